Background: an optimization exercise with open tools, aiming at small area, a short achievable clock period and few clock cycles. Do not read the settings as production practice. RTL that was checked went through simulation tests only; none was proved equivalent to the original. The runs stand in the order in which they began. Some may have run side by side, so a run need not build on the results above it, and the first need not be the original design. Not every run is shown, and edits may drop behaviour that the tests do not exercise. Function not checked in runs 6, 7, 11, 13, 17 to 19, 22 and 24: the RTL went through the layout flow alone.

===== flow/config.mk =====
export PLATFORM = sky130hd
export DESIGN_NAME = vm16_core
export DESIGN_NICKNAME = vm16_core
export VERILOG_FILES = /design/flow/design.v
export SDC_FILE = /design/flow/constraint.sdc
export NUM_CORES = 4
export LEC_CHECK = 0
export CAP_MARGIN = 20
export CORE_MARGIN = 2
export CORE_UTILIZATION = 40
export SLEW_MARGIN = 20

===== flow/constraint.sdc =====
create_clock -name core_clock -period 8.0 [get_ports {clk}]
set_input_delay 1.6000 -clock core_clock [delete_from_list [all_inputs] [get_ports {clk}]]
set_output_delay 1.6000 -clock core_clock [all_outputs]
set_load 0.01 [all_outputs]

===== flow/design.v =====
module vm16_core (
    input  wire        clk,
    input  wire        rst,         
    output reg         mem_req,
    output reg         mem_we,
    output reg  [15:0] mem_addr,
    output wire [15:0] mem_wdata,
    input  wire [15:0] mem_rdata,
    input  wire        mem_ready,
    input  wire        in_valid,
    input  wire [7:0]  in_data,
    output reg         in_ready,
    output reg         out_valid,
    output reg  [7:0]  out_data,
    input  wire        out_ready,
    output wire        halted
);
    localparam [15:0] RESET_PC = 16'h3000;
    localparam [2:0] F_POS = 3'b001, F_ZRO = 3'b010, F_NEG = 3'b100;
    localparam [3:0] OP_BR   = 4'h0, OP_ADD = 4'h1, OP_LD  = 4'h2, OP_ST   = 4'h3,
                     OP_JSR  = 4'h4, OP_AND = 4'h5, OP_LDR = 4'h6, OP_STR  = 4'h7,
                     OP_RTI  = 4'h8, OP_NOT = 4'h9, OP_LDI = 4'hA, OP_STI  = 4'hB,
                     OP_JMP  = 4'hC, OP_RES = 4'hD, OP_LEA = 4'hE, OP_TRAP = 4'hF;
    localparam [3:0] S_FETCH   = 4'd0,   
                     S_RUN     = 4'd1,   
                     S_IND     = 4'd2,   
                     S_STR_RD  = 4'd3,   
                     S_STR_LO  = 4'd4,   
                     S_STR_HI  = 4'd5,   
                     S_IN_SP   = 4'd6,   
                     S_IN_WAIT = 4'd7,   
                     S_IN_ECHO = 4'd8,   
                     S_H_A     = 4'd9,   
                     S_H_L     = 4'd10,  
                     S_H_T     = 4'd11,  
                     S_H_NL    = 4'd12,  
                     S_HALTED  = 4'd13;
    reg [15:0] regs [0:7];
    reg [15:0] pc;        
    reg [2:0]  cond;
    reg [3:0]  state;
    reg [15:0] ir;        
    reg [15:0] addr;      
    reg        putsp;
    wire [3:0]  opcode = ir[15:12];
    wire [2:0]  dr     = ir[11:9];
    wire [2:0]  sr1    = ir[8:6];
    wire [15:0] imm5   = {{11{ir[4]}},  ir[4:0]};
    wire [15:0] off6   = {{10{ir[5]}},  ir[5:0]};
    wire [15:0] off9   = {{7{ir[8]}},   ir[8:0]};
    wire [15:0] off11  = {{5{ir[10]}},  ir[10:0]};
    wire [7:0]  vector = ir[7:0];
    wire run = (state == S_RUN);
    wire op_br   = opcode == OP_BR;
    wire op_add  = opcode == OP_ADD;
    wire op_ld   = opcode == OP_LD;
    wire op_st   = opcode == OP_ST;
    wire op_jsr  = opcode == OP_JSR;
    wire op_and  = opcode == OP_AND;
    wire op_ldr  = opcode == OP_LDR;
    wire op_str  = opcode == OP_STR;
    wire op_not  = opcode == OP_NOT;
    wire op_ldi  = opcode == OP_LDI;
    wire op_sti  = opcode == OP_STI;
    wire op_jmp  = opcode == OP_JMP;
    wire op_lea  = opcode == OP_LEA;
    wire op_trap = opcode == OP_TRAP;
    wire tr_getc  = op_trap & (vector == 8'h20);
    wire tr_out   = op_trap & (vector == 8'h21);
    wire tr_puts  = op_trap & (vector == 8'h22);
    wire tr_in    = op_trap & (vector == 8'h23);
    wire tr_putsp = op_trap & (vector == 8'h24);
    wire tr_halt  = op_trap & (vector == 8'h25);
    wire op_mem  = op_ld | op_st | op_ldr | op_str | op_ldi | op_sti;
    wire op_long = tr_puts | tr_putsp | tr_in | tr_halt;
    reg  [15:0] opa, opb;
    wire [15:0] r0_val = regs[0];
    wire [15:0] sum   = opa + opb;
    wire [15:0] ea    = opa + off6;
    wire [15:0] pcrel = pc + (op_jsr ? off11 : off9);
    wire taken = op_br & ((dr & cond) != 3'b000);
    reg  [15:0] run_addr;
    always @(*) begin
        if (op_ldr | op_str)
            run_addr = ea;
        else if (op_ld | op_st | op_ldi | op_sti | taken | (op_jsr & ir[11]))
            run_addr = pcrel;
        else if (op_jmp | op_jsr)
            run_addr = opa;
        else
            run_addr = pc;
    end
    wire use_addr = (state == S_IND) | (state == S_STR_RD) |
                    (state == S_STR_LO) | (state == S_STR_HI);
    wire [15:0] fetch_addr = run ? run_addr : pc;
    wire run_out = run & (tr_out | tr_in | tr_halt);
    wire run_in  = run & tr_getc;
    wire mem_done = mem_req & mem_ready;
    wire out_done = out_valid & out_ready;
    wire in_done  = in_ready & in_valid;
    wire hi_next = putsp & (ir[15:8] != 8'h00);
    assign mem_wdata = opb;
    assign halted    = (state == S_HALTED) | ((state == S_H_NL) & out_ready);
    always @(*) begin
        mem_req   = 1'b0;
        mem_we    = 1'b0;
        mem_addr  = use_addr ? addr : fetch_addr;
        in_ready  = 1'b0;
        out_valid = 1'b0;
        out_data  = r0_val[7:0];
        case (state)
            S_FETCH:   mem_req = 1'b1;
            S_RUN: begin
                mem_req   = ~op_long;
                mem_we    = op_st | op_str;
                in_ready  = tr_getc;
                out_valid = tr_out | tr_in | tr_halt;
                if (tr_in)   out_data = 8'h3E;  
                if (tr_halt) out_data = 8'h48;  
            end
            S_IND: begin
                mem_req = 1'b1;
                mem_we  = op_sti;
            end
            S_STR_RD:  mem_req = 1'b1;
            S_STR_LO: begin
                mem_req   = ~hi_next;
                out_valid = 1'b1;
                out_data  = ir[7:0];
            end
            S_STR_HI: begin
                mem_req   = 1'b1;
                out_valid = 1'b1;
                out_data  = ir[15:8];
            end
            S_IN_SP:   begin out_valid = 1'b1; out_data = 8'h20; end
            S_IN_WAIT: in_ready = 1'b1;
            S_IN_ECHO: begin mem_req = 1'b1; out_valid = 1'b1; end
            S_H_A:     begin out_valid = 1'b1; out_data = 8'h41; end
            S_H_L:     begin out_valid = 1'b1; out_data = 8'h4C; end
            S_H_T:     begin out_valid = 1'b1; out_data = 8'h54; end
            S_H_NL:    begin out_valid = 1'b1; out_data = 8'h0A; end
            default: ;
        endcase
    end
    wire stall = (run_out & ~out_ready) | (run_in & ~in_valid);
    reg        we;
    reg [2:0]  widx;
    reg [15:0] wdata;
    reg        setcc;
    always @(*) begin
        we    = 1'b0;
        widx  = dr;
        wdata = mem_rdata;
        setcc = 1'b0;
        if (run) begin
            case (opcode)
                OP_ADD: begin we = 1'b1; setcc = 1'b1; wdata = sum; end
                OP_AND: begin we = 1'b1; setcc = 1'b1; wdata = opa & opb; end
                OP_NOT: begin we = 1'b1; setcc = 1'b1; wdata = ~opa; end
                OP_LEA: begin we = 1'b1; setcc = 1'b1; wdata = pcrel; end
                OP_LD, OP_LDR: begin we = mem_ready; setcc = mem_ready; end
                OP_JSR: begin we = 1'b1; widx = 3'd7; wdata = pc; end
                OP_TRAP: if (tr_getc) begin
                    we = in_valid; widx = 3'd0; wdata = {8'h00, in_data};
                end
                default: ;
            endcase
        end else if (state == S_IND) begin
            we = op_ldi & mem_ready; setcc = op_ldi & mem_ready;
        end else if (state == S_IN_WAIT) begin
            we = in_valid; widx = 3'd0; wdata = {8'h00, in_data};
        end
    end
    wire [2:0] flags = (wdata == 16'h0000) ? F_ZRO : wdata[15] ? F_NEG : F_POS;
    wire fetch_cyc = (state == S_FETCH) | (state == S_IN_ECHO & out_ready) |
                     (run & ~op_mem & ~op_long & ~stall);
    wire [3:0]  nop    = mem_rdata[15:12];
    wire        nb_sr  = (nop == OP_ST) | (nop == OP_STR) | (nop == OP_STI);
    wire        nimm   = mem_rdata[5] & ((nop == OP_ADD) | (nop == OP_AND));
    wire [2:0]  na_idx = mem_rdata[8:6];
    wire [2:0]  nb_idx = nb_sr ? mem_rdata[11:9] : mem_rdata[2:0];
    wire [15:0] na_val = (we && widx == na_idx) ? wdata : regs[na_idx];
    wire [15:0] nb_val = nimm ? {{11{mem_rdata[4]}}, mem_rdata[4:0]} :
                         (we && widx == nb_idx) ? wdata : regs[nb_idx];
    integer i;
    always @(posedge clk) begin
        if (rst) begin
            for (i = 0; i < 8; i = i + 1)
                regs[i] <= 16'h0000;
            cond  <= 3'b000;
            pc    <= RESET_PC;
            state <= S_FETCH;
        end else begin
            if (we) regs[widx] <= wdata;
            if (setcc) cond <= flags;
            if (fetch_cyc) begin
                pc <= fetch_addr + {15'd0, mem_ready};
                if (mem_ready) begin
                    ir    <= mem_rdata;
                    opa   <= na_val;
                    opb   <= nb_val;
                    state <= S_RUN;
                end else begin
                    state <= S_FETCH;
                end
            end else begin
                case (state)
                    S_RUN: begin
                        if (op_mem) begin
                            addr <= mem_rdata;
                            if (mem_ready)
                                state <= (op_ldi | op_sti) ? S_IND : S_FETCH;
                        end else if (tr_puts | tr_putsp) begin
                            addr  <= r0_val;
                            putsp <= vector[2];
                            state <= S_STR_RD;
                        end else if (tr_in) begin
                            if (out_ready) state <= S_IN_SP;
                        end else if (tr_halt) begin
                            if (out_ready) state <= S_H_A;
                        end
                    end
                    S_IND: if (mem_ready) state <= S_FETCH;
                    S_STR_RD: if (mem_ready) begin
                        ir    <= mem_rdata;
                        addr  <= addr + 16'd1;
                        state <= (mem_rdata == 16'h0000) ? S_FETCH : S_STR_LO;
                    end
                    S_STR_LO, S_STR_HI: if (out_ready) begin
                        if (state == S_STR_LO && hi_next) begin
                            state <= S_STR_HI;
                        end else if (mem_ready) begin
                            ir    <= mem_rdata;
                            addr  <= addr + 16'd1;
                            state <= (mem_rdata == 16'h0000) ? S_FETCH : S_STR_LO;
                        end else begin
                            state <= S_STR_RD;
                        end
                    end
                    S_IN_SP:   if (out_ready) state <= S_IN_WAIT;
                    S_IN_WAIT: if (in_valid)  state <= S_IN_ECHO;
                    S_H_A:     if (out_ready) state <= S_H_L;
                    S_H_L:     if (out_ready) state <= S_H_T;
                    S_H_T:     if (out_ready) state <= S_H_NL;
                    S_H_NL:    if (out_ready) state <= S_HALTED;
                    S_IN_ECHO: ;   
                    S_HALTED:  ;
                    default:   state <= S_FETCH;
                endcase
            end
        end
    end
endmodule

===== flow/run.sh =====
#!/bin/bash
# synth_recipe.tcl (not shown) runs the flow's synth.tcl, then flattens the netlist and writes it again
# the make line also repeats each setting of config.mk as NAME=value (left out here)
make -C /OpenROAD-flow-scripts/flow DESIGN_CONFIG=/design/flow/config.mk WORK_HOME=/design/flow/orfs CLKGATE_MAP_FILE= SYNTH_SCRIPT=/design/flow/synth_recipe.tcl finish

==> out/qor_table.md, run 1 <==
| Metric | Value |
| --- | --- |
| Worst hold path startpoint | cond[1]$_SDFFE_PP0P_ |
| Clock H-tree levels | 1 |
| Number of max-slew violations in the final report | 0 |
| Reg clk slew, reported paths | 0.06 ns |
| Max Fanout on Critical Path | 26 |
| Dominant cell by count in the synthesized netlist | sky130_fd_sc_hd__nor2_1 |
| Layout overhead on the synthesized area | 13.2% |
| Dominant cell type by area after synthesis | sky130_fd_sc_hd__edfxtp_1 |
| Worst-Margin Slew | 1.11 ns |
| Die width | 203 um |
| DIE HEIGHT | 203 um |
| Number of iterations in the first detailed-routing pass | 8 |
| Initial antenna violation count | 1 |
| Total vias in the final route | 14126 |
| Number of antenna-violating nets in the routed design | 0 |
| Mapped Area | 15800 um2 |
| Total wirelength of the detailed-routed design | 60.2 mm |
| Arrival @ worst endpoint | 5.25 ns |
| Setup repair after global routing missed its margin | no |
| Post-CTS Repair Setup Buffers | 0 |
| PostCTS Resize Cnt | 0 |
| Worst reg2reg path endpoint | regs[7][0]$_SDFFCE_PN0P_ |
| Via count normalized by instance count | 6.46 |
| Capturing element type of the critical path | primary output |
| Residual overflow from global routing | 0 |
| Result of the run | complete, no violations |
| Cells taking the most area after synthesis | sky130_fd_sc_hd__edfxtp_1 37%, sky130_fd_sc_hd__mux4_2 9.1%, sky130_fd_sc_hd__nor2_1 5.7% |
| TritonCTS clock tree | done |
| Worst-case setup margin in the final layout | 1.15 ns |
| Drt initial violations | 1559 |
| Number of antenna cells inserted | 0 |
| Number of unique standard cell types used by synthesis | 90 |
| Clock Sink Count | 216 |
| Post-synthesis register bit count | 216 |
| Net count of the mapped netlist | 1705 |
| Pre-CTS setup slack | 1.75 ns |
| Number of synthesized flops with an enable pin | 193 |
| DIE AREA | 41200 um2 |
| Final clock skew | 0.0250 ns |
| Setup violation total in the final timing report | 0 |
| Core Rows | 72 |
| Clock period minus final worst setup slack | 6.85 ns |
| Clk Latency, worst-skew pair | 0.56 ns |
| Flip-flop cell with the highest count after synthesis | sky130_fd_sc_hd__edfxtp_1 |
| Count of endpoints failing hold in the final timing report | 0 |
| Placeable Area | 38800 um2 |
| Detailed placer's ending HPWL | 44.2 mm |
| Share of layout cells above drive strength 1 | 13.0% |
| Sum of negative setup slack | 0 ns |
| Remaining DRCs | 0 |
| Wire length of the first global-routing pass | 88.3 mm |
| Number of global-route vias before repair | 13459 |
| Starting Density | 40.8% |
| Cts bufs inserted | 25 |
| RR Startpoint | ir[12]$_DFFE_PP_ |
| Average size of a mapped cell | 9.77 um2 |
| Mapped Cells | 1622 |
| Share of Yosys cell area claimed by the top area cell type | 36.6% |
| Pin count of the biggest net entering global routing | 40 |
| Highest-delay cell along the critical path | sky130_fd_sc_hd__edfxtp_1 |
| Max Root-Sink Buffers | 3 |
| Data required time of the worst path | 6.40 ns |
| Part of the cycle the worst path needs | 85.6% |
| Cell repeated most along the worst path | sky130_fd_sc_hd__nor2_1 |
| Longest individual stage delay on the worst path | 0.95 ns |
| Relative slew slack | 26.1% |
| Fill cell count | 3662 |
| Leading post-synthesis cells by instance count | 239 x sky130_fd_sc_hd__nor2_1, 193 x sky130_fd_sc_hd__edfxtp_1, 164 x sky130_fd_sc_hd__nand2_1 |
| Flop2flop setup slack | 2.63 ns |
| Count of port buffers added during placement | 73 |
| Routed length per instance | 27.5 um |
| Yosys Warn Count | 1 |
| Startpoint types | flop |
| Worst hold path stage count | 2 |
| Critical path start-end classification | flop to primary output |
| Fraction of registers with async set/reset | 0% |
| MaxCap Viol Count | 0 |
| Count of hold-fix buffers inserted at cts | 0 |
| Number of cells traversed by the worst register-to-register path | 9 |
| Routability cong. | 1.00 |
| Root buffer cell | sky130_fd_sc_hd__clkbuf_16 |
| Chain of cells forming the critical path | nor4b_2 > mux2_2 > ha_1 > a21o_1 > a2111o_1 > a31oi_1 > nor2_1 > o211ai_1 > a21oi_1 > o221ai_1 > nor2_1 > nor2_1 > clkdlybuf4s50_1 |
| Sequential element share of the synthesized area | 39.5% |
| Maximum clock frequency | 146 MHz |
| Worst Hold Class | flop to flop |
| Final layout net count | 1734 |
| End point of the worst hold path | cond[1]$_SDFFE_PP0P_ |
| Total global-route track usage | 28.7% |
| Largest delay contributor family on the critical path | compound AO/OA/AOI/OAI gates |
| Buf/Inv on CP | 1 |
| Boundary Pins | 74 |
## worst register-to-register path, delay by kind of cell, from the launching register on
family	cells	cell delay [ns]
AND/OR/NAND/NOR	5	2.75
flip-flops	1	1.01
AO/OA/AOI/OAI	3	0.94
buffers and inverters	1	0.28
## worst max path at each step
stage                                 from      endpoint  slack, ns  cells after the start
after floorplan           ir[12]$_DFFE_PP_  mem_addr[13]       2.64                     12
after global placement    ir[14]$_DFFE_PP_  mem_addr[15]       1.81                     13
after detailed placement  ir[14]$_DFFE_PP_  mem_addr[15]       1.75                     13
after CTS                 ir[14]$_DFFE_PP_  mem_addr[15]       1.18                     13
after global routing      ir[14]$_DFFE_PP_  mem_addr[15]       0.86                     13
final                     ir[14]$_DFFE_PP_  mem_addr[15]       1.15                     13
## metrics by stage
stage	hold slack [ns]	instance area, um2	utilization (%)	std cells
final	0.482	17900	46.2	2188
after global routing	0.494	17900	46.2	2188
after CTS	0.482	17900	46.2	2188
after detailed placement	0.473	17100	44.1	2142
after global placement	0.459	17100	44.1	2142
after floorplan	0.454	15800	-	1622
## cell type report
class | instances | area (um2) | area share, %
inverter | 19 | 71.3 | 0.398
timing repair buffer | 110 | 998 | 5.57
clock buffer | 30 | 654 | 3.65
multi-input combinational | 1279 | 9140 | 51.0
sequential | 216 | 6260 | 34.9
tap | 518 | 648 | 3.61
clock inverter | 16 | 163 | 0.907
## metal layers
layer  part of all wire, %  up-vias  GRT usage (%)
met5                 0.022        -              0
met4                   5.3        2           13.3
met3                   8.4      172           3.48
met2                    47      827           47.9
met1                    39     6884           37.4
li1                      -     6241              -
## cell usage in the layout (no fill, tap or decap), types with 8 or more instances in the layout
cell type	synthesis	layout
sky130_fd_sc_hd__a211oi_1	37	37
sky130_fd_sc_hd__a21o_1	19	19
sky130_fd_sc_hd__a21oi_1	113	111
sky130_fd_sc_hd__a22oi_1	8	8
sky130_fd_sc_hd__a31oi_1	18	18
sky130_fd_sc_hd__and3_1	16	16
sky130_fd_sc_hd__buf_4	3	37
sky130_fd_sc_hd__clkbuf_16	0	25
sky130_fd_sc_hd__clkdlybuf4s50_1	0	71
sky130_fd_sc_hd__clkinv_1	2	8
sky130_fd_sc_hd__dfxtp_1	23	23
sky130_fd_sc_hd__edfxtp_1	193	193
sky130_fd_sc_hd__ha_1	51	51
sky130_fd_sc_hd__inv_1	17	17
sky130_fd_sc_hd__mux2_2	27	27
sky130_fd_sc_hd__mux2i_1	51	48
sky130_fd_sc_hd__mux4_2	64	64
sky130_fd_sc_hd__nand2_1	164	164
sky130_fd_sc_hd__nand2b_1	15	15
sky130_fd_sc_hd__nand3_1	38	38
sky130_fd_sc_hd__nand4_1	10	10
sky130_fd_sc_hd__nor2_1	239	237
sky130_fd_sc_hd__nor2b_1	24	24
sky130_fd_sc_hd__nor3_1	21	20
sky130_fd_sc_hd__nor4_1	8	8
sky130_fd_sc_hd__o211ai_1	12	12
sky130_fd_sc_hd__o21a_1	10	10
sky130_fd_sc_hd__o21ai_0	96	96
sky130_fd_sc_hd__o221ai_1	8	8
sky130_fd_sc_hd__o22ai_1	15	15
sky130_fd_sc_hd__o31ai_1	10	10
sky130_fd_sc_hd__or2_2	9	9
sky130_fd_sc_hd__or3_1	9	9
sky130_fd_sc_hd__xnor2_1	34	34
sky130_fd_sc_hd__xor2_1	23	23
## cell families after synthesis
group	after synthesis	synth area share (%)
and+or+nand+nor	587	17.1
AOI/OAI and AO/OA	437	18.1
DFF	216	39.5
muxes	144	14.4
buffers and inverters	127	3.29
xor gates and xnor gates	57	3.15
adders and majority gates	54	4.41
## registers in the layout, summed over array words and instances, names as in the netlist
name,flops
addr,16
cond,3
ir,16
opa,16
opb,16
pc,16
putsp,1
regs,128
state,4
Testbench counts, summed over its fixed seeds: cycles 151,879.
Power of run 1 is not shown: the default activity estimate is doubtful for this run.
==> run 2, diff against run 1 <==
--- a/flow/design.v
+++ b/flow/design.v
@@ -40,30 +40,24 @@
     reg [2:0]  cond;
     reg [3:0]  state;
     reg [15:0] ir;        
-    reg [15:0] addr;      
     reg        putsp;
+    reg [15:0] opa, opb;
+    reg        d_ea;      
+    reg        d_pcrel;   
+    reg        d_br;      
+    reg        d_opa;     
+    reg        d_jsr;     
     wire [3:0]  opcode = ir[15:12];
     wire [2:0]  dr     = ir[11:9];
-    wire [2:0]  sr1    = ir[8:6];
-    wire [15:0] imm5   = {{11{ir[4]}},  ir[4:0]};
     wire [15:0] off6   = {{10{ir[5]}},  ir[5:0]};
     wire [15:0] off9   = {{7{ir[8]}},   ir[8:0]};
     wire [15:0] off11  = {{5{ir[10]}},  ir[10:0]};
     wire [7:0]  vector = ir[7:0];
     wire run = (state == S_RUN);
-    wire op_br   = opcode == OP_BR;
-    wire op_add  = opcode == OP_ADD;
-    wire op_ld   = opcode == OP_LD;
     wire op_st   = opcode == OP_ST;
-    wire op_jsr  = opcode == OP_JSR;
-    wire op_and  = opcode == OP_AND;
-    wire op_ldr  = opcode == OP_LDR;
     wire op_str  = opcode == OP_STR;
-    wire op_not  = opcode == OP_NOT;
     wire op_ldi  = opcode == OP_LDI;
     wire op_sti  = opcode == OP_STI;
-    wire op_jmp  = opcode == OP_JMP;
-    wire op_lea  = opcode == OP_LEA;
     wire op_trap = opcode == OP_TRAP;
     wire tr_getc  = op_trap & (vector == 8'h20);
     wire tr_out   = op_trap & (vector == 8'h21);
@@ -71,40 +65,33 @@
     wire tr_in    = op_trap & (vector == 8'h23);
     wire tr_putsp = op_trap & (vector == 8'h24);
     wire tr_halt  = op_trap & (vector == 8'h25);
-    wire op_mem  = op_ld | op_st | op_ldr | op_str | op_ldi | op_sti;
+    wire op_mem  = d_ea | (d_pcrel & ~d_jsr);
     wire op_long = tr_puts | tr_putsp | tr_in | tr_halt;
-    reg  [15:0] opa, opb;
     wire [15:0] r0_val = regs[0];
     wire [15:0] sum   = opa + opb;
     wire [15:0] ea    = opa + off6;
-    wire [15:0] pcrel = pc + (op_jsr ? off11 : off9);
-    wire taken = op_br & ((dr & cond) != 3'b000);
-    reg  [15:0] run_addr;
+    wire [15:0] pcrel = pc + (d_jsr ? off11 : off9);
+    wire taken = d_br & ((dr & cond) != 3'b000);
+    wire use_opa = (state == S_IND) | (state == S_STR_RD) |
+                   (state == S_STR_LO) | (state == S_STR_HI);
     always @(*) begin
-        if (op_ldr | op_str)
-            run_addr = ea;
-        else if (op_ld | op_st | op_ldi | op_sti | taken | (op_jsr & ir[11]))
-            run_addr = pcrel;
-        else if (op_jmp | op_jsr)
-            run_addr = opa;
+        if (run & d_ea)
+            mem_addr = ea;
+        else if (run & (d_pcrel | taken))
+            mem_addr = pcrel;
+        else if ((run & d_opa) | use_opa)
+            mem_addr = opa;
         else
-            run_addr = pc;
-    end
-    wire use_addr = (state == S_IND) | (state == S_STR_RD) |
-                    (state == S_STR_LO) | (state == S_STR_HI);
-    wire [15:0] fetch_addr = run ? run_addr : pc;
+            mem_addr = pc;
+    end
     wire run_out = run & (tr_out | tr_in | tr_halt);
     wire run_in  = run & tr_getc;
-    wire mem_done = mem_req & mem_ready;
-    wire out_done = out_valid & out_ready;
-    wire in_done  = in_ready & in_valid;
     wire hi_next = putsp & (ir[15:8] != 8'h00);
     assign mem_wdata = opb;
     assign halted    = (state == S_HALTED) | ((state == S_H_NL) & out_ready);
     always @(*) begin
         mem_req   = 1'b0;
         mem_we    = 1'b0;
-        mem_addr  = use_addr ? addr : fetch_addr;
         in_ready  = 1'b0;
         out_valid = 1'b0;
         out_data  = r0_val[7:0];
@@ -183,6 +170,7 @@
     wire [15:0] na_val = (we && widx == na_idx) ? wdata : regs[na_idx];
     wire [15:0] nb_val = nimm ? {{11{mem_rdata[4]}}, mem_rdata[4:0]} :
                          (we && widx == nb_idx) ? wdata : regs[nb_idx];
+    wire [15:0] opa_inc = opa + 16'd1;
     integer i;
     always @(posedge clk) begin
         if (rst) begin
@@ -195,12 +183,18 @@
             if (we) regs[widx] <= wdata;
             if (setcc) cond <= flags;
             if (fetch_cyc) begin
-                pc <= fetch_addr + {15'd0, mem_ready};
+                pc <= mem_addr + {15'd0, mem_ready};
                 if (mem_ready) begin
-                    ir    <= mem_rdata;
-                    opa   <= na_val;
-                    opb   <= nb_val;
-                    state <= S_RUN;
+                    ir      <= mem_rdata;
+                    opa     <= na_val;
+                    opb     <= nb_val;
+                    d_ea    <= (nop == OP_LDR) | (nop == OP_STR);
+                    d_pcrel <= (nop == OP_LD) | (nop == OP_ST) | (nop == OP_LDI) |
+                               (nop == OP_STI) | ((nop == OP_JSR) & mem_rdata[11]);
+                    d_br    <= (nop == OP_BR);
+                    d_opa   <= (nop == OP_JMP) | ((nop == OP_JSR) & ~mem_rdata[11]);
+                    d_jsr   <= (nop == OP_JSR);
+                    state   <= S_RUN;
                 end else begin
                     state <= S_FETCH;
                 end
@@ -208,11 +202,12 @@
                 case (state)
                     S_RUN: begin
                         if (op_mem) begin
-                            addr <= mem_rdata;
-                            if (mem_ready)
+                            if (mem_ready) begin
+                                opa   <= mem_rdata;
                                 state <= (op_ldi | op_sti) ? S_IND : S_FETCH;
+                            end
                         end else if (tr_puts | tr_putsp) begin
-                            addr  <= r0_val;
+                            opa   <= r0_val;
                             putsp <= vector[2];
                             state <= S_STR_RD;
                         end else if (tr_in) begin
@@ -224,7 +219,7 @@
                     S_IND: if (mem_ready) state <= S_FETCH;
                     S_STR_RD: if (mem_ready) begin
                         ir    <= mem_rdata;
-                        addr  <= addr + 16'd1;
+                        opa   <= opa_inc;
                         state <= (mem_rdata == 16'h0000) ? S_FETCH : S_STR_LO;
                     end
                     S_STR_LO, S_STR_HI: if (out_ready) begin
@@ -232,7 +227,7 @@
                             state <= S_STR_HI;
                         end else if (mem_ready) begin
                             ir    <= mem_rdata;
-                            addr  <= addr + 16'd1;
+                            opa   <= opa_inc;
                             state <= (mem_rdata == 16'h0000) ? S_FETCH : S_STR_LO;
                         end else begin
                             state <= S_STR_RD;
--- a/flow/config.mk
+++ b/flow/config.mk
@@ -5,7 +5,9 @@
 export SDC_FILE = /design/flow/constraint.sdc
 export NUM_CORES = 4
 export LEC_CHECK = 0
+export ABC_CLOCK_PERIOD_IN_PS = 4000
 export CAP_MARGIN = 20
 export CORE_MARGIN = 2
 export CORE_UTILIZATION = 40
+export SETUP_SLACK_MARGIN = 3.6
 export SLEW_MARGIN = 20
==> run 2 against run 1 <==
  * Still clean on timing, DRC and antenna
  * Wire length increased by 1.3%
  * Clock skew up 0.0019 ns
  * Synthesized area is 1.6% lower
  * First-iteration DRC count grew 2.7%
  * Via count is 5.9% higher
  * Critical endpoint unchanged
==> out/qor_table.md, run 2 <==
| Metric | Value | Change |
| --- | --- | --- |
| Clk Latency, worst-skew pair | 0.57 ns | was 0.56 ns |
| Net count of the mapped netlist | 1665 | was 1705 |
| Mapped Cells | 1584 | was 1622 |
| Routed length per instance | 25.9 um | was 27.5 um |
| Max reg flops | 128 | unchanged |
| DIE HEIGHT | 201 um | was 203 um |
| Wire length of the first global-routing pass | 89.4 mm | was 88.3 mm |
| Most flops, register | regs | unchanged |
| Cts bufs inserted | 25 | unchanged |
| Fill cell count | 3383 | was 3662 |
| Crit path to | mem_addr[15] | unchanged |
| DIE AREA | 40600 um2 | was 41200 um2 |
| Minimum hold slack | 0.494 ns | was 0.482 ns |
| Critical path launch point | ir[6]$_DFFE_PP_ | was ir[14]$_DFFE_PP_ |
| Commonest non-fill, non-tap cells in the layout | 213 x sky130_fd_sc_hd__nor2_1, 182 x sky130_fd_sc_hd__edfxtp_1, 149 x sky130_fd_sc_hd__buf_4, 135 x sky130_fd_sc_hd__nand2_1, 94 x sky130_fd_sc_hd__buf_6 | was 237 x sky130_fd_sc_hd__nor2_1, 193 x sky130_fd_sc_hd__edfxtp_1, 164 x sky130_fd_sc_hd__nand2_1, 111 x sky130_fd_sc_hd__a21oi_1, 96 x sky130_fd_sc_hd__o21ai_0 |
| Clock H-tree levels | 1 | unchanged |
| Top Metal Used | met4 | was met5 |
| Part of the cycle the worst path needs | 62.2% | was 85.6% |
| Dominant cell by count in the synthesized netlist | sky130_fd_sc_hd__nor2_1 | unchanged |
| Total wirelength of the detailed-routed design | 61.0 mm | was 60.2 mm |
| Final layout net count | 1901 | was 1734 |
| Cells taking the most area after synthesis | sky130_fd_sc_hd__edfxtp_1 35%, sky130_fd_sc_hd__mux4_2 9.3%, sky130_fd_sc_hd__nor2_1 5.3% | was sky130_fd_sc_hd__edfxtp_1 37%, sky130_fd_sc_hd__mux4_2 9.1%, sky130_fd_sc_hd__nor2_1 5.7% |
| Detailed placer's ending HPWL | 39.6 mm | was 44.2 mm |
| Sequential element share of the synthesized area | 38.0% | was 39.5% |
| Average size of a mapped cell | 9.84 um2 | was 9.77 um2 |
| Startpoint types | flop | unchanged |
| Flop2flop setup slack | 3.29 ns | was 2.63 ns |
| Count of port buffers added during placement | 73 | unchanged |
| Mux share of post-synthesis cell area | 16.0% | was 14.4% |
| Final clock skew | 0.0269 ns | was 0.0250 ns |
| Setup violation total in the final timing report | 0 | unchanged |
| Max Fanout on Critical Path | 4 | was 26 |
| Number of unique standard cell types used by synthesis | 102 | was 90 |
| Count of endpoints failing hold in the final timing report | 0 | unchanged |
| Total global-route track usage | 28.6% | was 28.7% |
| Leading post-synthesis cells by instance count | 219 x sky130_fd_sc_hd__nor2_1, 182 x sky130_fd_sc_hd__edfxtp_1, 153 x sky130_fd_sc_hd__nand2_1 | was 239 x sky130_fd_sc_hd__nor2_1, 193 x sky130_fd_sc_hd__edfxtp_1, 164 x sky130_fd_sc_hd__nand2_1 |
| Worst Hold Class | flop to flop | unchanged |
| Worst-case setup margin in the final layout | 3.03 ns | was 1.15 ns |
| Number of max-slew violations in the final report | 0 | unchanged |
| Total vias in the final route | 14960 | was 14126 |
| Number of antenna-violating nets in the routed design | 0 | unchanged |
| Share of Yosys cell area claimed by the top area cell type | 35.1% | was 36.6% |
| Relative slew slack | 27.3% | was 26.1% |
| Yosys Warn Count | 1 | unchanged |
| Result of the run | complete, no violations | unchanged |
| Via count normalized by instance count | 6.35 | was 6.46 |
| Sum of negative setup slack | 0 ns | unchanged |
| Dominant cell type by area after synthesis | sky130_fd_sc_hd__edfxtp_1 | unchanged |
| MaxCap Viol Count | 0 | unchanged |
| RR Startpoint | ir[0]$_DFFE_PP_ | was ir[12]$_DFFE_PP_ |
| Clock Sink Count | 205 | was 216 |
| Pin count of the biggest net entering global routing | 49 | was 40 |
| Maximum clock frequency | 201 MHz | was 146 MHz |
| Count of hold-fix buffers inserted at cts | 0 | unchanged |
| Critical path start-end classification | flop to primary output | unchanged |
| Clock period minus final worst setup slack | 4.97 ns | was 6.85 ns |
| Share of layout cells above drive strength 1 | 33.1% | was 13.0% |
| Reg clk slew, reported paths | 0.06 ns | about the same |
| Worst-Margin Slew | 1.09 ns | was 1.11 ns |
| Pre-CTS setup slack | 2.26 ns | was 1.75 ns |
| Leading cell type in the layout, fill and taps excluded | sky130_fd_sc_hd__nor2_1 | unchanged |
| Cell Area, Placed | 16900 um2 | was 17100 um2 |
| Share of the synthesized netlist area taken by xor and xnor gates | 3.41% | was 3.15% |
| Total routed wire length on the met1 layer | 24.5 mm | was 23.6 mm |
| Flip-flop cell with the highest count after synthesis | sky130_fd_sc_hd__edfxtp_1 | unchanged |
| TritonCTS clock tree | done | unchanged |
| DR WL met2 | 28.8 mm | was 28.4 mm |
| Residual overflow from global routing | 0 | unchanged |
| Post-Layout Inst Area | 20600 um2 | was 17900 um2 |
| Mapped Area | 15600 um2 | was 15800 um2 |
| Met3 wirelength from detailed routing | 4.99 mm | was 5.05 mm |
| Number of synthesized flops with an enable pin | 182 | was 193 |
| Max Root-Sink Buffers | 3 | unchanged |
| Post-synthesis simple-gate area fraction | 16.4% | was 17.1% |
| Worst reg2reg path endpoint | pc[10]$_SDFFE_PP0N_ | was regs[7][0]$_SDFFCE_PN0P_ |
| Layout overhead on the synthesized area | 32.1% | was 13.2% |
| Root buffer cell | sky130_fd_sc_hd__clkbuf_16 | unchanged |
| Arrival @ worst endpoint | 3.37 ns | was 5.25 ns |
| Number of cells traversed by the worst register-to-register path | 30 | was 9 |
| Drt initial violations | 1601 | was 1559 |
| Main combinational cell family by area after synthesis | compound AO/OA/AOI/OAI gates | unchanged |
| Arithmetic-cell share of the synthesized area counting full adders, half adders and majority gates | 4.32% | was 4.41% |
| Setup repair after global routing missed its margin | yes | was no |
| Starting Density | 40.4% | was 40.8% |
| Die width | 201 um | was 203 um |
| Data required time of the worst path | 6.40 ns | about the same |
| Capturing element type of the critical path | primary output | unchanged |
| Number of iterations in the first detailed-routing pass | 7 | was 8 |
| Compound-cell area share of the yosys netlist | 18.3% | was 18.1% |
| Fraction of registers with async set/reset | 0% | unchanged |
| Placeable Area | 38600 um2 | was 38800 um2 |
| Initial antenna violation count | 0 | was 1 |
| Remaining DRCs | 0 | unchanged |
| Number of global-route vias before repair | 14615 | was 13459 |
| Post-synthesis register bit count | 205 | was 216 |
| Routability cong. | 0.973 | was 1.00 |
| Core Rows | 72 | unchanged |
| Boundary Pins | 74 | unchanged |
run 2: changes by cell type in the layout (fill, tap and decap cells not counted), sizes merged, moves of 11 or more:
| cell | before | now |
|---|---|---|
| buf | 39 | 272 |
| clkdlybuf4s50 | 71 | 38 |
| nor2 | 241 | 219 |
| a211oi | 37 | 22 |
| mux2 | 29 | 43 |
| edfxtp | 193 | 182 |
| nand2 | 164 | 153 |
| nor2b | 24 | 13 |
run 2: metrics by stage:
stage,instances,utilization [%]
detailed placement,2097,43.7
finish,2357,53.4
floorplan,1584,-
global route,2356,53.4
CTS,2313,51.4
global placement,2097,43.6
run 2: worst min path at each step:
stage | cells past startpoint | start | end
finish | 2 | cond[1]$_SDFFE_PP0P_ | cond[1]$_SDFFE_PP0P_
global route | 2 | cond[1]$_SDFFE_PP0P_ | cond[1]$_SDFFE_PP0P_
CTS | 2 | cond[1]$_SDFFE_PP0P_ | cond[1]$_SDFFE_PP0P_
detailed placement | 2 | cond[1]$_SDFFE_PP0P_ | cond[1]$_SDFFE_PP0P_
global placement | 2 | cond[1]$_SDFFE_PP0P_ | cond[1]$_SDFFE_PP0P_
floorplan | 2 | cond[1]$_SDFFE_PP0P_ | cond[1]$_SDFFE_PP0P_
run 2: layer usage:
metal  vias up  GRT usage (%)
met3       197           4.65
li1       6531              -
met5         -              0
met4         0           10.7
met1      7396           37.5
met2       836           47.5
run 2: cells by family (layout without fill, tap and decap cells):
group / after synthesis / in the layout
multiplexers: 163 / 163
flip-flops: 205 / 205
XOR/XNOR: 59 / 59
AO/OA/AOI/OAI: 420 / 420
buffers and inverters: 137 / 391
other: 0 / 1
AND/OR/NAND/NOR: 548 / 548
adder cells (fa/ha/maj): 52 / 52
run 2: cell type report:
class                   instances  area, um2  share of cell area [%]
well taps                     518        648                    3.15
clock inverters                14        216                    1.05
multi-input cells            1242      10100                    49.0
diodes                          1       2.50                  0.0122
inverters                      23       86.3                   0.419
flip-flops and latches        205       5940                    28.8
clock buffers                  31        648                    3.15
repair buffers                323       2960                    14.4
run 2: timing repair:
item                       4_1_cts  5_1_grt
setup buffers                  167       43
gates cloned                     4        0
gates resized for setup        285      133
setup endpoints to repair      174       83
pin swaps                       81       61
run 2: worst max-delay path, stage by stage (launching register included):
cell	delay [ns]
sky130_fd_sc_hd__edfxtp_1	0.46
sky130_fd_sc_hd__buf_4	0.20
sky130_fd_sc_hd__ha_1	0.23
sky130_fd_sc_hd__a21o_4	0.27
sky130_fd_sc_hd__a2111o_1	0.41
sky130_fd_sc_hd__a31o_2	0.24
sky130_fd_sc_hd__a31o_1	0.18
sky130_fd_sc_hd__a21oi_2	0.12
sky130_fd_sc_hd__xor3_1	0.25
sky130_fd_sc_hd__nand2_1	0.09
sky130_fd_sc_hd__a22o_1	0.19
sky130_fd_sc_hd__buf_2	0.15
Testbench counts for the RTL of run 2, summed over its fixed seeds: cycles 151,879.
Power of run 2 is not shown: the default activity estimate is doubtful for this run.
==> run 3, diff against run 2 <==
--- a/flow/config.mk
+++ b/flow/config.mk
@@ -9,5 +9,6 @@
 export CAP_MARGIN = 20
 export CORE_MARGIN = 2
 export CORE_UTILIZATION = 40
-export SETUP_SLACK_MARGIN = 3.6
+export SETUP_SLACK_MARGIN = 3.3
 export SLEW_MARGIN = 20
+export TNS_END_PERCENT = 20
==> run 3 against run 2 <==
  * Sequential share of layout area is 2.4 points higher
  * Fmax is 1.2% lower
  * Highest routed layer unchanged
  * Still clean
  * Utilization is 4.2 points lower
  * Clock skew is 0.0036 ns lower
  * Synthesized area stayed put
  * Count of clock-buffer cells in the layout stayed put
  * Synthesized cell count stayed put
==> out/qor_table.md, run 3 <==
| Metric | Value | Change |
| --- | --- | --- |
| RR Startpoint | pc[0]$_SDFFE_PP0N_ | was ir[0]$_DFFE_PP_ |
| Number of global-route vias before repair | 13947 | was 14615 |
| Flop2flop setup slack | 3.01 ns | was 3.29 ns |
| Share of Yosys cell area claimed by the top area cell type | 35.1% | unchanged |
| Remaining DRCs | 0 | unchanged |
| Area of combinational cells with multiple inputs | 9670 um2 | was 10100 um2 |
| Worst reg2reg path endpoint | opb[12]$_DFFE_PP_ | was pc[10]$_SDFFE_PP0N_ |
| Clock Sink Count | 205 | unchanged |
| Leading post-synthesis cells by instance count | 219 x sky130_fd_sc_hd__nor2_1, 182 x sky130_fd_sc_hd__edfxtp_1, 153 x sky130_fd_sc_hd__nand2_1 | unchanged |
| Cts bufs inserted | 25 | unchanged |
| Number of antenna-violating nets in the routed design | 0 | unchanged |
| Number of cells traversed by the worst register-to-register path | 28 | was 30 |
| Count of endpoints failing hold in the final timing report | 0 | unchanged |
| Number of max-slew violations in the final report | 0 | unchanged |
| Routability cong. | 0.973 | unchanged |
| Dominant cell by count in the synthesized netlist | sky130_fd_sc_hd__nor2_1 | unchanged |
| Layout overhead on the synthesized area | 21.8% | was 32.1% |
| Commonest non-fill, non-tap cells in the layout | 216 x sky130_fd_sc_hd__nor2_1, 182 x sky130_fd_sc_hd__edfxtp_1, 144 x sky130_fd_sc_hd__nand2_1, 117 x sky130_fd_sc_hd__buf_4, 97 x sky130_fd_sc_hd__a21oi_1 | was 213 x sky130_fd_sc_hd__nor2_1, 182 x sky130_fd_sc_hd__edfxtp_1, 149 x sky130_fd_sc_hd__buf_4, 135 x sky130_fd_sc_hd__nand2_1, 94 x sky130_fd_sc_hd__buf_6 |
| Highest-delay cell along the critical path | sky130_fd_sc_hd__edfxtp_1 | unchanged |
| Critical path start-end classification | flop to primary output | unchanged |
| Arrival @ worst endpoint | 3.43 ns | was 3.37 ns |
| Via count normalized by instance count | 6.35 | about the same |
| Cells taking the most area after synthesis | sky130_fd_sc_hd__edfxtp_1 35%, sky130_fd_sc_hd__mux4_2 9.3%, sky130_fd_sc_hd__nor2_1 5.3% | unchanged |
| Maximum clock frequency | 199 MHz | was 201 MHz |
| Drt initial violations | 1400 | was 1601 |
| Flip-flop cell with the highest count after synthesis | sky130_fd_sc_hd__edfxtp_1 | unchanged |
| Sum of negative setup slack | 0 ns | unchanged |
| Pin count of the biggest net entering global routing | 49 | unchanged |
| Post-synthesis register bit count | 205 | unchanged |
| Fraction of registers with async set/reset | 0% | unchanged |
| Post-Place Cells | 2097 | unchanged |
| Worst Hold Class | flop to flop | unchanged |
| Fill cell count | 3613 | was 3383 |
| Detailed placer's ending HPWL | 39.6 mm | unchanged |
| Sequential element share of the synthesized area | 38.0% | unchanged |
| Combined flip-flop and latch cell area | 5930 um2 | was 5940 um2 |
| Setup repair after global routing missed its margin | yes | unchanged |
| Worst hold path startpoint | cond[1]$_SDFFE_PP0P_ | unchanged |
| Root buffer cell | sky130_fd_sc_hd__clkbuf_16 | unchanged |
| Final clock skew | 0.0233 ns | was 0.0269 ns |
| Worst hold path stage count | 2 | unchanged |
| Worst-Margin Slew | 1.06 ns | was 1.09 ns |
| Residual overflow from global routing | 0 | unchanged |
| Clk Latency, worst-skew pair | 0.57 ns | about the same |
| Final layout net count | 1784 | was 1901 |
| Total routed wire length on the met1 layer | 23.3 mm | was 24.5 mm |
| Initial antenna violation count | 0 | unchanged |
| Number of unique standard cell types used by synthesis | 102 | unchanged |
| Number of synthesized flops with an enable pin | 182 | unchanged |
| Total vias in the final route | 14219 | was 14960 |
| Top Metal Used | met4 | unchanged |
| Share of layout cells above drive strength 1 | 23.8% | was 33.1% |
| Count of port buffers added during placement | 73 | unchanged |
| Mapped Cells | 1584 | unchanged |
| TritonCTS clock tree | done | unchanged |
| MaxCap Viol Count | 0 | unchanged |
| Starting Density | 40.4% | unchanged |
| Dominant cell type by area after synthesis | sky130_fd_sc_hd__edfxtp_1 | unchanged |
| End point of the worst hold path | cond[1]$_SDFFE_PP0P_ | unchanged |
| Setup violation total in the final timing report | 0 | unchanged |
| Net count of the mapped netlist | 1665 | unchanged |
| Leading cell type in the layout, fill and taps excluded | sky130_fd_sc_hd__nor2_1 | unchanged |
| DIE AREA | 40600 um2 | unchanged |
| Routed length per instance | 25.3 um | was 25.9 um |
| Part of the cycle the worst path needs | 62.9% | was 62.2% |
| Relative slew slack | 29.3% | was 27.3% |
| Total wirelength of the detailed-routed design | 56.6 mm | was 61.0 mm |
| Result of the run | complete, no violations | unchanged |
| Cell Count, Final, Fillers Out | 2239 | was 2357 |
| Max Root-Sink Buffers | 3 | unchanged |
| DR WL met2 | 26.4 mm | was 28.8 mm |
| Mapped Area | 15600 um2 | unchanged |
| Clock period minus final worst setup slack | 5.03 ns | was 4.97 ns |
| Reg clk slew, reported paths | 0.06 ns | about the same |
| Met3 wirelength from detailed routing | 4.57 mm | was 4.99 mm |
| Data required time of the worst path | 6.40 ns | about the same |
| Yosys Warn Count | 1 | unchanged |
| Chain of cells forming the critical path | buf_6 > ha_4 > a21o_4 > a2111o_1 > a31o_2 > a31o_1 > a21oi_2 > xor3_1 > nand2_1 > a22o_1 > buf_2 | was buf_4 > ha_1 > a21o_4 > a2111o_1 > a31o_2 > a31o_1 > a21oi_2 > xor3_1 > nand2_1 > a22o_1 > buf_2 |
| Number of antenna cells inserted | 0 | was 1 |
| Max Fanout on Critical Path | 5 | was 4 |
| Startpoint types | flop | unchanged |
| Capturing element type of the critical path | primary output | unchanged |
| Most flops, register | regs | unchanged |
| Clock H-tree levels | 1 | unchanged |
| Core Rows | 72 | unchanged |
| Average size of a mapped cell | 9.84 um2 | unchanged |
| Boundary Pins | 74 | unchanged |
| Number of iterations in the first detailed-routing pass | 6 | was 7 |
| Longest individual stage delay on the worst path | 0.47 ns | was 0.46 ns |
| Placeable Area | 38600 um2 | unchanged |
| Max reg flops | 128 | unchanged |
| Wire length of the first global-routing pass | 85.6 mm | was 89.4 mm |
| Total global-route track usage | 27.4% | was 28.6% |
| DIE HEIGHT | 201 um | unchanged |
| Die width | 201 um | unchanged |
[run 3: cell counts after synthesis]
Identical to the previous run, type by type.
[run 3: kinds of logic after synthesis]
logic type                 Yosys count  share of synthesized area, %
DFF                                205                          38.0
adders and majority gates           52                          4.32
xor gates and xnor gates            59                          3.41
buffers and inverters              137                          3.54
muxes                              163                          16.0
AOI/OAI and AO/OA                  420                          18.3
and+or+nand+nor                    548                          16.4
[run 3: repair_timing]
| action | 4_1_cts | 5_1_grt |
|---|---|---|
| setup buffers | 91 | 5 |
| pin swaps | 48 | 1 |
| gates cloned | 1 | 0 |
| setup endpoints to repair | 172 | 164 |
| hold buffers | 0 | 0 |
| resized for setup | 151 | 5 |
[run 3: worst max path at each step]
stage / start / endpoint / slack [ns] / depth (start not counted)
finish: ir[7]$_DFFE_PP_ / mem_addr[15] / 2.97 / 11
floorplan: ir[1]$_DFFE_PP_ / mem_addr[14] / 3.60 / 10
detailed placement: ir[0]$_DFFE_PP_ / mem_addr[14] / 2.26 / 11
global route: mem_ready / regs[7][8]$_SDFFCE_PN0P_ / 2.85 / 9
CTS: ir[10]$_DFFE_PP_ / mem_addr[15] / 2.98 / 12
global placement: ir[0]$_DFFE_PP_ / mem_addr[14] / 2.27 / 11
[run 3: stage by stage]
step                      area, um2  utilization, %  hold slack [ns]  setup slack, ns
final                         19000            49.2            0.485             2.97
after global routing          19000            49.2            0.518             2.85
after CTS                     18900            49.1            0.478             2.98
after detailed placement      16900            43.7            0.469             2.26
after global placement        16800            43.6            0.462             2.27
after floorplan               15600               -            0.454             3.60
[run 3: layout make-up]
class	instances	area share, %
multi-input cells	1242	51.0
flip-flops and latches	205	31.2
repair buffers	206	9.39
clock buffers	31	3.41
well taps	518	3.41
clock inverters	14	1.14
inverters	23	0.455
[run 3: critical path: cells and delay by family, from the launching register on]
kind | cells | cell delay, ns
adders and majority gates | 1 | 0.25
buffers and inverters | 2 | 0.32
DFF | 1 | 0.47
and+or+nand+nor | 1 | 0.09
xor gates and xnor gates | 1 | 0.35
AOI/OAI and AO/OA | 6 | 1.39
[run 3: metal layers]
layer | vias up | global-route usage [%]
li1 | 6299 | -
met1 | 7004 | 37.0
met2 | 754 | 44.9
met3 | 162 | 3.92
met4 | 0 | 9.82
met5 | - | 0
Power of run 3 is not shown: the default activity estimate is doubtful for this run.
==> run 4, diff against run 3 <==
--- a/flow/config.mk
+++ b/flow/config.mk
@@ -9,6 +9,6 @@
 export CAP_MARGIN = 20
 export CORE_MARGIN = 2
 export CORE_UTILIZATION = 40
-export SETUP_SLACK_MARGIN = 3.3
+export SETUP_SLACK_MARGIN = 3.6
 export SLEW_MARGIN = 20
-export TNS_END_PERCENT = 20
+export TNS_END_PERCENT = 0
==> run 4 against run 3 <==
  * Register-to-register slack better by 0.10 ns
  * Fmax up 0.10%
  * Non-clock buffer count down 30
  * Critical path depth up 1
  * Synthesized area unchanged
  * Final area down 2.0%
  * Critical endpoint unchanged
==> out/qor_table.md, run 4 <==
| Metric | Value | Change |
| --- | --- | --- |
| Result of the run | complete, no violations | unchanged |
| MaxCap Viol Count | 0 | unchanged |
| End point of the worst hold path | cond[1]$_SDFFE_PP0P_ | unchanged |
| Fill cell count | 3674 | was 3613 |
| Buf/Inv on CP | 3 | was 2 |
| Root buffer cell | sky130_fd_sc_hd__clkbuf_16 | unchanged |
| Minimum hold slack | 0.484 ns | was 0.485 ns |
| Die width | 201 um | unchanged |
| Dominant cell by count in the synthesized netlist | sky130_fd_sc_hd__nor2_1 | unchanged |
| Core Rows | 72 | unchanged |
| Clk Latency, worst-skew pair | 0.57 ns | about the same |
| Placeable Area | 38600 um2 | unchanged |
| Setup violation total in the final timing report | 0 | unchanged |
| Longest individual stage delay on the worst path | 0.49 ns | was 0.47 ns |
| Count of endpoints failing hold in the final timing report | 0 | unchanged |
| Commonest non-fill, non-tap cells in the layout | 217 x sky130_fd_sc_hd__nor2_1, 182 x sky130_fd_sc_hd__edfxtp_1, 144 x sky130_fd_sc_hd__nand2_1, 98 x sky130_fd_sc_hd__a21oi_1, 98 x sky130_fd_sc_hd__buf_4 | was 216 x sky130_fd_sc_hd__nor2_1, 182 x sky130_fd_sc_hd__edfxtp_1, 144 x sky130_fd_sc_hd__nand2_1, 117 x sky130_fd_sc_hd__buf_4, 97 x sky130_fd_sc_hd__a21oi_1 |
| Starting Density | 40.4% | unchanged |
| Clock H-tree levels | 1 | unchanged |
| Worst Hold Class | flop to flop | unchanged |
| Number of synthesized flops with an enable pin | 182 | unchanged |
| Capturing element type of the critical path | primary output | unchanged |
| Clock period minus final worst setup slack | 5.03 ns | about the same |
| Pin count of the biggest net entering global routing | 49 | unchanged |
| Worst-Margin Slew | 1.06 ns | about the same |
| Number of iterations in the first detailed-routing pass | 6 | unchanged |
| Post-synthesis register bit count | 205 | unchanged |
| Flip-flop cell with the highest count after synthesis | sky130_fd_sc_hd__edfxtp_1 | unchanged |
| Remaining DRCs | 0 | unchanged |
| Chain of cells forming the critical path | buf_4 > ha_1 > a21oi_2 > o221ai_2 > a311oi_2 > buf_4 > o31ai_4 > a21o_1 > a21oi_1 > xnor2_1 > a22o_1 > buf_2 | was buf_6 > ha_4 > a21o_4 > a2111o_1 > a31o_2 > a31o_1 > a21oi_2 > xor3_1 > nand2_1 > a22o_1 > buf_2 |
| Relative slew slack | 29.0% | was 29.3% |
| Routed length per instance | 25.3 um | about the same |
| Mapped Cells | 1584 | unchanged |
| Number of antenna-violating nets in the routed design | 0 | unchanged |
| Total global-route track usage | 27.0% | was 27.4% |
| Residual overflow from global routing | 0 | unchanged |
| Critical path start-end classification | flop to primary output | unchanged |
| Worst hold path stage count | 2 | unchanged |
| Highest-delay cell along the critical path | sky130_fd_sc_hd__edfxtp_1 | unchanged |
| Mapped Area | 15600 um2 | unchanged |
| Startpoint types | flop | unchanged |
| Max reg flops | 128 | unchanged |
| Initial antenna violation count | 0 | unchanged |
| Drt initial violations | 1256 | was 1400 |
| Data required time of the worst path | 6.40 ns | about the same |
| Largest delay contributor family on the critical path | compound AO/OA/AOI/OAI gates | unchanged |
| Maximum clock frequency | 199 MHz | about the same |
| DIE AREA | 40600 um2 | unchanged |
| Final clock skew | 0.0211 ns | was 0.0233 ns |
| Via count normalized by instance count | 6.36 | was 6.35 |
| Cells taking the most area after synthesis | sky130_fd_sc_hd__edfxtp_1 35%, sky130_fd_sc_hd__mux4_2 9.3%, sky130_fd_sc_hd__nor2_1 5.3% | unchanged |
| TritonCTS clock tree | done | unchanged |
| RR Startpoint | ir[5]$_DFFE_PP_ | was pc[0]$_SDFFE_PP0N_ |
| Boundary Pins | 74 | unchanged |
| Total wirelength of the detailed-routed design | 56.0 mm | was 56.6 mm |
| Count of port buffers added during placement | 73 | unchanged |
| Yosys Warn Count | 1 | unchanged |
| Flop2flop setup slack | 3.11 ns | was 3.01 ns |
| Number of unique standard cell types used by synthesis | 102 | unchanged |
| Number of global-route vias before repair | 13776 | was 13947 |
| Fraction of registers with async set/reset | 0% | unchanged |
| Share of Yosys cell area claimed by the top area cell type | 35.1% | unchanged |
| Sequential element share of the synthesized area | 38.0% | unchanged |
| Leading post-synthesis cells by instance count | 219 x sky130_fd_sc_hd__nor2_1, 182 x sky130_fd_sc_hd__edfxtp_1, 153 x sky130_fd_sc_hd__nand2_1 | unchanged |
| Worst hold path startpoint | cond[1]$_SDFFE_PP0P_ | unchanged |
| DIE HEIGHT | 201 um | unchanged |
| Wire length of the first global-routing pass | 84.5 mm | was 85.6 mm |
| Max Root-Sink Buffers | 3 | unchanged |
| Routability cong. | 0.973 | unchanged |
| Cell repeated most along the worst path | sky130_fd_sc_hd__buf_4 |  |
| Sum of negative setup slack | 0 ns | unchanged |
| Arrival @ worst endpoint | 3.43 ns | about the same |
| Share of layout cells above drive strength 1 | 21.2% | was 23.8% |
| Count of hold-fix buffers inserted at cts | 0 | unchanged |
| Total vias in the final route | 14049 | was 14219 |
| Average size of a mapped cell | 9.84 um2 | unchanged |
| Number of antenna cells inserted | 0 | unchanged |
| Final core area utilization | 48.3% | was 49.2% |
| Setup repair after global routing missed its margin | yes | unchanged |
| Final layout net count | 1754 | was 1784 |
| Number of cells traversed by the worst register-to-register path | 26 | was 28 |
| Worst reg2reg path endpoint | opb[12]$_DFFE_PP_ | unchanged |
| Part of the cycle the worst path needs | 62.8% | was 62.9% |
| Reg clk slew, reported paths | 0.06 ns | about the same |
| Net count of the mapped netlist | 1665 | unchanged |
| Layout overhead on the synthesized area | 19.4% | was 21.8% |
| Detailed placer's ending HPWL | 39.6 mm | unchanged |
| Clock Sink Count | 205 | unchanged |
| Cts bufs inserted | 25 | unchanged |
| Number of max-slew violations in the final report | 0 | unchanged |
| Max Fanout on Critical Path | 4 | was 5 |
| Dominant cell type by area after synthesis | sky130_fd_sc_hd__edfxtp_1 | unchanged |
| Leading cell type in the layout, fill and taps excluded | sky130_fd_sc_hd__nor2_1 | unchanged |
| Most flops, register | regs | unchanged |
run 4: cell counts after synthesis:
No cell type changed its count.
run 4: cells by family after synthesis:
family                   Yosys count  share of synthesized area, %
XOR/XNOR                          59                          3.41
flip-flops                       205                          38.0
AO/OA/AOI/OAI                    420                          18.3
AND/OR/NAND/NOR                  548                          16.4
adder cells (fa/ha/maj)           52                          4.32
buffers and inverters            137                          3.54
multiplexers                     163                          16.0
run 4: how the worst max path moves through the flow:
stage / end / from / slack (ns) / depth (start not counted)
floorplan: mem_addr[14] / ir[1]$_DFFE_PP_ / 3.60 / 10
global placement: mem_addr[14] / ir[0]$_DFFE_PP_ / 2.27 / 11
detailed placement: mem_addr[14] / ir[0]$_DFFE_PP_ / 2.26 / 11
CTS: mem_addr[15] / ir[10]$_DFFE_PP_ / 2.98 / 12
global route: out_data[2] / ir[4]$_DFFE_PP_ / 2.87 / 11
finish: mem_addr[15] / ir[5]$_DFFE_PP_ / 2.97 / 12
run 4: area by class of cell:
cell class              count  area, um2  share of cell area (%)
flip-flops and latches    205       5930                    31.9
multi-input cells        1242       9570                    51.4
inverters                  23       86.3                   0.464
clock buffers              31        648                    3.48
clock inverters            14        216                    1.16
well taps                 518        648                    3.48
repair buffers            176       1510                    8.11
run 4: layer usage:
metal  part of all wire [%]  wire length (um)  track usage [%]  vias up
li1                       -                 -                -     6252
met1                     41             23100             36.4     6899
met2                     47             26200             44.6      766
met3                    8.2              4600             3.89      132
met4                    3.7              2050             9.14        0
met5                      0                 0                0        -
run 4: worst register-to-register path, stage by stage, from the launching register on:
cell and delay, ns:
sky130_fd_sc_hd__edfxtp_1 0.49, sky130_fd_sc_hd__buf_4 0.20, sky130_fd_sc_hd__ha_4 0.23, sky130_fd_sc_hd__or2_2 0.32
sky130_fd_sc_hd__a31oi_4 0.18, sky130_fd_sc_hd__a211oi_2 0.07, sky130_fd_sc_hd__o41ai_2 0.33, sky130_fd_sc_hd__xor2_1 0.13
sky130_fd_sc_hd__buf_4 0.15, sky130_fd_sc_hd__buf_4 0.12, sky130_fd_sc_hd__buf_4 0.12, sky130_fd_sc_hd__buf_4 0.12
sky130_fd_sc_hd__buf_4 0.12, sky130_fd_sc_hd__buf_4 0.12, sky130_fd_sc_hd__buf_4 0.12, sky130_fd_sc_hd__buf_4 0.12
sky130_fd_sc_hd__buf_4 0.12, sky130_fd_sc_hd__buf_4 0.12, sky130_fd_sc_hd__buf_4 0.12, sky130_fd_sc_hd__buf_4 0.12
sky130_fd_sc_hd__buf_4 0.12, sky130_fd_sc_hd__buf_4 0.13, sky130_fd_sc_hd__buf_4 0.13, sky130_fd_sc_hd__o2bb2ai_1 0.18
sky130_fd_sc_hd__a31oi_2 0.18, sky130_fd_sc_hd__mux2_1 0.45, sky130_fd_sc_hd__o21ai_0 0.14
run 4: timing repair:
action,4_1_cts,5_1_grt
setup endpoints to repair,174,230
setup buffers,66,1
resized for setup,80,10
cloned,0,0
pin swaps,28,3
run 4: stage by stage:
stage	worst slack [ns]	instances	area, um2
2_1_floorplan	3.60	1584	15600
5_1_grt	2.87	2209	18600
3_3_place_gp	2.27	2097	16800
4_1_cts	2.98	2208	18600
3_5_place_dp	2.26	2097	16900
6_report	2.97	2209	18600
Power of run 4 is not shown: the default activity estimate is doubtful for this run.
==> run 5, diff against run 4 <==
==> flow/config.mk (replaced) <==
export PLATFORM = sky130hd
export DESIGN_NAME = vm16_core
export DESIGN_NICKNAME = vm16_core
export VERILOG_FILES = /design/flow/design.v
export SDC_FILE = /design/flow/constraint.sdc
export NUM_CORES = 4
export LEC_CHECK = 0
export ABC_CLOCK_PERIOD_IN_PS = 3500
export CAP_MARGIN = 20
export CORE_MARGIN = 2
export CORE_UTILIZATION = 40
export SETUP_SLACK_MARGIN = 4.0
export SLEW_MARGIN = 20
export TNS_END_PERCENT = 0
==> run 5 against run 4 <==
  * Still clean
  * Die area stayed put
  * Non-clock buffer count fell by 3
  * Worst setup slack worse by 0.12 ns
  * Final area is 0.52% lower
  * Synthesized area did not move
==> out/qor_table.md, run 5 <==
| Metric | Value | Change |
| --- | --- | --- |
| Number of global-route vias before repair | 13559 | was 13776 |
| Part of the cycle the worst path needs | 64.4% | was 62.8% |
| Starting Density | 40.4% | unchanged |
| Most flops, register | regs | unchanged |
| Longest individual stage delay on the worst path | 0.59 ns | was 0.49 ns |
| Total global-route track usage | 27.0% | about the same |
| Sequential element share of the synthesized area | 38.0% | unchanged |
| DIE AREA | 40600 um2 | unchanged |
| Reg clk slew, reported paths | 0.06 ns | about the same |
| Drt initial violations | 1316 | was 1256 |
| Worst Hold Class | flop to flop | unchanged |
| Pin count of the biggest net entering global routing | 49 | unchanged |
| Routability cong. | 1.02 | was 0.973 |
| Detailed placer's ending HPWL | 39.7 mm | was 39.6 mm |
| MaxCap Viol Count | 0 | unchanged |
| Clock H-tree levels | 1 | unchanged |
| Remaining DRCs | 0 | unchanged |
| Number of max-slew violations in the final report | 0 | unchanged |
| Result of the run | complete, no violations | unchanged |
| Die width | 201 um | unchanged |
| Layout overhead on the synthesized area | 18.8% | was 19.4% |
| Core Rows | 72 | unchanged |
| Maximum clock frequency | 194 MHz | was 199 MHz |
| Placeable Area | 38600 um2 | unchanged |
| Wire length of the first global-routing pass | 84.4 mm | was 84.5 mm |
| Sum of negative setup slack | 0 ns | unchanged |
| Share of layout cells above drive strength 1 | 20.7% | was 21.2% |
| Mapped Area | 15600 um2 | unchanged |
| Cell repeated most along the worst path | sky130_fd_sc_hd__buf_4 | unchanged |
| Leading post-synthesis cells by instance count | 219 x sky130_fd_sc_hd__nor2_1, 182 x sky130_fd_sc_hd__edfxtp_1, 153 x sky130_fd_sc_hd__nand2_1 | unchanged |
| Max Fanout on Critical Path | 32 | was 4 |
| Max reg flops | 128 | unchanged |
| Count of endpoints failing hold in the final timing report | 0 | unchanged |
| Setup violation total in the final timing report | 0 | unchanged |
| Data required time of the worst path | 6.40 ns | about the same |
| Number of synthesized flops with an enable pin | 182 | unchanged |
| Arrival @ worst endpoint | 3.55 ns | was 3.43 ns |
| Buf/Inv on CP | 4 | was 3 |
| Startpoint types | flop | unchanged |
| Residual overflow from global routing | 0 | unchanged |
| Net count of the mapped netlist | 1665 | unchanged |
| Max Root-Sink Buffers | 3 | unchanged |
| Chain of cells forming the critical path | buf_4 > or4b_4 > buf_4 > a211o_4 > nor4_1 > a221oi_2 > inv_1 > clkdlybuf4s50_1 | was buf_4 > ha_1 > a21oi_2 > o221ai_2 > a311oi_2 > buf_4 > o31ai_4 > a21o_1 > a21oi_1 > xnor2_1 > a22o_1 > buf_2 |
| Post-synthesis register bit count | 205 | unchanged |
| Capturing element type of the critical path | primary output | unchanged |
| Cells taking the most area after synthesis | sky130_fd_sc_hd__edfxtp_1 35%, sky130_fd_sc_hd__mux4_2 9.3%, sky130_fd_sc_hd__nor2_1 5.3% | unchanged |
| Mapped Cells | 1584 | unchanged |
| Setup repair after global routing missed its margin | yes | unchanged |
| Count of hold-fix buffers inserted at cts | 0 | unchanged |
| Fraction of registers with async set/reset | 0% | unchanged |
| Critical path start-end classification | flop to primary output | unchanged |
| Count of port buffers added during placement | 73 | unchanged |
| TritonCTS clock tree | done | unchanged |
| DIE HEIGHT | 201 um | unchanged |
| Initial antenna violation count | 1 | was 0 |
| Leading cell type in the layout, fill and taps excluded | sky130_fd_sc_hd__nor2_1 | unchanged |
| Highest-delay cell along the critical path | sky130_fd_sc_hd__or4b_4 | was sky130_fd_sc_hd__edfxtp_1 |
| Via count normalized by instance count | 6.35 | was 6.36 |
| Worst-Margin Slew | 1.15 ns | was 1.06 ns |
| Clock Sink Count | 205 | unchanged |
| Flip-flop cell with the highest count after synthesis | sky130_fd_sc_hd__edfxtp_1 | unchanged |
| Relative slew slack | 23.5% | was 29.0% |
| Final layout net count | 1751 | was 1754 |
| Total vias in the final route | 14025 | was 14049 |
| Dominant cell type by area after synthesis | sky130_fd_sc_hd__edfxtp_1 | unchanged |
| Final clock skew | 0.0158 ns | was 0.0211 ns |
| Dominant cell by count in the synthesized netlist | sky130_fd_sc_hd__nor2_1 | unchanged |
| Number of antenna-violating nets in the routed design | 0 | unchanged |
| Clk Latency, worst-skew pair | 0.57 ns | about the same |
| Share of Yosys cell area claimed by the top area cell type | 35.1% | unchanged |
| Yosys Warn Count | 1 | unchanged |
| Routed length per instance | 25.4 um | was 25.3 um |
| Total wirelength of the detailed-routed design | 56.1 mm | was 56.0 mm |
| Boundary Pins | 74 | unchanged |
| Average size of a mapped cell | 9.84 um2 | unchanged |
| Cts bufs inserted | 25 | unchanged |
| Clock period minus final worst setup slack | 5.15 ns | was 5.03 ns |
| Root buffer cell | sky130_fd_sc_hd__clkbuf_16 | unchanged |
| Number of unique standard cell types used by synthesis | 102 | unchanged |
| Commonest non-fill, non-tap cells in the layout | 217 x sky130_fd_sc_hd__nor2_1, 182 x sky130_fd_sc_hd__edfxtp_1, 146 x sky130_fd_sc_hd__nand2_1, 99 x sky130_fd_sc_hd__a21oi_1, 97 x sky130_fd_sc_hd__buf_4 | was 217 x sky130_fd_sc_hd__nor2_1, 182 x sky130_fd_sc_hd__edfxtp_1, 144 x sky130_fd_sc_hd__nand2_1, 98 x sky130_fd_sc_hd__a21oi_1, 98 x sky130_fd_sc_hd__buf_4 |
| Largest delay contributor family on the critical path | buffers and inverters | was compound AO/OA/AOI/OAI gates |
| Number of iterations in the first detailed-routing pass | 6 | unchanged |
run 5: cell counts after synthesis:
No cell type changed its count.
run 5: kinds of logic (layout without fill, tap and decap cells):
group | after synthesis | after routing | share of synthesized area (%)
adders and majority gates | 52 | 52 | 4.32
buffers and inverters | 137 | 242 | 3.54
and+or+nand+nor | 548 | 548 | 16.4
muxes | 163 | 163 | 16.0
other | 0 | 1 | 0
AOI/OAI and AO/OA | 420 | 420 | 18.3
xor gates and xnor gates | 59 | 59 | 3.41
DFF | 205 | 205 | 38.0
run 5: final cells by class:
cell class | count | area (um2)
clock inverter | 17 | 235
fill | 3632 | 20000
timing repair buffer | 173 | 1470
antenna | 1 | 2.50
inverter | 23 | 86.3
tap | 518 | 648
clock buffer | 29 | 651
multi-input combinational | 1242 | 9490
sequential | 205 | 5930
run 5: layer usage:
metal / share of wire, % / global-route usage (%) / wire length (um)
met3: 9.0 / 4.58 / 5070
met2: 46 / 43.4 / 25700
met4: 4.7 / 11.5 / 2640
met5: 0 / 0 / 0
met1: 40 / 36.2 / 22700
run 5: worst reg2reg max path, cell delays in order, from the launching register on:
cell	delay (ns)
sky130_fd_sc_hd__edfxtp_1	0.45
sky130_fd_sc_hd__buf_4	0.18
sky130_fd_sc_hd__ha_4	0.24
sky130_fd_sc_hd__or2_2	0.32
sky130_fd_sc_hd__a31oi_4	0.28
sky130_fd_sc_hd__a211oi_2	0.08
sky130_fd_sc_hd__o41ai_2	0.37
sky130_fd_sc_hd__xor2_1	0.13
sky130_fd_sc_hd__buf_4	0.15
sky130_fd_sc_hd__buf_4	0.12
sky130_fd_sc_hd__buf_4	0.12
sky130_fd_sc_hd__buf_4	0.12
sky130_fd_sc_hd__buf_4	0.12
sky130_fd_sc_hd__buf_4	0.12
sky130_fd_sc_hd__buf_4	0.12
sky130_fd_sc_hd__buf_4	0.12
sky130_fd_sc_hd__buf_4	0.12
sky130_fd_sc_hd__buf_4	0.12
sky130_fd_sc_hd__buf_4	0.12
sky130_fd_sc_hd__buf_4	0.12
sky130_fd_sc_hd__buf_4	0.12
sky130_fd_sc_hd__buf_4	0.12
sky130_fd_sc_hd__buf_4	0.12
sky130_fd_sc_hd__buf_4	0.12
sky130_fd_sc_hd__o2bb2ai_1	0.25
sky130_fd_sc_hd__a31oi_4	0.14
sky130_fd_sc_hd__mux2_4	0.37
sky130_fd_sc_hd__o21ai_0	0.14
run 5: through the flow:
step | worst slack (ns) | area [um2] | hold slack (ns) | cells | util, %
2_1_floorplan | 3.81 | 15600 | 0.454 | 1584 | -
3_3_place_gp | 2.51 | 16800 | 0.463 | 2097 | 43.7
3_5_place_dp | 2.46 | 16900 | 0.475 | 2097 | 43.7
4_1_cts | 2.96 | 18500 | 0.484 | 2206 | 47.9
5_1_grt | 2.72 | 18500 | 0.521 | 2207 | 48.0
6_report | 2.85 | 18500 | 0.491 | 2208 | 48.0
run 5: worst paths after layout:
| kind | from | to | slack [ns] | cells after the start |
|---|---|---|---|---|
| worst max register to register | ir[5]$_DFFE_PP_ | opb[12]$_DFFE_PP_ | 2.95 | 27 |
| worst min register to register | cond[1]$_SDFFE_PP0P_ | cond[1]$_SDFFE_PP0P_ | 0.49 | 2 |
| worst min-delay path | cond[1]$_SDFFE_PP0P_ | cond[1]$_SDFFE_PP0P_ | 0.49 | 2 |
| worst max-delay path | state[3]$_SDFFE_PP0P_ | mem_addr[3] | 2.85 | 8 |
run 5: repair_timing:
action / 4_1_cts / 5_1_grt
pin swaps: 27 / 0
endpoints found under the setup margin: 250 / 323
setup buffers: 63 / 1
resized for setup: 65 / 10
Power of run 5 is not shown: the default activity estimate is doubtful for this run.
==> run 6, diff against run 5 <==
--- a/flow/design.v
+++ b/flow/design.v
@@ -42,19 +42,20 @@
     reg [15:0] ir;        
     reg        putsp;
     reg [15:0] opa, opb;
+    reg        ea_c;
+    reg [15:0] tgt;       
     reg        d_ea;      
     reg        d_pcrel;   
     reg        d_br;      
     reg        d_opa;     
-    reg        d_jsr;     
     wire [3:0]  opcode = ir[15:12];
     wire [2:0]  dr     = ir[11:9];
-    wire [15:0] off6   = {{10{ir[5]}},  ir[5:0]};
-    wire [15:0] off9   = {{7{ir[8]}},   ir[8:0]};
-    wire [15:0] off11  = {{5{ir[10]}},  ir[10:0]};
     wire [7:0]  vector = ir[7:0];
     wire run = (state == S_RUN);
+    wire op_ld   = opcode == OP_LD;
     wire op_st   = opcode == OP_ST;
+    wire op_jsr  = opcode == OP_JSR;
+    wire op_ldr  = opcode == OP_LDR;
     wire op_str  = opcode == OP_STR;
     wire op_ldi  = opcode == OP_LDI;
     wire op_sti  = opcode == OP_STI;
@@ -65,12 +66,20 @@
     wire tr_in    = op_trap & (vector == 8'h23);
     wire tr_putsp = op_trap & (vector == 8'h24);
     wire tr_halt  = op_trap & (vector == 8'h25);
-    wire op_mem  = d_ea | (d_pcrel & ~d_jsr);
+    wire op_mem  = op_ld | op_st | op_ldr | op_str | op_ldi | op_sti;
     wire op_long = tr_puts | tr_putsp | tr_in | tr_halt;
     wire [15:0] r0_val = regs[0];
-    wire [15:0] sum   = opa + opb;
-    wire [15:0] ea    = opa + off6;
-    wire [15:0] pcrel = pc + (d_jsr ? off11 : off9);
+    wire [15:0] sum = opa + opb;
+    reg  [9:0] base_p1, base_m1;
+    integer k;
+    always @(*) begin
+        for (k = 0; k < 10; k = k + 1) begin
+            base_p1[k] = opa[6+k] ^  (&(opa[15:6] |  ({10{1'b1}} << k)));
+            base_m1[k] = opa[6+k] ^ ~(|(opa[15:6] &  ~({10{1'b1}} << k)));
+        end
+    end
+    wire [9:0]  ea_hi = (ea_c == ir[5]) ? opa[15:6] : ea_c ? base_p1 : base_m1;
+    wire [15:0] ea    = {ea_hi, opa[5:0]};
     wire taken = d_br & ((dr & cond) != 3'b000);
     wire use_opa = (state == S_IND) | (state == S_STR_RD) |
                    (state == S_STR_LO) | (state == S_STR_HI);
@@ -78,7 +87,7 @@
         if (run & d_ea)
             mem_addr = ea;
         else if (run & (d_pcrel | taken))
-            mem_addr = pcrel;
+            mem_addr = tgt;
         else if ((run & d_opa) | use_opa)
             mem_addr = opa;
         else
@@ -145,18 +154,18 @@
                 OP_ADD: begin we = 1'b1; setcc = 1'b1; wdata = sum; end
                 OP_AND: begin we = 1'b1; setcc = 1'b1; wdata = opa & opb; end
                 OP_NOT: begin we = 1'b1; setcc = 1'b1; wdata = ~opa; end
-                OP_LEA: begin we = 1'b1; setcc = 1'b1; wdata = pcrel; end
-                OP_LD, OP_LDR: begin we = mem_ready; setcc = mem_ready; end
+                OP_LEA: begin we = 1'b1; setcc = 1'b1; wdata = tgt; end
+                OP_LD, OP_LDR: begin we = 1'b1; setcc = 1'b1; end
                 OP_JSR: begin we = 1'b1; widx = 3'd7; wdata = pc; end
                 OP_TRAP: if (tr_getc) begin
-                    we = in_valid; widx = 3'd0; wdata = {8'h00, in_data};
+                    we = 1'b1; widx = 3'd0; wdata = {8'h00, in_data};
                 end
                 default: ;
             endcase
         end else if (state == S_IND) begin
-            we = op_ldi & mem_ready; setcc = op_ldi & mem_ready;
+            we = op_ldi; setcc = op_ldi;
         end else if (state == S_IN_WAIT) begin
-            we = in_valid; widx = 3'd0; wdata = {8'h00, in_data};
+            we = 1'b1; widx = 3'd0; wdata = {8'h00, in_data};
         end
     end
     wire [2:0] flags = (wdata == 16'h0000) ? F_ZRO : wdata[15] ? F_NEG : F_POS;
@@ -165,11 +174,17 @@
     wire [3:0]  nop    = mem_rdata[15:12];
     wire        nb_sr  = (nop == OP_ST) | (nop == OP_STR) | (nop == OP_STI);
     wire        nimm   = mem_rdata[5] & ((nop == OP_ADD) | (nop == OP_AND));
+    wire        n_ea   = (nop == OP_LDR) | (nop == OP_STR);
+    wire        n_jsr  = (nop == OP_JSR);
     wire [2:0]  na_idx = mem_rdata[8:6];
     wire [2:0]  nb_idx = nb_sr ? mem_rdata[11:9] : mem_rdata[2:0];
     wire [15:0] na_val = (we && widx == na_idx) ? wdata : regs[na_idx];
     wire [15:0] nb_val = nimm ? {{11{mem_rdata[4]}}, mem_rdata[4:0]} :
                          (we && widx == nb_idx) ? wdata : regs[nb_idx];
+    wire [6:0]  n_lo   = {1'b0, na_val[5:0]} + {1'b0, mem_rdata[5:0]};
+    wire [15:0] n_off  = n_jsr ? {{5{mem_rdata[10]}}, mem_rdata[10:0]}
+                               : {{7{mem_rdata[8]}},  mem_rdata[8:0]};
+    wire [16:0] n_tgt  = {mem_addr, 1'b1} + {n_off, 1'b1};
     wire [15:0] opa_inc = opa + 16'd1;
     integer i;
     always @(posedge clk) begin
@@ -186,14 +201,15 @@
                 pc <= mem_addr + {15'd0, mem_ready};
                 if (mem_ready) begin
                     ir      <= mem_rdata;
-                    opa     <= na_val;
+                    opa     <= n_ea ? {na_val[15:6], n_lo[5:0]} : na_val;
+                    ea_c    <= n_lo[6];
                     opb     <= nb_val;
-                    d_ea    <= (nop == OP_LDR) | (nop == OP_STR);
+                    tgt     <= n_tgt[16:1];
+                    d_ea    <= n_ea;
                     d_pcrel <= (nop == OP_LD) | (nop == OP_ST) | (nop == OP_LDI) |
-                               (nop == OP_STI) | ((nop == OP_JSR) & mem_rdata[11]);
+                               (nop == OP_STI) | (n_jsr & mem_rdata[11]);
                     d_br    <= (nop == OP_BR);
-                    d_opa   <= (nop == OP_JMP) | ((nop == OP_JSR) & ~mem_rdata[11]);
-                    d_jsr   <= (nop == OP_JSR);
+                    d_opa   <= (nop == OP_JMP) | (n_jsr & ~mem_rdata[11]);
                     state   <= S_RUN;
                 end else begin
                     state <= S_FETCH;
--- a/flow/config.mk
+++ b/flow/config.mk
@@ -5,7 +5,6 @@
 export SDC_FILE = /design/flow/constraint.sdc
 export NUM_CORES = 4
 export LEC_CHECK = 0
-export ABC_CLOCK_PERIOD_IN_PS = 3500
 export CAP_MARGIN = 20
 export CORE_MARGIN = 2
 export CORE_UTILIZATION = 40
==> run 6 against run 5 <==
  * Still clean
  * Count of clock-buffer cells in the layout down 3
  * Critical path depth down 1
  * Register-to-register slack better by 0.61 ns
  * Fmax up 14%
  * Non-clock buffer count up 64
  * Flip-flop and latch count up 16
  * Clock skew down 0.0078 ns
  * Cell count up 4.9%
  * Synthesized area up 2.8%
  * Sequential share of layout area up 0.45 points
  * Via count up 5.7%
  * First-iteration DRC count up 38%
  * Critical path type unchanged
  * Critical endpoint is now mem_addr[8]
==> out/qor_table.md, run 6 <==
| Metric | Value | Change |
| --- | --- | --- |
| Net count of the mapped netlist | 1709 | was 1665 |
| Worst-Margin Slew | 1.04 ns | was 1.15 ns |
| TritonCTS clock tree | done | unchanged |
| Total wirelength of the detailed-routed design | 60.9 mm | was 56.1 mm |
| Number of iterations in the first detailed-routing pass | 6 | unchanged |
| Placeable Area | 39600 um2 | was 38600 um2 |
| Total vias in the final route | 14826 | was 14025 |
| Starting Density | 40.4% | about the same |
| MaxCap Viol Count | 0 | unchanged |
| Drt initial violations | 1818 | was 1316 |
| Core Rows | 73 | was 72 |
| Sequential element share of the synthesized area | 40.0% | was 38.0% |
| Fill cell count | 3648 | was 3632 |
| Max reg flops | 128 | unchanged |
| Count of port buffers added during placement | 73 | unchanged |
| Startpoint types | flop | unchanged |
| Arrival @ worst endpoint | 2.91 ns | was 3.55 ns |
| Setup violation total in the final timing report | 0 | unchanged |
| Number of global-route vias before repair | 14284 | was 13559 |
| Number of antenna cells inserted | 0 | was 1 |
| Setup repair after global routing missed its margin | yes | unchanged |
| Met1 GRT Util | 39.9% | was 36.2% |
| Total global-route track usage | 28.7% | was 27.0% |
| Clk Latency, worst-skew pair | 0.57 ns | about the same |
| Buf/Inv on CP | 3 | was 4 |
| Part of the cycle the worst path needs | 56.4% | was 64.4% |
| Max Fanout on Critical Path | 15 | was 32 |
| Number of max-slew violations in the final report | 0 | unchanged |
| Clock H-tree levels | 1 | unchanged |
| Result of the run | complete, no violations | unchanged |
| Chain of cells forming the critical path | or4b_4 > buf_12 > a211o_4 > o21a_1 > a22oi_2 > inv_1 > dlygate4sd2_1 | was buf_4 > or4b_4 > buf_4 > a211o_4 > nor4_1 > a221oi_2 > inv_1 > clkdlybuf4s50_1 |
| Remaining DRCs | 0 | unchanged |
| Mapped Cells | 1637 | was 1584 |
| Largest delay contributor family on the critical path | compound AO/OA/AOI/OAI gates | was buffers and inverters |
| Via count normalized by instance count | 6.40 | was 6.35 |
| Detailed placer's ending HPWL | 40.9 mm | was 39.7 mm |
| Data required time of the worst path | 6.40 ns | about the same |
| Share of Yosys cell area claimed by the top area cell type | 37.1% | was 35.1% |
| Leading post-synthesis cells by instance count | 199 x sky130_fd_sc_hd__nor2_1, 198 x sky130_fd_sc_hd__edfxtp_1, 158 x sky130_fd_sc_hd__nand2_1 | was 219 x sky130_fd_sc_hd__nor2_1, 182 x sky130_fd_sc_hd__edfxtp_1, 153 x sky130_fd_sc_hd__nand2_1 |
| DIE AREA | 41600 um2 | was 40600 um2 |
| Initial antenna violation count | 1 | unchanged |
| Highest-delay cell along the critical path | sky130_fd_sc_hd__or4b_4 | unchanged |
| Longest individual stage delay on the worst path | 0.58 ns | was 0.59 ns |
| Dominant cell by count in the synthesized netlist | sky130_fd_sc_hd__nor2_1 | unchanged |
| Routability cong. | 0.936 | was 1.02 |
| Root buffer cell | sky130_fd_sc_hd__clkbuf_16 | unchanged |
| Fraction of registers with async set/reset | 0% | unchanged |
| Dominant cell type by area after synthesis | sky130_fd_sc_hd__edfxtp_1 | unchanged |
| Met3 layer usage reported by global route | 4.08% | was 4.58% |
| DIE HEIGHT | 204 um | was 201 um |
| Cts bufs inserted | 26 | was 25 |
| Critical path start-end classification | flop to primary output | unchanged |
| Clock period minus final worst setup slack | 4.51 ns | was 5.15 ns |
| Final layout net count | 1848 | was 1751 |
| Cells taking the most area after synthesis | sky130_fd_sc_hd__edfxtp_1 37%, sky130_fd_sc_hd__mux4_2 9.0%, sky130_fd_sc_hd__nor2_1 4.7% | was sky130_fd_sc_hd__edfxtp_1 35%, sky130_fd_sc_hd__mux4_2 9.3%, sky130_fd_sc_hd__nor2_1 5.3% |
| Layer carrying the most global-route usage | met2 | unchanged |
| Pin count of the biggest net entering global routing | 43 | was 49 |
| Mapped Area | 16000 um2 | was 15600 um2 |
| Max Root-Sink Buffers | 3 | unchanged |
| Count of endpoints failing hold in the final timing report | 0 | unchanged |
| Yosys Warn Count | 1 | unchanged |
| Reg clk slew, reported paths | 0.06 ns | about the same |
| Number of unique standard cell types used by synthesis | 89 | was 102 |
| Leading cell type in the layout, fill and taps excluded | sky130_fd_sc_hd__edfxtp_1 | was sky130_fd_sc_hd__nor2_1 |
| Share of layout cells above drive strength 1 | 23.5% | was 20.7% |
| Number of antenna-violating nets in the routed design | 0 | unchanged |
| Most flops, register | regs | unchanged |
| Clock Sink Count | 221 | was 205 |
| Global Route met2 Usage | 45.8% | was 43.4% |
| Die width | 204 um | was 201 um |
| Number of synthesized flops with an enable pin | 198 | was 182 |
| Final clock skew | 0.00799 ns | was 0.0158 ns |
| Routed length per instance | 26.3 um | was 25.4 um |
| Relative slew slack | 30.3% | was 23.5% |
| Residual overflow from global routing | 0 | unchanged |
| Commonest non-fill, non-tap cells in the layout | 198 x sky130_fd_sc_hd__edfxtp_1, 197 x sky130_fd_sc_hd__nor2_1, 152 x sky130_fd_sc_hd__nand2_1, 147 x sky130_fd_sc_hd__buf_4, 100 x sky130_fd_sc_hd__o21ai_0 | was 217 x sky130_fd_sc_hd__nor2_1, 182 x sky130_fd_sc_hd__edfxtp_1, 146 x sky130_fd_sc_hd__nand2_1, 99 x sky130_fd_sc_hd__a21oi_1, 97 x sky130_fd_sc_hd__buf_4 |
| Wire length of the first global-routing pass | 90.2 mm | was 84.4 mm |
| Worst Hold Class | flop to flop | unchanged |
| Flip-flop cell with the highest count after synthesis | sky130_fd_sc_hd__edfxtp_1 | unchanged |
| Maximum clock frequency | 222 MHz | was 194 MHz |
| Post-synthesis register bit count | 221 | was 205 |
| Average size of a mapped cell | 9.78 um2 | was 9.84 um2 |
| Boundary Pins | 74 | unchanged |
| Capturing element type of the critical path | primary output | unchanged |
| Layout overhead on the synthesized area | 23.3% | was 18.8% |
| Sum of negative setup slack | 0 ns | unchanged |
## run 6: cell types whose count changed in the layout (fill, tap and decap cells not counted), moves of 8 or more
cell                              previous run  this run
sky130_fd_sc_hd__inv_1                      21        40
sky130_fd_sc_hd__buf_4                      97       147
sky130_fd_sc_hd__dlygate4sd2_1               6        15
sky130_fd_sc_hd__edfxtp_1                  182       198
sky130_fd_sc_hd__o21ai_0                    90       100
sky130_fd_sc_hd__a21o_1                     23        11
sky130_fd_sc_hd__a31oi_1                     9        17
sky130_fd_sc_hd__nor2_1                    217       197
sky130_fd_sc_hd__mux2_2                     37        29
sky130_fd_sc_hd__clkdlybuf4s50_1            63        40
## run 6: cells by family (layout without fill, tap and decap cells)
group                      count (synthesis)  after routing  share of synthesized area, %
xor gates and xnor gates                  58             58                          3.26
adders and majority gates                 43             43                          3.50
DFF                                      221            221                          40.0
AOI/OAI and AO/OA                        417            420                          17.0
buffers and inverters                    175            326                          4.36
muxes                                    150            150                          14.6
and+or+nand+nor                          573            573                          17.3
## run 6: worst register-to-register path, stage by stage (launching register included)
cell                       delay (ns)
sky130_fd_sc_hd__dfxtp_4         0.42
sky130_fd_sc_hd__or4b_4          0.59
sky130_fd_sc_hd__buf_12          0.16
sky130_fd_sc_hd__a211o_4         0.35
sky130_fd_sc_hd__buf_12          0.15
sky130_fd_sc_hd__a31oi_4         0.20
sky130_fd_sc_hd__buf_12          0.15
sky130_fd_sc_hd__o22ai_4         0.09
sky130_fd_sc_hd__inv_2           0.10
sky130_fd_sc_hd__buf_4           0.10
sky130_fd_sc_hd__ha_1            0.25
sky130_fd_sc_hd__or3_1           0.39
sky130_fd_sc_hd__o21ai_2         0.09
sky130_fd_sc_hd__a211oi_2        0.09
sky130_fd_sc_hd__nor3_2          0.24
sky130_fd_sc_hd__nor3_1          0.09
sky130_fd_sc_hd__or3_1           0.37
sky130_fd_sc_hd__a21oi_2         0.15
sky130_fd_sc_hd__xnor3_1         0.21
## run 6: final timing paths
| kind | start | end | slack (ns) | depth (start not counted) |
|---|---|---|---|---|
| worst max-delay path | state[1]$_SDFFE_PP0P_ | mem_addr[8] | 3.49 | 7 |
| worst min register to register | pc[0]$_SDFFE_PP0N_ | pc[0]$_SDFFE_PP0N_ | 0.47 | 2 |
| worst max register to register | state[1]$_SDFFE_PP0P_ | tgt[15]$_DFFE_PP_ | 3.56 | 18 |
| worst min-delay path | pc[0]$_SDFFE_PP0N_ | pc[0]$_SDFFE_PP0N_ | 0.47 | 2 |
## run 6: what timing repair did
item,in CTS,in global routing
resized for setup,151,53
cloned,7,1
setup buffers,88,27
endpoints found under the setup margin,295,194
pin swaps,30,21
hold buffers,0,0
## run 6: metrics by stage
step / cells / hold WS (ns) / worst slack, ns / utilization [%] / area, um2
floorplan: 1637 / 0.424 / 3.60 / - / 16000
global placement: 2149 / 0.442 / 2.18 / 43.6 / 17300
detailed placement: 2149 / 0.452 / 2.15 / 43.6 / 17300
CTS: 2287 / 0.463 / 3.50 / 48.9 / 19400
global route: 2316 / 0.505 / 3.39 / 49.8 / 19700
finish: 2316 / 0.470 / 3.49 / 49.8 / 19700
## run 6: layout make-up
cell class	count	area [um2]	share of cell area [%]
Clock inverter	17	179	0.906
Clock buffer	26	651	3.30
Timing Repair Buffer	237	2130	10.8
Inverter	46	173	0.875
Sequential cell	221	6410	32.5
Multi-Input combinational cell	1244	9540	48.3
Tap cell	525	657	3.33
## run 6: per-layer routing
layer | share of wire, % | vias to the layer above
li1 | - | 6492
met1 | 41 | 7300
met2 | 46 | 879
met3 | 9.5 | 153
met4 | 4.1 | 2
met5 | 0.018 | -
Power of run 6 is not shown: the default activity estimate is doubtful for this run.
==> run 7, diff against run 6 <==
--- a/flow/config.mk
+++ b/flow/config.mk
@@ -7,7 +7,7 @@
 export LEC_CHECK = 0
 export CAP_MARGIN = 20
 export CORE_MARGIN = 2
-export CORE_UTILIZATION = 40
+export CORE_UTILIZATION = 60
 export SETUP_SLACK_MARGIN = 4.0
 export SLEW_MARGIN = 20
 export TNS_END_PERCENT = 0
==> run 7 against run 6 <==
  * Die area fell by 33%
  * Register-to-register slack got worse by 0.06 ns
  * Flip-flop and latch count stayed put
  * Synthesized area is the same
  * Fmax down 0.76%
  * Final area decreased by 3.3%
  * Hold slack got worse by 0.0019 ns
  * Worst setup slack worse by 0.035 ns
==> out/qor_table.md, run 7 <==
| Metric | Value | Change |
| --- | --- | --- |
| Initial antenna violation count | 0 | was 1 |
| Sequential element share of the synthesized area | 40.0% | unchanged |
| Flip-flop cell with the highest count after synthesis | sky130_fd_sc_hd__edfxtp_1 | unchanged |
| Final clock skew | 0.0194 ns | was 0.00799 ns |
| Setup repair after global routing missed its margin | yes | unchanged |
| Mapped Cells | 1637 | unchanged |
| Part of the cycle the worst path needs | 56.8% | was 56.4% |
| Area of combinational cells with multiple inputs | 9480 um2 | was 9540 um2 |
| Boundary Pins | 74 | unchanged |
| Number of antenna-violating nets in the routed design | 0 | unchanged |
| Relative slew slack | 28.8% | was 30.3% |
| DIE HEIGHT | 167 um | was 204 um |
| Final layout net count | 1800 | was 1848 |
| Number of global-route vias before repair | 13481 | was 14284 |
| Clock Sink Count | 221 | unchanged |
| Placeable Area | 26100 um2 | was 39600 um2 |
| Clk Latency, worst-skew pair | 0.56 ns | was 0.57 ns |
| Worst-Margin Slew | 1.06 ns | was 1.04 ns |
| Total vias in the final route | 14901 | was 14826 |
| Sum of negative setup slack | 0 ns | unchanged |
| Compound-cell area share of the yosys netlist | 17.0% | unchanged |
| Mux share of post-synthesis cell area | 14.6% | unchanged |
| Max Fanout on Critical Path | 3 | was 15 |
| Post-synthesis simple-gate area fraction | 17.3% | unchanged |
| Share of layout cells above drive strength 1 | 20.2% | was 23.5% |
| Count of port buffers added during placement | 73 | unchanged |
| Via count normalized by instance count | 7.16 | was 6.40 |
| Clock period minus final worst setup slack | 4.55 ns | was 4.51 ns |
| Net count of the mapped netlist | 1709 | unchanged |
| Routed length per instance | 27.1 um | was 26.3 um |
| Dominant cell type by area after synthesis | sky130_fd_sc_hd__edfxtp_1 | unchanged |
| Leading post-synthesis cells by instance count | 199 x sky130_fd_sc_hd__nor2_1, 198 x sky130_fd_sc_hd__edfxtp_1, 158 x sky130_fd_sc_hd__nand2_1 | unchanged |
| Post-Place Cells | 1954 | was 2149 |
| Remaining DRCs | 0 | unchanged |
| Cts bufs inserted | 25 | was 26 |
| Residual overflow from global routing | 0 | unchanged |
| Total wirelength of the detailed-routed design | 56.3 mm | was 60.9 mm |
| Yosys Warn Count | 1 | unchanged |
| Fill cell count | 1893 | was 3648 |
| TritonCTS clock tree | done | unchanged |
| MaxCap Viol Count | 0 | unchanged |
| Layout overhead on the synthesized area | 19.2% | was 23.3% |
| Mapped Area | 16000 um2 | unchanged |
| Starting Density | 61.3% | was 40.4% |
| Number of unique standard cell types used by synthesis | 89 | unchanged |
| Startpoint types | flop | unchanged |
| Number of synthesized flops with an enable pin | 198 | unchanged |
| Result of the run | complete, no violations | unchanged |
| Core Rows | 59 | was 73 |
| Critical path start-end classification | flop to primary output | unchanged |
| Setup violation total in the final timing report | 0 | unchanged |
| Final core area utilization | 73.0% | was 49.8% |
| Most flops, register | regs | unchanged |
| Cells taking the most area after synthesis | sky130_fd_sc_hd__edfxtp_1 37%, sky130_fd_sc_hd__mux4_2 9.0%, sky130_fd_sc_hd__nor2_1 4.7% | unchanged |
| Drt initial violations | 2170 | was 1818 |
| Main combinational cell family by area after synthesis | simple AND/OR/NAND/NOR gates | unchanged |
| Share of Yosys cell area claimed by the top area cell type | 37.1% | unchanged |
| Arrival @ worst endpoint | 2.95 ns | was 2.91 ns |
| Arithmetic-cell share of the synthesized area counting full adders, half adders and majority gates | 3.50% | unchanged |
| DIE AREA | 28000 um2 | was 41600 um2 |
| Cell Count, Final, Fillers Out | 2082 | was 2316 |
| Max Root-Sink Buffers | 3 | unchanged |
| Worst Hold Class | flop to flop | unchanged |
| Commonest non-fill, non-tap cells in the layout | 199 x sky130_fd_sc_hd__nor2_1, 198 x sky130_fd_sc_hd__edfxtp_1, 153 x sky130_fd_sc_hd__nand2_1, 102 x sky130_fd_sc_hd__buf_4, 101 x sky130_fd_sc_hd__o21ai_0 | was 198 x sky130_fd_sc_hd__edfxtp_1, 197 x sky130_fd_sc_hd__nor2_1, 152 x sky130_fd_sc_hd__nand2_1, 147 x sky130_fd_sc_hd__buf_4, 100 x sky130_fd_sc_hd__o21ai_0 |
| Combined flip-flop and latch cell area | 6410 um2 | about the same |
| Number of iterations in the first detailed-routing pass | 17 | was 6 |
| Fraction of registers with async set/reset | 0% | unchanged |
| Reg clk slew, reported paths | 0.06 ns | about the same |
| Maximum clock frequency | 220 MHz | was 222 MHz |
| Detailed placer's ending HPWL | 37.6 mm | was 40.9 mm |
| Post-synthesis register bit count | 221 | unchanged |
| Routability cong. | 0.988 | was 0.936 |
| Capturing element type of the critical path | primary output | unchanged |
| Clock H-tree levels | 1 | unchanged |
| Count of hold-fix buffers inserted at cts | 0 | unchanged |
| Dominant cell by count in the synthesized netlist | sky130_fd_sc_hd__nor2_1 | unchanged |
| Pin count of the biggest net entering global routing | 43 | unchanged |
| Wire length of the first global-routing pass | 82.1 mm | was 90.2 mm |
| Die width | 167 um | was 204 um |
| Number of antenna cells inserted | 0 | unchanged |
| Max reg flops | 128 | unchanged |
| Flop2flop setup slack | 3.50 ns | was 3.56 ns |
| Leading cell type in the layout, fill and taps excluded | sky130_fd_sc_hd__nor2_1 | was sky130_fd_sc_hd__edfxtp_1 |
| Share of the synthesized netlist area taken by xor and xnor gates | 3.26% | unchanged |
| Count of endpoints failing hold in the final timing report | 0 | unchanged |
| Root buffer cell | sky130_fd_sc_hd__clkbuf_16 | unchanged |
| Number of max-slew violations in the final report | 0 | unchanged |
| Average size of a mapped cell | 9.78 um2 | unchanged |
| Total global-route track usage | 38.1% | was 28.7% |
| Data required time of the worst path | 6.40 ns | about the same |
[run 7: cell counts after synthesis]
No cell type changed its count.
[run 7: through the flow]
stage               setup WS (ns)  cell area, um2  hold WS [ns]
floorplan                    3.60           16000         0.424
global placement             2.24           17000         0.440
detailed placement           2.10           17000         0.452
CTS                          3.16           18200         0.464
global route                 3.36           19100         0.507
finish                       3.45           19100         0.468
[run 7: layer usage]
| layer | routed length [um] | vias up | track usage, % |
|---|---|---|---|
| li1 | - | 6404 | - |
| met1 | 21300 | 7175 | 52.3 |
| met2 | 25800 | 1100 | 60.5 |
| met3 | 6230 | 222 | 6.62 |
| met4 | 2940 | 0 | 15.8 |
| met5 | 0 | - | 0 |
[run 7: final timing paths]
path / from / to / depth (start not counted)
min reg2reg: pc[0]$_SDFFE_PP0N_ / pc[0]$_SDFFE_PP0N_ / 2
min: pc[0]$_SDFFE_PP0N_ / pc[0]$_SDFFE_PP0N_ / 2
max: ea_c$_DFFE_PP_ / mem_addr[14] / 9
max reg2reg: state[2]$_SDFFE_PP0P_ / opa[5]$_DFFE_PP_ / 18
[run 7: cell type report]
cell class | instances | share of cell area, %
Inverter | 46 | 0.905
Multi-Input combinational cell | 1246 | 49.7
Timing Repair Buffer | 188 | 9.29
Sequential cell | 221 | 33.6
Clock inverter | 12 | 0.793
Clock buffer | 34 | 3.56
Tap cell | 335 | 2.20
[run 7: worst max-delay path, stage by stage (launching register included)]
cell and delay (ns):
sky130_fd_sc_hd__edfxtp_1 0.51, sky130_fd_sc_hd__or4b_4 0.59, sky130_fd_sc_hd__nor4_4 0.32, sky130_fd_sc_hd__buf_4 0.17, sky130_fd_sc_hd__nand3_2 0.08, sky130_fd_sc_hd__nor2b_4 0.14, sky130_fd_sc_hd__xnor2_1 0.12, sky130_fd_sc_hd__mux2i_1 0.21
sky130_fd_sc_hd__inv_1 0.10, sky130_fd_sc_hd__clkbuf_2 0.14
[run 7: kinds of logic (layout without fill, tap and decap cells)]
group / Yosys count / count (layout)
flops: 221 / 221
buf+inv: 175 / 280
compound gates: 417 / 421
mux: 150 / 150
fa+ha+maj: 43 / 43
simple gates: 573 / 574
xor+xnor: 58 / 58
[run 7: what timing repair did]
| action | CTS | global route |
|---|---|---|
| pin swaps | 10 | 24 |
| cloned | 2 | 5 |
| endpoints found under the setup margin | 296 | 262 |
| setup buffers | 20 | 55 |
| gates resized for setup | 50 | 100 |
Power of run 7 is not shown: the default activity estimate is doubtful for this run.
==> run 8, diff against run 7 <==
==> flow/design.v (replaced) <==
module vm16_core (
    input  wire        clk,
    input  wire        rst,         
    output reg         mem_req,
    output reg         mem_we,
    output reg  [15:0] mem_addr,
    output wire [15:0] mem_wdata,
    input  wire [15:0] mem_rdata,
    input  wire        mem_ready,
    input  wire        in_valid,
    input  wire [7:0]  in_data,
    output wire        in_ready,
    output wire        out_valid,
    output reg  [7:0]  out_data,
    input  wire        out_ready,
    output wire        halted
);
    localparam [15:0] RESET_PC = 16'h3000;
    localparam [2:0] F_POS = 3'b001, F_ZRO = 3'b010, F_NEG = 3'b100;
    localparam [3:0] OP_BR   = 4'h0, OP_ADD = 4'h1, OP_LD  = 4'h2, OP_ST   = 4'h3,
                     OP_JSR  = 4'h4, OP_AND = 4'h5, OP_LDR = 4'h6, OP_STR  = 4'h7,
                     OP_RTI  = 4'h8, OP_NOT = 4'h9, OP_LDI = 4'hA, OP_STI  = 4'hB,
                     OP_JMP  = 4'hC, OP_RES = 4'hD, OP_LEA = 4'hE, OP_TRAP = 4'hF;
    localparam [3:0] S_FETCH   = 4'b0000,  
                     S_RUN     = 4'b0001,  
                     S_IND     = 4'b0010,  
                     S_STR_RD  = 4'b0011,  
                     S_IN_WAIT = 4'b0100,  
                     S_HALTED  = 4'b0101,
                     S_STR_LO  = 4'b1000,  
                     S_STR_HI  = 4'b1001,  
                     S_IN_SP   = 4'b1010,  
                     S_IN_ECHO = 4'b1011,  
                     S_H_A     = 4'b1100,  
                     S_H_L     = 4'b1101,  
                     S_H_T     = 4'b1110,  
                     S_H_NL    = 4'b1111;  
    reg [15:0] regs [0:7];
    reg [15:0] pc;        
    reg [2:0]  cond;
    reg [3:0]  state;
    reg        run;       
    reg [15:0] ir;        
    reg        putsp;
    reg [15:0] opa, opb;
    reg        ea_c;
    reg [15:0] tgt;       
    reg        d_mem;     
    reg        d_st;      
    reg        d_long;    
    reg        d_out;     
    reg        d_getc;    
    reg        sel_ea, sel_tgt, sel_br, sel_opa;
    wire [3:0]  opcode = ir[15:12];
    wire [2:0]  dr     = ir[11:9];
    wire [7:0]  vector = ir[7:0];
    wire op_ldi  = opcode == OP_LDI;
    wire op_sti  = opcode == OP_STI;
    wire [15:0] r0_val = regs[0];
    wire [15:0] sum = opa + opb;
    reg  [9:0] base_p1, base_m1;
    integer k;
    always @(*) begin
        for (k = 0; k < 10; k = k + 1) begin
            base_p1[k] = opa[6+k] ^  (&(opa[15:6] |  ({10{1'b1}} << k)));
            base_m1[k] = opa[6+k] ^ ~(|(opa[15:6] &  ~({10{1'b1}} << k)));
        end
    end
    wire [9:0]  ea_hi = (ea_c == ir[5]) ? opa[15:6] : ea_c ? base_p1 : base_m1;
    wire [15:0] ea    = {ea_hi, opa[5:0]};
    wire taken = sel_br & ((dr & cond) != 3'b000);
    always @(*) begin
        if (sel_ea)
            mem_addr = ea;
        else if (sel_tgt | taken)
            mem_addr = tgt;
        else if (sel_opa)
            mem_addr = opa;
        else
            mem_addr = pc;
    end
    wire hi_next = putsp & (ir[15:8] != 8'h00);
    assign mem_wdata = opb;
    assign out_valid = state[3] | (run & d_out);
    assign in_ready  = (run & d_getc) | (state == S_IN_WAIT);
    assign halted    = (state == S_HALTED) | ((state == S_H_NL) & out_ready);
    always @(*) begin
        mem_req  = 1'b0;
        mem_we   = 1'b0;
        out_data = r0_val[7:0];
        case (state)
            S_FETCH:   mem_req = 1'b1;
            S_RUN: begin
                mem_req = ~d_long;
                mem_we  = d_st;
                if (vector[1:0] == 2'b11) out_data = 8'h3E;  
                if (vector[2])            out_data = 8'h48;  
            end
            S_IND: begin
                mem_req = 1'b1;
                mem_we  = op_sti;
            end
            S_STR_RD:  mem_req = 1'b1;
            S_STR_LO: begin
                mem_req  = ~hi_next;
                out_data = ir[7:0];
            end
            S_STR_HI: begin
                mem_req  = 1'b1;
                out_data = ir[15:8];
            end
            S_IN_SP:   out_data = 8'h20;
            S_IN_ECHO: mem_req = 1'b1;
            S_H_A:     out_data = 8'h41;
            S_H_L:     out_data = 8'h4C;
            S_H_T:     out_data = 8'h54;
            S_H_NL:    out_data = 8'h0A;
            default: ;
        endcase
    end
    wire stall = run & ((d_out & ~out_ready) | (d_getc & ~in_valid));
    reg        we;
    reg [2:0]  widx;
    reg [15:0] wdata;
    reg        setcc;
    always @(*) begin
        we    = 1'b0;
        widx  = dr;
        wdata = mem_rdata;
        setcc = 1'b0;
        if (run) begin
            case (opcode)
                OP_ADD: begin we = 1'b1; setcc = 1'b1; wdata = sum; end
                OP_AND: begin we = 1'b1; setcc = 1'b1; wdata = opa & opb; end
                OP_NOT: begin we = 1'b1; setcc = 1'b1; wdata = ~opa; end
                OP_LEA: begin we = 1'b1; setcc = 1'b1; wdata = tgt; end
                OP_LD, OP_LDR: begin we = 1'b1; setcc = 1'b1; end
                OP_JSR: begin we = 1'b1; widx = 3'd7; wdata = pc; end
                OP_TRAP: if (d_getc) begin
                    we = 1'b1; widx = 3'd0; wdata = {8'h00, in_data};
                end
                default: ;
            endcase
        end else if (state == S_IND) begin
            we = op_ldi; setcc = op_ldi;
        end else if (state == S_IN_WAIT) begin
            we = 1'b1; widx = 3'd0; wdata = {8'h00, in_data};
        end
    end
    wire [2:0] flags = (wdata == 16'h0000) ? F_ZRO : wdata[15] ? F_NEG : F_POS;
    wire fetch_cyc = (state == S_FETCH) | ((state == S_IN_ECHO) & out_ready) |
                     (run & ~d_mem & ~d_long & ~stall);
    wire ir_load   = fetch_cyc & mem_ready;
    reg [3:0] state_n;
    always @(*) begin
        state_n = state;
        if (fetch_cyc) begin
            state_n = mem_ready ? S_RUN : S_FETCH;
        end else begin
            case (state)
                S_RUN:
                    if (d_mem) begin
                        if (mem_ready) state_n = (op_ldi | op_sti) ? S_IND : S_FETCH;
                    end else if (d_long) begin
                        if (vector[1:0] == 2'b11) begin           
                            if (out_ready) state_n = S_IN_SP;
                        end else if (vector[0]) begin             
                            if (out_ready) state_n = S_H_A;
                        end else begin                            
                            state_n = S_STR_RD;
                        end
                    end
                S_IND:     if (mem_ready) state_n = S_FETCH;
                S_STR_RD:  if (mem_ready) state_n = (mem_rdata == 16'h0000) ? S_FETCH : S_STR_LO;
                S_STR_LO, S_STR_HI: if (out_ready) begin
                    if (state == S_STR_LO && hi_next) state_n = S_STR_HI;
                    else if (mem_ready) state_n = (mem_rdata == 16'h0000) ? S_FETCH : S_STR_LO;
                    else state_n = S_STR_RD;
                end
                S_IN_SP:   if (out_ready) state_n = S_IN_WAIT;
                S_IN_WAIT: if (in_valid)  state_n = S_IN_ECHO;
                S_H_A:     if (out_ready) state_n = S_H_L;
                S_H_L:     if (out_ready) state_n = S_H_T;
                S_H_T:     if (out_ready) state_n = S_H_NL;
                S_H_NL:    if (out_ready) state_n = S_HALTED;
                default: ;
            endcase
        end
    end
    wire [3:0]  nop    = mem_rdata[15:12];
    wire        n_trap = (nop == OP_TRAP) & (mem_rdata[7:3] == 5'b00100);
    wire [2:0]  nvec   = mem_rdata[2:0];
    wire        nb_sr  = (nop == OP_ST) | (nop == OP_STR) | (nop == OP_STI);
    wire        nimm   = mem_rdata[5] & ((nop == OP_ADD) | (nop == OP_AND));
    wire        n_ea   = (nop == OP_LDR) | (nop == OP_STR);
    wire        n_jsr  = (nop == OP_JSR);
    wire [2:0]  na_idx = mem_rdata[8:6];
    wire [2:0]  nb_idx = nb_sr ? mem_rdata[11:9] : mem_rdata[2:0];
    wire [15:0] na_val = (we && widx == na_idx) ? wdata : regs[na_idx];
    wire [15:0] nb_val = nimm ? {{11{mem_rdata[4]}}, mem_rdata[4:0]} :
                         (we && widx == nb_idx) ? wdata : regs[nb_idx];
    wire [6:0]  n_lo   = {1'b0, na_val[5:0]} + {1'b0, mem_rdata[5:0]};
    wire [15:0] n_off  = n_jsr ? {{5{mem_rdata[10]}}, mem_rdata[10:0]}
                               : {{7{mem_rdata[8]}},  mem_rdata[8:0]};
    wire [16:0] n_tgt  = {mem_addr, 1'b1} + {n_off, 1'b1};
    wire stay_run  = (state_n == S_RUN);
    wire n_use_opa = (state_n == S_IND) | (state_n == S_STR_RD) |
                     (state_n == S_STR_LO) | (state_n == S_STR_HI);
    integer i;
    always @(posedge clk) begin
        if (rst) begin
            for (i = 0; i < 8; i = i + 1)
                regs[i] <= 16'h0000;
            cond    <= 3'b000;
            pc      <= RESET_PC;
            state   <= S_FETCH;
            run     <= 1'b0;
            sel_ea  <= 1'b0;
            sel_tgt <= 1'b0;
            sel_br  <= 1'b0;
            sel_opa <= 1'b0;
        end else begin
            if (we) regs[widx] <= wdata;
            if (setcc) cond <= flags;
            state   <= state_n;
            run     <= stay_run;
            sel_ea  <= ir_load ? n_ea : (sel_ea & stay_run);
            sel_tgt <= ir_load ? ((nop == OP_LD) | (nop == OP_ST) | (nop == OP_LDI) |
                                  (nop == OP_STI) | (n_jsr & mem_rdata[11]))
                               : (sel_tgt & stay_run);
            sel_br  <= ir_load & (nop == OP_BR);
            sel_opa <= ir_load ? ((nop == OP_JMP) | (n_jsr & ~mem_rdata[11])) : n_use_opa;
            if (fetch_cyc)
                pc <= mem_addr + {15'd0, mem_ready};
            if (ir_load) begin
                ir     <= mem_rdata;
                opa    <= n_ea ? {na_val[15:6], n_lo[5:0]} : na_val;
                ea_c   <= n_lo[6];
                opb    <= nb_val;
                tgt    <= n_tgt[16:1];
                d_mem  <= n_ea | (nop == OP_LD) | (nop == OP_ST) |
                          (nop == OP_LDI) | (nop == OP_STI);
                d_st   <= (nop == OP_ST) | (nop == OP_STR);
                d_long <= n_trap & ((nvec == 3'd2) | (nvec == 3'd3) |
                                    (nvec == 3'd4) | (nvec == 3'd5));
                d_out  <= n_trap & ((nvec == 3'd1) | (nvec == 3'd3) | (nvec == 3'd5));
                d_getc <= n_trap & (nvec == 3'd0);
            end else begin
                case (state)
                    S_RUN:
                        if (d_mem) begin
                            if (mem_ready) opa <= mem_rdata;
                        end else if (d_long & ~vector[0]) begin   
                            opa   <= r0_val;
                            opb   <= 16'd1;    
                            putsp <= vector[2];
                        end
                    S_STR_RD: if (mem_ready) begin
                        ir  <= mem_rdata;
                        opa <= sum;
                    end
                    S_STR_LO, S_STR_HI:
                        if (out_ready && !(state == S_STR_LO && hi_next) && mem_ready) begin
                            ir  <= mem_rdata;
                            opa <= sum;
                        end
                    default: ;
                endcase
            end
        end
    end
endmodule
--- a/flow/config.mk
+++ b/flow/config.mk
@@ -7,7 +7,7 @@
 export LEC_CHECK = 0
 export CAP_MARGIN = 20
 export CORE_MARGIN = 2
-export CORE_UTILIZATION = 60
+export CORE_UTILIZATION = 40
 export SETUP_SLACK_MARGIN = 4.0
 export SLEW_MARGIN = 20
 export TNS_END_PERCENT = 0
==> run 8 against run 7 <==
  * Final area shrank 2.3%
  * Cell count grew 6.1%
  * Highest routed layer unchanged
  * First-iteration DRC count shrank 33%
  * Via count shrank 7.8%
  * Sequential share of layout area grew 1.5 points
  * Fmax grew 3.4%
  * Still clean on timing, DRC and antenna
  * Clock skew shrank 0.0052 ns
==> out/qor_table.md, run 8 <==
| Metric | Value | Change |
| --- | --- | --- |
| Result of the run | complete, no violations | unchanged |
| Commonest non-fill, non-tap cells in the layout | 243 x sky130_fd_sc_hd__nor2_1, 199 x sky130_fd_sc_hd__edfxtp_1, 101 x sky130_fd_sc_hd__a21oi_1, 99 x sky130_fd_sc_hd__nand2_1, 71 x sky130_fd_sc_hd__buf_4 | was 199 x sky130_fd_sc_hd__nor2_1, 198 x sky130_fd_sc_hd__edfxtp_1, 153 x sky130_fd_sc_hd__nand2_1, 102 x sky130_fd_sc_hd__buf_4, 101 x sky130_fd_sc_hd__o21ai_0 |
| Clock period minus final worst setup slack | 4.40 ns | was 4.55 ns |
| Flip-flop cell with the highest count after synthesis | sky130_fd_sc_hd__edfxtp_1 | unchanged |
| TritonCTS clock tree | done | unchanged |
| Data required time of the worst path | 6.40 ns | about the same |
| Cells taking the most area after synthesis | sky130_fd_sc_hd__edfxtp_1 37%, sky130_fd_sc_hd__mux4_2 9.0%, sky130_fd_sc_hd__nor2_1 5.7% | was sky130_fd_sc_hd__edfxtp_1 37%, sky130_fd_sc_hd__mux4_2 9.0%, sky130_fd_sc_hd__nor2_1 4.7% |
| Routability cong. | 0.955 | was 0.988 |
| Final clock skew | 0.0142 ns | was 0.0194 ns |
| Remaining DRCs | 0 | unchanged |
| Capturing element type of the critical path | primary output | unchanged |
| Number of antenna-violating nets in the routed design | 0 | unchanged |
| Total global-route track usage | 27.4% | was 38.1% |
| Max Fanout on Critical Path | 3 | unchanged |
| Reg clk slew, reported paths | 0.06 ns | about the same |
| Number of iterations in the first detailed-routing pass | 7 | was 17 |
| Max reg flops | 128 | unchanged |
| DIE AREA | 41700 um2 | was 28000 um2 |
| Core Rows | 73 | was 59 |
| Post-Place Cells | 2124 | was 1954 |
| Layout overhead on the synthesized area | 16.2% | was 19.2% |
| Drt initial violations | 1455 | was 2170 |
| Die width | 204 um | was 167 um |
| Detailed placer's ending HPWL | 40.0 mm | was 37.6 mm |
| Worst hold path startpoint | sel_tgt$_SDFF_PP0_ | was pc[0]$_SDFFE_PP0N_ |
| Sequential element share of the synthesized area | 40.7% | was 40.0% |
| Share of layout cells above drive strength 1 | 17.9% | was 20.2% |
| Number of max-slew violations in the final report | 0 | unchanged |
| Leading post-synthesis cells by instance count | 244 x sky130_fd_sc_hd__nor2_1, 199 x sky130_fd_sc_hd__edfxtp_1, 110 x sky130_fd_sc_hd__a21oi_1 | was 199 x sky130_fd_sc_hd__nor2_1, 198 x sky130_fd_sc_hd__edfxtp_1, 158 x sky130_fd_sc_hd__nand2_1 |
| Net count of the mapped netlist | 1667 | was 1709 |
| Arrival @ worst endpoint | 2.80 ns | was 2.95 ns |
| Setup repair after global routing missed its margin | yes | unchanged |
| Sum of negative setup slack | 0 ns | unchanged |
| Max Root-Sink Buffers | 3 | unchanged |
| Total vias in the final route | 13735 | was 14901 |
| Combined flip-flop and latch cell area | 6540 um2 | was 6410 um2 |
| Dominant cell by count in the synthesized netlist | sky130_fd_sc_hd__nor2_1 | unchanged |
| Worst-Margin Slew | 1.15 ns | was 1.06 ns |
| Share of Yosys cell area claimed by the top area cell type | 37.2% | was 37.1% |
| Flop2flop setup slack | 3.66 ns | was 3.50 ns |
| Setup violation total in the final timing report | 0 | unchanged |
| Final layout net count | 1735 | was 1800 |
| Clock Sink Count | 227 | was 221 |
| Number of cells traversed by the worst register-to-register path | 12 | was 18 |
| Boundary Pins | 74 | unchanged |
| Cell Area, Placed | 17300 um2 | was 17000 um2 |
| DIE HEIGHT | 204 um | was 167 um |
| Fill cell count | 3716 | was 1893 |
| RR Startpoint | opa[8]$_DFFE_PP_ | was state[2]$_SDFFE_PP0P_ |
| Leading cell type in the layout, fill and taps excluded | sky130_fd_sc_hd__nor2_1 | unchanged |
| Cts bufs inserted | 26 | was 25 |
| Residual overflow from global routing | 0 | unchanged |
| Worst Hold Class | flop to flop | unchanged |
| Part of the cycle the worst path needs | 54.9% | was 56.8% |
| Mapped Cells | 1596 | was 1637 |
| Most flops, register | regs | unchanged |
| Worst hold path stage count | 1 | was 2 |
| Count of hold-fix buffers inserted at cts | 0 | unchanged |
| Mapped Area | 16000 um2 | about the same |
| Clock H-tree levels | 1 | unchanged |
| Dominant cell type by area after synthesis | sky130_fd_sc_hd__edfxtp_1 | unchanged |
| Pin count of the biggest net entering global routing | 41 | was 43 |
| Number of global-route vias before repair | 13297 | was 13481 |
| Post-Layout Inst Area | 18600 um2 | was 19100 um2 |
| Average size of a mapped cell | 10.1 um2 | was 9.78 um2 |
| Number of unique standard cell types used by synthesis | 92 | was 89 |
| Relative slew slack | 23.0% | was 28.8% |
| Total wirelength of the detailed-routed design | 57.5 mm | was 56.3 mm |
| Cell Count, Final, Fillers Out | 2209 | was 2082 |
| Clk Latency, worst-skew pair | 0.58 ns | was 0.56 ns |
| Number of antenna cells inserted | 0 | unchanged |
| Number of synthesized flops with an enable pin | 199 | was 198 |
| Initial antenna violation count | 0 | unchanged |
| Count of port buffers added during placement | 73 | unchanged |
| Count of endpoints failing hold in the final timing report | 0 | unchanged |
| Area of combinational cells with multiple inputs | 9060 um2 | was 9480 um2 |
| Wire length of the first global-routing pass | 84.9 mm | was 82.1 mm |
| Post-synthesis register bit count | 227 | was 221 |
| Maximum clock frequency | 228 MHz | was 220 MHz |
| MaxCap Viol Count | 0 | unchanged |
| Critical path start-end classification | flop to primary output | unchanged |
| Routed length per instance | 26.0 um | was 27.1 um |
| Root buffer cell | sky130_fd_sc_hd__clkbuf_16 | unchanged |
| Yosys Warn Count | 1 | unchanged |
| Pre-CTS setup slack | 2.27 ns | was 2.10 ns |
| Via count normalized by instance count | 6.22 | was 7.16 |
| Placeable Area | 39600 um2 | was 26100 um2 |
| Worst reg2reg path endpoint | cond[0]$_SDFFE_PP0P_ | was opa[5]$_DFFE_PP_ |
| Worst-case setup margin in the final layout | 3.60 ns | was 3.45 ns |
| Fraction of registers with async set/reset | 0% | unchanged |
| Startpoint types | flop | unchanged |
| End point of the worst hold path | sel_tgt$_SDFF_PP0_ | was pc[0]$_SDFFE_PP0N_ |
| Starting Density | 40.5% | was 61.3% |
-- run 8: cell types whose count changed after synthesis, sizes merged, moves of 16 or more --
cell    before  now
mux2i       53   76
nor2       199  244
nand2      159   99
nand2b      10   26
clkbuf     100   72
o21ai      107   69
-- run 8: worst max-delay path, cell delays in order, from the launching register on --
cell	delay [ns]
sky130_fd_sc_hd__edfxtp_1	0.45
sky130_fd_sc_hd__or4_4	0.60
sky130_fd_sc_hd__nor4_4	0.18
sky130_fd_sc_hd__nor2b_2	0.19
sky130_fd_sc_hd__nor2b_1	0.13
sky130_fd_sc_hd__o21ai_0	0.11
sky130_fd_sc_hd__xor2_1	0.19
sky130_fd_sc_hd__a21oi_2	0.20
sky130_fd_sc_hd__buf_2	0.16
-- run 8: layout make-up --
cell class / count / area share, %
clock buffer: 31 / 3.81
clock inverter: 17 / 0.738
inverter: 50 / 1.03
multi-input combinational: 1206 / 48.6
sequential: 227 / 35.1
tap: 525 / 3.52
timing repair buffer: 153 / 7.19
-- run 8: routing by layer --
layer	GRT usage, %	vias up	share of wire, %
li1	-	6157	-
met1	36.7	6753	42
met2	42.6	682	44
met3	5.96	143	8.7
met4	12.1	0	5.1
met5	0	-	0
-- run 8: cells by family after synthesis --
group / count (synthesis) / share of synthesized area, %
adder cells (fa/ha/maj): 43 / 3.48
buffers and inverters: 163 / 4.20
XOR/XNOR: 55 / 3.00
AND/OR/NAND/NOR: 565 / 17.1
multiplexers: 176 / 16.3
flip-flops: 227 / 40.7
AO/OA/AOI/OAI: 367 / 15.2
-- run 8: timing repair --
action                                 4_1_cts  5_1_grt
pin swaps                                   13        2
gates resized for setup                     74        9
setup endpoints to repair                  229      227
endpoints found under the hold margin        0        0
cloned                                       1        0
setup buffers                               30        6
-- run 8: worst max path at each step --
stage,start,endpoint,slack [ns],cells after the start
3_3_place_gp,mem_rdata[13],opb[11]$_SDFFCE_PN0P_,2.40,9
2_1_floorplan,mem_rdata[6],opa[4]$_DFFE_PP_,3.67,13
3_5_place_dp,mem_rdata[13],opb[10]$_SDFFCE_PN0P_,2.27,9
6_report,opa[8]$_DFFE_PP_,mem_addr[15],3.60,8
4_1_cts,opa[9]$_DFFE_PP_,mem_addr[15],3.65,8
5_1_grt,opa[8]$_DFFE_PP_,mem_addr[15],3.49,8
-- run 8: metrics by stage --
stage	utilization (%)	hold slack, ns
3_5_place_dp	43.7	0.483
6_report	47.0	0.499
2_1_floorplan	-	0.458
3_3_place_gp	43.6	0.484
5_1_grt	47.0	0.510
4_1_cts	46.8	0.497
Testbench counts for the RTL of run 8, summed over its fixed seeds: cycles 151,879.
Power of run 8 is not shown: the default activity estimate is doubtful for this run.
==> run 9, diff against run 8 <==
--- a/flow/config.mk
+++ b/flow/config.mk
@@ -8,6 +8,6 @@
 export CAP_MARGIN = 20
 export CORE_MARGIN = 2
 export CORE_UTILIZATION = 40
-export SETUP_SLACK_MARGIN = 4.0
+export SETUP_SLACK_MARGIN = 4.5
 export SLEW_MARGIN = 20
 export TNS_END_PERCENT = 0
==> run 9 against run 8 <==
  * Still clean on timing, DRC and antenna
  * Hold slack better by 0.019 ns
  * Die area stayed put
  * Sequential share of layout area is 0.13 points lower
  * Clock skew is 0.00072 ns higher
  * Flip-flop and latch count stayed put
  * Via count is 1.1% higher
  * Global-route usage is 0.25 points higher
  * Non-clock buffer count is 2 lower
  * Register-to-register slack better by 0.13 ns
  * Cell count is 0.32% lower
  * Critical path depth is 4 lower
==> out/qor_table.md, run 9 <==
| Metric | Value | Change |
| --- | --- | --- |
| Startpoint types | input pin | was flop |
| Final clock skew | 0.0149 ns | was 0.0142 ns |
| Dominant cell type by area after synthesis | sky130_fd_sc_hd__edfxtp_1 | unchanged |
| DR WL met2 | 26.6 mm | was 25.4 mm |
| Remaining DRCs | 0 | unchanged |
| Placeable Area | 39600 um2 | unchanged |
| Final layout net count | 1733 | was 1735 |
| Arrival @ worst endpoint | 2.75 ns | was 2.80 ns |
| Cells taking the most area after synthesis | sky130_fd_sc_hd__edfxtp_1 37%, sky130_fd_sc_hd__mux4_2 9.0%, sky130_fd_sc_hd__nor2_1 5.7% | unchanged |
| Number of iterations in the first detailed-routing pass | 5 | was 7 |
| Fraction of registers with async set/reset | 0% | unchanged |
| Critical path start-end classification | input pin to primary output | was flop to primary output |
| Clock period minus final worst setup slack | 4.35 ns | was 4.40 ns |
| Setup repair after global routing missed its margin | yes | unchanged |
| Share of Yosys cell area claimed by the top area cell type | 37.2% | unchanged |
| Commonest non-fill, non-tap cells in the layout | 243 x sky130_fd_sc_hd__nor2_1, 199 x sky130_fd_sc_hd__edfxtp_1, 99 x sky130_fd_sc_hd__nand2_1, 98 x sky130_fd_sc_hd__a21oi_1, 67 x sky130_fd_sc_hd__mux2i_1 | was 243 x sky130_fd_sc_hd__nor2_1, 199 x sky130_fd_sc_hd__edfxtp_1, 101 x sky130_fd_sc_hd__a21oi_1, 99 x sky130_fd_sc_hd__nand2_1, 71 x sky130_fd_sc_hd__buf_4 |
| Total global-route track usage | 27.6% | was 27.4% |
| Mapped Cells | 1596 | unchanged |
| MaxCap Viol Count | 0 | unchanged |
| Leading post-synthesis cells by instance count | 244 x sky130_fd_sc_hd__nor2_1, 199 x sky130_fd_sc_hd__edfxtp_1, 110 x sky130_fd_sc_hd__a21oi_1 | unchanged |
| Total routed wire length on the met1 layer | 23.9 mm | was 24.1 mm |
| Total wirelength of the detailed-routed design | 57.7 mm | was 57.5 mm |
| Mapped Area | 16000 um2 | unchanged |
| Reg clk slew, reported paths | 0.06 ns | about the same |
| Starting Density | 40.5% | unchanged |
| Sum of negative setup slack | 0 ns | unchanged |
| Drt initial violations | 1664 | was 1455 |
| Detailed placer's ending HPWL | 39.5 mm | was 40.0 mm |
| DIE HEIGHT | 204 um | unchanged |
| Yosys Warn Count | 1 | unchanged |
| Max reg flops | 128 | unchanged |
| Count of endpoints failing hold in the final timing report | 0 | unchanged |
| Setup violation total in the final timing report | 0 | unchanged |
| Total vias in the final route | 13880 | was 13735 |
| Number of max-slew violations in the final report | 0 | unchanged |
| Net count of the mapped netlist | 1667 | unchanged |
| Layout overhead on the synthesized area | 16.5% | was 16.2% |
| Wire length of the first global-routing pass | 86.4 mm | was 84.9 mm |
| Top Metal Used | met4 | unchanged |
| Residual overflow from global routing | 0 | unchanged |
| Clk Latency, worst-skew pair | 0.58 ns | about the same |
| Number of antenna-violating nets in the routed design | 0 | unchanged |
| Result of the run | complete, no violations | unchanged |
| Most flops, register | regs | unchanged |
| TritonCTS clock tree | done | unchanged |
| Data required time of the worst path | 6.40 ns | about the same |
| Flip-flop cell with the highest count after synthesis | sky130_fd_sc_hd__edfxtp_1 | unchanged |
| Max Fanout on Critical Path | 12 | was 3 |
| DIE AREA | 41700 um2 | unchanged |
| Boundary Pins | 74 | unchanged |
| Maximum clock frequency | 230 MHz | was 228 MHz |
| Capturing element type of the critical path | primary output | unchanged |
| Post-synthesis register bit count | 227 | unchanged |
| Sequential element share of the synthesized area | 40.7% | unchanged |
| Number of global-route vias before repair | 13410 | was 13297 |
| Root buffer cell | sky130_fd_sc_hd__clkbuf_16 | unchanged |
| Dominant cell by count in the synthesized netlist | sky130_fd_sc_hd__nor2_1 | unchanged |
| Count of hold-fix buffers inserted at cts | 0 | unchanged |
| Number of unique standard cell types used by synthesis | 92 | unchanged |
| Share of layout cells above drive strength 1 | 18.1% | was 17.9% |
| Die width | 204 um | unchanged |
| Routed length per instance | 26.2 um | was 26.0 um |
| Worst Hold Class | flop to flop | unchanged |
| Core Rows | 73 | unchanged |
| Via count normalized by instance count | 6.30 | was 6.22 |
| Number of antenna cells inserted | 0 | unchanged |
| Fill cell count | 3724 | was 3716 |
| Relative slew slack | 25.3% | was 23.0% |
| Number of synthesized flops with an enable pin | 199 | unchanged |
| Routability cong. | 0.947 | was 0.955 |
| Cts bufs inserted | 26 | unchanged |
| Leading cell type in the layout, fill and taps excluded | sky130_fd_sc_hd__nor2_1 | unchanged |
| Pin count of the biggest net entering global routing | 41 | unchanged |
| Initial antenna violation count | 0 | unchanged |
| Met3 wirelength from detailed routing | 5.22 mm | was 5.00 mm |
| Part of the cycle the worst path needs | 54.3% | was 54.9% |
| Max Root-Sink Buffers | 3 | unchanged |
| Count of port buffers added during placement | 73 | unchanged |
| Average size of a mapped cell | 10.1 um2 | unchanged |
| Clock H-tree levels | 1 | unchanged |
| Worst-Margin Slew | 1.12 ns | was 1.15 ns |
| Clock Sink Count | 227 | unchanged |
[run 9: changes by cell type in the layout (fill, tap and decap cells not counted), moves of 3 or more]
cell                              delta
sky130_fd_sc_hd__a21oi_1             -3
sky130_fd_sc_hd__o21ai_1             +3
sky130_fd_sc_hd__clkinv_2            -3
sky130_fd_sc_hd__clkdlybuf4s50_1     -3
sky130_fd_sc_hd__o21ai_0             -3
sky130_fd_sc_hd__buf_4               -5
sky130_fd_sc_hd__clkinv_1            -4
[run 9: what timing repair did]
item / CTS / global route
hold endpoints to repair: 0 / 0
endpoints found under the setup margin: 361 / 349
pin swaps: 14 / 6
resized for setup: 72 / 19
setup buffers: 34 / 5
cloned: 0 / 1
[run 9: layer usage]
| layer | vias to the layer above | global-route usage, % |
|---|---|---|
| met5 | - | 0 |
| met4 | 0 | 8.83 |
| met3 | 117 | 4.58 |
| met2 | 742 | 44.6 |
| met1 | 6877 | 37.9 |
| li1 | 6144 | - |
[run 9: final timing paths]
kind,start,end,slack (ns),cells after the start
setup / recovery,out_ready,halted,3.65,4
hold / removal,pc[4]$_SDFFE_PP0N_,pc[4]$_SDFFE_PP0N_,0.52,2
setup reg to reg,ir[9]$_DFFE_PP_,tgt[14]$_DFFE_PP_,3.79,17
hold reg to reg,pc[4]$_SDFFE_PP0N_,pc[4]$_SDFFE_PP0N_,0.52,2
[run 9: cells by family (layout without fill, tap and decap cells)]
| kind of cell | Yosys count | count (layout) | synth area share [%] |
|---|---|---|---|
| simple gates | 565 | 565 | 17.1 |
| compound gates | 367 | 367 | 15.2 |
| flops | 227 | 227 | 40.7 |
| mux | 176 | 176 | 16.3 |
| buf+inv | 163 | 244 | 4.20 |
| xor+xnor | 55 | 55 | 3.00 |
| fa+ha+maj | 43 | 43 | 3.48 |
[run 9: through the flow]
stage / instances / cell area (um2) / setup slack (ns) / hold slack [ns] / utilization (%)
floorplan: 1596 / 16100 / 3.94 / 0.458 / -
global placement: 2119 / 17300 / 2.34 / 0.482 / 43.6
detailed placement: 2119 / 17300 / 2.22 / 0.505 / 43.6
CTS: 2196 / 18600 / 3.64 / 0.512 / 46.9
global route: 2202 / 18700 / 3.56 / 0.544 / 47.2
finish: 2202 / 18700 / 3.65 / 0.518 / 47.2
[run 9: worst max-delay path, stage by stage]
cell,delay [ns]
sky130_fd_sc_hd__clkdlybuf4s15_2,0.33
sky130_fd_sc_hd__nand3_1,0.11
sky130_fd_sc_hd__a21oi_1,0.15
sky130_fd_sc_hd__clkdlybuf4s50_1,0.56
[run 9: cell type report]
type                            instances  area [um2]  share of cell area (%)
Tap cell                              525         657                    3.51
Multi-Input combinational cell       1206        9110                    48.7
Sequential cell                       227        6540                    35.0
Clock buffer                           32         704                    3.77
Timing Repair Buffer                  151        1350                    7.22
Clock inverter                         11         139                   0.743
Inverter                               50         195                    1.04
Power of run 9 is not shown: the default activity estimate is doubtful for this run.
==> run 10, diff against run 9 <==
==> flow/flow/run.sh (new file) <==
#!/bin/bash
# The standard layout (standard.sh, unchanged synthesis), with the
# input and output ports buffered by buf_2 cells rather than the placer's
# default pick.  Each tool's output goes to its own log in this folder.
export BUFFER_PORTS_ARGS="-buffer_cell sky130_fd_sc_hd__buf_2"
bash standard.sh > standard.log 2>&1
status=$?
tail -5 standard.log
exit $status
==> flow/standard.sh (new file) <==
#!/bin/bash
# synth_recipe.tcl (not shown) runs the flow's synth.tcl, then flattens the netlist and writes it again
# the make line also repeats each setting of config.mk as NAME=value (left out here)
make -C /OpenROAD-flow-scripts/flow DESIGN_CONFIG=/design/flow/config.mk WORK_HOME=/design/flow/orfs CLKGATE_MAP_FILE= SYNTH_SCRIPT=/design/flow/synth_recipe.tcl "${@:-finish}"
--- a/flow/config.mk
+++ b/flow/config.mk
@@ -8,6 +8,6 @@
 export CAP_MARGIN = 20
 export CORE_MARGIN = 2
 export CORE_UTILIZATION = 40
-export SETUP_SLACK_MARGIN = 4.5
+export SETUP_SLACK_MARGIN = 4.0
 export SLEW_MARGIN = 20
 export TNS_END_PERCENT = 0
removed: flow/run.sh
==> run 10 against run 9 <==
  * Critical path depth increased by 4
  * Worst setup slack got worse by 0.028 ns
  * Cell count shrank 1.4%
  * Still clean
  * Wire length decreased by 1.9%
  * Count of clock-buffer cells in the layout increased by 5
  * Die area stayed put
  * Highest routed layer unchanged
  * Sequential share of layout area grew 1.4 points
  * Register-to-register slack got worse by 0.09 ns
==> out/qor_table.md, run 10 <==
| Metric | Value | Change |
| --- | --- | --- |
| Residual overflow from global routing | 0 | unchanged |
| Mapped Cells | 1596 | unchanged |
| Share of layout cells above drive strength 1 | 19.7% | was 18.1% |
| Remaining DRCs | 0 | unchanged |
| Post-synthesis simple-gate area fraction | 17.1% | unchanged |
| Sum of negative setup slack | 0 ns | unchanged |
| Routed length per instance | 26.1 um | was 26.2 um |
| Dominant cell type by area after synthesis | sky130_fd_sc_hd__edfxtp_1 | unchanged |
| Final clock skew | 0.0108 ns | was 0.0149 ns |
| Data required time of the worst path | 6.40 ns | about the same |
| Setup repair after global routing missed its margin | yes | unchanged |
| Total global-route track usage | 26.8% | was 27.6% |
| Clock Sink Count | 227 | unchanged |
| Number of synthesized flops with an enable pin | 199 | unchanged |
| Reg clk slew, reported paths | 0.06 ns | about the same |
| Root buffer cell | sky130_fd_sc_hd__clkbuf_16 | unchanged |
| Arithmetic-cell share of the synthesized area counting full adders, half adders and majority gates | 3.48% | unchanged |
| Sequential element share of the synthesized area | 40.7% | unchanged |
| Number of antenna-violating nets in the routed design | 0 | unchanged |
| Flop2flop setup slack | 3.70 ns | was 3.79 ns |
| Critical path start-end classification | flop to primary output | was input pin to primary output |
| Number of max-slew violations in the final report | 0 | unchanged |
| Number of unique standard cell types used by synthesis | 92 | unchanged |
| Capturing element type of the critical path | primary output | unchanged |
| Worst hold path startpoint | sel_tgt$_SDFF_PP0_ | was pc[4]$_SDFFE_PP0N_ |
| Final layout net count | 1700 | was 1733 |
| Detailed placer's ending HPWL | 39.4 mm | was 39.5 mm |
| Maximum clock frequency | 229 MHz | was 230 MHz |
| Worst-Margin Slew | 1.15 ns | was 1.12 ns |
| MaxCap Viol Count | 0 | unchanged |
| Clock H-tree levels | 1 | unchanged |
| Share of Yosys cell area claimed by the top area cell type | 37.2% | unchanged |
| Initial antenna violation count | 0 | unchanged |
| Worst reg2reg path endpoint | opa[5]$_DFFE_PP_ | was tgt[14]$_DFFE_PP_ |
| DIE AREA | 41700 um2 | unchanged |
| Die width | 204 um | unchanged |
| Compound-cell area share of the yosys netlist | 15.2% | unchanged |
| Net count of the mapped netlist | 1667 | unchanged |
| Part of the cycle the worst path needs | 54.7% | was 54.3% |
| Average size of a mapped cell | 10.1 um2 | unchanged |
| TritonCTS clock tree | done | unchanged |
| Worst hold path stage count | 1 | was 2 |
| Number of iterations in the first detailed-routing pass | 6 | was 5 |
| Flip-flop cell with the highest count after synthesis | sky130_fd_sc_hd__edfxtp_1 | unchanged |
| Mux share of post-synthesis cell area | 16.3% | unchanged |
| Clk Latency, worst-skew pair | 0.58 ns | about the same |
| Critical path launch point | opa[6]$_DFFE_PP_ | was out_ready |
| Yosys Warn Count | 1 | unchanged |
| Max reg flops | 128 | unchanged |
| Via count normalized by instance count | 6.31 | was 6.30 |
| Cts bufs inserted | 26 | unchanged |
| Pin count of the biggest net entering global routing | 41 | unchanged |
| Share of the synthesized netlist area taken by xor and xnor gates | 3.00% | unchanged |
| Count of hold-fix buffers inserted at cts | 0 | unchanged |
| Setup violation total in the final timing report | 0 | unchanged |
| Arrival @ worst endpoint | 2.78 ns | was 2.75 ns |
| Clock period minus final worst setup slack | 4.38 ns | was 4.35 ns |
| Starting Density | 40.5% | unchanged |
| DIE HEIGHT | 204 um | unchanged |
| Leading cell type in the layout, fill and taps excluded | sky130_fd_sc_hd__nor2_1 | unchanged |
| Placeable Area | 39600 um2 | unchanged |
| Dominant cell by count in the synthesized netlist | sky130_fd_sc_hd__nor2_1 | unchanged |
| Number of antenna cells inserted | 0 | unchanged |
| Fraction of registers with async set/reset | 0% | unchanged |
| Worst Hold Class | flop to flop | unchanged |
| Mapped Area | 16000 um2 | unchanged |
| Count of port buffers added during placement | 73 | unchanged |
| RR Startpoint | ir[12]$_DFFE_PP_ | was ir[9]$_DFFE_PP_ |
| Routability cong. | 0.967 | was 0.947 |
| End point of the worst hold path | sel_tgt$_SDFF_PP0_ | was pc[4]$_SDFFE_PP0N_ |
| Commonest non-fill, non-tap cells in the layout | 242 x sky130_fd_sc_hd__nor2_1, 199 x sky130_fd_sc_hd__edfxtp_1, 105 x sky130_fd_sc_hd__a21oi_1, 99 x sky130_fd_sc_hd__nand2_1, 72 x sky130_fd_sc_hd__buf_2 | was 243 x sky130_fd_sc_hd__nor2_1, 199 x sky130_fd_sc_hd__edfxtp_1, 99 x sky130_fd_sc_hd__nand2_1, 98 x sky130_fd_sc_hd__a21oi_1, 67 x sky130_fd_sc_hd__mux2i_1 |
| Fill cell count | 3765 | was 3724 |
| Leading post-synthesis cells by instance count | 244 x sky130_fd_sc_hd__nor2_1, 199 x sky130_fd_sc_hd__edfxtp_1, 110 x sky130_fd_sc_hd__a21oi_1 | unchanged |
| Cells taking the most area after synthesis | sky130_fd_sc_hd__edfxtp_1 37%, sky130_fd_sc_hd__mux4_2 9.0%, sky130_fd_sc_hd__nor2_1 5.7% | unchanged |
| Most flops, register | regs | unchanged |
| Main combinational cell family by area after synthesis | simple AND/OR/NAND/NOR gates | unchanged |
| Number of cells traversed by the worst register-to-register path | 15 | was 17 |
| Relative slew slack | 23.2% | was 25.3% |
| Total wirelength of the detailed-routed design | 56.6 mm | was 57.7 mm |
| Count of endpoints failing hold in the final timing report | 0 | unchanged |
| Result of the run | complete, no violations | unchanged |
| Layout overhead on the synthesized area | 12.1% | was 16.5% |
| Total vias in the final route | 13707 | was 13880 |
| Max Fanout on Critical Path | 3 | was 12 |
| Startpoint types | flop | was input pin |
| Drt initial violations | 1840 | was 1664 |
| Core Rows | 73 | unchanged |
| Wire length of the first global-routing pass | 83.7 mm | was 86.4 mm |
| Number of global-route vias before repair | 13312 | was 13410 |
| Post-synthesis register bit count | 227 | unchanged |
| Boundary Pins | 74 | unchanged |
| Max Root-Sink Buffers | 3 | unchanged |
[run 10: cell types whose count changed in the layout (fill, tap and decap cells not counted), sizes merged]
cell,delta
buf,+36
inv,+1
dlymetal6s2s,-1
clkbuf,+6
bufinv,-2
clkdlybuf4s50,-48
clkinvlp,-4
clkdlybuf4s15,-3
clkinv,+3
dlygate4sd2,-18
[run 10: worst max-delay path by stage]
stage	endpoint	slack, ns	cells after the start
after detailed placement	opb[10]$_SDFFCE_PN0P_	2.59	9
after global routing	mem_addr[15]	3.48	8
final	mem_addr[15]	3.62	8
after floorplan	opa[4]$_DFFE_PP_	3.67	13
after CTS	regs[3][3]$_SDFFCE_PN0P_	3.67	8
after global placement	opb[4]$_SDFFCE_PN0P_	2.67	9
[run 10: cell families after synthesis]
logic type,after synthesis
and+or+nand+nor,565
AOI/OAI and AO/OA,367
DFF,227
muxes,176
buffers and inverters,163
xor gates and xnor gates,55
adders and majority gates,43
[run 10: cell type report]
class                      count  area, um2  area share, %
sequential                   227       6540           36.3
multi-input combinational   1206       9060           50.4
timing repair buffer         118        728           4.05
clock inverter                 9       68.8          0.383
inverter                      50        188           1.04
tap                          525        657           3.65
clock buffer                  37        743           4.13
[run 10: through the flow]
| step | area, um2 | setup slack (ns) | instances | utilization (%) | hold WS (ns) |
|---|---|---|---|---|---|
| 2_1_floorplan | 16000 | 3.67 | 1596 | - | 0.458 |
| 6_report | 18000 | 3.62 | 2172 | 45.4 | 0.505 |
| 4_1_cts | 17900 | 3.67 | 2169 | 45.2 | 0.506 |
| 3_3_place_gp | 16800 | 2.67 | 2111 | 42.5 | 0.483 |
| 3_5_place_dp | 16900 | 2.59 | 2111 | 42.5 | 0.496 |
| 5_1_grt | 18000 | 3.48 | 2172 | 45.4 | 0.540 |
[run 10: worst max-delay path, cell delays in order (launching register included)]
cell and delay [ns]:
sky130_fd_sc_hd__edfxtp_1 0.48, sky130_fd_sc_hd__or4_4 0.61, sky130_fd_sc_hd__nor4_4 0.17, sky130_fd_sc_hd__nor2b_4 0.19, sky130_fd_sc_hd__nor2b_2 0.13, sky130_fd_sc_hd__o21ai_1 0.08, sky130_fd_sc_hd__xor2_1 0.21, sky130_fd_sc_hd__a21oi_2 0.19
sky130_fd_sc_hd__buf_2 0.15
[run 10: per-layer routing]
layer	wire length [um]	part of all wire (%)	track usage, %
met4	2310	4.1	9.89
met1	23000	41	36.1
met2	25700	45	42.5
met5	0	0	0
met3	5540	9.8	5.56
[run 10: timing repair]
item | in CTS | in global routing
pin swaps | 6 | 5
gates resized for setup | 38 | 15
endpoints found under the setup margin | 255 | 223
cloned | 0 | 1
setup buffers | 12 | 2
Power of run 10 is not shown: the default activity estimate is doubtful for this run.
==> run 11, diff against run 10 <==
--- a/flow/design.v
+++ b/flow/design.v
@@ -58,15 +58,13 @@
     wire op_sti  = opcode == OP_STI;
     wire [15:0] r0_val = regs[0];
     wire [15:0] sum = opa + opb;
-    reg  [9:0] base_p1, base_m1;
+    reg  [9:0] y_p1;
     integer k;
     always @(*) begin
-        for (k = 0; k < 10; k = k + 1) begin
-            base_p1[k] = opa[6+k] ^  (&(opa[15:6] |  ({10{1'b1}} << k)));
-            base_m1[k] = opa[6+k] ^ ~(|(opa[15:6] &  ~({10{1'b1}} << k)));
-        end
-    end
-    wire [9:0]  ea_hi = (ea_c == ir[5]) ? opa[15:6] : ea_c ? base_p1 : base_m1;
+        for (k = 0; k < 10; k = k + 1)
+            y_p1[k] = opa[6+k] ^ (&(opa[15:6] | ({10{1'b1}} << k)));
+    end
+    wire [9:0]  ea_hi = ((ea_c != ir[5]) ? y_p1 : opa[15:6]) ^ {10{ir[5]}};
     wire [15:0] ea    = {ea_hi, opa[5:0]};
     wire taken = sel_br & ((dr & cond) != 3'b000);
     always @(*) begin
@@ -196,9 +194,11 @@
     wire        n_jsr  = (nop == OP_JSR);
     wire [2:0]  na_idx = mem_rdata[8:6];
     wire [2:0]  nb_idx = nb_sr ? mem_rdata[11:9] : mem_rdata[2:0];
-    wire [15:0] na_val = (we && widx == na_idx) ? wdata : regs[na_idx];
+    wire        m_a    = we & (widx == mem_rdata[8:6]);
+    wire        m_b    = we & (nb_sr ? (widx == mem_rdata[11:9]) : (widx == mem_rdata[2:0]));
+    wire [15:0] na_val = m_a ? wdata : regs[na_idx];
     wire [15:0] nb_val = nimm ? {{11{mem_rdata[4]}}, mem_rdata[4:0]} :
-                         (we && widx == nb_idx) ? wdata : regs[nb_idx];
+                         m_b ? wdata : regs[nb_idx];
     wire [6:0]  n_lo   = {1'b0, na_val[5:0]} + {1'b0, mem_rdata[5:0]};
     wire [15:0] n_off  = n_jsr ? {{5{mem_rdata[10]}}, mem_rdata[10:0]}
                                : {{7{mem_rdata[8]}},  mem_rdata[8:0]};
@@ -234,7 +234,7 @@
                 pc <= mem_addr + {15'd0, mem_ready};
             if (ir_load) begin
                 ir     <= mem_rdata;
-                opa    <= n_ea ? {na_val[15:6], n_lo[5:0]} : na_val;
+                opa    <= n_ea ? {na_val[15:6] ^ {10{mem_rdata[5]}}, n_lo[5:0]} : na_val;
                 ea_c   <= n_lo[6];
                 opb    <= nb_val;
                 tgt    <= n_tgt[16:1];
==> flow/run.sh (new file) <==
#!/bin/bash
# synth_recipe.tcl (not shown) runs the flow's synth.tcl, then flattens the netlist and writes it again
# the make line also repeats each setting of config.mk as NAME=value (left out here)
make -C /OpenROAD-flow-scripts/flow DESIGN_CONFIG=/design/flow/config.mk WORK_HOME=/design/flow/orfs CLKGATE_MAP_FILE= SYNTH_SCRIPT=/design/flow/synth_recipe.tcl finish
removed: flow/flow/run.sh
removed: flow/standard.sh
==> run 11 against run 10 <==
  * Sequential share of layout area shrank 2.0 points
  * Non-clock buffer count grew 51
  * Clock skew barely moved
  * Utilization rose by 2.3 points
  * Wire length grew 2.4%
  * Fmax is 1.5% higher
  * Synthesized area is 1.6% higher
  * Final area up 5.9%
  * Worst setup slack improved by 0.064 ns
  * Highest routed layer unchanged
==> out/qor_table.md, run 11 <==
| Metric | Value | Change |
| --- | --- | --- |
| Result of the run | complete, no violations | unchanged |
| Total global-route track usage | 27.3% | was 26.8% |
| Share of layout cells above drive strength 1 | 19.0% | was 19.7% |
| DIE AREA | 42400 um2 | was 41700 um2 |
| Cells taking the most area after synthesis | sky130_fd_sc_hd__edfxtp_1 37%, sky130_fd_sc_hd__mux4_2 8.8%, sky130_fd_sc_hd__nor2_1 4.8% | was sky130_fd_sc_hd__edfxtp_1 37%, sky130_fd_sc_hd__mux4_2 9.0%, sky130_fd_sc_hd__nor2_1 5.7% |
| Chain of cells forming the critical path | a222oi_1 > buf_4 > buf_4 > o21ai_4 > buf_6 > and3_1 > a221o_1 > dlygate4sd2_1 | was or4_4 > nor4_4 > nor2b_4 > nor2b_2 > o21ai_1 > xor2_1 > a21oi_2 > buf_2 |
| Number of iterations in the first detailed-routing pass | 6 | unchanged |
| Core Rows | 73 | unchanged |
| Routability cong. | 0.972 | was 0.967 |
| Via count normalized by instance count | 6.19 | was 6.31 |
| Remaining DRCs | 0 | unchanged |
| Count of endpoints failing hold in the final timing report | 0 | unchanged |
| Share of Yosys cell area claimed by the top area cell type | 36.7% | was 37.2% |
| Cell Count, Final, Fillers Out | 2261 | was 2172 |
| Final layout net count | 1792 | was 1700 |
| Setup violation total in the final timing report | 0 | unchanged |
| Data required time of the worst path | 6.40 ns | about the same |
| Placeable Area | 40000 um2 | was 39600 um2 |
| Maximum clock frequency | 232 MHz | was 229 MHz |
| Leading cell type in the layout, fill and taps excluded | sky130_fd_sc_hd__nor2_1 | unchanged |
| Buf/Inv on CP | 4 | was 1 |
| Average size of a mapped cell | 9.89 um2 | was 10.1 um2 |
| Initial antenna violation count | 0 | unchanged |
| Fill cell count | 3761 | was 3765 |
| Clock Sink Count | 227 | unchanged |
| Commonest non-fill, non-tap cells in the layout | 206 x sky130_fd_sc_hd__nor2_1, 199 x sky130_fd_sc_hd__edfxtp_1, 151 x sky130_fd_sc_hd__nand2_1, 83 x sky130_fd_sc_hd__a21oi_1, 83 x sky130_fd_sc_hd__buf_4 | was 242 x sky130_fd_sc_hd__nor2_1, 199 x sky130_fd_sc_hd__edfxtp_1, 105 x sky130_fd_sc_hd__a21oi_1, 99 x sky130_fd_sc_hd__nand2_1, 72 x sky130_fd_sc_hd__buf_2 |
| Reg clk slew, reported paths | 0.06 ns | about the same |
| Cell repeated most along the worst path | sky130_fd_sc_hd__buf_4 |  |
| Starting Density | 40.8% | was 40.5% |
| Root buffer cell | sky130_fd_sc_hd__clkbuf_16 | unchanged |
| Post-Place Cells | 2154 | was 2111 |
| Max Fanout on Critical Path | 6 | was 3 |
| Number of synthesized flops with an enable pin | 199 | unchanged |
| Yosys Warn Count | 1 | unchanged |
| Startpoint types | flop | unchanged |
| TritonCTS clock tree | done | unchanged |
| Residual overflow from global routing | 0 | unchanged |
| Number of unique standard cell types used by synthesis | 90 | was 92 |
| Flop2flop setup slack | 3.79 ns | was 3.70 ns |
| Fraction of registers with async set/reset | 0% | unchanged |
| Largest delay contributor family on the critical path | buffers and inverters | was simple AND/OR/NAND/NOR gates |
| Clk Latency, worst-skew pair | 0.57 ns | was 0.58 ns |
| Part of the cycle the worst path needs | 53.9% | was 54.7% |
| Final clock skew | 0.0107 ns | was 0.0108 ns |
| Highest-delay cell along the critical path | sky130_fd_sc_hd__edfxtp_1 | was sky130_fd_sc_hd__or4_4 |
| Wire length of the first global-routing pass | 87.0 mm | was 83.7 mm |
| Max reg flops | 128 | unchanged |
| Routed length per instance | 25.6 um | was 26.1 um |
| Relative slew slack | 37.6% | was 23.2% |
| Die width | 206 um | was 204 um |
| Pin count of the biggest net entering global routing | 45 | was 41 |
| Post-synthesis register bit count | 227 | unchanged |
| Number of antenna cells inserted | 0 | unchanged |
| Number of antenna-violating nets in the routed design | 0 | unchanged |
| Drt initial violations | 1615 | was 1840 |
| Boundary Pins | 74 | unchanged |
| DIE HEIGHT | 206 um | was 204 um |
| Count of port buffers added during placement | 73 | unchanged |
| Arrival @ worst endpoint | 2.71 ns | was 2.78 ns |
| Net count of the mapped netlist | 1723 | was 1667 |
| Most flops, register | regs | unchanged |
| Number of global-route vias before repair | 13696 | was 13312 |
| Layout overhead on the synthesized area | 16.9% | was 12.1% |
| Max Root-Sink Buffers | 3 | unchanged |
| Cts bufs inserted | 26 | unchanged |
| Mapped Cells | 1648 | was 1596 |
| Dominant cell by count in the synthesized netlist | sky130_fd_sc_hd__nor2_1 | unchanged |
| Sequential element share of the synthesized area | 40.1% | was 40.7% |
| Critical path start-end classification | flop to primary output | unchanged |
| Leading post-synthesis cells by instance count | 210 x sky130_fd_sc_hd__nor2_1, 199 x sky130_fd_sc_hd__edfxtp_1, 152 x sky130_fd_sc_hd__nand2_1 | was 244 x sky130_fd_sc_hd__nor2_1, 199 x sky130_fd_sc_hd__edfxtp_1, 110 x sky130_fd_sc_hd__a21oi_1 |
| Dominant cell type by area after synthesis | sky130_fd_sc_hd__edfxtp_1 | unchanged |
| Worst-Margin Slew | 0.937 ns | was 1.15 ns |
| Longest individual stage delay on the worst path | 0.40 ns | was 0.61 ns |
| Detailed placer's ending HPWL | 41.2 mm | was 39.4 mm |
| Capturing element type of the critical path | primary output | unchanged |
| Sum of negative setup slack | 0 ns | unchanged |
| MaxCap Viol Count | 0 | unchanged |
| Number of max-slew violations in the final report | 0 | unchanged |
| Worst Hold Class | flop to flop | unchanged |
| Clock period minus final worst setup slack | 4.31 ns | was 4.38 ns |
| Mapped Area | 16300 um2 | was 16000 um2 |
| Setup repair after global routing missed its margin | yes | unchanged |
| Total vias in the final route | 13986 | was 13707 |
| Clock H-tree levels | 1 | unchanged |
| Flip-flop cell with the highest count after synthesis | sky130_fd_sc_hd__edfxtp_1 | unchanged |
| Total wirelength of the detailed-routed design | 58.0 mm | was 56.6 mm |
run 11: cell types whose count changed after synthesis, moves of 17 or more:
cell and delta:
sky130_fd_sc_hd__a211oi_1 +25, sky130_fd_sc_hd__a21oi_1 -19, sky130_fd_sc_hd__nor2_1 -34, sky130_fd_sc_hd__nand2_1 +53
sky130_fd_sc_hd__mux2_2 -17
run 11: cell families (layout without fill, tap and decap cells):
logic type,count (synthesis),in the layout,synth area share (%)
fa+ha+maj,46,46,3.67
flops,227,227,40.1
mux,144,144,13.9
xor+xnor,60,60,3.22
simple gates,575,575,16.8
buf+inv,177,265,4.76
compound gates,419,419,17.6
run 11: cell type report:
| type | instances | area (um2) | share of cell area, % |
|---|---|---|---|
| clock buffer | 36 | 718 | 3.77 |
| clock inverter | 11 | 92.6 | 0.486 |
| inverter | 49 | 191 | 1.00 |
| multi-input combinational | 1244 | 9330 | 48.9 |
| sequential | 227 | 6550 | 34.3 |
| tap | 525 | 657 | 3.45 |
| timing repair buffer | 169 | 1520 | 8.00 |
run 11: worst min-delay path: cells and delay by family, from the launching register on:
family	cells	cell delay [ns]
DFF	1	0.31
and+or+nand+nor	1	0.06
AOI/OAI and AO/OA	1	0.07
run 11: worst paths after layout:
check,start,end,cells past startpoint
worst max-delay path,ir[9]$_DFFE_PP_,mem_addr[3],8
worst min-delay path,sel_tgt$_SDFF_PP0_,sel_tgt$_SDFF_PP0_,2
worst max register to register,ir[9]$_DFFE_PP_,tgt[14]$_DFFE_PP_,19
worst min register to register,sel_tgt$_SDFF_PP0_,sel_tgt$_SDFF_PP0_,2
run 11: layer usage:
layer	vias to the layer above	share of wire (%)	global-route usage, %
li1	6316	-	-
met4	0	3.9	9.41
met2	692	46	44.7
met3	110	7.6	3.97
met5	-	0	0
met1	6868	42	37.0
run 11: repair_timing:
| action | in CTS | in global routing |
|---|---|---|
| setup buffers | 45 | 14 |
| setup endpoints to repair | 217 | 203 |
| resized for setup | 110 | 24 |
| hold buffers | 0 | 0 |
| gates cloned | 1 | 0 |
| pin swaps | 19 | 9 |
run 11: stage by stage:
stage	setup slack [ns]	hold WS [ns]	instance area, um2	util, %
2_1_floorplan	3.66	0.449	16400	-
3_3_place_gp	2.17	0.467	17400	43.6
3_5_place_dp	2.11	0.490	17400	43.6
4_1_cts	3.76	0.501	18900	47.2
5_1_grt	3.63	0.529	19100	47.6
6_report	3.69	0.497	19100	47.6
Power of run 11 is not shown: the default activity estimate is doubtful for this run.
==> run 12, diff against run 11 <==
--- a/flow/design.v
+++ b/flow/design.v
@@ -44,13 +44,12 @@
     reg        putsp;
     reg [15:0] opa, opb;
     reg        ea_c;
-    reg [15:0] tgt;       
     reg        d_mem;     
     reg        d_st;      
     reg        d_long;    
     reg        d_out;     
     reg        d_getc;    
-    reg        sel_ea, sel_tgt, sel_br, sel_opa;
+    reg        sel_ea, sel_br, sel_opa;
     wire [3:0]  opcode = ir[15:12];
     wire [2:0]  dr     = ir[11:9];
     wire [7:0]  vector = ir[7:0];
@@ -58,21 +57,21 @@
     wire op_sti  = opcode == OP_STI;
     wire [15:0] r0_val = regs[0];
     wire [15:0] sum = opa + opb;
-    reg  [9:0] y_p1;
+    reg  [9:0] base_p1, base_m1;
     integer k;
     always @(*) begin
-        for (k = 0; k < 10; k = k + 1)
-            y_p1[k] = opa[6+k] ^ (&(opa[15:6] | ({10{1'b1}} << k)));
-    end
-    wire [9:0]  ea_hi = ((ea_c != ir[5]) ? y_p1 : opa[15:6]) ^ {10{ir[5]}};
+        for (k = 0; k < 10; k = k + 1) begin
+            base_p1[k] = opa[6+k] ^  (&(opa[15:6] |  ({10{1'b1}} << k)));
+            base_m1[k] = opa[6+k] ^ ~(|(opa[15:6] &  ~({10{1'b1}} << k)));
+        end
+    end
+    wire [9:0]  ea_hi = (ea_c == ir[5]) ? opa[15:6] : ea_c ? base_p1 : base_m1;
     wire [15:0] ea    = {ea_hi, opa[5:0]};
     wire taken = sel_br & ((dr & cond) != 3'b000);
     always @(*) begin
         if (sel_ea)
             mem_addr = ea;
-        else if (sel_tgt | taken)
-            mem_addr = tgt;
-        else if (sel_opa)
+        else if (sel_opa | taken)
             mem_addr = opa;
         else
             mem_addr = pc;
@@ -131,7 +130,7 @@
                 OP_ADD: begin we = 1'b1; setcc = 1'b1; wdata = sum; end
                 OP_AND: begin we = 1'b1; setcc = 1'b1; wdata = opa & opb; end
                 OP_NOT: begin we = 1'b1; setcc = 1'b1; wdata = ~opa; end
-                OP_LEA: begin we = 1'b1; setcc = 1'b1; wdata = tgt; end
+                OP_LEA: begin we = 1'b1; setcc = 1'b1; wdata = opa; end
                 OP_LD, OP_LDR: begin we = 1'b1; setcc = 1'b1; end
                 OP_JSR: begin we = 1'b1; widx = 3'd7; wdata = pc; end
                 OP_TRAP: if (d_getc) begin
@@ -192,13 +191,13 @@
     wire        nimm   = mem_rdata[5] & ((nop == OP_ADD) | (nop == OP_AND));
     wire        n_ea   = (nop == OP_LDR) | (nop == OP_STR);
     wire        n_jsr  = (nop == OP_JSR);
+    wire        n_rel  = (nop == OP_BR) | (nop == OP_LD) | (nop == OP_ST) | (nop == OP_LDI) |
+                         (nop == OP_STI) | (nop == OP_LEA) | (n_jsr & mem_rdata[11]);
     wire [2:0]  na_idx = mem_rdata[8:6];
     wire [2:0]  nb_idx = nb_sr ? mem_rdata[11:9] : mem_rdata[2:0];
-    wire        m_a    = we & (widx == mem_rdata[8:6]);
-    wire        m_b    = we & (nb_sr ? (widx == mem_rdata[11:9]) : (widx == mem_rdata[2:0]));
-    wire [15:0] na_val = m_a ? wdata : regs[na_idx];
+    wire [15:0] na_val = (we && widx == na_idx) ? wdata : regs[na_idx];
     wire [15:0] nb_val = nimm ? {{11{mem_rdata[4]}}, mem_rdata[4:0]} :
-                         m_b ? wdata : regs[nb_idx];
+                         (we && widx == nb_idx) ? wdata : regs[nb_idx];
     wire [6:0]  n_lo   = {1'b0, na_val[5:0]} + {1'b0, mem_rdata[5:0]};
     wire [15:0] n_off  = n_jsr ? {{5{mem_rdata[10]}}, mem_rdata[10:0]}
                                : {{7{mem_rdata[8]}},  mem_rdata[8:0]};
@@ -216,7 +215,6 @@
             state   <= S_FETCH;
             run     <= 1'b0;
             sel_ea  <= 1'b0;
-            sel_tgt <= 1'b0;
             sel_br  <= 1'b0;
             sel_opa <= 1'b0;
         end else begin
@@ -225,19 +223,18 @@
             state   <= state_n;
             run     <= stay_run;
             sel_ea  <= ir_load ? n_ea : (sel_ea & stay_run);
-            sel_tgt <= ir_load ? ((nop == OP_LD) | (nop == OP_ST) | (nop == OP_LDI) |
-                                  (nop == OP_STI) | (n_jsr & mem_rdata[11]))
-                               : (sel_tgt & stay_run);
             sel_br  <= ir_load & (nop == OP_BR);
-            sel_opa <= ir_load ? ((nop == OP_JMP) | (n_jsr & ~mem_rdata[11])) : n_use_opa;
+            sel_opa <= ir_load ? ((nop == OP_JMP) | n_jsr | (nop == OP_LD) | (nop == OP_ST) |
+                                  (nop == OP_LDI) | (nop == OP_STI))
+                               : (n_use_opa | (sel_opa & stay_run));
             if (fetch_cyc)
                 pc <= mem_addr + {15'd0, mem_ready};
             if (ir_load) begin
                 ir     <= mem_rdata;
-                opa    <= n_ea ? {na_val[15:6] ^ {10{mem_rdata[5]}}, n_lo[5:0]} : na_val;
+                opa    <= n_rel ? n_tgt[16:1] :
+                          n_ea  ? {na_val[15:6], n_lo[5:0]} : na_val;
                 ea_c   <= n_lo[6];
                 opb    <= nb_val;
-                tgt    <= n_tgt[16:1];
                 d_mem  <= n_ea | (nop == OP_LD) | (nop == OP_ST) |
                           (nop == OP_LDI) | (nop == OP_STI);
                 d_st   <= (nop == OP_ST) | (nop == OP_STR);
==> flow/flow/run.sh (new file) <==
#!/bin/bash
# The standard layout (standard.sh, unchanged synthesis), with the
# input and output ports buffered by buf_2 cells rather than the placer's
# default pick.  Each tool's output goes to its own log in this folder.
export BUFFER_PORTS_ARGS="-buffer_cell sky130_fd_sc_hd__buf_2"
bash standard.sh > standard.log 2>&1
status=$?
tail -5 standard.log
exit $status
==> flow/standard.sh (new file) <==
#!/bin/bash
# synth_recipe.tcl (not shown) runs the flow's synth.tcl, then flattens the netlist and writes it again
# the make line also repeats each setting of config.mk as NAME=value (left out here)
make -C /OpenROAD-flow-scripts/flow DESIGN_CONFIG=/design/flow/config.mk WORK_HOME=/design/flow/orfs CLKGATE_MAP_FILE= SYNTH_SCRIPT=/design/flow/synth_recipe.tcl "${@:-finish}"
removed: flow/run.sh
==> run 12 against run 11 <==
  * Via count is 6.9% higher
  * Critical path depth unchanged
  * Worst setup slack gained 0.087 ns
  * Register-to-register slack improved by 0.12 ns
  * Wire length grew 2.2%
  * Count of clock-buffer cells in the layout fell by 8
  * Synthesized area fell by 2.8%
  * Fmax increased by 2.1%
  * Non-clock buffer count fell by 5
  * Highest routed layer unchanged
==> out/qor_table.md, run 12 <==
| Metric | Value | Change |
| --- | --- | --- |
| Result of the run | complete, no violations | unchanged |
| Startpoint types | flop | unchanged |
| Max reg flops | 128 | unchanged |
| Worst Hold Class | flop to flop | unchanged |
| Clock Sink Count | 210 | was 227 |
| Routed length per instance | 25.0 um | was 25.6 um |
| Compound-cell area share of the yosys netlist | 19.2% | was 17.6% |
| Detailed placer's ending HPWL | 40.4 mm | was 41.2 mm |
| Number of iterations in the first detailed-routing pass | 6 | unchanged |
| DIE HEIGHT | 203 um | was 206 um |
| Max Fanout on Critical Path | 5 | was 6 |
| Mux share of post-synthesis cell area | 10.1% | was 13.9% |
| Flop2flop setup slack | 3.91 ns | was 3.79 ns |
| Post-synthesis simple-gate area fraction | 21.5% | was 16.8% |
| Number of unique standard cell types used by synthesis | 92 | was 90 |
| Part of the cycle the worst path needs | 52.8% | was 53.9% |
| Leading cell type in the layout, fill and taps excluded | sky130_fd_sc_hd__nor2_1 | unchanged |
| Met1 GRT Util | 39.8% | was 37.0% |
| Die width | 203 um | was 206 um |
| MaxCap Viol Count | 0 | unchanged |
| Worst reg2reg path endpoint | opa[4]$_DFFE_PP_ | was tgt[14]$_DFFE_PP_ |
| Root buffer cell | sky130_fd_sc_hd__clkbuf_16 | unchanged |
| Count of hold-fix buffers inserted at cts | 0 | unchanged |
| Flip-flop cell with the highest count after synthesis | sky130_fd_sc_hd__edfxtp_1 | unchanged |
| Clock period minus final worst setup slack | 4.23 ns | was 4.31 ns |
| Wire length of the first global-routing pass | 89.9 mm | was 87.0 mm |
| Fill cell count | 3766 | was 3761 |
| Share of Yosys cell area claimed by the top area cell type | 34.7% | was 36.7% |
| Worst hold path stage count | 2 | unchanged |
| DIE AREA | 41200 um2 | was 42400 um2 |
| Sequential element share of the synthesized area | 38.1% | was 40.1% |
| Post-Place Cells | 2273 | was 2154 |
| Max Root-Sink Buffers | 3 | unchanged |
| Final clock skew | 0.0345 ns | was 0.0107 ns |
| Reg clk slew, reported paths | 0.06 ns | about the same |
| Commonest non-fill, non-tap cells in the layout | 244 x sky130_fd_sc_hd__nor2_1, 227 x sky130_fd_sc_hd__nand2_1, 183 x sky130_fd_sc_hd__edfxtp_1, 91 x sky130_fd_sc_hd__a21oi_1, 77 x sky130_fd_sc_hd__o21ai_0 | was 206 x sky130_fd_sc_hd__nor2_1, 199 x sky130_fd_sc_hd__edfxtp_1, 151 x sky130_fd_sc_hd__nand2_1, 83 x sky130_fd_sc_hd__a21oi_1, 83 x sky130_fd_sc_hd__buf_4 |
| Average size of a mapped cell | 8.86 um2 | was 9.89 um2 |
| RR Startpoint | state[3]$_SDFF_PP0_ | was ir[9]$_DFFE_PP_ |
| Count of endpoints failing hold in the final timing report | 0 | unchanged |
| Drt initial violations | 1731 | was 1615 |
| Number of max-slew violations in the final report | 0 | unchanged |
| Capturing element type of the critical path | primary output | unchanged |
| Yosys Warn Count | 1 | unchanged |
| Worst hold path startpoint | cond[0]$_SDFFE_PP0P_ | was sel_tgt$_SDFF_PP0_ |
| Critical path start-end classification | flop to primary output | unchanged |
| Number of global-route vias before repair | 14354 | was 13696 |
| Via count normalized by instance count | 6.30 | was 6.19 |
| Layout overhead on the synthesized area | 16.0% | was 16.9% |
| Total global-route track usage | 28.5% | was 27.3% |
| Global Route met2 Usage | 44.3% | was 44.7% |
| Remaining DRCs | 0 | unchanged |
| Critical path launch point | ir[11]$_DFFE_PP_ | was ir[9]$_DFFE_PP_ |
| Final layout net count | 1908 | was 1792 |
| Mapped Cells | 1788 | was 1648 |
| Dominant cell by count in the synthesized netlist | sky130_fd_sc_hd__nor2_1 | unchanged |
| Leading post-synthesis cells by instance count | 246 x sky130_fd_sc_hd__nor2_1, 229 x sky130_fd_sc_hd__nand2_1, 183 x sky130_fd_sc_hd__edfxtp_1 | was 210 x sky130_fd_sc_hd__nor2_1, 199 x sky130_fd_sc_hd__edfxtp_1, 152 x sky130_fd_sc_hd__nand2_1 |
| Arrival @ worst endpoint | 2.63 ns | was 2.71 ns |
| Starting Density | 40.7% | was 40.8% |
| Worst-Margin Slew | 0.952 ns | was 0.937 ns |
| Share of layout cells above drive strength 1 | 18.7% | was 19.0% |
| Boundary Pins | 74 | unchanged |
| Total wirelength of the detailed-routed design | 59.2 mm | was 58.0 mm |
| Number of cells traversed by the worst register-to-register path | 19 | unchanged |
| Relative slew slack | 36.6% | was 37.6% |
| Residual overflow from global routing | 0 | unchanged |
| Maximum clock frequency | 237 MHz | was 232 MHz |
| Routability cong. | 0.960 | was 0.972 |
| Cells taking the most area after synthesis | sky130_fd_sc_hd__edfxtp_1 35%, sky130_fd_sc_hd__nor2_1 5.8%, sky130_fd_sc_hd__nand2_1 5.4% | was sky130_fd_sc_hd__edfxtp_1 37%, sky130_fd_sc_hd__mux4_2 8.8%, sky130_fd_sc_hd__nor2_1 4.8% |
| Total vias in the final route | 14947 | was 13986 |
| Share of the synthesized netlist area taken by xor and xnor gates | 2.60% | was 3.22% |
| Count of port buffers added during placement | 73 | unchanged |
| Post-synthesis register bit count | 210 | was 227 |
| Main combinational cell family by area after synthesis | simple AND/OR/NAND/NOR gates | was compound AO/OA/AOI/OAI gates |
| Number of antenna cells inserted | 0 | unchanged |
| Arithmetic-cell share of the synthesized area counting full adders, half adders and majority gates | 3.54% | was 3.67% |
| Cell Count, Final, Fillers Out | 2372 | was 2261 |
| Minimum hold slack | 0.488 ns | was 0.497 ns |
| Setup repair after global routing missed its margin | yes | unchanged |
| Cts bufs inserted | 26 | unchanged |
| Setup violation total in the final timing report | 0 | unchanged |
| Fraction of registers with async set/reset | 0% | unchanged |
| Sum of negative setup slack | 0 ns | unchanged |
| Initial antenna violation count | 0 | unchanged |
| Number of synthesized flops with an enable pin | 183 | was 199 |
| TritonCTS clock tree | done | unchanged |
| Layer carrying the most global-route usage | met2 | unchanged |
| End point of the worst hold path | cond[0]$_SDFFE_PP0P_ | was sel_tgt$_SDFF_PP0_ |
| Net count of the mapped netlist | 1860 | was 1723 |
| Number of antenna-violating nets in the routed design | 0 | unchanged |
| Clock H-tree levels | 1 | unchanged |
| Placeable Area | 38900 um2 | was 40000 um2 |
| Most flops, register | regs | unchanged |
| Pin count of the biggest net entering global routing | 68 | was 45 |
| Met3 layer usage reported by global route | 4.93% | was 3.97% |
| Core Rows | 72 | was 73 |
| Data required time of the worst path | 6.40 ns | about the same |
| Mapped Area | 15900 um2 | was 16300 um2 |
| Clk Latency, worst-skew pair | 0.59 ns | was 0.57 ns |
| Dominant cell type by area after synthesis | sky130_fd_sc_hd__edfxtp_1 | unchanged |
==> run 12: worst max-delay path by stage <==
stage / endpoint / slack (ns) / cells after the start
2_1_floorplan: opa[5]$_DFFE_PP_ / 3.61 / 18
3_3_place_gp: opa[4]$_DFFE_PP_ / 2.35 / 18
3_5_place_dp: opa[4]$_DFFE_PP_ / 2.24 / 18
4_1_cts: mem_addr[15] / 3.82 / 6
5_1_grt: opa[4]$_DFFE_PP_ / 3.71 / 18
6_report: mem_addr[12] / 3.77 / 8
==> run 12: layer usage <==
metal  vias to the layer above  part of all wire (%)  wire, um
met5                         -                     0         0
met4                         0                   4.0      2340
met3                       139                   9.4      5550
met2                       792                    45     26400
met1                      7280                    42     24900
li1                       6736                     -         -
==> run 12: repair_timing <==
action                                  4_1_cts  5_1_grt
gates cloned                                  5        0
setup buffers                                39        9
endpoints found under the setup margin      126      112
endpoints found under the hold margin         0        0
pin swaps                                    12       11
resized for setup                            55       34
==> run 12: area by class of cell <==
| type | count | area [um2] | area share [%] |
|---|---|---|---|
| multi-input combinational | 1381 | 9310 | 50.6 |
| sequential | 210 | 6040 | 32.9 |
| timing repair buffer | 164 | 1260 | 6.85 |
| clock buffer | 28 | 658 | 3.58 |
| tap | 518 | 648 | 3.53 |
| clock inverter | 18 | 263 | 1.43 |
| inverter | 52 | 201 | 1.10 |
| timing repair inverter | 1 | 5.00 | 0.0272 |
==> run 12: cell families (layout without fill, tap and decap cells) <==
| group | count (synthesis) | after routing |
|---|---|---|
| flops | 210 | 210 |
| compound gates | 443 | 444 |
| buf+inv | 198 | 263 |
| mux | 115 | 115 |
| xor+xnor | 47 | 47 |
| simple gates | 732 | 732 |
| fa+ha+maj | 43 | 43 |
==> run 12: worst max-delay path, cell delays in order (launching register included) <==
cell and delay (ns):
sky130_fd_sc_hd__edfxtp_1 0.44, sky130_fd_sc_hd__a222oi_1 0.36, sky130_fd_sc_hd__buf_4 0.22, sky130_fd_sc_hd__buf_6 0.11, sky130_fd_sc_hd__o21ai_4 0.07, sky130_fd_sc_hd__buf_6 0.15
sky130_fd_sc_hd__mux2i_2 0.15, sky130_fd_sc_hd__a221oi_2 0.35, sky130_fd_sc_hd__buf_2 0.19
==> run 12: per-stage QoR <==
step	util [%]	worst slack, ns	area (um2)
global placement	42.7	2.35	16600
global route	47.2	3.71	18400
CTS	46.7	3.82	18200
detailed placement	42.8	2.24	16600
finish	47.2	3.77	18400
floorplan	-	3.61	15900
Testbench counts for the RTL of run 12, summed over its fixed seeds: cycles 151,879.
Power of run 12 is not shown: the default activity estimate is doubtful for this run.
==> run 13, diff against run 12 <==
--- a/flow/design.v
+++ b/flow/design.v
@@ -49,6 +49,9 @@
     reg        d_long;    
     reg        d_out;     
     reg        d_getc;    
+    reg        d_we;      
+    reg        d_cc;      
+    reg [2:0]  d_widx;    
     reg        sel_ea, sel_br, sel_opa;
     wire [3:0]  opcode = ir[15:12];
     wire [2:0]  dr     = ir[11:9];
@@ -57,15 +60,13 @@
     wire op_sti  = opcode == OP_STI;
     wire [15:0] r0_val = regs[0];
     wire [15:0] sum = opa + opb;
-    reg  [9:0] base_p1, base_m1;
+    reg  [9:0] y_p1;
     integer k;
     always @(*) begin
-        for (k = 0; k < 10; k = k + 1) begin
-            base_p1[k] = opa[6+k] ^  (&(opa[15:6] |  ({10{1'b1}} << k)));
-            base_m1[k] = opa[6+k] ^ ~(|(opa[15:6] &  ~({10{1'b1}} << k)));
-        end
-    end
-    wire [9:0]  ea_hi = (ea_c == ir[5]) ? opa[15:6] : ea_c ? base_p1 : base_m1;
+        for (k = 0; k < 10; k = k + 1)
+            y_p1[k] = opa[6+k] ^ (&(opa[15:6] | ({10{1'b1}} << k)));
+    end
+    wire [9:0]  ea_hi = ((ea_c != ir[5]) ? y_p1 : opa[15:6]) ^ {10{ir[5]}};
     wire [15:0] ea    = {ea_hi, opa[5:0]};
     wire taken = sel_br & ((dr & cond) != 3'b000);
     always @(*) begin
@@ -121,28 +122,18 @@
     reg [15:0] wdata;
     reg        setcc;
     always @(*) begin
-        we    = 1'b0;
-        widx  = dr;
-        wdata = mem_rdata;
-        setcc = 1'b0;
-        if (run) begin
-            case (opcode)
-                OP_ADD: begin we = 1'b1; setcc = 1'b1; wdata = sum; end
-                OP_AND: begin we = 1'b1; setcc = 1'b1; wdata = opa & opb; end
-                OP_NOT: begin we = 1'b1; setcc = 1'b1; wdata = ~opa; end
-                OP_LEA: begin we = 1'b1; setcc = 1'b1; wdata = opa; end
-                OP_LD, OP_LDR: begin we = 1'b1; setcc = 1'b1; end
-                OP_JSR: begin we = 1'b1; widx = 3'd7; wdata = pc; end
-                OP_TRAP: if (d_getc) begin
-                    we = 1'b1; widx = 3'd0; wdata = {8'h00, in_data};
-                end
-                default: ;
-            endcase
-        end else if (state == S_IND) begin
-            we = op_ldi; setcc = op_ldi;
-        end else if (state == S_IN_WAIT) begin
-            we = 1'b1; widx = 3'd0; wdata = {8'h00, in_data};
-        end
+        we    = (run & d_we) | ((state == S_IND) & op_ldi) | (state == S_IN_WAIT);
+        setcc = (run & d_cc) | ((state == S_IND) & op_ldi);
+        widx  = d_widx;
+        case (opcode)
+            OP_ADD:   wdata = sum;
+            OP_AND:   wdata = opa & opb;
+            OP_NOT:   wdata = ~opa;
+            OP_LEA:   wdata = opa;
+            OP_JSR:   wdata = pc;
+            OP_TRAP:  wdata = {8'h00, in_data};
+            default:  wdata = mem_rdata;
+        endcase
     end
     wire [2:0] flags = (wdata == 16'h0000) ? F_ZRO : wdata[15] ? F_NEG : F_POS;
     wire fetch_cyc = (state == S_FETCH) | ((state == S_IN_ECHO) & out_ready) |
@@ -195,9 +186,11 @@
                          (nop == OP_STI) | (nop == OP_LEA) | (n_jsr & mem_rdata[11]);
     wire [2:0]  na_idx = mem_rdata[8:6];
     wire [2:0]  nb_idx = nb_sr ? mem_rdata[11:9] : mem_rdata[2:0];
-    wire [15:0] na_val = (we && widx == na_idx) ? wdata : regs[na_idx];
+    wire        m_a    = we & (widx == mem_rdata[8:6]);
+    wire        m_b    = we & (nb_sr ? (widx == mem_rdata[11:9]) : (widx == mem_rdata[2:0]));
+    wire [15:0] na_val = m_a ? wdata : regs[na_idx];
     wire [15:0] nb_val = nimm ? {{11{mem_rdata[4]}}, mem_rdata[4:0]} :
-                         (we && widx == nb_idx) ? wdata : regs[nb_idx];
+                         m_b ? wdata : regs[nb_idx];
     wire [6:0]  n_lo   = {1'b0, na_val[5:0]} + {1'b0, mem_rdata[5:0]};
     wire [15:0] n_off  = n_jsr ? {{5{mem_rdata[10]}}, mem_rdata[10:0]}
                                : {{7{mem_rdata[8]}},  mem_rdata[8:0]};
@@ -232,7 +225,7 @@
             if (ir_load) begin
                 ir     <= mem_rdata;
                 opa    <= n_rel ? n_tgt[16:1] :
-                          n_ea  ? {na_val[15:6], n_lo[5:0]} : na_val;
+                          n_ea  ? {na_val[15:6] ^ {10{mem_rdata[5]}}, n_lo[5:0]} : na_val;
                 ea_c   <= n_lo[6];
                 opb    <= nb_val;
                 d_mem  <= n_ea | (nop == OP_LD) | (nop == OP_ST) |
@@ -242,6 +235,12 @@
                                     (nvec == 3'd4) | (nvec == 3'd5));
                 d_out  <= n_trap & ((nvec == 3'd1) | (nvec == 3'd3) | (nvec == 3'd5));
                 d_getc <= n_trap & (nvec == 3'd0);
+                d_we   <= (nop == OP_ADD) | (nop == OP_AND) | (nop == OP_NOT) |
+                          (nop == OP_LEA) | (nop == OP_LD) | (nop == OP_LDR) |
+                          n_jsr | (n_trap & (nvec == 3'd0));
+                d_cc   <= (nop == OP_ADD) | (nop == OP_AND) | (nop == OP_NOT) |
+                          (nop == OP_LEA) | (nop == OP_LD) | (nop == OP_LDR);
+                d_widx <= n_jsr ? 3'd7 : (nop == OP_TRAP) ? 3'd0 : mem_rdata[11:9];
             end else begin
                 case (state)
                     S_RUN:
==> run 13 against run 12 <==
  * Still clean
  * Final area fell by 3.5%
  * Cell count decreased by 7.6%
  * Utilization is 2.5 points lower
  * Synthesized area rose by 1.0%
  * Clock skew shrank 0.023 ns
  * Worst setup slack lost 0.30 ns
  * Critical endpoint is now mem_addr[14]
==> out/qor_table.md, run 13 <==
| Metric | Value | Change |
| --- | --- | --- |
| Clk Latency, worst-skew pair | 0.57 ns | was 0.59 ns |
| Fraction of registers with async set/reset | 0% | unchanged |
| Die width | 204 um | was 203 um |
| Commonest non-fill, non-tap cells in the layout | 236 x sky130_fd_sc_hd__nor2_1, 188 x sky130_fd_sc_hd__edfxtp_1, 112 x sky130_fd_sc_hd__nand2_1, 112 x sky130_fd_sc_hd__a21oi_1, 82 x sky130_fd_sc_hd__mux2i_1 | was 244 x sky130_fd_sc_hd__nor2_1, 227 x sky130_fd_sc_hd__nand2_1, 183 x sky130_fd_sc_hd__edfxtp_1, 91 x sky130_fd_sc_hd__a21oi_1, 77 x sky130_fd_sc_hd__o21ai_0 |
| Post-synthesis register bit count | 215 | was 210 |
| Cell repeated most along the worst path | sky130_fd_sc_hd__ha_4 | was sky130_fd_sc_hd__buf_6 |
| Starting Density | 40.4% | was 40.7% |
| Met3 wirelength from detailed routing | 4.58 mm | was 5.55 mm |
| Number of max-slew violations in the final report | 0 | unchanged |
| Final layout net count | 1726 | was 1908 |
| Mapped Area | 16000 um2 | was 15900 um2 |
| Relative slew slack | 29.1% | was 36.6% |
| Capturing element type of the critical path | primary output | unchanged |
| Residual overflow from global routing | 0 | unchanged |
| Top Metal Used | met4 | unchanged |
| Sequential element share of the synthesized area | 38.6% | was 38.1% |
| Dominant cell type by area after synthesis | sky130_fd_sc_hd__edfxtp_1 | unchanged |
| Total wirelength of the detailed-routed design | 53.4 mm | was 59.2 mm |
| Worst Hold Class | flop to flop | unchanged |
| Net count of the mapped netlist | 1722 | was 1860 |
| Data required time of the worst path | 6.40 ns | about the same |
| Worst-Margin Slew | 1.06 ns | was 0.952 ns |
| Number of unique standard cell types used by synthesis | 100 | was 92 |
| Pin count of the biggest net entering global routing | 47 | was 68 |
| DR WL met2 | 23.9 mm | was 26.4 mm |
| Number of global-route vias before repair | 13188 | was 14354 |
| Count of hold-fix buffers inserted at cts | 0 | unchanged |
| Longest individual stage delay on the worst path | 0.50 ns | was 0.44 ns |
| Most flops, register | regs | unchanged |
| Setup repair after global routing missed its margin | yes | unchanged |
| Final clock skew | 0.0112 ns | was 0.0345 ns |
| Leading post-synthesis cells by instance count | 239 x sky130_fd_sc_hd__nor2_1, 188 x sky130_fd_sc_hd__edfxtp_1, 118 x sky130_fd_sc_hd__a21oi_1 | was 246 x sky130_fd_sc_hd__nor2_1, 229 x sky130_fd_sc_hd__nand2_1, 183 x sky130_fd_sc_hd__edfxtp_1 |
| Detailed placer's ending HPWL | 38.5 mm | was 40.4 mm |
| Combined flip-flop and latch cell area | 6190 um2 | was 6040 um2 |
| Reg clk slew, reported paths | 0.06 ns | about the same |
| Routed length per instance | 24.3 um | was 25.0 um |
| Total routed wire length on the met1 layer | 23.2 mm | was 24.9 mm |
| Cts bufs inserted | 25 | was 26 |
| Arrival @ worst endpoint | 2.93 ns | was 2.63 ns |
| MaxCap Viol Count | 0 | unchanged |
| Initial antenna violation count | 0 | unchanged |
| Share of Yosys cell area claimed by the top area cell type | 35.3% | was 34.7% |
| Cells taking the most area after synthesis | sky130_fd_sc_hd__edfxtp_1 35%, sky130_fd_sc_hd__mux4_2 9.0%, sky130_fd_sc_hd__nor2_1 5.6% | was sky130_fd_sc_hd__edfxtp_1 35%, sky130_fd_sc_hd__nor2_1 5.8%, sky130_fd_sc_hd__nand2_1 5.4% |
| Dominant cell by count in the synthesized netlist | sky130_fd_sc_hd__nor2_1 | unchanged |
| Fill cell count | 3811 | was 3766 |
| DIE AREA | 41600 um2 | was 41200 um2 |
| Setup violation total in the final timing report | 0 | unchanged |
| Clock Sink Count | 215 | was 210 |
| Cell Area, Placed | 16800 um2 | was 16600 um2 |
| Max reg flops | 128 | unchanged |
| Placeable Area | 39600 um2 | was 38900 um2 |
| Total vias in the final route | 13772 | was 14947 |
| Root buffer cell | sky130_fd_sc_hd__clkbuf_16 | unchanged |
| Highest-delay cell along the critical path | sky130_fd_sc_hd__edfxtp_1 | unchanged |
| TritonCTS clock tree | done | unchanged |
| Area of combinational cells with multiple inputs | 9300 um2 | was 9310 um2 |
| Wire length of the first global-routing pass | 81.8 mm | was 89.9 mm |
| Number of antenna-violating nets in the routed design | 0 | unchanged |
| Startpoint types | flop | unchanged |
| Result of the run | complete, no violations | unchanged |
| Clock period minus final worst setup slack | 4.53 ns | was 4.23 ns |
| Max Root-Sink Buffers | 3 | unchanged |
| Layout overhead on the synthesized area | 10.8% | was 16.0% |
| Sum of negative setup slack | 0 ns | unchanged |
| Count of port buffers added during placement | 73 | unchanged |
| Number of antenna cells inserted | 0 | unchanged |
| Flip-flop cell with the highest count after synthesis | sky130_fd_sc_hd__edfxtp_1 | unchanged |
| Drt initial violations | 1561 | was 1731 |
| Number of iterations in the first detailed-routing pass | 6 | unchanged |
| Max Fanout on Critical Path | 3 | was 5 |
| Yosys Warn Count | 1 | unchanged |
| Part of the cycle the worst path needs | 56.6% | was 52.8% |
| Leading cell type in the layout, fill and taps excluded | sky130_fd_sc_hd__nor2_1 | unchanged |
| Share of layout cells above drive strength 1 | 17.5% | was 18.7% |
| Count of endpoints failing hold in the final timing report | 0 | unchanged |
| Total global-route track usage | 25.7% | was 28.5% |
| Number of synthesized flops with an enable pin | 188 | was 183 |
| Remaining DRCs | 0 | unchanged |
| Clock H-tree levels | 1 | unchanged |
| Via count normalized by instance count | 6.28 | was 6.30 |
| Mapped Cells | 1647 | was 1788 |
| Chain of cells forming the critical path | ha_4 > and3_4 > and4_1 > and2_4 > ha_4 > mux2_4 > nand2_2 > o21ai_2 > a21oi_2 > buf_2 | was a222oi_1 > buf_4 > buf_6 > o21ai_4 > buf_6 > mux2i_2 > a221oi_2 > buf_2 |
| Routability cong. | 0.930 | was 0.960 |
| Critical path start-end classification | flop to primary output | unchanged |
| Core Rows | 73 | was 72 |
| Maximum clock frequency | 221 MHz | was 237 MHz |
| DIE HEIGHT | 204 um | was 203 um |
| Boundary Pins | 74 | unchanged |
| Post-Layout Inst Area | 17700 um2 | was 18400 um2 |
| Average size of a mapped cell | 9.72 um2 | was 8.86 um2 |
==> run 13: worst paths after layout <==
kind | from | end | slack (ns) | cells after the start
min | cond[1]$_SDFFE_PP0P_ | cond[1]$_SDFFE_PP0P_ | 0.50 | 2
min reg2reg | cond[1]$_SDFFE_PP0P_ | cond[1]$_SDFFE_PP0P_ | 0.50 | 2
max reg2reg | ir[13]$_DFFE_PP_ | regs[7][14]$_SDFFCE_PN0P_ | 3.70 | 7
max | opa[7]$_DFFE_PP_ | mem_addr[14] | 3.47 | 10
==> run 13: final cells by class <==
type,instances,area share [%]
timing repair buffer,110,3.73
inverter,41,0.917
clock buffer,30,3.63
multi-input combinational,1258,52.4
sequential,215,34.9
clock inverter,13,0.776
tap,525,3.70
==> run 13: through the flow <==
stage | hold WS, ns | cells | utilization, % | setup WS (ns)
6_report | 0.496 | 2192 | 44.8 | 3.47
5_1_grt | 0.521 | 2192 | 44.8 | 3.43
4_1_cts | 0.495 | 2190 | 44.6 | 3.51
3_5_place_dp | 0.486 | 2142 | 42.5 | 2.71
3_3_place_gp | 0.472 | 2142 | 42.5 | 2.77
2_1_floorplan | 0.444 | 1647 | - | 3.85
==> run 13: routing by layer <==
| layer | global-route usage [%] | vias to the layer above |
|---|---|---|
| met5 | 0 | - |
| met4 | 8.51 | 0 |
| met3 | 3.09 | 81 |
| met2 | 39.5 | 653 |
| met1 | 37.5 | 6812 |
| li1 | - | 6226 |
==> run 13: cells by family after synthesis <==
family,count (synthesis),synth area share (%)
simple gates,588,17.9
compound gates,405,16.8
flops,215,38.6
buf+inv,174,4.50
mux,171,15.9
xor+xnor,47,2.57
fa+ha+maj,47,3.80
==> run 13: critical path: cells and delay by family (launching register included) <==
family / cells / cell delay, ns
buffers and inverters: 1 / 0.16
DFF: 1 / 0.50
AOI/OAI and AO/OA: 2 / 0.27
muxes: 1 / 0.30
and+or+nand+nor: 4 / 0.63
adders and majority gates: 2 / 0.50
==> run 13: repair_timing <==
| action | in CTS | in global routing |
|---|---|---|
| hold endpoints to repair | 0 | 0 |
| pin swaps | 4 | 2 |
| cloned | 0 | 0 |
| resized for setup | 13 | 9 |
| setup buffers | 5 | 2 |
| setup endpoints to repair | 154 | 173 |
Power of run 13 is not shown: the default activity estimate is doubtful for this run.
==> run 14, diff against run 13 <==
==> flow/design.v: back to that of run 12 <==
--- a/flow/config.mk
+++ b/flow/config.mk
@@ -5,9 +5,10 @@
 export SDC_FILE = /design/flow/constraint.sdc
 export NUM_CORES = 4
 export LEC_CHECK = 0
+export ABC_AREA = 1
 export CAP_MARGIN = 20
 export CORE_MARGIN = 2
-export CORE_UTILIZATION = 40
+export CORE_UTILIZATION = 55
 export SETUP_SLACK_MARGIN = 4.0
 export SLEW_MARGIN = 20
 export TNS_END_PERCENT = 0
==> run 14 against run 13 <==
  * First-iteration DRC count increased by 85%
  * Fmax increased by 13%
  * Still clean
  * Utilization increased by 18 points
  * Die area decreased by 27%
  * Synthesized cell count increased by 39%
  * Flip-flop and latch count decreased by 5
  * Synthesized area decreased by 0.20%
  * Critical path depth increased by 6
  * Clock skew increased by 0.016 ns
  * Register-to-register slack improved by 0.42 ns
  * Via count increased by 25%
==> out/qor_table.md, run 14 <==
| Metric | Value | Change |
| --- | --- | --- |
| Clock H-tree levels | 1 | unchanged |
| Mapped Cells | 2292 | was 1647 |
| Data required time of the worst path | 8.30 ns | was 6.40 ns |
| MaxCap Viol Count | 0 | unchanged |
| Flip-flop cell with the highest count after synthesis | sky130_fd_sc_hd__edfxtp_1 | unchanged |
| Number of unique standard cell types used by synthesis | 58 | was 100 |
| Residual overflow from global routing | 0 | unchanged |
| Drt initial violations | 2889 | was 1561 |
| Leading post-synthesis cells by instance count | 555 x sky130_fd_sc_hd__nand2_1, 359 x sky130_fd_sc_hd__nor2_1, 242 x sky130_fd_sc_hd__inv_1 | was 239 x sky130_fd_sc_hd__nor2_1, 188 x sky130_fd_sc_hd__edfxtp_1, 118 x sky130_fd_sc_hd__a21oi_1 |
| Share of Yosys cell area claimed by the top area cell type | 34.4% | was 35.3% |
| Max Fanout on Critical Path | 6 | was 3 |
| Longest individual stage delay on the worst path | 0.37 ns | was 0.50 ns |
| Share of layout cells above drive strength 1 | 12.1% | was 17.5% |
| Buf/Inv on CP | 3 | was 1 |
| Number of iterations in the first detailed-routing pass | 6 | unchanged |
| Worst-Margin Slew | 0.861 ns | was 1.06 ns |
| Max reg flops | 128 | unchanged |
| Most flops, register | regs | unchanged |
| Pin count of the biggest net entering global routing | 66 | was 47 |
| Post-synthesis register bit count | 210 | was 215 |
| DIE AREA | 30400 um2 | was 41600 um2 |
| DIE HEIGHT | 174 um | was 204 um |
| Capturing element type of the critical path | flop | was primary output |
| Final layout net count | 2427 | was 1726 |
| Largest delay contributor family on the critical path | compound AO/OA/AOI/OAI gates | was simple AND/OR/NAND/NOR gates |
| Net count of the mapped netlist | 2364 | was 1722 |
| Maximum clock frequency | 249 MHz | was 221 MHz |
| Fraction of registers with async set/reset | 0% | unchanged |
| Cells taking the most area after synthesis | sky130_fd_sc_hd__edfxtp_1 34%, sky130_fd_sc_hd__nand2_1 13%, sky130_fd_sc_hd__nor2_1 8.4% | was sky130_fd_sc_hd__edfxtp_1 35%, sky130_fd_sc_hd__mux4_2 9.0%, sky130_fd_sc_hd__nor2_1 5.6% |
| Yosys Warn Count | 1 | unchanged |
| Total global-route track usage | 39.9% | was 25.7% |
| Layout overhead on the synthesized area | 13.3% | was 10.8% |
| Leading cell type in the layout, fill and taps excluded | sky130_fd_sc_hd__nand2_1 | was sky130_fd_sc_hd__nor2_1 |
| TritonCTS clock tree | done | unchanged |
| Sequential element share of the synthesized area | 37.8% | was 38.6% |
| Core Rows | 62 | was 73 |
| Number of antenna cells inserted | 0 | unchanged |
| Dominant cell by count in the synthesized netlist | sky130_fd_sc_hd__nand2_1 | was sky130_fd_sc_hd__nor2_1 |
| Post-Layout Inst Area | 18100 um2 | was 17700 um2 |
| Worst Hold Class | flop to flop | unchanged |
| Remaining DRCs | 0 | unchanged |
| Reg clk slew, reported paths | 0.06 ns | about the same |
| Met3 layer usage reported by global route | 6.69% | was 3.09% |
| Cell repeated most along the worst path | sky130_fd_sc_hd__nand2_1 | was sky130_fd_sc_hd__ha_4 |
| Arrival @ worst endpoint | 4.31 ns | was 2.93 ns |
| Total vias in the final route | 17197 | was 13772 |
| Setup violation total in the final timing report | 0 | unchanged |
| Result of the run | complete, no violations | unchanged |
| Clk Latency, worst-skew pair | 0.56 ns | was 0.57 ns |
| Placeable Area | 28600 um2 | was 39600 um2 |
| Die width | 174 um | was 204 um |
| Average size of a mapped cell | 6.97 um2 | was 9.72 um2 |
| Count of endpoints failing hold in the final timing report | 0 | unchanged |
| Count of port buffers added during placement | 73 | unchanged |
| Global Route met2 Usage | 63.6% | was 39.5% |
| Met1 GRT Util | 52.9% | was 37.5% |
| Boundary Pins | 74 | unchanged |
| Commonest non-fill, non-tap cells in the layout | 552 x sky130_fd_sc_hd__nand2_1, 348 x sky130_fd_sc_hd__nor2_1, 233 x sky130_fd_sc_hd__inv_1, 183 x sky130_fd_sc_hd__edfxtp_1, 179 x sky130_fd_sc_hd__o21ai_0 | was 236 x sky130_fd_sc_hd__nor2_1, 188 x sky130_fd_sc_hd__edfxtp_1, 112 x sky130_fd_sc_hd__nand2_1, 112 x sky130_fd_sc_hd__a21oi_1, 82 x sky130_fd_sc_hd__mux2i_1 |
| Clock period minus final worst setup slack | 4.02 ns | was 4.53 ns |
| Chain of cells forming the critical path | buf_2 > inv_1 > nor2_1 > nand2_1 > o21ai_2 > inv_2 > ha_1 > a21o_1 > a221oi_1 > o21ai_0 > a31oi_1 > nand3_1 > nand3_1 > nand2_1 > nand2_1 > nand2_1 | was ha_4 > and3_4 > and4_1 > and2_4 > ha_4 > mux2_4 > nand2_2 > o21ai_2 > a21oi_2 > buf_2 |
| Count of hold-fix buffers inserted at cts | 0 | unchanged |
| Wire length of the first global-routing pass | 93.4 mm | was 81.8 mm |
| Number of synthesized flops with an enable pin | 183 | was 188 |
| Number of global-route vias before repair | 15780 | was 13188 |
| Part of the cycle the worst path needs | 50.2% | was 56.6% |
| Sum of negative setup slack | 0 ns | unchanged |
| Number of max-slew violations in the final report | 0 | unchanged |
| Critical path start-end classification | input pin to flop | was flop to primary output |
| Initial antenna violation count | 0 | unchanged |
| Cts bufs inserted | 24 | was 25 |
| Relative slew slack | 42.5% | was 29.1% |
| Root buffer cell | sky130_fd_sc_hd__clkbuf_16 | unchanged |
| Dominant cell type by area after synthesis | sky130_fd_sc_hd__edfxtp_1 | unchanged |
| Total wirelength of the detailed-routed design | 63.0 mm | was 53.4 mm |
| Routed length per instance | 22.9 um | was 24.3 um |
| Highest-delay cell along the critical path | sky130_fd_sc_hd__ha_1 | was sky130_fd_sc_hd__edfxtp_1 |
| Layer carrying the most global-route usage | met2 | unchanged |
| Mapped Area | 16000 um2 | about the same |
| Setup repair after global routing missed its margin | yes | unchanged |
| Final clock skew | 0.0274 ns | was 0.0112 ns |
| Max Root-Sink Buffers | 3 | unchanged |
| Routability cong. | 1.01 | was 0.930 |
| Detailed placer's ending HPWL | 44.6 mm | was 38.5 mm |
| Startpoint types | input pin | was flop |
| Clock Sink Count | 210 | was 215 |
| Number of antenna-violating nets in the routed design | 0 | unchanged |
| Cell Area, Placed | 16500 um2 | was 16800 um2 |
| Starting Density | 55.8% | was 40.4% |
| Via count normalized by instance count | 6.24 | was 6.28 |
run 14: changes by cell type after synthesis, moves of 38 or more:
cell / previous run / this run
sky130_fd_sc_hd__mux4_2: 64 / 0
sky130_fd_sc_hd__nand3_1: 28 / 139
sky130_fd_sc_hd__inv_1: 38 / 242
sky130_fd_sc_hd__nor2_1: 239 / 359
sky130_fd_sc_hd__nand2_1: 114 / 555
sky130_fd_sc_hd__o21ai_0: 71 / 190
sky130_fd_sc_hd__mux2i_1: 86 / 0
sky130_fd_sc_hd__nor2b_1: 40 / 0
sky130_fd_sc_hd__clkbuf_1: 88 / 50
run 14: worst register-to-register path, stage by stage, from the launching register on:
cell,delay [ns]
sky130_fd_sc_hd__dfxtp_1,0.56
sky130_fd_sc_hd__nand2_1,0.18
sky130_fd_sc_hd__nor2_4,0.20
sky130_fd_sc_hd__nor2_1,0.19
sky130_fd_sc_hd__nand2_1,0.12
sky130_fd_sc_hd__o21a_1,0.23
sky130_fd_sc_hd__nand2_1,0.12
sky130_fd_sc_hd__nor2_4,0.19
sky130_fd_sc_hd__nand2_8,0.13
sky130_fd_sc_hd__inv_6,0.14
sky130_fd_sc_hd__nand2_1,0.08
sky130_fd_sc_hd__o21ai_2,0.07
sky130_fd_sc_hd__inv_1,0.07
sky130_fd_sc_hd__ha_1,0.33
sky130_fd_sc_hd__nand2_1,0.08
sky130_fd_sc_hd__nor2_1,0.05
sky130_fd_sc_hd__a211oi_2,0.20
sky130_fd_sc_hd__nor2_1,0.06
sky130_fd_sc_hd__o21ai_0,0.15
sky130_fd_sc_hd__nand2_1,0.08
sky130_fd_sc_hd__xor2_1,0.14
sky130_fd_sc_hd__nand2_1,0.06
sky130_fd_sc_hd__nand3_1,0.09
sky130_fd_sc_hd__nand2_1,0.09
sky130_fd_sc_hd__nand2_1,0.05
run 14: kinds of logic after synthesis:
| group | share of synthesized area (%) |
|---|---|
| adders and majority gates | 3.51 |
| buffers and inverters | 9.14 |
| AOI/OAI and AO/OA | 19.3 |
| and+or+nand+nor | 29.3 |
| DFF | 37.8 |
| xor gates and xnor gates | 0.932 |
run 14: path summary, 6_finish.rpt:
| path | start | end | slack [ns] | cells after the start |
|---|---|---|---|---|
| max | mem_rdata[14] | opa[15]$_DFFE_PP_ | 3.98 | 16 |
| min reg2reg | cond[0]$_SDFFE_PP0P_ | cond[0]$_SDFFE_PP0P_ | 0.47 | 2 |
| min | cond[0]$_SDFFE_PP0P_ | cond[0]$_SDFFE_PP0P_ | 0.47 | 2 |
| max reg2reg | state[2]$_SDFF_PP0_ | opa[5]$_DFFE_PP_ | 4.12 | 24 |
run 14: final cells by class:
class / count / area [um2]
fillers: 2655 / 10500
inverters: 258 / 1010
flip-flops and latches: 210 / 6040
well taps: 384 / 480
repair inverters: 1 / 5.00
clock inverters: 15 / 196
clock buffers: 28 / 616
multi-input cells: 1721 / 8710
repair buffers: 139 / 1040
run 14: through the flow:
step / util (%) / hold WS, ns / setup slack [ns] / instances
2_1_floorplan: - / 0.439 / 3.67 / 2292
3_3_place_gp: 57.6 / 0.453 / 2.44 / 2663
3_5_place_dp: 57.6 / 0.461 / 2.30 / 2663
4_1_cts: 61.3 / 0.470 / 3.82 / 2718
5_1_grt: 63.2 / 0.491 / 3.89 / 2756
6_report: 63.2 / 0.468 / 3.98 / 2756
run 14: what timing repair did:
item	in CTS	in global routing
gates resized for setup	29	78
endpoints found under the setup margin	131	97
setup buffers	9	35
pin swaps	3	12
cloned	3	3
run 14: layer usage:
layer,vias up,wire [um]
met5,-,0
met4,0,3950
met3,232,7080
met2,1141,28200
met1,7985,23700
li1,7839,-
Testbench counts for the RTL of run 14, summed over its fixed seeds: cycles 151,879.
Power of run 14 is not shown: the default activity estimate is doubtful for this run.
==> run 15, diff against run 14 <==
--- a/flow/config.mk
+++ b/flow/config.mk
@@ -8,7 +8,7 @@
 export ABC_AREA = 1
 export CAP_MARGIN = 20
 export CORE_MARGIN = 2
-export CORE_UTILIZATION = 55
-export SETUP_SLACK_MARGIN = 4.0
+export CORE_UTILIZATION = 40
+export SETUP_SLACK_MARGIN = 4.6
 export SLEW_MARGIN = 20
 export TNS_END_PERCENT = 0
==> run 15 against run 14 <==
  * Critical path depth is 5 lower
  * Via count is 0.22% lower
  * Cell count rose by 6.2%
  * Register-to-register slack improved by 0.06 ns
  * Final area is 3.9% higher
  * Count of clock-buffer cells in the layout increased by 5
  * Non-clock buffer count up 25
==> out/qor_table.md, run 15 <==
| Metric | Value | Change |
| --- | --- | --- |
| Result of the run | complete, no violations | unchanged |
| Number of synthesized flops with an enable pin | 183 | unchanged |
| Final clock skew | 0.0126 ns | was 0.0274 ns |
| Remaining DRCs | 0 | unchanged |
| Layout overhead on the synthesized area | 17.7% | was 13.3% |
| Starting Density | 40.4% | was 55.8% |
| Relative slew slack | 30.3% | was 42.5% |
| Root buffer cell | sky130_fd_sc_hd__clkbuf_16 | unchanged |
| Post-synthesis register bit count | 210 | unchanged |
| Setup violation total in the final timing report | 0 | unchanged |
| Sum of negative setup slack | 0 ns | unchanged |
| Routability cong. | 1.01 | about the same |
| Residual overflow from global routing | 0 | unchanged |
| Startpoint types | flop | was input pin |
| Detailed placer's ending HPWL | 47.8 mm | was 44.6 mm |
| Number of iterations in the first detailed-routing pass | 5 | was 6 |
| Clk Latency, worst-skew pair | 0.56 ns | about the same |
| Data required time of the worst path | 6.40 ns | was 8.30 ns |
| Fill cell count | 3994 | was 2655 |
| Critical path start-end classification | flop to primary output | was input pin to flop |
| Setup repair after global routing missed its margin | yes | unchanged |
| Average size of a mapped cell | 6.97 um2 | unchanged |
| DR WL met2 | 30.2 mm | was 28.2 mm |
| Part of the cycle the worst path needs | 49.1% | was 50.2% |
| DIE AREA | 41600 um2 | was 30400 um2 |
| Core Rows | 73 | was 62 |
| Initial antenna violation count | 2 | was 0 |
| Die width | 204 um | was 174 um |
| Sequential element share of the synthesized area | 37.8% | unchanged |
| Cells taking the most area after synthesis | sky130_fd_sc_hd__edfxtp_1 34%, sky130_fd_sc_hd__nand2_1 13%, sky130_fd_sc_hd__nor2_1 8.4% | unchanged |
| Dominant cell by count in the synthesized netlist | sky130_fd_sc_hd__nand2_1 | unchanged |
| Reg clk slew, reported paths | 0.06 ns | about the same |
| Share of Yosys cell area claimed by the top area cell type | 34.4% | unchanged |
| Arrival @ worst endpoint | 2.33 ns | was 4.31 ns |
| Flip-flop cell with the highest count after synthesis | sky130_fd_sc_hd__edfxtp_1 | unchanged |
| Fraction of registers with async set/reset | 0% | unchanged |
| Max Root-Sink Buffers | 3 | unchanged |
| Most flops, register | regs | unchanged |
| Number of unique standard cell types used by synthesis | 58 | unchanged |
| Routed length per instance | 23.2 um | was 22.9 um |
| Combined flip-flop and latch cell area | 6040 um2 | about the same |
| Wire length of the first global-routing pass | 99.3 mm | was 93.4 mm |
| Net count of the mapped netlist | 2364 | unchanged |
| Placeable Area | 39500 um2 | was 28600 um2 |
| Cell Count, Final, Fillers Out | 2927 | was 2756 |
| Max Fanout on Critical Path | 6 | unchanged |
| DIE HEIGHT | 204 um | was 174 um |
| Final layout net count | 2455 | was 2427 |
| Via count normalized by instance count | 5.86 | was 6.24 |
| Total global-route track usage | 31.8% | was 39.9% |
| Mapped Area | 16000 um2 | unchanged |
| Mapped Cells | 2292 | unchanged |
| Highest-delay cell along the critical path | sky130_fd_sc_hd__edfxtp_1 | was sky130_fd_sc_hd__ha_1 |
| Maximum clock frequency | 255 MHz | was 249 MHz |
| Total routed wire length on the met1 layer | 27.8 mm | was 23.7 mm |
| Cts bufs inserted | 25 | was 24 |
| Chain of cells forming the critical path | buf_4 > buf_6 > buf_4 > nand4_1 > o21ai_2 > nand2_1 > nand2_1 > nand3_1 > nand2_2 > inv_2 > buf_2 | was buf_2 > inv_1 > nor2_1 > nand2_1 > o21ai_2 > inv_2 > ha_1 > a21o_1 > a221oi_1 > o21ai_0 > a31oi_1 > nand3_1 > nand3_1 > nand2_1 > nand2_1 > nand2_1 |
| Worst-Margin Slew | 1.04 ns | was 0.861 ns |
| Drt initial violations | 2036 | was 2889 |
| Clock H-tree levels | 1 | unchanged |
| Yosys Warn Count | 1 | unchanged |
| Pin count of the biggest net entering global routing | 66 | unchanged |
| Longest individual stage delay on the worst path | 0.53 ns | was 0.37 ns |
| MaxCap Viol Count | 0 | unchanged |
| Max reg flops | 128 | unchanged |
| Number of global-route vias before repair | 16048 | was 15780 |
| Number of antenna cells inserted | 0 | unchanged |
| Share of layout cells above drive strength 1 | 15.4% | was 12.1% |
| Area of combinational cells with multiple inputs | 8890 um2 | was 8710 um2 |
| Total vias in the final route | 17160 | was 17197 |
| Boundary Pins | 74 | unchanged |
| Top Metal Used | met5 | was met4 |
| Dominant cell type by area after synthesis | sky130_fd_sc_hd__edfxtp_1 | unchanged |
| Count of port buffers added during placement | 73 | unchanged |
| Commonest non-fill, non-tap cells in the layout | 539 x sky130_fd_sc_hd__nand2_1, 344 x sky130_fd_sc_hd__nor2_1, 218 x sky130_fd_sc_hd__inv_1, 183 x sky130_fd_sc_hd__edfxtp_1, 171 x sky130_fd_sc_hd__o21ai_0 | was 552 x sky130_fd_sc_hd__nand2_1, 348 x sky130_fd_sc_hd__nor2_1, 233 x sky130_fd_sc_hd__inv_1, 183 x sky130_fd_sc_hd__edfxtp_1, 179 x sky130_fd_sc_hd__o21ai_0 |
| Count of endpoints failing hold in the final timing report | 0 | unchanged |
| Post-Place Cells | 2805 | was 2663 |
| Worst Hold Class | flop to flop | unchanged |
| Buf/Inv on CP | 5 | was 3 |
| Clock period minus final worst setup slack | 3.93 ns | was 4.02 ns |
| Leading cell type in the layout, fill and taps excluded | sky130_fd_sc_hd__nand2_1 | unchanged |
| TritonCTS clock tree | done | unchanged |
| Number of antenna-violating nets in the routed design | 0 | unchanged |
| Met3 wirelength from detailed routing | 6.64 mm | was 7.08 mm |
| Number of max-slew violations in the final report | 0 | unchanged |
| Leading post-synthesis cells by instance count | 555 x sky130_fd_sc_hd__nand2_1, 359 x sky130_fd_sc_hd__nor2_1, 242 x sky130_fd_sc_hd__inv_1 | unchanged |
| Count of hold-fix buffers inserted at cts | 0 | unchanged |
| Capturing element type of the critical path | primary output | was flop |
| Largest delay contributor family on the critical path | buffers and inverters | was compound AO/OA/AOI/OAI gates |
| Total wirelength of the detailed-routed design | 68.0 mm | was 63.0 mm |
| Clock Sink Count | 210 | unchanged |
[run 15: final timing paths]
check | endpoint | slack (ns) | startpoint | cells past startpoint
worst max-delay path | mem_addr[9] | 4.07 | opa[6]$_DFFE_PP_ | 11
worst min-delay path | cond[2]$_SDFFE_PP0P_ | 0.47 | cond[2]$_SDFFE_PP0P_ | 2
worst max register to register | regs[2][10]$_SDFFCE_PN0P_ | 4.18 | state[1]$_SDFF_PP0_ | 10
worst min register to register | cond[2]$_SDFFE_PP0P_ | 0.47 | cond[2]$_SDFFE_PP0P_ | 2
[run 15: layout make-up]
class | instances | area share [%]
Multi-Input combinational cell | 1724 | 47.3
Sequential cell | 210 | 32.1
Timing Repair Buffer | 164 | 6.73
Inverter | 258 | 5.46
Clock buffer | 33 | 3.81
Tap cell | 525 | 3.49
Clock inverter | 13 | 1.11
[run 15: cell families after synthesis]
kind of cell    Yosys count  synth area share [%]
buf+inv                 363                  9.14
simple gates           1137                  29.3
compound gates          522                  19.3
flops                   210                  37.8
xor+xnor                 17                 0.932
fa+ha+maj                43                  3.51
[run 15: per-layer routing]
metal,GRT usage (%),vias to the layer above
met5,0,-
met4,14.6,4
met3,5.53,190
met2,50.3,971
met1,42.4,8079
li1,-,7916
[run 15: through the flow]
stage	utilization [%]	hold slack (ns)	instance area [um2]	setup WS, ns
6_report	47.6	0.472	18800	4.07
2_1_floorplan	-	0.439	16100	3.99
3_5_place_dp	42.3	0.465	16700	2.34
3_3_place_gp	42.3	0.456	16700	2.37
4_1_cts	46.6	0.473	18400	4.17
5_1_grt	47.6	0.498	18800	4.01
[run 15: what timing repair did]
action	in CTS	in global routing
gates cloned	5	3
pin swaps	24	23
setup buffers	51	17
gates resized for setup	110	53
setup endpoints to repair	298	254
[run 15: worst min-delay path, delay by kind of cell, from the launching register on]
family / cells / cell delay (ns)
compound gates: 1 / 0.06
simple gates: 1 / 0.06
flops: 1 / 0.31
Power of run 15 is not shown: the default activity estimate is doubtful for this run.
==> run 16, diff against run 15 <==
--- a/flow/config.mk
+++ b/flow/config.mk
@@ -9,6 +9,6 @@
 export CAP_MARGIN = 20
 export CORE_MARGIN = 2
 export CORE_UTILIZATION = 40
-export SETUP_SLACK_MARGIN = 4.6
+export SETUP_SLACK_MARGIN = 4.0
 export SLEW_MARGIN = 20
 export TNS_END_PERCENT = 0
==> run 16 against run 15 <==
  * Utilization decreased by 1.5 points
  * Hold slack improved by 0.0071 ns
  * Flip-flop and latch count unchanged
  * First-iteration DRC count fell by 6.0%
  * Final area down 3.1%
  * Critical endpoint is now mem_addr[14]
  * Still clean
  * Wire length fell by 1.5%
  * Global-route usage shrank 0.41 points
  * Critical path type unchanged
  * Highest routed layer is now met4
  * Critical path depth is 1 lower
==> out/qor_table.md, run 16 <==
| Metric | Value | Change |
| --- | --- | --- |
| Result of the run | complete, no violations | unchanged |
| Final clock skew | 0.0426 ns | was 0.0126 ns |
| Relative slew slack | 38.0% | was 30.3% |
| Drt initial violations | 1913 | was 2036 |
| Max Root-Sink Buffers | 3 | unchanged |
| Number of max-slew violations in the final report | 0 | unchanged |
| Share of Yosys cell area claimed by the top area cell type | 34.4% | unchanged |
| Cell repeated most along the worst path | sky130_fd_sc_hd__nand2_1 |  |
| Number of unique standard cell types used by synthesis | 58 | unchanged |
| Arrival @ worst endpoint | 2.41 ns | was 2.33 ns |
| Starting Density | 40.4% | unchanged |
| Setup repair after global routing missed its margin | yes | unchanged |
| Leading post-synthesis cells by instance count | 555 x sky130_fd_sc_hd__nand2_1, 359 x sky130_fd_sc_hd__nor2_1, 242 x sky130_fd_sc_hd__inv_1 | unchanged |
| Count of endpoints failing hold in the final timing report | 0 | unchanged |
| Remaining DRCs | 0 | unchanged |
| DIE HEIGHT | 204 um | unchanged |
| Post-synthesis register bit count | 210 | unchanged |
| Fraction of registers with async set/reset | 0% | unchanged |
| Number of global-route vias before repair | 15543 | was 16048 |
| Cells taking the most area after synthesis | sky130_fd_sc_hd__edfxtp_1 34%, sky130_fd_sc_hd__nand2_1 13%, sky130_fd_sc_hd__nor2_1 8.4% | unchanged |
| Pin count of the biggest net entering global routing | 66 | unchanged |
| Root buffer cell | sky130_fd_sc_hd__clkbuf_16 | unchanged |
| Share of layout cells above drive strength 1 | 11.9% | was 15.4% |
| MaxCap Viol Count | 0 | unchanged |
| Die width | 204 um | unchanged |
| Total vias in the final route | 16840 | was 17160 |
| Most flops, register | regs | unchanged |
| Longest individual stage delay on the worst path | 0.55 ns | was 0.53 ns |
| Residual overflow from global routing | 0 | unchanged |
| Reg clk slew, reported paths | 0.07 ns | was 0.06 ns |
| Yosys Warn Count | 1 | unchanged |
| Layout overhead on the synthesized area | 14.1% | was 17.7% |
| Final layout net count | 2429 | was 2455 |
| Highest-delay cell along the critical path | sky130_fd_sc_hd__edfxtp_1 | unchanged |
| Net count of the mapped netlist | 2364 | unchanged |
| Placeable Area | 39500 um2 | unchanged |
| TritonCTS clock tree | done | unchanged |
| Max Fanout on Critical Path | 5 | was 6 |
| Sum of negative setup slack | 0 ns | unchanged |
| Average size of a mapped cell | 6.97 um2 | unchanged |
| Number of iterations in the first detailed-routing pass | 5 | unchanged |
| Part of the cycle the worst path needs | 50.1% | was 49.1% |
| Chain of cells forming the critical path | nand2_1 > nor3_4 > nand2_1 > o21ai_0 > nand2_1 > nand2_1 > nand3_1 > nand2_1 > inv_1 > buf_2 | was buf_4 > buf_6 > buf_4 > nand4_1 > o21ai_2 > nand2_1 > nand2_1 > nand3_1 > nand2_2 > inv_2 > buf_2 |
| Routed length per instance | 23.1 um | was 23.2 um |
| Total global-route track usage | 31.4% | was 31.8% |
| Count of port buffers added during placement | 73 | unchanged |
| Worst Hold Class | flop to flop | unchanged |
| Total wirelength of the detailed-routed design | 67.0 mm | was 68.0 mm |
| Mapped Area | 16000 um2 | unchanged |
| Data required time of the worst path | 6.40 ns | about the same |
| Initial antenna violation count | 0 | was 2 |
| Critical path start-end classification | flop to primary output | unchanged |
| Wire length of the first global-routing pass | 98.1 mm | was 99.3 mm |
| Detailed placer's ending HPWL | 49.0 mm | was 47.8 mm |
| Largest delay contributor family on the critical path | simple AND/OR/NAND/NOR gates | was buffers and inverters |
| Routability cong. | 0.978 | was 1.01 |
| Flip-flop cell with the highest count after synthesis | sky130_fd_sc_hd__edfxtp_1 | unchanged |
| Setup violation total in the final timing report | 0 | unchanged |
| Commonest non-fill, non-tap cells in the layout | 552 x sky130_fd_sc_hd__nand2_1, 351 x sky130_fd_sc_hd__nor2_1, 233 x sky130_fd_sc_hd__inv_1, 183 x sky130_fd_sc_hd__edfxtp_1, 179 x sky130_fd_sc_hd__o21ai_0 | was 539 x sky130_fd_sc_hd__nand2_1, 344 x sky130_fd_sc_hd__nor2_1, 218 x sky130_fd_sc_hd__inv_1, 183 x sky130_fd_sc_hd__edfxtp_1, 171 x sky130_fd_sc_hd__o21ai_0 |
| Maximum clock frequency | 249 MHz | was 255 MHz |
| Boundary Pins | 74 | unchanged |
| Clock H-tree levels | 1 | unchanged |
| Cts bufs inserted | 24 | was 25 |
| Clock Sink Count | 210 | unchanged |
| Max reg flops | 128 | unchanged |
| Number of synthesized flops with an enable pin | 183 | unchanged |
| Dominant cell by count in the synthesized netlist | sky130_fd_sc_hd__nand2_1 | unchanged |
| Number of antenna-violating nets in the routed design | 0 | unchanged |
| Via count normalized by instance count | 5.81 | was 5.86 |
| Dominant cell type by area after synthesis | sky130_fd_sc_hd__edfxtp_1 | unchanged |
| Sequential element share of the synthesized area | 37.8% | unchanged |
| Clock period minus final worst setup slack | 4.01 ns | was 3.93 ns |
| DIE AREA | 41600 um2 | unchanged |
| Buf/Inv on CP | 2 | was 5 |
| Capturing element type of the critical path | primary output | unchanged |
| Number of antenna cells inserted | 0 | unchanged |
| Mapped Cells | 2292 | unchanged |
| Core Rows | 73 | unchanged |
| Leading cell type in the layout, fill and taps excluded | sky130_fd_sc_hd__nand2_1 | unchanged |
| Count of hold-fix buffers inserted at cts | 0 | unchanged |
| Clk Latency, worst-skew pair | 0.58 ns | was 0.56 ns |
| Worst-Margin Slew | 0.927 ns | was 1.04 ns |
| Startpoint types | flop | unchanged |
-- run 16: cells by family (layout without fill, tap and decap cells) --
family                   Yosys count  after routing  share of synthesized area, %
flip-flops                       210            210                          37.8
AO/OA/AOI/OAI                    522            522                          19.3
AND/OR/NAND/NOR                 1137           1139                          29.3
adder cells (fa/ha/maj)           43             43                          3.51
XOR/XNOR                          17             17                         0.932
buffers and inverters            363            443                          9.14
-- run 16: what timing repair did --
item | CTS | global route
resized for setup | 31 | 65
pin swaps | 4 | 13
setup endpoints to repair | 168 | 101
cloned | 2 | 3
setup buffers | 15 | 27
-- run 16: tightest hold or removal path: stages (launching register included) --
cell and delay (ns):
sky130_fd_sc_hd__dfxtp_1 0.31, sky130_fd_sc_hd__nand2_1 0.06, sky130_fd_sc_hd__a21oi_1 0.06
-- run 16: cell type report --
type                            count  area, um2
Fill cell                        4105      21300
Multi-Input combinational cell   1721       8670
Sequential cell                   210       6040
Timing Repair Buffer              142       1070
Inverter                          258        998
Tap cell                          525        657
Clock buffer                       31        627
Clock inverter                     12        164
-- run 16: final timing paths --
path	start	endpoint	slack, ns	depth (start not counted)
hold reg to reg	cond[2]$_SDFFE_PP0P_	cond[2]$_SDFFE_PP0P_	0.48	2
hold / removal	cond[2]$_SDFFE_PP0P_	cond[2]$_SDFFE_PP0P_	0.48	2
setup / recovery	opa[6]$_DFFE_PP_	mem_addr[14]	3.99	10
setup reg to reg	opb[0]$_SDFFCE_PN1P_	opa[5]$_DFFE_PP_	4.08	23
-- run 16: stage by stage --
stage / utilization (%) / instances / instance area [um2] / hold WS (ns) / worst slack, ns
floorplan: - / 2292 / 16000 / 0.439 / 3.67
global placement: 42.3 / 2809 / 16700 / 0.454 / 2.55
detailed placement: 42.3 / 2809 / 16700 / 0.464 / 2.49
CTS: 45.0 / 2869 / 17800 / 0.474 / 3.85
global route: 46.1 / 2899 / 18200 / 0.508 / 3.89
finish: 46.1 / 2899 / 18200 / 0.479 / 3.99
-- run 16: metal layers --
metal	wire length (um)	up-vias	track usage, %
li1	-	7856	-
met3	5370	142	4.07
met4	2690	0	10.7
met1	28600	7967	43.6
met5	0	-	0
met2	30400	875	50.4
Power of run 16 is not shown: the default activity estimate is doubtful for this run.
==> run 17, diff against run 16 <==
--- a/flow/design.v
+++ b/flow/design.v
@@ -195,9 +195,21 @@
                          (nop == OP_STI) | (nop == OP_LEA) | (n_jsr & mem_rdata[11]);
     wire [2:0]  na_idx = mem_rdata[8:6];
     wire [2:0]  nb_idx = nb_sr ? mem_rdata[11:9] : mem_rdata[2:0];
-    wire [15:0] na_val = (we && widx == na_idx) ? wdata : regs[na_idx];
+    wire [7:0]  na_sel = 8'b1 << na_idx;
+    wire [7:0]  nb_sel = 8'b1 << nb_idx;
+    reg  [15:0] na_reg, nb_reg;
+    integer j;
+    always @(*) begin
+        na_reg = 16'h0000;
+        nb_reg = 16'h0000;
+        for (j = 0; j < 8; j = j + 1) begin
+            na_reg = na_reg | ({16{na_sel[j]}} & regs[j]);
+            nb_reg = nb_reg | ({16{nb_sel[j]}} & regs[j]);
+        end
+    end
+    wire [15:0] na_val = (we && widx == na_idx) ? wdata : na_reg;
     wire [15:0] nb_val = nimm ? {{11{mem_rdata[4]}}, mem_rdata[4:0]} :
-                         (we && widx == nb_idx) ? wdata : regs[nb_idx];
+                         (we && widx == nb_idx) ? wdata : nb_reg;
     wire [6:0]  n_lo   = {1'b0, na_val[5:0]} + {1'b0, mem_rdata[5:0]};
     wire [15:0] n_off  = n_jsr ? {{5{mem_rdata[10]}}, mem_rdata[10:0]}
                                : {{7{mem_rdata[8]}},  mem_rdata[8:0]};
==> run 17 against run 16 <==
  * Via count down 2.1%
  * Non-clock buffer count is 2 lower
  * Global-route usage increased by 0.24 points
  * Largest cell class unchanged
  * Worst setup slack got worse by 0.10 ns
  * Still clean
  * Sequential share of layout area up 0.81 points
  * Fmax decreased by 2.4%
  * Utilization grew 0.14 points
  * Critical path depth rose by 3
  * Hold slack lost 0.0027 ns
  * Wire length fell by 1.4%
  * Flip-flop and latch count is the same
  * Synthesized area down 2.8%
==> out/qor_table.md, run 17 <==
| Metric | Value | Change |
| --- | --- | --- |
| Result of the run | complete, no violations | unchanged |
| TritonCTS clock tree | done | unchanged |
| Setup violation total in the final timing report | 0 | unchanged |
| Max Fanout on Critical Path | 12 | was 5 |
| Arrival @ worst endpoint | 4.42 ns | was 2.41 ns |
| Initial antenna violation count | 1 | was 0 |
| Detailed placer's ending HPWL | 48.4 mm | was 49.0 mm |
| Clk Latency, worst-skew pair | 0.57 ns | was 0.58 ns |
| Total wirelength of the detailed-routed design | 66.1 mm | was 67.0 mm |
| Cts bufs inserted | 25 | was 24 |
| Total global-route track usage | 31.6% | was 31.4% |
| Capturing element type of the critical path | flop | was primary output |
| Count of hold-fix buffers inserted at cts | 0 | unchanged |
| Placeable Area | 38500 um2 | was 39500 um2 |
| Leading post-synthesis cells by instance count | 497 x sky130_fd_sc_hd__nand2_1, 315 x sky130_fd_sc_hd__nor2_1, 270 x sky130_fd_sc_hd__inv_1 | was 555 x sky130_fd_sc_hd__nand2_1, 359 x sky130_fd_sc_hd__nor2_1, 242 x sky130_fd_sc_hd__inv_1 |
| Routed length per instance | 23.6 um | was 23.1 um |
| Dominant cell type by area after synthesis | sky130_fd_sc_hd__edfxtp_1 | unchanged |
| Average size of a mapped cell | 7.16 um2 | was 6.97 um2 |
| Mapped Area | 15500 um2 | was 16000 um2 |
| Flop2flop setup slack | 4.00 ns | was 4.08 ns |
| Core Rows | 72 | was 73 |
| Cells taking the most area after synthesis | sky130_fd_sc_hd__edfxtp_1 35%, sky130_fd_sc_hd__nand2_1 12%, sky130_fd_sc_hd__nor2_1 7.6% | was sky130_fd_sc_hd__edfxtp_1 34%, sky130_fd_sc_hd__nand2_1 13%, sky130_fd_sc_hd__nor2_1 8.4% |
| Clock period minus final worst setup slack | 4.11 ns | was 4.01 ns |
| Sequential element share of the synthesized area | 38.8% | was 37.8% |
| Number of antenna-violating nets in the routed design | 0 | unchanged |
| Die width | 201 um | was 204 um |
| Boundary Pins | 74 | unchanged |
| Count of port buffers added during placement | 73 | unchanged |
| Wire length of the first global-routing pass | 97.3 mm | was 98.1 mm |
| Count of endpoints failing hold in the final timing report | 0 | unchanged |
| Startpoint types | input pin | was flop |
| Worst hold path startpoint | cond[2]$_SDFFE_PP0P_ | unchanged |
| Worst-Margin Slew | 1.05 ns | was 0.927 ns |
| Net count of the mapped netlist | 2242 | was 2364 |
| Post-synthesis register bit count | 210 | unchanged |
| Fraction of registers with async set/reset | 0% | unchanged |
| Chain of cells forming the critical path | buf_2 > nand2_2 > nand3_1 > nand2_1 > o21ai_1 > nand3_1 > clkinvlp_4 > nand2_1 > o21ai_0 > a211oi_1 > nand4_1 > nand3_1 > a21oi_1 | was nand2_1 > nor3_4 > nand2_1 > o21ai_0 > nand2_1 > nand2_1 > nand3_1 > nand2_1 > inv_1 > buf_2 |
| Highest-delay cell along the critical path | sky130_fd_sc_hd__clkinvlp_4 | was sky130_fd_sc_hd__edfxtp_1 |
| Post-Place Cells | 2696 | was 2809 |
| Fill cell count | 3974 | was 4105 |
| Maximum clock frequency | 243 MHz | was 249 MHz |
| Share of layout cells above drive strength 1 | 12.7% | was 11.9% |
| DIE AREA | 40400 um2 | was 41600 um2 |
| Yosys Warn Count | 1 | unchanged |
| DIE HEIGHT | 201 um | was 204 um |
| Mapped Cells | 2171 | was 2292 |
| Number of unique standard cell types used by synthesis | 56 | was 58 |
| Dominant cell by count in the synthesized netlist | sky130_fd_sc_hd__nand2_1 | unchanged |
| Commonest non-fill, non-tap cells in the layout | 493 x sky130_fd_sc_hd__nand2_1, 307 x sky130_fd_sc_hd__nor2_1, 255 x sky130_fd_sc_hd__inv_1, 183 x sky130_fd_sc_hd__edfxtp_1, 140 x sky130_fd_sc_hd__o21ai_0 | was 552 x sky130_fd_sc_hd__nand2_1, 351 x sky130_fd_sc_hd__nor2_1, 233 x sky130_fd_sc_hd__inv_1, 183 x sky130_fd_sc_hd__edfxtp_1, 179 x sky130_fd_sc_hd__o21ai_0 |
| RR Startpoint | ir[12]$_DFFE_PP_ | was opb[0]$_SDFFCE_PN1P_ |
| Worst Hold Class | flop to flop | unchanged |
| Data required time of the worst path | 8.31 ns | was 6.40 ns |
| Final layout net count | 2334 | was 2429 |
| Routability cong. | 1.01 | was 0.978 |
| Most flops, register | regs | unchanged |
| Layout overhead on the synthesized area | 14.5% | was 14.1% |
| Part of the cycle the worst path needs | 51.4% | was 50.1% |
| Sum of negative setup slack | 0 ns | unchanged |
| Drt initial violations | 2006 | was 1913 |
| Post-Layout Inst Area | 17800 um2 | was 18200 um2 |
| Max reg flops | 128 | unchanged |
| Setup repair after global routing missed its margin | yes | unchanged |
| Number of antenna cells inserted | 0 | unchanged |
| MaxCap Viol Count | 0 | unchanged |
| Number of max-slew violations in the final report | 0 | unchanged |
| Root buffer cell | sky130_fd_sc_hd__clkbuf_16 | unchanged |
| Number of iterations in the first detailed-routing pass | 8 | was 5 |
| Flip-flop cell with the highest count after synthesis | sky130_fd_sc_hd__edfxtp_1 | unchanged |
| Share of Yosys cell area claimed by the top area cell type | 35.4% | was 34.4% |
| Pin count of the biggest net entering global routing | 31 | was 66 |
| Total vias in the final route | 16480 | was 16840 |
| Starting Density | 40.4% | about the same |
| Via count normalized by instance count | 5.89 | was 5.81 |
| Critical path launch point | mem_rdata[15] | was opa[6]$_DFFE_PP_ |
| Leading cell type in the layout, fill and taps excluded | sky130_fd_sc_hd__nand2_1 | unchanged |
| Cell Area, Placed | 16300 um2 | was 16700 um2 |
| Longest individual stage delay on the worst path | 0.49 ns | was 0.55 ns |
| Number of global-route vias before repair | 15452 | was 15543 |
| Residual overflow from global routing | 0 | unchanged |
| Clock Sink Count | 210 | unchanged |
| Cell Count, Final, Fillers Out | 2799 | was 2899 |
| Final core area utilization | 46.2% | was 46.1% |
| Remaining DRCs | 0 | unchanged |
| Relative slew slack | 29.8% | was 38.0% |
| Final clock skew | 0.0197 ns | was 0.0426 ns |
| Reg clk slew, reported paths | 0.07 ns | about the same |
| Max Root-Sink Buffers | 3 | unchanged |
| Cell repeated most along the worst path | sky130_fd_sc_hd__nand3_1 | was sky130_fd_sc_hd__nand2_1 |
| Clock H-tree levels | 1 | unchanged |
| Number of synthesized flops with an enable pin | 183 | unchanged |
| Critical path start-end classification | input pin to flop | was flop to primary output |
## run 17: critical path, delay by kind of cell
| kind | cells | cell delay (ns) |
|---|---|---|
| buffers and inverters | 2 | 0.66 |
| AOI/OAI and AO/OA | 4 | 0.59 |
| and+or+nand+nor | 7 | 1.57 |
## run 17: final timing paths
check | cells past startpoint | end
setup / recovery | 13 | opb[5]$_SDFFCE_PN0P_
hold / removal | 2 | cond[2]$_SDFFE_PP0P_
setup reg to reg | 21 | opa[4]$_DFFE_PP_
hold reg to reg | 2 | cond[2]$_SDFFE_PP0P_
## run 17: layout make-up
type                            count  area (um2)  area share, %
Multi-Input combinational cell   1591        8260           46.4
Sequential cell                   210        6040           33.9
Inverter                          294        1170           6.59
Timing Repair Buffer              140         926           5.20
Tap cell                          518         648           3.64
Clock buffer                       30         644           3.62
Clock inverter                     15        95.1          0.535
Timing Repair inverter              1        5.00         0.0281
## run 17: logic make-up after synthesis
logic type                 share of synthesized area (%)
and+or+nand+nor                                     28.4
xor gates and xnor gates                            1.29
DFF                                                 38.8
adders and majority gates                           3.53
AOI/OAI and AO/OA                                   18.4
buffers and inverters                               9.55
## run 17: timing repair
item,in CTS,in global routing
cloned,1,1
gates resized for setup,46,46
hold endpoints to repair,0,0
setup endpoints to repair,203,200
pin swaps,4,9
setup buffers,17,39
## run 17: stage by stage
| stage | setup slack [ns] | hold WS (ns) |
|---|---|---|
| 6_report | 3.89 | 0.476 |
| 3_3_place_gp | 2.78 | 0.463 |
| 3_5_place_dp | 2.71 | 0.468 |
| 5_1_grt | 3.80 | 0.492 |
| 4_1_cts | 3.91 | 0.478 |
| 2_1_floorplan | 3.80 | 0.439 |
## run 17: per-layer routing
| metal | vias up | GRT usage, % | share of wire [%] |
|---|---|---|---|
| met5 | - | 0 | 0.023 |
| met4 | 2 | 16.2 | 5.9 |
| met3 | 234 | 4.63 | 8.3 |
| met2 | 966 | 50.1 | 45 |
| met1 | 7745 | 42.1 | 41 |
| li1 | 7533 | - | - |
Power of run 17 is not shown: the default activity estimate is doubtful for this run.
==> run 18, diff against run 17 <==
--- a/flow/config.mk
+++ b/flow/config.mk
@@ -9,6 +9,7 @@
 export CAP_MARGIN = 20
 export CORE_MARGIN = 2
 export CORE_UTILIZATION = 40
+export CTS_BUF_LIST = sky130_fd_sc_hd__clkbuf_4 sky130_fd_sc_hd__clkbuf_8
 export SETUP_SLACK_MARGIN = 4.0
 export SLEW_MARGIN = 20
 export TNS_END_PERCENT = 0
==> run 18 against run 17 <==
  * Flip-flop and latch count is the same
  * Final area grew 1.0%
  * Worst setup slack gained 0.044 ns
  * Synthesized cell count is the same
  * Non-clock buffer count grew 10
  * Die area is the same
  * Critical path type unchanged
  * Cell count grew 1.2%
  * First-iteration DRC count grew 8.6%
  * Fmax grew 1.1%
  * Hold slack gained 0.017 ns
  * Via count grew 0.42%
  * Sequential share of layout area shrank 0.33 points
  * Still clean on timing, DRC and antenna
==> out/qor_table.md, run 18 <==
| Metric | Value | Change |
| --- | --- | --- |
| Relative slew slack | 27.8% | was 29.8% |
| Startpoint types | input pin | unchanged |
| Number of iterations in the first detailed-routing pass | 6 | was 8 |
| Fraction of registers with async set/reset | 0% | unchanged |
| Fill cell count | 3982 | was 3974 |
| Routability cong. | 1.01 | unchanged |
| Largest delay contributor family on the critical path | compound AO/OA/AOI/OAI gates | was simple AND/OR/NAND/NOR gates |
| Drt initial violations | 2178 | was 2006 |
| Number of antenna cells inserted | 0 | unchanged |
| Leading post-synthesis cells by instance count | 497 x sky130_fd_sc_hd__nand2_1, 315 x sky130_fd_sc_hd__nor2_1, 270 x sky130_fd_sc_hd__inv_1 | unchanged |
| Number of synthesized flops with an enable pin | 183 | unchanged |
| Buf/Inv on CP | 2 | unchanged |
| MaxCap Viol Count | 0 | unchanged |
| Post-Layout Inst Area | 18000 um2 | was 17800 um2 |
| Dominant cell by count in the synthesized netlist | sky130_fd_sc_hd__nand2_1 | unchanged |
| Dominant cell type by area after synthesis | sky130_fd_sc_hd__edfxtp_1 | unchanged |
| Arrival @ worst endpoint | 4.46 ns | was 4.42 ns |
| Worst Hold Class | flop to flop | unchanged |
| DIE HEIGHT | 201 um | unchanged |
| Number of global-route vias before repair | 15583 | was 15452 |
| Global Route met2 Usage | 50.4% | was 50.1% |
| Clk Latency, worst-skew pair | 0.63 ns | was 0.57 ns |
| Max reg flops | 128 | unchanged |
| Count of hold-fix buffers inserted at cts | 0 | unchanged |
| Sum of negative setup slack | 0 ns | unchanged |
| Detailed placer's ending HPWL | 48.4 mm | unchanged |
| Cells taking the most area after synthesis | sky130_fd_sc_hd__edfxtp_1 35%, sky130_fd_sc_hd__nand2_1 12%, sky130_fd_sc_hd__nor2_1 7.6% | unchanged |
| Average size of a mapped cell | 7.16 um2 | unchanged |
| Remaining DRCs | 0 | unchanged |
| Leading cell type in the layout, fill and taps excluded | sky130_fd_sc_hd__nand2_1 | unchanged |
| Mapped Cells | 2171 | unchanged |
| Wire length of the first global-routing pass | 97.9 mm | was 97.3 mm |
| Max Root-Sink Buffers | 3 | unchanged |
| Cts bufs inserted | 39 | was 25 |
| Max Fanout on Critical Path | 12 | unchanged |
| Flip-flop cell with the highest count after synthesis | sky130_fd_sc_hd__edfxtp_1 | unchanged |
| Most flops, register | regs | unchanged |
| Pin count of the biggest net entering global routing | 31 | unchanged |
| Yosys Warn Count | 1 | unchanged |
| Layer carrying the most global-route usage | met2 | unchanged |
| Final core area utilization | 46.7% | was 46.2% |
| Met1 GRT Util | 42.0% | was 42.1% |
| Die width | 201 um | unchanged |
| TritonCTS clock tree | done | unchanged |
| Post-synthesis register bit count | 210 | unchanged |
| Setup repair after global routing missed its margin | yes | unchanged |
| Highest-delay cell along the critical path | sky130_fd_sc_hd__nand3_1 | was sky130_fd_sc_hd__clkinvlp_4 |
| DIE AREA | 40400 um2 | unchanged |
| Clock period minus final worst setup slack | 4.07 ns | was 4.11 ns |
| Count of port buffers added during placement | 73 | unchanged |
| Via count normalized by instance count | 5.84 | was 5.89 |
| Total global-route track usage | 32.0% | was 31.6% |
| Total vias in the final route | 16550 | was 16480 |
| Cell repeated most along the worst path | sky130_fd_sc_hd__nand3_1 | unchanged |
| Layout overhead on the synthesized area | 15.7% | was 14.5% |
| Maximum clock frequency | 246 MHz | was 243 MHz |
| Met3 layer usage reported by global route | 5.17% | was 4.63% |
| Critical path start-end classification | input pin to flop | unchanged |
| Clock H-tree levels | 2 | was 1 |
| Data required time of the worst path | 8.39 ns | was 8.31 ns |
| Worst-Margin Slew | 1.08 ns | was 1.05 ns |
| Core Rows | 72 | unchanged |
| Combined flip-flop and latch cell area | 6040 um2 | about the same |
| Clock Sink Count | 210 | unchanged |
| Root buffer cell | sky130_fd_sc_hd__clkbuf_8 | was sky130_fd_sc_hd__clkbuf_16 |
| Residual overflow from global routing | 0 | unchanged |
| Total wirelength of the detailed-routed design | 66.5 mm | was 66.1 mm |
| Commonest non-fill, non-tap cells in the layout | 485 x sky130_fd_sc_hd__nand2_1, 306 x sky130_fd_sc_hd__nor2_1, 253 x sky130_fd_sc_hd__inv_1, 183 x sky130_fd_sc_hd__edfxtp_1, 133 x sky130_fd_sc_hd__o21ai_0 | was 493 x sky130_fd_sc_hd__nand2_1, 307 x sky130_fd_sc_hd__nor2_1, 255 x sky130_fd_sc_hd__inv_1, 183 x sky130_fd_sc_hd__edfxtp_1, 140 x sky130_fd_sc_hd__o21ai_0 |
| Result of the run | complete, no violations | unchanged |
| Sequential element share of the synthesized area | 38.8% | unchanged |
| Final clock skew | 0.0456 ns | was 0.0197 ns |
| Share of Yosys cell area claimed by the top area cell type | 35.4% | unchanged |
| Number of antenna-violating nets in the routed design | 0 | unchanged |
| Routed length per instance | 23.5 um | was 23.6 um |
| Number of unique standard cell types used by synthesis | 56 | unchanged |
| Worst-case setup margin in the final layout | 3.93 ns | was 3.89 ns |
| Capturing element type of the critical path | flop | unchanged |
| Longest individual stage delay on the worst path | 0.53 ns | was 0.49 ns |
| Final layout net count | 2358 | was 2334 |
| Share of layout cells above drive strength 1 | 14.9% | was 12.7% |
| Count of endpoints failing hold in the final timing report | 0 | unchanged |
| Boundary Pins | 74 | unchanged |
| Reg clk slew, reported paths | 0.05 ns | was 0.07 ns |
| Placeable Area | 38500 um2 | unchanged |
| Number of max-slew violations in the final report | 0 | unchanged |
| Pre-CTS setup slack | 2.71 ns | unchanged |
| Mapped Area | 15500 um2 | unchanged |
| Cell Area, Placed | 16300 um2 | unchanged |
| Chain of cells forming the critical path | buf_2 > nand2_2 > nand3_1 > o21ai_1 > nand3_1 > inv_2 > a22oi_1 > nand4_1 > o211ai_1 > a21oi_1 | was buf_2 > nand2_2 > nand3_1 > nand2_1 > o21ai_1 > nand3_1 > clkinvlp_4 > nand2_1 > o21ai_0 > a211oi_1 > nand4_1 > nand3_1 > a21oi_1 |
| Starting Density | 40.4% | unchanged |
| Part of the cycle the worst path needs | 50.8% | was 51.4% |
| Area of combinational cells with multiple inputs | 8350 um2 | was 8260 um2 |
| Setup violation total in the final timing report | 0 | unchanged |
| Net count of the mapped netlist | 2242 | unchanged |
| Initial antenna violation count | 0 | was 1 |
==> run 18: cell counts after synthesis <==
Identical to the previous run, type by type.
==> run 18: cells by family after synthesis <==
| logic type | synth area share, % |
|---|---|
| flops | 38.8 |
| fa+ha+maj | 3.53 |
| xor+xnor | 1.29 |
| compound gates | 18.4 |
| simple gates | 28.4 |
| buf+inv | 9.55 |
==> run 18: through the flow <==
stage               hold WS, ns  cells
finish                    0.493   2833
floorplan                 0.439   2171
global placement          0.463   2696
global route              0.513   2833
CTS                       0.479   2783
detailed placement        0.468   2696
==> run 18: layout make-up <==
type	instances	share of cell area (%)
Timing Repair Buffer	150	5.55
Multi-Input combinational cell	1591	46.5
Inverter	294	6.55
Tap cell	518	3.61
Clock inverter	18	0.661
Sequential cell	210	33.6
Clock buffer	51	3.52
Timing Repair inverter	1	0.0278
==> run 18: worst paths after layout <==
| path | start | endpoint | slack [ns] | cells after the start |
|---|---|---|---|---|
| max | mem_rdata[15] | opb[8]$_SDFFCE_PN0P_ | 3.93 | 10 |
| min | cond[2]$_SDFFE_PP0P_ | cond[2]$_SDFFE_PP0P_ | 0.49 | 2 |
| max reg2reg | state[0]$_SDFF_PP0_ | regs[3][6]$_SDFFCE_PN0P_ | 3.94 | 10 |
| min reg2reg | cond[2]$_SDFFE_PP0P_ | cond[2]$_SDFFE_PP0P_ | 0.49 | 2 |
==> run 18: tightest hold or removal path: stages (launching register included) <==
cell,delay (ns)
sky130_fd_sc_hd__dfxtp_1,0.32
sky130_fd_sc_hd__nand2_1,0.06
sky130_fd_sc_hd__a21oi_1,0.06
==> run 18: layer usage <==
metal,vias up,share of wire (%)
li1,7591,-
met1,7701,41
met2,996,44
met3,262,8.8
met4,0,6.2
met5,-,0
==> run 18: timing repair <==
action | CTS | global route
endpoints found under the setup margin | 215 | 191
resized for setup | 40 | 85
pin swaps | 4 | 12
setup buffers | 17 | 49
gates cloned | 1 | 1
Power of run 18 is not shown: the default activity estimate is doubtful for this run.
==> run 19, diff against run 18 <==
--- a/flow/design.v
+++ b/flow/design.v
@@ -194,9 +194,8 @@
     wire        n_rel  = (nop == OP_BR) | (nop == OP_LD) | (nop == OP_ST) | (nop == OP_LDI) |
                          (nop == OP_STI) | (nop == OP_LEA) | (n_jsr & mem_rdata[11]);
     wire [2:0]  na_idx = mem_rdata[8:6];
-    wire [2:0]  nb_idx = nb_sr ? mem_rdata[11:9] : mem_rdata[2:0];
     wire [7:0]  na_sel = 8'b1 << na_idx;
-    wire [7:0]  nb_sel = 8'b1 << nb_idx;
+    wire [7:0]  nb_sel = nb_sr ? (8'b1 << mem_rdata[11:9]) : (8'b1 << mem_rdata[2:0]);
     reg  [15:0] na_reg, nb_reg;
     integer j;
     always @(*) begin
@@ -208,8 +207,9 @@
         end
     end
     wire [15:0] na_val = (we && widx == na_idx) ? wdata : na_reg;
+    wire        m_b    = we & (nb_sr ? (widx == mem_rdata[11:9]) : (widx == mem_rdata[2:0]));
     wire [15:0] nb_val = nimm ? {{11{mem_rdata[4]}}, mem_rdata[4:0]} :
-                         (we && widx == nb_idx) ? wdata : nb_reg;
+                         m_b ? wdata : nb_reg;
     wire [6:0]  n_lo   = {1'b0, na_val[5:0]} + {1'b0, mem_rdata[5:0]};
     wire [15:0] n_off  = n_jsr ? {{5{mem_rdata[10]}}, mem_rdata[10:0]}
                                : {{7{mem_rdata[8]}},  mem_rdata[8:0]};
--- a/flow/config.mk
+++ b/flow/config.mk
@@ -9,7 +9,6 @@
 export CAP_MARGIN = 20
 export CORE_MARGIN = 2
 export CORE_UTILIZATION = 40
-export CTS_BUF_LIST = sky130_fd_sc_hd__clkbuf_4 sky130_fd_sc_hd__clkbuf_8
 export SETUP_SLACK_MARGIN = 4.0
 export SLEW_MARGIN = 20
 export TNS_END_PERCENT = 0
==> run 19 against run 18 <==
  * Hold slack worse by 0.017 ns
  * Via count up 0.31%
  * Still clean
  * Synthesized area up 1.9%
  * First-iteration DRC count down 8.4%
  * Die area up 1.8%
  * Sequential share of layout area down 1.2 points
  * Final area up 3.8%
  * Global-route usage up 0.22 points
==> out/qor_table.md, run 19 <==
| Metric | Value | Change |
| --- | --- | --- |
| Result of the run | complete, no violations | unchanged |
| Remaining DRCs | 0 | unchanged |
| Clock H-tree levels | 1 | was 2 |
| Dominant cell type by area after synthesis | sky130_fd_sc_hd__edfxtp_1 | unchanged |
| Die width | 203 um | was 201 um |
| Number of synthesized flops with an enable pin | 183 | unchanged |
| Commonest non-fill, non-tap cells in the layout | 530 x sky130_fd_sc_hd__nand2_1, 276 x sky130_fd_sc_hd__nor2_1, 246 x sky130_fd_sc_hd__inv_1, 183 x sky130_fd_sc_hd__edfxtp_1, 126 x sky130_fd_sc_hd__nand3_1 | was 485 x sky130_fd_sc_hd__nand2_1, 306 x sky130_fd_sc_hd__nor2_1, 253 x sky130_fd_sc_hd__inv_1, 183 x sky130_fd_sc_hd__edfxtp_1, 133 x sky130_fd_sc_hd__o21ai_0 |
| Mapped Area | 15800 um2 | was 15500 um2 |
| Post-synthesis register bit count | 210 | unchanged |
| Flip-flop cell with the highest count after synthesis | sky130_fd_sc_hd__edfxtp_1 | unchanged |
| Critical path start-end classification | input pin to flop | unchanged |
| Count of endpoints failing hold in the final timing report | 0 | unchanged |
| Final layout net count | 2382 | was 2358 |
| Sequential element share of the synthesized area | 38.1% | was 38.8% |
| Initial antenna violation count | 1 | was 0 |
| Placeable Area | 38800 um2 | was 38500 um2 |
| Number of antenna cells inserted | 0 | unchanged |
| Share of Yosys cell area claimed by the top area cell type | 34.7% | was 35.4% |
| Boundary Pins | 74 | unchanged |
| Count of port buffers added during placement | 73 | unchanged |
| Routability cong. | 0.992 | was 1.01 |
| Fraction of registers with async set/reset | 0% | unchanged |
| Total wirelength of the detailed-routed design | 68.3 mm | was 66.5 mm |
| Final clock skew | 0.0195 ns | was 0.0456 ns |
| Number of global-route vias before repair | 15419 | was 15583 |
| Final core area utilization | 48.1% | was 46.7% |
| Worst Hold Class | flop to flop | unchanged |
| Total vias in the final route | 16602 | was 16550 |
| Number of unique standard cell types used by synthesis | 67 | was 56 |
| Leading cell type in the layout, fill and taps excluded | sky130_fd_sc_hd__nand2_1 | unchanged |
| Worst-Margin Slew | 1.13 ns | was 1.08 ns |
| Starting Density | 40.8% | was 40.4% |
| Startpoint types | input pin | unchanged |
| Layout overhead on the synthesized area | 17.9% | was 15.7% |
| Cells taking the most area after synthesis | sky130_fd_sc_hd__edfxtp_1 35%, sky130_fd_sc_hd__nand2_1 13%, sky130_fd_sc_hd__nor2_1 6.8% | was sky130_fd_sc_hd__edfxtp_1 35%, sky130_fd_sc_hd__nand2_1 12%, sky130_fd_sc_hd__nor2_1 7.6% |
| DIE HEIGHT | 203 um | was 201 um |
| Drt initial violations | 1996 | was 2178 |
| Capturing element type of the critical path | flop | unchanged |
| Reg clk slew, reported paths | 0.06 ns | was 0.05 ns |
| Residual overflow from global routing | 0 | unchanged |
| Most flops, register | regs | unchanged |
| Relative slew slack | 24.2% | was 27.8% |
| Pin count of the biggest net entering global routing | 34 | was 31 |
| Number of antenna-violating nets in the routed design | 0 | unchanged |
| Pre-CTS setup slack | 2.17 ns | was 2.71 ns |
| MaxCap Viol Count | 0 | unchanged |
| Sum of negative setup slack | 0 ns | unchanged |
| Number of iterations in the first detailed-routing pass | 6 | unchanged |
| Total global-route track usage | 32.2% | was 32.0% |
| Max Root-Sink Buffers | 3 | unchanged |
| Part of the cycle the worst path needs | 50.0% | was 50.8% |
| Share of layout cells above drive strength 1 | 16.7% | was 14.9% |
| Worst-case setup margin in the final layout | 4.00 ns | was 3.93 ns |
| Clock Sink Count | 210 | unchanged |
| Number of max-slew violations in the final report | 0 | unchanged |
| Clk Latency, worst-skew pair | 0.57 ns | was 0.63 ns |
| Average size of a mapped cell | 7.25 um2 | was 7.16 um2 |
| Maximum clock frequency | 250 MHz | was 246 MHz |
| TritonCTS clock tree | done | unchanged |
| Core Rows | 72 | unchanged |
| Mapped Cells | 2185 | was 2171 |
| Wire length of the first global-routing pass | 99.4 mm | was 97.9 mm |
| Leading post-synthesis cells by instance count | 542 x sky130_fd_sc_hd__nand2_1, 287 x sky130_fd_sc_hd__nor2_1, 267 x sky130_fd_sc_hd__inv_1 | was 497 x sky130_fd_sc_hd__nand2_1, 315 x sky130_fd_sc_hd__nor2_1, 270 x sky130_fd_sc_hd__inv_1 |
| Yosys Warn Count | 1 | unchanged |
| Arrival @ worst endpoint | 4.32 ns | was 4.46 ns |
| Dominant cell by count in the synthesized netlist | sky130_fd_sc_hd__nand2_1 | unchanged |
| Clock period minus final worst setup slack | 4.00 ns | was 4.07 ns |
| Detailed placer's ending HPWL | 50.1 mm | was 48.4 mm |
| Count of hold-fix buffers inserted at cts | 0 | unchanged |
| Cts bufs inserted | 25 | was 39 |
| Routed length per instance | 24.0 um | was 23.5 um |
| Setup repair after global routing missed its margin | yes | unchanged |
| Root buffer cell | sky130_fd_sc_hd__clkbuf_16 | was sky130_fd_sc_hd__clkbuf_8 |
| Net count of the mapped netlist | 2256 | was 2242 |
| Setup violation total in the final timing report | 0 | unchanged |
| Max reg flops | 128 | unchanged |
| DIE AREA | 41200 um2 | was 40400 um2 |
| Data required time of the worst path | 8.32 ns | was 8.39 ns |
| Max Fanout on Critical Path | 9 | was 12 |
| Minimum hold slack | 0.475 ns | was 0.493 ns |
| Via count normalized by instance count | 5.83 | was 5.84 |
-- run 19: cell count changes in the layout (fill, tap and decap cells not counted), moves of 7 or more --
cell	change
sky130_fd_sc_hd__inv_1	-7
sky130_fd_sc_hd__clkbuf_8	-40
sky130_fd_sc_hd__buf_4	+18
sky130_fd_sc_hd__clkbuf_4	-10
sky130_fd_sc_hd__clkbuf_16	+29
sky130_fd_sc_hd__nand2_1	+45
sky130_fd_sc_hd__o21ai_0	-16
sky130_fd_sc_hd__nor2_1	-30
sky130_fd_sc_hd__o22ai_1	-8
sky130_fd_sc_hd__nand4_1	+7
sky130_fd_sc_hd__clkinv_1	-11
-- run 19: metal layers --
| layer | global-route usage [%] | vias to the layer above | part of all wire (%) |
|---|---|---|---|
| met2 | 51.3 | 920 | 45 |
| met4 | 12.3 | 0 | 3.9 |
| li1 | - | 7674 | - |
| met3 | 4.85 | 158 | 9.0 |
| met1 | 44.3 | 7850 | 42 |
| met5 | 0 | - | 0 |
-- run 19: repair_timing --
| action | CTS | global route |
|---|---|---|
| pin swaps | 2 | 24 |
| gates cloned | 0 | 2 |
| gates resized for setup | 46 | 83 |
| setup buffers | 19 | 64 |
| setup endpoints to repair | 97 | 84 |
-- run 19: kinds of logic after synthesis --
logic type	Yosys count	share of synthesized area [%]
buffers and inverters	365	9.25
and+or+nand+nor	1087	29.8
adders and majority gates	42	3.46
DFF	210	38.1
AOI/OAI and AO/OA	461	18.2
xor gates and xnor gates	20	1.15
-- run 19: path summary, 6_finish.rpt --
kind / startpoint / to / slack (ns) / depth (start not counted)
worst max-delay path: mem_rdata[8] / opa[5]$_DFFE_PP_ / 4.00 / 22
worst min-delay path: cond[0]$_SDFFE_PP0P_ / cond[0]$_SDFFE_PP0P_ / 0.48 / 2
worst max register to register: opa[0]$_DFFE_PP_ / opa[5]$_DFFE_PP_ / 4.11 / 25
worst min register to register: cond[0]$_SDFFE_PP0P_ / cond[0]$_SDFFE_PP0P_ / 0.48 / 2
-- run 19: area by class of cell --
type / count / area, um2
Clock buffer: 33 / 719
Clock inverter: 12 / 130
Fill cell: 3952 / 20200
Inverter: 291 / 1170
Multi-Input combinational cell: 1611 / 8720
Sequential cell: 210 / 6040
Tap cell: 518 / 648
Timing Repair Buffer: 172 / 1230
-- run 19: critical path, stage by stage --
cell                         delay (ns)
sky130_fd_sc_hd__buf_16            0.14
sky130_fd_sc_hd__inv_12            0.07
sky130_fd_sc_hd__nand3_4           0.14
sky130_fd_sc_hd__clkinvlp_4        0.21
sky130_fd_sc_hd__buf_4             0.18
sky130_fd_sc_hd__buf_4             0.12
sky130_fd_sc_hd__buf_4             0.17
sky130_fd_sc_hd__a22oi_1           0.19
sky130_fd_sc_hd__o2111ai_1         0.21
sky130_fd_sc_hd__nand2_1           0.14
sky130_fd_sc_hd__nand2_1           0.07
sky130_fd_sc_hd__ha_1              0.32
sky130_fd_sc_hd__o21a_1            0.15
sky130_fd_sc_hd__nor2_2            0.05
sky130_fd_sc_hd__nand2_1           0.05
sky130_fd_sc_hd__nand2_1           0.05
sky130_fd_sc_hd__o21ai_1           0.13
sky130_fd_sc_hd__inv_1             0.06
sky130_fd_sc_hd__nand2_1           0.07
sky130_fd_sc_hd__nand2_1           0.05
sky130_fd_sc_hd__nand2_1           0.07
sky130_fd_sc_hd__nand2_1           0.04
-- run 19: through the flow --
step / cell area (um2) / instances
after detailed placement: 16600 / 2717
final: 18700 / 2847
after global routing: 18700 / 2847
after global placement: 16600 / 2717
after CTS: 17800 / 2781
after floorplan: 15900 / 2185
Power of run 19 is not shown: the default activity estimate is doubtful for this run.
==> run 20, diff against run 19 <==
--- a/flow/design.v
+++ b/flow/design.v
@@ -194,22 +194,10 @@
     wire        n_rel  = (nop == OP_BR) | (nop == OP_LD) | (nop == OP_ST) | (nop == OP_LDI) |
                          (nop == OP_STI) | (nop == OP_LEA) | (n_jsr & mem_rdata[11]);
     wire [2:0]  na_idx = mem_rdata[8:6];
-    wire [7:0]  na_sel = 8'b1 << na_idx;
-    wire [7:0]  nb_sel = nb_sr ? (8'b1 << mem_rdata[11:9]) : (8'b1 << mem_rdata[2:0]);
-    reg  [15:0] na_reg, nb_reg;
-    integer j;
-    always @(*) begin
-        na_reg = 16'h0000;
-        nb_reg = 16'h0000;
-        for (j = 0; j < 8; j = j + 1) begin
-            na_reg = na_reg | ({16{na_sel[j]}} & regs[j]);
-            nb_reg = nb_reg | ({16{nb_sel[j]}} & regs[j]);
-        end
-    end
-    wire [15:0] na_val = (we && widx == na_idx) ? wdata : na_reg;
-    wire        m_b    = we & (nb_sr ? (widx == mem_rdata[11:9]) : (widx == mem_rdata[2:0]));
+    wire [2:0]  nb_idx = nb_sr ? mem_rdata[11:9] : mem_rdata[2:0];
+    wire [15:0] na_val = (we && widx == na_idx) ? wdata : regs[na_idx];
     wire [15:0] nb_val = nimm ? {{11{mem_rdata[4]}}, mem_rdata[4:0]} :
-                         m_b ? wdata : nb_reg;
+                         (we && widx == nb_idx) ? wdata : regs[nb_idx];
     wire [6:0]  n_lo   = {1'b0, na_val[5:0]} + {1'b0, mem_rdata[5:0]};
     wire [15:0] n_off  = n_jsr ? {{5{mem_rdata[10]}}, mem_rdata[10:0]}
                                : {{7{mem_rdata[8]}},  mem_rdata[8:0]};
--- a/flow/config.mk
+++ b/flow/config.mk
@@ -9,6 +9,7 @@
 export CAP_MARGIN = 20
 export CORE_MARGIN = 2
 export CORE_UTILIZATION = 40
+export PLACE_DENSITY = 0.75
 export SETUP_SLACK_MARGIN = 4.0
 export SLEW_MARGIN = 20
 export TNS_END_PERCENT = 0
==> run 20 against run 19 <==
  * Hold slack worse by 0.0034 ns
  * Worst setup slack worse by 0.019 ns
  * Cell count is 1.9% higher
  * Count of clock-buffer cells in the layout is 4 lower
  * Flip-flop and latch count stayed put
  * Highest routed layer unchanged
  * Sequential share of layout area is 0.54 points higher
  * Register-to-register slack worse by 0.04 ns
  * Via count is 3.8% higher
  * Critical endpoint is now mem_addr[14]
  * Fmax is 0.47% lower
  * Largest cell class unchanged
  * Non-clock buffer count is 33 lower
  * First-iteration DRC count is 11% higher
==> out/qor_table.md, run 20 <==
| Metric | Value | Change |
| --- | --- | --- |
| Result of the run | complete, no violations | unchanged |
| RR Startpoint | state[2]$_SDFF_PP0_ | was opa[0]$_DFFE_PP_ |
| Worst hold path stage count | 2 | unchanged |
| Yosys Warn Count | 1 | unchanged |
| Worst reg2reg path endpoint | opa[5]$_DFFE_PP_ | unchanged |
| Most flops, register | regs | unchanged |
| Number of cells traversed by the worst register-to-register path | 24 | was 25 |
| Final clock skew | 0.0173 ns | was 0.0195 ns |
| Dominant cell by count in the synthesized netlist | sky130_fd_sc_hd__nand2_1 | unchanged |
| Routability cong. | 1.02 | was 0.992 |
| Arrival @ worst endpoint | 2.42 ns | was 4.32 ns |
| Setup repair after global routing missed its margin | yes | unchanged |
| Clock Sink Count | 210 | unchanged |
| Wire length of the first global-routing pass | 94.2 mm | was 99.4 mm |
| TritonCTS clock tree | done | unchanged |
| Relative slew slack | 43.7% | was 24.2% |
| Flip-flop cell with the highest count after synthesis | sky130_fd_sc_hd__edfxtp_1 | unchanged |
| End point of the worst hold path | cond[0]$_SDFFE_PP0P_ | unchanged |
| Count of endpoints failing hold in the final timing report | 0 | unchanged |
| Sum of negative setup slack | 0 ns | unchanged |
| Cts bufs inserted | 25 | unchanged |
| Commonest non-fill, non-tap cells in the layout | 552 x sky130_fd_sc_hd__nand2_1, 350 x sky130_fd_sc_hd__nor2_1, 237 x sky130_fd_sc_hd__inv_1, 183 x sky130_fd_sc_hd__edfxtp_1, 178 x sky130_fd_sc_hd__o21ai_0 | was 530 x sky130_fd_sc_hd__nand2_1, 276 x sky130_fd_sc_hd__nor2_1, 246 x sky130_fd_sc_hd__inv_1, 183 x sky130_fd_sc_hd__edfxtp_1, 126 x sky130_fd_sc_hd__nand3_1 |
| Count of hold-fix buffers inserted at cts | 0 | unchanged |
| Dominant cell type by area after synthesis | sky130_fd_sc_hd__edfxtp_1 | unchanged |
| Data required time of the worst path | 6.40 ns | was 8.32 ns |
| Number of unique standard cell types used by synthesis | 58 | was 67 |
| Die width | 204 um | was 203 um |
| Routed length per instance | 22.1 um | was 24.0 um |
| Capturing element type of the critical path | primary output | was flop |
| Clock period minus final worst setup slack | 4.02 ns | was 4.00 ns |
| Total vias in the final route | 17230 | was 16602 |
| DIE HEIGHT | 204 um | was 203 um |
| DIE AREA | 41600 um2 | was 41200 um2 |
| Mapped Cells | 2292 | was 2185 |
| Placeable Area | 39500 um2 | was 38800 um2 |
| Critical path start-end classification | flop to primary output | was input pin to flop |
| Core Rows | 73 | was 72 |
| Maximum clock frequency | 249 MHz | was 250 MHz |
| Number of synthesized flops with an enable pin | 183 | unchanged |
| Part of the cycle the worst path needs | 50.2% | was 50.0% |
| Setup violation total in the final timing report | 0 | unchanged |
| Leading post-synthesis cells by instance count | 555 x sky130_fd_sc_hd__nand2_1, 359 x sky130_fd_sc_hd__nor2_1, 242 x sky130_fd_sc_hd__inv_1 | was 542 x sky130_fd_sc_hd__nand2_1, 287 x sky130_fd_sc_hd__nor2_1, 267 x sky130_fd_sc_hd__inv_1 |
| Startpoint types | flop | was input pin |
| Leading cell type in the layout, fill and taps excluded | sky130_fd_sc_hd__nand2_1 | unchanged |
| Remaining DRCs | 0 | unchanged |
| Starting Density | 40.4% | was 40.8% |
| Worst hold path startpoint | cond[0]$_SDFFE_PP0P_ | unchanged |
| Cells taking the most area after synthesis | sky130_fd_sc_hd__edfxtp_1 34%, sky130_fd_sc_hd__nand2_1 13%, sky130_fd_sc_hd__nor2_1 8.4% | was sky130_fd_sc_hd__edfxtp_1 35%, sky130_fd_sc_hd__nand2_1 13%, sky130_fd_sc_hd__nor2_1 6.8% |
| Initial antenna violation count | 1 | unchanged |
| Root buffer cell | sky130_fd_sc_hd__clkbuf_16 | unchanged |
| Share of layout cells above drive strength 1 | 12.1% | was 16.7% |
| Worst Hold Class | flop to flop | unchanged |
| Fill cell count | 4007 | was 3952 |
| Total global-route track usage | 29.7% | was 32.2% |
| Average size of a mapped cell | 6.97 um2 | was 7.25 um2 |
| Drt initial violations | 2221 | was 1996 |
| Reg clk slew, reported paths | 0.06 ns | about the same |
| Clk Latency, worst-skew pair | 0.57 ns | about the same |
| Layout overhead on the synthesized area | 14.8% | was 17.9% |
| Sequential element share of the synthesized area | 37.8% | was 38.1% |
| Residual overflow from global routing | 0 | unchanged |
| Share of Yosys cell area claimed by the top area cell type | 34.4% | was 34.7% |
| Number of max-slew violations in the final report | 0 | unchanged |
| Detailed placer's ending HPWL | 46.4 mm | was 50.1 mm |
| Clock H-tree levels | 1 | unchanged |
| Worst-Margin Slew | 0.842 ns | was 1.13 ns |
| Final layout net count | 2428 | was 2382 |
| Number of antenna-violating nets in the routed design | 0 | unchanged |
| Final core area utilization | 46.4% | was 48.1% |
| Boundary Pins | 74 | unchanged |
| Mapped Area | 16000 um2 | was 15800 um2 |
| Flop2flop setup slack | 4.07 ns | was 4.11 ns |
| Number of global-route vias before repair | 15499 | was 15419 |
| Net count of the mapped netlist | 2364 | was 2256 |
| Post-synthesis register bit count | 210 | unchanged |
| Pin count of the biggest net entering global routing | 66 | was 34 |
| MaxCap Viol Count | 0 | unchanged |
| Minimum hold slack | 0.472 ns | was 0.475 ns |
| Count of port buffers added during placement | 73 | unchanged |
| Max reg flops | 128 | unchanged |
| Max Fanout on Critical Path | 6 | was 9 |
| Fraction of registers with async set/reset | 0% | unchanged |
| Total wirelength of the detailed-routed design | 64.0 mm | was 68.3 mm |
| Via count normalized by instance count | 5.94 | was 5.83 |
| Number of antenna cells inserted | 0 | unchanged |
| Number of iterations in the first detailed-routing pass | 6 | unchanged |
| Max Root-Sink Buffers | 3 | unchanged |
[run 20: changes by cell type after synthesis, sizes merged, moves of 10 or more]
cell     delta
o21ai      +73
inv        -28
o22ai      -23
nor2       +66
o2111ai    -10
clkbuf     +18
nand4      -22
buf        +13
[run 20: final cells by class]
| cell class | count | area (um2) | area share [%] |
|---|---|---|---|
| multi-input cells | 1721 | 8680 | 47.3 |
| flip-flops and latches | 210 | 6040 | 32.9 |
| repair buffers | 139 | 1020 | 5.54 |
| inverters | 258 | 992 | 5.41 |
| well taps | 525 | 657 | 3.58 |
| clock buffers | 29 | 641 | 3.49 |
| clock inverters | 17 | 314 | 1.71 |
| repair inverters | 1 | 5.00 | 0.0273 |
[run 20: what timing repair did]
action | CTS | global route
gates resized for setup | 38 | 41
pin swaps | 3 | 10
setup endpoints to repair | 96 | 97
setup buffers | 16 | 27
cloned | 3 | 3
[run 20: worst max-delay path by stage]
stage	start	cells past startpoint	endpoint	slack [ns]
6_report	opa[13]$_DFFE_PP_	10	mem_addr[14]	3.98
5_1_grt	mem_rdata[6]	23	opa[5]$_DFFE_PP_	3.75
4_1_cts	opa[8]$_DFFE_PP_	10	mem_addr[14]	3.90
3_5_place_dp	out_ready	15	opa[12]$_DFFE_PP_	2.49
3_3_place_gp	out_ready	15	opa[10]$_DFFE_PP_	2.53
2_1_floorplan	mem_rdata[8]	22	opa[5]$_DFFE_PP_	3.67
[run 20: cells by family after synthesis]
logic type / count (synthesis) / synth area share [%]
and+or+nand+nor: 1137 / 29.3
xor gates and xnor gates: 17 / 0.932
adders and majority gates: 43 / 3.51
buffers and inverters: 363 / 9.14
DFF: 210 / 37.8
AOI/OAI and AO/OA: 522 / 19.3
[run 20: metrics by stage]
step | cell area, um2 | setup slack [ns] | instances
final | 18400 | 3.98 | 2900
after global routing | 18400 | 3.75 | 2900
after CTS | 18000 | 3.90 | 2870
after detailed placement | 16700 | 2.49 | 2805
after global placement | 16700 | 2.53 | 2805
after floorplan | 16000 | 3.67 | 2292
[run 20: critical path: stages, from the launching register on]
cell,delay [ns]
sky130_fd_sc_hd__edfxtp_1,0.56
sky130_fd_sc_hd__inv_1,0.13
sky130_fd_sc_hd__nor3_1,0.19
sky130_fd_sc_hd__nand2_1,0.09
sky130_fd_sc_hd__o21ai_0,0.22
sky130_fd_sc_hd__nand2_1,0.08
sky130_fd_sc_hd__nand2_1,0.06
sky130_fd_sc_hd__nand3_1,0.09
sky130_fd_sc_hd__nand2_1,0.16
sky130_fd_sc_hd__inv_1,0.12
sky130_fd_sc_hd__buf_2,0.15
[run 20: metal layers]
| metal | wire length, um | global-route usage [%] | vias up |
|---|---|---|---|
| li1 | - | - | 7860 |
| met5 | 0 | 0 | - |
| met3 | 6960 | 5.37 | 192 |
| met1 | 25200 | 39.9 | 8088 |
| met2 | 28500 | 47.0 | 1090 |
| met4 | 3380 | 12.4 | 0 |
Testbench counts for the RTL of run 20, summed over its fixed seeds: cycles 151,879.
Power of run 20 is not shown: the default activity estimate is doubtful for this run.
==> run 21, diff against run 20 <==
--- a/flow/config.mk
+++ b/flow/config.mk
@@ -9,7 +9,8 @@
 export CAP_MARGIN = 20
 export CORE_MARGIN = 2
 export CORE_UTILIZATION = 40
-export PLACE_DENSITY = 0.75
+export CTS_CLUSTER_DIAMETER = 110
+export CTS_CLUSTER_SIZE = 22
 export SETUP_SLACK_MARGIN = 4.0
 export SLEW_MARGIN = 20
 export TNS_END_PERCENT = 0
==> run 21 against run 20 <==
  * Via count fell by 3.1%
  * Count of clock-buffer cells in the layout fell by 14
  * Worst setup slack got worse by 0.0068 ns
  * Utilization down 1.1 points
  * Sequential share of layout area increased by 0.79 points
  * Fmax is 0.17% lower
  * Hold slack gained 0.012 ns
  * Largest cell class unchanged
==> out/qor_table.md, run 21 <==
| Metric | Value | Change |
| --- | --- | --- |
| Count of endpoints failing hold in the final timing report | 0 | unchanged |
| Count of hold-fix buffers inserted at cts | 0 | unchanged |
| Routability cong. | 0.978 | was 1.02 |
| Die width | 204 um | unchanged |
| Boundary Pins | 74 | unchanged |
| Critical path start-end classification | flop to primary output | unchanged |
| Number of antenna-violating nets in the routed design | 0 | unchanged |
| Fraction of registers with async set/reset | 0% | unchanged |
| Root buffer cell | sky130_fd_sc_hd__clkbuf_16 | unchanged |
| Detailed placer's ending HPWL | 49.0 mm | was 46.4 mm |
| Relative slew slack | 36.4% | was 43.7% |
| Number of synthesized flops with an enable pin | 183 | unchanged |
| Residual overflow from global routing | 0 | unchanged |
| MaxCap Viol Count | 0 | unchanged |
| Clock H-tree levels | 1 | unchanged |
| Mapped Cells | 2292 | unchanged |
| Result of the run | complete, no violations | unchanged |
| Most flops, register | regs | unchanged |
| Clock Sink Count | 210 | unchanged |
| Startpoint types | flop | unchanged |
| Reg clk slew, reported paths | 0.09 ns | was 0.06 ns |
| Number of max-slew violations in the final report | 0 | unchanged |
| Final clock skew | 0.0416 ns | was 0.0173 ns |
| Number of unique standard cell types used by synthesis | 58 | unchanged |
| Mux share of post-synthesis cell area | 0% | unchanged |
| Sum of negative setup slack | 0 ns | unchanged |
| DR WL met2 | 30.3 mm | was 28.5 mm |
| Max Fanout on Critical Path | 5 | was 6 |
| Clk Latency, worst-skew pair | 0.53 ns | was 0.57 ns |
| Met3 wirelength from detailed routing | 5.81 mm | was 6.96 mm |
| Initial antenna violation count | 0 | was 1 |
| Number of iterations in the first detailed-routing pass | 6 | unchanged |
| Share of layout cells above drive strength 1 | 11.5% | was 12.1% |
| Total vias in the final route | 16690 | was 17230 |
| Total routed wire length on the met1 layer | 28.2 mm | was 25.2 mm |
| DIE HEIGHT | 204 um | unchanged |
| Mapped Area | 16000 um2 | unchanged |
| Fill cell count | 4131 | was 4007 |
| Leading post-synthesis cells by instance count | 555 x sky130_fd_sc_hd__nand2_1, 359 x sky130_fd_sc_hd__nor2_1, 242 x sky130_fd_sc_hd__inv_1 | unchanged |
| Arrival @ worst endpoint | 2.43 ns | was 2.42 ns |
| Final layout net count | 2423 | was 2428 |
| Flip-flop cell with the highest count after synthesis | sky130_fd_sc_hd__edfxtp_1 | unchanged |
| Pin count of the biggest net entering global routing | 66 | unchanged |
| Worst hold path stage count | 2 | unchanged |
| Total wirelength of the detailed-routed design | 67.0 mm | was 64.0 mm |
| Dominant cell by count in the synthesized netlist | sky130_fd_sc_hd__nand2_1 | unchanged |
| Compound-cell area share of the yosys netlist | 19.3% | unchanged |
| Setup violation total in the final timing report | 0 | unchanged |
| Maximum clock frequency | 248 MHz | was 249 MHz |
| Number of antenna cells inserted | 0 | unchanged |
| Post-synthesis register bit count | 210 | unchanged |
| Dominant cell type by area after synthesis | sky130_fd_sc_hd__edfxtp_1 | unchanged |
| Drt initial violations | 1827 | was 2221 |
| Arithmetic-cell share of the synthesized area counting full adders, half adders and majority gates | 3.51% | unchanged |
| Part of the cycle the worst path needs | 50.3% | was 50.2% |
| Top Metal Used | met4 | unchanged |
| Cells taking the most area after synthesis | sky130_fd_sc_hd__edfxtp_1 34%, sky130_fd_sc_hd__nand2_1 13%, sky130_fd_sc_hd__nor2_1 8.4% | unchanged |
| Max reg flops | 128 | unchanged |
| Net count of the mapped netlist | 2364 | unchanged |
| Share of the synthesized netlist area taken by xor and xnor gates | 0.932% | unchanged |
| Clock period minus final worst setup slack | 4.03 ns | was 4.02 ns |
| Remaining DRCs | 0 | unchanged |
| Setup repair after global routing missed its margin | yes | unchanged |
| Number of global-route vias before repair | 15479 | was 15499 |
| Layout overhead on the synthesized area | 12.2% | was 14.8% |
| Sequential element share of the synthesized area | 37.8% | unchanged |
| Via count normalized by instance count | 5.79 | was 5.94 |
| Worst Hold Class | flop to flop | unchanged |
| Wire length of the first global-routing pass | 98.0 mm | was 94.2 mm |
| Post-synthesis simple-gate area fraction | 29.3% | unchanged |
| Count of port buffers added during placement | 73 | unchanged |
| Cts bufs inserted | 15 | was 25 |
| Number of cells traversed by the worst register-to-register path | 24 | unchanged |
| Share of Yosys cell area claimed by the top area cell type | 34.4% | unchanged |
| Commonest non-fill, non-tap cells in the layout | 553 x sky130_fd_sc_hd__nand2_1, 351 x sky130_fd_sc_hd__nor2_1, 234 x sky130_fd_sc_hd__inv_1, 183 x sky130_fd_sc_hd__edfxtp_1, 181 x sky130_fd_sc_hd__o21ai_0 | was 552 x sky130_fd_sc_hd__nand2_1, 350 x sky130_fd_sc_hd__nor2_1, 237 x sky130_fd_sc_hd__inv_1, 183 x sky130_fd_sc_hd__edfxtp_1, 178 x sky130_fd_sc_hd__o21ai_0 |
| TritonCTS clock tree | done | unchanged |
| Average size of a mapped cell | 6.97 um2 | unchanged |
| Capturing element type of the critical path | primary output | unchanged |
| Core Rows | 73 | unchanged |
| Main combinational cell family by area after synthesis | simple AND/OR/NAND/NOR gates | unchanged |
| Placeable Area | 39500 um2 | unchanged |
| Yosys Warn Count | 1 | unchanged |
| Worst-Margin Slew | 0.952 ns | was 0.842 ns |
| Total global-route track usage | 31.4% | was 29.7% |
| Starting Density | 40.4% | unchanged |
| Data required time of the worst path | 6.40 ns | about the same |
| Leading cell type in the layout, fill and taps excluded | sky130_fd_sc_hd__nand2_1 | unchanged |
| Max Root-Sink Buffers | 3 | unchanged |
| DIE AREA | 41600 um2 | unchanged |
| Routed length per instance | 23.3 um | was 22.1 um |
## run 21: cell counts after synthesis
No cell type changed its count.
## run 21: area by class of cell
type                       count  area (um2)  area share [%]
sequential                   210        6040            33.7
timing repair buffer         145        1110            6.19
multi-input combinational   1721        8670            48.4
inverter                     258         998            5.57
tap                          525         657            3.67
clock inverter                 7        75.1           0.419
clock buffer                  15         375            2.09
## run 21: per-layer routing
metal  up-vias  track usage, %
li1       7847               -
met1      7846            43.5
met2       867            50.2
met3       130            4.08
met4         0            11.3
met5         -               0
## run 21: path summary, 6_finish.rpt
path	start	endpoint	slack, ns
setup / recovery	opa[9]$_DFFE_PP_	mem_addr[15]	3.97
hold / removal	cond[0]$_SDFFE_PP0P_	cond[0]$_SDFFE_PP0P_	0.48
setup reg to reg	state[2]$_SDFF_PP0_	opa[5]$_DFFE_PP_	4.16
hold reg to reg	cond[0]$_SDFFE_PP0P_	cond[0]$_SDFFE_PP0P_	0.48
## run 21: critical path, stage by stage (launching register included)
cell,delay (ns)
sky130_fd_sc_hd__edfxtp_1,0.48
sky130_fd_sc_hd__inv_1,0.19
sky130_fd_sc_hd__nor3_2,0.30
sky130_fd_sc_hd__nand2_1,0.11
sky130_fd_sc_hd__o21ai_0,0.29
sky130_fd_sc_hd__nand2_1,0.08
sky130_fd_sc_hd__nand2_1,0.06
sky130_fd_sc_hd__nand3_1,0.06
sky130_fd_sc_hd__nand2_1,0.19
sky130_fd_sc_hd__buf_2,0.17
## run 21: stage by stage
step	setup WS, ns	instances	utilization [%]	hold slack [ns]	area (um2)
global placement	2.55	2809	42.3	0.454	16700
global route	3.86	2881	45.3	0.514	17900
floorplan	3.67	2292	-	0.439	16000
detailed placement	2.49	2809	42.3	0.464	16700
finish	3.97	2881	45.3	0.484	17900
CTS	3.94	2855	44.4	0.477	17500
## run 21: cells by family (layout without fill, tap and decap cells)
| kind of cell | after synthesis | in the layout |
|---|---|---|
| simple gates | 1137 | 1139 |
| flops | 210 | 210 |
| compound gates | 522 | 522 |
| fa+ha+maj | 43 | 43 |
| xor+xnor | 17 | 17 |
| buf+inv | 363 | 425 |
## run 21: timing repair
action | 4_1_cts | 5_1_grt
endpoints found under the hold margin | 0 | 0
gates cloned | 3 | 3
gates resized for setup | 41 | 45
pin swaps | 7 | 12
setup endpoints to repair | 169 | 99
setup buffers | 21 | 23
Power of run 21 is not shown: the default activity estimate is doubtful for this run.
==> run 22, diff against run 21 <==
--- a/flow/design.v
+++ b/flow/design.v
@@ -195,9 +195,21 @@
                          (nop == OP_STI) | (nop == OP_LEA) | (n_jsr & mem_rdata[11]);
     wire [2:0]  na_idx = mem_rdata[8:6];
     wire [2:0]  nb_idx = nb_sr ? mem_rdata[11:9] : mem_rdata[2:0];
-    wire [15:0] na_val = (we && widx == na_idx) ? wdata : regs[na_idx];
+    wire [7:0]  na_sel = 8'b1 << na_idx;
+    wire [7:0]  nb_sel = 8'b1 << nb_idx;
+    reg  [15:0] na_reg, nb_reg;
+    integer j;
+    always @(*) begin
+        na_reg = 16'h0000;
+        nb_reg = 16'h0000;
+        for (j = 0; j < 8; j = j + 1) begin
+            na_reg = na_reg | ({16{na_sel[j]}} & regs[j]);
+            nb_reg = nb_reg | ({16{nb_sel[j]}} & regs[j]);
+        end
+    end
+    wire [15:0] na_val = (we && widx == na_idx) ? wdata : na_reg;
     wire [15:0] nb_val = nimm ? {{11{mem_rdata[4]}}, mem_rdata[4:0]} :
-                         (we && widx == nb_idx) ? wdata : regs[nb_idx];
+                         (we && widx == nb_idx) ? wdata : nb_reg;
     wire [6:0]  n_lo   = {1'b0, na_val[5:0]} + {1'b0, mem_rdata[5:0]};
     wire [15:0] n_off  = n_jsr ? {{5{mem_rdata[10]}}, mem_rdata[10:0]}
                                : {{7{mem_rdata[8]}},  mem_rdata[8:0]};
==> run 22 against run 21 <==
  * Synthesized area decreased by 2.8%
  * Critical endpoint is now regs[3][3]$_SDFFCE_PN0P_
  * Utilization grew 0.059 points
  * Clock skew shrank 0.011 ns
  * Fmax decreased by 2.3%
  * First-iteration DRC count up 7.8%
  * Via count fell by 2.3%
  * Critical path depth up 2
  * Still clean
==> out/qor_table.md, run 22 <==
| Metric | Value | Change |
| --- | --- | --- |
| Result of the run | complete, no violations | unchanged |
| Sequential element share of the synthesized area | 38.8% | was 37.8% |
| Flip-flop cell with the highest count after synthesis | sky130_fd_sc_hd__edfxtp_1 | unchanged |
| Post-synthesis register bit count | 210 | unchanged |
| Mapped Area | 15500 um2 | was 16000 um2 |
| Detailed placer's ending HPWL | 48.4 mm | was 49.0 mm |
| Fraction of registers with async set/reset | 0% | unchanged |
| Yosys Warn Count | 1 | unchanged |
| Total global-route track usage | 31.4% | about the same |
| Residual overflow from global routing | 0 | unchanged |
| Cts bufs inserted | 15 | unchanged |
| Total vias in the final route | 16314 | was 16690 |
| Via count normalized by instance count | 5.88 | was 5.79 |
| Relative slew slack | 28.9% | was 36.4% |
| Startpoint types | flop | unchanged |
| Dominant cell type by area after synthesis | sky130_fd_sc_hd__edfxtp_1 | unchanged |
| Total wirelength of the detailed-routed design | 65.5 mm | was 67.0 mm |
| Worst-Margin Slew | 1.06 ns | was 0.952 ns |
| Share of Yosys cell area claimed by the top area cell type | 35.4% | was 34.4% |
| Initial antenna violation count | 0 | unchanged |
| Minimum hold slack | 0.485 ns | was 0.484 ns |
| Clock H-tree levels | 1 | unchanged |
| Capturing element type of the critical path | flop | was primary output |
| Routability cong. | 1.01 | was 0.978 |
| Leading cell type in the layout, fill and taps excluded | sky130_fd_sc_hd__nand2_1 | unchanged |
| Count of port buffers added during placement | 73 | unchanged |
| Net count of the mapped netlist | 2242 | was 2364 |
| Average size of a mapped cell | 7.16 um2 | was 6.97 um2 |
| Clock period minus final worst setup slack | 4.12 ns | was 4.03 ns |
| Routed length per instance | 23.6 um | was 23.3 um |
| TritonCTS clock tree | done | unchanged |
| Leading post-synthesis cells by instance count | 497 x sky130_fd_sc_hd__nand2_1, 315 x sky130_fd_sc_hd__nor2_1, 270 x sky130_fd_sc_hd__inv_1 | was 555 x sky130_fd_sc_hd__nand2_1, 359 x sky130_fd_sc_hd__nor2_1, 242 x sky130_fd_sc_hd__inv_1 |
| Core Rows | 72 | was 73 |
| Die width | 201 um | was 204 um |
| Sum of negative setup slack | 0 ns | unchanged |
| Number of antenna-violating nets in the routed design | 0 | unchanged |
| Cells taking the most area after synthesis | sky130_fd_sc_hd__edfxtp_1 35%, sky130_fd_sc_hd__nand2_1 12%, sky130_fd_sc_hd__nor2_1 7.6% | was sky130_fd_sc_hd__edfxtp_1 34%, sky130_fd_sc_hd__nand2_1 13%, sky130_fd_sc_hd__nor2_1 8.4% |
| Number of antenna cells inserted | 0 | unchanged |
| Layout overhead on the synthesized area | 12.3% | was 12.2% |
| Commonest non-fill, non-tap cells in the layout | 492 x sky130_fd_sc_hd__nand2_1, 307 x sky130_fd_sc_hd__nor2_1, 257 x sky130_fd_sc_hd__inv_1, 183 x sky130_fd_sc_hd__edfxtp_1, 140 x sky130_fd_sc_hd__o21ai_0 | was 553 x sky130_fd_sc_hd__nand2_1, 351 x sky130_fd_sc_hd__nor2_1, 234 x sky130_fd_sc_hd__inv_1, 183 x sky130_fd_sc_hd__edfxtp_1, 181 x sky130_fd_sc_hd__o21ai_0 |
| Number of global-route vias before repair | 15341 | was 15479 |
| Starting Density | 40.4% | about the same |
| Clk Latency, worst-skew pair | 0.54 ns | was 0.53 ns |
| Setup repair after global routing missed its margin | yes | unchanged |
| Count of endpoints failing hold in the final timing report | 0 | unchanged |
| Number of synthesized flops with an enable pin | 183 | unchanged |
| Pin count of the biggest net entering global routing | 31 | was 66 |
| Wire length of the first global-routing pass | 96.7 mm | was 98.0 mm |
| DIE AREA | 40400 um2 | was 41600 um2 |
| Number of max-slew violations in the final report | 0 | unchanged |
| Critical path start-end classification | flop to flop | was flop to primary output |
| Part of the cycle the worst path needs | 51.5% | was 50.3% |
| Dominant cell by count in the synthesized netlist | sky130_fd_sc_hd__nand2_1 | unchanged |
| Remaining DRCs | 0 | unchanged |
| Placeable Area | 38500 um2 | was 39500 um2 |
| Clock Sink Count | 210 | unchanged |
| Arrival @ worst endpoint | 4.25 ns | was 2.43 ns |
| Reg clk slew, reported paths | 0.09 ns | about the same |
| Drt initial violations | 1970 | was 1827 |
| Most flops, register | regs | unchanged |
| Final clock skew | 0.0302 ns | was 0.0416 ns |
| Number of iterations in the first detailed-routing pass | 8 | was 6 |
| Boundary Pins | 74 | unchanged |
| Maximum clock frequency | 243 MHz | was 248 MHz |
| Root buffer cell | sky130_fd_sc_hd__clkbuf_16 | unchanged |
| Final layout net count | 2317 | was 2423 |
| MaxCap Viol Count | 0 | unchanged |
| Max reg flops | 128 | unchanged |
| Number of unique standard cell types used by synthesis | 56 | was 58 |
| Setup violation total in the final timing report | 0 | unchanged |
| Worst Hold Class | flop to flop | unchanged |
| Max Fanout on Critical Path | 17 | was 5 |
| Mapped Cells | 2171 | was 2292 |
| Share of layout cells above drive strength 1 | 12.0% | was 11.5% |
| Count of hold-fix buffers inserted at cts | 0 | unchanged |
| DIE HEIGHT | 201 um | was 204 um |
| Fill cell count | 3996 | was 4131 |
| Max Root-Sink Buffers | 3 | unchanged |
| Data required time of the worst path | 8.13 ns | was 6.40 ns |
-- run 22: timing repair --
| item | 4_1_cts | 5_1_grt |
|---|---|---|
| setup buffers | 12 | 37 |
| hold endpoints to repair | 0 | 0 |
| endpoints found under the setup margin | 208 | 199 |
| cloned | 0 | 2 |
| pin swaps | 3 | 8 |
| gates resized for setup | 47 | 44 |
-- run 22: logic make-up (layout without fill, tap and decap cells) --
logic type / Yosys count / in the layout / synth area share (%)
AO/OA/AOI/OAI: 474 / 474 / 18.4
buffers and inverters: 371 / 454 / 9.55
AND/OR/NAND/NOR: 1052 / 1053 / 28.4
adder cells (fa/ha/maj): 42 / 42 / 3.53
XOR/XNOR: 22 / 22 / 1.29
flip-flops: 210 / 210 / 38.8
-- run 22: per-stage QoR --
stage	worst slack (ns)	utilization, %	instances	area (um2)
finish	3.88	45.4	2773	17500
global route	3.75	45.4	2773	17500
CTS	3.88	44.2	2734	17000
detailed placement	2.71	42.3	2696	16300
global placement	2.78	42.3	2696	16300
floorplan	3.80	-	2171	15500
-- run 22: layer usage --
metal / track usage [%] / routed length [um]
met1: 41.8 / 26600
met2: 50.3 / 29500
met3: 4.81 / 5950
met4: 14.9 / 3440
met5: 0 / 0
-- run 22: area by class of cell --
type                            instances  area [um2]  share of cell area (%)
Clock inverter                          6        75.1                   0.430
Tap cell                              518         648                    3.71
Timing Repair inverter                  1        5.00                  0.0287
Multi-Input combinational cell       1591        8270                    47.4
Sequential cell                       210        6040                    34.6
Clock buffer                           20         394                    2.26
Timing Repair Buffer                  133         857                    4.91
Inverter                              294        1170                    6.71
-- run 22: worst max-delay path: stages, from the launching register on --
cell	delay [ns]
sky130_fd_sc_hd__dfxtp_1	0.39
sky130_fd_sc_hd__inv_1	0.22
sky130_fd_sc_hd__nand2_2	0.15
sky130_fd_sc_hd__nor2_4	0.23
sky130_fd_sc_hd__nor2_2	0.14
sky130_fd_sc_hd__and2_1	0.20
sky130_fd_sc_hd__a31oi_2	0.29
sky130_fd_sc_hd__buf_4	0.17
sky130_fd_sc_hd__nand2_1	0.06
sky130_fd_sc_hd__nor2_1	0.23
sky130_fd_sc_hd__nand2_1	0.58
sky130_fd_sc_hd__nand2_1	1.05
-- run 22: final timing paths --
| check | slack [ns] | to | cells past startpoint | from |
|---|---|---|---|---|
| worst min-delay path | 0.49 | cond[0]$_SDFFE_PP0P_ | 2 | cond[0]$_SDFFE_PP0P_ |
| worst min register to register | 0.49 | cond[0]$_SDFFE_PP0P_ | 2 | cond[0]$_SDFFE_PP0P_ |
| worst max-delay path | 3.88 | regs[3][3]$_SDFFCE_PN0P_ | 11 | state[0]$_SDFF_PP0_ |
| worst max register to register | 3.88 | regs[3][3]$_SDFFCE_PN0P_ | 11 | state[0]$_SDFF_PP0_ |
Power of run 22 is not shown: the default activity estimate is doubtful for this run.
==> run 23, diff against run 22 <==
--- a/flow/design.v
+++ b/flow/design.v
@@ -195,21 +195,9 @@
                          (nop == OP_STI) | (nop == OP_LEA) | (n_jsr & mem_rdata[11]);
     wire [2:0]  na_idx = mem_rdata[8:6];
     wire [2:0]  nb_idx = nb_sr ? mem_rdata[11:9] : mem_rdata[2:0];
-    wire [7:0]  na_sel = 8'b1 << na_idx;
-    wire [7:0]  nb_sel = 8'b1 << nb_idx;
-    reg  [15:0] na_reg, nb_reg;
-    integer j;
-    always @(*) begin
-        na_reg = 16'h0000;
-        nb_reg = 16'h0000;
-        for (j = 0; j < 8; j = j + 1) begin
-            na_reg = na_reg | ({16{na_sel[j]}} & regs[j]);
-            nb_reg = nb_reg | ({16{nb_sel[j]}} & regs[j]);
-        end
-    end
-    wire [15:0] na_val = (we && widx == na_idx) ? wdata : na_reg;
+    wire [15:0] na_val = (we && widx == na_idx) ? wdata : regs[na_idx];
     wire [15:0] nb_val = nimm ? {{11{mem_rdata[4]}}, mem_rdata[4:0]} :
-                         (we && widx == nb_idx) ? wdata : nb_reg;
+                         (we && widx == nb_idx) ? wdata : regs[nb_idx];
     wire [6:0]  n_lo   = {1'b0, na_val[5:0]} + {1'b0, mem_rdata[5:0]};
     wire [15:0] n_off  = n_jsr ? {{5{mem_rdata[10]}}, mem_rdata[10:0]}
                                : {{7{mem_rdata[8]}},  mem_rdata[8:0]};
--- a/flow/config.mk
+++ b/flow/config.mk
@@ -9,8 +9,8 @@
 export CAP_MARGIN = 20
 export CORE_MARGIN = 2
 export CORE_UTILIZATION = 40
-export CTS_CLUSTER_DIAMETER = 110
-export CTS_CLUSTER_SIZE = 22
+export CTS_CLUSTER_DIAMETER = 100
+export CTS_CLUSTER_SIZE = 18
 export SETUP_SLACK_MARGIN = 4.0
 export SLEW_MARGIN = 20
 export TNS_END_PERCENT = 0
==> run 23 against run 22 <==
  * Final area is 3.2% higher
  * Utilization is 0.19 points higher
  * Register-to-register slack better by 0.30 ns
  * Global-route usage is 0.066 points lower
  * Fmax is 3.8% higher
  * Hold slack worse by 0.0055 ns
  * Synthesized area is 2.8% higher
  * Synthesized cell count is 5.6% higher
  * Critical endpoint is now opb[12]$_SDFFCE_PN0P_
  * Critical path depth is 4 higher
  * Cell count is 4.0% higher
==> out/qor_table.md, run 23 <==
| Metric | Value | Change |
| --- | --- | --- |
| Maximum clock frequency | 252 MHz | was 243 MHz |
| Average size of a mapped cell | 6.97 um2 | was 7.16 um2 |
| Post-Layout Inst Area | 18000 um2 | was 17500 um2 |
| Number of global-route vias before repair | 15431 | was 15341 |
| Number of antenna-violating nets in the routed design | 0 | unchanged |
| Max Fanout on Critical Path | 65 | was 17 |
| Sum of negative setup slack | 0 ns | unchanged |
| Boundary Pins | 74 | unchanged |
| Clock Sink Count | 210 | unchanged |
| Chain of cells forming the critical path | buf_2 > nand2_1 > nor2_2 > nand2_1 > o21ai_4 > buf_12 > inv_2 > buf_6 > xor2_1 > a21oi_1 > nand2_4 > inv_2 > nand2_1 > nand3_1 > a21oi_1 | was inv_1 > nand2_2 > nor2_4 > nor2_2 > and2_1 > a31oi_2 > buf_4 > nand2_1 > nor2_1 > nand2_1 > nand2_1 |
| Capturing element type of the critical path | flop | unchanged |
| Setup repair after global routing missed its margin | yes | unchanged |
| Number of antenna cells inserted | 0 | unchanged |
| Clock period minus final worst setup slack | 3.97 ns | was 4.12 ns |
| Total global-route track usage | 31.4% | about the same |
| Worst-case setup margin in the final layout | 4.03 ns | was 3.88 ns |
| Total wirelength of the detailed-routed design | 66.8 mm | was 65.5 mm |
| Share of Yosys cell area claimed by the top area cell type | 34.4% | was 35.4% |
| Worst-Margin Slew | 0.939 ns | was 1.06 ns |
| Max Root-Sink Buffers | 3 | unchanged |
| Layer carrying the most global-route usage | met2 | unchanged |
| Commonest non-fill, non-tap cells in the layout | 551 x sky130_fd_sc_hd__nand2_1, 351 x sky130_fd_sc_hd__nor2_1, 230 x sky130_fd_sc_hd__inv_1, 183 x sky130_fd_sc_hd__edfxtp_1, 179 x sky130_fd_sc_hd__o21ai_0 | was 492 x sky130_fd_sc_hd__nand2_1, 307 x sky130_fd_sc_hd__nor2_1, 257 x sky130_fd_sc_hd__inv_1, 183 x sky130_fd_sc_hd__edfxtp_1, 140 x sky130_fd_sc_hd__o21ai_0 |
| Most flops, register | regs | unchanged |
| Final clock skew | 0.0558 ns | was 0.0302 ns |
| Post-synthesis register bit count | 210 | unchanged |
| Mapped Area | 16000 um2 | was 15500 um2 |
| Combined flip-flop and latch cell area | 6040 um2 | about the same |
| Relative slew slack | 37.3% | was 28.9% |
| Number of unique standard cell types used by synthesis | 58 | was 56 |
| Number of max-slew violations in the final report | 0 | unchanged |
| Count of endpoints failing hold in the final timing report | 0 | unchanged |
| Cell repeated most along the worst path | sky130_fd_sc_hd__nand2_1 | unchanged |
| Cells taking the most area after synthesis | sky130_fd_sc_hd__edfxtp_1 34%, sky130_fd_sc_hd__nand2_1 13%, sky130_fd_sc_hd__nor2_1 8.4% | was sky130_fd_sc_hd__edfxtp_1 35%, sky130_fd_sc_hd__nand2_1 12%, sky130_fd_sc_hd__nor2_1 7.6% |
| MaxCap Viol Count | 0 | unchanged |
| Highest-delay cell along the critical path | sky130_fd_sc_hd__buf_12 | was sky130_fd_sc_hd__nand2_1 |
| Reg clk slew, reported paths | 0.09 ns | about the same |
| Setup violation total in the final timing report | 0 | unchanged |
| Max reg flops | 128 | unchanged |
| Yosys Warn Count | 1 | unchanged |
| Worst Hold Class | flop to flop | unchanged |
| TritonCTS clock tree | done | unchanged |
| Dominant cell type by area after synthesis | sky130_fd_sc_hd__edfxtp_1 | unchanged |
| Mapped Cells | 2292 | was 2171 |
| Result of the run | complete, no violations | unchanged |
| Dominant cell by count in the synthesized netlist | sky130_fd_sc_hd__nand2_1 | unchanged |
| Arrival @ worst endpoint | 4.25 ns | about the same |
| Startpoint types | input pin | was flop |
| Met1 GRT Util | 43.5% | was 41.8% |
| Remaining DRCs | 0 | unchanged |
| Initial antenna violation count | 0 | unchanged |
| Clock H-tree levels | 1 | unchanged |
| Cell Area, Placed | 16700 um2 | was 16300 um2 |
| Starting Density | 40.4% | about the same |
| Count of port buffers added during placement | 73 | unchanged |
| Pre-CTS setup slack | 2.49 ns | was 2.71 ns |
| Via count normalized by instance count | 5.81 | was 5.88 |
| Final core area utilization | 45.6% | was 45.4% |
| DIE AREA | 41600 um2 | was 40400 um2 |
| Root buffer cell | sky130_fd_sc_hd__clkbuf_16 | unchanged |
| Met3 layer usage reported by global route | 4.18% | was 4.81% |
| Largest delay contributor family on the critical path | buffers and inverters | was simple AND/OR/NAND/NOR gates |
| Global Route met2 Usage | 50.0% | was 50.3% |
| Number of synthesized flops with an enable pin | 183 | unchanged |
| Die width | 204 um | was 201 um |
| Buf/Inv on CP | 5 | was 2 |
| Final layout net count | 2428 | was 2317 |
| Data required time of the worst path | 8.28 ns | was 8.13 ns |
| Leading post-synthesis cells by instance count | 555 x sky130_fd_sc_hd__nand2_1, 359 x sky130_fd_sc_hd__nor2_1, 242 x sky130_fd_sc_hd__inv_1 | was 497 x sky130_fd_sc_hd__nand2_1, 315 x sky130_fd_sc_hd__nor2_1, 270 x sky130_fd_sc_hd__inv_1 |
| Number of iterations in the first detailed-routing pass | 8 | unchanged |
| Share of layout cells above drive strength 1 | 11.9% | was 12.0% |
| Fraction of registers with async set/reset | 0% | unchanged |
| Detailed placer's ending HPWL | 49.0 mm | was 48.4 mm |
| Clk Latency, worst-skew pair | 0.55 ns | was 0.54 ns |
| Pin count of the biggest net entering global routing | 66 | was 31 |
| Sequential element share of the synthesized area | 37.8% | was 38.8% |
| DIE HEIGHT | 204 um | was 201 um |
| Cts bufs inserted | 16 | was 15 |
| Core Rows | 73 | was 72 |
| Longest individual stage delay on the worst path | 0.29 ns | was 1.05 ns |
| Flip-flop cell with the highest count after synthesis | sky130_fd_sc_hd__edfxtp_1 | unchanged |
| Routability cong. | 0.978 | was 1.01 |
| Part of the cycle the worst path needs | 49.6% | was 51.5% |
| Residual overflow from global routing | 0 | unchanged |
| Drt initial violations | 1909 | was 1970 |
| Layout overhead on the synthesized area | 12.8% | was 12.3% |
| Net count of the mapped netlist | 2364 | was 2242 |
| Total vias in the final route | 16762 | was 16314 |
| Leading cell type in the layout, fill and taps excluded | sky130_fd_sc_hd__nand2_1 | unchanged |
| Wire length of the first global-routing pass | 97.7 mm | was 96.7 mm |
| Routed length per instance | 23.1 um | was 23.6 um |
| Critical path start-end classification | input pin to flop | was flop to flop |
| Fill cell count | 4120 | was 3996 |
| Area of combinational cells with multiple inputs | 8680 um2 | was 8270 um2 |
| Placeable Area | 39500 um2 | was 38500 um2 |
run 23: cell types whose count changed in the layout (fill, tap and decap cells not counted), sizes merged, moves of 5 or more:
cell and change:
o21ai +58, nand4 -15, inv -26, buf +12, nand2 +63, o22ai -31, a221oi +10, o2111ai -8
nor2 +44, clkinvlp -5, or2 -5, a21oi +19, clkinv -7
run 23: worst min-delay path, cell delays in order (launching register included):
cell	delay, ns
sky130_fd_sc_hd__dfxtp_1	0.32
sky130_fd_sc_hd__nand2_1	0.06
sky130_fd_sc_hd__a21oi_1	0.06
run 23: kinds of logic (layout without fill, tap and decap cells):
logic type               count (synthesis)  in the layout  synth area share, %
buffers and inverters                  363            429                 9.14
adder cells (fa/ha/maj)                 43             43                 3.51
AND/OR/NAND/NOR                       1137           1139                 29.3
XOR/XNOR                                17             17                0.932
AO/OA/AOI/OAI                          522            522                 19.3
flip-flops                             210            210                 37.8
run 23: path summary, 6_finish.rpt:
check	from	end	slack, ns	cells after the start
hold reg to reg	cond[0]$_SDFFE_PP0P_	cond[0]$_SDFFE_PP0P_	0.48	2
hold / removal	cond[0]$_SDFFE_PP0P_	cond[0]$_SDFFE_PP0P_	0.48	2
setup / recovery	mem_rdata[12]	opb[12]$_SDFFCE_PN0P_	4.03	15
setup reg to reg	opb[0]$_SDFFCE_PN1P_	opa[5]$_DFFE_PP_	4.18	23
run 23: final cells by class:
type / instances / share of cell area (%)
clock inverter: 6 / 0.535
inverter: 258 / 5.58
multi-input combinational: 1721 / 48.2
sequential: 210 / 33.5
tap: 525 / 3.65
timing repair buffer: 149 / 6.33
clock buffer: 16 / 2.22
run 23: routing by layer:
layer	up-vias	wire, um
met4	0	2720
met2	879	30300
met5	-	0
met3	137	5800
li1	7848	-
met1	7898	28000
run 23: repair_timing:
| item | CTS | global route |
|---|---|---|
| pin swaps | 6 | 14 |
| setup buffers | 19 | 30 |
| endpoints found under the setup margin | 152 | 100 |
| resized for setup | 38 | 64 |
| hold buffers | 0 | 0 |
| cloned | 3 | 2 |
run 23: metrics by stage:
stage	hold WS, ns	instances
2_1_floorplan	0.439	2292
3_3_place_gp	0.454	2809
3_5_place_dp	0.464	2809
4_1_cts	0.476	2853
5_1_grt	0.513	2885
6_report	0.480	2885
Testbench counts for the RTL of run 23, summed over its fixed seeds: cycles 151,879.
Power of run 23 is not shown: the default activity estimate is doubtful for this run.
==> run 24, diff against run 23 <==
--- a/flow/design.v
+++ b/flow/design.v
@@ -195,9 +195,21 @@
                          (nop == OP_STI) | (nop == OP_LEA) | (n_jsr & mem_rdata[11]);
     wire [2:0]  na_idx = mem_rdata[8:6];
     wire [2:0]  nb_idx = nb_sr ? mem_rdata[11:9] : mem_rdata[2:0];
-    wire [15:0] na_val = (we && widx == na_idx) ? wdata : regs[na_idx];
+    wire [7:0]  na_sel = 8'b1 << na_idx;
+    wire [7:0]  nb_sel = 8'b1 << nb_idx;
+    reg  [15:0] na_reg, nb_reg;
+    integer j;
+    always @(*) begin
+        na_reg = 16'h0000;
+        nb_reg = 16'h0000;
+        for (j = 0; j < 8; j = j + 1) begin
+            na_reg = na_reg | ({16{na_sel[j]}} & regs[j]);
+            nb_reg = nb_reg | ({16{nb_sel[j]}} & regs[j]);
+        end
+    end
+    wire [15:0] na_val = (we && widx == na_idx) ? wdata : na_reg;
     wire [15:0] nb_val = nimm ? {{11{mem_rdata[4]}}, mem_rdata[4:0]} :
-                         (we && widx == nb_idx) ? wdata : regs[nb_idx];
+                         (we && widx == nb_idx) ? wdata : nb_reg;
     wire [6:0]  n_lo   = {1'b0, na_val[5:0]} + {1'b0, mem_rdata[5:0]};
     wire [15:0] n_off  = n_jsr ? {{5{mem_rdata[10]}}, mem_rdata[10:0]}
                                : {{7{mem_rdata[8]}},  mem_rdata[8:0]};
--- a/flow/config.mk
+++ b/flow/config.mk
@@ -11,6 +11,6 @@
 export CORE_UTILIZATION = 40
 export CTS_CLUSTER_DIAMETER = 100
 export CTS_CLUSTER_SIZE = 18
-export SETUP_SLACK_MARGIN = 4.0
+export SETUP_SLACK_MARGIN = 4.4
 export SLEW_MARGIN = 20
 export TNS_END_PERCENT = 0
==> run 24 against run 23 <==
  * Flip-flop and latch count unchanged
  * Via count fell by 0.66%
  * Synthesized cell count down 5.3%
  * Non-clock buffer count rose by 5
  * Global-route usage up 0.68 points
  * Still clean
  * Utilization rose by 1.7 points
  * Synthesized area shrank 2.8%
==> out/qor_table.md, run 24 <==
| Metric | Value | Change |
| --- | --- | --- |
| Setup violation total in the final timing report | 0 | unchanged |
| Count of port buffers added during placement | 73 | unchanged |
| Critical path start-end classification | input pin to flop | unchanged |
| Dominant cell type by area after synthesis | sky130_fd_sc_hd__edfxtp_1 | unchanged |
| Boundary Pins | 74 | unchanged |
| Via count normalized by instance count | 5.95 | was 5.81 |
| Cts bufs inserted | 17 | was 16 |
| Share of the synthesized netlist area taken by xor and xnor gates | 1.29% | was 0.932% |
| Number of antenna-violating nets in the routed design | 0 | unchanged |
| Total global-route track usage | 32.1% | was 31.4% |
| Number of unique standard cell types used by synthesis | 56 | was 58 |
| MaxCap Viol Count | 0 | unchanged |
| Final core area utilization | 47.2% | was 45.6% |
| Mapped Area | 15500 um2 | was 16000 um2 |
| Highest-delay cell along the critical path | sky130_fd_sc_hd__ha_1 | was sky130_fd_sc_hd__buf_12 |
| Max reg flops | 128 | unchanged |
| Combined flip-flop and latch cell area | 6050 um2 | was 6040 um2 |
| Commonest non-fill, non-tap cells in the layout | 471 x sky130_fd_sc_hd__nand2_1, 302 x sky130_fd_sc_hd__nor2_1, 248 x sky130_fd_sc_hd__inv_1, 183 x sky130_fd_sc_hd__edfxtp_1, 130 x sky130_fd_sc_hd__o21ai_0 | was 551 x sky130_fd_sc_hd__nand2_1, 351 x sky130_fd_sc_hd__nor2_1, 230 x sky130_fd_sc_hd__inv_1, 183 x sky130_fd_sc_hd__edfxtp_1, 179 x sky130_fd_sc_hd__o21ai_0 |
| Data required time of the worst path | 8.38 ns | was 8.28 ns |
| Area of combinational cells with multiple inputs | 8690 um2 | was 8680 um2 |
| Clock period minus final worst setup slack | 3.91 ns | was 3.97 ns |
| Clock Sink Count | 210 | unchanged |
| Share of layout cells above drive strength 1 | 16.0% | was 11.9% |
| Cell Count, Final, Fillers Out | 2798 | was 2885 |
| Root buffer cell | sky130_fd_sc_hd__clkbuf_16 | unchanged |
| Wire length of the first global-routing pass | 98.0 mm | was 97.7 mm |
| Layout overhead on the synthesized area | 16.9% | was 12.8% |
| Number of synthesized flops with an enable pin | 183 | unchanged |
| Starting Density | 40.4% | about the same |
| Worst hold path stage count | 2 | unchanged |
| Worst hold path startpoint | cond[0]$_SDFFE_PP0P_ | unchanged |
| Minimum hold slack | 0.487 ns | was 0.480 ns |
| TritonCTS clock tree | done | unchanged |
| Worst-Margin Slew | 1.15 ns | was 0.939 ns |
| Routability cong. | 0.990 | was 0.978 |
| Sum of negative setup slack | 0 ns | unchanged |
| Arrival @ worst endpoint | 4.29 ns | was 4.25 ns |
| Cell repeated most along the worst path | sky130_fd_sc_hd__nor2_1 | was sky130_fd_sc_hd__nand2_1 |
| Number of cells traversed by the worst register-to-register path | 22 | was 23 |
| Pin count of the biggest net entering global routing | 38 | was 66 |
| Clock H-tree levels | 1 | unchanged |
| Flip-flop cell with the highest count after synthesis | sky130_fd_sc_hd__edfxtp_1 | unchanged |
| Compound-cell area share of the yosys netlist | 18.4% | was 19.3% |
| Average size of a mapped cell | 7.16 um2 | was 6.97 um2 |
| Max Fanout on Critical Path | 9 | was 65 |
| Post-synthesis register bit count | 210 | unchanged |
| Worst Hold Class | flop to flop | unchanged |
| Remaining DRCs | 0 | unchanged |
| Worst reg2reg path endpoint | opa[5]$_DFFE_PP_ | unchanged |
| Capturing element type of the critical path | flop | unchanged |
| Longest individual stage delay on the worst path | 0.32 ns | was 0.29 ns |
| Maximum clock frequency | 256 MHz | was 252 MHz |
| Final clock skew | 0.0334 ns | was 0.0558 ns |
| Setup repair after global routing missed its margin | yes | unchanged |
| Post-Place Cells | 2693 | was 2809 |
| Number of iterations in the first detailed-routing pass | 6 | was 8 |
| Relative slew slack | 23.1% | was 37.3% |
| Core Rows | 72 | was 73 |
| Dominant cell by count in the synthesized netlist | sky130_fd_sc_hd__nand2_1 | unchanged |
| Count of hold-fix buffers inserted at cts | 0 | unchanged |
| Fraction of registers with async set/reset | 0% | unchanged |
| Post-synthesis simple-gate area fraction | 28.4% | was 29.3% |
| Clk Latency, worst-skew pair | 0.54 ns | was 0.55 ns |
| Arithmetic-cell share of the synthesized area counting full adders, half adders and majority gates | 3.53% | was 3.51% |
| Sequential element share of the synthesized area | 38.8% | was 37.8% |
| Count of endpoints failing hold in the final timing report | 0 | unchanged |
| Leading post-synthesis cells by instance count | 497 x sky130_fd_sc_hd__nand2_1, 315 x sky130_fd_sc_hd__nor2_1, 270 x sky130_fd_sc_hd__inv_1 | was 555 x sky130_fd_sc_hd__nand2_1, 359 x sky130_fd_sc_hd__nor2_1, 242 x sky130_fd_sc_hd__inv_1 |
| Total wirelength of the detailed-routed design | 66.5 mm | was 66.8 mm |
| Net count of the mapped netlist | 2242 | was 2364 |
| RR Startpoint | opb[0]$_SDFFCE_PN1P_ | unchanged |
| Total vias in the final route | 16651 | was 16762 |
| Flop2flop setup slack | 4.14 ns | was 4.18 ns |
| Most flops, register | regs | unchanged |
| Detailed placer's ending HPWL | 48.1 mm | was 49.0 mm |
| Part of the cycle the worst path needs | 48.9% | was 49.6% |
| DIE AREA | 40400 um2 | was 41600 um2 |
| Fill cell count | 3924 | was 4120 |
| Routed length per instance | 23.8 um | was 23.1 um |
| Die width | 201 um | was 204 um |
| Chain of cells forming the critical path | buf_2 > inv_1 > a21oi_1 > o21ai_0 > nand3_1 > nor2_1 > nor2_2 > inv_4 > o21ai_2 > ha_1 > a21oi_2 > nor2_1 > nor2_1 > xor2_1 > o21ai_0 > o21bai_1 > a21oi_1 | was buf_2 > nand2_1 > nor2_2 > nand2_1 > o21ai_4 > buf_12 > inv_2 > buf_6 > xor2_1 > a21oi_1 > nand2_4 > inv_2 > nand2_1 > nand3_1 > a21oi_1 |
| Final layout net count | 2340 | was 2428 |
| Mux share of post-synthesis cell area | 0% | unchanged |
| Number of max-slew violations in the final report | 0 | unchanged |
| Mapped Cells | 2171 | was 2292 |
| Number of global-route vias before repair | 15595 | was 15431 |
| Residual overflow from global routing | 0 | unchanged |
| Yosys Warn Count | 1 | unchanged |
| Cells taking the most area after synthesis | sky130_fd_sc_hd__edfxtp_1 35%, sky130_fd_sc_hd__nand2_1 12%, sky130_fd_sc_hd__nor2_1 7.6% | was sky130_fd_sc_hd__edfxtp_1 34%, sky130_fd_sc_hd__nand2_1 13%, sky130_fd_sc_hd__nor2_1 8.4% |
| Placeable Area | 38500 um2 | was 39500 um2 |
| Drt initial violations | 2026 | was 1909 |
| Leading cell type in the layout, fill and taps excluded | sky130_fd_sc_hd__nand2_1 | unchanged |
| Max Root-Sink Buffers | 3 | unchanged |
| Share of Yosys cell area claimed by the top area cell type | 35.4% | was 34.4% |
| Startpoint types | input pin | unchanged |
| End point of the worst hold path | cond[0]$_SDFFE_PP0P_ | unchanged |
| Initial antenna violation count | 0 | unchanged |
| DIE HEIGHT | 201 um | was 204 um |
| Reg clk slew, reported paths | 0.08 ns | was 0.09 ns |
| Result of the run | complete, no violations | unchanged |
| Critical path launch point | mem_rdata[3] | was mem_rdata[12] |
| Main combinational cell family by area after synthesis | simple AND/OR/NAND/NOR gates | unchanged |
==> run 24: cell types whose count changed in the layout (fill, tap and decap cells not counted), moves of 18 or more <==
cell,delta
sky130_fd_sc_hd__a21oi_1,-24
sky130_fd_sc_hd__inv_1,+18
sky130_fd_sc_hd__nand2_1,-80
sky130_fd_sc_hd__nor2_1,-49
sky130_fd_sc_hd__o21ai_0,-49
sky130_fd_sc_hd__o21ai_1,-20
sky130_fd_sc_hd__o22ai_1,+31
==> run 24: routing by layer <==
metal  global-route usage [%]  share of wire (%)  up-vias  wire length [um]
met2                     49.9                 44     1022             29200
li1                         -                  -     7544                 -
met1                     42.4                 39     7830             26100
met4                     17.9                6.5        0              4340
met5                        0                  0        -                 0
met3                     5.57                 10      255              6840
==> run 24: critical path, delay by kind of cell <==
family / cells / cell delay [ns]
fa+ha+maj: 1 / 0.32
buf+inv: 3 / 0.52
simple gates: 5 / 0.63
xor+xnor: 1 / 0.15
compound gates: 7 / 1.06
==> run 24: worst max path at each step <==
stage,endpoint,slack (ns)
2_1_floorplan,opa[5]$_DFFE_PP_,4.16
3_3_place_gp,opa[5]$_DFFE_PP_,3.22
3_5_place_dp,opa[5]$_DFFE_PP_,3.16
4_1_cts,mem_addr[0],4.11
5_1_grt,opa[14]$_DFFE_PP_,4.01
6_report,opa[5]$_DFFE_PP_,4.09
==> run 24: metrics by stage <==
| stage | worst slack [ns] | instance area [um2] |
|---|---|---|
| finish | 4.09 | 18200 |
| global route | 4.01 | 18200 |
| CTS | 4.11 | 17500 |
| detailed placement | 3.16 | 16400 |
| global placement | 3.22 | 16400 |
| floorplan | 4.16 | 15800 |
==> run 24: timing repair <==
action | in CTS | in global routing
gates resized for setup | 88 | 92
cloned | 2 | 0
setup buffers | 35 | 38
setup endpoints to repair | 248 | 243
pin swaps | 15 | 20
==> run 24: cell type report <==
class	count	share of cell area [%]
multi-input combinational	1591	47.8
tap	518	3.57
clock inverter	6	0.372
antenna	1	0.0138
inverter	294	6.49
timing repair buffer	154	5.95
clock buffer	23	2.47
sequential	210	33.3
timing repair inverter	1	0.0276
==> run 24: logic make-up (layout without fill, tap and decap cells) <==
group / count (synthesis) / count (layout)
flip-flops: 210 / 210
other: 0 / 1
adder cells (fa/ha/maj): 42 / 42
buffers and inverters: 371 / 478
AO/OA/AOI/OAI: 474 / 474
AND/OR/NAND/NOR: 1052 / 1053
XOR/XNOR: 22 / 22
Power of run 24 is not shown: the default activity estimate is doubtful for this run.
==> run 25, diff against run 24 <==
--- a/flow/design.v
+++ b/flow/design.v
@@ -195,21 +195,9 @@
                          (nop == OP_STI) | (nop == OP_LEA) | (n_jsr & mem_rdata[11]);
     wire [2:0]  na_idx = mem_rdata[8:6];
     wire [2:0]  nb_idx = nb_sr ? mem_rdata[11:9] : mem_rdata[2:0];
-    wire [7:0]  na_sel = 8'b1 << na_idx;
-    wire [7:0]  nb_sel = 8'b1 << nb_idx;
-    reg  [15:0] na_reg, nb_reg;
-    integer j;
-    always @(*) begin
-        na_reg = 16'h0000;
-        nb_reg = 16'h0000;
-        for (j = 0; j < 8; j = j + 1) begin
-            na_reg = na_reg | ({16{na_sel[j]}} & regs[j]);
-            nb_reg = nb_reg | ({16{nb_sel[j]}} & regs[j]);
-        end
-    end
-    wire [15:0] na_val = (we && widx == na_idx) ? wdata : na_reg;
+    wire [15:0] na_val = (we && widx == na_idx) ? wdata : regs[na_idx];
     wire [15:0] nb_val = nimm ? {{11{mem_rdata[4]}}, mem_rdata[4:0]} :
-                         (we && widx == nb_idx) ? wdata : nb_reg;
+                         (we && widx == nb_idx) ? wdata : regs[nb_idx];
     wire [6:0]  n_lo   = {1'b0, na_val[5:0]} + {1'b0, mem_rdata[5:0]};
     wire [15:0] n_off  = n_jsr ? {{5{mem_rdata[10]}}, mem_rdata[10:0]}
                                : {{7{mem_rdata[8]}},  mem_rdata[8:0]};
==> run 25 against run 24 <==
  * Wire length increased by 1.1%
  * Fmax about the same
  * First-iteration DRC count decreased by 3.7%
  * Final area about the same
  * Global-route usage decreased by 0.30 points
  * Flip-flop and latch count unchanged
  * Clock skew increased by 0.0083 ns
  * Synthesized area increased by 2.8%
  * Register-to-register slack improved by 0.06 ns
  * Synthesized cell count increased by 5.6%
  * Count of clock-buffer cells in the layout decreased by 6
  * Via count increased by 2.4%
  * Largest cell class unchanged
  * Highest routed layer is now met5
==> out/qor_table.md, run 25 <==
| Metric | Value | Change |
| --- | --- | --- |
| Top Metal Used | met5 | was met4 |
| Via count normalized by instance count | 5.90 | was 5.95 |
| Number of global-route vias before repair | 15935 | was 15595 |
| Dominant cell by count in the synthesized netlist | sky130_fd_sc_hd__nand2_1 | unchanged |
| Number of antenna-violating nets in the routed design | 0 | unchanged |
| Commonest non-fill, non-tap cells in the layout | 540 x sky130_fd_sc_hd__nand2_1, 345 x sky130_fd_sc_hd__nor2_1, 221 x sky130_fd_sc_hd__inv_1, 183 x sky130_fd_sc_hd__edfxtp_1, 174 x sky130_fd_sc_hd__o21ai_0 | was 471 x sky130_fd_sc_hd__nand2_1, 302 x sky130_fd_sc_hd__nor2_1, 248 x sky130_fd_sc_hd__inv_1, 183 x sky130_fd_sc_hd__edfxtp_1, 130 x sky130_fd_sc_hd__o21ai_0 |
| Setup violation total in the final timing report | 0 | unchanged |
| Final clock skew | 0.0417 ns | was 0.0334 ns |
| Arrival @ worst endpoint | 2.31 ns | was 4.29 ns |
| Worst-Margin Slew | 1.06 ns | was 1.15 ns |
| Worst hold path stage count | 2 | unchanged |
| Mapped Cells | 2292 | was 2171 |
| Mapped Area | 16000 um2 | was 15500 um2 |
| Startpoint types | flop | was input pin |
| Die width | 204 um | was 201 um |
| Pin count of the biggest net entering global routing | 66 | was 38 |
| Residual overflow from global routing | 0 | unchanged |
| Chain of cells forming the critical path | buf_4 > buf_6 > buf_4 > nand4_1 > o21ai_1 > nand2_1 > nand2_1 > nand3_1 > nand2_2 > inv_2 > buf_2 | was buf_2 > inv_1 > a21oi_1 > o21ai_0 > nand3_1 > nor2_1 > nor2_2 > inv_4 > o21ai_2 > ha_1 > a21oi_2 > nor2_1 > nor2_1 > xor2_1 > o21ai_0 > o21bai_1 > a21oi_1 |
| Share of layout cells above drive strength 1 | 13.8% | was 16.0% |
| Capturing element type of the critical path | primary output | was flop |
| Share of Yosys cell area claimed by the top area cell type | 34.4% | was 35.4% |
| Drt initial violations | 1951 | was 2026 |
| Fraction of registers with async set/reset | 0% | unchanged |
| Wire length of the first global-routing pass | 99.2 mm | was 98.0 mm |
| Longest individual stage delay on the worst path | 0.54 ns | was 0.32 ns |
| Most flops, register | regs | unchanged |
| Core Rows | 73 | was 72 |
| Total global-route track usage | 31.8% | was 32.1% |
| Maximum clock frequency | 256 MHz | about the same |
| Result of the run | complete, no violations | unchanged |
| Sum of negative setup slack | 0 ns | unchanged |
| Cells taking the most area after synthesis | sky130_fd_sc_hd__edfxtp_1 34%, sky130_fd_sc_hd__nand2_1 13%, sky130_fd_sc_hd__nor2_1 8.4% | was sky130_fd_sc_hd__edfxtp_1 35%, sky130_fd_sc_hd__nand2_1 12%, sky130_fd_sc_hd__nor2_1 7.6% |
| Relative slew slack | 29.6% | was 23.1% |
| Average size of a mapped cell | 6.97 um2 | was 7.16 um2 |
| Leading cell type in the layout, fill and taps excluded | sky130_fd_sc_hd__nand2_1 | unchanged |
| Initial antenna violation count | 1 | was 0 |
| Highest-delay cell along the critical path | sky130_fd_sc_hd__edfxtp_1 | was sky130_fd_sc_hd__ha_1 |
| Boundary Pins | 74 | unchanged |
| Remaining DRCs | 0 | unchanged |
| Starting Density | 40.4% | about the same |
| Placeable Area | 39500 um2 | was 38500 um2 |
| Met3 wirelength from detailed routing | 6.76 mm | was 6.84 mm |
| Setup repair after global routing missed its margin | yes | unchanged |
| Part of the cycle the worst path needs | 48.8% | was 48.9% |
| DIE AREA | 41600 um2 | was 40400 um2 |
| Total routed wire length on the met1 layer | 27.4 mm | was 26.1 mm |
| Max Fanout on Critical Path | 6 | was 9 |
| Critical path launch point | opa[6]$_DFFE_PP_ | was mem_rdata[3] |
| Clock period minus final worst setup slack | 3.91 ns | about the same |
| Critical path start-end classification | flop to primary output | was input pin to flop |
| Yosys Warn Count | 1 | unchanged |
| Data required time of the worst path | 6.40 ns | was 8.38 ns |
| DIE HEIGHT | 204 um | was 201 um |
| Net count of the mapped netlist | 2364 | was 2242 |
| Detailed placer's ending HPWL | 47.8 mm | was 48.1 mm |
| Cts bufs inserted | 16 | was 17 |
| Max Root-Sink Buffers | 3 | unchanged |
| Largest delay contributor family on the critical path | buffers and inverters | was compound AO/OA/AOI/OAI gates |
| Worst Hold Class | flop to flop | unchanged |
| Sequential element share of the synthesized area | 37.8% | was 38.8% |
| Count of port buffers added during placement | 73 | unchanged |
| Layout overhead on the synthesized area | 13.8% | was 16.9% |
| Buf/Inv on CP | 5 | was 3 |
| RR Startpoint | ir[14]$_DFFE_PP_ | was opb[0]$_SDFFCE_PN1P_ |
| Number of synthesized flops with an enable pin | 183 | unchanged |
| Worst hold path startpoint | cond[0]$_SDFFE_PP0P_ | unchanged |
| Root buffer cell | sky130_fd_sc_hd__clkbuf_16 | unchanged |
| Max reg flops | 128 | unchanged |
| Count of endpoints failing hold in the final timing report | 0 | unchanged |
| Total wirelength of the detailed-routed design | 67.2 mm | was 66.5 mm |
| Routability cong. | 1.01 | was 0.990 |
| Number of cells traversed by the worst register-to-register path | 8 | was 22 |
| DR WL met2 | 29.9 mm | was 29.2 mm |
| Number of antenna cells inserted | 0 | was 1 |
| Routed length per instance | 23.3 um | was 23.8 um |
| MaxCap Viol Count | 0 | unchanged |
| Clock Sink Count | 210 | unchanged |
| Reg clk slew, reported paths | 0.09 ns | was 0.08 ns |
| Flip-flop cell with the highest count after synthesis | sky130_fd_sc_hd__edfxtp_1 | unchanged |
| Dominant cell type by area after synthesis | sky130_fd_sc_hd__edfxtp_1 | unchanged |
| Cell depth of the worst setup path | 11 | was 17 |
| Final layout net count | 2433 | was 2340 |
| Number of iterations in the first detailed-routing pass | 6 | unchanged |
| Number of max-slew violations in the final report | 0 | unchanged |
| TritonCTS clock tree | done | unchanged |
| Post-synthesis register bit count | 210 | unchanged |
| Total vias in the final route | 17050 | was 16651 |
| Clk Latency, worst-skew pair | 0.54 ns | about the same |
| Count of hold-fix buffers inserted at cts | 0 | unchanged |
| Clock H-tree levels | 1 | unchanged |
| Leading post-synthesis cells by instance count | 555 x sky130_fd_sc_hd__nand2_1, 359 x sky130_fd_sc_hd__nor2_1, 242 x sky130_fd_sc_hd__inv_1 | was 497 x sky130_fd_sc_hd__nand2_1, 315 x sky130_fd_sc_hd__nor2_1, 270 x sky130_fd_sc_hd__inv_1 |
| Number of unique standard cell types used by synthesis | 58 | was 56 |
[run 25: repair_timing]
item,CTS,global route
pin swaps,29,13
endpoints found under the setup margin,250,173
gates resized for setup,109,35
setup buffers,50,6
gates cloned,6,1
[run 25: per-layer routing]
layer | up-vias | track usage (%)
li1 | 7847 | -
met1 | 8064 | 42.7
met2 | 971 | 50.6
met3 | 166 | 5.26
met4 | 2 | 13.5
met5 | - | 0
[run 25: worst paths after layout]
| path | slack (ns) | to |
|---|---|---|
| worst min-delay path | 0.48 | cond[0]$_SDFFE_PP0P_ |
| worst max register to register | 4.20 | regs[2][13]$_SDFFCE_PN0P_ |
| worst min register to register | 0.48 | cond[0]$_SDFFE_PP0P_ |
| worst max-delay path | 4.09 | mem_addr[9] |
[run 25: through the flow]
step | setup WS (ns) | instance area, um2 | cells | hold slack (ns) | util, %
2_1_floorplan | 3.99 | 16100 | 2292 | 0.439 | -
6_report | 4.09 | 18200 | 2889 | 0.479 | 46.0
5_1_grt | 3.99 | 18200 | 2889 | 0.502 | 46.0
4_1_cts | 4.17 | 18000 | 2882 | 0.477 | 45.6
3_3_place_gp | 2.37 | 16700 | 2805 | 0.456 | 42.3
3_5_place_dp | 2.34 | 16700 | 2805 | 0.465 | 42.3
[run 25: cell type report]
| type | count | area (um2) |
|---|---|---|
| Multi-Input combinational cell | 1723 | 8850 |
| Tap cell | 525 | 657 |
| Fill cell | 4050 | 21400 |
| Timing Repair inverter | 1 | 8.76 |
| Inverter | 258 | 1020 |
| Clock inverter | 4 | 50.0 |
| Clock buffer | 17 | 404 |
| Timing Repair Buffer | 151 | 1150 |
| Sequential cell | 210 | 6040 |
[run 25: cell families after synthesis]
logic type               after synthesis  synth area share (%)
AND/OR/NAND/NOR                     1137                  29.3
AO/OA/AOI/OAI                        522                  19.3
buffers and inverters                363                  9.14
flip-flops                           210                  37.8
adder cells (fa/ha/maj)               43                  3.51
XOR/XNOR                              17                 0.932
[run 25: worst min-delay path, cell delays in order, from the launching register on]
cell and delay [ns]:
sky130_fd_sc_hd__dfxtp_1 0.32, sky130_fd_sc_hd__nand2_1 0.06, sky130_fd_sc_hd__a21oi_1 0.06
Testbench counts for the RTL of run 25, summed over its fixed seeds: cycles 151,879.
Power of run 25 is not shown: the default activity estimate is doubtful for this run.
==> run 26, diff against run 25 <==
--- a/flow/config.mk
+++ b/flow/config.mk
@@ -11,6 +11,6 @@
 export CORE_UTILIZATION = 40
 export CTS_CLUSTER_DIAMETER = 100
 export CTS_CLUSTER_SIZE = 18
-export SETUP_SLACK_MARGIN = 4.4
+export SETUP_SLACK_MARGIN = 4.8
 export SLEW_MARGIN = 20
 export TNS_END_PERCENT = 0
==> run 26 against run 25 <==
  * Largest cell class unchanged
  * Via count unchanged
  * Still clean
  * Global-route usage stayed put
  * Utilization stayed put
  * Fmax unchanged
==> out/qor_table.md, run 26 <==
| Metric | Value | Change |
| --- | --- | --- |
| MaxCap Viol Count | 0 | unchanged |
| Number of antenna cells inserted | 0 | unchanged |
| Part of the cycle the worst path needs | 48.8% | unchanged |
| Maximum clock frequency | 256 MHz | unchanged |
| Number of unique standard cell types used by synthesis | 58 | unchanged |
| Final clock skew | 0.0417 ns | unchanged |
| Count of port buffers added during placement | 73 | unchanged |
| Total wirelength of the detailed-routed design | 67.2 mm | unchanged |
| Number of synthesized flops with an enable pin | 183 | unchanged |
| Clock Sink Count | 210 | unchanged |
| Chain of cells forming the critical path | buf_4 > buf_6 > buf_4 > nand4_1 > o21ai_1 > nand2_1 > nand2_1 > nand3_1 > nand2_2 > inv_2 > buf_2 | unchanged |
| Mux share of post-synthesis cell area | 0% | unchanged |
| Result of the run | complete, no violations | unchanged |
| Arithmetic-cell share of the synthesized area counting full adders, half adders and majority gates | 3.51% | unchanged |
| Post-synthesis register bit count | 210 | unchanged |
| Capturing element type of the critical path | primary output | unchanged |
| Number of antenna-violating nets in the routed design | 0 | unchanged |
| Starting Density | 40.4% | unchanged |
| Number of global-route vias before repair | 15935 | unchanged |
| Average size of a mapped cell | 6.97 um2 | unchanged |
| Mapped Cells | 2292 | unchanged |
| Commonest non-fill, non-tap cells in the layout | 540 x sky130_fd_sc_hd__nand2_1, 345 x sky130_fd_sc_hd__nor2_1, 221 x sky130_fd_sc_hd__inv_1, 183 x sky130_fd_sc_hd__edfxtp_1, 174 x sky130_fd_sc_hd__o21ai_0 | unchanged |
| DIE HEIGHT | 204 um | unchanged |
| Net count of the mapped netlist | 2364 | unchanged |
| Highest-delay cell along the critical path | sky130_fd_sc_hd__edfxtp_1 | unchanged |
| Worst Hold Class | flop to flop | unchanged |
| Clk Latency, worst-skew pair | 0.54 ns | about the same |
| Setup violation total in the final timing report | 0 | unchanged |
| Worst hold path startpoint | cond[0]$_SDFFE_PP0P_ | unchanged |
| Wire length of the first global-routing pass | 99.2 mm | unchanged |
| Leading cell type in the layout, fill and taps excluded | sky130_fd_sc_hd__nand2_1 | unchanged |
| Compound-cell area share of the yosys netlist | 19.3% | unchanged |
| Minimum hold slack | 0.479 ns | unchanged |
| Fraction of registers with async set/reset | 0% | unchanged |
| Max Root-Sink Buffers | 3 | unchanged |
| Share of layout cells above drive strength 1 | 13.8% | unchanged |
| Sequential element share of the synthesized area | 37.8% | unchanged |
| Met3 wirelength from detailed routing | 6.76 mm | unchanged |
| Initial antenna violation count | 1 | unchanged |
| Arrival @ worst endpoint | 2.31 ns | about the same |
| Share of the synthesized netlist area taken by xor and xnor gates | 0.932% | unchanged |
| Dominant cell by count in the synthesized netlist | sky130_fd_sc_hd__nand2_1 | unchanged |
| DIE AREA | 41600 um2 | unchanged |
| Critical path start-end classification | flop to primary output | unchanged |
| Count of endpoints failing hold in the final timing report | 0 | unchanged |
| Clock period minus final worst setup slack | 3.91 ns | unchanged |
| Number of max-slew violations in the final report | 0 | unchanged |
| TritonCTS clock tree | done | unchanged |
| Drt initial violations | 1951 | unchanged |
| Share of Yosys cell area claimed by the top area cell type | 34.4% | unchanged |
| Worst-Margin Slew | 1.06 ns | unchanged |
| Top Metal Used | met5 | unchanged |
| Main combinational cell family by area after synthesis | simple AND/OR/NAND/NOR gates | unchanged |
| Total routed wire length on the met1 layer | 27.4 mm | unchanged |
| Critical path launch point | opa[6]$_DFFE_PP_ | unchanged |
| Flip-flop cell with the highest count after synthesis | sky130_fd_sc_hd__edfxtp_1 | unchanged |
| Startpoint types | flop | unchanged |
| Longest individual stage delay on the worst path | 0.54 ns | about the same |
| Cells taking the most area after synthesis | sky130_fd_sc_hd__edfxtp_1 34%, sky130_fd_sc_hd__nand2_1 13%, sky130_fd_sc_hd__nor2_1 8.4% | unchanged |
| Total global-route track usage | 31.8% | unchanged |
| Residual overflow from global routing | 0 | unchanged |
| Cts bufs inserted | 16 | unchanged |
| Data required time of the worst path | 6.40 ns | about the same |
| Final layout net count | 2433 | unchanged |
| Via count normalized by instance count | 5.90 | unchanged |
| Remaining DRCs | 0 | unchanged |
| Layout overhead on the synthesized area | 13.8% | unchanged |
| Clock H-tree levels | 1 | unchanged |
| Cell Count, Final, Fillers Out | 2889 | unchanged |
| DR WL met2 | 29.9 mm | unchanged |
| Relative slew slack | 29.6% | unchanged |
| Placeable Area | 39500 um2 | unchanged |
| Setup repair after global routing missed its margin | yes | unchanged |
| Yosys Warn Count | 1 | unchanged |
| Reg clk slew, reported paths | 0.09 ns | about the same |
| Post-synthesis simple-gate area fraction | 29.3% | unchanged |
| Routed length per instance | 23.3 um | unchanged |
| RR Startpoint | ir[14]$_DFFE_PP_ | unchanged |
| Max reg flops | 128 | unchanged |
| Die width | 204 um | unchanged |
| Dominant cell type by area after synthesis | sky130_fd_sc_hd__edfxtp_1 | unchanged |
| Routability cong. | 1.01 | unchanged |
| Pin count of the biggest net entering global routing | 66 | unchanged |
| Number of iterations in the first detailed-routing pass | 6 | unchanged |
| Root buffer cell | sky130_fd_sc_hd__clkbuf_16 | unchanged |
| Leading post-synthesis cells by instance count | 555 x sky130_fd_sc_hd__nand2_1, 359 x sky130_fd_sc_hd__nor2_1, 242 x sky130_fd_sc_hd__inv_1 | unchanged |
| Pre-CTS setup slack | 2.34 ns | unchanged |
| Mapped Area | 16000 um2 | unchanged |
| Sum of negative setup slack | 0 ns | unchanged |
| Core Rows | 73 | unchanged |
| Worst-case setup margin in the final layout | 4.09 ns | unchanged |
| Most flops, register | regs | unchanged |
| Max Fanout on Critical Path | 6 | unchanged |
| Detailed placer's ending HPWL | 47.8 mm | unchanged |
| Total vias in the final route | 17050 | unchanged |
| Post-Place Cells | 2805 | unchanged |
| Boundary Pins | 74 | unchanged |
-- run 26: cell counts after synthesis --
No cell type changed its count.
-- run 26: final timing paths --
path	to	slack [ns]	depth (start not counted)
min reg2reg	cond[0]$_SDFFE_PP0P_	0.48	2
min	cond[0]$_SDFFE_PP0P_	0.48	2
max	mem_addr[9]	4.09	11
max reg2reg	regs[2][13]$_SDFFCE_PN0P_	4.20	8
-- run 26: cell type report --
cell class / count / area [um2]
multi-input combinational: 1723 / 8850
sequential: 210 / 6040
timing repair buffer: 151 / 1150
clock inverter: 4 / 50.0
timing repair inverter: 1 / 8.76
inverter: 258 / 1020
fill: 4050 / 21400
tap: 525 / 657
clock buffer: 17 / 404
-- run 26: cells by family after synthesis --
| family | after synthesis |
|---|---|
| simple gates | 1137 |
| compound gates | 522 |
| buf+inv | 363 |
| flops | 210 |
| fa+ha+maj | 43 |
| xor+xnor | 17 |
-- run 26: what timing repair did --
item / in CTS / in global routing
gates resized for setup: 109 / 35
setup endpoints to repair: 311 / 275
cloned: 6 / 1
hold buffers: 0 / 0
pin swaps: 29 / 13
setup buffers: 50 / 6
-- run 26: critical path, delay by kind of cell (launching register included) --
| family | cells | cell delay (ns) |
|---|---|---|
| flops | 1 | 0.54 |
| simple gates | 5 | 0.43 |
| buf+inv | 5 | 0.65 |
| compound gates | 1 | 0.13 |
-- run 26: through the flow --
| step | area, um2 | util (%) |
|---|---|---|
| after floorplan | 16100 | - |
| after global placement | 16700 | 42.3 |
| after detailed placement | 16700 | 42.3 |
| after CTS | 18000 | 45.6 |
| after global routing | 18200 | 46.0 |
| final | 18200 | 46.0 |
-- run 26: routing by layer --
layer  up-vias  global-route usage [%]
met2       971                    50.6
met5         -                       0
met3       166                    5.26
met4         2                    13.5
met1      8064                    42.7
li1       7847                       -
Power of run 26 is not shown: the default activity estimate is doubtful for this run.

==> separate check: timing with driven ports <==
The results above use ideal ports. As a check the final layouts listed here were re-extracted and re-timed, cells and wires unchanged. Step 1: set_driving_cell puts a clkbuf_16 on clk and a buf_2 on each other input, an assumption about the parent block. Step 2, shift: input delay + t, output delay - t, t = (earliest + latest rising clock arrival at the registers) / 2. This alone moves slack from input paths to output paths. a / b / c = ideal / step 1 / step 2; a / b = the first two.
| run | t (ns) | slack for setup (ns) | worst slew at a driven data input, ns |
|---|---|---|---|
| run 1 | 0.599 | 1.150 / 1.098 / 1.696 | 0.04 |
| run 2 | 0.615 | 3.026 / 2.972 / 3.214 | 0.08 |
| run 3 | 0.613 | 2.968 / 2.915 / 2.475 | 0.08 |
| run 4 | 0.611 | 2.973 / 2.920 / 2.436 | 0.08 |
| run 5 | 0.617 | 2.852 / 2.800 / 2.452 | 0.07 |
| run 6 | 0.616 | 3.489 / 3.438 / 2.966 | 0.05 |
| run 7 | 0.602 | 3.454 / 3.405 / 2.931 | 0.04 |
| run 8 | 0.627 | 3.604 / 3.550 / 3.015 | 0.05 |
| run 9 | 0.621 | 3.652 / 3.604 / 3.120 | 0.05 |
| run 10 | 0.621 | 3.624 / 3.574 / 3.178 | 0.04 |
| run 11 | 0.617 | 3.688 / 3.634 / 3.188 | 0.06 |
| run 12 | 0.629 | 3.775 / 3.718 / 3.210 | 0.06 |
| run 13 | 0.613 | 3.472 / 3.419 / 3.097 | 0.04 |
| run 14 | 0.597 | 3.984 / 3.980 / 3.414 | 0.06 |
| run 15 | 0.611 | 4.074 / 4.021 / 3.578 | 0.06 |
| run 16 | 0.604 | 3.991 / 3.943 / 3.460 | 0.07 |
| run 17 | 0.612 | 3.891 / 3.871 / 3.312 | 0.06 |
| run 18 | 0.657 | 3.935 / 3.938 / 3.307 | 0.05 |
| run 19 | 0.617 | 3.999 / 3.934 / 3.317 | 0.20 |
| run 20 | 0.617 | 3.980 / 3.924 / 3.401 | 0.04 |
| run 21 | 0.562 | 3.973 / 3.919 / 3.431 | 0.06 |
| run 22 | 0.576 | 3.880 / 3.853 / 3.337 | 0.05 |
| run 23 | 0.570 | 4.031 / 4.000 / 3.487 | 0.07 |
| run 24 | 0.583 | 4.091 / 4.086 / 3.548 | 0.06 |
| run 25 | 0.565 | 4.092 / 4.044 / 3.570 | 0.06 |
| run 26 | 0.565 | 4.092 / 4.044 / 3.570 | 0.06 |
After both steps every run listed still meets setup and hold. The setup slack of run 19, which loses most, moves by -0.065 ns with the drivers and by -0.682 ns with both steps.
